This is an optimization exercise on Yosys and OpenROAD, whose aim is small area, a short achievable clock period and few clock cycles per item, not a production implementation.
Where RTL was checked, it was by simulation tests only, not by an equivalence proof against the original.
Runs are listed by start time; runs that overlapped did not see each other's results, and the first one shown may already differ from the original design.
Some runs may be left out. An edit can pass the tests and still lose a function that they never use.
The RTL of runs 3 to 8, 11, 12, 20 and 23 was laid out without a check of its function.

File: flow/config.mk
export PLATFORM = sky130hd
export DESIGN_NAME = lfo_tick
export DESIGN_NICKNAME = lfo_tick
export VERILOG_FILES = /design/flow/design.v
export SDC_FILE = /design/flow/constraint.sdc
export NUM_CORES = 8
export LEC_CHECK = 0
export CAP_MARGIN = 20
export CORE_MARGIN = 2
export CORE_UTILIZATION = 30
export SLEW_MARGIN = 20
export SYNTH_MEMORY_MAX_BITS = 65536
File: flow/constraint.sdc
create_clock -name core_clock -period 24.0 [get_ports {clk}]
set_input_delay 4.8000 -clock core_clock [delete_from_list [all_inputs] [get_ports {clk}]]
set_output_delay 4.8000 -clock core_clock [all_outputs]
set_load 0.01 [all_outputs]
File: flow/design.v
module lfo_fround #(
    parameter W = 48
) (
    input  wire                sign,
    input  wire [W-1:0]        p,
    input  wire signed [11:0]  x,
    output wire [31:0]         y
);
    reg [6:0] lz;
    integer i;
    always @(*) begin
        lz = 7'd0;
        for (i = 0; i < W; i = i + 1)
            if (p[i]) lz = W - 1 - i;
    end
    wire [W-1:0]        pn = p << lz;
    wire signed [11:0]  be = x - $signed({5'd0, lz}) + (W - 1) + 127;
    wire signed [11:0]  sh_full = (be >= 1) ? (W - 24) : (W - 24 + 1 - be);
    wire [6:0]          sh = (sh_full > 63) ? 7'd63 : sh_full[6:0];
    wire [W+63:0]       wide = {pn, 64'd0} >> sh;
    wire [23:0]         sig = wide[W+63:64];
    wire                guard = wide[63];
    wire                sticky = |wide[62:0];
    wire                rnd = guard & (sticky | sig[0]);
    wire [7:0]          ef = (be >= 1) ? be[7:0] : 8'd0;
    wire [30:0]         packed_mag = {ef, sig[22:0]} + {30'd0, rnd};
    assign y = (be >= 255) ? {sign, 8'hFF, 23'd0} : {sign, packed_mag};
endmodule
module lfo_fmul (
    input  wire [31:0] a,
    input  wire [31:0] b,
    output wire [31:0] y
);
    wire        sa = a[31], sb = b[31];
    wire [7:0]  ea = a[30:23], eb = b[30:23];
    wire [22:0] ma = a[22:0], mb = b[22:0];
    wire a_nan  = (ea == 8'hFF) && (ma != 0);
    wire b_nan  = (eb == 8'hFF) && (mb != 0);
    wire a_inf  = (ea == 8'hFF) && (ma == 0);
    wire b_inf  = (eb == 8'hFF) && (mb == 0);
    wire a_zero = (ea == 8'h00) && (ma == 0);
    wire b_zero = (eb == 8'h00) && (mb == 0);
    wire s = sa ^ sb;
    wire [23:0] na = {(ea != 0), ma};
    wire [23:0] nb = {(eb != 0), mb};
    wire [7:0]  xa = (ea != 0) ? ea : 8'd1;
    wire [7:0]  xb = (eb != 0) ? eb : 8'd1;
    wire [47:0]        prod = na * nb;
    wire signed [11:0] px = $signed({4'd0, xa}) + $signed({4'd0, xb}) - 12'sd300;
    wire [31:0]        rounded;
    lfo_fround #(.W(48)) u_round (.sign(s), .p(prod), .x(px), .y(rounded));
    assign y = (a_nan || b_nan || (a_inf && b_zero) || (a_zero && b_inf)) ? 32'h7FC00000 :
               (a_inf || b_inf)   ? {s, 8'hFF, 23'd0} :
               (a_zero || b_zero) ? {s, 31'd0} :
               rounded;
endmodule
module lfo_fadd (
    input  wire [31:0] a,
    input  wire [31:0] b,
    output wire [31:0] y
);
    wire        sa = a[31], sb = b[31];
    wire [7:0]  ea = a[30:23], eb = b[30:23];
    wire [22:0] ma = a[22:0], mb = b[22:0];
    wire a_nan = (ea == 8'hFF) && (ma != 0);
    wire b_nan = (eb == 8'hFF) && (mb != 0);
    wire a_inf = (ea == 8'hFF) && (ma == 0);
    wire b_inf = (eb == 8'hFF) && (mb == 0);
    wire        swap = (b[30:0] > a[30:0]);
    wire [31:0] l = swap ? b : a;
    wire [31:0] r = swap ? a : b;
    wire [23:0] nl = {(l[30:23] != 0), l[22:0]};
    wire [23:0] nr = {(r[30:23] != 0), r[22:0]};
    wire [7:0]  xl = (l[30:23] != 0) ? l[30:23] : 8'd1;
    wire [7:0]  xr = (r[30:23] != 0) ? r[30:23] : 8'd1;
    wire [7:0]  d  = xl - xr;
    wire [5:0]  dc = (d > 8'd60) ? 6'd60 : d[5:0];
    wire [111:0] rw = {nr, 26'd0, 62'd0} >> dc;
    wire [50:0]  al = {nl, 26'd0, 1'b0};
    wire [50:0]  ar = {rw[111:62], |rw[61:0]};
    wire         same = (l[31] == r[31]);
    wire [51:0]  sum = same ? ({1'b0, al} + {1'b0, ar}) : ({1'b0, al} - {1'b0, ar});
    wire signed [11:0] sx = $signed({4'd0, xl}) - 12'sd177;
    wire [31:0]        rounded;
    lfo_fround #(.W(52)) u_round (.sign(l[31]), .p(sum), .x(sx), .y(rounded));
    assign y = (a_nan || b_nan)           ? 32'h7FC00000 :
               (a_inf && b_inf)           ? ((sa == sb) ? a : 32'h7FC00000) :
               a_inf                      ? a :
               b_inf                      ? b :
               (sum == 52'd0)             ? {sa & sb, 31'd0} :
               rounded;
endmodule
module lfo_sintab (
    input  wire [9:0]  idx,
    output reg  [31:0] val
);
    always @(*) begin
        case (idx)
            10'd0: val = 32'h00000000;
            10'd1: val = 32'h3BC90F88;
            10'd2: val = 32'h3C490E90;
            10'd3: val = 32'h3C96C9B6;
            10'd4: val = 32'h3CC90AB0;
            10'd5: val = 32'h3CFB49BA;
            10'd6: val = 32'h3D16C32C;
            10'd7: val = 32'h3D2FE007;
            10'd8: val = 32'h3D48FB30;
            10'd9: val = 32'h3D621469;
            10'd10: val = 32'h3D7B2B74;
            10'd11: val = 32'h3D8A200A;
            10'd12: val = 32'h3D96A905;
            10'd13: val = 32'h3DA3308C;
            10'd14: val = 32'h3DAFB680;
            10'd15: val = 32'h3DBC3AC3;
            10'd16: val = 32'h3DC8BD36;
            10'd17: val = 32'h3DD53DB9;
            10'd18: val = 32'h3DE1BC2E;
            10'd19: val = 32'h3DEE3876;
            10'd20: val = 32'h3DFAB273;
            10'd21: val = 32'h3E039502;
            10'd22: val = 32'h3E09CF86;
            10'd23: val = 32'h3E1008B7;
            10'd24: val = 32'h3E164083;
            10'd25: val = 32'h3E1C76DE;
            10'd26: val = 32'h3E22ABB6;
            10'd27: val = 32'h3E28DEFC;
            10'd28: val = 32'h3E2F10A2;
            10'd29: val = 32'h3E354098;
            10'd30: val = 32'h3E3B6ECF;
            10'd31: val = 32'h3E419B37;
            10'd32: val = 32'h3E47C5C2;
            10'd33: val = 32'h3E4DEE60;
            10'd34: val = 32'h3E541501;
            10'd35: val = 32'h3E5A3997;
            10'd36: val = 32'h3E605C13;
            10'd37: val = 32'h3E667C66;
            10'd38: val = 32'h3E6C9A7F;
            10'd39: val = 32'h3E72B651;
            10'd40: val = 32'h3E78CFCC;
            10'd41: val = 32'h3E7EE6E1;
            10'd42: val = 32'h3E827DC0;
            10'd43: val = 32'h3E8586CE;
            10'd44: val = 32'h3E888E93;
            10'd45: val = 32'h3E8B9507;
            10'd46: val = 32'h3E8E9A22;
            10'd47: val = 32'h3E919DDD;
            10'd48: val = 32'h3E94A031;
            10'd49: val = 32'h3E97A117;
            10'd50: val = 32'h3E9AA086;
            10'd51: val = 32'h3E9D9E78;
            10'd52: val = 32'h3EA09AE5;
            10'd53: val = 32'h3EA395C5;
            10'd54: val = 32'h3EA68F12;
            10'd55: val = 32'h3EA986C4;
            10'd56: val = 32'h3EAC7CD4;
            10'd57: val = 32'h3EAF713A;
            10'd58: val = 32'h3EB263EF;
            10'd59: val = 32'h3EB554EC;
            10'd60: val = 32'h3EB8442A;
            10'd61: val = 32'h3EBB31A0;
            10'd62: val = 32'h3EBE1D4A;
            10'd63: val = 32'h3EC1071E;
            10'd64: val = 32'h3EC3EF15;
            10'd65: val = 32'h3EC6D529;
            10'd66: val = 32'h3EC9B953;
            10'd67: val = 32'h3ECC9B8B;
            10'd68: val = 32'h3ECF7BCA;
            10'd69: val = 32'h3ED25A09;
            10'd70: val = 32'h3ED53641;
            10'd71: val = 32'h3ED8106B;
            10'd72: val = 32'h3EDAE880;
            10'd73: val = 32'h3EDDBE79;
            10'd74: val = 32'h3EE0924F;
            10'd75: val = 32'h3EE363FA;
            10'd76: val = 32'h3EE63375;
            10'd77: val = 32'h3EE900B7;
            10'd78: val = 32'h3EEBCBBB;
            10'd79: val = 32'h3EEE9479;
            10'd80: val = 32'h3EF15AEA;
            10'd81: val = 32'h3EF41F07;
            10'd82: val = 32'h3EF6E0CB;
            10'd83: val = 32'h3EF9A02D;
            10'd84: val = 32'h3EFC5D27;
            10'd85: val = 32'h3EFF17B2;
            10'd86: val = 32'h3F00E7E4;
            10'd87: val = 32'h3F0242B1;
            10'd88: val = 32'h3F039C3D;
            10'd89: val = 32'h3F04F484;
            10'd90: val = 32'h3F064B82;
            10'd91: val = 32'h3F07A136;
            10'd92: val = 32'h3F08F59B;
            10'd93: val = 32'h3F0A48AD;
            10'd94: val = 32'h3F0B9A6B;
            10'd95: val = 32'h3F0CEAD0;
            10'd96: val = 32'h3F0E39DA;
            10'd97: val = 32'h3F0F8784;
            10'd98: val = 32'h3F10D3CD;
            10'd99: val = 32'h3F121EB0;
            10'd100: val = 32'h3F13682A;
            10'd101: val = 32'h3F14B039;
            10'd102: val = 32'h3F15F6D9;
            10'd103: val = 32'h3F173C07;
            10'd104: val = 32'h3F187FC0;
            10'd105: val = 32'h3F19C200;
            10'd106: val = 32'h3F1B02C6;
            10'd107: val = 32'h3F1C420C;
            10'd108: val = 32'h3F1D7FD1;
            10'd109: val = 32'h3F1EBC12;
            10'd110: val = 32'h3F1FF6CB;
            10'd111: val = 32'h3F212FF9;
            10'd112: val = 32'h3F226799;
            10'd113: val = 32'h3F239DA9;
            10'd114: val = 32'h3F24D225;
            10'd115: val = 32'h3F26050A;
            10'd116: val = 32'h3F273656;
            10'd117: val = 32'h3F286605;
            10'd118: val = 32'h3F299415;
            10'd119: val = 32'h3F2AC082;
            10'd120: val = 32'h3F2BEB4A;
            10'd121: val = 32'h3F2D1469;
            10'd122: val = 32'h3F2E3BDE;
            10'd123: val = 32'h3F2F61A5;
            10'd124: val = 32'h3F3085BB;
            10'd125: val = 32'h3F31A81D;
            10'd126: val = 32'h3F32C8C9;
            10'd127: val = 32'h3F33E7BC;
            10'd128: val = 32'h3F3504F3;
            10'd129: val = 32'h3F36206C;
            10'd130: val = 32'h3F373A23;
            10'd131: val = 32'h3F385216;
            10'd132: val = 32'h3F396842;
            10'd133: val = 32'h3F3A7CA4;
            10'd134: val = 32'h3F3B8F3B;
            10'd135: val = 32'h3F3CA003;
            10'd136: val = 32'h3F3DAEF9;
            10'd137: val = 32'h3F3EBC1B;
            10'd138: val = 32'h3F3FC767;
            10'd139: val = 32'h3F40D0DA;
            10'd140: val = 32'h3F41D870;
            10'd141: val = 32'h3F42DE29;
            10'd142: val = 32'h3F43E200;
            10'd143: val = 32'h3F44E3F5;
            10'd144: val = 32'h3F45E403;
            10'd145: val = 32'h3F46E22A;
            10'd146: val = 32'h3F47DE65;
            10'd147: val = 32'h3F48D8B3;
            10'd148: val = 32'h3F49D112;
            10'd149: val = 32'h3F4AC77F;
            10'd150: val = 32'h3F4BBBF8;
            10'd151: val = 32'h3F4CAE79;
            10'd152: val = 32'h3F4D9F02;
            10'd153: val = 32'h3F4E8D90;
            10'd154: val = 32'h3F4F7A1F;
            10'd155: val = 32'h3F5064AF;
            10'd156: val = 32'h3F514D3D;
            10'd157: val = 32'h3F5233C6;
            10'd158: val = 32'h3F531849;
            10'd159: val = 32'h3F53FAC3;
            10'd160: val = 32'h3F54DB31;
            10'd161: val = 32'h3F55B993;
            10'd162: val = 32'h3F5695E5;
            10'd163: val = 32'h3F577026;
            10'd164: val = 32'h3F584853;
            10'd165: val = 32'h3F591E6A;
            10'd166: val = 32'h3F59F26A;
            10'd167: val = 32'h3F5AC450;
            10'd168: val = 32'h3F5B941A;
            10'd169: val = 32'h3F5C61C7;
            10'd170: val = 32'h3F5D2D53;
            10'd171: val = 32'h3F5DF6BE;
            10'd172: val = 32'h3F5EBE05;
            10'd173: val = 32'h3F5F8327;
            10'd174: val = 32'h3F604621;
            10'd175: val = 32'h3F6106F2;
            10'd176: val = 32'h3F61C598;
            10'd177: val = 32'h3F628210;
            10'd178: val = 32'h3F633C5A;
            10'd179: val = 32'h3F63F473;
            10'd180: val = 32'h3F64AA59;
            10'd181: val = 32'h3F655E0B;
            10'd182: val = 32'h3F660F88;
            10'd183: val = 32'h3F66BECC;
            10'd184: val = 32'h3F676BD8;
            10'd185: val = 32'h3F6816A8;
            10'd186: val = 32'h3F68BF3C;
            10'd187: val = 32'h3F696591;
            10'd188: val = 32'h3F6A09A7;
            10'd189: val = 32'h3F6AAB7B;
            10'd190: val = 32'h3F6B4B0C;
            10'd191: val = 32'h3F6BE858;
            10'd192: val = 32'h3F6C835E;
            10'd193: val = 32'h3F6D1C1D;
            10'd194: val = 32'h3F6DB293;
            10'd195: val = 32'h3F6E46BE;
            10'd196: val = 32'h3F6ED89E;
            10'd197: val = 32'h3F6F6830;
            10'd198: val = 32'h3F6FF573;
            10'd199: val = 32'h3F708066;
            10'd200: val = 32'h3F710908;
            10'd201: val = 32'h3F718F57;
            10'd202: val = 32'h3F721352;
            10'd203: val = 32'h3F7294F8;
            10'd204: val = 32'h3F731447;
            10'd205: val = 32'h3F73913F;
            10'd206: val = 32'h3F740BDD;
            10'd207: val = 32'h3F748422;
            10'd208: val = 32'h3F74FA0B;
            10'd209: val = 32'h3F756D97;
            10'd210: val = 32'h3F75DEC6;
            10'd211: val = 32'h3F764D97;
            10'd212: val = 32'h3F76BA07;
            10'd213: val = 32'h3F772417;
            10'd214: val = 32'h3F778BC5;
            10'd215: val = 32'h3F77F110;
            10'd216: val = 32'h3F7853F8;
            10'd217: val = 32'h3F78B47B;
            10'd218: val = 32'h3F791298;
            10'd219: val = 32'h3F796E4E;
            10'd220: val = 32'h3F79C79D;
            10'd221: val = 32'h3F7A1E84;
            10'd222: val = 32'h3F7A7302;
            10'd223: val = 32'h3F7AC516;
            10'd224: val = 32'h3F7B14BE;
            10'd225: val = 32'h3F7B61FC;
            10'd226: val = 32'h3F7BACCD;
            10'd227: val = 32'h3F7BF531;
            10'd228: val = 32'h3F7C3B28;
            10'd229: val = 32'h3F7C7EB0;
            10'd230: val = 32'h3F7CBFC9;
            10'd231: val = 32'h3F7CFE73;
            10'd232: val = 32'h3F7D3AAC;
            10'd233: val = 32'h3F7D7474;
            10'd234: val = 32'h3F7DABCC;
            10'd235: val = 32'h3F7DE0B1;
            10'd236: val = 32'h3F7E1324;
            10'd237: val = 32'h3F7E4323;
            10'd238: val = 32'h3F7E70B0;
            10'd239: val = 32'h3F7E9BC9;
            10'd240: val = 32'h3F7EC46D;
            10'd241: val = 32'h3F7EEA9D;
            10'd242: val = 32'h3F7F0E58;
            10'd243: val = 32'h3F7F2F9D;
            10'd244: val = 32'h3F7F4E6D;
            10'd245: val = 32'h3F7F6AC7;
            10'd246: val = 32'h3F7F84AB;
            10'd247: val = 32'h3F7F9C18;
            10'd248: val = 32'h3F7FB10F;
            10'd249: val = 32'h3F7FC38F;
            10'd250: val = 32'h3F7FD397;
            10'd251: val = 32'h3F7FE129;
            10'd252: val = 32'h3F7FEC43;
            10'd253: val = 32'h3F7FF4E6;
            10'd254: val = 32'h3F7FFB11;
            10'd255: val = 32'h3F7FFEC4;
            10'd256: val = 32'h3F800000;
            10'd257: val = 32'h3F7FFEC4;
            10'd258: val = 32'h3F7FFB11;
            10'd259: val = 32'h3F7FF4E6;
            10'd260: val = 32'h3F7FEC43;
            10'd261: val = 32'h3F7FE129;
            10'd262: val = 32'h3F7FD397;
            10'd263: val = 32'h3F7FC38F;
            10'd264: val = 32'h3F7FB10F;
            10'd265: val = 32'h3F7F9C18;
            10'd266: val = 32'h3F7F84AB;
            10'd267: val = 32'h3F7F6AC7;
            10'd268: val = 32'h3F7F4E6D;
            10'd269: val = 32'h3F7F2F9D;
            10'd270: val = 32'h3F7F0E58;
            10'd271: val = 32'h3F7EEA9D;
            10'd272: val = 32'h3F7EC46D;
            10'd273: val = 32'h3F7E9BC9;
            10'd274: val = 32'h3F7E70B0;
            10'd275: val = 32'h3F7E4323;
            10'd276: val = 32'h3F7E1324;
            10'd277: val = 32'h3F7DE0B1;
            10'd278: val = 32'h3F7DABCC;
            10'd279: val = 32'h3F7D7474;
            10'd280: val = 32'h3F7D3AAC;
            10'd281: val = 32'h3F7CFE73;
            10'd282: val = 32'h3F7CBFC9;
            10'd283: val = 32'h3F7C7EB0;
            10'd284: val = 32'h3F7C3B28;
            10'd285: val = 32'h3F7BF531;
            10'd286: val = 32'h3F7BACCD;
            10'd287: val = 32'h3F7B61FC;
            10'd288: val = 32'h3F7B14BE;
            10'd289: val = 32'h3F7AC516;
            10'd290: val = 32'h3F7A7302;
            10'd291: val = 32'h3F7A1E84;
            10'd292: val = 32'h3F79C79D;
            10'd293: val = 32'h3F796E4E;
            10'd294: val = 32'h3F791298;
            10'd295: val = 32'h3F78B47B;
            10'd296: val = 32'h3F7853F8;
            10'd297: val = 32'h3F77F110;
            10'd298: val = 32'h3F778BC5;
            10'd299: val = 32'h3F772417;
            10'd300: val = 32'h3F76BA07;
            10'd301: val = 32'h3F764D97;
            10'd302: val = 32'h3F75DEC6;
            10'd303: val = 32'h3F756D97;
            10'd304: val = 32'h3F74FA0B;
            10'd305: val = 32'h3F748422;
            10'd306: val = 32'h3F740BDD;
            10'd307: val = 32'h3F73913F;
            10'd308: val = 32'h3F731447;
            10'd309: val = 32'h3F7294F8;
            10'd310: val = 32'h3F721352;
            10'd311: val = 32'h3F718F57;
            10'd312: val = 32'h3F710908;
            10'd313: val = 32'h3F708066;
            10'd314: val = 32'h3F6FF573;
            10'd315: val = 32'h3F6F6830;
            10'd316: val = 32'h3F6ED89E;
            10'd317: val = 32'h3F6E46BE;
            10'd318: val = 32'h3F6DB293;
            10'd319: val = 32'h3F6D1C1D;
            10'd320: val = 32'h3F6C835E;
            10'd321: val = 32'h3F6BE858;
            10'd322: val = 32'h3F6B4B0C;
            10'd323: val = 32'h3F6AAB7B;
            10'd324: val = 32'h3F6A09A7;
            10'd325: val = 32'h3F696591;
            10'd326: val = 32'h3F68BF3C;
            10'd327: val = 32'h3F6816A8;
            10'd328: val = 32'h3F676BD8;
            10'd329: val = 32'h3F66BECC;
            10'd330: val = 32'h3F660F88;
            10'd331: val = 32'h3F655E0B;
            10'd332: val = 32'h3F64AA59;
            10'd333: val = 32'h3F63F473;
            10'd334: val = 32'h3F633C5A;
            10'd335: val = 32'h3F628210;
            10'd336: val = 32'h3F61C598;
            10'd337: val = 32'h3F6106F2;
            10'd338: val = 32'h3F604621;
            10'd339: val = 32'h3F5F8327;
            10'd340: val = 32'h3F5EBE05;
            10'd341: val = 32'h3F5DF6BE;
            10'd342: val = 32'h3F5D2D53;
            10'd343: val = 32'h3F5C61C7;
            10'd344: val = 32'h3F5B941A;
            10'd345: val = 32'h3F5AC450;
            10'd346: val = 32'h3F59F26A;
            10'd347: val = 32'h3F591E6A;
            10'd348: val = 32'h3F584853;
            10'd349: val = 32'h3F577026;
            10'd350: val = 32'h3F5695E5;
            10'd351: val = 32'h3F55B993;
            10'd352: val = 32'h3F54DB31;
            10'd353: val = 32'h3F53FAC3;
            10'd354: val = 32'h3F531849;
            10'd355: val = 32'h3F5233C6;
            10'd356: val = 32'h3F514D3D;
            10'd357: val = 32'h3F5064AF;
            10'd358: val = 32'h3F4F7A1F;
            10'd359: val = 32'h3F4E8D90;
            10'd360: val = 32'h3F4D9F02;
            10'd361: val = 32'h3F4CAE79;
            10'd362: val = 32'h3F4BBBF8;
            10'd363: val = 32'h3F4AC77F;
            10'd364: val = 32'h3F49D112;
            10'd365: val = 32'h3F48D8B3;
            10'd366: val = 32'h3F47DE65;
            10'd367: val = 32'h3F46E22A;
            10'd368: val = 32'h3F45E403;
            10'd369: val = 32'h3F44E3F5;
            10'd370: val = 32'h3F43E200;
            10'd371: val = 32'h3F42DE29;
            10'd372: val = 32'h3F41D870;
            10'd373: val = 32'h3F40D0DA;
            10'd374: val = 32'h3F3FC767;
            10'd375: val = 32'h3F3EBC1B;
            10'd376: val = 32'h3F3DAEF9;
            10'd377: val = 32'h3F3CA003;
            10'd378: val = 32'h3F3B8F3B;
            10'd379: val = 32'h3F3A7CA4;
            10'd380: val = 32'h3F396842;
            10'd381: val = 32'h3F385216;
            10'd382: val = 32'h3F373A23;
            10'd383: val = 32'h3F36206C;
            10'd384: val = 32'h3F3504F3;
            10'd385: val = 32'h3F33E7BC;
            10'd386: val = 32'h3F32C8C9;
            10'd387: val = 32'h3F31A81D;
            10'd388: val = 32'h3F3085BB;
            10'd389: val = 32'h3F2F61A5;
            10'd390: val = 32'h3F2E3BDE;
            10'd391: val = 32'h3F2D1469;
            10'd392: val = 32'h3F2BEB4A;
            10'd393: val = 32'h3F2AC082;
            10'd394: val = 32'h3F299415;
            10'd395: val = 32'h3F286605;
            10'd396: val = 32'h3F273656;
            10'd397: val = 32'h3F26050A;
            10'd398: val = 32'h3F24D225;
            10'd399: val = 32'h3F239DA9;
            10'd400: val = 32'h3F226799;
            10'd401: val = 32'h3F212FF9;
            10'd402: val = 32'h3F1FF6CB;
            10'd403: val = 32'h3F1EBC12;
            10'd404: val = 32'h3F1D7FD1;
            10'd405: val = 32'h3F1C420C;
            10'd406: val = 32'h3F1B02C6;
            10'd407: val = 32'h3F19C200;
            10'd408: val = 32'h3F187FC0;
            10'd409: val = 32'h3F173C07;
            10'd410: val = 32'h3F15F6D9;
            10'd411: val = 32'h3F14B039;
            10'd412: val = 32'h3F13682A;
            10'd413: val = 32'h3F121EB0;
            10'd414: val = 32'h3F10D3CD;
            10'd415: val = 32'h3F0F8784;
            10'd416: val = 32'h3F0E39DA;
            10'd417: val = 32'h3F0CEAD0;
            10'd418: val = 32'h3F0B9A6B;
            10'd419: val = 32'h3F0A48AD;
            10'd420: val = 32'h3F08F59B;
            10'd421: val = 32'h3F07A136;
            10'd422: val = 32'h3F064B82;
            10'd423: val = 32'h3F04F484;
            10'd424: val = 32'h3F039C3D;
            10'd425: val = 32'h3F0242B1;
            10'd426: val = 32'h3F00E7E4;
            10'd427: val = 32'h3EFF17B2;
            10'd428: val = 32'h3EFC5D27;
            10'd429: val = 32'h3EF9A02D;
            10'd430: val = 32'h3EF6E0CB;
            10'd431: val = 32'h3EF41F07;
            10'd432: val = 32'h3EF15AEA;
            10'd433: val = 32'h3EEE9479;
            10'd434: val = 32'h3EEBCBBB;
            10'd435: val = 32'h3EE900B7;
            10'd436: val = 32'h3EE63375;
            10'd437: val = 32'h3EE363FA;
            10'd438: val = 32'h3EE0924F;
            10'd439: val = 32'h3EDDBE79;
            10'd440: val = 32'h3EDAE880;
            10'd441: val = 32'h3ED8106B;
            10'd442: val = 32'h3ED53641;
            10'd443: val = 32'h3ED25A09;
            10'd444: val = 32'h3ECF7BCA;
            10'd445: val = 32'h3ECC9B8B;
            10'd446: val = 32'h3EC9B953;
            10'd447: val = 32'h3EC6D529;
            10'd448: val = 32'h3EC3EF15;
            10'd449: val = 32'h3EC1071E;
            10'd450: val = 32'h3EBE1D4A;
            10'd451: val = 32'h3EBB31A0;
            10'd452: val = 32'h3EB8442A;
            10'd453: val = 32'h3EB554EC;
            10'd454: val = 32'h3EB263EF;
            10'd455: val = 32'h3EAF713A;
            10'd456: val = 32'h3EAC7CD4;
            10'd457: val = 32'h3EA986C4;
            10'd458: val = 32'h3EA68F12;
            10'd459: val = 32'h3EA395C5;
            10'd460: val = 32'h3EA09AE5;
            10'd461: val = 32'h3E9D9E78;
            10'd462: val = 32'h3E9AA086;
            10'd463: val = 32'h3E97A117;
            10'd464: val = 32'h3E94A031;
            10'd465: val = 32'h3E919DDD;
            10'd466: val = 32'h3E8E9A22;
            10'd467: val = 32'h3E8B9507;
            10'd468: val = 32'h3E888E93;
            10'd469: val = 32'h3E8586CE;
            10'd470: val = 32'h3E827DC0;
            10'd471: val = 32'h3E7EE6E1;
            10'd472: val = 32'h3E78CFCC;
            10'd473: val = 32'h3E72B651;
            10'd474: val = 32'h3E6C9A7F;
            10'd475: val = 32'h3E667C66;
            10'd476: val = 32'h3E605C13;
            10'd477: val = 32'h3E5A3997;
            10'd478: val = 32'h3E541501;
            10'd479: val = 32'h3E4DEE60;
            10'd480: val = 32'h3E47C5C2;
            10'd481: val = 32'h3E419B37;
            10'd482: val = 32'h3E3B6ECF;
            10'd483: val = 32'h3E354098;
            10'd484: val = 32'h3E2F10A2;
            10'd485: val = 32'h3E28DEFC;
            10'd486: val = 32'h3E22ABB6;
            10'd487: val = 32'h3E1C76DE;
            10'd488: val = 32'h3E164083;
            10'd489: val = 32'h3E1008B7;
            10'd490: val = 32'h3E09CF86;
            10'd491: val = 32'h3E039502;
            10'd492: val = 32'h3DFAB273;
            10'd493: val = 32'h3DEE3876;
            10'd494: val = 32'h3DE1BC2E;
            10'd495: val = 32'h3DD53DB9;
            10'd496: val = 32'h3DC8BD36;
            10'd497: val = 32'h3DBC3AC3;
            10'd498: val = 32'h3DAFB680;
            10'd499: val = 32'h3DA3308C;
            10'd500: val = 32'h3D96A905;
            10'd501: val = 32'h3D8A200A;
            10'd502: val = 32'h3D7B2B74;
            10'd503: val = 32'h3D621469;
            10'd504: val = 32'h3D48FB30;
            10'd505: val = 32'h3D2FE007;
            10'd506: val = 32'h3D16C32C;
            10'd507: val = 32'h3CFB49BA;
            10'd508: val = 32'h3CC90AB0;
            10'd509: val = 32'h3C96C9B6;
            10'd510: val = 32'h3C490E90;
            10'd511: val = 32'h3BC90F88;
            10'd512: val = 32'h00000000;
            10'd513: val = 32'hBBC90F88;
            10'd514: val = 32'hBC490E90;
            10'd515: val = 32'hBC96C9B6;
            10'd516: val = 32'hBCC90AB0;
            10'd517: val = 32'hBCFB49BA;
            10'd518: val = 32'hBD16C32C;
            10'd519: val = 32'hBD2FE007;
            10'd520: val = 32'hBD48FB30;
            10'd521: val = 32'hBD621469;
            10'd522: val = 32'hBD7B2B74;
            10'd523: val = 32'hBD8A200A;
            10'd524: val = 32'hBD96A905;
            10'd525: val = 32'hBDA3308C;
            10'd526: val = 32'hBDAFB680;
            10'd527: val = 32'hBDBC3AC3;
            10'd528: val = 32'hBDC8BD36;
            10'd529: val = 32'hBDD53DB9;
            10'd530: val = 32'hBDE1BC2E;
            10'd531: val = 32'hBDEE3876;
            10'd532: val = 32'hBDFAB273;
            10'd533: val = 32'hBE039502;
            10'd534: val = 32'hBE09CF86;
            10'd535: val = 32'hBE1008B7;
            10'd536: val = 32'hBE164083;
            10'd537: val = 32'hBE1C76DE;
            10'd538: val = 32'hBE22ABB6;
            10'd539: val = 32'hBE28DEFC;
            10'd540: val = 32'hBE2F10A2;
            10'd541: val = 32'hBE354098;
            10'd542: val = 32'hBE3B6ECF;
            10'd543: val = 32'hBE419B37;
            10'd544: val = 32'hBE47C5C2;
            10'd545: val = 32'hBE4DEE60;
            10'd546: val = 32'hBE541501;
            10'd547: val = 32'hBE5A3997;
            10'd548: val = 32'hBE605C13;
            10'd549: val = 32'hBE667C66;
            10'd550: val = 32'hBE6C9A7F;
            10'd551: val = 32'hBE72B651;
            10'd552: val = 32'hBE78CFCC;
            10'd553: val = 32'hBE7EE6E1;
            10'd554: val = 32'hBE827DC0;
            10'd555: val = 32'hBE8586CE;
            10'd556: val = 32'hBE888E93;
            10'd557: val = 32'hBE8B9507;
            10'd558: val = 32'hBE8E9A22;
            10'd559: val = 32'hBE919DDD;
            10'd560: val = 32'hBE94A031;
            10'd561: val = 32'hBE97A117;
            10'd562: val = 32'hBE9AA086;
            10'd563: val = 32'hBE9D9E78;
            10'd564: val = 32'hBEA09AE5;
            10'd565: val = 32'hBEA395C5;
            10'd566: val = 32'hBEA68F12;
            10'd567: val = 32'hBEA986C4;
            10'd568: val = 32'hBEAC7CD4;
            10'd569: val = 32'hBEAF713A;
            10'd570: val = 32'hBEB263EF;
            10'd571: val = 32'hBEB554EC;
            10'd572: val = 32'hBEB8442A;
            10'd573: val = 32'hBEBB31A0;
            10'd574: val = 32'hBEBE1D4A;
            10'd575: val = 32'hBEC1071E;
            10'd576: val = 32'hBEC3EF15;
            10'd577: val = 32'hBEC6D529;
            10'd578: val = 32'hBEC9B953;
            10'd579: val = 32'hBECC9B8B;
            10'd580: val = 32'hBECF7BCA;
            10'd581: val = 32'hBED25A09;
            10'd582: val = 32'hBED53641;
            10'd583: val = 32'hBED8106B;
            10'd584: val = 32'hBEDAE880;
            10'd585: val = 32'hBEDDBE79;
            10'd586: val = 32'hBEE0924F;
            10'd587: val = 32'hBEE363FA;
            10'd588: val = 32'hBEE63375;
            10'd589: val = 32'hBEE900B7;
            10'd590: val = 32'hBEEBCBBB;
            10'd591: val = 32'hBEEE9479;
            10'd592: val = 32'hBEF15AEA;
            10'd593: val = 32'hBEF41F07;
            10'd594: val = 32'hBEF6E0CB;
            10'd595: val = 32'hBEF9A02D;
            10'd596: val = 32'hBEFC5D27;
            10'd597: val = 32'hBEFF17B2;
            10'd598: val = 32'hBF00E7E4;
            10'd599: val = 32'hBF0242B1;
            10'd600: val = 32'hBF039C3D;
            10'd601: val = 32'hBF04F484;
            10'd602: val = 32'hBF064B82;
            10'd603: val = 32'hBF07A136;
            10'd604: val = 32'hBF08F59B;
            10'd605: val = 32'hBF0A48AD;
            10'd606: val = 32'hBF0B9A6B;
            10'd607: val = 32'hBF0CEAD0;
            10'd608: val = 32'hBF0E39DA;
            10'd609: val = 32'hBF0F8784;
            10'd610: val = 32'hBF10D3CD;
            10'd611: val = 32'hBF121EB0;
            10'd612: val = 32'hBF13682A;
            10'd613: val = 32'hBF14B039;
            10'd614: val = 32'hBF15F6D9;
            10'd615: val = 32'hBF173C07;
            10'd616: val = 32'hBF187FC0;
            10'd617: val = 32'hBF19C200;
            10'd618: val = 32'hBF1B02C6;
            10'd619: val = 32'hBF1C420C;
            10'd620: val = 32'hBF1D7FD1;
            10'd621: val = 32'hBF1EBC12;
            10'd622: val = 32'hBF1FF6CB;
            10'd623: val = 32'hBF212FF9;
            10'd624: val = 32'hBF226799;
            10'd625: val = 32'hBF239DA9;
            10'd626: val = 32'hBF24D225;
            10'd627: val = 32'hBF26050A;
            10'd628: val = 32'hBF273656;
            10'd629: val = 32'hBF286605;
            10'd630: val = 32'hBF299415;
            10'd631: val = 32'hBF2AC082;
            10'd632: val = 32'hBF2BEB4A;
            10'd633: val = 32'hBF2D1469;
            10'd634: val = 32'hBF2E3BDE;
            10'd635: val = 32'hBF2F61A5;
            10'd636: val = 32'hBF3085BB;
            10'd637: val = 32'hBF31A81D;
            10'd638: val = 32'hBF32C8C9;
            10'd639: val = 32'hBF33E7BC;
            10'd640: val = 32'hBF3504F3;
            10'd641: val = 32'hBF36206C;
            10'd642: val = 32'hBF373A23;
            10'd643: val = 32'hBF385216;
            10'd644: val = 32'hBF396842;
            10'd645: val = 32'hBF3A7CA4;
            10'd646: val = 32'hBF3B8F3B;
            10'd647: val = 32'hBF3CA003;
            10'd648: val = 32'hBF3DAEF9;
            10'd649: val = 32'hBF3EBC1B;
            10'd650: val = 32'hBF3FC767;
            10'd651: val = 32'hBF40D0DA;
            10'd652: val = 32'hBF41D870;
            10'd653: val = 32'hBF42DE29;
            10'd654: val = 32'hBF43E200;
            10'd655: val = 32'hBF44E3F5;
            10'd656: val = 32'hBF45E403;
            10'd657: val = 32'hBF46E22A;
            10'd658: val = 32'hBF47DE65;
            10'd659: val = 32'hBF48D8B3;
            10'd660: val = 32'hBF49D112;
            10'd661: val = 32'hBF4AC77F;
            10'd662: val = 32'hBF4BBBF8;
            10'd663: val = 32'hBF4CAE79;
            10'd664: val = 32'hBF4D9F02;
            10'd665: val = 32'hBF4E8D90;
            10'd666: val = 32'hBF4F7A1F;
            10'd667: val = 32'hBF5064AF;
            10'd668: val = 32'hBF514D3D;
            10'd669: val = 32'hBF5233C6;
            10'd670: val = 32'hBF531849;
            10'd671: val = 32'hBF53FAC3;
            10'd672: val = 32'hBF54DB31;
            10'd673: val = 32'hBF55B993;
            10'd674: val = 32'hBF5695E5;
            10'd675: val = 32'hBF577026;
            10'd676: val = 32'hBF584853;
            10'd677: val = 32'hBF591E6A;
            10'd678: val = 32'hBF59F26A;
            10'd679: val = 32'hBF5AC450;
            10'd680: val = 32'hBF5B941A;
            10'd681: val = 32'hBF5C61C7;
            10'd682: val = 32'hBF5D2D53;
            10'd683: val = 32'hBF5DF6BE;
            10'd684: val = 32'hBF5EBE05;
            10'd685: val = 32'hBF5F8327;
            10'd686: val = 32'hBF604621;
            10'd687: val = 32'hBF6106F2;
            10'd688: val = 32'hBF61C598;
            10'd689: val = 32'hBF628210;
            10'd690: val = 32'hBF633C5A;
            10'd691: val = 32'hBF63F473;
            10'd692: val = 32'hBF64AA59;
            10'd693: val = 32'hBF655E0B;
            10'd694: val = 32'hBF660F88;
            10'd695: val = 32'hBF66BECC;
            10'd696: val = 32'hBF676BD8;
            10'd697: val = 32'hBF6816A8;
            10'd698: val = 32'hBF68BF3C;
            10'd699: val = 32'hBF696591;
            10'd700: val = 32'hBF6A09A7;
            10'd701: val = 32'hBF6AAB7B;
            10'd702: val = 32'hBF6B4B0C;
            10'd703: val = 32'hBF6BE858;
            10'd704: val = 32'hBF6C835E;
            10'd705: val = 32'hBF6D1C1D;
            10'd706: val = 32'hBF6DB293;
            10'd707: val = 32'hBF6E46BE;
            10'd708: val = 32'hBF6ED89E;
            10'd709: val = 32'hBF6F6830;
            10'd710: val = 32'hBF6FF573;
            10'd711: val = 32'hBF708066;
            10'd712: val = 32'hBF710908;
            10'd713: val = 32'hBF718F57;
            10'd714: val = 32'hBF721352;
            10'd715: val = 32'hBF7294F8;
            10'd716: val = 32'hBF731447;
            10'd717: val = 32'hBF73913F;
            10'd718: val = 32'hBF740BDD;
            10'd719: val = 32'hBF748422;
            10'd720: val = 32'hBF74FA0B;
            10'd721: val = 32'hBF756D97;
            10'd722: val = 32'hBF75DEC6;
            10'd723: val = 32'hBF764D97;
            10'd724: val = 32'hBF76BA07;
            10'd725: val = 32'hBF772417;
            10'd726: val = 32'hBF778BC5;
            10'd727: val = 32'hBF77F110;
            10'd728: val = 32'hBF7853F8;
            10'd729: val = 32'hBF78B47B;
            10'd730: val = 32'hBF791298;
            10'd731: val = 32'hBF796E4E;
            10'd732: val = 32'hBF79C79D;
            10'd733: val = 32'hBF7A1E84;
            10'd734: val = 32'hBF7A7302;
            10'd735: val = 32'hBF7AC516;
            10'd736: val = 32'hBF7B14BE;
            10'd737: val = 32'hBF7B61FC;
            10'd738: val = 32'hBF7BACCD;
            10'd739: val = 32'hBF7BF531;
            10'd740: val = 32'hBF7C3B28;
            10'd741: val = 32'hBF7C7EB0;
            10'd742: val = 32'hBF7CBFC9;
            10'd743: val = 32'hBF7CFE73;
            10'd744: val = 32'hBF7D3AAC;
            10'd745: val = 32'hBF7D7474;
            10'd746: val = 32'hBF7DABCC;
            10'd747: val = 32'hBF7DE0B1;
            10'd748: val = 32'hBF7E1324;
            10'd749: val = 32'hBF7E4323;
            10'd750: val = 32'hBF7E70B0;
            10'd751: val = 32'hBF7E9BC9;
            10'd752: val = 32'hBF7EC46D;
            10'd753: val = 32'hBF7EEA9D;
            10'd754: val = 32'hBF7F0E58;
            10'd755: val = 32'hBF7F2F9D;
            10'd756: val = 32'hBF7F4E6D;
            10'd757: val = 32'hBF7F6AC7;
            10'd758: val = 32'hBF7F84AB;
            10'd759: val = 32'hBF7F9C18;
            10'd760: val = 32'hBF7FB10F;
            10'd761: val = 32'hBF7FC38F;
            10'd762: val = 32'hBF7FD397;
            10'd763: val = 32'hBF7FE129;
            10'd764: val = 32'hBF7FEC43;
            10'd765: val = 32'hBF7FF4E6;
            10'd766: val = 32'hBF7FFB11;
            10'd767: val = 32'hBF7FFEC4;
            10'd768: val = 32'hBF800000;
            10'd769: val = 32'hBF7FFEC4;
            10'd770: val = 32'hBF7FFB11;
            10'd771: val = 32'hBF7FF4E6;
            10'd772: val = 32'hBF7FEC43;
            10'd773: val = 32'hBF7FE129;
            10'd774: val = 32'hBF7FD397;
            10'd775: val = 32'hBF7FC38F;
            10'd776: val = 32'hBF7FB10F;
            10'd777: val = 32'hBF7F9C18;
            10'd778: val = 32'hBF7F84AB;
            10'd779: val = 32'hBF7F6AC7;
            10'd780: val = 32'hBF7F4E6D;
            10'd781: val = 32'hBF7F2F9D;
            10'd782: val = 32'hBF7F0E58;
            10'd783: val = 32'hBF7EEA9D;
            10'd784: val = 32'hBF7EC46D;
            10'd785: val = 32'hBF7E9BC9;
            10'd786: val = 32'hBF7E70B0;
            10'd787: val = 32'hBF7E4323;
            10'd788: val = 32'hBF7E1324;
            10'd789: val = 32'hBF7DE0B1;
            10'd790: val = 32'hBF7DABCC;
            10'd791: val = 32'hBF7D7474;
            10'd792: val = 32'hBF7D3AAC;
            10'd793: val = 32'hBF7CFE73;
            10'd794: val = 32'hBF7CBFC9;
            10'd795: val = 32'hBF7C7EB0;
            10'd796: val = 32'hBF7C3B28;
            10'd797: val = 32'hBF7BF531;
            10'd798: val = 32'hBF7BACCD;
            10'd799: val = 32'hBF7B61FC;
            10'd800: val = 32'hBF7B14BE;
            10'd801: val = 32'hBF7AC516;
            10'd802: val = 32'hBF7A7302;
            10'd803: val = 32'hBF7A1E84;
            10'd804: val = 32'hBF79C79D;
            10'd805: val = 32'hBF796E4E;
            10'd806: val = 32'hBF791298;
            10'd807: val = 32'hBF78B47B;
            10'd808: val = 32'hBF7853F8;
            10'd809: val = 32'hBF77F110;
            10'd810: val = 32'hBF778BC5;
            10'd811: val = 32'hBF772417;
            10'd812: val = 32'hBF76BA07;
            10'd813: val = 32'hBF764D97;
            10'd814: val = 32'hBF75DEC6;
            10'd815: val = 32'hBF756D97;
            10'd816: val = 32'hBF74FA0B;
            10'd817: val = 32'hBF748422;
            10'd818: val = 32'hBF740BDD;
            10'd819: val = 32'hBF73913F;
            10'd820: val = 32'hBF731447;
            10'd821: val = 32'hBF7294F8;
            10'd822: val = 32'hBF721352;
            10'd823: val = 32'hBF718F57;
            10'd824: val = 32'hBF710908;
            10'd825: val = 32'hBF708066;
            10'd826: val = 32'hBF6FF573;
            10'd827: val = 32'hBF6F6830;
            10'd828: val = 32'hBF6ED89E;
            10'd829: val = 32'hBF6E46BE;
            10'd830: val = 32'hBF6DB293;
            10'd831: val = 32'hBF6D1C1D;
            10'd832: val = 32'hBF6C835E;
            10'd833: val = 32'hBF6BE858;
            10'd834: val = 32'hBF6B4B0C;
            10'd835: val = 32'hBF6AAB7B;
            10'd836: val = 32'hBF6A09A7;
            10'd837: val = 32'hBF696591;
            10'd838: val = 32'hBF68BF3C;
            10'd839: val = 32'hBF6816A8;
            10'd840: val = 32'hBF676BD8;
            10'd841: val = 32'hBF66BECC;
            10'd842: val = 32'hBF660F88;
            10'd843: val = 32'hBF655E0B;
            10'd844: val = 32'hBF64AA59;
            10'd845: val = 32'hBF63F473;
            10'd846: val = 32'hBF633C5A;
            10'd847: val = 32'hBF628210;
            10'd848: val = 32'hBF61C598;
            10'd849: val = 32'hBF6106F2;
            10'd850: val = 32'hBF604621;
            10'd851: val = 32'hBF5F8327;
            10'd852: val = 32'hBF5EBE05;
            10'd853: val = 32'hBF5DF6BE;
            10'd854: val = 32'hBF5D2D53;
            10'd855: val = 32'hBF5C61C7;
            10'd856: val = 32'hBF5B941A;
            10'd857: val = 32'hBF5AC450;
            10'd858: val = 32'hBF59F26A;
            10'd859: val = 32'hBF591E6A;
            10'd860: val = 32'hBF584853;
            10'd861: val = 32'hBF577026;
            10'd862: val = 32'hBF5695E5;
            10'd863: val = 32'hBF55B993;
            10'd864: val = 32'hBF54DB31;
            10'd865: val = 32'hBF53FAC3;
            10'd866: val = 32'hBF531849;
            10'd867: val = 32'hBF5233C6;
            10'd868: val = 32'hBF514D3D;
            10'd869: val = 32'hBF5064AF;
            10'd870: val = 32'hBF4F7A1F;
            10'd871: val = 32'hBF4E8D90;
            10'd872: val = 32'hBF4D9F02;
            10'd873: val = 32'hBF4CAE79;
            10'd874: val = 32'hBF4BBBF8;
            10'd875: val = 32'hBF4AC77F;
            10'd876: val = 32'hBF49D112;
            10'd877: val = 32'hBF48D8B3;
            10'd878: val = 32'hBF47DE65;
            10'd879: val = 32'hBF46E22A;
            10'd880: val = 32'hBF45E403;
            10'd881: val = 32'hBF44E3F5;
            10'd882: val = 32'hBF43E200;
            10'd883: val = 32'hBF42DE29;
            10'd884: val = 32'hBF41D870;
            10'd885: val = 32'hBF40D0DA;
            10'd886: val = 32'hBF3FC767;
            10'd887: val = 32'hBF3EBC1B;
            10'd888: val = 32'hBF3DAEF9;
            10'd889: val = 32'hBF3CA003;
            10'd890: val = 32'hBF3B8F3B;
            10'd891: val = 32'hBF3A7CA4;
            10'd892: val = 32'hBF396842;
            10'd893: val = 32'hBF385216;
            10'd894: val = 32'hBF373A23;
            10'd895: val = 32'hBF36206C;
            10'd896: val = 32'hBF3504F3;
            10'd897: val = 32'hBF33E7BC;
            10'd898: val = 32'hBF32C8C9;
            10'd899: val = 32'hBF31A81D;
            10'd900: val = 32'hBF3085BB;
            10'd901: val = 32'hBF2F61A5;
            10'd902: val = 32'hBF2E3BDE;
            10'd903: val = 32'hBF2D1469;
            10'd904: val = 32'hBF2BEB4A;
            10'd905: val = 32'hBF2AC082;
            10'd906: val = 32'hBF299415;
            10'd907: val = 32'hBF286605;
            10'd908: val = 32'hBF273656;
            10'd909: val = 32'hBF26050A;
            10'd910: val = 32'hBF24D225;
            10'd911: val = 32'hBF239DA9;
            10'd912: val = 32'hBF226799;
            10'd913: val = 32'hBF212FF9;
            10'd914: val = 32'hBF1FF6CB;
            10'd915: val = 32'hBF1EBC12;
            10'd916: val = 32'hBF1D7FD1;
            10'd917: val = 32'hBF1C420C;
            10'd918: val = 32'hBF1B02C6;
            10'd919: val = 32'hBF19C200;
            10'd920: val = 32'hBF187FC0;
            10'd921: val = 32'hBF173C07;
            10'd922: val = 32'hBF15F6D9;
            10'd923: val = 32'hBF14B039;
            10'd924: val = 32'hBF13682A;
            10'd925: val = 32'hBF121EB0;
            10'd926: val = 32'hBF10D3CD;
            10'd927: val = 32'hBF0F8784;
            10'd928: val = 32'hBF0E39DA;
            10'd929: val = 32'hBF0CEAD0;
            10'd930: val = 32'hBF0B9A6B;
            10'd931: val = 32'hBF0A48AD;
            10'd932: val = 32'hBF08F59B;
            10'd933: val = 32'hBF07A136;
            10'd934: val = 32'hBF064B82;
            10'd935: val = 32'hBF04F484;
            10'd936: val = 32'hBF039C3D;
            10'd937: val = 32'hBF0242B1;
            10'd938: val = 32'hBF00E7E4;
            10'd939: val = 32'hBEFF17B2;
            10'd940: val = 32'hBEFC5D27;
            10'd941: val = 32'hBEF9A02D;
            10'd942: val = 32'hBEF6E0CB;
            10'd943: val = 32'hBEF41F07;
            10'd944: val = 32'hBEF15AEA;
            10'd945: val = 32'hBEEE9479;
            10'd946: val = 32'hBEEBCBBB;
            10'd947: val = 32'hBEE900B7;
            10'd948: val = 32'hBEE63375;
            10'd949: val = 32'hBEE363FA;
            10'd950: val = 32'hBEE0924F;
            10'd951: val = 32'hBEDDBE79;
            10'd952: val = 32'hBEDAE880;
            10'd953: val = 32'hBED8106B;
            10'd954: val = 32'hBED53641;
            10'd955: val = 32'hBED25A09;
            10'd956: val = 32'hBECF7BCA;
            10'd957: val = 32'hBECC9B8B;
            10'd958: val = 32'hBEC9B953;
            10'd959: val = 32'hBEC6D529;
            10'd960: val = 32'hBEC3EF15;
            10'd961: val = 32'hBEC1071E;
            10'd962: val = 32'hBEBE1D4A;
            10'd963: val = 32'hBEBB31A0;
            10'd964: val = 32'hBEB8442A;
            10'd965: val = 32'hBEB554EC;
            10'd966: val = 32'hBEB263EF;
            10'd967: val = 32'hBEAF713A;
            10'd968: val = 32'hBEAC7CD4;
            10'd969: val = 32'hBEA986C4;
            10'd970: val = 32'hBEA68F12;
            10'd971: val = 32'hBEA395C5;
            10'd972: val = 32'hBEA09AE5;
            10'd973: val = 32'hBE9D9E78;
            10'd974: val = 32'hBE9AA086;
            10'd975: val = 32'hBE97A117;
            10'd976: val = 32'hBE94A031;
            10'd977: val = 32'hBE919DDD;
            10'd978: val = 32'hBE8E9A22;
            10'd979: val = 32'hBE8B9507;
            10'd980: val = 32'hBE888E93;
            10'd981: val = 32'hBE8586CE;
            10'd982: val = 32'hBE827DC0;
            10'd983: val = 32'hBE7EE6E1;
            10'd984: val = 32'hBE78CFCC;
            10'd985: val = 32'hBE72B651;
            10'd986: val = 32'hBE6C9A7F;
            10'd987: val = 32'hBE667C66;
            10'd988: val = 32'hBE605C13;
            10'd989: val = 32'hBE5A3997;
            10'd990: val = 32'hBE541501;
            10'd991: val = 32'hBE4DEE60;
            10'd992: val = 32'hBE47C5C2;
            10'd993: val = 32'hBE419B37;
            10'd994: val = 32'hBE3B6ECF;
            10'd995: val = 32'hBE354098;
            10'd996: val = 32'hBE2F10A2;
            10'd997: val = 32'hBE28DEFC;
            10'd998: val = 32'hBE22ABB6;
            10'd999: val = 32'hBE1C76DE;
            10'd1000: val = 32'hBE164083;
            10'd1001: val = 32'hBE1008B7;
            10'd1002: val = 32'hBE09CF86;
            10'd1003: val = 32'hBE039502;
            10'd1004: val = 32'hBDFAB273;
            10'd1005: val = 32'hBDEE3876;
            10'd1006: val = 32'hBDE1BC2E;
            10'd1007: val = 32'hBDD53DB9;
            10'd1008: val = 32'hBDC8BD36;
            10'd1009: val = 32'hBDBC3AC3;
            10'd1010: val = 32'hBDAFB680;
            10'd1011: val = 32'hBDA3308C;
            10'd1012: val = 32'hBD96A905;
            10'd1013: val = 32'hBD8A200A;
            10'd1014: val = 32'hBD7B2B74;
            10'd1015: val = 32'hBD621469;
            10'd1016: val = 32'hBD48FB30;
            10'd1017: val = 32'hBD2FE007;
            10'd1018: val = 32'hBD16C32C;
            10'd1019: val = 32'hBCFB49BA;
            10'd1020: val = 32'hBCC90AB0;
            10'd1021: val = 32'hBC96C9B6;
            10'd1022: val = 32'hBC490E90;
            10'd1023: val = 32'hBBC90F88;
            default: val = 32'h00000000;
        endcase
    end
endmodule
module lfo_tick (
    input  wire        clk,
    input  wire        rst,
    input  wire        cmd_valid,
    output wire        cmd_ready,
    input  wire [1:0]  cmd_op,
    input  wire [31:0] cmd_arg,
    input  wire [31:0] cmd_x0,
    input  wire [31:0] cmd_x1,
    output reg         res_valid,
    output reg  [31:0] res_y0,
    output reg  [31:0] res_y1,
    output reg  [31:0] res_mult,
    output reg  [31:0] res_sins,
    output reg  [31:0] res_phase
);
    localparam [1:0] OP_TICK  = 2'd0;
    localparam [1:0] OP_PINC  = 2'd1;
    localparam [1:0] OP_PHASE = 2'd2;
    localparam [31:0] ONE_F      = 32'h3F800000;
    localparam [31:0] TWO_PI_F   = 32'h40C90FDB;
    localparam [31:0] LUT_SCALE  = 32'h4322F983;
    localparam [31:0] QNAN       = 32'h7FC00000;
    localparam [2:0] S_IDLE = 3'd0;
    localparam [2:0] S_IDX  = 3'd1;    
    localparam [2:0] S_SIN  = 3'd2;    
    localparam [2:0] S_SS   = 3'd3;    
    localparam [2:0] S_GS   = 3'd4;    
    localparam [2:0] S_MULT = 3'd5;    
    localparam [2:0] S_APPLY = 3'd6;   
    reg [2:0]  state;
    reg [31:0] phase, pinc;
    reg [31:0] g_r, x0_r, x1_r;
    reg [31:0] t_r, sum_r, s_r, ss_r, omg_r, gs_r, m_r;
    assign cmd_ready = (state == S_IDLE);
    wire [31:0] t_w, sum_w;
    lfo_fmul u_mul_t   (.a(phase), .b(LUT_SCALE), .y(t_w));
    lfo_fadd u_add_ph  (.a(phase), .b(pinc),      .y(sum_w));
    wire [7:0]  te = t_r[30:23];
    wire [23:0] tm = {(te != 0), t_r[22:0]};
    wire signed [11:0] tx = $signed({4'd0, ((te != 0) ? te : 8'd1)}) - 12'sd150;   
    reg  [9:0]  int_lo;        
    reg         frac_nz;       
    always @(*) begin
        if (tx >= 12'sd10) begin
            int_lo  = 10'd0;
            frac_nz = 1'b0;
        end else if (tx >= 12'sd0) begin
            int_lo  = tm[9:0] << tx;
            frac_nz = 1'b0;
        end else if (tx > -12'sd24) begin
            int_lo  = tm >> (-tx);
            frac_nz = |(tm & ~(24'hFFFFFF << (-tx)));
        end else begin
            int_lo  = 10'd0;
            frac_nz = (tm != 0);
        end
    end
    wire [9:0]  idx = t_r[31] ? (10'd0 - (int_lo + {9'd0, frac_nz})) : int_lo;
    wire [31:0] tab;
    lfo_sintab u_tab (.idx(idx), .val(tab));
    wire t_bad = (te == 8'hFF);                   
    wire [31:0] s_w = t_bad ? QNAN : tab;
    wire sum_nan = (sum_r[30:23] == 8'hFF) && (sum_r[22:0] != 0);
    wire wrap = !sum_nan && !sum_r[31] && (sum_r[30:0] >= TWO_PI_F[30:0]);
    wire [31:0] wrapped;
    lfo_fadd u_add_wrap (.a(sum_r), .b({~TWO_PI_F[31], TWO_PI_F[30:0]}), .y(wrapped));
    wire [31:0] new_phase = wrap ? wrapped : sum_r;
    wire [31:0] one_plus_s;
    lfo_fadd u_add_s (.a(ONE_F), .b(s_r), .y(one_plus_s));
    wire [31:0] ss_w = (one_plus_s[30:23] == 8'hFF) ? QNAN :
                       (one_plus_s[30:0] == 31'd0)  ? 32'h00000000 :
                       {one_plus_s[31], one_plus_s[30:23] - 8'd1, one_plus_s[22:0]};
    wire [31:0] omg_w, gs_w;
    lfo_fadd u_add_omg (.a(ONE_F), .b({~g_r[31], g_r[30:0]}), .y(omg_w));
    lfo_fmul u_mul_gs  (.a(g_r),   .b(ss_r),                  .y(gs_w));
    wire [31:0] m_w;
    lfo_fadd u_add_m (.a(omg_r), .b(gs_r), .y(m_w));
    wire [31:0] y0_w, y1_w;
    lfo_fmul u_mul_y0 (.a(x0_r), .b(m_r), .y(y0_w));
    lfo_fmul u_mul_y1 (.a(x1_r), .b(m_r), .y(y1_w));
    always @(posedge clk) begin
        if (rst) begin
            state     <= S_IDLE;
            phase     <= 32'h00000000;
            pinc      <= 32'h00000000;
            res_valid <= 1'b0;
        end else begin
            res_valid <= 1'b0;
            case (state)
                S_IDLE: begin
                    if (cmd_valid) begin
                        case (cmd_op)
                            OP_TICK: begin
                                g_r   <= cmd_arg;
                                x0_r  <= cmd_x0;
                                x1_r  <= cmd_x1;
                                state <= S_IDX;
                            end
                            OP_PINC:  pinc  <= cmd_arg;
                            OP_PHASE: phase <= cmd_arg;
                            default: ;
                        endcase
                    end
                end
                S_IDX: begin
                    t_r   <= t_w;
                    sum_r <= sum_w;
                    state <= S_SIN;
                end
                S_SIN: begin
                    s_r   <= s_w;
                    phase <= new_phase;
                    state <= S_SS;
                end
                S_SS: begin
                    ss_r  <= ss_w;
                    state <= S_GS;
                end
                S_GS: begin
                    omg_r <= omg_w;
                    gs_r  <= gs_w;
                    state <= S_MULT;
                end
                S_MULT: begin
                    m_r   <= m_w;
                    state <= S_APPLY;
                end
                S_APPLY: begin
                    res_y0    <= y0_w;
                    res_y1    <= y1_w;
                    res_mult  <= m_r;
                    res_sins  <= ss_r;
                    res_phase <= phase;
                    res_valid <= 1'b1;
                    state     <= S_IDLE;
                end
                default: state <= S_IDLE;
            endcase
        end
    end
endmodule
File: flow/run.sh
#!/bin/bash
# synth_recipe.tcl (not shown) runs the flow's synth.tcl, then flattens the netlist and writes it again
# the make line also repeats each setting of config.mk as NAME=value (left out here)
make -C /OpenROAD-flow-scripts/flow DESIGN_CONFIG=/design/flow/config.mk WORK_HOME=/design/flow/orfs CLKGATE_MAP_FILE= SYNTH_SCRIPT=/design/flow/synth_recipe.tcl finish
==> run notes, run 1 <==
post-route minimum period 22.95 ns; # setup viols final 0; global route overflow 0; Worst Setup End Kind flop; synth unique cells 146; worst skew pair latency 0.90 ns; Num CTS Buffers 77; CP peak stage delay 1.03 ns; worst-case clock buffer depth 4; post-synthesis xor/xnor area fraction 0.0292; grt met3 use 0.0832; Avg Inst Size Synth 6.98 µm²; HPWL Detailed 1050000 µm; Clock Sink Count 546; multi-input gate area in the final layout 210000 µm²; synth top area cells fa_1, ha_1, edfxtp_1; vias in the first global route 283000; Mapped Area 244000 µm²; # nets final 37300; met2 Usage GRT 0.477; initial cell density of the core 0.301; synth-to-layout area growth 8.56%; setup bufs post-CTS 0; Hold Path Class flop to flop; Syn. warnings 4; first-pass GRT wire length 1980000 µm; sequential cell area 15700 µm²; # Max-Cap Violations 0; CP Launch Type flop; share of the synthesized area in the top cell type 0.137; WHS Endpoint pinc[11]; CP max stage cell a2111oi_0; GR peak layer met2; largest family of logic cells by synthesized area compound AO/OA/AOI/OAI gates; Post-synth EDFFs 478; num rows 331; Horiz. Die Dim 906 µm; hold buffer count at cts 0; met1 Use GR 0.409; initial antenna violation count 87; share of layout cells above drive strength 1 0.0707; worst reg2reg path depth 63; sequential area share after synthesis 0.0644; simple-gate share of the synthesized area 0.272; DRC Markers 0; drt pass-1 iters 13; 1st-iter DRT viols 45300; setup tns final 0 ns; drt wl/cell 30.4 µm; worst r2r src sum_r[29]; Synth area leader fa_1; H-tree levels 3; # fillers 87700; CTS tree built; PostCTS Resize Cnt 0; Top-Level Pins 263; mux share of post-synthesis cell area 0.0312; critical path arrival 23.66 ns; Min-Delay Path Depth 2; flop-to-flop setup slack 1.05 ns; ys async rst share 0; Critical Path RT 24.71 ns; CP max FO 21; worst slew pin tran 1.40 ns; DRT antenna net count 0; #FFs+latches synth 546; reg2reg end phase[6]; port buffer count 262; Final Slew Violations 0; GP Congestion 1.08; post-synthesis compound-gate area fraction 0.318; count leader, synth nand2_1; die area 820000 µm²; ys flop type edfxtp_1; part of the cycle the worst path needs 0.956; most common library cells after synthesis nand2_1, nor2_1, inv_1; routed wire length 1370000 µm; Vias per Instance 6.64; Max-slew headroom 0.0637; status no timing/DRC/antenna violations; cell count after synthesis 34900; gr usage total 0.316; clk_skew 0.116 ns; core region area 811000 µm²; Final Hold Fails 0; Die Y 906 µm; largest net degree at the start of global routing 125; Via Count 300000; achievable frequency 43.6 MHz; Hold Startpoint pinc[11]; Root Buffer clkbuf_16; RSZ-0062 raised after global routing no; Clock transition at path regs 0.07 ns; CP Class flop to flop; adder-cell share of the synthesized area 0.207
[cell type report]
cell class,count,share of cell area
flip-flops and latches,546,0.0593
inverters,2515,0.0357
clock buffers,95,0.00784
well taps,10800,0.0511
diodes,52,0.000491
clock inverters,42,0.00172
repair buffers,1631,0.0497
multi-input cells,29400,0.794
[per-stage QoR]
step / worst slack, ns / cell area [µm²] / hold slack [ns] / std cells / util
3_5_place_dp: 1.24 / 262000 / 0.521 / 44900 / 0.323
2_1_floorplan: 4.40 / 244000 / 0.406 / 34900 / -
5_1_grt: 0.0667 / 265000 / 0.559 / 45000 / 0.326
4_1_cts: 1.14 / 264000 / 0.527 / 45000 / 0.326
3_3_place_gp: 0.708 / 262000 / 0.512 / 44900 / 0.323
6_report: 1.05 / 265000 / 0.539 / 45100 / 0.326
[metal layers]
layer / vias to the layer above / share of wire
met3: 4679 / 0.12
li1: 128000 / -
met5: - / 0.00037
met2: 21100 / 0.42
met1: 146000 / 0.39
met4: 64 / 0.069
[cell usage in the layout, fill, tap and decap left out, types with 1343 or more instances in the layout]
cell     netlist  layout
nand2_1     3366    3355
nor2_1      2928    2872
inv_1       2483    2477
a21oi_1     2297    2276
o21ai_0     2040    2006
fa_1        1664    1664
and2_1      1627    1622
nand3_1     1570    1569
ha_1        1368    1361
buf_4         26    1343
[worst max-delay path, delay by kind of cell, from the launching register on]
kind	cells	cell delay (ns)
AND/OR/NAND/NOR	24	9.03
AO/OA/AOI/OAI	21	8.91
buffers and inverters	10	2.18
adder cells (fa/ha/maj)	5	1.40
XOR/XNOR	3	0.63
flip-flops	1	0.54
[cell families after synthesis]
| family | Yosys count |
|---|---|
| AND/OR/NAND/NOR | 13500 |
| AO/OA/AOI/OAI | 11400 |
| buffers and inverters | 4991 |
| adder cells (fa/ha/maj) | 3033 |
| XOR/XNOR | 812 |
| multiplexers | 703 |
| flip-flops | 546 |
| other | 1 |
[worst max-delay path by stage]
stage,from,end,slack [ns],cells after the start
3_5_place_dp,g_r[30],omg_r[26],1.24,64
3_3_place_gp,g_r[30],omg_r[26],0.71,64
5_1_grt,g_r[30],omg_r[26],0.07,64
4_1_cts,g_r[30],omg_r[26],1.14,64
6_report,sum_r[29],phase[6],1.05,63
2_1_floorplan,phase[12],sum_r[22],4.40,86
Testbench counts, summed over its fixed seeds: cycles 28,744, items 4,096.
Power of run 1 is left out: the tool's default activity adds up to more than one toggle a clock period on the data nets, which glitch-free logic cannot reach.
==> run 2, diff against run 1 <==
==> flow/design.v (replaced) <==
module fadd_a (
    input  wire [31:0] a,
    input  wire [31:0] b,
    output wire [27:0] s,
    output wire [7:0]  el,
    output wire        sl,
    output wire        sr,
    output wire        sub,
    output wire        nan,
    output wire        inf,
    output wire        infs,
    output wire        zs
);
    wire a_max = &a[30:23];
    wire b_max = &b[30:23];
    wire a_fz  = ~(|a[22:0]);
    wire b_fz  = ~(|b[22:0]);
    wire a_nan = a_max & ~a_fz;
    wire b_nan = b_max & ~b_fz;
    wire a_inf = a_max & a_fz;
    wire b_inf = b_max & b_fz;
    assign nan  = a_nan | b_nan | (a_inf & b_inf & (a[31] ^ b[31]));
    assign inf  = a_inf | b_inf;
    assign infs = a_inf ? a[31] : b[31];
    assign zs   = a[31] & b[31];
    assign sub  = a[31] ^ b[31];
    wire        anz = |a[30:23];
    wire        bnz = |b[30:23];
    wire [7:0]  ea = {a[30:24], a[23] | ~anz};
    wire [7:0]  eb = {b[30:24], b[23] | ~bnz};
    wire [23:0] ma = {anz, a[22:0]};
    wire [23:0] mb = {bnz, b[22:0]};
    wire [8:0]  dab = {1'b0, ea} - {1'b0, eb};
    wire [8:0]  dba = {1'b0, eb} - {1'b0, ea};
    wire        bgt = dab[8];
    assign el = bgt ? eb : ea;
    assign sl = bgt ? b[31] : a[31];
    assign sr = bgt ? a[31] : b[31];
    wire [23:0] ml = bgt ? mb : ma;
    wire [23:0] mr = bgt ? ma : mb;
    wire [7:0]  d  = bgt ? dba[7:0] : dab[7:0];
    wire [4:0]  dc = (d > 8'd26) ? 5'd26 : d[4:0];
    wire [49:0] shr = {mr, 26'd0} >> dc;
    wire [27:0] av = {1'b0, ml, 3'b000};
    wire [27:0] bv = {1'b0, shr[49:24], |shr[23:0]};
    assign s = sub ? (av - bv) : (av + bv);
endmodule
module fadd_f (
    input  wire [27:0] s,
    input  wire [7:0]  el,
    input  wire        sl,
    input  wire        nan,
    input  wire        inf,
    input  wire        infs,
    output wire [31:0] y,
    output wire [30:0] pre,
    output wire        rnd
);
    wire        co   = s[27];
    wire [23:0] mant = co ? s[27:4] : s[26:3];
    wire        g    = co ? s[3] : s[2];
    wire        st   = co ? (|s[2:0]) : (|s[1:0]);
    wire [7:0]  ef   = co ? (el + 8'd1) : (mant[23] ? el : 8'd0);
    assign pre = {ef, mant[22:0]};
    assign rnd = g & (st | mant[0]);
    wire [30:0] mag = pre + {30'd0, rnd};
    wire        ovf = co & (el == 8'd254);
    assign y = nan ? 32'h7FC00000 :
               inf ? {infs, 8'hFF, 23'd0} :
               ovf ? {sl, 8'hFF, 23'd0} :
               {sl, mag};
endmodule
module fadd_s (
    input  wire [27:0] s,
    input  wire [7:0]  el,
    input  wire        sl,
    input  wire        sr,
    input  wire        sub,
    input  wire        nan,
    input  wire        inf,
    input  wire        infs,
    input  wire        zs,
    output wire [31:0] y
);
    wire        neg = sub & s[27];
    wire [27:0] sa  = neg ? (28'd0 - s) : s;
    wire        sg  = neg ? sr : sl;
    wire        co  = ~sub & s[27];
    reg  [4:0]  lz;
    integer i;
    always @(*) begin
        lz = 5'd27;
        for (i = 0; i < 27; i = i + 1)
            if (sa[i]) lz = 26 - i;
    end
    wire [7:0]  elm1 = el - 8'd1;
    wire [4:0]  k  = ({3'd0, lz} > elm1) ? elm1[4:0] : lz;
    wire [26:0] sh = sa[26:0] << k;
    wire [23:0] mant = co ? sa[27:4] : sh[26:3];
    wire        g    = co ? sa[3] : sh[2];
    wire        st   = co ? (|sa[2:0]) : (|sh[1:0]);
    wire [7:0]  ef   = co ? (el + 8'd1) : (mant[23] ? (el - {3'd0, k}) : 8'd0);
    wire        rnd  = g & (st | mant[0]);
    wire [30:0] mag  = {ef, mant[22:0]} + {30'd0, rnd};
    wire        ovf  = co & (el == 8'd254);
    assign y = nan ? 32'h7FC00000 :
               inf ? {infs, 8'hFF, 23'd0} :
               (sa == 28'd0) ? {zs, 31'd0} :
               ovf ? {sg, 8'hFF, 23'd0} :
               {sg, mag};
endmodule
module fnorm (
    input  wire [31:0]       a,
    output wire signed [9:0] e,
    output wire [23:0]       m,
    output wire              nan,
    output wire              inf,
    output wire              zero
);
    wire        nz  = |a[30:23];
    wire [23:0] raw = {nz, a[22:0]};
    reg  [4:0]  lz;
    integer i;
    always @(*) begin
        lz = 5'd0;
        for (i = 0; i < 24; i = i + 1)
            if (raw[i]) lz = 23 - i;
    end
    assign m    = raw << lz;
    assign e    = nz ? $signed({2'b00, a[30:23]}) : (10'sd1 - $signed({5'd0, lz}));
    assign nan  = (&a[30:23]) & (|a[22:0]);
    assign inf  = (&a[30:23]) & ~(|a[22:0]);
    assign zero = ~(|a[30:0]);
endmodule
module fmul_core (
    input  wire              s,
    input  wire signed [9:0] ea,
    input  wire [23:0]       ma,
    input  wire signed [9:0] eb,
    input  wire [23:0]       mb,
    output wire [31:0]       y
);
    wire [47:0] p;
    mul24x24 u_m (.a(ma), .b(mb), .p(p));
    wire               hi  = p[47];
    wire signed [10:0] e0  = ea + eb - 11'sd127;
    wire signed [10:0] ex  = hi ? (e0 + 11'sd1) : e0;
    wire [24:0]        mn  = hi ? p[47:23] : p[46:22];
    wire               st0 = hi ? (|p[22:0]) : (|p[21:0]);
    wire signed [10:0] shs = 11'sd1 - ex;
    wire               sub = (ex < 11'sd1);
    wire [4:0]         sh  = (shs > 11'sd26) ? 5'd26 : shs[4:0];
    wire [4:0]         shm = sub ? sh : 5'd0;
    wire [49:0]        w   = {mn, 25'd0} >> shm;
    wire [23:0]        mant = w[49:26];
    wire               g   = w[25];
    wire               stk = st0 | (|w[24:0]);
    wire               rnd = g & (stk | mant[0]);
    wire [7:0]         ef  = sub ? 8'd0 : ex[7:0];
    wire [30:0]        mag = {ef, mant[22:0]} + {30'd0, rnd};
    wire               ovf = (ex > 11'sd254);
    assign y = ovf ? {s, 8'hFF, 23'd0} : {s, mag};
endmodule
module mul24x24(input [23:0] a, input [23:0] b, output [47:0] p);
  wire [27:0] bx = {3'd0, b, 1'b0};
  wire [25:0] ax = {1'b0, a, 1'b0};
  wire one0 = bx[1] ^ bx[0];
  wire two0 = (bx[2] & ~bx[1] & ~bx[0]) | (~bx[2] & bx[1] & bx[0]);
  wire neg0 = bx[2];
  wire nneg0 = ~bx[2];
  wire [24:0] pp0;
  genvar g0; generate for (g0 = 0; g0 <= 24; g0 = g0 + 1) begin : b0
    assign pp0[g0] = ((one0 & ax[g0+1]) | (two0 & ax[g0])) ^ neg0;
  end endgenerate
  wire one1 = bx[3] ^ bx[2];
  wire two1 = (bx[4] & ~bx[3] & ~bx[2]) | (~bx[4] & bx[3] & bx[2]);
  wire neg1 = bx[4];
  wire nneg1 = ~bx[4];
  wire [24:0] pp1;
  genvar g1; generate for (g1 = 0; g1 <= 24; g1 = g1 + 1) begin : b1
    assign pp1[g1] = ((one1 & ax[g1+1]) | (two1 & ax[g1])) ^ neg1;
  end endgenerate
  wire one2 = bx[5] ^ bx[4];
  wire two2 = (bx[6] & ~bx[5] & ~bx[4]) | (~bx[6] & bx[5] & bx[4]);
  wire neg2 = bx[6];
  wire nneg2 = ~bx[6];
  wire [24:0] pp2;
  genvar g2; generate for (g2 = 0; g2 <= 24; g2 = g2 + 1) begin : b2
    assign pp2[g2] = ((one2 & ax[g2+1]) | (two2 & ax[g2])) ^ neg2;
  end endgenerate
  wire one3 = bx[7] ^ bx[6];
  wire two3 = (bx[8] & ~bx[7] & ~bx[6]) | (~bx[8] & bx[7] & bx[6]);
  wire neg3 = bx[8];
  wire nneg3 = ~bx[8];
  wire [24:0] pp3;
  genvar g3; generate for (g3 = 0; g3 <= 24; g3 = g3 + 1) begin : b3
    assign pp3[g3] = ((one3 & ax[g3+1]) | (two3 & ax[g3])) ^ neg3;
  end endgenerate
  wire one4 = bx[9] ^ bx[8];
  wire two4 = (bx[10] & ~bx[9] & ~bx[8]) | (~bx[10] & bx[9] & bx[8]);
  wire neg4 = bx[10];
  wire nneg4 = ~bx[10];
  wire [24:0] pp4;
  genvar g4; generate for (g4 = 0; g4 <= 24; g4 = g4 + 1) begin : b4
    assign pp4[g4] = ((one4 & ax[g4+1]) | (two4 & ax[g4])) ^ neg4;
  end endgenerate
  wire one5 = bx[11] ^ bx[10];
  wire two5 = (bx[12] & ~bx[11] & ~bx[10]) | (~bx[12] & bx[11] & bx[10]);
  wire neg5 = bx[12];
  wire nneg5 = ~bx[12];
  wire [24:0] pp5;
  genvar g5; generate for (g5 = 0; g5 <= 24; g5 = g5 + 1) begin : b5
    assign pp5[g5] = ((one5 & ax[g5+1]) | (two5 & ax[g5])) ^ neg5;
  end endgenerate
  wire one6 = bx[13] ^ bx[12];
  wire two6 = (bx[14] & ~bx[13] & ~bx[12]) | (~bx[14] & bx[13] & bx[12]);
  wire neg6 = bx[14];
  wire nneg6 = ~bx[14];
  wire [24:0] pp6;
  genvar g6; generate for (g6 = 0; g6 <= 24; g6 = g6 + 1) begin : b6
    assign pp6[g6] = ((one6 & ax[g6+1]) | (two6 & ax[g6])) ^ neg6;
  end endgenerate
  wire one7 = bx[15] ^ bx[14];
  wire two7 = (bx[16] & ~bx[15] & ~bx[14]) | (~bx[16] & bx[15] & bx[14]);
  wire neg7 = bx[16];
  wire nneg7 = ~bx[16];
  wire [24:0] pp7;
  genvar g7; generate for (g7 = 0; g7 <= 24; g7 = g7 + 1) begin : b7
    assign pp7[g7] = ((one7 & ax[g7+1]) | (two7 & ax[g7])) ^ neg7;
  end endgenerate
  wire one8 = bx[17] ^ bx[16];
  wire two8 = (bx[18] & ~bx[17] & ~bx[16]) | (~bx[18] & bx[17] & bx[16]);
  wire neg8 = bx[18];
  wire nneg8 = ~bx[18];
  wire [24:0] pp8;
  genvar g8; generate for (g8 = 0; g8 <= 24; g8 = g8 + 1) begin : b8
    assign pp8[g8] = ((one8 & ax[g8+1]) | (two8 & ax[g8])) ^ neg8;
  end endgenerate
  wire one9 = bx[19] ^ bx[18];
  wire two9 = (bx[20] & ~bx[19] & ~bx[18]) | (~bx[20] & bx[19] & bx[18]);
  wire neg9 = bx[20];
  wire nneg9 = ~bx[20];
  wire [24:0] pp9;
  genvar g9; generate for (g9 = 0; g9 <= 24; g9 = g9 + 1) begin : b9
    assign pp9[g9] = ((one9 & ax[g9+1]) | (two9 & ax[g9])) ^ neg9;
  end endgenerate
  wire one10 = bx[21] ^ bx[20];
  wire two10 = (bx[22] & ~bx[21] & ~bx[20]) | (~bx[22] & bx[21] & bx[20]);
  wire neg10 = bx[22];
  wire nneg10 = ~bx[22];
  wire [24:0] pp10;
  genvar g10; generate for (g10 = 0; g10 <= 24; g10 = g10 + 1) begin : b10
    assign pp10[g10] = ((one10 & ax[g10+1]) | (two10 & ax[g10])) ^ neg10;
  end endgenerate
  wire one11 = bx[23] ^ bx[22];
  wire two11 = (bx[24] & ~bx[23] & ~bx[22]) | (~bx[24] & bx[23] & bx[22]);
  wire neg11 = bx[24];
  wire nneg11 = ~bx[24];
  wire [24:0] pp11;
  genvar g11; generate for (g11 = 0; g11 <= 24; g11 = g11 + 1) begin : b11
    assign pp11[g11] = ((one11 & ax[g11+1]) | (two11 & ax[g11])) ^ neg11;
  end endgenerate
  wire one12 = bx[25] ^ bx[24];
  wire two12 = (bx[26] & ~bx[25] & ~bx[24]) | (~bx[26] & bx[25] & bx[24]);
  wire neg12 = bx[26];
  wire nneg12 = ~bx[26];
  wire [24:0] pp12;
  genvar g12; generate for (g12 = 0; g12 <= 24; g12 = g12 + 1) begin : b12
    assign pp12[g12] = ((one12 & ax[g12+1]) | (two12 & ax[g12])) ^ neg12;
  end endgenerate
  wire s1, c2, s3, c4, s5, c6, s7, c8, s9, c10, s11, c12, s13, c14, s15, c16, s17, c18, s19, c20, s21, c22, s23, c24, s25, c26, s27, c28, s29, c30, s31, c32, s33, c34, s35, c36, s37, c38, s39, c40, s41, c42, s43, c44, s45, c46, s47, c48, s49, c50, s51, c52, s53, c54, s55, c56, s57, c58, s59, c60, s61, c62, s63, c64, s65, c66, s67, c68, s69, c70, s71, c72, s73, c74, s75, c76, s77, c78, s79, c80, s81, c82, s83, c84, s85, c86, s87, c88, s89, c90, s91, c92, s93, c94, s95, c96, s97, c98, s99, c100, s101, c102, s103, c104, s105, c106, s107, c108, s109, c110, s111, c112, s113, c114, s115, c116, s117, c118, s119, c120, s121, c122, s123, c124, s125, c126, s127, c128, s129, c130, s131, c132, s133, c134, s135, c136, s137, c138, s139, c140, s141, c142, s143, c144, s145, c146, s147, c148, s149, c150, s151, c152, s153, c154, s155, c156, s157, c158, s159, c160, s161, c162, s163, c164, s165, c166, s167, c168, s169, c170, s171, c172, s173, c174, s175, c176, s177, c178, s179, c180, s181, c182, s183, c184, s185, c186, s187, c188, s189, c190, s191, c192, s193, c194, s195, c196, s197, c198, s199, c200, s201, c202, s203, c204, s205, c206, s207, c208, s209, c210, s211, c212, s213, c214, s215, c216, s217, c218, s219, c220, s221, c222, s223, c224, s225, c226, s227, c228, s229, c230, s231, c232, s233, c234, s235, c236, s237, c238, s239, c240, s241, c242, s243, c244, s245, c246, s247, c248, s249, c250, s251, c252, s253, c254, s255, c256, s257, c258, s259, c260, s261, c262, s263, c264, s265, c266, s267, c268, s269, c270, s271, c272, s273, c274, s275, c276, s277, c278, s279, c280, s281, c282, s283, c284, s285, c286, s287, c288, s289, c290, s291, c292, s293, c294, s295, c296, s297, c298, s299, c300, s301, c302, s303, c304, s305, c306, s307, c308, s309, c310, s311, c312, s313, c314, s315, c316, s317, c318, s319, c320, s321, c322, s323, c324, s325, c326, s327, c328, s329, c330, s331, c332, s333, c334, s335, c336, s337, c338, s339, c340, s341, c342, s343, c344, s345, c346, s347, c348, s349, c350, s351, c352, s353, c354, s355, c356, s357, c358, s359, c360, s361, c362, s363, c364, s365, c366, s367, c368, s369, c370, s371, c372, s373, c374, s375, c376, s377, c378, s379, c380, s381, c382, s383, c384, s385, c386, s387, c388, s389, c390, s391, c392, s393, c394, s395, c396, s397, c398, s399, c400, s401, c402, s403, c404, s405, c406, s407, c408, s409, c410, s411, c412, s413, c414, s415, c416, s417, c418, s419, c420, s421, c422, s423, c424, s425, c426, s427, c428, s429, c430, s431, c432, s433, c434, s435, c436, s437, c438, s439, c440, s441, c442, s443, c444, s445, c446, s447, c448, s449, c450, s451, c452, s453, c454, s455, c456, s457, c458, s459, c460, s461, c462, s463, c464, s465, c466, s467, c468, s469, c470, s471, c472, s473, c474, s475, c476, s477, c478, s479, c480, s481, c482, s483, c484, s485, c486, s487, c488, s489, c490, s491, c492, s493, c494, s495, c496, s497, c498, s499, c500, s501, c502, s503, c504, s505, c506, s507, c508, s509, c510, s511, c512, s513, c514, s515, c516, s517, c518, s519, c520, s521, c522, s523, c524, s525, c526, s527, c528, s529, c530, s531, c532, s533, c534, s535, c536, s537, c538, s539, c540, s541, c542, s543, c544, s545, c546, s547, c548, s549, c550, s551, c552, s553, c554, s555, c556, s557, c558, s559, c560, s561, c562, s563, c564, s565, c566, s567, c568, s569, c570, s571, c572, s573, c574, s575, c576, s577, c578, s579, c580, s581, c582, s583, c584, s585, c586, s587, c588, s589, c590, s591, c592, s593, c594, s595, c596;
  assign {c2, s1} = nneg0 + pp1[23];
  assign {c4, s3} = pp1[24] + pp2[22];
  assign {c6, s5} = pp0[16] + pp1[14];
  assign {c8, s7} = pp0[17] + pp1[15];
  assign {c10, s9} = pp0[18] + pp1[16] + pp2[14];
  assign {c12, s11} = pp3[12] + pp4[10];
  assign {c14, s13} = pp0[19] + pp1[17] + pp2[15];
  assign {c16, s15} = pp3[13] + pp4[11];
  assign {c18, s17} = pp0[20] + pp1[18] + pp2[16];
  assign {c20, s19} = pp3[14] + pp4[12] + pp5[10];
  assign {c22, s21} = pp6[8] + pp7[6];
  assign {c24, s23} = pp0[21] + pp1[19] + pp2[17];
  assign {c26, s25} = pp3[15] + pp4[13] + pp5[11];
  assign {c28, s27} = pp6[9] + pp7[7];
  assign {c30, s29} = pp0[22] + pp1[20] + pp2[18];
  assign {c32, s31} = pp3[16] + pp4[14] + pp5[12];
  assign {c34, s33} = pp6[10] + pp7[8] + pp8[6];
  assign {c36, s35} = pp9[4] + pp10[2];
  assign {c38, s37} = pp0[23] + pp1[21] + pp2[19];
  assign {c40, s39} = pp3[17] + pp4[15] + pp5[13];
  assign {c42, s41} = pp6[11] + pp7[9] + pp8[7];
  assign {c44, s43} = pp9[5] + pp10[3];
  assign {c46, s45} = pp0[24] + pp1[22] + pp2[20];
  assign {c48, s47} = pp3[18] + pp4[16] + pp5[14];
  assign {c50, s49} = pp6[12] + pp7[10] + pp8[8];
  assign {c52, s51} = pp9[6] + pp10[4] + pp11[2];
  assign {c54, s53} = pp2[21] + pp3[19] + pp4[17];
  assign {c56, s55} = pp5[15] + pp6[13] + pp7[11];
  assign {c58, s57} = pp8[9] + pp9[7] + pp10[5];
  assign {c60, s59} = pp11[3] + pp12[1] + 1'b1;
  assign {c62, s61} = pp3[20] + pp4[18] + pp5[16];
  assign {c64, s63} = pp6[14] + pp7[12] + pp8[10];
  assign {c66, s65} = pp9[8] + pp10[6] + pp11[4];
  assign {c68, s67} = pp12[2] + 1'b1 + c2;
  assign {c70, s69} = nneg1 + pp2[23] + pp3[21];
  assign {c72, s71} = pp4[19] + pp5[17] + pp6[15];
  assign {c74, s73} = pp7[13] + pp8[11] + pp9[9];
  assign {c76, s75} = pp10[7] + pp11[5] + pp12[3];
  assign {c78, s77} = pp2[24] + pp3[22] + pp4[20];
  assign {c80, s79} = pp5[18] + pp6[16] + pp7[14];
  assign {c82, s81} = pp8[12] + pp9[10] + pp10[8];
  assign {c84, s83} = pp11[6] + pp12[4];
  assign {c86, s85} = nneg2 + pp3[23] + pp4[21];
  assign {c88, s87} = pp5[19] + pp6[17] + pp7[15];
  assign {c90, s89} = pp8[13] + pp9[11] + pp10[9];
  assign {c92, s91} = pp3[24] + pp4[22] + pp5[20];
  assign {c94, s93} = pp6[18] + pp7[16] + pp8[14];
  assign {c96, s95} = pp9[12] + pp10[10];
  assign {c98, s97} = nneg3 + pp4[23] + pp5[21];
  assign {c100, s99} = pp6[19] + pp7[17] + pp8[15];
  assign {c102, s101} = pp4[24] + pp5[22] + pp6[20];
  assign {c104, s103} = pp7[18] + pp8[16];
  assign {c106, s105} = nneg4 + pp5[23] + pp6[21];
  assign {c108, s107} = pp5[24] + pp6[22];
  assign {c110, s109} = pp0[10] + pp1[8];
  assign {c112, s111} = pp0[11] + pp1[9];
  assign {c114, s113} = pp0[12] + pp1[10] + pp2[8];
  assign {c116, s115} = pp3[6] + pp4[4];
  assign {c118, s117} = pp0[13] + pp1[11] + pp2[9];
  assign {c120, s119} = pp3[7] + pp4[5];
  assign {c122, s121} = pp0[14] + pp1[12] + pp2[10];
  assign {c124, s123} = pp3[8] + pp4[6] + pp5[4];
  assign {c126, s125} = pp6[2] + pp7[0];
  assign {c128, s127} = pp0[15] + pp1[13] + pp2[11];
  assign {c130, s129} = pp3[9] + pp4[7] + pp5[5];
  assign {c132, s131} = pp6[3] + pp7[1];
  assign {c134, s133} = pp2[12] + pp3[10] + pp4[8];
  assign {c136, s135} = pp5[6] + pp6[4] + pp7[2];
  assign {c138, s137} = pp8[0] + neg8 + s5;
  assign {c140, s139} = pp2[13] + pp3[11] + pp4[9];
  assign {c142, s141} = pp5[7] + pp6[5] + pp7[3];
  assign {c144, s143} = pp8[1] + c6 + s7;
  assign {c146, s145} = pp5[8] + pp6[6] + pp7[4];
  assign {c148, s147} = pp8[2] + pp9[0] + neg9;
  assign {c150, s149} = c8 + s9 + s11;
  assign {c152, s151} = pp5[9] + pp6[7] + pp7[5];
  assign {c154, s153} = pp8[3] + pp9[1] + c10;
  assign {c156, s155} = c12 + s13 + s15;
  assign {c158, s157} = pp8[4] + pp9[2] + pp10[0];
  assign {c160, s159} = neg10 + c14 + c16;
  assign {c162, s161} = s17 + s19 + s21;
  assign {c164, s163} = pp8[5] + pp9[3] + pp10[1];
  assign {c166, s165} = c18 + c20 + c22;
  assign {c168, s167} = s23 + s25 + s27;
  assign {c170, s169} = pp11[0] + neg11 + c24;
  assign {c172, s171} = c26 + c28 + s29;
  assign {c174, s173} = s31 + s33 + s35;
  assign {c176, s175} = pp11[1] + c30 + c32;
  assign {c178, s177} = c34 + c36 + s37;
  assign {c180, s179} = s39 + s41 + s43;
  assign {c182, s181} = pp12[0] + c38 + c40;
  assign {c184, s183} = c42 + c44 + s45;
  assign {c186, s185} = s47 + s49 + s51;
  assign {c188, s187} = s1 + c46 + c48;
  assign {c190, s189} = c50 + c52 + s53;
  assign {c192, s191} = s55 + s57 + s59;
  assign {c194, s193} = s3 + c54 + c56;
  assign {c196, s195} = c58 + c60 + s61;
  assign {c198, s197} = s63 + s65 + s67;
  assign {c200, s199} = c4 + c62 + c64;
  assign {c202, s201} = c66 + c68 + s69;
  assign {c204, s203} = s71 + s73 + s75;
  assign {c206, s205} = 1'b1 + c70 + c72;
  assign {c208, s207} = c74 + c76 + s77;
  assign {c210, s209} = s79 + s81 + s83;
  assign {c212, s211} = pp11[7] + pp12[5] + c78;
  assign {c214, s213} = c80 + c82 + c84;
  assign {c216, s215} = s85 + s87 + s89;
  assign {c218, s217} = pp11[8] + pp12[6] + 1'b1;
  assign {c220, s219} = c86 + c88 + c90;
  assign {c222, s221} = s91 + s93 + s95;
  assign {c224, s223} = pp9[13] + pp10[11] + pp11[9];
  assign {c226, s225} = pp12[7] + c92 + c94;
  assign {c228, s227} = c96 + s97 + s99;
  assign {c230, s229} = pp9[14] + pp10[12] + pp11[10];
  assign {c232, s231} = pp12[8] + 1'b1 + c98;
  assign {c234, s233} = c100 + s101 + s103;
  assign {c236, s235} = pp7[19] + pp8[17] + pp9[15];
  assign {c238, s237} = pp10[13] + pp11[11] + pp12[9];
  assign {c240, s239} = c102 + c104 + s105;
  assign {c242, s241} = pp7[20] + pp8[18] + pp9[16];
  assign {c244, s243} = pp10[14] + pp11[12] + pp12[10];
  assign {c246, s245} = 1'b1 + c106 + s107;
  assign {c248, s247} = nneg5 + pp6[23] + pp7[21];
  assign {c250, s249} = pp8[19] + pp9[17] + pp10[15];
  assign {c252, s251} = pp11[13] + pp12[11] + c108;
  assign {c254, s253} = pp6[24] + pp7[22] + pp8[20];
  assign {c256, s255} = pp9[18] + pp10[16] + pp11[14];
  assign {c258, s257} = pp12[12] + 1'b1;
  assign {c260, s259} = nneg6 + pp7[23] + pp8[21];
  assign {c262, s261} = pp9[19] + pp10[17] + pp11[15];
  assign {c264, s263} = pp7[24] + pp8[22] + pp9[20];
  assign {c266, s265} = pp10[18] + pp11[16];
  assign {c268, s267} = nneg7 + pp8[23] + pp9[21];
  assign {c270, s269} = pp8[24] + pp9[22];
  assign {c272, s271} = pp0[6] + pp1[4];
  assign {c274, s273} = pp0[7] + pp1[5];
  assign {c276, s275} = pp0[8] + pp1[6] + pp2[4];
  assign {c278, s277} = pp3[2] + pp4[0];
  assign {c280, s279} = pp0[9] + pp1[7] + pp2[5];
  assign {c282, s281} = pp3[3] + pp4[1];
  assign {c284, s283} = pp2[6] + pp3[4] + pp4[2];
  assign {c286, s285} = pp5[0] + neg5 + s109;
  assign {c288, s287} = pp2[7] + pp3[5] + pp4[3];
  assign {c290, s289} = pp5[1] + c110 + s111;
  assign {c292, s291} = pp5[2] + pp6[0] + neg6;
  assign {c294, s293} = c112 + s113 + s115;
  assign {c296, s295} = pp5[3] + pp6[1] + c114;
  assign {c298, s297} = c116 + s117 + s119;
  assign {c300, s299} = neg7 + c118 + c120;
  assign {c302, s301} = s121 + s123 + s125;
  assign {c304, s303} = c122 + c124 + c126;
  assign {c306, s305} = s127 + s129 + s131;
  assign {c308, s307} = c128 + c130 + c132;
  assign {c310, s309} = s133 + s135 + s137;
  assign {c312, s311} = c134 + c136 + c138;
  assign {c314, s313} = s139 + s141 + s143;
  assign {c316, s315} = c140 + c142 + c144;
  assign {c318, s317} = s145 + s147 + s149;
  assign {c320, s319} = c146 + c148 + c150;
  assign {c322, s321} = s151 + s153 + s155;
  assign {c324, s323} = c152 + c154 + c156;
  assign {c326, s325} = s157 + s159 + s161;
  assign {c328, s327} = c158 + c160 + c162;
  assign {c330, s329} = s163 + s165 + s167;
  assign {c332, s331} = c164 + c166 + c168;
  assign {c334, s333} = s169 + s171 + s173;
  assign {c336, s335} = c170 + c172 + c174;
  assign {c338, s337} = s175 + s177 + s179;
  assign {c340, s339} = c176 + c178 + c180;
  assign {c342, s341} = s181 + s183 + s185;
  assign {c344, s343} = c182 + c184 + c186;
  assign {c346, s345} = s187 + s189 + s191;
  assign {c348, s347} = c188 + c190 + c192;
  assign {c350, s349} = s193 + s195 + s197;
  assign {c352, s351} = c194 + c196 + c198;
  assign {c354, s353} = s199 + s201 + s203;
  assign {c356, s355} = c200 + c202 + c204;
  assign {c358, s357} = s205 + s207 + s209;
  assign {c360, s359} = c206 + c208 + c210;
  assign {c362, s361} = s211 + s213 + s215;
  assign {c364, s363} = c212 + c214 + c216;
  assign {c366, s365} = s217 + s219 + s221;
  assign {c368, s367} = c218 + c220 + c222;
  assign {c370, s369} = s223 + s225 + s227;
  assign {c372, s371} = c224 + c226 + c228;
  assign {c374, s373} = s229 + s231 + s233;
  assign {c376, s375} = c230 + c232 + c234;
  assign {c378, s377} = s235 + s237 + s239;
  assign {c380, s379} = c236 + c238 + c240;
  assign {c382, s381} = s241 + s243 + s245;
  assign {c384, s383} = c242 + c244 + c246;
  assign {c386, s385} = s247 + s249 + s251;
  assign {c388, s387} = c248 + c250 + c252;
  assign {c390, s389} = s253 + s255 + s257;
  assign {c392, s391} = pp12[13] + c254 + c256;
  assign {c394, s393} = c258 + s259 + s261;
  assign {c396, s395} = pp12[14] + 1'b1 + c260;
  assign {c398, s397} = c262 + s263 + s265;
  assign {c400, s399} = pp10[19] + pp11[17] + pp12[15];
  assign {c402, s401} = c264 + c266 + s267;
  assign {c404, s403} = pp10[20] + pp11[18] + pp12[16];
  assign {c406, s405} = 1'b1 + c268 + s269;
  assign {c408, s407} = nneg8 + pp9[23] + pp10[21];
  assign {c410, s409} = pp11[19] + pp12[17] + c270;
  assign {c412, s411} = pp9[24] + pp10[22] + pp11[20];
  assign {c414, s413} = pp12[18] + 1'b1;
  assign {c416, s415} = nneg9 + pp10[23] + pp11[21];
  assign {c418, s417} = pp10[24] + pp11[22];
  assign {c420, s419} = pp0[4] + pp1[2];
  assign {c422, s421} = pp0[5] + pp1[3];
  assign {c424, s423} = pp2[2] + pp3[0] + neg3;
  assign {c426, s425} = pp2[3] + pp3[1] + c272;
  assign {c428, s427} = neg4 + c274 + s275;
  assign {c430, s429} = c276 + c278 + s279;
  assign {c432, s431} = c280 + c282 + s283;
  assign {c434, s433} = c284 + c286 + s287;
  assign {c436, s435} = c288 + c290 + s291;
  assign {c438, s437} = c292 + c294 + s295;
  assign {c440, s439} = c296 + c298 + s299;
  assign {c442, s441} = c300 + c302 + s303;
  assign {c444, s443} = c304 + c306 + s307;
  assign {c446, s445} = c308 + c310 + s311;
  assign {c448, s447} = c312 + c314 + s315;
  assign {c450, s449} = c316 + c318 + s319;
  assign {c452, s451} = c320 + c322 + s323;
  assign {c454, s453} = c324 + c326 + s327;
  assign {c456, s455} = c328 + c330 + s331;
  assign {c458, s457} = c332 + c334 + s335;
  assign {c460, s459} = c336 + c338 + s339;
  assign {c462, s461} = c340 + c342 + s343;
  assign {c464, s463} = c344 + c346 + s347;
  assign {c466, s465} = c348 + c350 + s351;
  assign {c468, s467} = c352 + c354 + s355;
  assign {c470, s469} = c356 + c358 + s359;
  assign {c472, s471} = c360 + c362 + s363;
  assign {c474, s473} = c364 + c366 + s367;
  assign {c476, s475} = c368 + c370 + s371;
  assign {c478, s477} = c372 + c374 + s375;
  assign {c480, s479} = c376 + c378 + s379;
  assign {c482, s481} = c380 + c382 + s383;
  assign {c484, s483} = c384 + c386 + s387;
  assign {c486, s485} = c388 + c390 + s391;
  assign {c488, s487} = c392 + c394 + s395;
  assign {c490, s489} = c396 + c398 + s399;
  assign {c492, s491} = c400 + c402 + s403;
  assign {c494, s493} = c404 + c406 + s407;
  assign {c496, s495} = c408 + c410 + s411;
  assign {c498, s497} = pp12[19] + c412 + c414;
  assign {c500, s499} = pp12[20] + 1'b1 + c416;
  assign {c502, s501} = nneg10 + pp11[23] + pp12[21];
  assign {c504, s503} = pp11[24] + pp12[22];
  assign {c506, s505} = pp0[2] + pp1[0];
  assign {c508, s507} = pp0[3] + pp1[1];
  assign {c510, s509} = pp2[0] + neg2 + s419;
  assign {c512, s511} = pp2[1] + c420 + s421;
  assign {c514, s513} = s271 + c422 + s423;
  assign {c516, s515} = s273 + c424 + s425;
  assign {c518, s517} = s277 + c426 + s427;
  assign {c520, s519} = s281 + c428 + s429;
  assign {c522, s521} = s285 + c430 + s431;
  assign {c524, s523} = s289 + c432 + s433;
  assign {c526, s525} = s293 + c434 + s435;
  assign {c528, s527} = s297 + c436 + s437;
  assign {c530, s529} = s301 + c438 + s439;
  assign {c532, s531} = s305 + c440 + s441;
  assign {c534, s533} = s309 + c442 + s443;
  assign {c536, s535} = s313 + c444 + s445;
  assign {c538, s537} = s317 + c446 + s447;
  assign {c540, s539} = s321 + c448 + s449;
  assign {c542, s541} = s325 + c450 + s451;
  assign {c544, s543} = s329 + c452 + s453;
  assign {c546, s545} = s333 + c454 + s455;
  assign {c548, s547} = s337 + c456 + s457;
  assign {c550, s549} = s341 + c458 + s459;
  assign {c552, s551} = s345 + c460 + s461;
  assign {c554, s553} = s349 + c462 + s463;
  assign {c556, s555} = s353 + c464 + s465;
  assign {c558, s557} = s357 + c466 + s467;
  assign {c560, s559} = s361 + c468 + s469;
  assign {c562, s561} = s365 + c470 + s471;
  assign {c564, s563} = s369 + c472 + s473;
  assign {c566, s565} = s373 + c474 + s475;
  assign {c568, s567} = s377 + c476 + s477;
  assign {c570, s569} = s381 + c478 + s479;
  assign {c572, s571} = s385 + c480 + s481;
  assign {c574, s573} = s389 + c482 + s483;
  assign {c576, s575} = s393 + c484 + s485;
  assign {c578, s577} = s397 + c486 + s487;
  assign {c580, s579} = s401 + c488 + s489;
  assign {c582, s581} = s405 + c490 + s491;
  assign {c584, s583} = s409 + c492 + s493;
  assign {c586, s585} = s413 + c494 + s495;
  assign {c588, s587} = s415 + c496 + s497;
  assign {c590, s589} = s417 + c498 + s499;
  assign {c592, s591} = c418 + c500 + s501;
  assign {c594, s593} = 1'b1 + c502 + s503;
  assign {c596, s595} = nneg11 + pp12[23] + c504;
  wire [47:0] r0 = {c594, c592, c590, c588, c586, c584, c582, c580, c578, c576, c574, c572, c570, c568, c566, c564, c562, c560, c558, c556, c554, c552, c550, c548, c546, c544, c542, c540, c538, c536, c534, c532, c530, c528, c526, c524, c522, c520, c518, c516, c514, c512, c510, c508, c506, neg1, pp0[1], pp0[0]};
  wire [47:0] r1 = {s595, s593, s591, s589, s587, s585, s583, s581, s579, s577, s575, s573, s571, s569, s567, s565, s563, s561, s559, s557, s555, s553, s551, s549, s547, s545, s543, s541, s539, s537, s535, s533, s531, s529, s527, s525, s523, s521, s519, s517, s515, s513, s511, s509, s507, s505, 1'b0, neg0};
  assign p = r0 + r1;
endmodule
module lfo_cmul (input wire [23:0] a, output wire [47:0] p);
  wire [23:0] na = ~a;
  wire s1, c2, s3, c4, s5, c6, s7, c8, s9, c10, s11, c12, s13, c14, s15, c16, s17, c18, s19, c20, s21, c22, s23, c24, s25, c26, s27, c28, s29, c30, s31, c32, s33, c34, s35, c36, s37, c38, s39, c40, s41, c42, s43, c44, s45, c46, s47, c48, s49, c50, s51, c52, s53, c54, s55, c56, s57, c58, s59, c60, s61, c62, s63, c64, s65, c66, s67, c68, s69, c70, s71, c72, s73, c74, s75, c76, s77, c78, s79, c80, s81, c82, s83, c84, s85, c86, s87, c88, s89, c90, s91, c92, s93, c94, s95, c96, s97, c98, s99, c100, s101, c102, s103, c104, s105, c106, s107, c108, s109, c110, s111, c112, s113, c114, s115, c116, s117, c118, s119, c120, s121, c122, s123, c124, s125, c126, s127, c128, s129, c130, s131, c132, s133, c134, s135, c136, s137, c138, s139, c140, s141, c142, s143, c144, s145, c146, s147, c148, s149, c150, s151, c152, s153, c154, s155, c156, s157, c158, s159, c160, s161, c162, s163, c164, s165, c166, s167, c168, s169, c170, s171, c172, s173, c174, s175, c176, s177, c178, s179, c180, s181, c182, s183, c184, s185, c186, s187, c188, s189, c190, s191, c192, s193, c194, s195, c196, s197, c198, s199, c200, s201, c202, s203, c204, s205, c206, s207, c208, s209, c210, s211, c212, s213, c214, s215, c216, s217, c218, s219, c220, s221, c222, s223, c224, s225, c226, s227, c228, s229, c230, s231, c232, s233, c234, s235, c236, s237, c238, s239, c240, s241, c242, s243, c244, s245, c246, s247, c248, s249, c250, s251, c252, s253, c254, s255, c256, s257, c258, s259, c260, s261, c262, s263, c264, s265, c266, s267, c268, s269, c270, s271, c272, s273, c274, s275, c276, s277, c278, s279, c280, s281, c282, s283, c284, s285, c286, s287, c288, s289, c290, s291, c292, s293, c294, s295, c296, s297, c298, s299, c300, s301, c302, s303, c304, s305, c306, s307, c308, s309, c310, s311, c312, s313, c314, s315, c316, s317, c318, s319, c320, s321, c322, s323, c324, s325, c326, s327, c328, s329, c330, s331, c332, s333, c334, s335, c336, s337, c338, s339, c340, s341, c342, s343, c344;
  assign {c2, s1} = a[14] + a[7];
  assign {c4, s3} = a[15] + a[8];
  assign {c6, s5} = a[16] + a[9] + a[0];
  assign {c8, s7} = a[17] + a[10] + a[1];
  assign {c10, s9} = a[18] + a[11] + a[2];
  assign {c12, s11} = a[19] + a[12] + a[3];
  assign {c14, s13} = a[0] + na[21];
  assign {c16, s15} = a[20] + a[13] + a[4];
  assign {c18, s17} = a[1] + na[22] + na[15];
  assign {c20, s19} = a[21] + a[14] + a[5];
  assign {c22, s21} = a[2] + a[0] + na[23];
  assign {c24, s23} = na[16] + na[12];
  assign {c26, s25} = a[22] + a[15] + a[6];
  assign {c28, s27} = a[3] + a[1] + na[17];
  assign {c30, s29} = na[13] + na[8] + 1'b1;
  assign {c32, s31} = a[23] + a[16] + a[7];
  assign {c34, s33} = a[4] + a[2] + na[18];
  assign {c36, s35} = na[14] + na[9] + 1'b1;
  assign {c38, s37} = a[17] + a[8] + a[5];
  assign {c40, s39} = a[3] + na[19] + na[15];
  assign {c42, s41} = na[10] + 1'b1;
  assign {c44, s43} = a[18] + a[9] + a[6];
  assign {c46, s45} = a[4] + na[20] + na[16];
  assign {c48, s47} = na[11] + 1'b1;
  assign {c50, s49} = a[19] + a[10] + a[7];
  assign {c52, s51} = a[5] + na[21] + na[17];
  assign {c54, s53} = na[12] + 1'b1;
  assign {c56, s55} = a[20] + a[11] + a[8];
  assign {c58, s57} = a[6] + na[22] + na[18];
  assign {c60, s59} = na[13] + 1'b1;
  assign {c62, s61} = a[21] + a[12] + a[9];
  assign {c64, s63} = a[7] + na[23] + na[19];
  assign {c66, s65} = na[14] + 1'b1;
  assign {c68, s67} = a[22] + a[13] + a[10];
  assign {c70, s69} = a[8] + na[20];
  assign {c72, s71} = a[23] + a[14] + a[11];
  assign {c74, s73} = a[9] + na[21];
  assign {c76, s75} = a[15] + a[12] + a[10];
  assign {c78, s77} = a[16] + a[13];
  assign {c80, s79} = a[9] + a[2] + na[11];
  assign {c82, s81} = a[10] + a[3] + na[12];
  assign {c84, s83} = a[11] + a[4] + na[13];
  assign {c86, s85} = a[12] + a[5] + na[14];
  assign {c88, s87} = a[13] + a[6] + na[15];
  assign {c90, s89} = na[16] + na[9] + na[5];
  assign {c92, s91} = na[0] + 1'b1;
  assign {c94, s93} = na[17] + na[10] + na[6];
  assign {c96, s95} = na[1] + c2 + s3;
  assign {c98, s97} = na[18] + na[11] + na[7];
  assign {c100, s99} = na[2] + c4 + s5;
  assign {c102, s101} = na[19] + na[12] + na[8];
  assign {c104, s103} = na[3] + c6 + s7;
  assign {c106, s105} = na[20] + na[13] + na[9];
  assign {c108, s107} = na[4] + c8 + s9;
  assign {c110, s109} = na[14] + na[10] + na[5];
  assign {c112, s111} = c10 + s11 + s13;
  assign {c114, s113} = na[11] + na[6] + c12;
  assign {c116, s115} = c14 + s15 + s17;
  assign {c118, s117} = na[7] + c16 + c18;
  assign {c120, s119} = s19 + s21 + s23;
  assign {c122, s121} = c20 + c22 + c24;
  assign {c124, s123} = s25 + s27 + s29;
  assign {c126, s125} = c26 + c28 + c30;
  assign {c128, s127} = s31 + s33 + s35;
  assign {c130, s129} = c32 + c34 + c36;
  assign {c132, s131} = s37 + s39 + s41;
  assign {c134, s133} = c38 + c40 + c42;
  assign {c136, s135} = s43 + s45 + s47;
  assign {c138, s137} = c44 + c46 + c48;
  assign {c140, s139} = s49 + s51 + s53;
  assign {c142, s141} = c50 + c52 + c54;
  assign {c144, s143} = s55 + s57 + s59;
  assign {c146, s145} = c56 + c58 + c60;
  assign {c148, s147} = s61 + s63 + s65;
  assign {c150, s149} = na[15] + c62 + c64;
  assign {c152, s151} = c66 + s67 + s69;
  assign {c154, s153} = na[16] + 1'b1 + c68;
  assign {c156, s155} = c70 + s71 + s73;
  assign {c158, s157} = na[22] + na[17] + 1'b1;
  assign {c160, s159} = c72 + c74 + s75;
  assign {c162, s161} = a[11] + na[23] + na[18];
  assign {c164, s163} = 1'b1 + c76 + s77;
  assign {c166, s165} = a[17] + a[14] + a[12];
  assign {c168, s167} = na[19] + c78;
  assign {c170, s169} = a[18] + a[15] + a[13];
  assign {c172, s171} = na[20] + 1'b1;
  assign {c174, s173} = a[19] + a[16] + a[14];
  assign {c176, s175} = na[21] + 1'b1;
  assign {c178, s177} = a[20] + a[17] + a[15];
  assign {c180, s179} = na[22] + 1'b1;
  assign {c182, s181} = a[21] + a[18] + a[16];
  assign {c184, s183} = na[23] + 1'b1;
  assign {c186, s185} = a[22] + a[19];
  assign {c188, s187} = a[23] + a[20];
  assign {c190, s189} = a[5] + na[7];
  assign {c192, s191} = a[6] + na[8];
  assign {c194, s193} = a[7] + a[0] + na[9];
  assign {c196, s195} = a[8] + a[1] + na[10];
  assign {c198, s197} = na[4] + na[0] + 1'b1;
  assign {c200, s199} = na[5] + na[1] + c80;
  assign {c202, s201} = na[6] + na[2] + c82;
  assign {c204, s203} = na[7] + na[3] + c84;
  assign {c206, s205} = na[8] + na[4] + c86;
  assign {c208, s207} = s1 + c88 + s89;
  assign {c210, s209} = c90 + c92 + s93;
  assign {c212, s211} = c94 + c96 + s97;
  assign {c214, s213} = c98 + c100 + s101;
  assign {c216, s215} = c102 + c104 + s105;
  assign {c218, s217} = c106 + c108 + s109;
  assign {c220, s219} = c110 + c112 + s113;
  assign {c222, s221} = c114 + c116 + s117;
  assign {c224, s223} = c118 + c120 + s121;
  assign {c226, s225} = c122 + c124 + s125;
  assign {c228, s227} = c126 + c128 + s129;
  assign {c230, s229} = c130 + c132 + s133;
  assign {c232, s231} = c134 + c136 + s137;
  assign {c234, s233} = c138 + c140 + s141;
  assign {c236, s235} = c142 + c144 + s145;
  assign {c238, s237} = c146 + c148 + s149;
  assign {c240, s239} = c150 + c152 + s153;
  assign {c242, s241} = c154 + c156 + s157;
  assign {c244, s243} = c158 + c160 + s161;
  assign {c246, s245} = c162 + c164 + s165;
  assign {c248, s247} = c166 + c168 + s169;
  assign {c250, s249} = c170 + c172 + s173;
  assign {c252, s251} = c174 + c176 + s177;
  assign {c254, s253} = c178 + c180 + s181;
  assign {c256, s255} = a[17] + c182 + c184;
  assign {c258, s257} = a[18] + 1'b1 + c186;
  assign {c260, s259} = a[21] + a[19] + 1'b1;
  assign {c262, s261} = a[22] + a[20];
  assign {c264, s263} = a[23] + a[21];
  assign {c266, s265} = na[0] + 1'b1;
  assign {c268, s267} = na[1] + c190 + s191;
  assign {c270, s269} = na[2] + c192 + s193;
  assign {c272, s271} = na[3] + c194 + s195;
  assign {c274, s273} = s79 + c196 + s197;
  assign {c276, s275} = s81 + c198 + s199;
  assign {c278, s277} = s83 + c200 + s201;
  assign {c280, s279} = s85 + c202 + s203;
  assign {c282, s281} = s87 + c204 + s205;
  assign {c284, s283} = s91 + c206 + s207;
  assign {c286, s285} = s95 + c208 + s209;
  assign {c288, s287} = s99 + c210 + s211;
  assign {c290, s289} = s103 + c212 + s213;
  assign {c292, s291} = s107 + c214 + s215;
  assign {c294, s293} = s111 + c216 + s217;
  assign {c296, s295} = s115 + c218 + s219;
  assign {c298, s297} = s119 + c220 + s221;
  assign {c300, s299} = s123 + c222 + s223;
  assign {c302, s301} = s127 + c224 + s225;
  assign {c304, s303} = s131 + c226 + s227;
  assign {c306, s305} = s135 + c228 + s229;
  assign {c308, s307} = s139 + c230 + s231;
  assign {c310, s309} = s143 + c232 + s233;
  assign {c312, s311} = s147 + c234 + s235;
  assign {c314, s313} = s151 + c236 + s237;
  assign {c316, s315} = s155 + c238 + s239;
  assign {c318, s317} = s159 + c240 + s241;
  assign {c320, s319} = s163 + c242 + s243;
  assign {c322, s321} = s167 + c244 + s245;
  assign {c324, s323} = s171 + c246 + s247;
  assign {c326, s325} = s175 + c248 + s249;
  assign {c328, s327} = s179 + c250 + s251;
  assign {c330, s329} = s183 + c252 + s253;
  assign {c332, s331} = s185 + c254 + s255;
  assign {c334, s333} = s187 + c256 + s257;
  assign {c336, s335} = c188 + c258 + s259;
  assign {c338, s337} = 1'b1 + c260 + s261;
  assign {c340, s339} = 1'b1 + c262 + s263;
  assign {c342, s341} = a[22] + 1'b1 + c264;
  assign {c344, s343} = a[23] + 1'b1;
  wire [47:0] r0 = {1'b1, c342, c340, c338, c336, c334, c332, c330, c328, c326, c324, c322, c320, c318, c316, c314, c312, c310, c308, c306, c304, c302, c300, c298, c296, c294, c292, c290, c288, c286, c284, c282, c280, c278, c276, c274, c272, c270, c268, c266, s189, a[4], a[3], a[2], a[1], a[0], na[1], na[0]};
  wire [47:0] r1 = {c344, s343, s341, s339, s337, s335, s333, s331, s329, s327, s325, s323, s321, s319, s317, s315, s313, s311, s309, s307, s305, s303, s301, s299, s297, s295, s293, s291, s289, s287, s285, s283, s281, s279, s277, s275, s273, s271, s269, s267, s265, na[6], na[5], na[4], na[3], na[2], 1'b0, 1'b1};
  assign p = r0 + r1;
endmodule
module lfo_idx (
    input  wire [31:0] p,
    output wire [9:0]  idx,
    output wire        bad
);
    wire        nz = |p[30:23];
    wire [7:0]  e  = {p[30:24], p[23] | ~nz};
    wire [47:0] prod;
    lfo_cmul u_c (.a({nz, p[22:0]}), .p(prod));
    wire        hi  = prod[47];
    wire [23:0] tr  = hi ? prod[47:24] : prod[46:23];
    wire        g   = hi ? prod[23] : prod[22];
    wire        st  = hi ? (|prod[22:0]) : (|prod[21:0]);
    wire        rnd = g & (st | tr[0]);
    wire [24:0] t   = {1'b0, tr} + {24'd0, rnd};
    wire signed [9:0] sh = 10'sd143 - $signed({2'b00, e}) - $signed({9'd0, hi});
    wire signed [9:0] u  = sh + 10'sd10;
    reg  [9:0]  ilo;
    reg         frac;
    always @(*) begin
        if (u <= 10'sd0) begin
            ilo = 10'd0;
            frac = 1'b0;
        end else if (u >= 10'sd35) begin
            ilo = 10'd0;
            frac = (t != 25'd0);
        end else begin
            ilo = ({t, 10'd0} >> u[5:0]);
            frac = (sh > 10'sd0) && ((t & ~(25'h1FFFFFF << sh[4:0])) != 25'd0);
        end
    end
    assign idx = p[31] ? (10'd0 - ilo - {9'd0, frac}) : ilo;
    wire [8:0] te = {1'b0, e} + 9'd7 + {8'd0, hi} + {8'd0, t[24]};
    assign bad = (&p[30:23]) | (te >= 9'd255);
endmodule
module lfo_ss (
    input  wire [9:0]  idx,
    input  wire        bad,
    output wire [31:0] ss
);
    wire [7:0]  r    = idx[7:0];
    wire        full = idx[8] & (r == 8'd0);           
    wire [7:0]  j    = idx[8] ? (8'd0 - r) : r;
    wire [30:0] q;
    lfo_sintab u_tab (.idx(j), .val(q));                 
    wire [23:0] pm  = {1'b1, q[30:8]};
    wire        prn = q[7] & ((|q[6:0]) | q[8]);
    wire [24:0] pr  = {1'b0, pm} + {24'd0, prn};
    wire [31:0] ssp = (full | pr[24]) ? 32'h3F800000 : {1'b0, 8'd126, pr[22:0]};
    wire [31:0] x = full ? 32'd0 : (32'h80000000 - {1'b0, q});
    reg  [4:0]  lz;
    integer i;
    always @(*) begin
        lz = 5'd0;
        for (i = 0; i < 32; i = i + 1)
            if (x[i]) lz = 31 - i;
    end
    wire [31:0] xn  = x << lz;
    wire        nrn = xn[7] & ((|xn[6:0]) | xn[8]);
    wire [24:0] nr  = {1'b0, xn[31:8]} + {24'd0, nrn};
    wire [7:0]  ne  = 8'd126 - {3'd0, lz} + {7'd0, nr[24]};
    wire [31:0] ssn = (x == 32'd0) ? 32'd0 : {1'b0, ne, nr[24] ? 23'd0 : nr[22:0]};
    assign ss = bad ? 32'h7FC00000 : (idx[9] ? ssn : ssp);
endmodule
module lfo_sintab (
    input  wire [7:0]  idx,
    output reg  [30:0] val
);
    always @(*) begin
        case (idx)
            8'd0: val = 31'h00000000;
            8'd1: val = 31'h00C90F88;
            8'd2: val = 31'h01921D20;
            8'd3: val = 31'h025B26D8;
            8'd4: val = 31'h03242AC0;
            8'd5: val = 31'h03ED26E8;
            8'd6: val = 31'h04B61960;
            8'd7: val = 31'h057F0038;
            8'd8: val = 31'h0647D980;
            8'd9: val = 31'h0710A348;
            8'd10: val = 31'h07D95BA0;
            8'd11: val = 31'h08A200A0;
            8'd12: val = 31'h096A9050;
            8'd13: val = 31'h0A3308C0;
            8'd14: val = 31'h0AFB6800;
            8'd15: val = 31'h0BC3AC30;
            8'd16: val = 31'h0C8BD360;
            8'd17: val = 31'h0D53DB90;
            8'd18: val = 31'h0E1BC2E0;
            8'd19: val = 31'h0EE38760;
            8'd20: val = 31'h0FAB2730;
            8'd21: val = 31'h1072A040;
            8'd22: val = 31'h1139F0C0;
            8'd23: val = 31'h120116E0;
            8'd24: val = 31'h12C81060;
            8'd25: val = 31'h138EDBC0;
            8'd26: val = 31'h145576C0;
            8'd27: val = 31'h151BDF80;
            8'd28: val = 31'h15E21440;
            8'd29: val = 31'h16A81300;
            8'd30: val = 31'h176DD9E0;
            8'd31: val = 31'h183366E0;
            8'd32: val = 31'h18F8B840;
            8'd33: val = 31'h19BDCC00;
            8'd34: val = 31'h1A82A020;
            8'd35: val = 31'h1B4732E0;
            8'd36: val = 31'h1C0B8260;
            8'd37: val = 31'h1CCF8CC0;
            8'd38: val = 31'h1D934FE0;
            8'd39: val = 31'h1E56CA20;
            8'd40: val = 31'h1F19F980;
            8'd41: val = 31'h1FDCDC20;
            8'd42: val = 31'h209F7000;
            8'd43: val = 31'h2161B380;
            8'd44: val = 31'h2223A4C0;
            8'd45: val = 31'h22E541C0;
            8'd46: val = 31'h23A68880;
            8'd47: val = 31'h24677740;
            8'd48: val = 31'h25280C40;
            8'd49: val = 31'h25E845C0;
            8'd50: val = 31'h26A82180;
            8'd51: val = 31'h27679E00;
            8'd52: val = 31'h2826B940;
            8'd53: val = 31'h28E57140;
            8'd54: val = 31'h29A3C480;
            8'd55: val = 31'h2A61B100;
            8'd56: val = 31'h2B1F3500;
            8'd57: val = 31'h2BDC4E80;
            8'd58: val = 31'h2C98FBC0;
            8'd59: val = 31'h2D553B00;
            8'd60: val = 31'h2E110A80;
            8'd61: val = 31'h2ECC6800;
            8'd62: val = 31'h2F875280;
            8'd63: val = 31'h3041C780;
            8'd64: val = 31'h30FBC540;
            8'd65: val = 31'h31B54A40;
            8'd66: val = 31'h326E54C0;
            8'd67: val = 31'h3326E2C0;
            8'd68: val = 31'h33DEF280;
            8'd69: val = 31'h34968240;
            8'd70: val = 31'h354D9040;
            8'd71: val = 31'h36041AC0;
            8'd72: val = 31'h36BA2000;
            8'd73: val = 31'h376F9E40;
            8'd74: val = 31'h382493C0;
            8'd75: val = 31'h38D8FE80;
            8'd76: val = 31'h398CDD40;
            8'd77: val = 31'h3A402DC0;
            8'd78: val = 31'h3AF2EEC0;
            8'd79: val = 31'h3BA51E40;
            8'd80: val = 31'h3C56BA80;
            8'd81: val = 31'h3D07C1C0;
            8'd82: val = 31'h3DB832C0;
            8'd83: val = 31'h3E680B40;
            8'd84: val = 31'h3F1749C0;
            8'd85: val = 31'h3FC5EC80;
            8'd86: val = 31'h4073F200;
            8'd87: val = 31'h41215880;
            8'd88: val = 31'h41CE1E80;
            8'd89: val = 31'h427A4200;
            8'd90: val = 31'h4325C100;
            8'd91: val = 31'h43D09B00;
            8'd92: val = 31'h447ACD80;
            8'd93: val = 31'h45245680;
            8'd94: val = 31'h45CD3580;
            8'd95: val = 31'h46756800;
            8'd96: val = 31'h471CED00;
            8'd97: val = 31'h47C3C200;
            8'd98: val = 31'h4869E680;
            8'd99: val = 31'h490F5800;
            8'd100: val = 31'h49B41500;
            8'd101: val = 31'h4A581C80;
            8'd102: val = 31'h4AFB6C80;
            8'd103: val = 31'h4B9E0380;
            8'd104: val = 31'h4C3FE000;
            8'd105: val = 31'h4CE10000;
            8'd106: val = 31'h4D816300;
            8'd107: val = 31'h4E210600;
            8'd108: val = 31'h4EBFE880;
            8'd109: val = 31'h4F5E0900;
            8'd110: val = 31'h4FFB6580;
            8'd111: val = 31'h5097FC80;
            8'd112: val = 31'h5133CC80;
            8'd113: val = 31'h51CED480;
            8'd114: val = 31'h52691280;
            8'd115: val = 31'h53028500;
            8'd116: val = 31'h539B2B00;
            8'd117: val = 31'h54330280;
            8'd118: val = 31'h54CA0A80;
            8'd119: val = 31'h55604100;
            8'd120: val = 31'h55F5A500;
            8'd121: val = 31'h568A3480;
            8'd122: val = 31'h571DEF00;
            8'd123: val = 31'h57B0D280;
            8'd124: val = 31'h5842DD80;
            8'd125: val = 31'h58D40E80;
            8'd126: val = 31'h59646480;
            8'd127: val = 31'h59F3DE00;
            8'd128: val = 31'h5A827980;
            8'd129: val = 31'h5B103600;
            8'd130: val = 31'h5B9D1180;
            8'd131: val = 31'h5C290B00;
            8'd132: val = 31'h5CB42100;
            8'd133: val = 31'h5D3E5200;
            8'd134: val = 31'h5DC79D80;
            8'd135: val = 31'h5E500180;
            8'd136: val = 31'h5ED77C80;
            8'd137: val = 31'h5F5E0D80;
            8'd138: val = 31'h5FE3B380;
            8'd139: val = 31'h60686D00;
            8'd140: val = 31'h60EC3800;
            8'd141: val = 31'h616F1480;
            8'd142: val = 31'h61F10000;
            8'd143: val = 31'h6271FA80;
            8'd144: val = 31'h62F20180;
            8'd145: val = 31'h63711500;
            8'd146: val = 31'h63EF3280;
            8'd147: val = 31'h646C5980;
            8'd148: val = 31'h64E88900;
            8'd149: val = 31'h6563BF80;
            8'd150: val = 31'h65DDFC00;
            8'd151: val = 31'h66573C80;
            8'd152: val = 31'h66CF8100;
            8'd153: val = 31'h6746C800;
            8'd154: val = 31'h67BD0F80;
            8'd155: val = 31'h68325780;
            8'd156: val = 31'h68A69E80;
            8'd157: val = 31'h6919E300;
            8'd158: val = 31'h698C2480;
            8'd159: val = 31'h69FD6180;
            8'd160: val = 31'h6A6D9880;
            8'd161: val = 31'h6ADCC980;
            8'd162: val = 31'h6B4AF280;
            8'd163: val = 31'h6BB81300;
            8'd164: val = 31'h6C242980;
            8'd165: val = 31'h6C8F3500;
            8'd166: val = 31'h6CF93500;
            8'd167: val = 31'h6D622800;
            8'd168: val = 31'h6DCA0D00;
            8'd169: val = 31'h6E30E380;
            8'd170: val = 31'h6E96A980;
            8'd171: val = 31'h6EFB5F00;
            8'd172: val = 31'h6F5F0280;
            8'd173: val = 31'h6FC19380;
            8'd174: val = 31'h70231080;
            8'd175: val = 31'h70837900;
            8'd176: val = 31'h70E2CC00;
            8'd177: val = 31'h71410800;
            8'd178: val = 31'h719E2D00;
            8'd179: val = 31'h71FA3980;
            8'd180: val = 31'h72552C80;
            8'd181: val = 31'h72AF0580;
            8'd182: val = 31'h7307C400;
            8'd183: val = 31'h735F6600;
            8'd184: val = 31'h73B5EC00;
            8'd185: val = 31'h740B5400;
            8'd186: val = 31'h745F9E00;
            8'd187: val = 31'h74B2C880;
            8'd188: val = 31'h7504D380;
            8'd189: val = 31'h7555BD80;
            8'd190: val = 31'h75A58600;
            8'd191: val = 31'h75F42C00;
            8'd192: val = 31'h7641AF00;
            8'd193: val = 31'h768E0E80;
            8'd194: val = 31'h76D94980;
            8'd195: val = 31'h77235F00;
            8'd196: val = 31'h776C4F00;
            8'd197: val = 31'h77B41800;
            8'd198: val = 31'h77FAB980;
            8'd199: val = 31'h78403300;
            8'd200: val = 31'h78848400;
            8'd201: val = 31'h78C7AB80;
            8'd202: val = 31'h7909A900;
            8'd203: val = 31'h794A7C00;
            8'd204: val = 31'h798A2380;
            8'd205: val = 31'h79C89F80;
            8'd206: val = 31'h7A05EE80;
            8'd207: val = 31'h7A421100;
            8'd208: val = 31'h7A7D0580;
            8'd209: val = 31'h7AB6CB80;
            8'd210: val = 31'h7AEF6300;
            8'd211: val = 31'h7B26CB80;
            8'd212: val = 31'h7B5D0380;
            8'd213: val = 31'h7B920B80;
            8'd214: val = 31'h7BC5E280;
            8'd215: val = 31'h7BF88800;
            8'd216: val = 31'h7C29FC00;
            8'd217: val = 31'h7C5A3D80;
            8'd218: val = 31'h7C894C00;
            8'd219: val = 31'h7CB72700;
            8'd220: val = 31'h7CE3CE80;
            8'd221: val = 31'h7D0F4200;
            8'd222: val = 31'h7D398100;
            8'd223: val = 31'h7D628B00;
            8'd224: val = 31'h7D8A5F00;
            8'd225: val = 31'h7DB0FE00;
            8'd226: val = 31'h7DD66680;
            8'd227: val = 31'h7DFA9880;
            8'd228: val = 31'h7E1D9400;
            8'd229: val = 31'h7E3F5800;
            8'd230: val = 31'h7E5FE480;
            8'd231: val = 31'h7E7F3980;
            8'd232: val = 31'h7E9D5600;
            8'd233: val = 31'h7EBA3A00;
            8'd234: val = 31'h7ED5E600;
            8'd235: val = 31'h7EF05880;
            8'd236: val = 31'h7F099200;
            8'd237: val = 31'h7F219180;
            8'd238: val = 31'h7F385800;
            8'd239: val = 31'h7F4DE480;
            8'd240: val = 31'h7F623680;
            8'd241: val = 31'h7F754E80;
            8'd242: val = 31'h7F872C00;
            8'd243: val = 31'h7F97CE80;
            8'd244: val = 31'h7FA73680;
            8'd245: val = 31'h7FB56380;
            8'd246: val = 31'h7FC25580;
            8'd247: val = 31'h7FCE0C00;
            8'd248: val = 31'h7FD88780;
            8'd249: val = 31'h7FE1C780;
            8'd250: val = 31'h7FE9CB80;
            8'd251: val = 31'h7FF09480;
            8'd252: val = 31'h7FF62180;
            8'd253: val = 31'h7FFA7300;
            8'd254: val = 31'h7FFD8880;
            8'd255: val = 31'h7FFF6200;
            default: val = 31'h0;
        endcase
    end
endmodule
module lfo_tick (
    input  wire        clk,
    input  wire        rst,
    input  wire        cmd_valid,
    output wire        cmd_ready,
    input  wire [1:0]  cmd_op,
    input  wire [31:0] cmd_arg,
    input  wire [31:0] cmd_x0,
    input  wire [31:0] cmd_x1,
    output reg         res_valid,
    output reg  [31:0] res_y0,
    output reg  [31:0] res_y1,
    output reg  [31:0] res_mult,
    output reg  [31:0] res_sins,
    output reg  [31:0] res_phase
);
    localparam [1:0] OP_TICK  = 2'd0;
    localparam [1:0] OP_PINC  = 2'd1;
    localparam [1:0] OP_PHASE = 2'd2;
    localparam [31:0] ONE_F      = 32'h3F800000;
    localparam [31:0] NEG_TWO_PI = 32'hC0C90FDB;
    localparam [30:0] TWO_PI_M   = 31'h40C90FDB;
    localparam [31:0] QNAN       = 32'h7FC00000;
    localparam [1:0] P_IDLE = 2'd0;    
    localparam [1:0] P_FIN1 = 2'd1;    
    localparam [1:0] P_WRAP = 2'd2;    
    localparam [1:0] P_FIN2 = 2'd3;    
    reg  [1:0]  pst;
    reg  [31:0] phase, pinc;
    assign cmd_ready = (pst == P_IDLE);
    wire acc  = cmd_valid & (pst == P_IDLE);
    wire tick = acc & (cmd_op == OP_TICK);
    wire [31:0] pb = (pst == P_WRAP) ? NEG_TWO_PI : pinc;
    wire [27:0] pa_s;
    wire [7:0]  pa_el;
    wire        pa_sl, pa_sr, pa_sub, pa_nan, pa_inf, pa_infs, pa_zs;
    fadd_a u_pa (.a(phase), .b(pb), .s(pa_s), .el(pa_el), .sl(pa_sl), .sr(pa_sr),
                 .sub(pa_sub), .nan(pa_nan), .inf(pa_inf), .infs(pa_infs), .zs(pa_zs));
    wire [31:0] pf_y;
    wire [30:0] pf_pre;
    wire        pf_rnd;
    fadd_f u_pf (.s(pa_s), .el(pa_el), .sl(pa_sl), .nan(pa_nan), .inf(pa_inf),
                 .infs(pa_infs), .y(pf_y), .pre(pf_pre), .rnd(pf_rnd));
    wire pf_nw = ~pa_nan & ~pa_sl &
                 (pa_inf | (pf_pre >= TWO_PI_M) | ((pf_pre == TWO_PI_M - 31'd1) & pf_rnd));
    reg  [27:0] sv_s;
    reg  [7:0]  sv_el;
    reg         sv_sl, sv_sr, sv_sub, sv_nan, sv_inf, sv_infs, sv_zs;
    always @(posedge clk) begin
        sv_s    <= pa_s;
        sv_el   <= pa_el;
        sv_sl   <= pa_sl;
        sv_sr   <= pa_sr;
        sv_sub  <= pa_sub;
        sv_nan  <= pa_nan;
        sv_inf  <= pa_inf;
        sv_infs <= pa_infs;
        sv_zs   <= pa_zs;
    end
    wire [31:0] ps_y;
    fadd_s u_ps (.s(sv_s), .el(sv_el), .sl(sv_sl), .sr(sv_sr), .sub(sv_sub), .nan(sv_nan),
                 .inf(sv_inf), .infs(sv_infs), .zs(sv_zs), .y(ps_y));
    wire ps_nw = ~ps_y[31] & (ps_y[30:0] >= TWO_PI_M) & ~((&ps_y[30:23]) & (|ps_y[22:0]));
    always @(posedge clk) begin
        if (rst) begin
            pst   <= P_IDLE;
            phase <= 32'h00000000;
            pinc  <= 32'h00000000;
        end else begin
            case (pst)
                P_IDLE: begin
                    if (cmd_valid) begin
                        case (cmd_op)
                            OP_TICK: begin
                                if (!pa_sub) begin
                                    phase <= pf_y;
                                    pst   <= pf_nw ? P_WRAP : P_IDLE;
                                end else begin
                                    pst   <= P_FIN1;
                                end
                            end
                            OP_PINC:  pinc  <= cmd_arg;
                            OP_PHASE: phase <= cmd_arg;
                            default: ;
                        endcase
                    end
                end
                P_FIN1: begin
                    phase <= ps_y;
                    pst   <= ps_nw ? P_WRAP : P_IDLE;
                end
                P_WRAP: pst <= P_FIN2;
                default: begin
                    phase <= ps_y;
                    pst   <= P_IDLE;
                end
            endcase
        end
    end
    reg [31:0] h1, h2, h3, h4;
    always @(posedge clk) begin
        h1 <= phase;
        h2 <= h1;
        h3 <= h2;
        h4 <= h3;
    end
    reg v1, v2, v3, v4, v5;
    always @(posedge clk) begin
        if (rst) begin
            v1 <= 1'b0; v2 <= 1'b0; v3 <= 1'b0; v4 <= 1'b0; v5 <= 1'b0;
            res_valid <= 1'b0;
        end else begin
            v1 <= tick; v2 <= v1; v3 <= v2; v4 <= v3; v5 <= v4;
            res_valid <= v5;
        end
    end
    reg s1, s2, s3, s4, s5;
    reg r1, r2, r3, r4, r5;
    wire [9:0] idx_w;
    wire       bad_w;
    lfo_idx u_idx (.p(phase), .idx(idx_w), .bad(bad_w));
    reg [31:0] g1, x01, x11;
    reg [9:0]  idx1;
    reg        bad1;
    always @(posedge clk) begin
        g1   <= cmd_arg;
        x01  <= cmd_x0;
        x11  <= cmd_x1;
        idx1 <= idx_w;
        bad1 <= bad_w;
        s1   <= pa_sub;
        r1   <= ~pa_sub & pf_nw;
    end
    wire [31:0] ss_w;
    lfo_ss u_ss (.idx(idx1), .bad(bad1), .ss(ss_w));
    wire signed [9:0] ge_w;
    wire [23:0] gm_w;
    wire        gnan_w, ginf_w, gzero_w;
    fnorm u_gn (.a(g1), .e(ge_w), .m(gm_w), .nan(gnan_w), .inf(ginf_w), .zero(gzero_w));
    wire [27:0] oa_s;
    wire [7:0]  oa_el;
    wire        oa_sl, oa_sr, oa_sub, oa_nan, oa_inf, oa_infs, oa_zs;
    fadd_a u_oa (.a(ONE_F), .b({~g1[31], g1[30:0]}), .s(oa_s), .el(oa_el), .sl(oa_sl),
                 .sr(oa_sr), .sub(oa_sub), .nan(oa_nan), .inf(oa_inf), .infs(oa_infs), .zs(oa_zs));
    reg [31:0] ss2, x02, x12;
    reg signed [9:0] ge2;
    reg [23:0] gm2;
    reg        gs2, gnan2, ginf2, gzero2;
    reg [27:0] oa_s2;
    reg [7:0]  oa_el2;
    reg        oa_sl2, oa_sr2, oa_sub2, oa_nan2, oa_inf2, oa_infs2, oa_zs2;
    always @(posedge clk) begin
        ss2    <= ss_w;
        x02    <= x01;
        x12    <= x11;
        ge2    <= ge_w;
        gm2    <= gm_w;
        gs2    <= g1[31];
        gnan2  <= gnan_w;
        ginf2  <= ginf_w;
        gzero2 <= gzero_w;
        oa_s2  <= oa_s;
        oa_el2 <= oa_el;
        oa_sl2 <= oa_sl;
        oa_sr2 <= oa_sr;
        oa_sub2 <= oa_sub;
        oa_nan2 <= oa_nan;
        oa_inf2 <= oa_inf;
        oa_infs2 <= oa_infs;
        oa_zs2 <= oa_zs;
        s2     <= s1;
        r2     <= r1 | ((pst == P_FIN1) & ps_nw);
    end
    wire [31:0] gsc_w;
    fmul_core u_gs (.s(gs2), .ea(ge2), .ma(gm2), .eb({2'b00, ss2[30:23]}), .mb({1'b1, ss2[22:0]}),
                    .y(gsc_w));
    wire ss_nan  = &ss2[30:23];           
    wire ss_zero = ~(|ss2[30:0]);
    wire [31:0] gs_w = (gnan2 | ss_nan | (ginf2 & ss_zero)) ? QNAN :
                       ginf2 ? {gs2, 8'hFF, 23'd0} :
                       (gzero2 | ss_zero) ? {gs2, 31'd0} :
                       gsc_w;
    wire [31:0] omg_w;
    fadd_s u_of (.s(oa_s2), .el(oa_el2), .sl(oa_sl2), .sr(oa_sr2), .sub(oa_sub2), .nan(oa_nan2),
                 .inf(oa_inf2), .infs(oa_infs2), .zs(oa_zs2), .y(omg_w));
    reg [31:0] gs3, omg3, ss3, x03, x13;
    always @(posedge clk) begin
        gs3  <= gs_w;
        omg3 <= omg_w;
        ss3  <= ss2;
        x03  <= x02;
        x13  <= x12;
        s3   <= s2;
        r3   <= r2;
    end
    wire [27:0] ma_s;
    wire [7:0]  ma_el;
    wire        ma_sl, ma_sr, ma_sub, ma_nan, ma_inf, ma_infs, ma_zs;
    fadd_a u_ma (.a(omg3), .b(gs3), .s(ma_s), .el(ma_el), .sl(ma_sl), .sr(ma_sr), .sub(ma_sub),
                 .nan(ma_nan), .inf(ma_inf), .infs(ma_infs), .zs(ma_zs));
    reg [31:0] ss4, x04, x14;
    reg [27:0] ma_s4;
    reg [7:0]  ma_el4;
    reg        ma_sl4, ma_sr4, ma_sub4, ma_nan4, ma_inf4, ma_infs4, ma_zs4;
    always @(posedge clk) begin
        ss4     <= ss3;
        x04     <= x03;
        x14     <= x13;
        ma_s4   <= ma_s;
        ma_el4  <= ma_el;
        ma_sl4  <= ma_sl;
        ma_sr4  <= ma_sr;
        ma_sub4 <= ma_sub;
        ma_nan4 <= ma_nan;
        ma_inf4 <= ma_inf;
        ma_infs4 <= ma_infs;
        ma_zs4  <= ma_zs;
        s4      <= s3;
        r4      <= r3;
    end
    wire [31:0] m_w;
    fadd_s u_mf (.s(ma_s4), .el(ma_el4), .sl(ma_sl4), .sr(ma_sr4), .sub(ma_sub4), .nan(ma_nan4),
                 .inf(ma_inf4), .infs(ma_infs4), .zs(ma_zs4), .y(m_w));
    wire signed [9:0] x0e_w, x1e_w;
    wire [23:0] x0m_w, x1m_w;
    wire        x0nan_w, x0inf_w, x0zero_w, x1nan_w, x1inf_w, x1zero_w;
    fnorm u_x0n (.a(x04), .e(x0e_w), .m(x0m_w), .nan(x0nan_w), .inf(x0inf_w), .zero(x0zero_w));
    fnorm u_x1n (.a(x14), .e(x1e_w), .m(x1m_w), .nan(x1nan_w), .inf(x1inf_w), .zero(x1zero_w));
    reg [31:0] m5, ss5;
    reg signed [9:0] x0e5, x1e5;
    reg [23:0] x0m5, x1m5;
    reg        x0s5, x1s5, x0nan5, x0inf5, x0zero5, x1nan5, x1inf5, x1zero5;
    always @(posedge clk) begin
        m5      <= m_w;
        ss5     <= ss4;
        x0e5    <= x0e_w;
        x1e5    <= x1e_w;
        x0m5    <= x0m_w;
        x1m5    <= x1m_w;
        x0s5    <= x04[31];
        x1s5    <= x14[31];
        x0nan5  <= x0nan_w;
        x0inf5  <= x0inf_w;
        x0zero5 <= x0zero_w;
        x1nan5  <= x1nan_w;
        x1inf5  <= x1inf_w;
        x1zero5 <= x1zero_w;
        s5      <= s4;
        r5      <= r4;
    end
    wire m_nan  = (&m5[30:23]) & (|m5[22:0]);
    wire m_inf  = (&m5[30:23]) & ~(|m5[22:0]);
    wire m_zero = ~(|m5[30:0]);
    wire [31:0] y0c_w, y1c_w;
    fmul_core u_y0 (.s(x0s5 ^ m5[31]), .ea(x0e5), .ma(x0m5), .eb({2'b00, m5[30:23]}),
                    .mb({1'b1, m5[22:0]}), .y(y0c_w));
    fmul_core u_y1 (.s(x1s5 ^ m5[31]), .ea(x1e5), .ma(x1m5), .eb({2'b00, m5[30:23]}),
                    .mb({1'b1, m5[22:0]}), .y(y1c_w));
    wire [31:0] y0_w = (x0nan5 | m_nan | (x0inf5 & m_zero) | (x0zero5 & m_inf)) ? QNAN :
                       (x0inf5 | m_inf) ? {x0s5 ^ m5[31], 8'hFF, 23'd0} :
                       (x0zero5 | m_zero) ? {x0s5 ^ m5[31], 31'd0} :
                       y0c_w;
    wire [31:0] y1_w = (x1nan5 | m_nan | (x1inf5 & m_zero) | (x1zero5 & m_inf)) ? QNAN :
                       (x1inf5 | m_inf) ? {x1s5 ^ m5[31], 8'hFF, 23'd0} :
                       (x1zero5 | m_zero) ? {x1s5 ^ m5[31], 31'd0} :
                       y1c_w;
    always @(posedge clk) begin
        res_y0    <= y0_w;
        res_y1    <= y1_w;
        res_mult  <= m5;
        res_sins  <= ss5;
        case ({r5, s5})
            2'b00:   res_phase <= h4;
            2'b01:   res_phase <= h3;
            2'b10:   res_phase <= h2;
            default: res_phase <= h1;
        endcase
    end
endmodule
--- a/flow/config.mk
+++ b/flow/config.mk
@@ -7,2 +7,3 @@
 export LEC_CHECK = 0
+export ABC_AREA = 1
 export CAP_MARGIN = 20
==> run notes, run 2 <==
most common library cells after synthesis nand2_1, inv_1, nand3_1 (was nand2_1, nor2_1, inv_1); most frequent cells in the layout nand2_1, inv_1, nand3_1 (was nand2_1, nor2_1, inv_1); die area 452000 µm² (was 820000 µm²); Num CTS Buffers 141 (was 77); H-tree levels 4 (was 3); Max-slew headroom 0.171 (was 0.0637); synth top area cells dfxtp_1, nand2_1, fa_1 (was fa_1, ha_1, edfxtp_1); commonest non-fill, non-tap cell in the layout nand2_1 (unchanged); CP peak stage delay 0.75 ns (was 1.03 ns); ys async rst share 0 (unchanged); dpl ws 10.99 ns (was 1.24 ns); Syn. warnings 6 (was 4); cell count after synthesis 20400 (was 34900); Vias per Instance 5.30 (was 6.64); Worst Setup End Kind flop (unchanged); drt pass-1 iters 8 (was 13); Horiz. Die Dim 673 µm (was 906 µm); GR peak layer met2 (unchanged); Post-synth EDFFs 0 (was 478); post-synthesis xor/xnor area fraction 0.0784 (was 0.0292); initial antenna violation count 46 (was 87); achievable frequency 74.0 MHz (was 43.6 MHz); Post-Layout Cell Count 26100 (was 45100); simple-gate share of the synthesized area 0.283 (was 0.272); dpl cells 25800 (was 44900); global route overflow 0 (unchanged); CP max stage cell clkinv_1 (was a2111oi_0); slack of the critical path 10.49 ns (was 1.05 ns); Die Y 673 µm (was 906 µm); critical path arrival 14.30 ns (was 23.66 ns); post-route minimum period 13.51 ns (was 22.95 ns); met1 Use GR 0.285 (was 0.409); sequential area share after synthesis 0.168 (was 0.0644); GP Congestion 1.01 (was 1.08); worst slew pin tran 1.24 ns (was 1.40 ns); CP max FO 48 (was 21); vias in the first global route 132000 (was 283000); hold buffer count at cts 0 (unchanged); HPWL Detailed 405000 µm (was 1050000 µm); synth unique cells 97 (was 146); Clock Sink Count 1123 (was 546); largest family of logic cells by synthesized area simple AND/OR/NAND/NOR gates (was compound AO/OA/AOI/OAI gates); 1st-iter DRT viols 13700 (was 45300); part of the cycle the worst path needs 0.563 (was 0.956); Clock transition at path regs 0.07 ns (about the same); setup bufs post-CTS 0 (unchanged); setup tns final 0 ns (unchanged); largest net degree at the start of global routing 117 (was 125); # setup viols final 0 (unchanged); met2 Usage GRT 0.362 (was 0.477); clk_skew 0.0717 ns (was 0.116 ns); Root Buffer clkbuf_16 (unchanged); share of the synthesized area in the top cell type 0.168 (was 0.137); grt met3 use 0.0424 (was 0.0832); post-synthesis compound-gate area fraction 0.160 (was 0.318); synth-to-layout area growth 9.35% (was 8.56%); drt wl/cell 20.2 µm (was 30.4 µm); num rows 245 (was 331); status no timing/DRC/antenna violations (unchanged); worst-case clock buffer depth 4 (unchanged); DRT antenna net count 0 (unchanged); share of layout cells above drive strength 1 0.0465 (was 0.0707); mux share of post-synthesis cell area 0.00231 (was 0.0312); Top-Level Pins 263 (unchanged); most frequent CP cell nand2_1; # Max-Cap Violations 0 (unchanged); CP Launch Type flop (unchanged); CP Class flop to flop (unchanged); DRC Markers 0 (unchanged); # nets final 21700 (was 37300); initial cell density of the core 0.301 (about the same); gr usage total 0.225 (was 0.316); Mapped Area 134000 µm² (was 244000 µm²); count leader, synth nand2_1 (unchanged); Synth area leader dfxtp_1 (was fa_1); routed wire length 528000 µm (was 1370000 µm); Via Count 138000 (was 300000); port buffer count 261 (was 262); first-pass GRT wire length 798000 µm (was 1980000 µm); Critical Path RT 24.78 ns (was 24.71 ns); PostCTS Resize Cnt 0 (unchanged); worst skew pair latency 0.87 ns (was 0.90 ns); Final Hold Fails 0 (unchanged); ys flop type dfxtp_1 (was edfxtp_1); CTS tree built (unchanged); core region area 445000 µm² (was 811000 µm²); #FFs+latches synth 1123 (was 546); Final Slew Violations 0 (unchanged); RSZ-0062 raised after global routing no (unchanged); Avg Inst Size Synth 6.58 µm² (was 6.98 µm²); # fillers 49000 (was 87700); Hold Path Class flop to flop (unchanged); adder-cell share of the synthesized area 0.195 (was 0.207)
## run 2: cell type report
cell class              count  area (µm²)  share of cell area
multi-input cells       15400       96600               0.659
diodes                     37        92.6            0.000631
inverters                2916       11000              0.0747
clock buffers             182        3950              0.0269
clock inverters            66         928             0.00633
flip-flops and latches   1123       22500               0.153
repair buffers            475        4220              0.0288
well taps                5928        7420              0.0506
## run 2: cells by family after synthesis
logic type,count (synthesis)
DFF,1123
muxes,31
xor gates and xnor gates,1199
adders and majority gates,1560
and+or+nand+nor,8920
other,2
AOI/OAI and AO/OA,3681
buffers and inverters,3866
## run 2: metal layers
| metal | vias to the layer above | wire length (µm) |
|---|---|---|
| met4 | 16 | 31500 |
| met1 | 65000 | 218000 |
| li1 | 65800 | - |
| met5 | - | 96 |
| met2 | 6086 | 235000 |
| met3 | 1395 | 43000 |
## run 2: per-stage QoR
| step | utilization | hold WS, ns | area, µm² |
|---|---|---|---|
| after global placement | 0.318 | 0.310 | 142000 |
| after floorplan | - | 0.310 | 134000 |
| after detailed placement | 0.318 | 0.312 | 142000 |
| after CTS | 0.329 | 0.313 | 147000 |
| after global routing | 0.329 | 0.324 | 147000 |
| final | 0.329 | 0.312 | 147000 |
## run 2: final timing paths
kind / startpoint / depth (start not counted) / slack [ns] / endpoint
worst max register to register: pst[1] / 72 / 10.49 / phase[26]
worst min-delay path: x03[9] / 0 / 0.31 / x04[9]
worst min register to register: x03[9] / 0 / 0.31 / x04[9]
worst max-delay path: pst[1] / 72 / 10.49 / phase[26]
## run 2: critical path, delay by kind of cell (launching register included)
kind	cells	cell delay (ns)
adder cells (fa/ha/maj)	5	1.18
flip-flops	1	0.40
buffers and inverters	12	2.84
AO/OA/AOI/OAI	9	2.27
AND/OR/NAND/NOR	45	6.45
XOR/XNOR	1	0.21
Testbench counts for the RTL of run 2, summed over its fixed seeds: cycles 4,208, items 4,096.
Power of run 2 is left out for the same reason.
==> run 3, diff against run 2 <==
--- a/flow/design.v
+++ b/flow/design.v
@@ -4,2 +4,5 @@
     output wire [27:0] s,
+    output wire [23:0] ml,
+    output wire [25:0] ar,
+    output wire        st,
     output wire [7:0]  el,
@@ -17,7 +20,5 @@
     wire b_fz  = ~(|b[22:0]);
-    wire a_nan = a_max & ~a_fz;
-    wire b_nan = b_max & ~b_fz;
     wire a_inf = a_max & a_fz;
     wire b_inf = b_max & b_fz;
-    assign nan  = a_nan | b_nan | (a_inf & b_inf & (a[31] ^ b[31]));
+    assign nan  = (a_max & ~a_fz) | (b_max & ~b_fz) | (a_inf & b_inf & (a[31] ^ b[31]));
     assign inf  = a_inf | b_inf;
@@ -38,3 +39,3 @@
     assign sr = bgt ? a[31] : b[31];
-    wire [23:0] ml = bgt ? mb : ma;
+    assign ml = bgt ? mb : ma;
     wire [23:0] mr = bgt ? ma : mb;
@@ -42,9 +43,13 @@
     wire [4:0]  dc = (d > 8'd26) ? 5'd26 : d[4:0];
-    wire [49:0] shr = {mr, 26'd0} >> dc;
+    assign ar = {mr, 2'b00} >> dc;
+    wire [4:0]  dl = (dc > 5'd2) ? (dc - 5'd2) : 5'd0;
+    assign st = |(mr & ~(24'hFFFFFF << dl));
     wire [27:0] av = {1'b0, ml, 3'b000};
-    wire [27:0] bv = {1'b0, shr[49:24], |shr[23:0]};
+    wire [27:0] bv = {1'b0, ar, st};
     assign s = sub ? (av - bv) : (av + bv);
 endmodule
-module fadd_f (
-    input  wire [27:0] s,
+module fadd_fc (
+    input  wire [23:0] ml,
+    input  wire [25:0] ar,
+    input  wire        st,
     input  wire [7:0]  el,
@@ -55,14 +60,22 @@
     output wire [31:0] y,
-    output wire [30:0] pre,
-    output wire        rnd
+    output wire        ge
 );
-    wire        co   = s[27];
-    wire [23:0] mant = co ? s[27:4] : s[26:3];
-    wire        g    = co ? s[3] : s[2];
-    wire        st   = co ? (|s[2:0]) : (|s[1:0]);
-    wire [7:0]  ef   = co ? (el + 8'd1) : (mant[23] ? el : 8'd0);
-    assign pre = {ef, mant[22:0]};
-    assign rnd = g & (st | mant[0]);
-    wire [30:0] mag = pre + {30'd0, rnd};
-    wire        ovf = co & (el == 8'd254);
+    localparam [30:0] TWO_PI_M = 31'h40C90FDB;
+    wire [23:0] bi = ar[25:2];
+    wire        g  = ar[1];
+    wire        r  = ar[0];
+    wire [25:0] s0 = {2'b00, ml} + {2'b00, bi};
+    wire [25:0] s1 = {2'b00, ml} + {2'b00, bi} + 26'd1;
+    wire [25:0] s2 = {2'b00, ml} + {2'b00, bi} + 26'd2;
+    wire        co = s0[24];
+    wire        rnd0 = g & (r | st | s0[0]);
+    wire        rnd1 = s0[0] & (g | r | st | s0[1]);
+    wire [7:0]  el1 = el + 8'd1;
+    wire [7:0]  el2 = el + 8'd2;
+    wire [30:0] p00 = {s0[23] ? el : 8'd0, s0[22:0]};
+    wire [30:0] p01 = s1[24] ? {el1, 23'd0} : {s1[23] ? el : 8'd0, s1[22:0]};
+    wire [30:0] p10 = {el1, s0[23:1]};
+    wire [30:0] p11 = s2[25] ? {el2, 23'd0} : {el1, s2[23:1]};
+    wire [30:0] mag = co ? (rnd1 ? p11 : p10) : (rnd0 ? p01 : p00);
+    wire        ovf = (&mag[30:23]) | (co & (el == 8'd254));
     assign y = nan ? 32'h7FC00000 :
@@ -71,2 +84,5 @@
                {sl, mag};
+    wire ge0 = (p00 >= TWO_PI_M) | ((p00 == TWO_PI_M - 31'd1) & rnd0);
+    wire ge1 = (p10 >= TWO_PI_M) | ((p10 == TWO_PI_M - 31'd1) & rnd1);
+    assign ge = ~nan & ~sl & (inf | (co ? ge1 : ge0));
 endmodule
@@ -144,20 +160,23 @@
     mul24x24 u_m (.a(ma), .b(mb), .p(p));
-    wire               hi  = p[47];
-    wire signed [10:0] e0  = ea + eb - 11'sd127;
-    wire signed [10:0] ex  = hi ? (e0 + 11'sd1) : e0;
-    wire [24:0]        mn  = hi ? p[47:23] : p[46:22];
-    wire               st0 = hi ? (|p[22:0]) : (|p[21:0]);
-    wire signed [10:0] shs = 11'sd1 - ex;
-    wire               sub = (ex < 11'sd1);
-    wire [4:0]         sh  = (shs > 11'sd26) ? 5'd26 : shs[4:0];
-    wire [4:0]         shm = sub ? sh : 5'd0;
-    wire [49:0]        w   = {mn, 25'd0} >> shm;
-    wire [23:0]        mant = w[49:26];
-    wire               g   = w[25];
-    wire               stk = st0 | (|w[24:0]);
-    wire               rnd = g & (stk | mant[0]);
-    wire [7:0]         ef  = sub ? 8'd0 : ex[7:0];
-    wire [30:0]        mag = {ef, mant[22:0]} + {30'd0, rnd};
-    wire               ovf = (ex > 11'sd254);
-    assign y = ovf ? {s, 8'hFF, 23'd0} : {s, mag};
+    wire signed [10:0] e0 = ea + eb - 11'sd127;
+    wire [7:0]  e0l = e0[7:0];
+    wire [7:0]  e0h = e0[7:0] + 8'd1;
+    wire [23:0] mh  = p[47:24];
+    wire        rh  = p[23] & ((|p[22:0]) | mh[0]);
+    wire [30:0] nh  = {e0h, mh[22:0]} + {30'd0, rh};
+    wire [23:0] mlo = p[46:23];
+    wire        rl  = p[22] & ((|p[21:0]) | mlo[0]);
+    wire [30:0] nl  = {e0l, mlo[22:0]} + {30'd0, rl};
+    wire        ovh = (e0 >= 11'sd254);
+    wire        ovl = (e0 >= 11'sd255);
+    wire [4:0]  k   = (e0 < -11'sd25) ? 5'd26 : (5'd0 - e0[4:0]);
+    wire [25:0] wv  = p[47:22];
+    wire [25:0] ws  = wv >> k;
+    wire        sts = ws[0] | (|(wv & ~(26'h3FFFFFF << k))) | (|p[21:0]);
+    wire        rs  = ws[1] & (sts | ws[2]);
+    wire [30:0] ns  = {7'd0, ws[25:2]} + {30'd0, rs};
+    wire        sb  = (e0 < 11'sd1);
+    assign y = sb ? {s, ns} :
+               p[47] ? (ovh ? {s, 8'hFF, 23'd0} : {s, nh}) :
+                       (ovl ? {s, 8'hFF, 23'd0} : {s, nl});
 endmodule
@@ -754,3 +773,4 @@
     input  wire [31:0] p,
-    output wire [9:0]  idx,
+    output wire [9:0]  n,
+    output wire        neg,
     output wire        bad
@@ -783,3 +803,4 @@
     end
-    assign idx = p[31] ? (10'd0 - ilo - {9'd0, frac}) : ilo;
+    assign neg = p[31];
+    assign n   = ilo + {9'd0, p[31] & frac};
     wire [8:0] te = {1'b0, e} + 9'd7 + {8'd0, hi} + {8'd0, t[24]};
@@ -788,3 +809,4 @@
 module lfo_ss (
-    input  wire [9:0]  idx,
+    input  wire [9:0]  n,
+    input  wire        neg,
     input  wire        bad,
@@ -792,7 +814,8 @@
 );
-    wire [7:0]  r    = idx[7:0];
-    wire        full = idx[8] & (r == 8'd0);           
-    wire [7:0]  j    = idx[8] ? (8'd0 - r) : r;
+    wire [7:0]  r    = n[7:0];
+    wire        full = n[8] & (r == 8'd0);           
+    wire [7:0]  j    = n[8] ? (8'd0 - r) : r;
     wire [30:0] q;
-    lfo_sintab u_tab (.idx(j), .val(q));                 
+    wire [4:0]  qlz;
+    lfo_sintab u_tab (.idx(j), .val(q), .lz(qlz));   
     wire [23:0] pm  = {1'b1, q[30:8]};
@@ -801,16 +824,9 @@
     wire [31:0] ssp = (full | pr[24]) ? 32'h3F800000 : {1'b0, 8'd126, pr[22:0]};
-    wire [31:0] x = full ? 32'd0 : (32'h80000000 - {1'b0, q});
-    reg  [4:0]  lz;
-    integer i;
-    always @(*) begin
-        lz = 5'd0;
-        for (i = 0; i < 32; i = i + 1)
-            if (x[i]) lz = 31 - i;
-    end
-    wire [31:0] xn  = x << lz;
+    wire [31:0] x   = 32'h80000000 - {1'b0, q};
+    wire [31:0] xn  = x << qlz;
     wire        nrn = xn[7] & ((|xn[6:0]) | xn[8]);
     wire [24:0] nr  = {1'b0, xn[31:8]} + {24'd0, nrn};
-    wire [7:0]  ne  = 8'd126 - {3'd0, lz} + {7'd0, nr[24]};
-    wire [31:0] ssn = (x == 32'd0) ? 32'd0 : {1'b0, ne, nr[24] ? 23'd0 : nr[22:0]};
-    assign ss = bad ? 32'h7FC00000 : (idx[9] ? ssn : ssp);
+    wire [7:0]  ne  = 8'd126 - {3'd0, qlz} + {7'd0, nr[24]};
+    wire [31:0] ssn = full ? 32'd0 : {1'b0, ne, nr[24] ? 23'd0 : nr[22:0]};
+    assign ss = bad ? 32'h7FC00000 : ((n[9] ^ neg) ? ssn : ssp);
 endmodule
@@ -818,3 +834,4 @@
     input  wire [7:0]  idx,
-    output reg  [30:0] val
+    output reg  [30:0] val,
+    output reg  [4:0]  lz
 );
@@ -822,259 +839,259 @@
         case (idx)
-            8'd0: val = 31'h00000000;
-            8'd1: val = 31'h00C90F88;
-            8'd2: val = 31'h01921D20;
-            8'd3: val = 31'h025B26D8;
-            8'd4: val = 31'h03242AC0;
-            8'd5: val = 31'h03ED26E8;
-            8'd6: val = 31'h04B61960;
-            8'd7: val = 31'h057F0038;
-            8'd8: val = 31'h0647D980;
-            8'd9: val = 31'h0710A348;
-            8'd10: val = 31'h07D95BA0;
-            8'd11: val = 31'h08A200A0;
-            8'd12: val = 31'h096A9050;
-            8'd13: val = 31'h0A3308C0;
-            8'd14: val = 31'h0AFB6800;
-            8'd15: val = 31'h0BC3AC30;
-            8'd16: val = 31'h0C8BD360;
-            8'd17: val = 31'h0D53DB90;
-            8'd18: val = 31'h0E1BC2E0;
-            8'd19: val = 31'h0EE38760;
-            8'd20: val = 31'h0FAB2730;
-            8'd21: val = 31'h1072A040;
-            8'd22: val = 31'h1139F0C0;
-            8'd23: val = 31'h120116E0;
-            8'd24: val = 31'h12C81060;
-            8'd25: val = 31'h138EDBC0;
-            8'd26: val = 31'h145576C0;
-            8'd27: val = 31'h151BDF80;
-            8'd28: val = 31'h15E21440;
-            8'd29: val = 31'h16A81300;
-            8'd30: val = 31'h176DD9E0;
-            8'd31: val = 31'h183366E0;
-            8'd32: val = 31'h18F8B840;
-            8'd33: val = 31'h19BDCC00;
-            8'd34: val = 31'h1A82A020;
-            8'd35: val = 31'h1B4732E0;
-            8'd36: val = 31'h1C0B8260;
-            8'd37: val = 31'h1CCF8CC0;
-            8'd38: val = 31'h1D934FE0;
-            8'd39: val = 31'h1E56CA20;
-            8'd40: val = 31'h1F19F980;
-            8'd41: val = 31'h1FDCDC20;
-            8'd42: val = 31'h209F7000;
-            8'd43: val = 31'h2161B380;
-            8'd44: val = 31'h2223A4C0;
-            8'd45: val = 31'h22E541C0;
-            8'd46: val = 31'h23A68880;
-            8'd47: val = 31'h24677740;
-            8'd48: val = 31'h25280C40;
-            8'd49: val = 31'h25E845C0;
-            8'd50: val = 31'h26A82180;
-            8'd51: val = 31'h27679E00;
-            8'd52: val = 31'h2826B940;
-            8'd53: val = 31'h28E57140;
-            8'd54: val = 31'h29A3C480;
-            8'd55: val = 31'h2A61B100;
-            8'd56: val = 31'h2B1F3500;
-            8'd57: val = 31'h2BDC4E80;
-            8'd58: val = 31'h2C98FBC0;
-            8'd59: val = 31'h2D553B00;
-            8'd60: val = 31'h2E110A80;
-            8'd61: val = 31'h2ECC6800;
-            8'd62: val = 31'h2F875280;
-            8'd63: val = 31'h3041C780;
-            8'd64: val = 31'h30FBC540;
-            8'd65: val = 31'h31B54A40;
-            8'd66: val = 31'h326E54C0;
-            8'd67: val = 31'h3326E2C0;
-            8'd68: val = 31'h33DEF280;
-            8'd69: val = 31'h34968240;
-            8'd70: val = 31'h354D9040;
-            8'd71: val = 31'h36041AC0;
-            8'd72: val = 31'h36BA2000;
-            8'd73: val = 31'h376F9E40;
-            8'd74: val = 31'h382493C0;
-            8'd75: val = 31'h38D8FE80;
-            8'd76: val = 31'h398CDD40;
-            8'd77: val = 31'h3A402DC0;
-            8'd78: val = 31'h3AF2EEC0;
-            8'd79: val = 31'h3BA51E40;
-            8'd80: val = 31'h3C56BA80;
-            8'd81: val = 31'h3D07C1C0;
-            8'd82: val = 31'h3DB832C0;
-            8'd83: val = 31'h3E680B40;
-            8'd84: val = 31'h3F1749C0;
-            8'd85: val = 31'h3FC5EC80;
-            8'd86: val = 31'h4073F200;
-            8'd87: val = 31'h41215880;
-            8'd88: val = 31'h41CE1E80;
-            8'd89: val = 31'h427A4200;
-            8'd90: val = 31'h4325C100;
-            8'd91: val = 31'h43D09B00;
-            8'd92: val = 31'h447ACD80;
-            8'd93: val = 31'h45245680;
-            8'd94: val = 31'h45CD3580;
-            8'd95: val = 31'h46756800;
-            8'd96: val = 31'h471CED00;
-            8'd97: val = 31'h47C3C200;
-            8'd98: val = 31'h4869E680;
-            8'd99: val = 31'h490F5800;
-            8'd100: val = 31'h49B41500;
-            8'd101: val = 31'h4A581C80;
-            8'd102: val = 31'h4AFB6C80;
-            8'd103: val = 31'h4B9E0380;
-            8'd104: val = 31'h4C3FE000;
-            8'd105: val = 31'h4CE10000;
-            8'd106: val = 31'h4D816300;
-            8'd107: val = 31'h4E210600;
-            8'd108: val = 31'h4EBFE880;
-            8'd109: val = 31'h4F5E0900;
-            8'd110: val = 31'h4FFB6580;
-            8'd111: val = 31'h5097FC80;
-            8'd112: val = 31'h5133CC80;
-            8'd113: val = 31'h51CED480;
-            8'd114: val = 31'h52691280;
-            8'd115: val = 31'h53028500;
-            8'd116: val = 31'h539B2B00;
-            8'd117: val = 31'h54330280;
-            8'd118: val = 31'h54CA0A80;
-            8'd119: val = 31'h55604100;
-            8'd120: val = 31'h55F5A500;
-            8'd121: val = 31'h568A3480;
-            8'd122: val = 31'h571DEF00;
-            8'd123: val = 31'h57B0D280;
-            8'd124: val = 31'h5842DD80;
-            8'd125: val = 31'h58D40E80;
-            8'd126: val = 31'h59646480;
-            8'd127: val = 31'h59F3DE00;
-            8'd128: val = 31'h5A827980;
-            8'd129: val = 31'h5B103600;
-            8'd130: val = 31'h5B9D1180;
-            8'd131: val = 31'h5C290B00;
-            8'd132: val = 31'h5CB42100;
-            8'd133: val = 31'h5D3E5200;
-            8'd134: val = 31'h5DC79D80;
-            8'd135: val = 31'h5E500180;
-            8'd136: val = 31'h5ED77C80;
-            8'd137: val = 31'h5F5E0D80;
-            8'd138: val = 31'h5FE3B380;
-            8'd139: val = 31'h60686D00;
-            8'd140: val = 31'h60EC3800;
-            8'd141: val = 31'h616F1480;
-            8'd142: val = 31'h61F10000;
-            8'd143: val = 31'h6271FA80;
-            8'd144: val = 31'h62F20180;
-            8'd145: val = 31'h63711500;
-            8'd146: val = 31'h63EF3280;
-            8'd147: val = 31'h646C5980;
-            8'd148: val = 31'h64E88900;
-            8'd149: val = 31'h6563BF80;
-            8'd150: val = 31'h65DDFC00;
-            8'd151: val = 31'h66573C80;
-            8'd152: val = 31'h66CF8100;
-            8'd153: val = 31'h6746C800;
-            8'd154: val = 31'h67BD0F80;
-            8'd155: val = 31'h68325780;
-            8'd156: val = 31'h68A69E80;
-            8'd157: val = 31'h6919E300;
-            8'd158: val = 31'h698C2480;
-            8'd159: val = 31'h69FD6180;
-            8'd160: val = 31'h6A6D9880;
-            8'd161: val = 31'h6ADCC980;
-            8'd162: val = 31'h6B4AF280;
-            8'd163: val = 31'h6BB81300;
-            8'd164: val = 31'h6C242980;
-            8'd165: val = 31'h6C8F3500;
-            8'd166: val = 31'h6CF93500;
-            8'd167: val = 31'h6D622800;
-            8'd168: val = 31'h6DCA0D00;
-            8'd169: val = 31'h6E30E380;
-            8'd170: val = 31'h6E96A980;
-            8'd171: val = 31'h6EFB5F00;
-            8'd172: val = 31'h6F5F0280;
-            8'd173: val = 31'h6FC19380;
-            8'd174: val = 31'h70231080;
-            8'd175: val = 31'h70837900;
-            8'd176: val = 31'h70E2CC00;
-            8'd177: val = 31'h71410800;
-            8'd178: val = 31'h719E2D00;
-            8'd179: val = 31'h71FA3980;
-            8'd180: val = 31'h72552C80;
-            8'd181: val = 31'h72AF0580;
-            8'd182: val = 31'h7307C400;
-            8'd183: val = 31'h735F6600;
-            8'd184: val = 31'h73B5EC00;
-            8'd185: val = 31'h740B5400;
-            8'd186: val = 31'h745F9E00;
-            8'd187: val = 31'h74B2C880;
-            8'd188: val = 31'h7504D380;
-            8'd189: val = 31'h7555BD80;
-            8'd190: val = 31'h75A58600;
-            8'd191: val = 31'h75F42C00;
-            8'd192: val = 31'h7641AF00;
-            8'd193: val = 31'h768E0E80;
-            8'd194: val = 31'h76D94980;
-            8'd195: val = 31'h77235F00;
-            8'd196: val = 31'h776C4F00;
-            8'd197: val = 31'h77B41800;
-            8'd198: val = 31'h77FAB980;
-            8'd199: val = 31'h78403300;
-            8'd200: val = 31'h78848400;
-            8'd201: val = 31'h78C7AB80;
-            8'd202: val = 31'h7909A900;
-            8'd203: val = 31'h794A7C00;
-            8'd204: val = 31'h798A2380;
-            8'd205: val = 31'h79C89F80;
-            8'd206: val = 31'h7A05EE80;
-            8'd207: val = 31'h7A421100;
-            8'd208: val = 31'h7A7D0580;
-            8'd209: val = 31'h7AB6CB80;
-            8'd210: val = 31'h7AEF6300;
-            8'd211: val = 31'h7B26CB80;
-            8'd212: val = 31'h7B5D0380;
-            8'd213: val = 31'h7B920B80;
-            8'd214: val = 31'h7BC5E280;
-            8'd215: val = 31'h7BF88800;
-            8'd216: val = 31'h7C29FC00;
-            8'd217: val = 31'h7C5A3D80;
-            8'd218: val = 31'h7C894C00;
-            8'd219: val = 31'h7CB72700;
-            8'd220: val = 31'h7CE3CE80;
-            8'd221: val = 31'h7D0F4200;
-            8'd222: val = 31'h7D398100;
-            8'd223: val = 31'h7D628B00;
-            8'd224: val = 31'h7D8A5F00;
-            8'd225: val = 31'h7DB0FE00;
-            8'd226: val = 31'h7DD66680;
-            8'd227: val = 31'h7DFA9880;
-            8'd228: val = 31'h7E1D9400;
-            8'd229: val = 31'h7E3F5800;
-            8'd230: val = 31'h7E5FE480;
-            8'd231: val = 31'h7E7F3980;
-            8'd232: val = 31'h7E9D5600;
-            8'd233: val = 31'h7EBA3A00;
-            8'd234: val = 31'h7ED5E600;
-            8'd235: val = 31'h7EF05880;
-            8'd236: val = 31'h7F099200;
-            8'd237: val = 31'h7F219180;
-            8'd238: val = 31'h7F385800;
-            8'd239: val = 31'h7F4DE480;
-            8'd240: val = 31'h7F623680;
-            8'd241: val = 31'h7F754E80;
-            8'd242: val = 31'h7F872C00;
-            8'd243: val = 31'h7F97CE80;
-            8'd244: val = 31'h7FA73680;
-            8'd245: val = 31'h7FB56380;
-            8'd246: val = 31'h7FC25580;
-            8'd247: val = 31'h7FCE0C00;
-            8'd248: val = 31'h7FD88780;
-            8'd249: val = 31'h7FE1C780;
-            8'd250: val = 31'h7FE9CB80;
-            8'd251: val = 31'h7FF09480;
-            8'd252: val = 31'h7FF62180;
-            8'd253: val = 31'h7FFA7300;
-            8'd254: val = 31'h7FFD8880;
-            8'd255: val = 31'h7FFF6200;
-            default: val = 31'h0;
+            8'd0: begin val = 31'h00000000; lz = 5'd0; end
+            8'd1: begin val = 31'h00C90F88; lz = 5'd1; end
+            8'd2: begin val = 31'h01921D20; lz = 5'd1; end
+            8'd3: begin val = 31'h025B26D8; lz = 5'd1; end
+            8'd4: begin val = 31'h03242AC0; lz = 5'd1; end
+            8'd5: begin val = 31'h03ED26E8; lz = 5'd1; end
+            8'd6: begin val = 31'h04B61960; lz = 5'd1; end
+            8'd7: begin val = 31'h057F0038; lz = 5'd1; end
+            8'd8: begin val = 31'h0647D980; lz = 5'd1; end
+            8'd9: begin val = 31'h0710A348; lz = 5'd1; end
+            8'd10: begin val = 31'h07D95BA0; lz = 5'd1; end
+            8'd11: begin val = 31'h08A200A0; lz = 5'd1; end
+            8'd12: begin val = 31'h096A9050; lz = 5'd1; end
+            8'd13: begin val = 31'h0A3308C0; lz = 5'd1; end
+            8'd14: begin val = 31'h0AFB6800; lz = 5'd1; end
+            8'd15: begin val = 31'h0BC3AC30; lz = 5'd1; end
+            8'd16: begin val = 31'h0C8BD360; lz = 5'd1; end
+            8'd17: begin val = 31'h0D53DB90; lz = 5'd1; end
+            8'd18: begin val = 31'h0E1BC2E0; lz = 5'd1; end
+            8'd19: begin val = 31'h0EE38760; lz = 5'd1; end
+            8'd20: begin val = 31'h0FAB2730; lz = 5'd1; end
+            8'd21: begin val = 31'h1072A040; lz = 5'd1; end
+            8'd22: begin val = 31'h1139F0C0; lz = 5'd1; end
+            8'd23: begin val = 31'h120116E0; lz = 5'd1; end
+            8'd24: begin val = 31'h12C81060; lz = 5'd1; end
+            8'd25: begin val = 31'h138EDBC0; lz = 5'd1; end
+            8'd26: begin val = 31'h145576C0; lz = 5'd1; end
+            8'd27: begin val = 31'h151BDF80; lz = 5'd1; end
+            8'd28: begin val = 31'h15E21440; lz = 5'd1; end
+            8'd29: begin val = 31'h16A81300; lz = 5'd1; end
+            8'd30: begin val = 31'h176DD9E0; lz = 5'd1; end
+            8'd31: begin val = 31'h183366E0; lz = 5'd1; end
+            8'd32: begin val = 31'h18F8B840; lz = 5'd1; end
+            8'd33: begin val = 31'h19BDCC00; lz = 5'd1; end
+            8'd34: begin val = 31'h1A82A020; lz = 5'd1; end
+            8'd35: begin val = 31'h1B4732E0; lz = 5'd1; end
+            8'd36: begin val = 31'h1C0B8260; lz = 5'd1; end
+            8'd37: begin val = 31'h1CCF8CC0; lz = 5'd1; end
+            8'd38: begin val = 31'h1D934FE0; lz = 5'd1; end
+            8'd39: begin val = 31'h1E56CA20; lz = 5'd1; end
+            8'd40: begin val = 31'h1F19F980; lz = 5'd1; end
+            8'd41: begin val = 31'h1FDCDC20; lz = 5'd1; end
+            8'd42: begin val = 31'h209F7000; lz = 5'd1; end
+            8'd43: begin val = 31'h2161B380; lz = 5'd1; end
+            8'd44: begin val = 31'h2223A4C0; lz = 5'd1; end
+            8'd45: begin val = 31'h22E541C0; lz = 5'd1; end
+            8'd46: begin val = 31'h23A68880; lz = 5'd1; end
+            8'd47: begin val = 31'h24677740; lz = 5'd1; end
+            8'd48: begin val = 31'h25280C40; lz = 5'd1; end
+            8'd49: begin val = 31'h25E845C0; lz = 5'd1; end
+            8'd50: begin val = 31'h26A82180; lz = 5'd1; end
+            8'd51: begin val = 31'h27679E00; lz = 5'd1; end
+            8'd52: begin val = 31'h2826B940; lz = 5'd1; end
+            8'd53: begin val = 31'h28E57140; lz = 5'd1; end
+            8'd54: begin val = 31'h29A3C480; lz = 5'd1; end
+            8'd55: begin val = 31'h2A61B100; lz = 5'd1; end
+            8'd56: begin val = 31'h2B1F3500; lz = 5'd1; end
+            8'd57: begin val = 31'h2BDC4E80; lz = 5'd1; end
+            8'd58: begin val = 31'h2C98FBC0; lz = 5'd1; end
+            8'd59: begin val = 31'h2D553B00; lz = 5'd1; end
+            8'd60: begin val = 31'h2E110A80; lz = 5'd1; end
+            8'd61: begin val = 31'h2ECC6800; lz = 5'd1; end
+            8'd62: begin val = 31'h2F875280; lz = 5'd1; end
+            8'd63: begin val = 31'h3041C780; lz = 5'd1; end
+            8'd64: begin val = 31'h30FBC540; lz = 5'd1; end
+            8'd65: begin val = 31'h31B54A40; lz = 5'd1; end
+            8'd66: begin val = 31'h326E54C0; lz = 5'd1; end
+            8'd67: begin val = 31'h3326E2C0; lz = 5'd1; end
+            8'd68: begin val = 31'h33DEF280; lz = 5'd1; end
+            8'd69: begin val = 31'h34968240; lz = 5'd1; end
+            8'd70: begin val = 31'h354D9040; lz = 5'd1; end
+            8'd71: begin val = 31'h36041AC0; lz = 5'd1; end
+            8'd72: begin val = 31'h36BA2000; lz = 5'd1; end
+            8'd73: begin val = 31'h376F9E40; lz = 5'd1; end
+            8'd74: begin val = 31'h382493C0; lz = 5'd1; end
+            8'd75: begin val = 31'h38D8FE80; lz = 5'd1; end
+            8'd76: begin val = 31'h398CDD40; lz = 5'd1; end
+            8'd77: begin val = 31'h3A402DC0; lz = 5'd1; end
+            8'd78: begin val = 31'h3AF2EEC0; lz = 5'd1; end
+            8'd79: begin val = 31'h3BA51E40; lz = 5'd1; end
+            8'd80: begin val = 31'h3C56BA80; lz = 5'd1; end
+            8'd81: begin val = 31'h3D07C1C0; lz = 5'd1; end
+            8'd82: begin val = 31'h3DB832C0; lz = 5'd1; end
+            8'd83: begin val = 31'h3E680B40; lz = 5'd1; end
+            8'd84: begin val = 31'h3F1749C0; lz = 5'd1; end
+            8'd85: begin val = 31'h3FC5EC80; lz = 5'd1; end
+            8'd86: begin val = 31'h4073F200; lz = 5'd2; end
+            8'd87: begin val = 31'h41215880; lz = 5'd2; end
+            8'd88: begin val = 31'h41CE1E80; lz = 5'd2; end
+            8'd89: begin val = 31'h427A4200; lz = 5'd2; end
+            8'd90: begin val = 31'h4325C100; lz = 5'd2; end
+            8'd91: begin val = 31'h43D09B00; lz = 5'd2; end
+            8'd92: begin val = 31'h447ACD80; lz = 5'd2; end
+            8'd93: begin val = 31'h45245680; lz = 5'd2; end
+            8'd94: begin val = 31'h45CD3580; lz = 5'd2; end
+            8'd95: begin val = 31'h46756800; lz = 5'd2; end
+            8'd96: begin val = 31'h471CED00; lz = 5'd2; end
+            8'd97: begin val = 31'h47C3C200; lz = 5'd2; end
+            8'd98: begin val = 31'h4869E680; lz = 5'd2; end
+            8'd99: begin val = 31'h490F5800; lz = 5'd2; end
+            8'd100: begin val = 31'h49B41500; lz = 5'd2; end
+            8'd101: begin val = 31'h4A581C80; lz = 5'd2; end
+            8'd102: begin val = 31'h4AFB6C80; lz = 5'd2; end
+            8'd103: begin val = 31'h4B9E0380; lz = 5'd2; end
+            8'd104: begin val = 31'h4C3FE000; lz = 5'd2; end
+            8'd105: begin val = 31'h4CE10000; lz = 5'd2; end
+            8'd106: begin val = 31'h4D816300; lz = 5'd2; end
+            8'd107: begin val = 31'h4E210600; lz = 5'd2; end
+            8'd108: begin val = 31'h4EBFE880; lz = 5'd2; end
+            8'd109: begin val = 31'h4F5E0900; lz = 5'd2; end
+            8'd110: begin val = 31'h4FFB6580; lz = 5'd2; end
+            8'd111: begin val = 31'h5097FC80; lz = 5'd2; end
+            8'd112: begin val = 31'h5133CC80; lz = 5'd2; end
+            8'd113: begin val = 31'h51CED480; lz = 5'd2; end
+            8'd114: begin val = 31'h52691280; lz = 5'd2; end
+            8'd115: begin val = 31'h53028500; lz = 5'd2; end
+            8'd116: begin val = 31'h539B2B00; lz = 5'd2; end
+            8'd117: begin val = 31'h54330280; lz = 5'd2; end
+            8'd118: begin val = 31'h54CA0A80; lz = 5'd2; end
+            8'd119: begin val = 31'h55604100; lz = 5'd2; end
+            8'd120: begin val = 31'h55F5A500; lz = 5'd2; end
+            8'd121: begin val = 31'h568A3480; lz = 5'd2; end
+            8'd122: begin val = 31'h571DEF00; lz = 5'd2; end
+            8'd123: begin val = 31'h57B0D280; lz = 5'd2; end
+            8'd124: begin val = 31'h5842DD80; lz = 5'd2; end
+            8'd125: begin val = 31'h58D40E80; lz = 5'd2; end
+            8'd126: begin val = 31'h59646480; lz = 5'd2; end
+            8'd127: begin val = 31'h59F3DE00; lz = 5'd2; end
+            8'd128: begin val = 31'h5A827980; lz = 5'd2; end
+            8'd129: begin val = 31'h5B103600; lz = 5'd2; end
+            8'd130: begin val = 31'h5B9D1180; lz = 5'd2; end
+            8'd131: begin val = 31'h5C290B00; lz = 5'd2; end
+            8'd132: begin val = 31'h5CB42100; lz = 5'd2; end
+            8'd133: begin val = 31'h5D3E5200; lz = 5'd2; end
+            8'd134: begin val = 31'h5DC79D80; lz = 5'd2; end
+            8'd135: begin val = 31'h5E500180; lz = 5'd2; end
+            8'd136: begin val = 31'h5ED77C80; lz = 5'd2; end
+            8'd137: begin val = 31'h5F5E0D80; lz = 5'd2; end
+            8'd138: begin val = 31'h5FE3B380; lz = 5'd2; end
+            8'd139: begin val = 31'h60686D00; lz = 5'd3; end
+            8'd140: begin val = 31'h60EC3800; lz = 5'd3; end
+            8'd141: begin val = 31'h616F1480; lz = 5'd3; end
+            8'd142: begin val = 31'h61F10000; lz = 5'd3; end
+            8'd143: begin val = 31'h6271FA80; lz = 5'd3; end
+            8'd144: begin val = 31'h62F20180; lz = 5'd3; end
+            8'd145: begin val = 31'h63711500; lz = 5'd3; end
+            8'd146: begin val = 31'h63EF3280; lz = 5'd3; end
+            8'd147: begin val = 31'h646C5980; lz = 5'd3; end
+            8'd148: begin val = 31'h64E88900; lz = 5'd3; end
+            8'd149: begin val = 31'h6563BF80; lz = 5'd3; end
+            8'd150: begin val = 31'h65DDFC00; lz = 5'd3; end
+            8'd151: begin val = 31'h66573C80; lz = 5'd3; end
+            8'd152: begin val = 31'h66CF8100; lz = 5'd3; end
+            8'd153: begin val = 31'h6746C800; lz = 5'd3; end
+            8'd154: begin val = 31'h67BD0F80; lz = 5'd3; end
+            8'd155: begin val = 31'h68325780; lz = 5'd3; end
+            8'd156: begin val = 31'h68A69E80; lz = 5'd3; end
+            8'd157: begin val = 31'h6919E300; lz = 5'd3; end
+            8'd158: begin val = 31'h698C2480; lz = 5'd3; end
+            8'd159: begin val = 31'h69FD6180; lz = 5'd3; end
+            8'd160: begin val = 31'h6A6D9880; lz = 5'd3; end
+            8'd161: begin val = 31'h6ADCC980; lz = 5'd3; end
+            8'd162: begin val = 31'h6B4AF280; lz = 5'd3; end
+            8'd163: begin val = 31'h6BB81300; lz = 5'd3; end
+            8'd164: begin val = 31'h6C242980; lz = 5'd3; end
+            8'd165: begin val = 31'h6C8F3500; lz = 5'd3; end
+            8'd166: begin val = 31'h6CF93500; lz = 5'd3; end
+            8'd167: begin val = 31'h6D622800; lz = 5'd3; end
+            8'd168: begin val = 31'h6DCA0D00; lz = 5'd3; end
+            8'd169: begin val = 31'h6E30E380; lz = 5'd3; end
+            8'd170: begin val = 31'h6E96A980; lz = 5'd3; end
+            8'd171: begin val = 31'h6EFB5F00; lz = 5'd3; end
+            8'd172: begin val = 31'h6F5F0280; lz = 5'd3; end
+            8'd173: begin val = 31'h6FC19380; lz = 5'd3; end
+            8'd174: begin val = 31'h70231080; lz = 5'd4; end
+            8'd175: begin val = 31'h70837900; lz = 5'd4; end
+            8'd176: begin val = 31'h70E2CC00; lz = 5'd4; end
+            8'd177: begin val = 31'h71410800; lz = 5'd4; end
+            8'd178: begin val = 31'h719E2D00; lz = 5'd4; end
+            8'd179: begin val = 31'h71FA3980; lz = 5'd4; end
+            8'd180: begin val = 31'h72552C80; lz = 5'd4; end
+            8'd181: begin val = 31'h72AF0580; lz = 5'd4; end
+            8'd182: begin val = 31'h7307C400; lz = 5'd4; end
+            8'd183: begin val = 31'h735F6600; lz = 5'd4; end
+            8'd184: begin val = 31'h73B5EC00; lz = 5'd4; end
+            8'd185: begin val = 31'h740B5400; lz = 5'd4; end
+            8'd186: begin val = 31'h745F9E00; lz = 5'd4; end
+            8'd187: begin val = 31'h74B2C880; lz = 5'd4; end
+            8'd188: begin val = 31'h7504D380; lz = 5'd4; end
+            8'd189: begin val = 31'h7555BD80; lz = 5'd4; end
+            8'd190: begin val = 31'h75A58600; lz = 5'd4; end
+            8'd191: begin val = 31'h75F42C00; lz = 5'd4; end
+            8'd192: begin val = 31'h7641AF00; lz = 5'd4; end
+            8'd193: begin val = 31'h768E0E80; lz = 5'd4; end
+            8'd194: begin val = 31'h76D94980; lz = 5'd4; end
+            8'd195: begin val = 31'h77235F00; lz = 5'd4; end
+            8'd196: begin val = 31'h776C4F00; lz = 5'd4; end
+            8'd197: begin val = 31'h77B41800; lz = 5'd4; end
+            8'd198: begin val = 31'h77FAB980; lz = 5'd4; end
+            8'd199: begin val = 31'h78403300; lz = 5'd5; end
+            8'd200: begin val = 31'h78848400; lz = 5'd5; end
+            8'd201: begin val = 31'h78C7AB80; lz = 5'd5; end
+            8'd202: begin val = 31'h7909A900; lz = 5'd5; end
+            8'd203: begin val = 31'h794A7C00; lz = 5'd5; end
+            8'd204: begin val = 31'h798A2380; lz = 5'd5; end
+            8'd205: begin val = 31'h79C89F80; lz = 5'd5; end
+            8'd206: begin val = 31'h7A05EE80; lz = 5'd5; end
+            8'd207: begin val = 31'h7A421100; lz = 5'd5; end
+            8'd208: begin val = 31'h7A7D0580; lz = 5'd5; end
+            8'd209: begin val = 31'h7AB6CB80; lz = 5'd5; end
+            8'd210: begin val = 31'h7AEF6300; lz = 5'd5; end
+            8'd211: begin val = 31'h7B26CB80; lz = 5'd5; end
+            8'd212: begin val = 31'h7B5D0380; lz = 5'd5; end
+            8'd213: begin val = 31'h7B920B80; lz = 5'd5; end
+            8'd214: begin val = 31'h7BC5E280; lz = 5'd5; end
+            8'd215: begin val = 31'h7BF88800; lz = 5'd5; end
+            8'd216: begin val = 31'h7C29FC00; lz = 5'd6; end
+            8'd217: begin val = 31'h7C5A3D80; lz = 5'd6; end
+            8'd218: begin val = 31'h7C894C00; lz = 5'd6; end
+            8'd219: begin val = 31'h7CB72700; lz = 5'd6; end
+            8'd220: begin val = 31'h7CE3CE80; lz = 5'd6; end
+            8'd221: begin val = 31'h7D0F4200; lz = 5'd6; end
+            8'd222: begin val = 31'h7D398100; lz = 5'd6; end
+            8'd223: begin val = 31'h7D628B00; lz = 5'd6; end
+            8'd224: begin val = 31'h7D8A5F00; lz = 5'd6; end
+            8'd225: begin val = 31'h7DB0FE00; lz = 5'd6; end
+            8'd226: begin val = 31'h7DD66680; lz = 5'd6; end
+            8'd227: begin val = 31'h7DFA9880; lz = 5'd6; end
+            8'd228: begin val = 31'h7E1D9400; lz = 5'd7; end
+            8'd229: begin val = 31'h7E3F5800; lz = 5'd7; end
+            8'd230: begin val = 31'h7E5FE480; lz = 5'd7; end
+            8'd231: begin val = 31'h7E7F3980; lz = 5'd7; end
+            8'd232: begin val = 31'h7E9D5600; lz = 5'd7; end
+            8'd233: begin val = 31'h7EBA3A00; lz = 5'd7; end
+            8'd234: begin val = 31'h7ED5E600; lz = 5'd7; end
+            8'd235: begin val = 31'h7EF05880; lz = 5'd7; end
+            8'd236: begin val = 31'h7F099200; lz = 5'd8; end
+            8'd237: begin val = 31'h7F219180; lz = 5'd8; end
+            8'd238: begin val = 31'h7F385800; lz = 5'd8; end
+            8'd239: begin val = 31'h7F4DE480; lz = 5'd8; end
+            8'd240: begin val = 31'h7F623680; lz = 5'd8; end
+            8'd241: begin val = 31'h7F754E80; lz = 5'd8; end
+            8'd242: begin val = 31'h7F872C00; lz = 5'd9; end
+            8'd243: begin val = 31'h7F97CE80; lz = 5'd9; end
+            8'd244: begin val = 31'h7FA73680; lz = 5'd9; end
+            8'd245: begin val = 31'h7FB56380; lz = 5'd9; end
+            8'd246: begin val = 31'h7FC25580; lz = 5'd10; end
+            8'd247: begin val = 31'h7FCE0C00; lz = 5'd10; end
+            8'd248: begin val = 31'h7FD88780; lz = 5'd10; end
+            8'd249: begin val = 31'h7FE1C780; lz = 5'd11; end
+            8'd250: begin val = 31'h7FE9CB80; lz = 5'd11; end
+            8'd251: begin val = 31'h7FF09480; lz = 5'd12; end
+            8'd252: begin val = 31'h7FF62180; lz = 5'd12; end
+            8'd253: begin val = 31'h7FFA7300; lz = 5'd13; end
+            8'd254: begin val = 31'h7FFD8880; lz = 5'd14; end
+            8'd255: begin val = 31'h7FFF6200; lz = 5'd16; end
+            default: begin val = 31'h0; lz = 5'd0; end
         endcase
@@ -1111,18 +1128,17 @@
     reg  [31:0] phase, pinc;
+    reg  [31:0] opb;       
     assign cmd_ready = (pst == P_IDLE);
-    wire acc  = cmd_valid & (pst == P_IDLE);
-    wire tick = acc & (cmd_op == OP_TICK);
-    wire [31:0] pb = (pst == P_WRAP) ? NEG_TWO_PI : pinc;
+    wire tick = cmd_valid & (pst == P_IDLE) & (cmd_op == OP_TICK);
     wire [27:0] pa_s;
+    wire [23:0] pa_ml;
+    wire [25:0] pa_ar;
     wire [7:0]  pa_el;
-    wire        pa_sl, pa_sr, pa_sub, pa_nan, pa_inf, pa_infs, pa_zs;
-    fadd_a u_pa (.a(phase), .b(pb), .s(pa_s), .el(pa_el), .sl(pa_sl), .sr(pa_sr),
-                 .sub(pa_sub), .nan(pa_nan), .inf(pa_inf), .infs(pa_infs), .zs(pa_zs));
+    wire        pa_st, pa_sl, pa_sr, pa_sub, pa_nan, pa_inf, pa_infs, pa_zs;
+    fadd_a u_pa (.a(phase), .b(opb), .s(pa_s), .ml(pa_ml), .ar(pa_ar), .st(pa_st), .el(pa_el),
+                 .sl(pa_sl), .sr(pa_sr), .sub(pa_sub), .nan(pa_nan), .inf(pa_inf), .infs(pa_infs),
+                 .zs(pa_zs));
     wire [31:0] pf_y;
-    wire [30:0] pf_pre;
-    wire        pf_rnd;
-    fadd_f u_pf (.s(pa_s), .el(pa_el), .sl(pa_sl), .nan(pa_nan), .inf(pa_inf),
-                 .infs(pa_infs), .y(pf_y), .pre(pf_pre), .rnd(pf_rnd));
-    wire pf_nw = ~pa_nan & ~pa_sl &
-                 (pa_inf | (pf_pre >= TWO_PI_M) | ((pf_pre == TWO_PI_M - 31'd1) & pf_rnd));
+    wire        pf_nw;     
+    fadd_fc u_pf (.ml(pa_ml), .ar(pa_ar), .st(pa_st), .el(pa_el), .sl(pa_sl), .nan(pa_nan),
+                  .inf(pa_inf), .infs(pa_infs), .y(pf_y), .ge(pf_nw));
     reg  [27:0] sv_s;
@@ -1145,2 +1161,37 @@
     wire ps_nw = ~ps_y[31] & (ps_y[30:0] >= TWO_PI_M) & ~((&ps_y[30:23]) & (|ps_y[22:0]));
+    reg [1:0]  pst_n;
+    reg [31:0] phase_n, pinc_n;
+    always @(*) begin
+        pst_n   = pst;
+        phase_n = phase;
+        pinc_n  = pinc;
+        case (pst)
+            P_IDLE: begin
+                if (cmd_valid) begin
+                    case (cmd_op)
+                        OP_TICK: begin
+                            if (!pa_sub) begin
+                                phase_n = pf_y;
+                                pst_n   = pf_nw ? P_WRAP : P_IDLE;
+                            end else begin
+                                pst_n   = P_FIN1;
+                            end
+                        end
+                        OP_PINC:  pinc_n  = cmd_arg;
+                        OP_PHASE: phase_n = cmd_arg;
+                        default: ;
+                    endcase
+                end
+            end
+            P_FIN1: begin
+                phase_n = ps_y;
+                pst_n   = ps_nw ? P_WRAP : P_IDLE;
+            end
+            P_WRAP: pst_n = P_FIN2;
+            default: begin
+                phase_n = ps_y;
+                pst_n   = P_IDLE;
+            end
+        endcase
+    end
     always @(posedge clk) begin
@@ -1150,31 +1201,8 @@
             pinc  <= 32'h00000000;
+            opb   <= 32'h00000000;
         end else begin
-            case (pst)
-                P_IDLE: begin
-                    if (cmd_valid) begin
-                        case (cmd_op)
-                            OP_TICK: begin
-                                if (!pa_sub) begin
-                                    phase <= pf_y;
-                                    pst   <= pf_nw ? P_WRAP : P_IDLE;
-                                end else begin
-                                    pst   <= P_FIN1;
-                                end
-                            end
-                            OP_PINC:  pinc  <= cmd_arg;
-                            OP_PHASE: phase <= cmd_arg;
-                            default: ;
-                        endcase
-                    end
-                end
-                P_FIN1: begin
-                    phase <= ps_y;
-                    pst   <= ps_nw ? P_WRAP : P_IDLE;
-                end
-                P_WRAP: pst <= P_FIN2;
-                default: begin
-                    phase <= ps_y;
-                    pst   <= P_IDLE;
-                end
-            endcase
+            pst   <= pst_n;
+            phase <= phase_n;
+            pinc  <= pinc_n;
+            opb   <= (pst_n == P_WRAP) ? NEG_TWO_PI : pinc_n;
         end
@@ -1200,8 +1228,8 @@
     reg r1, r2, r3, r4, r5;
-    wire [9:0] idx_w;
-    wire       bad_w;
-    lfo_idx u_idx (.p(phase), .idx(idx_w), .bad(bad_w));
+    wire [9:0] n_w;
+    wire       neg_w, bad_w;
+    lfo_idx u_idx (.p(phase), .n(n_w), .neg(neg_w), .bad(bad_w));
     reg [31:0] g1, x01, x11;
-    reg [9:0]  idx1;
-    reg        bad1;
+    reg [9:0]  n1;
+    reg        neg1, bad1;
     always @(posedge clk) begin
@@ -1210,3 +1238,4 @@
         x11  <= cmd_x1;
-        idx1 <= idx_w;
+        n1   <= n_w;
+        neg1 <= neg_w;
         bad1 <= bad_w;
@@ -1216,3 +1245,3 @@
     wire [31:0] ss_w;
-    lfo_ss u_ss (.idx(idx1), .bad(bad1), .ss(ss_w));
+    lfo_ss u_ss (.n(n1), .neg(neg1), .bad(bad1), .ss(ss_w));
     wire signed [9:0] ge_w;
==> flow/flow/run.sh (new file) <==
#!/bin/bash
set -euo pipefail
MARGIN=$(cat flow/margin.txt)
bash standard.sh SETUP_SLACK_MARGIN=$MARGIN finish > layout.log 2>&1
==> flow/flow/margin.txt (new file) <==
13
==> flow/standard.sh (new file) <==
#!/bin/bash
# synth_recipe.tcl (not shown) runs the flow's synth.tcl, then flattens the netlist and writes it again
# the make line also repeats each setting of config.mk as NAME=value (left out here)
make -C /OpenROAD-flow-scripts/flow DESIGN_CONFIG=/design/flow/config.mk WORK_HOME=/design/flow/orfs CLKGATE_MAP_FILE= SYNTH_SCRIPT=/design/flow/synth_recipe.tcl "${@:-finish}"
removed: flow/run.sh
==> run notes, run 3 <==
GP Congestion 1.01 (about the same); DRC Markers 0 (unchanged); cell area after layout 151000 µm² (was 147000 µm²); achievable frequency 96.1 MHz (was 74.0 MHz); WHS Endpoint ss5[11] (was x04[9]); CP max stage cell buf_4 (was clkinv_1); Hold Path Class flop to flop (unchanged); die area 459000 µm² (was 452000 µm²); Worst Setup End Kind flop (unchanged); #FFs+latches synth 1155 (was 1123); part of the cycle the worst path needs 0.434 (was 0.563); share of the synthesized area in the top cell type 0.170 (was 0.168); core region area 452000 µm² (was 445000 µm²); synth unique cells 94 (was 97); mux share of post-synthesis cell area 0.00449 (was 0.00231); Root Buffer clkbuf_16 (unchanged); share of layout cells above drive strength 1 0.0545 (was 0.0465); DP Area 145000 µm² (was 142000 µm²); clk_skew 0.100 ns (was 0.0717 ns); most common library cells after synthesis nand2_1, inv_1, nor2_1 (was nand2_1, inv_1, nand3_1); Max-slew headroom 0.124 (was 0.171); Syn. warnings 5 (was 6); worst-case clock buffer depth 4 (unchanged); drt wl/cell 22.1 µm (was 20.2 µm); synth-to-layout area growth 11.0% (was 9.35%); Clock Sink Count 1155 (was 1123); worst r2r src m5[17] (was pst[1]); CTS tree built (unchanged); CP max FO 41 (was 48); Final Slew Violations 0 (unchanged); status no timing/DRC/antenna violations (unchanged); routed wire length 585000 µm (was 528000 µm); 1st-iter DRT viols 14400 (was 13700); Die Y 677 µm (was 673 µm); Hold Startpoint ss4[11] (was x03[9]); H-tree levels 4 (unchanged); gr usage total 0.244 (was 0.225); adder-cell share of the synthesized area 0.192 (was 0.195); sequential area share after synthesis 0.170 (was 0.168); synth top area cells dfxtp_1, fa_1, nand2_1 (was dfxtp_1, nand2_1, fa_1); Mapped Area 136000 µm² (was 134000 µm²); worst skew pair latency 0.93 ns (was 0.87 ns); # setup viols final 0 (unchanged); port buffer count 261 (unchanged); post-synthesis xor/xnor area fraction 0.0868 (was 0.0784); Num CTS Buffers 146 (was 141); Top-Level Pins 263 (unchanged); Via Count 142000 (was 138000); hold buffer count at cts 0 (unchanged); critical path arrival 11.24 ns (was 14.30 ns); Final Hold Fails 0 (unchanged); ys async rst share 0 (unchanged); setup tns final 0 ns (unchanged); global route overflow 0 (unchanged); simple-gate share of the synthesized area 0.248 (was 0.283); Min-Delay Path Depth 0 (unchanged); commonest non-fill, non-tap cell in the layout nand2_1 (unchanged); initial cell density of the core 0.301 (about the same); num rows 247 (was 245); post-synthesis compound-gate area fraction 0.182 (was 0.160); Horiz. Die Dim 677 µm (was 673 µm); Avg Inst Size Synth 6.62 µm² (was 6.58 µm²); most frequent cells in the layout nand2_1, inv_1, nor2_1 (was nand2_1, inv_1, nand3_1); worst reg2reg path depth 38 (was 72); # Max-Cap Violations 0 (unchanged); largest net degree at the start of global routing 119 (was 117); largest family of logic cells by synthesized area simple AND/OR/NAND/NOR gates (unchanged); initial antenna violation count 24 (was 46); cell count after synthesis 20600 (was 20400); first-pass GRT wire length 868000 µm (was 798000 µm); post-route minimum period 10.41 ns (was 13.51 ns); CP peak stage delay 0.62 ns (was 0.75 ns); Critical Path RT 24.83 ns (was 24.78 ns); reg2reg end res_y1[10] (was phase[26]); # nets final 22000 (was 21700); worst slew pin tran 1.30 ns (was 1.24 ns); CP Launch Type flop (unchanged); Vias per Instance 5.35 (was 5.30); Clock transition at path regs 0.07 ns (about the same); most frequent CP cell nand2_1 (unchanged); Synth area leader dfxtp_1 (unchanged); # fillers 49500 (was 49000); multi-input gate area in the final layout 97800 µm² (was 96600 µm²); sequential cell area 23100 µm² (was 22500 µm²); count leader, synth nand2_1 (unchanged); drt pass-1 iters 6 (was 8); CP Class flop to flop (unchanged); flop-to-flop setup slack 13.59 ns (was 10.49 ns); DRT antenna net count 0 (unchanged); HPWL Detailed 450000 µm (was 405000 µm); vias in the first global route 136000 (was 132000); Post-synth EDFFs 0 (unchanged); ys flop type dfxtp_1 (unchanged); RSZ-0062 raised after global routing no (unchanged)
==> run 3: critical path, delay by kind of cell, from the launching register on <==
kind                     cells  cell delay, ns
adder cells (fa/ha/maj)      7            3.04
AO/OA/AOI/OAI               12            3.09
AND/OR/NAND/NOR             12            1.82
buffers and inverters        5            1.25
XOR/XNOR                     2            0.54
flip-flops                   1            0.59
==> run 3: cells by family after synthesis <==
family,after synthesis
buffers and inverters,4163
other,2
muxes,61
and+or+nand+nor,8028
adders and majority gates,1553
xor gates and xnor gates,1339
AOI/OAI and AO/OA,4255
DFF,1155
==> run 3: worst max path at each step <==
stage	start	endpoint	slack, ns	cells after the start
6_report	m5[17]	res_y1[10]	13.59	38
5_1_grt	phase[28]	phase[16]	12.97	74
4_1_cts	phase[27]	phase[8]	12.99	64
3_5_place_dp	phase[27]	phase[8]	9.78	70
3_3_place_gp	phase[27]	phase[4]	9.84	70
2_1_floorplan	phase[27]	n1[8]	14.57	50
==> run 3: stage by stage <==
step / cells / setup WS (ns) / hold WS, ns / utilization
5_1_grt: 26500 / 12.97 / 0.318 / 0.334
3_3_place_gp: 26100 / 9.84 / 0.310 / 0.320
4_1_cts: 26400 / 12.99 / 0.311 / 0.332
3_5_place_dp: 26100 / 9.78 / 0.312 / 0.320
6_report: 26500 / 13.59 / 0.314 / 0.334
2_1_floorplan: 20600 / 14.57 / 0.310 / -
==> run 3: layout make-up <==
class | count | area share
inverter | 3247 | 0.0812
antenna | 27 | 0.000447
timing repair buffer | 581 | 0.0340
clock buffer | 178 | 0.0266
clock inverter | 80 | 0.00727
timing repair inverter | 5 | 0.000215
multi-input combinational | 15300 | 0.647
sequential | 1155 | 0.153
tap | 5976 | 0.0495
==> run 3: timing repair <==
item	4_1_cts	5_1_grt
setup endpoints to repair	77	107
pin swaps	4	26
cloned	6	14
setup buffers	6	40
resized for setup	40	132
==> run 3: metal layers <==
layer,wire [µm],GRT usage
met2,264000,0.396
met5,85,0
met1,241000,0.313
met4,34500,0.124
met3,45300,0.0386
Power of run 3 is left out for the same reason.
==> run 4, diff against run 3 <==
==> flow/flow/margin.txt (replaced) <==
14.5
==> run notes, run 4 <==
cell count after synthesis 20600 (unchanged); worst-case clock buffer depth 4 (unchanged); CP Launch Type flop (unchanged); Clock transition at path regs 0.07 ns (about the same); most frequent cells in the layout nand2_1, inv_1, nor2_1 (unchanged); DP Area 145000 µm² (unchanged); # nets final 22300 (was 22000); share of the synthesized area in the top cell type 0.170 (unchanged); Worst Setup End Kind flop (unchanged); sequential cell area 23200 µm² (was 23100 µm²); synth unique cells 94 (unchanged); ys flop type dfxtp_1 (unchanged); # fillers 49200 (was 49500); Die Y 677 µm (unchanged); most frequent CP cell nand2_2 (was nand2_1); largest net degree at the start of global routing 119 (unchanged); drt pass-1 iters 7 (was 6); global route overflow 0 (unchanged); Horiz. Die Dim 677 µm (unchanged); slack of the critical path 14.63 ns (was 13.59 ns); multi-input gate area in the final layout 99500 µm² (was 97800 µm²); Avg Inst Size Synth 6.62 µm² (unchanged); H-tree levels 4 (unchanged); #FFs+latches synth 1155 (unchanged); routed wire length 592000 µm (was 585000 µm); cell area after layout 155000 µm² (was 151000 µm²); core region area 452000 µm² (unchanged); DRC Markers 0 (unchanged); count leader, synth nand2_1 (unchanged); synth top area cells dfxtp_1, fa_1, nand2_1 (unchanged); ys async rst share 0 (unchanged); worst slew pin tran 1.27 ns (was 1.30 ns); Mapped Area 136000 µm² (unchanged); most common library cells after synthesis nand2_1, inv_1, nor2_1 (unchanged); commonest non-fill, non-tap cell in the layout nand2_1 (unchanged); setup tns final 0 ns (unchanged); clk_skew 0.101 ns (was 0.100 ns); CP max FO 9 (was 41); # setup viols final 0 (unchanged); CTS tree built (unchanged); Critical Path RT 24.83 ns (about the same); die area 459000 µm² (unchanged); synth-to-layout area growth 14.0% (was 11.0%); CP Class flop to flop (unchanged); HPWL Detailed 450000 µm (unchanged); RSZ-0062 raised after global routing yes (was no); first-pass GRT wire length 876000 µm (was 868000 µm); vias in the first global route 137000 (was 136000); 1st-iter DRT viols 14700 (was 14400); Synth area leader dfxtp_1 (unchanged); port buffer count 261 (unchanged); share of layout cells above drive strength 1 0.0797 (was 0.0545); part of the cycle the worst path needs 0.390 (was 0.434); Final Hold Fails 0 (unchanged); CP max stage cell a31oi_2 (was buf_4); gr usage total 0.246 (was 0.244); Top-Level Pins 263 (unchanged); DRT antenna net count 0 (unchanged); GP Congestion 1.01 (unchanged); status no timing/DRC/antenna violations (unchanged); Num CTS Buffers 146 (unchanged); critical path arrival 10.20 ns (was 11.24 ns); sequential area share after synthesis 0.170 (unchanged); Via Count 143000 (was 142000); # Max-Cap Violations 0 (unchanged); num rows 247 (unchanged); Syn. warnings 5 (unchanged); Clock Sink Count 1155 (unchanged); achievable frequency 107 MHz (was 96.1 MHz); CP peak stage delay 0.83 ns (was 0.62 ns); dpl ws 9.78 ns (unchanged); initial antenna violation count 23 (was 24); hold buffer count at cts 0 (unchanged); Final Slew Violations 0 (unchanged); initial cell density of the core 0.301 (unchanged); Root Buffer clkbuf_16 (unchanged); Hold Path Class flop to flop (unchanged); Post-synth EDFFs 0 (unchanged); Max-slew headroom 0.146 (was 0.124); worst skew pair latency 0.93 ns (about the same); drt wl/cell 22.1 µm (about the same); post-route minimum period 9.37 ns (was 10.41 ns); Vias per Instance 5.36 (was 5.35)
[run 4: cell counts after synthesis]
No cell type changed its count.
[run 4: final cells by class]
cell class | count | area share
Multi-Input combinational cell | 15300 | 0.642
Sequential cell | 1155 | 0.149
Inverter | 3247 | 0.0800
Tap cell | 5976 | 0.0482
Timing Repair Buffer | 786 | 0.0465
Clock buffer | 178 | 0.0260
Clock inverter | 80 | 0.00708
Timing Repair inverter | 16 | 0.000694
Antenna cell | 22 | 0.000355
[run 4: stage by stage]
step	util	hold WS (ns)	std cells
5_1_grt	0.343	0.319	26700
2_1_floorplan	-	0.310	20600
3_5_place_dp	0.320	0.312	26100
3_3_place_gp	0.320	0.310	26100
4_1_cts	0.336	0.311	26600
6_report	0.343	0.311	26700
[run 4: worst max-delay path, delay by kind of cell (launching register included)]
kind                       cells  cell delay, ns
AOI/OAI and AO/OA             13            2.48
xor gates and xnor gates       1            0.16
adders and majority gates      3            1.02
buffers and inverters         13            1.42
DFF                            1            0.61
and+or+nand+nor               35            3.51
[run 4: cells by family after synthesis]
family | after synthesis | synth area share
AND/OR/NAND/NOR | 8028 | 0.248
XOR/XNOR | 1339 | 0.0868
adder cells (fa/ha/maj) | 1553 | 0.192
flip-flops | 1155 | 0.170
AO/OA/AOI/OAI | 4255 | 0.182
other | 2 | 0.0000552
buffers and inverters | 4163 | 0.117
multiplexers | 61 | 0.00449
[run 4: worst paths after layout]
check | startpoint | end | slack [ns] | depth (start not counted)
setup reg to reg | phase[29] | phase[14] | 14.63 | 65
hold / removal | ss4[11] | ss5[11] | 0.31 | 0
setup / recovery | phase[29] | phase[14] | 14.63 | 65
hold reg to reg | ss4[11] | ss5[11] | 0.31 | 0
[run 4: timing repair]
item | in CTS | in global routing
setup endpoints to repair | 208 | 179
setup buffers | 116 | 132
pin swaps | 53 | 128
gates resized for setup | 293 | 476
cloned | 29 | 8
[run 4: metal layers]
layer	track usage	routed length, µm
met1	0.314	242000
met2	0.400	268000
met3	0.0409	46600
met4	0.127	35000
met5	0	119
Power of run 4 is left out for the same reason.
==> run 5, diff against run 4 <==
--- a/flow/design.v
+++ b/flow/design.v
@@ -50,40 +50,2 @@
 endmodule
-module fadd_fc (
-    input  wire [23:0] ml,
-    input  wire [25:0] ar,
-    input  wire        st,
-    input  wire [7:0]  el,
-    input  wire        sl,
-    input  wire        nan,
-    input  wire        inf,
-    input  wire        infs,
-    output wire [31:0] y,
-    output wire        ge
-);
-    localparam [30:0] TWO_PI_M = 31'h40C90FDB;
-    wire [23:0] bi = ar[25:2];
-    wire        g  = ar[1];
-    wire        r  = ar[0];
-    wire [25:0] s0 = {2'b00, ml} + {2'b00, bi};
-    wire [25:0] s1 = {2'b00, ml} + {2'b00, bi} + 26'd1;
-    wire [25:0] s2 = {2'b00, ml} + {2'b00, bi} + 26'd2;
-    wire        co = s0[24];
-    wire        rnd0 = g & (r | st | s0[0]);
-    wire        rnd1 = s0[0] & (g | r | st | s0[1]);
-    wire [7:0]  el1 = el + 8'd1;
-    wire [7:0]  el2 = el + 8'd2;
-    wire [30:0] p00 = {s0[23] ? el : 8'd0, s0[22:0]};
-    wire [30:0] p01 = s1[24] ? {el1, 23'd0} : {s1[23] ? el : 8'd0, s1[22:0]};
-    wire [30:0] p10 = {el1, s0[23:1]};
-    wire [30:0] p11 = s2[25] ? {el2, 23'd0} : {el1, s2[23:1]};
-    wire [30:0] mag = co ? (rnd1 ? p11 : p10) : (rnd0 ? p01 : p00);
-    wire        ovf = (&mag[30:23]) | (co & (el == 8'd254));
-    assign y = nan ? 32'h7FC00000 :
-               inf ? {infs, 8'hFF, 23'd0} :
-               ovf ? {sl, 8'hFF, 23'd0} :
-               {sl, mag};
-    wire ge0 = (p00 >= TWO_PI_M) | ((p00 == TWO_PI_M - 31'd1) & rnd0);
-    wire ge1 = (p10 >= TWO_PI_M) | ((p10 == TWO_PI_M - 31'd1) & rnd1);
-    assign ge = ~nan & ~sl & (inf | (co ? ge1 : ge0));
-endmodule
 module fadd_s (
@@ -150,13 +112,19 @@
 endmodule
-module fmul_core (
-    input  wire              s,
-    input  wire signed [9:0] ea,
-    input  wire [23:0]       ma,
-    input  wire signed [9:0] eb,
-    input  wire [23:0]       mb,
-    output wire [31:0]       y
+module fmul_p (
+    input  wire signed [9:0]  ea,
+    input  wire [23:0]        ma,
+    input  wire signed [9:0]  eb,
+    input  wire [23:0]        mb,
+    output wire [47:0]        p,
+    output wire signed [10:0] e0       
 );
-    wire [47:0] p;
     mul24x24 u_m (.a(ma), .b(mb), .p(p));
-    wire signed [10:0] e0 = ea + eb - 11'sd127;
+    assign e0 = ea + eb - 11'sd127;
+endmodule
+module fmul_r (
+    input  wire               s,
+    input  wire [47:0]        p,
+    input  wire signed [10:0] e0,
+    output wire [31:0]        y
+);
     wire [7:0]  e0l = e0[7:0];
@@ -182,2 +150,57 @@
 endmodule
+module lfo_pfast (
+    input  wire [31:0] a,
+    input  wire [25:0] ar,
+    input  wire        st,
+    output wire [31:0] y,
+    output wire [1:0]  k,
+    output wire        ge,
+    output wire        ovf
+);
+    localparam [30:0] TWO_PI_M = 31'h40C90FDB;
+    wire        anz = |a[30:23];
+    wire [23:0] ml  = {anz, a[22:0]};
+    wire [7:0]  el  = {a[30:24], a[23] | ~anz};
+    wire [23:0] bi  = ar[25:2];
+    wire        g   = ar[1];
+    wire        r   = ar[0];
+    wire [25:0] s0  = {2'b00, ml} + {2'b00, bi};
+    wire [25:0] s1  = {2'b00, ml} + {2'b00, bi} + 26'd1;
+    wire [25:0] s2  = {2'b00, ml} + {2'b00, bi} + 26'd2;
+    wire        co  = s0[24];
+    wire        rnd0 = g & (r | st | s0[0]);
+    wire        rnd1 = s0[0] & (g | r | st | s0[1]);
+    wire [7:0]  el1 = el + 8'd1;
+    wire [7:0]  el2 = el + 8'd2;
+    wire [30:0] p00 = {s0[23] ? el : 8'd0, s0[22:0]};
+    wire [30:0] p01 = s1[24] ? {el1, 23'd0} : {s1[23] ? el : 8'd0, s1[22:0]};
+    wire [30:0] p10 = {el1, s0[23:1]};
+    wire [30:0] p11 = s2[25] ? {el2, 23'd0} : {el1, s2[23:1]};
+    wire [30:0] mag = co ? (rnd1 ? p11 : p10) : (rnd0 ? p01 : p00);
+    assign ovf = (&mag[30:23]) | (co & (el == 8'd254));
+    assign y   = ovf ? {a[31], 8'hFF, 23'd0} : {a[31], mag};
+    assign k   = co ? ((rnd1 & s2[25]) ? 2'd2 : 2'd1) : {1'b0, rnd0 & s1[24]};
+    wire ge0 = (p00 >= TWO_PI_M) | ((p00 == TWO_PI_M - 31'd1) & rnd0);
+    wire ge1 = (p10 >= TWO_PI_M) | ((p10 == TWO_PI_M - 31'd1) & rnd1);
+    assign ge  = ~a[31] & (ovf | (co ? ge1 : ge0));
+endmodule
+module lfo_palign (
+    input  wire [31:0] a,
+    input  wire [31:0] b,
+    output wire [25:0] ar,
+    output wire        st,
+    output wire        ok
+);
+    wire        anz = |a[30:23];
+    wire        bnz = |b[30:23];
+    wire [7:0]  ea  = {a[30:24], a[23] | ~anz};
+    wire [7:0]  eb  = {b[30:24], b[23] | ~bnz};
+    wire [23:0] mb  = {bnz, b[22:0]};
+    wire [8:0]  d   = {1'b0, ea} - {1'b0, eb};
+    wire [4:0]  dc  = (d[7:0] > 8'd26) ? 5'd26 : d[4:0];
+    assign ar = {mb, 2'b00} >> dc;
+    wire [4:0]  dl  = (dc > 5'd2) ? (dc - 5'd2) : 5'd0;
+    assign st = |(mb & ~(24'hFFFFFF << dl));
+    assign ok = ~d[8] & (a[31] == b[31]) & ~(&a[30:23]) & ~(&b[30:23]);
+endmodule
 module mul24x24(input [23:0] a, input [23:0] b, output [47:0] p);
@@ -772,15 +795,16 @@
 module lfo_idx (
-    input  wire [31:0] p,
-    output wire [9:0]  n,
-    output wire        neg,
+    input  wire [25:0] pr,
+    input  wire        lz,
+    input  wire [7:0]  e,         
+    input  wire        sgn,
+    input  wire        spec,      
+    output wire [7:0]  j,
+    output wire        full,
+    output wire        sn,
     output wire        bad
 );
-    wire        nz = |p[30:23];
-    wire [7:0]  e  = {p[30:24], p[23] | ~nz};
-    wire [47:0] prod;
-    lfo_cmul u_c (.a({nz, p[22:0]}), .p(prod));
-    wire        hi  = prod[47];
-    wire [23:0] tr  = hi ? prod[47:24] : prod[46:23];
-    wire        g   = hi ? prod[23] : prod[22];
-    wire        st  = hi ? (|prod[22:0]) : (|prod[21:0]);
+    wire        hi  = pr[25];
+    wire [23:0] tr  = hi ? pr[25:2] : pr[24:1];
+    wire        g   = hi ? pr[1] : pr[0];
+    wire        st  = hi ? (pr[0] | ~lz) : ~lz;
     wire        rnd = g & (st | tr[0]);
@@ -803,10 +827,13 @@
     end
-    assign neg = p[31];
-    assign n   = ilo + {9'd0, p[31] & frac};
+    wire [9:0] n = ilo + {9'd0, sgn & frac};
+    assign full = n[8] & (n[7:0] == 8'd0);
+    assign j    = n[8] ? (8'd0 - n[7:0]) : n[7:0];
+    assign sn   = n[9] ^ sgn;
     wire [8:0] te = {1'b0, e} + 9'd7 + {8'd0, hi} + {8'd0, t[24]};
-    assign bad = (&p[30:23]) | (te >= 9'd255);
+    assign bad  = spec | (te >= 9'd255);
 endmodule
 module lfo_ss (
-    input  wire [9:0]  n,
-    input  wire        neg,
+    input  wire [7:0]  j,
+    input  wire        full,
+    input  wire        sn,
     input  wire        bad,
@@ -814,5 +841,2 @@
 );
-    wire [7:0]  r    = n[7:0];
-    wire        full = n[8] & (r == 8'd0);           
-    wire [7:0]  j    = n[8] ? (8'd0 - r) : r;
     wire [30:0] q;
@@ -820,5 +844,4 @@
     lfo_sintab u_tab (.idx(j), .val(q), .lz(qlz));   
-    wire [23:0] pm  = {1'b1, q[30:8]};
     wire        prn = q[7] & ((|q[6:0]) | q[8]);
-    wire [24:0] pr  = {1'b0, pm} + {24'd0, prn};
+    wire [24:0] pr  = {2'b01, q[30:8]} + {24'd0, prn};
     wire [31:0] ssp = (full | pr[24]) ? 32'h3F800000 : {1'b0, 8'd126, pr[22:0]};
@@ -830,3 +853,3 @@
     wire [31:0] ssn = full ? 32'd0 : {1'b0, ne, nr[24] ? 23'd0 : nr[22:0]};
-    assign ss = bad ? 32'h7FC00000 : ((n[9] ^ neg) ? ssn : ssp);
+    assign ss = bad ? 32'h7FC00000 : (sn ? ssn : ssp);
 endmodule
@@ -1122,23 +1145,24 @@
     localparam [31:0] QNAN       = 32'h7FC00000;
-    localparam [1:0] P_IDLE = 2'd0;    
-    localparam [1:0] P_FIN1 = 2'd1;    
-    localparam [1:0] P_WRAP = 2'd2;    
-    localparam [1:0] P_FIN2 = 2'd3;    
-    reg  [1:0]  pst;
+    localparam [2:0] P_IDLE = 3'd0;    
+    localparam [2:0] P_SB   = 3'd1;    
+    localparam [2:0] P_WA   = 3'd2;    
+    localparam [2:0] P_WB   = 3'd3;    
+    localparam [2:0] P_AL   = 3'd4;    
+    reg  [2:0]  pst;
     reg  [31:0] phase, pinc;
     reg  [31:0] opb;       
+    reg  [25:0] par;       
+    reg         pst_k;     
+    reg         pok;       
     assign cmd_ready = (pst == P_IDLE);
     wire tick = cmd_valid & (pst == P_IDLE) & (cmd_op == OP_TICK);
+    wire [31:0] pf_y;
+    wire [1:0]  pf_k;
+    wire        pf_ge, pf_ovf;
+    lfo_pfast u_pf (.a(phase), .ar(par), .st(pst_k), .y(pf_y), .k(pf_k), .ge(pf_ge), .ovf(pf_ovf));
     wire [27:0] pa_s;
-    wire [23:0] pa_ml;
-    wire [25:0] pa_ar;
     wire [7:0]  pa_el;
-    wire        pa_st, pa_sl, pa_sr, pa_sub, pa_nan, pa_inf, pa_infs, pa_zs;
-    fadd_a u_pa (.a(phase), .b(opb), .s(pa_s), .ml(pa_ml), .ar(pa_ar), .st(pa_st), .el(pa_el),
-                 .sl(pa_sl), .sr(pa_sr), .sub(pa_sub), .nan(pa_nan), .inf(pa_inf), .infs(pa_infs),
-                 .zs(pa_zs));
-    wire [31:0] pf_y;
-    wire        pf_nw;     
-    fadd_fc u_pf (.ml(pa_ml), .ar(pa_ar), .st(pa_st), .el(pa_el), .sl(pa_sl), .nan(pa_nan),
-                  .inf(pa_inf), .infs(pa_infs), .y(pf_y), .ge(pf_nw));
+    wire        pa_sl, pa_sr, pa_sub, pa_nan, pa_inf, pa_infs, pa_zs;
+    fadd_a u_pa (.a(phase), .b(opb), .s(pa_s), .ml(), .ar(), .st(), .el(pa_el), .sl(pa_sl),
+                 .sr(pa_sr), .sub(pa_sub), .nan(pa_nan), .inf(pa_inf), .infs(pa_infs), .zs(pa_zs));
     reg  [27:0] sv_s;
@@ -1160,4 +1184,7 @@
                  .inf(sv_inf), .infs(sv_infs), .zs(sv_zs), .y(ps_y));
-    wire ps_nw = ~ps_y[31] & (ps_y[30:0] >= TWO_PI_M) & ~((&ps_y[30:23]) & (|ps_y[22:0]));
-    reg [1:0]  pst_n;
+    wire ps_ge = ~ps_y[31] & (ps_y[30:0] >= TWO_PI_M) & ~((&ps_y[30:23]) & (|ps_y[22:0]));
+    wire [25:0] al_ar;
+    wire        al_st, al_ok;
+    lfo_palign u_al (.a(phase), .b(pinc), .ar(al_ar), .st(al_st), .ok(al_ok));
+    reg [2:0]  pst_n;
     reg [31:0] phase_n, pinc_n;
@@ -1172,11 +1199,17 @@
                         OP_TICK: begin
-                            if (!pa_sub) begin
+                            if (pok) begin
                                 phase_n = pf_y;
-                                pst_n   = pf_nw ? P_WRAP : P_IDLE;
+                                pst_n   = pf_ge ? P_WA : P_IDLE;
                             end else begin
-                                pst_n   = P_FIN1;
+                                pst_n   = P_SB;
                             end
                         end
-                        OP_PINC:  pinc_n  = cmd_arg;
-                        OP_PHASE: phase_n = cmd_arg;
+                        OP_PINC: begin
+                            pinc_n = cmd_arg;
+                            pst_n  = P_AL;
+                        end
+                        OP_PHASE: begin
+                            phase_n = cmd_arg;
+                            pst_n   = P_AL;
+                        end
                         default: ;
@@ -1185,13 +1218,17 @@
             end
-            P_FIN1: begin
+            P_SB: begin
                 phase_n = ps_y;
-                pst_n   = ps_nw ? P_WRAP : P_IDLE;
+                pst_n   = ps_ge ? P_WA : P_AL;
             end
-            P_WRAP: pst_n = P_FIN2;
-            default: begin
+            P_WA: pst_n = P_WB;
+            P_WB: begin
                 phase_n = ps_y;
-                pst_n   = P_IDLE;
+                pst_n   = P_AL;
             end
+            default: pst_n = P_IDLE;
         endcase
     end
+    wire [25:0] par_k = (pf_k == 2'd0) ? par :
+                        (pf_k == 2'd1) ? {1'b0, par[25:1]} : {2'b00, par[25:2]};
+    wire        pst_kk = pst_k | ((pf_k != 2'd0) & par[0]) | ((pf_k == 2'd2) & par[1]);
     always @(posedge clk) begin
@@ -1202,2 +1239,5 @@
             opb   <= 32'h00000000;
+            pok   <= 1'b1;
+            par   <= 26'd0;
+            pst_k <= 1'b0;
         end else begin
@@ -1206,6 +1246,15 @@
             pinc  <= pinc_n;
-            opb   <= (pst_n == P_WRAP) ? NEG_TWO_PI : pinc_n;
+            opb   <= (pst_n == P_WA) ? NEG_TWO_PI : pinc_n;
+            if (pst == P_AL) begin
+                par   <= al_ar;
+                pst_k <= al_st;
+                pok   <= al_ok;
+            end else if (tick) begin
+                par   <= par_k;
+                pst_k <= pst_kk;
+                pok   <= pok & ~pf_ovf;
+            end
         end
     end
-    reg [31:0] h1, h2, h3, h4;
+    reg [31:0] h1, h2, h3, h4, h5, h6, h7;
     always @(posedge clk) begin
@@ -1215,37 +1264,43 @@
         h4 <= h3;
+        h5 <= h4;
+        h6 <= h5;
+        h7 <= h6;
     end
-    reg v1, v2, v3, v4, v5;
+    reg v1, v2, v3, v4, v5, v6, v7, v8;
     always @(posedge clk) begin
         if (rst) begin
-            v1 <= 1'b0; v2 <= 1'b0; v3 <= 1'b0; v4 <= 1'b0; v5 <= 1'b0;
+            v1 <= 1'b0; v2 <= 1'b0; v3 <= 1'b0; v4 <= 1'b0;
+            v5 <= 1'b0; v6 <= 1'b0; v7 <= 1'b0; v8 <= 1'b0;
             res_valid <= 1'b0;
         end else begin
-            v1 <= tick; v2 <= v1; v3 <= v2; v4 <= v3; v5 <= v4;
-            res_valid <= v5;
+            v1 <= tick; v2 <= v1; v3 <= v2; v4 <= v3;
+            v5 <= v4; v6 <= v5; v7 <= v6; v8 <= v7;
+            res_valid <= v8;
         end
     end
-    reg s1, s2, s3, s4, s5;
-    reg r1, r2, r3, r4, r5;
-    wire [9:0] n_w;
-    wire       neg_w, bad_w;
-    lfo_idx u_idx (.p(phase), .n(n_w), .neg(neg_w), .bad(bad_w));
+    reg s1, s2, s3, s4, s5, s6, s7, s8;
+    reg r1, r2, r3, r4, r5, r6, r7, r8;
+    wire        ph_nz = |phase[30:23];
+    wire [47:0] prod;
+    lfo_cmul u_cm (.a({ph_nz, phase[22:0]}), .p(prod));
+    reg [25:0] pr1;
+    reg        lz1, sg1, sp1;
+    reg [7:0]  e1;
     reg [31:0] g1, x01, x11;
-    reg [9:0]  n1;
-    reg        neg1, bad1;
     always @(posedge clk) begin
-        g1   <= cmd_arg;
-        x01  <= cmd_x0;
-        x11  <= cmd_x1;
-        n1   <= n_w;
-        neg1 <= neg_w;
-        bad1 <= bad_w;
-        s1   <= pa_sub;
-        r1   <= ~pa_sub & pf_nw;
+        pr1 <= prod[47:22];
+        lz1 <= ~(|phase[21:0]);           
+        e1  <= {phase[30:24], phase[23] | ~ph_nz};
+        sg1 <= phase[31];
+        sp1 <= &phase[30:23];
+        g1  <= cmd_arg;
+        x01 <= cmd_x0;
+        x11 <= cmd_x1;
+        s1  <= ~pok;
+        r1  <= pok & pf_ge;
     end
-    wire [31:0] ss_w;
-    lfo_ss u_ss (.n(n1), .neg(neg1), .bad(bad1), .ss(ss_w));
-    wire signed [9:0] ge_w;
-    wire [23:0] gm_w;
-    wire        gnan_w, ginf_w, gzero_w;
-    fnorm u_gn (.a(g1), .e(ge_w), .m(gm_w), .nan(gnan_w), .inf(ginf_w), .zero(gzero_w));
+    wire [7:0] j_w;
+    wire       full_w, sn_w, bad_w;
+    lfo_idx u_idx (.pr(pr1), .lz(lz1), .e(e1), .sgn(sg1), .spec(sp1), .j(j_w), .full(full_w),
+                   .sn(sn_w), .bad(bad_w));
     wire [27:0] oa_s;
@@ -1253,8 +1308,8 @@
     wire        oa_sl, oa_sr, oa_sub, oa_nan, oa_inf, oa_infs, oa_zs;
-    fadd_a u_oa (.a(ONE_F), .b({~g1[31], g1[30:0]}), .s(oa_s), .el(oa_el), .sl(oa_sl),
-                 .sr(oa_sr), .sub(oa_sub), .nan(oa_nan), .inf(oa_inf), .infs(oa_infs), .zs(oa_zs));
-    reg [31:0] ss2, x02, x12;
-    reg signed [9:0] ge2;
-    reg [23:0] gm2;
-    reg        gs2, gnan2, ginf2, gzero2;
+    fadd_a u_oa (.a(ONE_F), .b({~g1[31], g1[30:0]}), .s(oa_s), .ml(), .ar(), .st(), .el(oa_el),
+                 .sl(oa_sl), .sr(oa_sr), .sub(oa_sub), .nan(oa_nan), .inf(oa_inf), .infs(oa_infs),
+                 .zs(oa_zs));
+    reg [7:0]  j2;
+    reg        full2, sn2, bad2;
+    reg [31:0] g2, x02, x12;
     reg [27:0] oa_s2;
@@ -1263,32 +1318,23 @@
     always @(posedge clk) begin
-        ss2    <= ss_w;
-        x02    <= x01;
-        x12    <= x11;
-        ge2    <= ge_w;
-        gm2    <= gm_w;
-        gs2    <= g1[31];
-        gnan2  <= gnan_w;
-        ginf2  <= ginf_w;
-        gzero2 <= gzero_w;
-        oa_s2  <= oa_s;
-        oa_el2 <= oa_el;
-        oa_sl2 <= oa_sl;
-        oa_sr2 <= oa_sr;
-        oa_sub2 <= oa_sub;
-        oa_nan2 <= oa_nan;
-        oa_inf2 <= oa_inf;
+        j2       <= j_w;
+        full2    <= full_w;
+        sn2      <= sn_w;
+        bad2     <= bad_w;
+        g2       <= g1;
+        x02      <= x01;
+        x12      <= x11;
+        oa_s2    <= oa_s;
+        oa_el2   <= oa_el;
+        oa_sl2   <= oa_sl;
+        oa_sr2   <= oa_sr;
+        oa_sub2  <= oa_sub;
+        oa_nan2  <= oa_nan;
+        oa_inf2  <= oa_inf;
         oa_infs2 <= oa_infs;
-        oa_zs2 <= oa_zs;
-        s2     <= s1;
-        r2     <= r1 | ((pst == P_FIN1) & ps_nw);
+        oa_zs2   <= oa_zs;
+        s2       <= s1;
+        r2       <= r1 | ((pst == P_SB) & ps_ge);
     end
-    wire [31:0] gsc_w;
-    fmul_core u_gs (.s(gs2), .ea(ge2), .ma(gm2), .eb({2'b00, ss2[30:23]}), .mb({1'b1, ss2[22:0]}),
-                    .y(gsc_w));
-    wire ss_nan  = &ss2[30:23];           
-    wire ss_zero = ~(|ss2[30:0]);
-    wire [31:0] gs_w = (gnan2 | ss_nan | (ginf2 & ss_zero)) ? QNAN :
-                       ginf2 ? {gs2, 8'hFF, 23'd0} :
-                       (gzero2 | ss_zero) ? {gs2, 31'd0} :
-                       gsc_w;
+    wire [31:0] ss_w;
+    lfo_ss u_ss (.j(j2), .full(full2), .sn(sn2), .bad(bad2), .ss(ss_w));
     wire [31:0] omg_w;
@@ -1296,11 +1342,63 @@
                  .inf(oa_inf2), .infs(oa_infs2), .zs(oa_zs2), .y(omg_w));
-    reg [31:0] gs3, omg3, ss3, x03, x13;
+    wire signed [9:0] ge_w;
+    wire [23:0] gm_w;
+    wire        gnan_w, ginf_w, gzero_w;
+    fnorm u_gn (.a(g2), .e(ge_w), .m(gm_w), .nan(gnan_w), .inf(ginf_w), .zero(gzero_w));
+    reg [31:0] ss3, omg3, x03, x13;
+    reg signed [9:0] ge3;
+    reg [23:0] gm3;
+    reg        gs3, gnan3, ginf3, gzero3;
+    always @(posedge clk) begin
+        ss3    <= ss_w;
+        omg3   <= omg_w;
+        x03    <= x02;
+        x13    <= x12;
+        ge3    <= ge_w;
+        gm3    <= gm_w;
+        gs3    <= g2[31];
+        gnan3  <= gnan_w;
+        ginf3  <= ginf_w;
+        gzero3 <= gzero_w;
+        s3     <= s2;
+        r3     <= r2;
+    end
+    wire [47:0]        gp_w;
+    wire signed [10:0] ge0_w;
+    fmul_p u_gp (.ea(ge3), .ma(gm3), .eb({2'b00, ss3[30:23]}), .mb({1'b1, ss3[22:0]}),
+                 .p(gp_w), .e0(ge0_w));
+    wire ss_nan  = &ss3[30:23];
+    wire ss_zero = ~(|ss3[30:0]);
+    reg [47:0]        gp4;
+    reg signed [10:0] ge04;
+    reg               gsg4, gqn4, gin4, gzr4;
+    reg [31:0]        ss4, omg4, x04, x14;
     always @(posedge clk) begin
-        gs3  <= gs_w;
-        omg3 <= omg_w;
-        ss3  <= ss2;
-        x03  <= x02;
-        x13  <= x12;
-        s3   <= s2;
-        r3   <= r2;
+        gp4  <= gp_w;
+        ge04 <= ge0_w;
+        gsg4 <= gs3;
+        gqn4 <= gnan3 | ss_nan | (ginf3 & ss_zero);
+        gin4 <= ginf3;
+        gzr4 <= gzero3 | ss_zero;
+        ss4  <= ss3;
+        omg4 <= omg3;
+        x04  <= x03;
+        x14  <= x13;
+        s4   <= s3;
+        r4   <= r3;
+    end
+    wire [31:0] gsr_w;
+    fmul_r u_gr (.s(gsg4), .p(gp4), .e0(ge04), .y(gsr_w));
+    wire [31:0] gs_w = gqn4 ? QNAN :
+                       gin4 ? {gsg4, 8'hFF, 23'd0} :
+                       gzr4 ? {gsg4, 31'd0} :
+                       gsr_w;
+    reg [31:0] gs5, omg5, ss5, x05, x15;
+    always @(posedge clk) begin
+        gs5  <= gs_w;
+        omg5 <= omg4;
+        ss5  <= ss4;
+        x05  <= x04;
+        x15  <= x14;
+        s5   <= s4;
+        r5   <= r4;
     end
@@ -1309,27 +1407,27 @@
     wire        ma_sl, ma_sr, ma_sub, ma_nan, ma_inf, ma_infs, ma_zs;
-    fadd_a u_ma (.a(omg3), .b(gs3), .s(ma_s), .el(ma_el), .sl(ma_sl), .sr(ma_sr), .sub(ma_sub),
-                 .nan(ma_nan), .inf(ma_inf), .infs(ma_infs), .zs(ma_zs));
-    reg [31:0] ss4, x04, x14;
-    reg [27:0] ma_s4;
-    reg [7:0]  ma_el4;
-    reg        ma_sl4, ma_sr4, ma_sub4, ma_nan4, ma_inf4, ma_infs4, ma_zs4;
+    fadd_a u_ma (.a(omg5), .b(gs5), .s(ma_s), .ml(), .ar(), .st(), .el(ma_el), .sl(ma_sl),
+                 .sr(ma_sr), .sub(ma_sub), .nan(ma_nan), .inf(ma_inf), .infs(ma_infs), .zs(ma_zs));
+    reg [27:0] ma_s6;
+    reg [7:0]  ma_el6;
+    reg        ma_sl6, ma_sr6, ma_sub6, ma_nan6, ma_inf6, ma_infs6, ma_zs6;
+    reg [31:0] ss6, x06, x16;
     always @(posedge clk) begin
-        ss4     <= ss3;
-        x04     <= x03;
-        x14     <= x13;
-        ma_s4   <= ma_s;
-        ma_el4  <= ma_el;
-        ma_sl4  <= ma_sl;
-        ma_sr4  <= ma_sr;
-        ma_sub4 <= ma_sub;
-        ma_nan4 <= ma_nan;
-        ma_inf4 <= ma_inf;
-        ma_infs4 <= ma_infs;
-        ma_zs4  <= ma_zs;
-        s4      <= s3;
-        r4      <= r3;
+        ma_s6    <= ma_s;
+        ma_el6   <= ma_el;
+        ma_sl6   <= ma_sl;
+        ma_sr6   <= ma_sr;
+        ma_sub6  <= ma_sub;
+        ma_nan6  <= ma_nan;
+        ma_inf6  <= ma_inf;
+        ma_infs6 <= ma_infs;
+        ma_zs6   <= ma_zs;
+        ss6      <= ss5;
+        x06      <= x05;
+        x16      <= x15;
+        s6       <= s5;
+        r6       <= r5;
     end
     wire [31:0] m_w;
-    fadd_s u_mf (.s(ma_s4), .el(ma_el4), .sl(ma_sl4), .sr(ma_sr4), .sub(ma_sub4), .nan(ma_nan4),
-                 .inf(ma_inf4), .infs(ma_infs4), .zs(ma_zs4), .y(m_w));
+    fadd_s u_mf (.s(ma_s6), .el(ma_el6), .sl(ma_sl6), .sr(ma_sr6), .sub(ma_sub6), .nan(ma_nan6),
+                 .inf(ma_inf6), .infs(ma_infs6), .zs(ma_zs6), .y(m_w));
     wire signed [9:0] x0e_w, x1e_w;
@@ -1337,52 +1435,70 @@
     wire        x0nan_w, x0inf_w, x0zero_w, x1nan_w, x1inf_w, x1zero_w;
-    fnorm u_x0n (.a(x04), .e(x0e_w), .m(x0m_w), .nan(x0nan_w), .inf(x0inf_w), .zero(x0zero_w));
-    fnorm u_x1n (.a(x14), .e(x1e_w), .m(x1m_w), .nan(x1nan_w), .inf(x1inf_w), .zero(x1zero_w));
-    reg [31:0] m5, ss5;
-    reg signed [9:0] x0e5, x1e5;
-    reg [23:0] x0m5, x1m5;
-    reg        x0s5, x1s5, x0nan5, x0inf5, x0zero5, x1nan5, x1inf5, x1zero5;
+    fnorm u_x0n (.a(x06), .e(x0e_w), .m(x0m_w), .nan(x0nan_w), .inf(x0inf_w), .zero(x0zero_w));
+    fnorm u_x1n (.a(x16), .e(x1e_w), .m(x1m_w), .nan(x1nan_w), .inf(x1inf_w), .zero(x1zero_w));
+    reg [31:0] m7, ss7;
+    reg signed [9:0] x0e7, x1e7;
+    reg [23:0] x0m7, x1m7;
+    reg        x0s7, x1s7, x0nan7, x0inf7, x0zero7, x1nan7, x1inf7, x1zero7;
+    always @(posedge clk) begin
+        m7      <= m_w;
+        ss7     <= ss6;
+        x0e7    <= x0e_w;
+        x1e7    <= x1e_w;
+        x0m7    <= x0m_w;
+        x1m7    <= x1m_w;
+        x0s7    <= x06[31];
+        x1s7    <= x16[31];
+        x0nan7  <= x0nan_w;
+        x0inf7  <= x0inf_w;
+        x0zero7 <= x0zero_w;
+        x1nan7  <= x1nan_w;
+        x1inf7  <= x1inf_w;
+        x1zero7 <= x1zero_w;
+        s7      <= s6;
+        r7      <= r6;
+    end
+    wire m_nan  = (&m7[30:23]) & (|m7[22:0]);
+    wire m_inf  = (&m7[30:23]) & ~(|m7[22:0]);
+    wire m_zero = ~(|m7[30:0]);
+    wire [47:0]        y0p_w, y1p_w;
+    wire signed [10:0] y0e_w, y1e_w;
+    fmul_p u_y0p (.ea(x0e7), .ma(x0m7), .eb({2'b00, m7[30:23]}), .mb({1'b1, m7[22:0]}),
+                  .p(y0p_w), .e0(y0e_w));
+    fmul_p u_y1p (.ea(x1e7), .ma(x1m7), .eb({2'b00, m7[30:23]}), .mb({1'b1, m7[22:0]}),
+                  .p(y1p_w), .e0(y1e_w));
+    reg [47:0]        y0p8, y1p8;
+    reg signed [10:0] y0e8, y1e8;
+    reg               y0s8, y1s8, y0qn8, y1qn8, y0in8, y1in8, y0zr8, y1zr8;
+    reg [31:0]        m8, ss8;
     always @(posedge clk) begin
-        m5      <= m_w;
-        ss5     <= ss4;
-        x0e5    <= x0e_w;
-        x1e5    <= x1e_w;
-        x0m5    <= x0m_w;
-        x1m5    <= x1m_w;
-        x0s5    <= x04[31];
-        x1s5    <= x14[31];
-        x0nan5  <= x0nan_w;
-        x0inf5  <= x0inf_w;
-        x0zero5 <= x0zero_w;
-        x1nan5  <= x1nan_w;
-        x1inf5  <= x1inf_w;
-        x1zero5 <= x1zero_w;
-        s5      <= s4;
-        r5      <= r4;
+        y0p8  <= y0p_w;
+        y1p8  <= y1p_w;
+        y0e8  <= y0e_w;
+        y1e8  <= y1e_w;
+        y0s8  <= x0s7 ^ m7[31];
+        y1s8  <= x1s7 ^ m7[31];
+        y0qn8 <= x0nan7 | m_nan | (x0inf7 & m_zero) | (x0zero7 & m_inf);
+        y1qn8 <= x1nan7 | m_nan | (x1inf7 & m_zero) | (x1zero7 & m_inf);
+        y0in8 <= x0inf7 | m_inf;
+        y1in8 <= x1inf7 | m_inf;
+        y0zr8 <= x0zero7 | m_zero;
+        y1zr8 <= x1zero7 | m_zero;
+        m8    <= m7;
+        ss8   <= ss7;
+        s8    <= s7;
+        r8    <= r7;
     end
-    wire m_nan  = (&m5[30:23]) & (|m5[22:0]);
-    wire m_inf  = (&m5[30:23]) & ~(|m5[22:0]);
-    wire m_zero = ~(|m5[30:0]);
-    wire [31:0] y0c_w, y1c_w;
-    fmul_core u_y0 (.s(x0s5 ^ m5[31]), .ea(x0e5), .ma(x0m5), .eb({2'b00, m5[30:23]}),
-                    .mb({1'b1, m5[22:0]}), .y(y0c_w));
-    fmul_core u_y1 (.s(x1s5 ^ m5[31]), .ea(x1e5), .ma(x1m5), .eb({2'b00, m5[30:23]}),
-                    .mb({1'b1, m5[22:0]}), .y(y1c_w));
-    wire [31:0] y0_w = (x0nan5 | m_nan | (x0inf5 & m_zero) | (x0zero5 & m_inf)) ? QNAN :
-                       (x0inf5 | m_inf) ? {x0s5 ^ m5[31], 8'hFF, 23'd0} :
-                       (x0zero5 | m_zero) ? {x0s5 ^ m5[31], 31'd0} :
-                       y0c_w;
-    wire [31:0] y1_w = (x1nan5 | m_nan | (x1inf5 & m_zero) | (x1zero5 & m_inf)) ? QNAN :
-                       (x1inf5 | m_inf) ? {x1s5 ^ m5[31], 8'hFF, 23'd0} :
-                       (x1zero5 | m_zero) ? {x1s5 ^ m5[31], 31'd0} :
-                       y1c_w;
+    wire [31:0] y0r_w, y1r_w;
+    fmul_r u_y0r (.s(y0s8), .p(y0p8), .e0(y0e8), .y(y0r_w));
+    fmul_r u_y1r (.s(y1s8), .p(y1p8), .e0(y1e8), .y(y1r_w));
     always @(posedge clk) begin
-        res_y0    <= y0_w;
-        res_y1    <= y1_w;
-        res_mult  <= m5;
-        res_sins  <= ss5;
-        case ({r5, s5})
-            2'b00:   res_phase <= h4;
-            2'b01:   res_phase <= h3;
-            2'b10:   res_phase <= h2;
-            default: res_phase <= h1;
+        res_y0   <= y0qn8 ? QNAN : y0in8 ? {y0s8, 8'hFF, 23'd0} : y0zr8 ? {y0s8, 31'd0} : y0r_w;
+        res_y1   <= y1qn8 ? QNAN : y1in8 ? {y1s8, 8'hFF, 23'd0} : y1zr8 ? {y1s8, 31'd0} : y1r_w;
+        res_mult <= m8;
+        res_sins <= ss8;
+        case ({r8, s8})
+            2'b00:   res_phase <= h7;
+            2'b01:   res_phase <= h6;
+            2'b10:   res_phase <= h5;
+            default: res_phase <= h4;
         endcase
==> flow/flow/margin.txt (replaced) <==
16
==> run notes, run 5 <==
status no timing/DRC/antenna violations (unchanged); Num CTS Buffers 206 (was 146); most frequent cells in the layout nand2_1, inv_1, dfxtp_1 (was nand2_1, inv_1, nor2_1); drt pass-1 iters 8 (was 7); Top-Level Pins 263 (unchanged); ys flop type dfxtp_1 (unchanged); first-pass GRT wire length 878000 µm (was 876000 µm); #FFs+latches synth 1853 (was 1155); synth unique cells 95 (was 94); Critical Path RT 24.85 ns (was 24.83 ns); Hold Path Class flop to flop (unchanged); most common library cells after synthesis nand2_1, inv_1, dfxtp_1 (was nand2_1, inv_1, nor2_1); num rows 259 (was 247); Synth area leader dfxtp_1 (unchanged); worst-case clock buffer depth 4 (unchanged); worst slew pin tran 1.24 ns (was 1.27 ns); CTS tree built (unchanged); CP peak stage delay 0.79 ns (was 0.83 ns); 1st-iter DRT viols 15000 (was 14700); share of layout cells above drive strength 1 0.0864 (was 0.0797); Largest regs gp4 x48, y0p8 x48, y1p8 x48; cell class contributing the biggest share of worst-path delay buffers and inverters (was simple AND/OR/NAND/NOR gates); # nets final 22600 (was 22300); worst reg2reg path depth 50 (was 65); share of the synthesized area in the top cell type 0.247 (was 0.170); Clock Sink Count 1853 (was 1155); Post-synth EDFFs 0 (unchanged); H-tree levels 4 (unchanged); gr usage total 0.222 (was 0.246); Worst setup endpoint phase[19] (was phase[14]); WP depth 12 (was 65); die area 505000 µm² (was 459000 µm²); DRC Markers 0 (unchanged); count leader, synth nand2_1 (unchanged); largest net degree at the start of global routing 74 (was 119); # Max-Cap Violations 0 (unchanged); Horiz. Die Dim 711 µm (was 677 µm); CP Cell Sequence clkdlybuf4s50_1 > inv_1 > ha_2 > clkinv_1 > nand2_1 > nor2_1 > nor3_1 > inv_1 > buf_4 > a21oi_1 > o21ai_0 > a21oi_1; Root Buffer clkbuf_16 (unchanged); Worst Setup End Kind flop (unchanged); Max-slew headroom 0.167 (was 0.146); commonest non-fill, non-tap cell in the layout nand2_1 (unchanged); hold buffer count at cts 0 (unchanged); Clock transition at path regs 0.06 ns (was 0.07 ns); RSZ-0062 raised after global routing yes (unchanged); Buf/Inv on CP 5 (was 13); worst r2r src opb[24] (was phase[29]); setup tns final 0 ns (unchanged); Via Count 147000 (was 143000); # setup viols final 0 (unchanged); global route overflow 0 (unchanged); worst skew pair latency 0.96 ns (was 0.93 ns); CP max stage cell nor3_1 (was a31oi_2); vias in the first global route 140000 (was 137000); dpl cells 27000 (was 26100); part of the cycle the worst path needs 0.328 (was 0.390); reg2reg end sv_s[26] (was phase[14]); Final Hold Fails 0 (unchanged); initial antenna violation count 23 (unchanged); critical path arrival 8.71 ns (was 10.20 ns); cell count after synthesis 20800 (was 20600); post-route minimum period 7.86 ns (was 9.37 ns); Vias per Instance 5.29 (was 5.36); synth-to-layout area growth 15.0% (was 14.0%); flop-to-flop setup slack 16.28 ns (was 14.63 ns); ys async rst share 0 (unchanged); initial cell density of the core 0.301 (about the same); GP Congestion 0.994 (was 1.01); sequential area share after synthesis 0.247 (was 0.170); CP Launch Type input port (was flop); CP Class input port to flop (was flop to flop); CP max FO 57 (was 9); clk_skew 0.0988 ns (was 0.101 ns); port buffer count 261 (unchanged); drt wl/cell 21.5 µm (was 22.1 µm); Setup crit start cmd_op[0] (was phase[29]); Mapped Area 150000 µm² (was 136000 µm²); Die Y 711 µm (was 677 µm); DRT antenna net count 0 (unchanged); HPWL Detailed 440000 µm (was 450000 µm); achievable frequency 127 MHz (was 107 MHz); Final Slew Violations 0 (unchanged); core region area 498000 µm² (was 452000 µm²); Syn. warnings 5 (unchanged); routed wire length 596000 µm (was 592000 µm); synth top area cells dfxtp_1, fa_1, nand2_1 (unchanged); Post-Layout Cell Count 27700 (was 26700); Avg Inst Size Synth 7.22 µm² (was 6.62 µm²)
run 5: worst register-to-register path: cells and delay by family (launching register included):
kind | cells | cell delay, ns
AO/OA/AOI/OAI | 23 | 3.64
adder cells (fa/ha/maj) | 3 | 0.85
XOR/XNOR | 2 | 0.30
flip-flops | 1 | 0.34
AND/OR/NAND/NOR | 12 | 1.30
buffers and inverters | 10 | 1.26
run 5: cell type report:
cell class	instances	area (µm²)
Timing Repair inverter	19	126
Sequential cell	1853	37200
Inverter	3104	11900
Clock buffer	260	5650
Antenna cell	26	65.1
Tap cell	6655	8330
Multi-Input combinational cell	14900	99800
Clock inverter	115	1580
Fill cell	53100	325000
Timing Repair Buffer	797	7660
run 5: logic make-up after synthesis:
| kind of cell | synth area share |
|---|---|
| flops | 0.247 |
| simple gates | 0.200 |
| compound gates | 0.180 |
| other cells | 0.0000501 |
| xor+xnor | 0.0874 |
| mux | 0.00394 |
| fa+ha+maj | 0.178 |
| buf+inv | 0.103 |
run 5: through the flow:
step           area, µm²  hold slack, ns   util  worst slack, ns
3_5_place_dp      159000           0.312  0.320            13.96
4_1_cts           168000           0.246  0.337            15.90
6_report          172000           0.281  0.346            16.14
2_1_floorplan     150000           0.310      -            16.02
3_3_place_gp      159000           0.310  0.320            13.99
5_1_grt           172000           0.258  0.346            15.79
run 5: repair_timing:
action,4_1_cts,5_1_grt
setup endpoints to repair,205,209
cloned,19,36
gates resized for setup,224,706
setup buffers,45,190
pin swaps,21,146
run 5: how the worst min path moves through the flow:
stage | startpoint | endpoint | cells after the start
after floorplan | g2[31] | gs3 | 0
after global placement | ss7[12] | ss8[12] | 0
after detailed placement | x01[27] | x02[27] | 0
after CTS | ss7[26] | ss8[26] | 0
after global routing | ss8[8] | res_sins[8] | 0
final | x13[20] | x14[20] | 0
run 5: metal layers:
metal / track usage / part of all wire / vias up
li1: - / - / 68400
met1: 0.291 / 0.42 / 69800
met4: 0.112 / 0.057 / 10
met3: 0.0404 / 0.085 / 1525
met5: 0 / 0.00012 / -
met2: 0.350 / 0.44 / 6857
Power of run 5 is left out for the same reason.
==> run 6, diff against run 5 <==
==> flow/flow/margin.txt (replaced) <==
17
==> run notes, run 6 <==
setup tns final 0 ns (unchanged); # Max-Cap Violations 0 (unchanged); slack of the critical path 16.39 ns (was 16.14 ns); adder-cell share of the synthesized area 0.178 (unchanged); num rows 259 (unchanged); #FFs+latches synth 1853 (unchanged); Hold Startpoint x13[25] (was x13[20]); Vias per Instance 5.33 (was 5.29); # nets final 23300 (was 22600); largest family of logic cells by synthesized area simple AND/OR/NAND/NOR gates (unchanged); port buffer count 261 (unchanged); core region area 498000 µm² (unchanged); GP Congestion 1.00 (was 0.994); cell count after synthesis 20800 (unchanged); share of the synthesized area in the top cell type 0.247 (unchanged); Final Hold Fails 0 (unchanged); clk_skew 0.0884 ns (was 0.0988 ns); synth unique cells 95 (unchanged); Post-synth EDFFs 0 (unchanged); Top-Level Pins 263 (unchanged); CP max stage cell fa_2 (was nor3_1); Worst Hold Margin 0.298 ns (was 0.281 ns); RSZ-0062 raised after global routing yes (unchanged); largest net degree at the start of global routing 64 (was 74); Final Slew Violations 0 (unchanged); share of layout cells above drive strength 1 0.162 (was 0.0864); DRC Markers 0 (unchanged); CTS tree built (unchanged); status no timing/DRC/antenna violations (unchanged); worst skew pair latency 0.96 ns (about the same); worst slew pin tran 1.29 ns (was 1.24 ns); post-route minimum period 7.61 ns (was 7.86 ns); die area 505000 µm² (unchanged); Mapped Area 150000 µm² (unchanged); CP peak stage delay 0.35 ns (was 0.79 ns); Syn. warnings 5 (unchanged); CP max FO 19 (was 57); gr usage total 0.233 (was 0.222); Num CTS Buffers 211 (was 206); first-pass GRT wire length 913000 µm (was 878000 µm); CP Class flop to flop (was input port to flop); Worst Setup End Kind flop (unchanged); synth top area cells dfxtp_1, fa_1, nand2_1 (unchanged); sequential area share after synthesis 0.247 (unchanged); post-synthesis xor/xnor area fraction 0.0874 (unchanged); drt pass-1 iters 9 (was 8); flop-to-flop setup slack 16.39 ns (was 16.28 ns); routed wire length 629000 µm (was 596000 µm); Via Count 151000 (was 147000); 1st-iter DRT viols 16200 (was 15000); commonest non-fill, non-tap cell in the layout nand2_1 (unchanged); mux share of post-synthesis cell area 0.00394 (unchanged); Clock Sink Count 1853 (unchanged); Hold Path Class flop to flop (unchanged); worst-case clock buffer depth 4 (unchanged); vias in the first global route 144000 (was 140000); Max-slew headroom 0.128 (was 0.167); DRT antenna net count 0 (unchanged); most common library cells after synthesis nand2_1, inv_1, dfxtp_1 (unchanged); worst reg2reg path depth 54 (was 50); Critical Path RT 24.75 ns (was 24.85 ns); HPWL Detailed 444000 µm (was 440000 µm); post-synthesis compound-gate area fraction 0.180 (unchanged); Largest regs gp4 x48, y0p8 x48, y1p8 x48 (unchanged); drt wl/cell 22.1 µm (was 21.5 µm); dpl ws 13.41 ns (was 13.96 ns); global route overflow 0 (unchanged); simple-gate share of the synthesized area 0.200 (unchanged); synth-to-layout area growth 24.0% (was 15.0%); achievable frequency 131 MHz (was 127 MHz); initial antenna violation count 28 (was 23); Synth area leader dfxtp_1 (unchanged); CP Launch Type flop (was input port); Min-Delay Path Depth 0 (unchanged); # setup viols final 0 (unchanged); reg2reg end ma_s6[26] (was sv_s[26]); Avg Inst Size Synth 7.22 µm² (unchanged); initial cell density of the core 0.301 (unchanged); Clock transition at path regs 0.06 ns (about the same); Die Y 711 µm (unchanged); WHS Endpoint x14[25] (was x14[20]); part of the cycle the worst path needs 0.317 (was 0.328); ys async rst share 0 (unchanged); count leader, synth nand2_1 (unchanged); worst r2r src gs5[26] (was opb[24]); ys flop type dfxtp_1 (unchanged); critical path arrival 8.36 ns (was 8.71 ns); most frequent cells in the layout nand2_1, inv_1, dfxtp_1 (unchanged); H-tree levels 4 (unchanged); Horiz. Die Dim 711 µm (unchanged); Root Buffer clkbuf_16 (unchanged)
-- run 6: through the flow --
step | std cells | utilization | cell area, µm²
after CTS | 27900 | 0.354 | 176000
after global routing | 28400 | 0.373 | 186000
after floorplan | 20800 | - | 150000
after detailed placement | 27000 | 0.320 | 159000
final | 28400 | 0.373 | 186000
after global placement | 27000 | 0.320 | 159000
-- run 6: cells by family after synthesis --
logic type | count (synthesis)
AND/OR/NAND/NOR | 7110
AO/OA/AOI/OAI | 4606
buffers and inverters | 4048
flip-flops | 1853
adder cells (fa/ha/maj) | 1602
XOR/XNOR | 1488
multiplexers | 59
other | 2
-- run 6: worst max path at each step --
stage	from	endpoint	slack, ns
after floorplan	phase[27]	sv_s[26]	16.87
after global routing	gs5[26]	ma_s6[26]	15.92
after detailed placement	pr1[25]	u_ss.q[28]	13.41
after CTS	gs5[24]	ma_s6[26]	16.63
after global placement	pr1[25]	u_ss.q[28]	13.32
final	gs5[26]	ma_s6[26]	16.39
-- run 6: area by class of cell --
cell class                      count  area, µm²
Multi-Input combinational cell  14900     105000
Timing Repair Buffer             1489      15100
Timing Repair inverter             28        208
Sequential cell                  1853      37200
Tap cell                         6655       8330
Clock inverter                    121       1610
Clock buffer                      265       5830
Antenna cell                       24       60.1
Fill cell                       51900     312000
Inverter                         3104      12300
-- run 6: worst max-delay path, delay by kind of cell, from the launching register on --
family / cells / cell delay [ns]
xor+xnor: 2 / 0.40
flops: 1 / 0.34
buf+inv: 9 / 0.74
compound gates: 22 / 3.34
simple gates: 18 / 1.87
fa+ha+maj: 3 / 0.71
-- run 6: layer usage --
layer  GRT usage  vias up  wire length [µm]
li1            -    69900                 -
met1       0.303    72000            257000
met2       0.364     7652            274000
met3      0.0448     1955             57400
met4       0.123       16             40500
met5           0        -               129
-- run 6: what timing repair did --
| item | in CTS | in global routing |
|---|---|---|
| hold endpoints to repair | 0 | 0 |
| pin swaps | 289 | 563 |
| endpoints found under the setup margin | 303 | 258 |
| setup buffers | 453 | 426 |
| hold buffers | 0 | 0 |
| gates resized for setup | 1259 | 1352 |
| cloned | 79 | 46 |
Power of run 6 is left out for the same reason.
==> run 7, diff against run 6 <==
--- a/flow/design.v
+++ b/flow/design.v
@@ -1,11 +1,47 @@
-module fadd_a (
+module fadd_pre (
     input  wire [31:0] a,
     input  wire [31:0] b,
-    output wire [27:0] s,
-    output wire [23:0] ml,
+    output wire        swp,      
+    output wire [4:0]  dd        
+);
+    wire        anz = |a[30:23];
+    wire        bnz = |b[30:23];
+    wire [7:0]  ea  = {a[30:24], a[23] | ~anz};
+    wire [7:0]  eb  = {b[30:24], b[23] | ~bnz};
+    assign swp = b[30:0] > a[30:0];
+    wire [7:0]  dab = ea - eb;
+    wire [7:0]  dba = eb - ea;
+    wire [7:0]  d   = swp ? dba : dab;
+    assign dd = (d > 8'd26) ? 5'd26 : d[4:0];
+endmodule
+module falign (
+    input  wire [23:0] m,
+    input  wire [4:0]  d,
     output wire [25:0] ar,
-    output wire        st,
+    output wire        st
+);
+    assign ar = {m, 2'b00} >> d;
+    wire [4:0] dl = (d > 5'd2) ? (d - 5'd2) : 5'd0;
+    assign st = |(m & ~(24'hFFFFFF << dl));
+endmodule
+module flzc27 (
+    input  wire [26:0] s,
+    output reg  [4:0]  lz
+);
+    integer i;
+    always @(*) begin
+        lz = 5'd27;
+        for (i = 0; i < 27; i = i + 1)
+            if (s[i]) lz = 26 - i;
+    end
+endmodule
+module fadd_x (
+    input  wire [31:0] a,
+    input  wire [31:0] b,
+    input  wire        swp,
+    input  wire [4:0]  dd,
+    output wire [27:0] s,        
+    output wire [4:0]  lz,
     output wire [7:0]  el,
-    output wire        sl,
-    output wire        sr,
+    output wire        sg,
     output wire        sub,
@@ -18,7 +54,5 @@
     wire b_max = &b[30:23];
-    wire a_fz  = ~(|a[22:0]);
-    wire b_fz  = ~(|b[22:0]);
-    wire a_inf = a_max & a_fz;
-    wire b_inf = b_max & b_fz;
-    assign nan  = (a_max & ~a_fz) | (b_max & ~b_fz) | (a_inf & b_inf & (a[31] ^ b[31]));
+    wire a_inf = a_max & ~(|a[22:0]);
+    wire b_inf = b_max & ~(|b[22:0]);
+    assign nan  = (a_max & (|a[22:0])) | (b_max & (|b[22:0])) | (a_inf & b_inf & (a[31] ^ b[31]));
     assign inf  = a_inf | b_inf;
@@ -27,30 +61,21 @@
     assign sub  = a[31] ^ b[31];
-    wire        anz = |a[30:23];
-    wire        bnz = |b[30:23];
-    wire [7:0]  ea = {a[30:24], a[23] | ~anz};
-    wire [7:0]  eb = {b[30:24], b[23] | ~bnz};
-    wire [23:0] ma = {anz, a[22:0]};
-    wire [23:0] mb = {bnz, b[22:0]};
-    wire [8:0]  dab = {1'b0, ea} - {1'b0, eb};
-    wire [8:0]  dba = {1'b0, eb} - {1'b0, ea};
-    wire        bgt = dab[8];
-    assign el = bgt ? eb : ea;
-    assign sl = bgt ? b[31] : a[31];
-    assign sr = bgt ? a[31] : b[31];
-    assign ml = bgt ? mb : ma;
-    wire [23:0] mr = bgt ? ma : mb;
-    wire [7:0]  d  = bgt ? dba[7:0] : dab[7:0];
-    wire [4:0]  dc = (d > 8'd26) ? 5'd26 : d[4:0];
-    assign ar = {mr, 2'b00} >> dc;
-    wire [4:0]  dl = (dc > 5'd2) ? (dc - 5'd2) : 5'd0;
-    assign st = |(mr & ~(24'hFFFFFF << dl));
-    wire [27:0] av = {1'b0, ml, 3'b000};
+    wire [31:0] l = swp ? b : a;
+    wire [31:0] r = swp ? a : b;
+    wire        lnz = |l[30:23];
+    wire        rnz = |r[30:23];
+    assign el = {l[30:24], l[23] | ~lnz};
+    assign sg = l[31];
+    wire [25:0] ar;
+    wire        st;
+    falign u_al (.m({rnz, r[22:0]}), .d(dd), .ar(ar), .st(st));
+    wire [27:0] av = {1'b0, lnz, l[22:0], 3'b000};
     wire [27:0] bv = {1'b0, ar, st};
     assign s = sub ? (av - bv) : (av + bv);
+    flzc27 u_lz (.s(s[26:0]), .lz(lz));
 endmodule
-module fadd_s (
+module fadd_y (
     input  wire [27:0] s,
+    input  wire [4:0]  lz,
     input  wire [7:0]  el,
-    input  wire        sl,
-    input  wire        sr,
+    input  wire        sg,
     input  wire        sub,
@@ -62,19 +87,9 @@
 );
-    wire        neg = sub & s[27];
-    wire [27:0] sa  = neg ? (28'd0 - s) : s;
-    wire        sg  = neg ? sr : sl;
-    wire        co  = ~sub & s[27];
-    reg  [4:0]  lz;
-    integer i;
-    always @(*) begin
-        lz = 5'd27;
-        for (i = 0; i < 27; i = i + 1)
-            if (sa[i]) lz = 26 - i;
-    end
+    wire        co   = ~sub & s[27];
     wire [7:0]  elm1 = el - 8'd1;
-    wire [4:0]  k  = ({3'd0, lz} > elm1) ? elm1[4:0] : lz;
-    wire [26:0] sh = sa[26:0] << k;
-    wire [23:0] mant = co ? sa[27:4] : sh[26:3];
-    wire        g    = co ? sa[3] : sh[2];
-    wire        st   = co ? (|sa[2:0]) : (|sh[1:0]);
+    wire [4:0]  k    = ({3'd0, lz} > elm1) ? elm1[4:0] : lz;
+    wire [26:0] sh   = s[26:0] << k;
+    wire [23:0] mant = co ? s[27:4] : sh[26:3];
+    wire        g    = co ? s[3] : sh[2];
+    wire        st   = co ? (|s[2:0]) : (|sh[1:0]);
     wire [7:0]  ef   = co ? (el + 8'd1) : (mant[23] ? (el - {3'd0, k}) : 8'd0);
@@ -85,3 +100,3 @@
                inf ? {infs, 8'hFF, 23'd0} :
-               (sa == 28'd0) ? {zs, 31'd0} :
+               (s == 28'd0) ? {zs, 31'd0} :
                ovf ? {sg, 8'hFF, 23'd0} :
@@ -186,20 +201,68 @@
 endmodule
+module lfo_walign (
+    input  wire [7:0]  e,
+    output wire [25:0] ar,
+    output wire        st
+);
+    wire [7:0] d  = e - 8'd129;
+    wire [4:0] dc = (d > 8'd26) ? 5'd26 : d[4:0];
+    falign u_al (.m(24'hC90FDB), .d(dc), .ar(ar), .st(st));
+endmodule
+module lfo_pslow (
+    input  wire [31:0] p,
+    input  wire [31:0] q,
+    input  wire [25:0] ar,
+    input  wire        st,
+    input  wire        pswp,
+    input  wire        wrap,
+    output wire [27:0] s,
+    output wire [4:0]  lz,
+    output wire [7:0]  el,
+    output wire        sg,
+    output wire        sub,
+    output wire        nan,
+    output wire        inf,
+    output wire        infs,
+    output wire        zs
+);
+    wire p_max = &p[30:23];
+    wire q_max = &q[30:23];
+    wire p_inf = p_max & ~(|p[22:0]);
+    wire q_inf = q_max & ~(|q[22:0]);
+    wire pnz = |p[30:23];
+    wire qnz = |q[30:23];
+    wire [7:0] ep = {p[30:24], p[23] | ~pnz};
+    wire [7:0] eq = {q[30:24], q[23] | ~qnz};
+    wire [25:0] war;
+    wire        wst;
+    lfo_walign u_w (.e(ep), .ar(war), .st(wst));
+    wire        tq = ~wrap & pswp;           
+    assign nan  = ~wrap & ((p_max & (|p[22:0])) | (q_max & (|q[22:0])) | (p_inf & q_inf & (p[31] ^ q[31])));
+    assign inf  = p_inf | (~wrap & q_inf);
+    assign infs = ~wrap & (p_inf ? p[31] : q[31]);
+    assign zs   = ~wrap & p[31] & q[31];
+    assign sub  = wrap | (p[31] ^ q[31]);
+    assign sg   = ~wrap & (tq ? q[31] : p[31]);
+    assign el   = tq ? eq : ep;
+    wire [23:0] ml = tq ? {qnz, q[22:0]} : {pnz, p[22:0]};
+    wire [25:0] a2 = wrap ? war : ar;
+    wire        s2 = wrap ? wst : st;
+    wire [27:0] av = {1'b0, ml, 3'b000};
+    wire [27:0] bv = {1'b0, a2, s2};
+    assign s = sub ? (av - bv) : (av + bv);
+    flzc27 u_lz (.s(s[26:0]), .lz(lz));
+endmodule
 module lfo_palign (
-    input  wire [31:0] a,
-    input  wire [31:0] b,
+    input  wire [31:0] p,
+    input  wire [31:0] q,
     output wire [25:0] ar,
     output wire        st,
+    output wire        pswp,
     output wire        ok
 );
-    wire        anz = |a[30:23];
-    wire        bnz = |b[30:23];
-    wire [7:0]  ea  = {a[30:24], a[23] | ~anz};
-    wire [7:0]  eb  = {b[30:24], b[23] | ~bnz};
-    wire [23:0] mb  = {bnz, b[22:0]};
-    wire [8:0]  d   = {1'b0, ea} - {1'b0, eb};
-    wire [4:0]  dc  = (d[7:0] > 8'd26) ? 5'd26 : d[4:0];
-    assign ar = {mb, 2'b00} >> dc;
-    wire [4:0]  dl  = (dc > 5'd2) ? (dc - 5'd2) : 5'd0;
-    assign st = |(mb & ~(24'hFFFFFF << dl));
-    assign ok = ~d[8] & (a[31] == b[31]) & ~(&a[30:23]) & ~(&b[30:23]);
+    wire [4:0] dd;
+    fadd_pre u_pre (.a(p), .b(q), .swp(pswp), .dd(dd));
+    wire [23:0] mr = pswp ? {|p[30:23], p[22:0]} : {|q[30:23], q[22:0]};
+    falign u_al (.m(mr), .d(dd), .ar(ar), .st(st));
+    assign ok = ~pswp & (p[31] == q[31]) & ~(&p[30:23]) & ~(&q[30:23]);
 endmodule
@@ -800,5 +863,3 @@
     input  wire        spec,      
-    output wire [7:0]  j,
-    output wire        full,
-    output wire        sn,
+    output wire [9:0]  n,
     output wire        bad
@@ -827,6 +888,3 @@
     end
-    wire [9:0] n = ilo + {9'd0, sgn & frac};
-    assign full = n[8] & (n[7:0] == 8'd0);
-    assign j    = n[8] ? (8'd0 - n[7:0]) : n[7:0];
-    assign sn   = n[9] ^ sgn;
+    assign n = ilo + {9'd0, sgn & frac};
     wire [8:0] te = {1'b0, e} + 9'd7 + {8'd0, hi} + {8'd0, t[24]};
@@ -835,5 +893,4 @@
 module lfo_ss (
-    input  wire [7:0]  j,
-    input  wire        full,
-    input  wire        sn,
+    input  wire [9:0]  n,
+    input  wire        sgn,
     input  wire        bad,
@@ -841,2 +898,5 @@
 );
+    wire        full = n[8] & (n[7:0] == 8'd0);
+    wire [7:0]  j    = n[8] ? (8'd0 - n[7:0]) : n[7:0];
+    wire        sn   = n[9] ^ sgn;
     wire [30:0] q;
@@ -1142,3 +1202,2 @@
     localparam [31:0] ONE_F      = 32'h3F800000;
-    localparam [31:0] NEG_TWO_PI = 32'hC0C90FDB;
     localparam [30:0] TWO_PI_M   = 31'h40C90FDB;
@@ -1151,9 +1210,32 @@
     reg  [2:0]  pst;
+    reg         rdy;
+    reg         cv;
+    reg  [1:0]  c_op;
+    reg  [31:0] c_arg, c_x0, c_x1;
+    assign cmd_ready = rdy;
+    wire acc = cmd_valid & rdy;
+    wire go  = cv & (pst == P_IDLE);
+    wire go_tick = go & (c_op == OP_TICK);
+    reg  [2:0]  pst_n;
+    wire cv_n = acc | (cv & ~go);
+    always @(posedge clk) begin
+        if (rdy) begin
+            c_op  <= cmd_op;
+            c_arg <= cmd_arg;
+            c_x0  <= cmd_x0;
+            c_x1  <= cmd_x1;
+        end
+        if (rst) begin
+            cv  <= 1'b0;
+            rdy <= 1'b1;
+        end else begin
+            cv  <= cv_n;
+            rdy <= ~cv_n | (pst_n == P_IDLE);
+        end
+    end
     reg  [31:0] phase, pinc;
-    reg  [31:0] opb;       
     reg  [25:0] par;       
     reg         pst_k;     
+    reg         pswp;      
     reg         pok;       
-    assign cmd_ready = (pst == P_IDLE);
-    wire tick = cmd_valid & (pst == P_IDLE) & (cmd_op == OP_TICK);
     wire [31:0] pf_y;
@@ -1163,14 +1245,17 @@
     wire [27:0] pa_s;
+    wire [4:0]  pa_lz;
     wire [7:0]  pa_el;
-    wire        pa_sl, pa_sr, pa_sub, pa_nan, pa_inf, pa_infs, pa_zs;
-    fadd_a u_pa (.a(phase), .b(opb), .s(pa_s), .ml(), .ar(), .st(), .el(pa_el), .sl(pa_sl),
-                 .sr(pa_sr), .sub(pa_sub), .nan(pa_nan), .inf(pa_inf), .infs(pa_infs), .zs(pa_zs));
+    wire        pa_sg, pa_sub, pa_nan, pa_inf, pa_infs, pa_zs;
+    lfo_pslow u_pa (.p(phase), .q(pinc), .ar(par), .st(pst_k), .pswp(pswp), .wrap(pst == P_WA),
+                    .s(pa_s), .lz(pa_lz), .el(pa_el), .sg(pa_sg), .sub(pa_sub), .nan(pa_nan),
+                    .inf(pa_inf), .infs(pa_infs), .zs(pa_zs));
     reg  [27:0] sv_s;
+    reg  [4:0]  sv_lz;
     reg  [7:0]  sv_el;
-    reg         sv_sl, sv_sr, sv_sub, sv_nan, sv_inf, sv_infs, sv_zs;
+    reg         sv_sg, sv_sub, sv_nan, sv_inf, sv_infs, sv_zs;
     always @(posedge clk) begin
         sv_s    <= pa_s;
+        sv_lz   <= pa_lz;
         sv_el   <= pa_el;
-        sv_sl   <= pa_sl;
-        sv_sr   <= pa_sr;
+        sv_sg   <= pa_sg;
         sv_sub  <= pa_sub;
@@ -1182,3 +1267,3 @@
     wire [31:0] ps_y;
-    fadd_s u_ps (.s(sv_s), .el(sv_el), .sl(sv_sl), .sr(sv_sr), .sub(sv_sub), .nan(sv_nan),
+    fadd_y u_ps (.s(sv_s), .lz(sv_lz), .el(sv_el), .sg(sv_sg), .sub(sv_sub), .nan(sv_nan),
                  .inf(sv_inf), .infs(sv_infs), .zs(sv_zs), .y(ps_y));
@@ -1186,5 +1271,4 @@
     wire [25:0] al_ar;
-    wire        al_st, al_ok;
-    lfo_palign u_al (.a(phase), .b(pinc), .ar(al_ar), .st(al_st), .ok(al_ok));
-    reg [2:0]  pst_n;
+    wire        al_st, al_swp, al_ok;
+    lfo_palign u_al (.p(phase), .q(pinc), .ar(al_ar), .st(al_st), .pswp(al_swp), .ok(al_ok));
     reg [31:0] phase_n, pinc_n;
@@ -1196,4 +1280,4 @@
             P_IDLE: begin
-                if (cmd_valid) begin
-                    case (cmd_op)
+                if (cv) begin
+                    case (c_op)
                         OP_TICK: begin
@@ -1207,3 +1291,3 @@
                         OP_PINC: begin
-                            pinc_n = cmd_arg;
+                            pinc_n = c_arg;
                             pst_n  = P_AL;
@@ -1211,3 +1295,3 @@
                         OP_PHASE: begin
-                            phase_n = cmd_arg;
+                            phase_n = c_arg;
                             pst_n   = P_AL;
@@ -1238,4 +1322,4 @@
             pinc  <= 32'h00000000;
-            opb   <= 32'h00000000;
             pok   <= 1'b1;
+            pswp  <= 1'b0;
             par   <= 26'd0;
@@ -1246,3 +1330,2 @@
             pinc  <= pinc_n;
-            opb   <= (pst_n == P_WA) ? NEG_TWO_PI : pinc_n;
             if (pst == P_AL) begin
@@ -1250,7 +1333,8 @@
                 pst_k <= al_st;
+                pswp  <= al_swp;
                 pok   <= al_ok;
-            end else if (tick) begin
+            end else if (go_tick & pok) begin
                 par   <= par_k;
                 pst_k <= pst_kk;
-                pok   <= pok & ~pf_ovf;
+                pok   <= ~pf_ovf;
             end
@@ -1275,3 +1359,3 @@
         end else begin
-            v1 <= tick; v2 <= v1; v3 <= v2; v4 <= v3;
+            v1 <= go_tick; v2 <= v1; v3 <= v2; v4 <= v3;
             v5 <= v4; v6 <= v5; v7 <= v6; v8 <= v7;
@@ -1295,5 +1379,5 @@
         sp1 <= &phase[30:23];
-        g1  <= cmd_arg;
-        x01 <= cmd_x0;
-        x11 <= cmd_x1;
+        g1  <= c_arg;
+        x01 <= c_x0;
+        x11 <= c_x1;
         s1  <= ~pok;
@@ -1301,43 +1385,33 @@
     end
-    wire [7:0] j_w;
-    wire       full_w, sn_w, bad_w;
-    lfo_idx u_idx (.pr(pr1), .lz(lz1), .e(e1), .sgn(sg1), .spec(sp1), .j(j_w), .full(full_w),
-                   .sn(sn_w), .bad(bad_w));
-    wire [27:0] oa_s;
-    wire [7:0]  oa_el;
-    wire        oa_sl, oa_sr, oa_sub, oa_nan, oa_inf, oa_infs, oa_zs;
-    fadd_a u_oa (.a(ONE_F), .b({~g1[31], g1[30:0]}), .s(oa_s), .ml(), .ar(), .st(), .el(oa_el),
-                 .sl(oa_sl), .sr(oa_sr), .sub(oa_sub), .nan(oa_nan), .inf(oa_inf), .infs(oa_infs),
-                 .zs(oa_zs));
-    reg [7:0]  j2;
-    reg        full2, sn2, bad2;
+    wire [9:0] n_w;
+    wire       bad_w;
+    lfo_idx u_idx (.pr(pr1), .lz(lz1), .e(e1), .sgn(sg1), .spec(sp1), .n(n_w), .bad(bad_w));
+    wire       oswp_w;
+    wire [4:0] odd_w;
+    fadd_pre u_op (.a(ONE_F), .b({~g1[31], g1[30:0]}), .swp(oswp_w), .dd(odd_w));
+    reg [9:0]  n2;
+    reg        sg2, bad2, oswp2;
+    reg [4:0]  odd2;
     reg [31:0] g2, x02, x12;
-    reg [27:0] oa_s2;
-    reg [7:0]  oa_el2;
-    reg        oa_sl2, oa_sr2, oa_sub2, oa_nan2, oa_inf2, oa_infs2, oa_zs2;
     always @(posedge clk) begin
-        j2       <= j_w;
-        full2    <= full_w;
-        sn2      <= sn_w;
-        bad2     <= bad_w;
-        g2       <= g1;
-        x02      <= x01;
-        x12      <= x11;
-        oa_s2    <= oa_s;
-        oa_el2   <= oa_el;
-        oa_sl2   <= oa_sl;
-        oa_sr2   <= oa_sr;
-        oa_sub2  <= oa_sub;
-        oa_nan2  <= oa_nan;
-        oa_inf2  <= oa_inf;
-        oa_infs2 <= oa_infs;
-        oa_zs2   <= oa_zs;
-        s2       <= s1;
-        r2       <= r1 | ((pst == P_SB) & ps_ge);
+        n2    <= n_w;
+        sg2   <= sg1;
+        bad2  <= bad_w;
+        oswp2 <= oswp_w;
+        odd2  <= odd_w;
+        g2    <= g1;
+        x02   <= x01;
+        x12   <= x11;
+        s2    <= s1;
+        r2    <= r1 | ((pst == P_SB) & ps_ge);
     end
     wire [31:0] ss_w;
-    lfo_ss u_ss (.j(j2), .full(full2), .sn(sn2), .bad(bad2), .ss(ss_w));
-    wire [31:0] omg_w;
-    fadd_s u_of (.s(oa_s2), .el(oa_el2), .sl(oa_sl2), .sr(oa_sr2), .sub(oa_sub2), .nan(oa_nan2),
-                 .inf(oa_inf2), .infs(oa_infs2), .zs(oa_zs2), .y(omg_w));
+    lfo_ss u_ss (.n(n2), .sgn(sg2), .bad(bad2), .ss(ss_w));
+    wire [27:0] oa_s;
+    wire [4:0]  oa_lz;
+    wire [7:0]  oa_el;
+    wire        oa_sg, oa_sub, oa_nan, oa_inf, oa_infs, oa_zs;
+    fadd_x u_oa (.a(ONE_F), .b({~g2[31], g2[30:0]}), .swp(oswp2), .dd(odd2), .s(oa_s), .lz(oa_lz),
+                 .el(oa_el), .sg(oa_sg), .sub(oa_sub), .nan(oa_nan), .inf(oa_inf), .infs(oa_infs),
+                 .zs(oa_zs));
     wire signed [9:0] ge_w;
@@ -1346,3 +1420,7 @@
     fnorm u_gn (.a(g2), .e(ge_w), .m(gm_w), .nan(gnan_w), .inf(ginf_w), .zero(gzero_w));
-    reg [31:0] ss3, omg3, x03, x13;
+    reg [31:0] ss3, x03, x13;
+    reg [27:0] oa_s3;
+    reg [4:0]  oa_lz3;
+    reg [7:0]  oa_el3;
+    reg        oa_sg3, oa_sub3, oa_nan3, oa_inf3, oa_infs3, oa_zs3;
     reg signed [9:0] ge3;
@@ -1351,14 +1429,22 @@
     always @(posedge clk) begin
-        ss3    <= ss_w;
-        omg3   <= omg_w;
-        x03    <= x02;
-        x13    <= x12;
-        ge3    <= ge_w;
-        gm3    <= gm_w;
-        gs3    <= g2[31];
-        gnan3  <= gnan_w;
-        ginf3  <= ginf_w;
-        gzero3 <= gzero_w;
-        s3     <= s2;
-        r3     <= r2;
+        ss3      <= ss_w;
+        x03      <= x02;
+        x13      <= x12;
+        oa_s3    <= oa_s;
+        oa_lz3   <= oa_lz;
+        oa_el3   <= oa_el;
+        oa_sg3   <= oa_sg;
+        oa_sub3  <= oa_sub;
+        oa_nan3  <= oa_nan;
+        oa_inf3  <= oa_inf;
+        oa_infs3 <= oa_infs;
+        oa_zs3   <= oa_zs;
+        ge3      <= ge_w;
+        gm3      <= gm_w;
+        gs3      <= g2[31];
+        gnan3    <= gnan_w;
+        ginf3    <= ginf_w;
+        gzero3   <= gzero_w;
+        s3       <= s2;
+        r3       <= r2;
     end
@@ -1370,2 +1456,5 @@
     wire ss_zero = ~(|ss3[30:0]);
+    wire [31:0] omg_w;
+    fadd_y u_of (.s(oa_s3), .lz(oa_lz3), .el(oa_el3), .sg(oa_sg3), .sub(oa_sub3), .nan(oa_nan3),
+                 .inf(oa_inf3), .infs(oa_infs3), .zs(oa_zs3), .y(omg_w));
     reg [47:0]        gp4;
@@ -1382,3 +1471,3 @@
         ss4  <= ss3;
-        omg4 <= omg3;
+        omg4 <= omg_w;
         x04  <= x03;
@@ -1394,20 +1483,29 @@
                        gsr_w;
+    wire       mswp_w;
+    wire [4:0] mdd_w;
+    fadd_pre u_mp (.a(omg4), .b(gs_w), .swp(mswp_w), .dd(mdd_w));
     reg [31:0] gs5, omg5, ss5, x05, x15;
+    reg        mswp5;
+    reg [4:0]  mdd5;
     always @(posedge clk) begin
-        gs5  <= gs_w;
-        omg5 <= omg4;
-        ss5  <= ss4;
-        x05  <= x04;
-        x15  <= x14;
-        s5   <= s4;
-        r5   <= r4;
+        gs5   <= gs_w;
+        omg5  <= omg4;
+        mswp5 <= mswp_w;
+        mdd5  <= mdd_w;
+        ss5   <= ss4;
+        x05   <= x04;
+        x15   <= x14;
+        s5    <= s4;
+        r5    <= r4;
     end
     wire [27:0] ma_s;
+    wire [4:0]  ma_lz;
     wire [7:0]  ma_el;
-    wire        ma_sl, ma_sr, ma_sub, ma_nan, ma_inf, ma_infs, ma_zs;
-    fadd_a u_ma (.a(omg5), .b(gs5), .s(ma_s), .ml(), .ar(), .st(), .el(ma_el), .sl(ma_sl),
-                 .sr(ma_sr), .sub(ma_sub), .nan(ma_nan), .inf(ma_inf), .infs(ma_infs), .zs(ma_zs));
+    wire        ma_sg, ma_sub, ma_nan, ma_inf, ma_infs, ma_zs;
+    fadd_x u_ma (.a(omg5), .b(gs5), .swp(mswp5), .dd(mdd5), .s(ma_s), .lz(ma_lz), .el(ma_el),
+                 .sg(ma_sg), .sub(ma_sub), .nan(ma_nan), .inf(ma_inf), .infs(ma_infs), .zs(ma_zs));
     reg [27:0] ma_s6;
+    reg [4:0]  ma_lz6;
     reg [7:0]  ma_el6;
-    reg        ma_sl6, ma_sr6, ma_sub6, ma_nan6, ma_inf6, ma_infs6, ma_zs6;
+    reg        ma_sg6, ma_sub6, ma_nan6, ma_inf6, ma_infs6, ma_zs6;
     reg [31:0] ss6, x06, x16;
@@ -1415,5 +1513,5 @@
         ma_s6    <= ma_s;
+        ma_lz6   <= ma_lz;
         ma_el6   <= ma_el;
-        ma_sl6   <= ma_sl;
-        ma_sr6   <= ma_sr;
+        ma_sg6   <= ma_sg;
         ma_sub6  <= ma_sub;
@@ -1430,3 +1528,3 @@
     wire [31:0] m_w;
-    fadd_s u_mf (.s(ma_s6), .el(ma_el6), .sl(ma_sl6), .sr(ma_sr6), .sub(ma_sub6), .nan(ma_nan6),
+    fadd_y u_mf (.s(ma_s6), .lz(ma_lz6), .el(ma_el6), .sg(ma_sg6), .sub(ma_sub6), .nan(ma_nan6),
                  .inf(ma_inf6), .infs(ma_infs6), .zs(ma_zs6), .y(m_w));
==> run notes, run 7 <==
CP Class flop to flop (unchanged); setup tns final 0 ns (unchanged); Clock transition at path regs 0.06 ns (about the same); # fillers 53300 (was 51900); CP Launch Type flop (unchanged); CP max stage cell o21ai_0 (was fa_2); CP max FO 13 (was 19); commonest non-fill, non-tap cell in the layout nand2_1 (unchanged); RSZ-0062 raised after global routing yes (unchanged); port buffer count 261 (unchanged); # nets final 22300 (was 23300); initial cell density of the core 0.301 (about the same); global route overflow 0 (unchanged); DRT antenna net count 0 (unchanged); largest net degree at the start of global routing 93 (was 64); num rows 260 (was 259); most frequent cells in the layout nand2_1, inv_1, dfxtp_1 (unchanged); Syn. warnings 5 (unchanged); GP Congestion 1.04 (was 1.00); vias in the first global route 138000 (was 144000); Top-Level Pins 263 (unchanged); Synth area leader dfxtp_1 (unchanged); Critical Path RT 24.76 ns (was 24.75 ns); ys flop type dfxtp_1 (unchanged); initial antenna violation count 41 (was 28); Die Y 712 µm (was 711 µm); DRC Markers 0 (unchanged); synth top area cells dfxtp_1, fa_1, nand2_1 (unchanged); achievable frequency 142 MHz (was 131 MHz); CP peak stage delay 0.43 ns (was 0.35 ns); gr usage total 0.219 (was 0.233); worst slew pin tran 1.27 ns (was 1.29 ns); Num CTS Buffers 216 (was 211); CTS tree built (unchanged); Worst Setup End Kind flop (unchanged); most common library cells after synthesis nand2_1, inv_1, dfxtp_1 (unchanged); Final Hold Fails 0 (unchanged); Via Count 144000 (was 151000); die area 507000 µm² (was 505000 µm²); most frequent CP cell buf_6; #FFs+latches synth 1887 (was 1853); share of the synthesized area in the top cell type 0.238 (was 0.247); part of the cycle the worst path needs 0.294 (was 0.317); sequential cell area 38900 µm² (was 37200 µm²); HPWL Detailed 439000 µm (was 444000 µm); Post-synth EDFFs 98 (was 0); Avg Inst Size Synth 7.31 µm² (was 7.22 µm²); drt pass-1 iters 7 (was 9); Mapped Area 151000 µm² (was 150000 µm²); synth-to-layout area growth 13.2% (was 24.0%); core region area 501000 µm² (was 498000 µm²); synth unique cells 101 (was 95); first-pass GRT wire length 863000 µm (was 913000 µm); # Max-Cap Violations 0 (unchanged); ys async rst share 0 (unchanged); Largest regs gp4 x48, y0p8 x48, y1p8 x48 (unchanged); hold buffer count at cts 0 (unchanged); status no timing/DRC/antenna violations (unchanged); critical path arrival 7.81 ns (was 8.36 ns); Vias per Instance 5.24 (was 5.33); Root Buffer clkbuf_16 (unchanged); Clock Sink Count 1887 (was 1853); routed wire length 583000 µm (was 629000 µm); cell count after synthesis 20600 (was 20800); worst-case clock buffer depth 4 (unchanged); drt wl/cell 21.2 µm (was 22.1 µm); Hold Path Class flop to flop (unchanged); Final Slew Violations 0 (unchanged); clk_skew 0.110 ns (was 0.0884 ns); share of layout cells above drive strength 1 0.0726 (was 0.162); Max-slew headroom 0.144 (was 0.128); sequential area share after synthesis 0.257 (was 0.247); H-tree levels 4 (unchanged); 1st-iter DRT viols 13800 (was 16200); post-route minimum period 7.04 ns (was 7.61 ns); count leader, synth nand2_1 (unchanged); Horiz. Die Dim 712 µm (was 711 µm); multi-input gate area in the final layout 97700 µm² (was 105000 µm²); worst skew pair latency 0.98 ns (was 0.96 ns); # setup viols final 0 (unchanged)
run 7: cell types whose count changed after synthesis, sizes merged, moves of 21 or more:
cell	change
inv	-61
a211oi	-22
dfxtp	-64
or2	+26
a21oi	+78
nand2	+108
nand3	+64
edfxtp	+98
ha	+38
clkbuf	-29
a21boi	+21
o21ai	-124
xor2	-104
nor2	-118
run 7: metrics by stage:
step	instance area [µm²]	util	setup slack, ns	cells	hold WS (ns)
finish	170000	0.340	16.96	27500	0.288
global route	170000	0.340	16.59	27400	0.292
CTS	168000	0.336	16.96	27300	0.280
detailed placement	159000	0.318	15.01	26900	0.312
global placement	159000	0.318	14.99	26900	0.310
floorplan	151000	-	17.28	20600	0.310
run 7: final cells by class:
cell class,instances,share of cell area
Clock buffer,274,0.0354
Clock inverter,128,0.00916
Multi-Input combinational cell,14800,0.573
Timing Repair Buffer,669,0.0360
Antenna cell,23,0.000338
Inverter,3026,0.0679
Sequential cell,1887,0.228
Timing Repair inverter,12,0.000411
Tap cell,6681,0.0491
run 7: worst paths after layout:
kind                start  endpoint  slack [ns]  cells after the start
setup / recovery  ge04[6]   mdd5[4]       16.96                     41
hold / removal     x01[8]    x02[8]        0.29                      0
setup reg to reg  ge04[6]   mdd5[4]       16.96                     41
hold reg to reg    x01[8]    x02[8]        0.29                      0
run 7: timing repair:
action,4_1_cts,5_1_grt
gates cloned,14,15
resized for setup,201,324
setup buffers,63,95
endpoints found under the setup margin,126,126
pin swaps,23,75
run 7: per-layer routing:
layer / GRT usage / share of wire / vias to the layer above
li1: - / - / 67700
met5: 0 / 0.000099 / -
met4: 0.123 / 0.065 / 8
met2: 0.354 / 0.45 / 6321
met1: 0.275 / 0.41 / 68400
met3: 0.0375 / 0.077 / 1479
run 7: kinds of logic after synthesis:
| kind of cell | share of synthesized area |
|---|---|
| AOI/OAI and AO/OA | 0.174 |
| xor gates and xnor gates | 0.0797 |
| adders and majority gates | 0.181 |
| buffers and inverters | 0.103 |
| DFF | 0.257 |
| muxes | 0.00299 |
| other | 0.0000249 |
| and+or+nand+nor | 0.203 |
run 7: worst max-delay path, delay by kind of cell (launching register included):
kind / cells / cell delay (ns)
flip-flops: 1 / 0.36
buffers and inverters: 8 / 0.89
AO/OA/AOI/OAI: 11 / 2.36
AND/OR/NAND/NOR: 20 / 2.81
adder cells (fa/ha/maj): 2 / 0.45
Power of run 7 is left out for the same reason.
==> run 8, diff against run 7 <==
==> flow/flow/margin.txt (replaced) <==
17.6
==> run notes, run 8 <==
status no timing/DRC/antenna violations (unchanged); largest family of logic cells by synthesized area simple AND/OR/NAND/NOR gates (unchanged); DRC Markers 0 (unchanged); ys flop type dfxtp_1 (unchanged); most frequent CP cell nand2_1 (was buf_6); first-pass GRT wire length 882000 µm (was 863000 µm); CTS tree built (unchanged); CP max FO 17 (was 13); clk_skew 0.126 ns (was 0.110 ns); H-tree levels 4 (unchanged); Max-slew headroom 0.183 (was 0.144); Worst Setup End Kind flop (unchanged); setup tns final 0 ns (unchanged); #FFs+latches synth 1887 (unchanged); # Max-Cap Violations 0 (unchanged); # setup viols final 0 (unchanged); Clock Sink Count 1887 (unchanged); worst slew pin tran 1.22 ns (was 1.27 ns); sequential area share after synthesis 0.257 (unchanged); drt pass-1 iters 8 (was 7); Vias per Instance 5.28 (was 5.24); achievable frequency 150 MHz (was 142 MHz); CP Launch Type flop (unchanged); initial cell density of the core 0.301 (unchanged); CP peak stage delay 0.55 ns (was 0.43 ns); vias in the first global route 140000 (was 138000); ys async rst share 0 (unchanged); initial antenna violation count 36 (was 41); Synth area leader dfxtp_1 (unchanged); global route overflow 0 (unchanged); hold buffer count at cts 0 (unchanged); synth-to-layout area growth 16.1% (was 13.2%); share of the synthesized area in the top cell type 0.238 (unchanged); Largest regs gp4 x48, y0p8 x48, y1p8 x48 (unchanged); mux share of post-synthesis cell area 0.00299 (unchanged); Hold Startpoint omg4[15] (was x01[8]); Num CTS Buffers 212 (was 216); num rows 260 (unchanged); most common library cells after synthesis nand2_1, inv_1, dfxtp_1 (unchanged); Root Buffer clkbuf_16 (unchanged); commonest non-fill, non-tap cell in the layout nand2_1 (unchanged); CP Class flop to flop (unchanged); port buffer count 261 (unchanged); largest net degree at the start of global routing 94 (was 93); Setup crit start ge04[0] (was ge04[6]); post-route minimum period 6.65 ns (was 7.04 ns); Critical Path RT 24.74 ns (was 24.76 ns); reg2reg end mdd5[3] (was mdd5[4]); # fillers 53000 (was 53300); Hold Path Class flop to flop (unchanged); synth unique cells 101 (unchanged); multi-input gate area in the final layout 99600 µm² (was 97700 µm²); Clock transition at path regs 0.06 ns (about the same); DRT antenna net count 0 (unchanged); worst skew pair latency 0.98 ns (about the same); critical path arrival 7.38 ns (was 7.81 ns); Horiz. Die Dim 712 µm (unchanged); Final Hold Fails 0 (unchanged); die area 507000 µm² (unchanged); worst r2r src ge04[0] (was ge04[6]); routed wire length 605000 µm (was 583000 µm); HPWL Detailed 445000 µm (was 439000 µm); Syn. warnings 5 (unchanged); # nets final 22600 (was 22300); share of layout cells above drive strength 1 0.102 (was 0.0726); synth top area cells dfxtp_1, fa_1, nand2_1 (unchanged); Avg Inst Size Synth 7.31 µm² (unchanged); Via Count 146000 (was 144000); WHS Endpoint omg5[15] (was x02[8]); worst-case clock buffer depth 4 (unchanged); GP Congestion 1.03 (was 1.04); Mapped Area 151000 µm² (unchanged); Top-Level Pins 263 (unchanged); adder-cell share of the synthesized area 0.181 (unchanged); 1st-iter DRT viols 13800 (about the same); sequential cell area 38900 µm² (about the same); post-synthesis xor/xnor area fraction 0.0797 (unchanged); simple-gate share of the synthesized area 0.203 (unchanged); RSZ-0062 raised after global routing yes (unchanged); Die Y 712 µm (unchanged); worst reg2reg path depth 33 (was 41); most frequent cells in the layout nand2_1, inv_1, dfxtp_1 (unchanged); cell count after synthesis 20600 (unchanged); flop-to-flop setup slack 17.35 ns (was 16.96 ns); gr usage total 0.224 (was 0.219); count leader, synth nand2_1 (unchanged); drt wl/cell 21.8 µm (was 21.2 µm); CP max stage cell a221oi_1 (was o21ai_0); core region area 501000 µm² (unchanged); part of the cycle the worst path needs 0.277 (was 0.294); Post-synth EDFFs 98 (unchanged); post-synthesis compound-gate area fraction 0.174 (unchanged); Final Slew Violations 0 (unchanged); Min-Delay Path Depth 0 (unchanged)
run 8: cell types whose count changed in the layout (fill, tap and decap cells not counted), moves of 48 or more:
| cell | before | now |
|---|---|---|
| buf_4 | 352 | 537 |
| clkdlybuf4s50_1 | 259 | 99 |
| dlygate4sd2_1 | 0 | 107 |
| nand2_1 | 3865 | 3812 |
| inv_1 | 2811 | 2759 |
| nor2_1 | 1449 | 1401 |
run 8: cell families (layout without fill, tap and decap cells):
family | count (synthesis) | in the layout
AO/OA/AOI/OAI | 4493 | 4497
buffers and inverters | 3960 | 4356
AND/OR/NAND/NOR | 7211 | 7223
adder cells (fa/ha/maj) | 1639 | 1639
multiplexers | 45 | 45
other | 1 | 20
XOR/XNOR | 1365 | 1365
flip-flops | 1887 | 1887
run 8: worst max-delay path: cells and delay by family (launching register included):
kind / cells / cell delay, ns
AOI/OAI and AO/OA: 11 / 2.83
and+or+nand+nor: 14 / 1.32
DFF: 1 / 0.37
buffers and inverters: 5 / 1.18
xor gates and xnor gates: 1 / 0.21
adders and majority gates: 2 / 0.58
run 8: repair_timing:
action,4_1_cts,5_1_grt
pin swaps,93,187
gates cloned,35,30
setup buffers,203,184
gates resized for setup,826,645
setup endpoints to repair,366,178
run 8: per-stage QoR:
step                hold slack, ns  instances  area [µm²]   util  setup slack, ns
floorplan                    0.310      20600      151000      -            17.61
global placement             0.311      26900      160000  0.319            15.28
detailed placement           0.312      26900      160000  0.319            15.35
CTS                          0.294      27500      170000  0.340            17.32
global route                 0.301      27700      175000  0.349            16.97
finish                       0.289      27700      175000  0.349            17.35
run 8: layer usage:
metal | wire (µm) | track usage | up-vias
met5 | 102 | 0 | -
met1 | 242000 | 0.281 | 69400
met3 | 46800 | 0.0341 | 1812
met4 | 42800 | 0.131 | 14
met2 | 273000 | 0.366 | 6781
li1 | - | - | 68300
run 8: worst max path at each step:
stage	endpoint	slack, ns	cells past startpoint
floorplan	sv_lz[4]	17.61	47
global placement	ss3[25]	15.28	37
detailed placement	ss3[25]	15.35	37
CTS	mdd5[2]	17.32	50
global route	sv_lz[4]	16.97	46
finish	mdd5[3]	17.35	33
run 8: cell type report:
cell class | count | area share
Multi-Input combinational cell | 14800 | 0.570
Sequential cell | 1887 | 0.223
Inverter | 3026 | 0.0672
Timing Repair Buffer | 926 | 0.0500
Tap cell | 6681 | 0.0478
Clock buffer | 273 | 0.0337
Clock inverter | 110 | 0.00743
Timing Repair inverter | 21 | 0.000781
Antenna cell | 19 | 0.000272
Power of run 8 is left out for the same reason.
==> run 9, diff against run 8 <==
--- a/flow/design.v
+++ b/flow/design.v
@@ -144,22 +144,13 @@
 );
-    wire [7:0]  e0l = e0[7:0];
-    wire [7:0]  e0h = e0[7:0] + 8'd1;
-    wire [23:0] mh  = p[47:24];
-    wire        rh  = p[23] & ((|p[22:0]) | mh[0]);
-    wire [30:0] nh  = {e0h, mh[22:0]} + {30'd0, rh};
-    wire [23:0] mlo = p[46:23];
-    wire        rl  = p[22] & ((|p[21:0]) | mlo[0]);
-    wire [30:0] nl  = {e0l, mlo[22:0]} + {30'd0, rl};
-    wire        ovh = (e0 >= 11'sd254);
-    wire        ovl = (e0 >= 11'sd255);
-    wire [4:0]  k   = (e0 < -11'sd25) ? 5'd26 : (5'd0 - e0[4:0]);
-    wire [25:0] wv  = p[47:22];
-    wire [25:0] ws  = wv >> k;
-    wire        sts = ws[0] | (|(wv & ~(26'h3FFFFFF << k))) | (|p[21:0]);
-    wire        rs  = ws[1] & (sts | ws[2]);
-    wire [30:0] ns  = {7'd0, ws[25:2]} + {30'd0, rs};
     wire        sb  = (e0 < 11'sd1);
-    assign y = sb ? {s, ns} :
-               p[47] ? (ovh ? {s, 8'hFF, 23'd0} : {s, nh}) :
-                       (ovl ? {s, 8'hFF, 23'd0} : {s, nl});
+    wire [4:0]  k   = (e0 < -11'sd26) ? 5'd27 : (5'd1 - e0[4:0]);
+    wire [4:0]  sh  = sb ? k : {4'd0, p[47]};
+    wire [26:0] wv  = p[47:21];
+    wire [26:0] ws  = wv >> sh;
+    wire        sts = ws[0] | (|(wv & ~(27'h7FFFFFF << sh))) | (|p[20:0]);
+    wire        rnd = ws[1] & (sts | ws[2]);
+    wire [7:0]  ef  = sb ? {7'd0, ws[25]} : (e0[7:0] + {7'd0, p[47]});
+    wire [30:0] mag = {ef, ws[24:2]} + {30'd0, rnd};
+    wire        ovf = ~sb & ((e0 + {10'd0, p[47]}) >= 11'sd255);
+    assign y = ovf ? {s, 8'hFF, 23'd0} : {s, mag};
 endmodule
@@ -176,26 +167,17 @@
     wire        anz = |a[30:23];
-    wire [23:0] ml  = {anz, a[22:0]};
     wire [7:0]  el  = {a[30:24], a[23] | ~anz};
-    wire [23:0] bi  = ar[25:2];
-    wire        g   = ar[1];
-    wire        r   = ar[0];
-    wire [25:0] s0  = {2'b00, ml} + {2'b00, bi};
-    wire [25:0] s1  = {2'b00, ml} + {2'b00, bi} + 26'd1;
-    wire [25:0] s2  = {2'b00, ml} + {2'b00, bi} + 26'd2;
+    wire [24:0] s0  = {1'b0, anz, a[22:0]} + {1'b0, ar[25:2]};
     wire        co  = s0[24];
-    wire        rnd0 = g & (r | st | s0[0]);
-    wire        rnd1 = s0[0] & (g | r | st | s0[1]);
-    wire [7:0]  el1 = el + 8'd1;
-    wire [7:0]  el2 = el + 8'd2;
-    wire [30:0] p00 = {s0[23] ? el : 8'd0, s0[22:0]};
-    wire [30:0] p01 = s1[24] ? {el1, 23'd0} : {s1[23] ? el : 8'd0, s1[22:0]};
-    wire [30:0] p10 = {el1, s0[23:1]};
-    wire [30:0] p11 = s2[25] ? {el2, 23'd0} : {el1, s2[23:1]};
-    wire [30:0] mag = co ? (rnd1 ? p11 : p10) : (rnd0 ? p01 : p00);
+    wire [23:0] mt  = co ? s0[24:1] : s0[23:0];
+    wire        g   = co ? s0[0] : ar[1];
+    wire        sk  = co ? (ar[1] | ar[0] | st) : (ar[0] | st);
+    wire [7:0]  ef  = co ? (el + 8'd1) : (mt[23] ? el : 8'd0);
+    wire [30:0] pre = {ef, mt[22:0]};
+    wire        rnd = g & (sk | mt[0]);
+    wire [30:0] mag = pre + {30'd0, rnd};
     assign ovf = (&mag[30:23]) | (co & (el == 8'd254));
     assign y   = ovf ? {a[31], 8'hFF, 23'd0} : {a[31], mag};
-    assign k   = co ? ((rnd1 & s2[25]) ? 2'd2 : 2'd1) : {1'b0, rnd0 & s1[24]};
-    wire ge0 = (p00 >= TWO_PI_M) | ((p00 == TWO_PI_M - 31'd1) & rnd0);
-    wire ge1 = (p10 >= TWO_PI_M) | ((p10 == TWO_PI_M - 31'd1) & rnd1);
-    assign ge  = ~a[31] & (ovf | (co ? ge1 : ge0));
+    wire        rc  = rnd & (&mt);
+    assign k   = {co & rc, co ^ rc};
+    assign ge  = ~a[31] & (ovf | (pre >= TWO_PI_M) | ((pre == TWO_PI_M - 31'd1) & rnd));
 endmodule
@@ -1245,3 +1227,2 @@
     wire [27:0] pa_s;
-    wire [4:0]  pa_lz;
     wire [7:0]  pa_el;
@@ -1249,6 +1230,5 @@
     lfo_pslow u_pa (.p(phase), .q(pinc), .ar(par), .st(pst_k), .pswp(pswp), .wrap(pst == P_WA),
-                    .s(pa_s), .lz(pa_lz), .el(pa_el), .sg(pa_sg), .sub(pa_sub), .nan(pa_nan),
+                    .s(pa_s), .lz(), .el(pa_el), .sg(pa_sg), .sub(pa_sub), .nan(pa_nan),
                     .inf(pa_inf), .infs(pa_infs), .zs(pa_zs));
     reg  [27:0] sv_s;
-    reg  [4:0]  sv_lz;
     reg  [7:0]  sv_el;
@@ -1257,3 +1237,2 @@
         sv_s    <= pa_s;
-        sv_lz   <= pa_lz;
         sv_el   <= pa_el;
@@ -1266,2 +1245,4 @@
     end
+    wire [4:0]  sv_lz;
+    flzc27 u_plz (.s(sv_s[26:0]), .lz(sv_lz));
     wire [31:0] ps_y;
==> run notes, run 9 <==
port buffer count 261 (unchanged); worst slew pin tran 1.27 ns (was 1.22 ns); # setup viols final 0 (unchanged); Finished Core Util 0.364 (was 0.349); routed wire length 554000 µm (was 605000 µm); critical path arrival 7.94 ns (was 7.38 ns); synth unique cells 107 (was 101); CP Class flop to flop (unchanged); CTS tree built (unchanged); achievable frequency 141 MHz (was 150 MHz); sequential area share after synthesis 0.270 (was 0.257); first-pass GRT wire length 814000 µm (was 882000 µm); Mapped Area 143000 µm² (was 151000 µm²); core region area 475000 µm² (was 501000 µm²); largest net degree at the start of global routing 65 (was 94); #FFs+latches synth 1882 (was 1887); Avg Inst Size Synth 7.46 µm² (was 7.31 µm²); post-route minimum period 7.09 ns (was 6.65 ns); synth top area cells dfxtp_1, fa_1, nand2_1 (unchanged); vias in the first global route 132000 (was 140000); Hold Path Class flop to flop (unchanged); multi-input gate area in the final layout 95400 µm² (was 99600 µm²); DP Area 152000 µm² (was 160000 µm²); Post-synth EDFFs 98 (unchanged); Critical Path RT 24.85 ns (was 24.74 ns); CP max stage cell or3b_4 (was a221oi_1); share of layout cells above drive strength 1 0.138 (was 0.102); CP peak stage delay 0.40 ns (was 0.55 ns); Num CTS Buffers 212 (unchanged); die area 483000 µm² (was 507000 µm²); DRT antenna net count 0 (unchanged); Synth area leader dfxtp_1 (unchanged); Horiz. Die Dim 695 µm (was 712 µm); cell area after layout 173000 µm² (was 175000 µm²); share of the synthesized area in the top cell type 0.249 (was 0.238); hold buffer count at cts 0 (unchanged); Clock Sink Count 1882 (was 1887); cell count after synthesis 19200 (was 20600); Die Y 695 µm (was 712 µm); Largest regs gp4 x48, y0p8 x48, y1p8 x48 (unchanged); GP Congestion 1.03 (about the same); Clock transition at path regs 0.07 ns (was 0.06 ns); CP Launch Type flop (unchanged); HPWL Detailed 397000 µm (was 445000 µm); ys flop type dfxtp_1 (unchanged); clk_skew 0.115 ns (was 0.126 ns); gr usage total 0.217 (was 0.224); worst skew pair latency 0.97 ns (was 0.98 ns); Top-Level Pins 263 (unchanged); DRC Markers 0 (unchanged); Final Slew Violations 0 (unchanged); # nets final 21500 (was 22600); CP max FO 6 (was 17); setup tns final 0 ns (unchanged); Via Count 139000 (was 146000); synth-to-layout area growth 20.9% (was 16.1%); 1st-iter DRT viols 13700 (was 13800); ys async rst share 0 (unchanged); Max-slew headroom 0.147 (was 0.183); H-tree levels 4 (unchanged); num rows 253 (was 260); most frequent cells in the layout nand2_1, inv_1, dfxtp_1 (unchanged); Syn. warnings 5 (unchanged); global route overflow 0 (unchanged); status no timing/DRC/antenna violations (unchanged); initial cell density of the core 0.301 (about the same); count leader, synth nand2_1 (unchanged); Worst Hold Margin 0.313 ns (was 0.289 ns); most common library cells after synthesis nand2_1, inv_1, dfxtp_1 (unchanged); RSZ-0062 raised after global routing yes (unchanged); Vias per Instance 5.26 (was 5.28); # Max-Cap Violations 0 (unchanged); Worst Setup End Kind flop (unchanged); Final Hold Fails 0 (unchanged); part of the cycle the worst path needs 0.296 (was 0.277); drt wl/cell 21.0 µm (was 21.8 µm); sequential cell area 38800 µm² (was 38900 µm²); commonest non-fill, non-tap cell in the layout nand2_1 (unchanged); most frequent CP cell nand2_2 (was nand2_1); drt pass-1 iters 7 (was 8); # fillers 49300 (was 53000); worst-case clock buffer depth 4 (unchanged); Root Buffer clkbuf_16 (unchanged); initial antenna violation count 37 (was 36)
[run 9: cell count changes after synthesis, sizes merged, moves of 48 or more]
cell	change
a21oi	-65
inv	-133
xor2	-108
o21ai	-48
nor2	-154
nand3	-95
nor3	-50
nand2	-510
buf	-63
[run 9: timing repair]
item,4_1_cts,5_1_grt
setup endpoints to repair,365,219
pin swaps,179,425
setup buffers,320,298
gates resized for setup,1099,978
cloned,58,30
[run 9: critical path: cells and delay by family (launching register included)]
family / cells / cell delay [ns]
flops: 1 / 0.32
buf+inv: 11 / 0.88
xor+xnor: 1 / 0.19
fa+ha+maj: 2 / 0.54
compound gates: 9 / 1.09
simple gates: 31 / 3.95
[run 9: cell families (layout without fill, tap and decap cells)]
logic type                 count (synthesis)  in the layout  synth area share
AOI/OAI and AO/OA                       4303           4306             0.175
xor gates and xnor gates                1228           1228            0.0752
adders and majority gates               1629           1629             0.189
buffers and inverters                   3783           4500             0.101
DFF                                     1882           1882             0.270
muxes                                     66             66           0.00461
other                                      1             53         0.0000262
and+or+nand+nor                         6308           6314             0.185
[run 9: path summary, 6_finish.rpt]
path | startpoint | to | slack [ns] | depth (start not counted)
max | ge04[3] | mdd5[2] | 16.91 | 54
min | x05[21] | x06[21] | 0.31 | 0
max reg2reg | ge04[3] | mdd5[2] | 16.91 | 54
min reg2reg | x05[21] | x06[21] | 0.31 | 0
[run 9: cell type report]
type,instances,share of cell area
Multi-Input combinational cell,13500,0.551
Sequential cell,1882,0.224
Clock buffer,280,0.0346
Antenna cell,52,0.000751
Tap cell,6375,0.0461
Inverter,2894,0.0656
Timing Repair inverter,30,0.00111
Timing Repair Buffer,1178,0.0678
Clock inverter,118,0.00885
[run 9: stage by stage]
step / setup WS [ns] / instances
final: 16.91 / 26400
after global routing: 16.31 / 26300
after CTS: 17.20 / 26000
after detailed placement: 15.34 / 25200
after global placement: 15.43 / 25200
after floorplan: 17.52 / 19200
[run 9: per-layer routing]
| metal | share of wire | vias to the layer above | wire length, µm | global-route usage |
|---|---|---|---|---|
| li1 | - | 64400 | - | - |
| met1 | 0.39 | 65800 | 216000 | 0.265 |
| met2 | 0.46 | 6553 | 255000 | 0.358 |
| met3 | 0.082 | 1787 | 45700 | 0.0390 |
| met4 | 0.068 | 6 | 37700 | 0.125 |
| met5 | 0.000065 | - | 36 | 0 |
Testbench counts for the RTL of run 9, summed over its fixed seeds: cycles 4,324, items 4,096.
Power of run 9 is left out for the same reason.
==> run 10, diff against run 9 <==
==> flow/flow/margin.txt (replaced) <==
18
==> run notes, run 10 <==
Largest regs gp4 x48, y0p8 x48, y1p8 x48 (unchanged); synth unique cells 107 (unchanged); Hold Path Class flop to flop (unchanged); Syn. warnings 5 (unchanged); CP max FO 5 (was 6); post-route minimum period 7.08 ns (was 7.09 ns); global route overflow 0 (unchanged); Clock Sink Count 1882 (unchanged); first-pass GRT wire length 834000 µm (was 814000 µm); num rows 253 (unchanged); setup tns final 0 ns (unchanged); port buffer count 261 (unchanged); drt wl/cell 21.4 µm (was 21.0 µm); # setup viols final 0 (unchanged); most frequent CP cell nand2_2 (unchanged); RSZ-0062 raised after global routing yes (unchanged); drt pass-1 iters 9 (was 7); initial antenna violation count 34 (was 37); CP Class flop to flop (unchanged); vias in the first global route 135000 (was 132000); CP peak stage delay 0.39 ns (was 0.40 ns); #FFs+latches synth 1882 (unchanged); share of the synthesized area in the top cell type 0.249 (unchanged); Final Hold Fails 0 (unchanged); gr usage total 0.223 (was 0.217); Root Buffer clkbuf_16 (unchanged); Clock transition at path regs 0.06 ns (was 0.07 ns); DRC Markers 0 (unchanged); die area 483000 µm² (unchanged); ys async rst share 0 (unchanged); Mapped Area 143000 µm² (unchanged); core region area 475000 µm² (unchanged); Finished Core Util 0.377 (was 0.364); # Max-Cap Violations 0 (unchanged); achievable frequency 141 MHz (about the same); Num CTS Buffers 212 (unchanged); Die Y 695 µm (unchanged); 1st-iter DRT viols 14000 (was 13700); Synth area leader dfxtp_1 (unchanged); Horiz. Die Dim 695 µm (unchanged); H-tree levels 4 (unchanged); HPWL Detailed 401000 µm (was 397000 µm); count leader, synth nand2_1 (unchanged); DRT antenna net count 0 (unchanged); Worst Setup End Kind flop (unchanged); hold buffer count at cts 0 (unchanged); cell count after synthesis 19200 (unchanged); clk_skew 0.0837 ns (was 0.115 ns); critical path arrival 7.90 ns (was 7.94 ns); # fillers 48600 (was 49300); CTS tree built (unchanged); part of the cycle the worst path needs 0.295 (was 0.296); worst slew pin tran 1.18 ns (was 1.27 ns); Top-Level Pins 263 (unchanged); Avg Inst Size Synth 7.46 µm² (unchanged); status no timing/DRC/antenna violations (unchanged); CP Launch Type flop (unchanged); initial cell density of the core 0.301 (unchanged); # nets final 21900 (was 21500); most common library cells after synthesis nand2_1, inv_1, dfxtp_1 (unchanged); synth-to-layout area growth 25.2% (was 20.9%); Via Count 141000 (was 139000); most frequent cells in the layout nand2_1, inv_1, dfxtp_1 (unchanged); Vias per Instance 5.28 (was 5.26); Max-slew headroom 0.203 (was 0.147); CP max stage cell or3b_4 (unchanged); ys flop type dfxtp_1 (unchanged); Post-synth EDFFs 98 (unchanged); share of layout cells above drive strength 1 0.186 (was 0.138); GP Congestion 1.02 (was 1.03); synth top area cells dfxtp_1, fa_1, nand2_1 (unchanged); Final Slew Violations 0 (unchanged); routed wire length 574000 µm (was 554000 µm); largest net degree at the start of global routing 65 (unchanged); worst-case clock buffer depth 4 (unchanged); commonest non-fill, non-tap cell in the layout nand2_1 (unchanged); Critical Path RT 24.82 ns (was 24.85 ns); sequential area share after synthesis 0.270 (unchanged); worst skew pair latency 0.97 ns (about the same)
[run 10: cell counts after synthesis]
Identical to the previous run, type by type.
[run 10: final timing paths]
check | start | cells past startpoint | endpoint | slack [ns]
setup / recovery | ge04[10] | 53 | mdd5[2] | 16.92
hold / removal | h1[17] | 0 | h2[17] | 0.27
setup reg to reg | ge04[10] | 53 | mdd5[2] | 16.92
hold reg to reg | h1[17] | 0 | h2[17] | 0.27
[run 10: metrics by stage]
stage	area (µm²)	worst slack [ns]	hold slack (ns)	instances
CTS	171000	16.95	0.272	26300
global placement	153000	15.71	0.310	25200
global route	179000	16.43	0.288	26800
detailed placement	153000	15.83	0.312	25200
finish	179000	16.92	0.274	26800
floorplan	144000	17.60	0.310	19200
[run 10: kinds of logic after synthesis]
| group | Yosys count | share of synthesized area |
|---|---|---|
| flops | 1882 | 0.270 |
| fa+ha+maj | 1629 | 0.189 |
| buf+inv | 3783 | 0.101 |
| simple gates | 6308 | 0.185 |
| other cells | 1 | 0.0000262 |
| mux | 66 | 0.00461 |
| xor+xnor | 1228 | 0.0752 |
| compound gates | 4303 | 0.175 |
[run 10: timing repair]
item                                   4_1_cts  5_1_grt
pin swaps                                  364      524
resized for setup                         2115     1258
endpoints found under the hold margin        0        0
setup buffers                              677      380
setup endpoints to repair                  422      422
gates cloned                                72       26
[run 10: metal layers]
| layer | track usage | routed length [µm] |
|---|---|---|
| met3 | 0.0476 | 52000 |
| met2 | 0.365 | 263000 |
| met1 | 0.272 | 221000 |
| met5 | 0 | 215 |
| met4 | 0.125 | 38000 |
[run 10: cell type report]
cell class              count  area [µm²]  area share
multi-input cells       13500       97400       0.543
repair buffers           1613       15800      0.0883
flip-flops and latches   1882       39000       0.218
clock buffers             267        5840      0.0326
diodes                     37        92.6    0.000517
clock inverters           128        1430     0.00799
inverters                2894       11500      0.0639
repair inverters           31         214     0.00119
well taps                6375        7980      0.0445
[run 10: worst max-delay path, delay by kind of cell (launching register included)]
| family | cells | cell delay, ns |
|---|---|---|
| fa+ha+maj | 2 | 0.57 |
| simple gates | 32 | 4.11 |
| flops | 1 | 0.33 |
| buf+inv | 9 | 0.73 |
| compound gates | 9 | 0.97 |
| xor+xnor | 1 | 0.21 |
Power of run 10 is left out for the same reason.
==> run 11, diff against run 10 <==
--- a/flow/design.v
+++ b/flow/design.v
@@ -16,2 +16,21 @@
 endmodule
+module fadd_pre_r (
+    input  wire [31:0] a,
+    input  wire [30:0] pre,
+    input  wire        rnd,
+    input  wire        spec,
+    output wire        swp,      
+    output wire [4:0]  dd        
+);
+    wire        anz = |a[30:23];
+    wire [7:0]  ea  = {a[30:24], a[23] | ~anz};
+    assign swp = ~spec & (rnd ? (pre >= a[30:0]) : (pre > a[30:0]));
+    wire        c   = rnd & (&pre[22:0]);            
+    wire [7:0]  eb0 = {pre[30:24], pre[23] | ~(|pre[30:23])};
+    wire [7:0]  eb1 = pre[30:23] + 8'd1;
+    wire [7:0]  d0  = swp ? (eb0 - ea) : (ea - eb0);
+    wire [7:0]  d1  = swp ? (eb1 - ea) : (ea - eb1);
+    wire [7:0]  d   = c ? d1 : d0;
+    assign dd = (d > 8'd26) ? 5'd26 : d[4:0];
+endmodule
 module falign (
@@ -142,3 +161,6 @@
     input  wire signed [10:0] e0,
-    output wire [31:0]        y
+    output wire [31:0]        y,
+    output wire [30:0]        pre,     
+    output wire               rnd,
+    output wire               ovf
 );
@@ -150,6 +172,7 @@
     wire        sts = ws[0] | (|(wv & ~(27'h7FFFFFF << sh))) | (|p[20:0]);
-    wire        rnd = ws[1] & (sts | ws[2]);
+    assign      rnd = ws[1] & (sts | ws[2]);
     wire [7:0]  ef  = sb ? {7'd0, ws[25]} : (e0[7:0] + {7'd0, p[47]});
-    wire [30:0] mag = {ef, ws[24:2]} + {30'd0, rnd};
-    wire        ovf = ~sb & ((e0 + {10'd0, p[47]}) >= 11'sd255);
+    assign      pre = {ef, ws[24:2]};
+    wire [30:0] mag = pre + {30'd0, rnd};
+    assign      ovf = ~sb & ((e0 + {10'd0, p[47]}) >= 11'sd255);
     assign y = ovf ? {s, 8'hFF, 23'd0} : {s, mag};
@@ -1459,3 +1482,5 @@
     wire [31:0] gsr_w;
-    fmul_r u_gr (.s(gsg4), .p(gp4), .e0(ge04), .y(gsr_w));
+    wire [30:0] gs_pre;
+    wire        gs_rnd, gs_ovf;
+    fmul_r u_gr (.s(gsg4), .p(gp4), .e0(ge04), .y(gsr_w), .pre(gs_pre), .rnd(gs_rnd), .ovf(gs_ovf));
     wire [31:0] gs_w = gqn4 ? QNAN :
@@ -1466,3 +1491,4 @@
     wire [4:0] mdd_w;
-    fadd_pre u_mp (.a(omg4), .b(gs_w), .swp(mswp_w), .dd(mdd_w));
+    fadd_pre_r u_mp (.a(omg4), .pre(gs_pre), .rnd(gs_rnd), .spec(gqn4 | gin4 | gzr4 | gs_ovf),
+                     .swp(mswp_w), .dd(mdd_w));
     reg [31:0] gs5, omg5, ss5, x05, x15;
@@ -1570,4 +1596,4 @@
     wire [31:0] y0r_w, y1r_w;
-    fmul_r u_y0r (.s(y0s8), .p(y0p8), .e0(y0e8), .y(y0r_w));
-    fmul_r u_y1r (.s(y1s8), .p(y1p8), .e0(y1e8), .y(y1r_w));
+    fmul_r u_y0r (.s(y0s8), .p(y0p8), .e0(y0e8), .y(y0r_w), .pre(), .rnd(), .ovf());
+    fmul_r u_y1r (.s(y1s8), .p(y1p8), .e0(y1e8), .y(y1r_w), .pre(), .rnd(), .ovf());
     always @(posedge clk) begin
==> flow/flow/margin.txt (replaced) <==
17.7
==> run notes, run 11 <==
status no timing/DRC/antenna violations (unchanged); post-synthesis xor/xnor area fraction 0.0757 (was 0.0752); Post-synth EDFFs 98 (unchanged); Final Slew Violations 0 (unchanged); Max-slew headroom 0.185 (was 0.203); Clock transition at path regs 0.07 ns (was 0.06 ns); DP Area 154000 µm² (was 153000 µm²); CP Launch Type flop (unchanged); Largest regs gp4 x48, y0p8 x48, y1p8 x48 (unchanged); most common library cells after synthesis nand2_1, inv_1, dfxtp_1 (unchanged); Vias per Instance 5.27 (was 5.28); share of layout cells above drive strength 1 0.148 (was 0.186); vias in the first global route 134000 (was 135000); Top-Level Pins 263 (unchanged); clk_skew 0.134 ns (was 0.0837 ns); routed wire length 578000 µm (was 574000 µm); share of the synthesized area in the top cell type 0.246 (was 0.249); DRC Markers 0 (unchanged); worst skew pair latency 0.98 ns (was 0.97 ns); post-route minimum period 6.49 ns (was 7.08 ns); GP Congestion 1.02 (about the same); sequential area share after synthesis 0.267 (was 0.270); RSZ-0062 raised after global routing yes (unchanged); Syn. warnings 5 (unchanged); adder-cell share of the synthesized area 0.188 (was 0.189); num rows 255 (was 253); synth-to-layout area growth 20.5% (was 25.2%); largest net degree at the start of global routing 65 (unchanged); 1st-iter DRT viols 13700 (was 14000); multi-input gate area in the final layout 97000 µm² (was 97400 µm²); CP Class flop to primary output (was flop to flop); commonest non-fill, non-tap cell in the layout nand2_1 (unchanged); Root Buffer clkbuf_16 (unchanged); Die Y 699 µm (was 695 µm); ys flop type dfxtp_1 (unchanged); critical path arrival 1.69 ns (was 7.90 ns); achievable frequency 154 MHz (was 141 MHz); # fillers 50200 (was 48600); synth top area cells dfxtp_1, fa_1, nand2_1 (unchanged); initial cell density of the core 0.301 (about the same); cell class contributing the biggest share of worst-path delay flip-flops (was simple AND/OR/NAND/NOR gates); drt wl/cell 21.8 µm (was 21.4 µm); global route overflow 0 (unchanged); cell area after layout 175000 µm² (was 179000 µm²); largest family of logic cells by synthesized area adder cells (unchanged); # setup viols final 0 (unchanged); # Max-Cap Violations 0 (unchanged); Synth area leader dfxtp_1 (unchanged); HPWL Detailed 412000 µm (was 401000 µm); Buf/Inv on CP 2 (was 9); port buffer count 261 (unchanged); Critical Path RT 19.20 ns (was 24.82 ns); Clock Sink Count 1882 (unchanged); worst r2r src m7[3] (was ge04[10]); setup tns final 0 ns (unchanged); Hold Path Class flop to flop (unchanged); hold buffer count at cts 0 (unchanged); # nets final 21700 (was 21900); simple-gate share of the synthesized area 0.185 (about the same); ys async rst share 0 (unchanged); CP max FO 2 (was 5); worst slew pin tran 1.21 ns (was 1.18 ns); most frequent cells in the layout nand2_1, inv_1, dfxtp_1 (unchanged); cell count after synthesis 19400 (was 19200); drt pass-1 iters 8 (was 9); part of the cycle the worst path needs 0.270 (was 0.295); H-tree levels 4 (unchanged); Worst Setup End Kind primary output (was flop); mux share of post-synthesis cell area 0.00387 (was 0.00461); core region area 482000 µm² (was 475000 µm²); synth unique cells 99 (was 107); sequential cell area 38900 µm² (was 39000 µm²); count leader, synth nand2_1 (unchanged); Num CTS Buffers 212 (unchanged); Hold Startpoint x15[11] (was h1[17]); DRT antenna net count 0 (unchanged); CP max stage cell dfxtp_4 (was or3b_4); die area 489000 µm² (was 483000 µm²); #FFs+latches synth 1882 (unchanged); Setup crit start rdy (was ge04[10]); Horiz. Die Dim 699 µm (was 695 µm); initial antenna violation count 39 (was 34); Mapped Area 145000 µm² (was 143000 µm²); CP Cell Sequence buf_12 > buf_6; worst-case clock buffer depth 4 (unchanged); Avg Inst Size Synth 7.47 µm² (was 7.46 µm²); CP peak stage delay 0.42 ns (was 0.39 ns); gr usage total 0.222 (was 0.223); CTS tree built (unchanged); Final Hold Fails 0 (unchanged); first-pass GRT wire length 839000 µm (was 834000 µm); Via Count 140000 (was 141000); Worst Hold Margin 0.292 ns (was 0.274 ns); post-synthesis compound-gate area fraction 0.178 (was 0.175)
-- run 11: through the flow --
step | cells | setup WS (ns) | util
floorplan | 19400 | 17.70 | -
global placement | 25400 | 15.35 | 0.320
detailed placement | 25400 | 15.42 | 0.320
CTS | 26200 | 17.38 | 0.347
global route | 26500 | 17.27 | 0.362
finish | 26600 | 17.51 | 0.363
-- run 11: layout make-up --
cell class | instances | area share
clock buffers | 270 | 0.0336
well taps | 6425 | 0.0460
repair buffers | 1160 | 0.0650
flip-flops and latches | 1882 | 0.222
multi-input cells | 13700 | 0.555
diodes | 28 | 0.000401
inverters | 2973 | 0.0671
repair inverters | 25 | 0.000960
clock inverters | 123 | 0.00910
-- run 11: layer usage --
layer  track usage  vias to the layer above  wire length, µm
met5       0.00157                        -              200
met2         0.365                     6655           262000
li1              -                    65100                -
met3        0.0419                     1887            48800
met1         0.272                    66400           226000
met4         0.127                       18            41400
-- run 11: what timing repair did --
| item | in CTS | in global routing |
|---|---|---|
| cloned | 62 | 44 |
| setup buffers | 264 | 325 |
| setup endpoints to repair | 396 | 193 |
| resized for setup | 1468 | 1089 |
| pin swaps | 170 | 434 |
-- run 11: path summary, 6_finish.rpt --
check              endpoint  slack, ns  cells past startpoint
setup reg to reg   y1p8[44]      17.58                     35
hold / removal      x16[11]       0.29                      0
setup / recovery  cmd_ready      17.51                      2
hold reg to reg     x16[11]       0.29                      0
-- run 11: kinds of logic (layout without fill, tap and decap cells) --
group                      after synthesis  after routing
AOI/OAI and AO/OA                     4419           4424
other                                    1             29
and+or+nand+nor                       6277           6290
adders and majority gates             1646           1646
xor gates and xnor gates              1252           1253
DFF                                   1882           1882
muxes                                   56             56
buffers and inverters                 3870           4551
Power of run 11 is left out for the same reason.
==> run 12, diff against run 11 <==
--- a/flow/design.v
+++ b/flow/design.v
@@ -1210,6 +1210,7 @@
     localparam [2:0] P_IDLE = 3'd0;    
-    localparam [2:0] P_SB   = 3'd1;    
-    localparam [2:0] P_WA   = 3'd2;    
-    localparam [2:0] P_WB   = 3'd3;    
-    localparam [2:0] P_AL   = 3'd4;    
+    localparam [2:0] P_WAIT = 3'd1;    
+    localparam [2:0] P_G1   = 3'd2;    
+    localparam [2:0] P_G2   = 3'd3;    
+    localparam [2:0] P_G3   = 3'd4;    
+    localparam [2:0] P_AL   = 3'd5;    
     reg  [2:0]  pst;
@@ -1249,27 +1250,5 @@
     lfo_pfast u_pf (.a(phase), .ar(par), .st(pst_k), .y(pf_y), .k(pf_k), .ge(pf_ge), .ovf(pf_ovf));
-    wire [27:0] pa_s;
-    wire [7:0]  pa_el;
-    wire        pa_sg, pa_sub, pa_nan, pa_inf, pa_infs, pa_zs;
-    lfo_pslow u_pa (.p(phase), .q(pinc), .ar(par), .st(pst_k), .pswp(pswp), .wrap(pst == P_WA),
-                    .s(pa_s), .lz(), .el(pa_el), .sg(pa_sg), .sub(pa_sub), .nan(pa_nan),
-                    .inf(pa_inf), .infs(pa_infs), .zs(pa_zs));
-    reg  [27:0] sv_s;
-    reg  [7:0]  sv_el;
-    reg         sv_sg, sv_sub, sv_nan, sv_inf, sv_infs, sv_zs;
-    always @(posedge clk) begin
-        sv_s    <= pa_s;
-        sv_el   <= pa_el;
-        sv_sg   <= pa_sg;
-        sv_sub  <= pa_sub;
-        sv_nan  <= pa_nan;
-        sv_inf  <= pa_inf;
-        sv_infs <= pa_infs;
-        sv_zs   <= pa_zs;
-    end
-    wire [4:0]  sv_lz;
-    flzc27 u_plz (.s(sv_s[26:0]), .lz(sv_lz));
-    wire [31:0] ps_y;
-    fadd_y u_ps (.s(sv_s), .lz(sv_lz), .el(sv_el), .sg(sv_sg), .sub(sv_sub), .nan(sv_nan),
-                 .inf(sv_inf), .infs(sv_infs), .zs(sv_zs), .y(ps_y));
-    wire ps_ge = ~ps_y[31] & (ps_y[30:0] >= TWO_PI_M) & ~((&ps_y[30:23]) & (|ps_y[22:0]));
+    reg         pwr;
+    wire [31:0] omg_w;
+    wire ps_ge = ~omg_w[31] & (omg_w[30:0] >= TWO_PI_M) & ~((&omg_w[30:23]) & (|omg_w[22:0]));
     wire [25:0] al_ar;
@@ -1289,5 +1268,5 @@
                                 phase_n = pf_y;
-                                pst_n   = pf_ge ? P_WA : P_IDLE;
+                                pst_n   = pf_ge ? P_WAIT : P_IDLE;
                             end else begin
-                                pst_n   = P_SB;
+                                pst_n   = P_WAIT;
                             end
@@ -1306,10 +1285,8 @@
             end
-            P_SB: begin
-                phase_n = ps_y;
-                pst_n   = ps_ge ? P_WA : P_AL;
-            end
-            P_WA: pst_n = P_WB;
-            P_WB: begin
-                phase_n = ps_y;
-                pst_n   = P_AL;
+            P_WAIT: pst_n = P_G1;
+            P_G1:   pst_n = P_G2;
+            P_G2:   pst_n = P_G3;
+            P_G3: begin
+                phase_n = omg_w;
+                pst_n   = (~pwr & ps_ge) ? P_G1 : P_AL;
             end
@@ -1330,3 +1307,8 @@
             pst_k <= 1'b0;
+            pwr   <= 1'b0;
         end else begin
+            if (go_tick)
+                pwr <= pok;                        
+            else if (pst == P_G3)
+                pwr <= 1'b1;
             pst   <= pst_n;
@@ -1394,3 +1376,7 @@
     wire [4:0] odd_w;
-    fadd_pre u_op (.a(ONE_F), .b({~g1[31], g1[30:0]}), .swp(oswp_w), .dd(odd_w));
+    wire       bor1 = (pst == P_G1);
+    wire [31:0] ob1 = pwr ? 32'hC0C90FDB : pinc;
+    wire [31:0] oa1 = bor1 ? phase : ONE_F;
+    wire [31:0] nb1 = bor1 ? {~ob1[31], ob1[30:0]} : g1;      
+    fadd_pre u_op (.a(oa1), .b({~nb1[31], nb1[30:0]}), .swp(oswp_w), .dd(odd_w));
     reg [9:0]  n2;
@@ -1405,3 +1391,3 @@
         odd2  <= odd_w;
-        g2    <= g1;
+        g2    <= nb1;
         x02   <= x01;
@@ -1409,3 +1395,3 @@
         s2    <= s1;
-        r2    <= r1 | ((pst == P_SB) & ps_ge);
+        r2    <= r1;
     end
@@ -1417,3 +1403,3 @@
     wire        oa_sg, oa_sub, oa_nan, oa_inf, oa_infs, oa_zs;
-    fadd_x u_oa (.a(ONE_F), .b({~g2[31], g2[30:0]}), .swp(oswp2), .dd(odd2), .s(oa_s), .lz(oa_lz),
+    fadd_x u_oa (.a((pst == P_G2) ? phase : ONE_F), .b({~g2[31], g2[30:0]}), .swp(oswp2), .dd(odd2), .s(oa_s), .lz(oa_lz),
                  .el(oa_el), .sg(oa_sg), .sub(oa_sub), .nan(oa_nan), .inf(oa_inf), .infs(oa_infs),
@@ -1460,3 +1446,2 @@
     wire ss_zero = ~(|ss3[30:0]);
-    wire [31:0] omg_w;
     fadd_y u_of (.s(oa_s3), .lz(oa_lz3), .el(oa_el3), .sg(oa_sg3), .sub(oa_sub3), .nan(oa_nan3),
@@ -1505,3 +1490,3 @@
         s5    <= s4;
-        r5    <= r4;
+        r5    <= r4 | ((pst == P_G3) & ~pwr & ps_ge);
     end
@@ -1605,5 +1590,4 @@
             2'b00:   res_phase <= h7;
-            2'b01:   res_phase <= h6;
-            2'b10:   res_phase <= h5;
-            default: res_phase <= h4;
+            2'b11:   res_phase <= phase;
+            default: res_phase <= h3;
         endcase
==> run notes, run 12 <==
achievable frequency 159 MHz (was 154 MHz); Via Count 136000 (was 140000); Largest regs gp4 x48, y0p8 x48, y1p8 x48 (unchanged); Clock transition at path regs 0.06 ns (was 0.07 ns); hold buffer count at cts 0 (unchanged); Hold Path Class flop to flop (unchanged); vias in the first global route 129000 (was 134000); Num CTS Buffers 204 (was 212); GP Congestion 1.00 (was 1.02); Horiz. Die Dim 692 µm (was 699 µm); Vias per Instance 5.27 (about the same); Mapped Area 142000 µm² (was 145000 µm²); Top-Level Pins 263 (unchanged); setup tns final 0 ns (unchanged); CP Class flop to primary output (unchanged); Syn. warnings 5 (unchanged); worst-case clock buffer depth 4 (unchanged); sequential area share after synthesis 0.267 (about the same); drt pass-1 iters 8 (unchanged); H-tree levels 4 (unchanged); most frequent cells in the layout nand2_1, inv_1, dfxtp_1 (unchanged); most common library cells after synthesis nand2_1, inv_1, dfxtp_1 (unchanged); commonest non-fill, non-tap cell in the layout nand2_1 (unchanged); routed wire length 566000 µm (was 578000 µm); CP Launch Type flop (unchanged); largest net degree at the start of global routing 113 (was 65); Synth area leader dfxtp_1 (unchanged); Final Hold Fails 0 (unchanged); count leader, synth nand2_1 (unchanged); DRC Markers 0 (unchanged); Buf/Inv on CP 1 (was 2); Final Slew Violations 0 (unchanged); Critical Path RT 19.20 ns (about the same); 1st-iter DRT viols 13900 (was 13700); post-route minimum period 6.29 ns (was 6.49 ns); Root Buffer clkbuf_16 (unchanged); ys flop type dfxtp_1 (unchanged); CP max FO 1 (was 2); gr usage total 0.224 (was 0.222); part of the cycle the worst path needs 0.262 (was 0.270); # nets final 21100 (was 21700); share of the synthesized area in the top cell type 0.246 (about the same); cell count after synthesis 19300 (was 19400); clk_skew 0.0942 ns (was 0.134 ns); status no timing/DRC/antenna violations (unchanged); num rows 252 (was 255); CP Cell Sequence buf_6 (was buf_12 > buf_6); # Max-Cap Violations 0 (unchanged); worst slew pin tran 1.06 ns (was 1.21 ns); core region area 471000 µm² (was 482000 µm²); Die Y 692 µm (was 699 µm); HPWL Detailed 420000 µm (was 412000 µm); port buffer count 261 (unchanged); DRT antenna net count 0 (unchanged); Worst Setup End Kind primary output (unchanged); Max-slew headroom 0.286 (was 0.185); drt wl/cell 21.9 µm (was 21.8 µm); die area 479000 µm² (was 489000 µm²); synth-to-layout area growth 14.6% (was 20.5%); Post-synth EDFFs 98 (unchanged); first-pass GRT wire length 825000 µm (was 839000 µm); CTS tree built (unchanged); initial antenna violation count 40 (was 39); CP peak stage delay 0.40 ns (was 0.42 ns); Clock Sink Count 1844 (was 1882); synth unique cells 86 (was 99); #FFs+latches synth 1844 (was 1882); initial cell density of the core 0.301 (about the same); RSZ-0062 raised after global routing yes (unchanged); # setup viols final 0 (unchanged); CP max stage cell dfxtp_4 (unchanged); cell class contributing the biggest share of worst-path delay flip-flops (unchanged); synth top area cells dfxtp_1, fa_1, nand2_1 (unchanged); share of layout cells above drive strength 1 0.0904 (was 0.148); critical path arrival 1.49 ns (was 1.69 ns); worst skew pair latency 0.97 ns (was 0.98 ns); ys async rst share 0 (unchanged); global route overflow 0 (unchanged); Avg Inst Size Synth 7.37 µm² (was 7.47 µm²)
run 12: area by class of cell:
cell class / instances / area [µm²]
fill: 49700 / 309000
multi-input combinational: 13800 / 92100
sequential: 1844 / 38100
inverter: 2736 / 10700
tap: 6223 / 7790
timing repair buffer: 749 / 6820
clock buffer: 265 / 5790
clock inverter: 109 / 1350
timing repair inverter: 16 / 106
antenna: 23 / 57.6
run 12: logic make-up after synthesis:
family,synth area share
compound gates,0.157
xor+xnor,0.0749
fa+ha+maj,0.189
buf+inv,0.0990
flops,0.267
mux,0.00299
other cells,0.0000264
simple gates,0.210
run 12: metrics by stage:
step,hold slack (ns),setup slack (ns),instance area (µm²),cells,util
finish,0.250,17.71,163000,25800,0.345
global placement,0.310,16.12,151000,25100,0.319
detailed placement,0.312,16.12,151000,25100,0.319
global route,0.275,17.59,163000,25800,0.345
floorplan,0.310,17.71,142000,19300,-
CTS,0.249,17.63,159000,25600,0.338
run 12: routing by layer:
metal / vias to the layer above / track usage / wire length (µm)
met5: - / 0 / 317
met4: 24 / 0.115 / 34900
met3: 1571 / 0.0420 / 50000
met2: 6599 / 0.361 / 253000
met1: 64300 / 0.284 / 228000
li1: 63400 / - / -
run 12: path summary, 6_finish.rpt:
| check | startpoint | end | slack [ns] | cells after the start |
|---|---|---|---|---|
| setup / recovery | res_valid | res_valid | 17.71 | 1 |
| hold / removal | h5[20] | h6[20] | 0.25 | 0 |
| setup reg to reg | m7[13] | y0p8[46] | 17.82 | 23 |
| hold reg to reg | h5[20] | h6[20] | 0.25 | 0 |
run 12: repair_timing:
item | 4_1_cts | 5_1_grt
setup endpoints to repair | 350 | 182
pin swaps | 21 | 69
cloned | 20 | 28
resized for setup | 993 | 483
setup buffers | 74 | 162
Power of run 12 is left out for the same reason.
==> run 13, diff against run 12 <==
--- a/flow/design.v
+++ b/flow/design.v
@@ -271,3 +271,3 @@
     falign u_al (.m(mr), .d(dd), .ar(ar), .st(st));
-    assign ok = ~pswp & (p[31] == q[31]) & ~(&p[30:23]) & ~(&q[30:23]);
+    assign ok = (p[31] == q[31]) & ~(&p[30:23]) & ~(&q[30:23]);
 endmodule
@@ -1249,3 +1249,3 @@
     wire        pf_ge, pf_ovf;
-    lfo_pfast u_pf (.a(phase), .ar(par), .st(pst_k), .y(pf_y), .k(pf_k), .ge(pf_ge), .ovf(pf_ovf));
+    lfo_pfast u_pf (.a(pswp ? pinc : phase), .ar(par), .st(pst_k), .y(pf_y), .k(pf_k), .ge(pf_ge), .ovf(pf_ovf));
     reg         pwr;
@@ -1255,3 +1255,6 @@
     wire        al_st, al_swp, al_ok;
-    lfo_palign u_al (.p(phase), .q(pinc), .ar(al_ar), .st(al_st), .pswp(al_swp), .ok(al_ok));
+    wire go_pinc  = go & (c_op == OP_PINC);
+    wire go_phase = go & (c_op == OP_PHASE);
+    lfo_palign u_al (.p(go_phase ? c_arg : phase), .q(go_pinc ? c_arg : pinc), .ar(al_ar), .st(al_st),
+                     .pswp(al_swp), .ok(al_ok));
     reg [31:0] phase_n, pinc_n;
@@ -1268,3 +1271,3 @@
                                 phase_n = pf_y;
-                                pst_n   = pf_ge ? P_WAIT : P_IDLE;
+                                pst_n   = pf_ge ? P_WAIT : (pswp ? P_AL : P_IDLE);
                             end else begin
@@ -1273,10 +1276,4 @@
                         end
-                        OP_PINC: begin
-                            pinc_n = c_arg;
-                            pst_n  = P_AL;
-                        end
-                        OP_PHASE: begin
-                            phase_n = c_arg;
-                            pst_n   = P_AL;
-                        end
+                        OP_PINC:  pinc_n  = c_arg;
+                        OP_PHASE: phase_n = c_arg;
                         default: ;
@@ -1316,3 +1313,3 @@
             pinc  <= pinc_n;
-            if (pst == P_AL) begin
+            if ((pst == P_AL) | go_pinc | go_phase) begin
                 par   <= al_ar;
==> run notes, run 13 <==
status no timing/DRC/antenna violations (unchanged); count leader, synth nand2_1 (unchanged); Root Buffer clkbuf_16 (unchanged); Setup crit start rdy (was res_valid); Top-Level Pins 263 (unchanged); routed wire length 550000 µm (was 566000 µm); port buffer count 261 (unchanged); Vias per Instance 5.29 (was 5.27); worst-case clock buffer depth 4 (unchanged); Critical Path RT 19.20 ns (about the same); Syn. warnings 5 (unchanged); CP max FO 2 (was 1); # Max-Cap Violations 0 (unchanged); most frequent cells in the layout nand2_1, inv_1, dfxtp_1 (unchanged); Die Y 691 µm (was 692 µm); dpl ws 15.18 ns (was 16.12 ns); Avg Inst Size Synth 7.41 µm² (was 7.37 µm²); Final Slew Violations 0 (unchanged); Worst setup endpoint cmd_ready (was res_valid); most common library cells after synthesis nand2_1, inv_1, dfxtp_1 (unchanged); worst reg2reg path depth 47 (was 23); Synth area leader dfxtp_1 (unchanged); ys async rst share 0 (unchanged); part of the cycle the worst path needs 0.263 (was 0.262); Buf/Inv on CP 1 (unchanged); global route overflow 0 (unchanged); critical path arrival 1.50 ns (was 1.49 ns); dpl cells 25000 (was 25100); flop-to-flop setup slack 17.74 ns (was 17.82 ns); RSZ-0062 raised after global routing yes (unchanged); Num CTS Buffers 207 (was 204); ys flop type dfxtp_1 (unchanged); drt wl/cell 21.4 µm (was 21.9 µm); worst slew pin tran 1.17 ns (was 1.06 ns); Worst Setup End Kind primary output (unchanged); Mapped Area 142000 µm² (about the same); commonest non-fill, non-tap cell in the layout nand2_1 (unchanged); Final Hold Fails 0 (unchanged); share of layout cells above drive strength 1 0.104 (was 0.0904); Clock transition at path regs 0.06 ns (about the same); synth-to-layout area growth 15.9% (was 14.6%); # setup viols final 0 (unchanged); GP Congestion 1.04 (was 1.00); share of the synthesized area in the top cell type 0.247 (was 0.246); Via Count 136000 (about the same); worst r2r src pst[1] (was m7[13]); # nets final 21000 (was 21100); #FFs+latches synth 1845 (was 1844); Worst Hold Margin 0.245 ns (was 0.250 ns); initial antenna violation count 28 (was 40); # fillers 49800 (was 49700); CP max stage cell dfxtp_4 (unchanged); reg2reg end pst_k (was y0p8[46]); Largest regs gp4 x48, y0p8 x48, y1p8 x48 (unchanged); synth top area cells dfxtp_1, fa_1, nand2_1 (unchanged); Post-Layout Cell Count 25700 (was 25800); Max-slew headroom 0.212 (was 0.286); die area 478000 µm² (was 479000 µm²); HPWL Detailed 400000 µm (was 420000 µm); DRC Markers 0 (unchanged); clk_skew 0.149 ns (was 0.0942 ns); synth unique cells 92 (was 86); CP peak stage delay 0.40 ns (about the same); DRT antenna net count 0 (unchanged); Clock Sink Count 1845 (was 1844); largest net degree at the start of global routing 96 (was 113); Hold Path Class flop to flop (unchanged); CP Class flop to primary output (unchanged); gr usage total 0.217 (was 0.224); slack of the critical path 17.70 ns (was 17.71 ns); first-pass GRT wire length 809000 µm (was 825000 µm); CTS tree built (unchanged); achievable frequency 159 MHz (about the same); worst skew pair latency 1.01 ns (was 0.97 ns); setup tns final 0 ns (unchanged); num rows 252 (unchanged); WP depth 1 (unchanged); sequential area share after synthesis 0.268 (was 0.267); vias in the first global route 129000 (about the same); post-route minimum period 6.30 ns (was 6.29 ns); CP Cell Sequence buf_6 (unchanged); CP Launch Type flop (unchanged); cell count after synthesis 19100 (was 19300); drt pass-1 iters 7 (was 8); cell class contributing the biggest share of worst-path delay flip-flops (unchanged); core region area 471000 µm² (about the same); Horiz. Die Dim 691 µm (was 692 µm); initial cell density of the core 0.301 (about the same); H-tree levels 4 (unchanged); 1st-iter DRT viols 15400 (was 13900); Post-synth EDFFs 98 (unchanged)
## run 13: cell types whose count changed after synthesis, moves of 35 or more
| cell | delta |
|---|---|
| a21oi_1 | -94 |
| inv_1 | +35 |
| nand2_1 | -141 |
| nand3_1 | -86 |
| nor2_1 | -53 |
| o21ai_0 | +132 |
## run 13: cell type report
type	count	area (µm²)	share of cell area
clock inverters	119	1520	0.00923
diodes	13	32.5	0.000198
repair inverters	19	116	0.000709
inverters	2763	10800	0.0655
flip-flops and latches	1845	38100	0.232
multi-input cells	13600	92700	0.564
repair buffers	824	7590	0.0462
well taps	6223	7790	0.0474
clock buffers	262	5720	0.0348
## run 13: what timing repair did
action                                  4_1_cts  5_1_grt
resized for setup                          1048      706
pin swaps                                    30      182
gates cloned                                 23       41
setup buffers                                78      215
endpoints found under the setup margin      361      194
hold buffers                                  0        0
## run 13: logic make-up (layout without fill, tap and decap cells)
group	count (synthesis)	count (layout)	synth area share
simple gates	6752	6765	0.202
compound gates	3996	4001	0.163
buf+inv	3659	3987	0.0993
flops	1845	1845	0.268
fa+ha+maj	1609	1609	0.189
xor+xnor	1203	1203	0.0744
mux	59	59	0.00426
other cells	1	14	0.0000265
## run 13: per-layer routing
layer,routed length (µm),global-route usage,vias up
met4,33300,0.111,22
met2,240000,0.341,6767
li1,-,-,63300
met1,225000,0.281,64400
met3,51300,0.0452,1611
met5,147,0.000500,-
## run 13: per-stage QoR
step / instance area, µm² / util
2_1_floorplan: 142000 / -
5_1_grt: 164000 / 0.349
3_5_place_dp: 150000 / 0.320
3_3_place_gp: 150000 / 0.320
4_1_cts: 159000 / 0.338
6_report: 164000 / 0.349
## run 13: worst min path at each step
| stage | start | end | slack (ns) | cells past startpoint |
|---|---|---|---|---|
| 5_1_grt | h6[13] | h7[13] | 0.25 | 0 |
| 6_report | h6[13] | h7[13] | 0.25 | 0 |
| 3_3_place_gp | h5[25] | h6[25] | 0.31 | 0 |
| 2_1_floorplan | gs3 | gsg4 | 0.31 | 0 |
| 4_1_cts | h6[13] | h7[13] | 0.23 | 0 |
| 3_5_place_dp | h5[26] | h6[26] | 0.31 | 0 |
Testbench counts for the RTL of run 13, summed over its fixed seeds: cycles 4,250, items 4,096.
Power of run 13 is left out for the same reason.
==> run 14, diff against run 13 <==
==> flow/flow/run.sh (replaced) <==
#!/bin/bash
set -euo pipefail
MARGIN=$(cat flow/margin.txt)
EXTRA=""
if [[ -f flow/extra.txt ]]; then EXTRA=$(cat flow/extra.txt); fi
bash standard.sh SETUP_SLACK_MARGIN=$MARGIN $EXTRA finish > layout.log 2>&1
==> flow/flow/extra.txt (new file) <==
REMOVE_ABC_BUFFERS=1
==> run notes, run 14 <==
die area 478000 µm² (unchanged); first-pass GRT wire length 825000 µm (was 809000 µm); DRC Markers 0 (unchanged); synth top area cells dfxtp_1, fa_1, nand2_1 (unchanged); share of layout cells above drive strength 1 0.109 (was 0.104); cell area after layout 165000 µm² (was 164000 µm²); RSZ-0062 raised after global routing yes (unchanged); most frequent cells in the layout nand2_1, inv_1, dfxtp_1 (unchanged); # setup viols final 0 (unchanged); Worst Hold Margin 0.300 ns (was 0.245 ns); vias in the first global route 129000 (about the same); post-route minimum period 6.29 ns (was 6.30 ns); GP Congestion 1.03 (was 1.04); Synth area leader dfxtp_1 (unchanged); # fillers 49700 (was 49800); largest net degree at the start of global routing 95 (was 96); Avg Inst Size Synth 7.41 µm² (unchanged); sequential area share after synthesis 0.268 (unchanged); synth-to-layout area growth 16.4% (was 15.9%); Hold Path Class flop to flop (unchanged); DP Area 150000 µm² (about the same); clk_skew 0.0914 ns (was 0.149 ns); drt wl/cell 22.1 µm (was 21.4 µm); worst slew pin tran 1.12 ns (was 1.17 ns); Buf/Inv on CP 1 (unchanged); status no timing/DRC/antenna violations (unchanged); Vias per Instance 5.31 (was 5.29); num rows 252 (unchanged); ys async rst share 0 (unchanged); core region area 471000 µm² (unchanged); initial antenna violation count 33 (was 28); global route overflow 0 (unchanged); setup tns final 0 ns (unchanged); #FFs+latches synth 1845 (unchanged); worst skew pair latency 0.97 ns (was 1.01 ns); Horiz. Die Dim 691 µm (unchanged); multi-input gate area in the final layout 92900 µm² (was 92700 µm²); Finished Core Util 0.350 (was 0.349); Final Slew Violations 0 (unchanged); critical path arrival 1.49 ns (was 1.50 ns); Post-synth EDFFs 98 (unchanged); CTS tree built (unchanged); initial cell density of the core 0.301 (unchanged); Critical Path RT 19.20 ns (about the same); CP max FO 1 (was 2); CP Launch Type flop (unchanged); Via Count 137000 (was 136000); Max-slew headroom 0.249 (was 0.212); worst-case clock buffer depth 4 (unchanged); achievable frequency 159 MHz (about the same); port buffer count 261 (unchanged); Root Buffer clkbuf_16 (unchanged); Mapped Area 142000 µm² (unchanged); 1st-iter DRT viols 14000 (was 15400); share of the synthesized area in the top cell type 0.247 (unchanged); count leader, synth nand2_1 (unchanged); CP max stage cell dfxtp_4 (unchanged); Die Y 691 µm (unchanged); most common library cells after synthesis nand2_1, inv_1, dfxtp_1 (unchanged); Final Hold Fails 0 (unchanged); commonest non-fill, non-tap cell in the layout nand2_1 (unchanged); CP Cell Sequence buf_6 (unchanged); cell count after synthesis 19100 (unchanged); Syn. warnings 5 (unchanged); cell class contributing the biggest share of worst-path delay flip-flops (unchanged); Largest regs gp4 x48, y0p8 x48, y1p8 x48 (unchanged); drt pass-1 iters 7 (unchanged); synth unique cells 92 (unchanged); HPWL Detailed 412000 µm (was 400000 µm); sequential cell area 38100 µm² (about the same); # nets final 21000 (about the same); routed wire length 568000 µm (was 550000 µm); Worst Setup End Kind primary output (unchanged); hold buffer count at cts 0 (unchanged); H-tree levels 4 (unchanged); Clock Sink Count 1845 (unchanged); part of the cycle the worst path needs 0.262 (was 0.263); ys flop type dfxtp_1 (unchanged); Clock transition at path regs 0.07 ns (was 0.06 ns); Top-Level Pins 263 (unchanged); CP Class flop to primary output (unchanged); DRT antenna net count 0 (unchanged); gr usage total 0.223 (was 0.217); CP peak stage delay 0.44 ns (was 0.40 ns); Num CTS Buffers 209 (was 207); # Max-Cap Violations 0 (unchanged)
run 14: through the flow:
stage / cells / setup slack (ns)
after floorplan: 18200 / 14.06
after global placement: 25000 / 15.35
after detailed placement: 25000 / 15.61
after CTS: 25400 / 17.63
after global routing: 25700 / 17.60
final: 25700 / 17.71
run 14: repair_timing:
| action | in CTS | in global routing |
|---|---|---|
| gates resized for setup | 1173 | 655 |
| setup buffers | 76 | 231 |
| endpoints found under the setup margin | 359 | 179 |
| gates cloned | 31 | 41 |
| pin swaps | 28 | 148 |
run 14: cell type report:
class / instances / share of cell area
Clock buffer: 265 / 0.0357
Tap cell: 6223 / 0.0472
Timing Repair inverter: 18 / 0.000652
Antenna cell: 16 / 0.000243
Timing Repair Buffer: 850 / 0.0489
Clock inverter: 119 / 0.00846
Inverter: 2763 / 0.0651
Multi-Input combinational cell: 13600 / 0.563
Sequential cell: 1845 / 0.231
run 14: cells by family (layout without fill, tap and decap cells):
group / count (synthesis) / count (layout) / share of synthesized area
other: 1 / 17 / 0.0000265
xor gates and xnor gates: 1203 / 1203 / 0.0744
and+or+nand+nor: 6752 / 6762 / 0.202
DFF: 1845 / 1845 / 0.268
AOI/OAI and AO/OA: 3996 / 4003 / 0.163
adders and majority gates: 1609 / 1609 / 0.189
buffers and inverters: 3659 / 4015 / 0.0993
muxes: 59 / 59 / 0.00426
run 14: routing by layer:
layer / GRT usage / wire (µm)
met5: 0 / 83
met4: 0.121 / 36600
met3: 0.0425 / 52900
met2: 0.360 / 254000
met1: 0.282 / 224000
run 14: path summary, 6_finish.rpt:
path                 startpoint       endpoint  slack, ns  cells after the start
setup reg to reg          m7[7]       y0p8[47]      17.83                     21
hold / removal          x03[31]        x04[31]       0.30                      0
hold reg to reg         x03[31]        x04[31]       0.30                      0
setup / recovery  res_phase[25]  res_phase[25]      17.71                      1
Power of run 14 is left out for the same reason.
==> run 15, diff against run 14 <==
==> flow/flow/margin.txt (replaced) <==
17.3
removed: flow/flow/extra.txt
==> run notes, run 15 <==
synth-to-layout area growth 13.4% (was 16.4%); CP Class flop to primary output (unchanged); clk_skew 0.116 ns (was 0.0914 ns); Synth area leader dfxtp_1 (unchanged); drt wl/cell 21.2 µm (was 22.1 µm); GP Congestion 1.02 (was 1.03); Die Y 691 µm (unchanged); Worst Setup End Kind primary output (unchanged); synth top area cells dfxtp_1, fa_1, nand2_1 (unchanged); Horiz. Die Dim 691 µm (unchanged); Final Slew Violations 0 (unchanged); cell count after synthesis 19100 (unchanged); dpl ws 15.19 ns (was 15.61 ns); slack of the critical path 17.37 ns (was 17.71 ns); ys async rst share 0 (unchanged); worst-case clock buffer depth 4 (unchanged); simple-gate share of the synthesized area 0.202 (unchanged); multi-input gate area in the final layout 91000 µm² (was 92900 µm²); share of the synthesized area in the top cell type 0.247 (unchanged); Setup crit start res_phase[1] (was res_phase[25]); count leader, synth nand2_1 (unchanged); routed wire length 541000 µm (was 568000 µm); CP max stage cell clkdlybuf4s50_1 (was dfxtp_4); post-synthesis compound-gate area fraction 0.163 (unchanged); Post-synth EDFFs 98 (unchanged); gr usage total 0.216 (was 0.223); initial cell density of the core 0.301 (unchanged); global route overflow 0 (unchanged); Hold Path Class flop to flop (unchanged); Buf/Inv on CP 1 (unchanged); commonest non-fill, non-tap cell in the layout nand2_1 (unchanged); RSZ-0062 raised after global routing yes (unchanged); Avg Inst Size Synth 7.41 µm² (unchanged); CP Cell Sequence clkdlybuf4s50_1 (was buf_6); DP Area 150000 µm² (about the same); initial antenna violation count 43 (was 33); setup tns final 0 ns (unchanged); sequential cell area 38000 µm² (was 38100 µm²); CP max FO 1 (unchanged); Clock Sink Count 1845 (unchanged); Mapped Area 142000 µm² (unchanged); HPWL Detailed 402000 µm (was 412000 µm); Top-Level Pins 263 (unchanged); DRT antenna net count 0 (unchanged); CP peak stage delay 0.54 ns (was 0.44 ns); share of layout cells above drive strength 1 0.0717 (was 0.109); drt pass-1 iters 8 (was 7); part of the cycle the worst path needs 0.276 (was 0.262); Clock transition at path regs 0.06 ns (was 0.07 ns); worst r2r src m7[11] (was m7[7]); CP Launch Type flop (unchanged); Root Buffer clkbuf_16 (unchanged); critical path arrival 1.83 ns (was 1.49 ns); port buffer count 261 (unchanged); cell class contributing the biggest share of worst-path delay buffers and inverters (was flip-flops); Critical Path RT 19.20 ns (about the same); Vias per Instance 5.26 (was 5.31); post-route minimum period 6.63 ns (was 6.29 ns); ys flop type dfxtp_1 (unchanged); Via Count 134000 (was 137000); # Max-Cap Violations 0 (unchanged); DRC Markers 0 (unchanged); die area 478000 µm² (unchanged); worst skew pair latency 1.00 ns (was 0.97 ns); num rows 252 (unchanged); most frequent cells in the layout nand2_1, inv_1, dfxtp_1 (unchanged); Syn. warnings 5 (unchanged); # nets final 20800 (was 21000); CTS tree built (unchanged); H-tree levels 4 (unchanged); first-pass GRT wire length 805000 µm (was 825000 µm); most common library cells after synthesis nand2_1, inv_1, dfxtp_1 (unchanged); achievable frequency 151 MHz (was 159 MHz); 1st-iter DRT viols 13600 (was 14000); status no timing/DRC/antenna violations (unchanged); largest net degree at the start of global routing 94 (was 95); adder-cell share of the synthesized area 0.189 (unchanged); #FFs+latches synth 1845 (unchanged); # fillers 50000 (was 49700); largest family of logic cells by synthesized area simple AND/OR/NAND/NOR gates (unchanged); post-synthesis xor/xnor area fraction 0.0744 (unchanged); # setup viols final 0 (unchanged); cell area after layout 161000 µm² (was 165000 µm²); Largest regs gp4 x48, y0p8 x48, y1p8 x48 (unchanged); sequential area share after synthesis 0.268 (unchanged); Max-slew headroom 0.253 (was 0.249); worst slew pin tran 1.12 ns (about the same); Final Hold Fails 0 (unchanged); synth unique cells 92 (unchanged); core region area 471000 µm² (unchanged); Hold Startpoint x13[24] (was x03[31]); Num CTS Buffers 206 (was 209); vias in the first global route 129000 (about the same); mux share of post-synthesis cell area 0.00426 (unchanged); flop-to-flop setup slack 17.57 ns (was 17.83 ns)
[run 15: cell counts after synthesis]
Identical to the previous run, type by type.
[run 15: kinds of logic after synthesis]
| group | count (synthesis) |
|---|---|
| muxes | 59 |
| and+or+nand+nor | 6752 |
| xor gates and xnor gates | 1203 |
| buffers and inverters | 3659 |
| DFF | 1845 |
| AOI/OAI and AO/OA | 3996 |
| adders and majority gates | 1609 |
| other | 1 |
[run 15: cell type report]
class / instances / area share
clock inverters: 111 / 0.00870
repair inverters: 10 / 0.000413
repair buffers: 639 / 0.0375
flip-flops and latches: 1845 / 0.236
diodes: 18 / 0.000280
well taps: 6223 / 0.0485
multi-input cells: 13600 / 0.566
clock buffers: 270 / 0.0360
inverters: 2763 / 0.0658
[run 15: worst paths after layout]
| check | end | cells after the start |
|---|---|---|
| worst max-delay path | res_phase[1] | 1 |
| worst min-delay path | x14[24] | 0 |
| worst max register to register | y0p8[47] | 22 |
| worst min register to register | x14[24] | 0 |
[run 15: what timing repair did]
item                       CTS  global route
setup endpoints to repair  185           152
hold buffers                 0             0
cloned                       8            14
pin swaps                   10            37
gates resized for setup    229           360
setup buffers               24           112
[run 15: stage by stage]
| step | hold slack (ns) | std cells | utilization |
|---|---|---|---|
| 3_5_place_dp | 0.312 | 24900 | 0.319 |
| 2_1_floorplan | 0.310 | 19100 | - |
| 3_3_place_gp | 0.310 | 24900 | 0.319 |
| 4_1_cts | 0.289 | 25400 | 0.337 |
| 5_1_grt | 0.303 | 25500 | 0.341 |
| 6_report | 0.292 | 25500 | 0.341 |
[run 15: layer usage]
metal  vias to the layer above  global-route usage  routed length [µm]
met5                         -                   0                 149
met2                      6306               0.346              241000
met3                      1460              0.0421               46300
met4                        14               0.110               31500
met1                     63700               0.277              222000
li1                      62800                   -                   -
Power of run 15 is left out for the same reason.
==> run 16, diff against run 15 <==
==> flow/flow/margin.txt (replaced) <==
17.7
--- a/flow/config.mk
+++ b/flow/config.mk
@@ -11,2 +11,3 @@
 export CORE_UTILIZATION = 30
+export CTS_BUF_LIST = sky130_fd_sc_hd__clkbuf_8
 export SLEW_MARGIN = 20
==> run notes, run 16 <==
status no timing/DRC/antenna violations (unchanged); Num CTS Buffers 318 (was 206); top sig layer met5 (unchanged); GP Congestion 1.04 (was 1.02); # Max-Cap Violations 0 (unchanged); Largest regs gp4 x48, y0p8 x48, y1p8 x48 (unchanged); drt wl/cell 21.3 µm (was 21.2 µm); achievable frequency 152 MHz (was 151 MHz); metal2 WL 240000 µm (was 241000 µm); largest net degree at the start of global routing 96 (was 94); # nets final 21100 (was 20800); simple-gate share of the synthesized area 0.202 (unchanged); sequential cell area 38200 µm² (was 38000 µm²); DRT antenna net count 0 (unchanged); #FFs+latches synth 1845 (unchanged); post-synthesis xor/xnor area fraction 0.0744 (unchanged); worst-case clock buffer depth 4 (unchanged); ys flop type dfxtp_1 (unchanged); DRT met1 WL 223000 µm (was 222000 µm); vias in the first global route 130000 (was 129000); adder-cell share of the synthesized area 0.189 (unchanged); Post-synth EDFFs 98 (unchanged); Setup crit start n2[0] (was res_phase[1]); initial antenna violation count 30 (was 43); share of layout cells above drive strength 1 0.114 (was 0.0717); global route overflow 0 (unchanged); Syn. warnings 5 (unchanged); Clock Sink Count 1845 (unchanged); first-pass GRT wire length 810000 µm (was 805000 µm); CP max FO 9 (was 1); Hold Path Class flop to flop (unchanged); Clock transition at path regs 0.06 ns (about the same); Synth area leader dfxtp_1 (unchanged); mux share of post-synthesis cell area 0.00426 (unchanged); cell count after synthesis 19100 (unchanged); synth top area cells dfxtp_1, fa_1, nand2_1 (unchanged); # setup viols final 0 (unchanged); multi-input gate area in the final layout 92500 µm² (was 91000 µm²); num rows 252 (unchanged); ys async rst share 0 (unchanged); synth unique cells 92 (unchanged); Final Hold Fails 0 (unchanged); drt pass-1 iters 7 (was 8); clk_skew 0.162 ns (was 0.116 ns); CP peak stage delay 0.95 ns (was 0.54 ns); worst reg2reg path depth 30 (was 22); synth-to-layout area growth 16.0% (was 13.4%); share of the synthesized area in the top cell type 0.247 (unchanged); Critical Path RT 25.00 ns (was 19.20 ns); CP max stage cell nor3_1 (was clkdlybuf4s50_1); CP Class flop to flop (was flop to primary output); post-route minimum period 6.56 ns (was 6.63 ns); WL met3 53600 µm (was 46300 µm); Horiz. Die Dim 691 µm (unchanged); dpl ws 15.18 ns (was 15.19 ns); Top-Level Pins 263 (unchanged); Die Y 691 µm (unchanged); port buffer count 261 (unchanged); part of the cycle the worst path needs 0.273 (was 0.276); H-tree levels 5 (was 4); RSZ-0062 raised after global routing yes (unchanged); Vias per Instance 5.28 (was 5.26); reg2reg end ss3[25] (was y0p8[47]); Final Slew Violations 0 (unchanged); 1st-iter DRT viols 14800 (was 13600); HPWL Detailed 400000 µm (was 402000 µm); worst slew pin tran 1.25 ns (was 1.12 ns); most frequent cells in the layout nand2_1, inv_1, dfxtp_1 (unchanged); Worst Setup End Kind flop (was primary output); count leader, synth nand2_1 (unchanged); Via Count 137000 (was 134000); DRC Markers 0 (unchanged); Root Buffer clkbuf_8 (was clkbuf_16); most frequent CP cell nand3_1; CTS tree built (unchanged); Mapped Area 142000 µm² (unchanged); worst skew pair latency 1.21 ns (was 1.00 ns); flop-to-flop setup slack 17.44 ns (was 17.57 ns); Max-slew headroom 0.159 (was 0.253); most common library cells after synthesis nand2_1, inv_1, dfxtp_1 (unchanged); # fillers 49700 (was 50000); routed wire length 550000 µm (was 541000 µm); commonest non-fill, non-tap cell in the layout nand2_1 (unchanged); largest family of logic cells by synthesized area simple AND/OR/NAND/NOR gates (unchanged); sequential area share after synthesis 0.268 (unchanged); initial cell density of the core 0.301 (unchanged); core region area 471000 µm² (unchanged); Avg Inst Size Synth 7.41 µm² (unchanged); CP Launch Type flop (unchanged); worst r2r src n2[0] (was m7[11]); Worst setup endpoint ss3[25] (was res_phase[1]); setup tns final 0 ns (unchanged); hold buffer count at cts 0 (unchanged); slack of the critical path 17.44 ns (was 17.37 ns); critical path arrival 7.56 ns (was 1.83 ns); gr usage total 0.217 (was 0.216); die area 478000 µm² (unchanged); post-synthesis compound-gate area fraction 0.163 (unchanged)
-- run 16: cell counts after synthesis --
Identical to the previous run, type by type.
-- run 16: layout make-up --
| type | count | share of cell area |
|---|---|---|
| repair inverters | 21 | 0.000754 |
| clock inverters | 189 | 0.0112 |
| repair buffers | 806 | 0.0481 |
| clock buffers | 384 | 0.0322 |
| inverters | 2763 | 0.0652 |
| diodes | 14 | 0.000213 |
| flip-flops and latches | 1845 | 0.232 |
| well taps | 6223 | 0.0474 |
| multi-input cells | 13600 | 0.563 |
-- run 16: metrics by stage --
step,area [µm²],hold slack (ns),instances,util
after CTS,159000,0.210,25600,0.339
after global routing,164000,0.228,25900,0.349
after floorplan,142000,0.310,19100,-
final,164000,0.199,25900,0.349
after detailed placement,150000,0.312,25000,0.320
after global placement,150000,0.310,25000,0.320
-- run 16: worst min-delay path by stage --
stage	to	from	depth (start not counted)
3_3_place_gp	h6[25]	h5[25]	0
4_1_cts	x14[20]	x13[20]	0
5_1_grt	x14[20]	x13[20]	0
2_1_floorplan	gsg4	gs3	0
6_report	x14[20]	x13[20]	0
3_5_place_dp	h6[26]	h5[26]	0
-- run 16: worst max-delay path: cells and delay by family, from the launching register on --
kind	cells	cell delay (ns)
AND/OR/NAND/NOR	17	3.26
AO/OA/AOI/OAI	5	1.10
adder cells (fa/ha/maj)	3	0.83
buffers and inverters	4	0.74
XOR/XNOR	1	0.16
flip-flops	1	0.37
-- run 16: per-layer routing --
layer,GRT usage,up-vias
met4,0.115,24
met3,0.0479,1714
met5,0.000400,-
met1,0.279,64400
met2,0.338,6965
li1,-,63500
-- run 16: cell families (layout without fill, tap and decap cells) --
| family | count (synthesis) | count (layout) |
|---|---|---|
| flip-flops | 1845 | 1845 |
| adder cells (fa/ha/maj) | 1609 | 1609 |
| other | 1 | 15 |
| buffers and inverters | 3659 | 4163 |
| AND/OR/NAND/NOR | 6752 | 6764 |
| multiplexers | 59 | 59 |
| XOR/XNOR | 1203 | 1203 |
| AO/OA/AOI/OAI | 3996 | 4001 |
-- run 16: repair_timing --
action | 4_1_cts | 5_1_grt
setup endpoints to repair | 363 | 345
setup buffers | 75 | 199
cloned | 23 | 43
pin swaps | 28 | 171
gates resized for setup | 1206 | 739
Power of run 16 is left out for the same reason.
==> run 17, diff against run 16 <==
--- a/flow/config.mk
+++ b/flow/config.mk
@@ -11,3 +11,4 @@
 export CORE_UTILIZATION = 30
-export CTS_BUF_LIST = sky130_fd_sc_hd__clkbuf_8
+export CTS_CLUSTER_DIAMETER = 80
+export CTS_CLUSTER_SIZE = 30
 export SLEW_MARGIN = 20
==> run notes, run 17 <==
status no timing/DRC/antenna violations (unchanged); simple-gate share of the synthesized area 0.202 (unchanged); #FFs+latches synth 1845 (unchanged); largest family of logic cells by synthesized area simple AND/OR/NAND/NOR gates (unchanged); DRC Markers 0 (unchanged); dpl cells 25000 (unchanged); achievable frequency 158 MHz (was 152 MHz); # fillers 49900 (was 49700); flop-to-flop setup slack 17.75 ns (was 17.44 ns); first-pass GRT wire length 803000 µm (was 810000 µm); RSZ-0062 raised after global routing yes (unchanged); gr usage total 0.215 (was 0.217); mux share of post-synthesis cell area 0.00426 (unchanged); CP Cell Sequence buf_6; core region area 471000 µm² (unchanged); met1 Use GR 0.280 (was 0.279); Via Count 135000 (was 137000); Hold Path Class flop to flop (unchanged); # Max-Cap Violations 0 (unchanged); synth-to-layout area growth 14.2% (was 16.0%); met2 Usage GRT 0.337 (was 0.338); initial cell density of the core 0.301 (unchanged); DRT antenna net count 0 (unchanged); CP max FO 2 (was 9); setup tns final 0 ns (unchanged); die area 478000 µm² (unchanged); vias in the first global route 128000 (was 130000); synth unique cells 92 (unchanged); sequential area share after synthesis 0.268 (unchanged); Horiz. Die Dim 691 µm (unchanged); Max-slew headroom 0.186 (was 0.159); grt met3 use 0.0432 (was 0.0479); Buf/Inv on CP 1 (was 4); post-route minimum period 6.32 ns (was 6.56 ns); largest net degree at the start of global routing 96 (unchanged); initial antenna violation count 31 (was 30); Avg Inst Size Synth 7.41 µm² (unchanged); port buffer count 261 (unchanged); worst slew pin tran 1.21 ns (was 1.25 ns); drt pass-1 iters 9 (was 7); most common library cells after synthesis nand2_1, inv_1, dfxtp_1 (unchanged); Num CTS Buffers 124 (was 318); post-synthesis compound-gate area fraction 0.163 (unchanged); routed wire length 545000 µm (was 550000 µm); Final Hold Fails 0 (unchanged); Root Buffer clkbuf_16 (was clkbuf_8); CP Class flop to primary output (was flop to flop); global route overflow 0 (unchanged); Syn. warnings 5 (unchanged); worst-case clock buffer depth 4 (unchanged); Clock Sink Count 1845 (unchanged); Vias per Instance 5.30 (was 5.28); Die Y 691 µm (unchanged); # setup viols final 0 (unchanged); CP max stage cell dfxtp_4 (was nor3_1); adder-cell share of the synthesized area 0.189 (unchanged); H-tree levels 3 (was 5); CP peak stage delay 0.42 ns (was 0.95 ns); commonest non-fill, non-tap cell in the layout nand2_1 (unchanged); ys flop type dfxtp_1 (unchanged); Worst Hold Margin 0.259 ns (was 0.199 ns); critical path arrival 1.52 ns (was 7.56 ns); part of the cycle the worst path needs 0.263 (was 0.273); count leader, synth nand2_1 (unchanged); Synth area leader dfxtp_1 (unchanged); Post-synth EDFFs 98 (unchanged); Critical Path RT 19.20 ns (was 25.00 ns); worst skew pair latency 0.98 ns (was 1.21 ns); post-synthesis xor/xnor area fraction 0.0744 (unchanged); Clock transition at path regs 0.10 ns (was 0.06 ns); CTS tree built (unchanged); most frequent cells in the layout nand2_1, inv_1, dfxtp_1 (unchanged); drt wl/cell 21.4 µm (was 21.3 µm); # nets final 20900 (was 21100); Final Slew Violations 0 (unchanged); Post-Layout Cell Count 25500 (was 25900); Mapped Area 142000 µm² (unchanged); Worst Setup End Kind primary output (was flop); HPWL Detailed 400000 µm (unchanged); num rows 252 (unchanged); synth top area cells dfxtp_1, fa_1, nand2_1 (unchanged); Top-Level Pins 263 (unchanged); cell class contributing the biggest share of worst-path delay flip-flops (was simple AND/OR/NAND/NOR gates); clk_skew 0.119 ns (was 0.162 ns); CP Launch Type flop (unchanged); GP Congestion 1.04 (unchanged); ys async rst share 0 (unchanged); cell count after synthesis 19100 (unchanged); 1st-iter DRT viols 14700 (was 14800); Largest regs gp4 x48, y0p8 x48, y1p8 x48 (unchanged); GR peak layer met2 (unchanged); share of the synthesized area in the top cell type 0.247 (unchanged); share of layout cells above drive strength 1 0.0997 (was 0.114)
==> run 17: cell count changes in the layout (fill, tap and decap cells not counted), moves of 60 or more <==
| cell | previous run | this run |
|---|---|---|
| buf_2 | 56 | 153 |
| buf_6 | 148 | 43 |
| clkbuf_16 | 19 | 143 |
| clkbuf_8 | 385 | 1 |
| dfxtp_1 | 1594 | 1655 |
| dfxtp_2 | 132 | 72 |
| inv_1 | 2621 | 2540 |
==> run 17: timing repair <==
action,CTS,global route
resized for setup,1138,739
hold buffers,0,0
pin swaps,32,172
endpoints found under the setup margin,363,188
hold endpoints to repair,0,0
cloned,25,40
setup buffers,84,196
==> run 17: final cells by class <==
type	instances	area [µm²]	area share
tap	6223	7790	0.0481
clock buffer	133	3140	0.0194
inverter	2763	10700	0.0663
clock inverter	83	1670	0.0103
timing repair inverter	17	100	0.000619
sequential	1845	38100	0.235
timing repair buffer	811	7450	0.0460
multi-input combinational	13600	92800	0.574
antenna	15	37.5	0.000232
==> run 17: kinds of logic after synthesis <==
kind of cell             count (synthesis)
AND/OR/NAND/NOR                       6752
AO/OA/AOI/OAI                         3996
buffers and inverters                 3659
flip-flops                            1845
adder cells (fa/ha/maj)               1609
XOR/XNOR                              1203
multiplexers                            59
other                                    1
==> run 17: routing by layer <==
layer | share of wire | vias to the layer above
met4 | 0.059 | 22
met3 | 0.092 | 1566
li1 | - | 63000
met1 | 0.41 | 64100
met2 | 0.44 | 6600
met5 | 0.00025 | -
==> run 17: metrics by stage <==
step | utilization | area, µm² | worst slack [ns]
after detailed placement | 0.320 | 150000 | 15.18
after floorplan | - | 142000 | 17.71
after CTS | 0.334 | 157000 | 17.62
after global routing | 0.344 | 162000 | 17.34
after global placement | 0.320 | 150000 | 15.18
final | 0.344 | 162000 | 17.68
==> run 17: path summary, 6_finish.rpt <==
check | startpoint | depth (start not counted) | end
setup / recovery | rdy | 1 | cmd_ready
hold / removal | h5[3] | 0 | h6[3]
setup reg to reg | pst[0] | 46 | pst_k
hold reg to reg | h5[3] | 0 | h6[3]
==> run 17: worst reg2reg max path: cells and delay by family, from the launching register on <==
kind                     cells  cell delay [ns]
adder cells (fa/ha/maj)      3             0.81
AO/OA/AOI/OAI                7             1.35
AND/OR/NAND/NOR             20             2.18
flip-flops                   1             0.34
buffers and inverters       15             1.38
XOR/XNOR                     1             0.08
Power of run 17 is left out for the same reason.
==> run 18, diff against run 17 <==
==> flow/flow/extra.txt (new file) <==
REMOVE_ABC_BUFFERS=1
--- a/flow/config.mk
+++ b/flow/config.mk
@@ -11,2 +11,3 @@
 export CORE_UTILIZATION = 30
+export CTS_BUF_LIST = sky130_fd_sc_hd__clkbuf_4 sky130_fd_sc_hd__clkbuf_8 sky130_fd_sc_hd__clkbuf_16
 export CTS_CLUSTER_DIAMETER = 80
==> run notes, run 18 <==
Num CTS Buffers 125 (was 124); DRT antenna net count 0 (unchanged); synth unique cells 92 (unchanged); cell class contributing the biggest share of worst-path delay flip-flops (unchanged); part of the cycle the worst path needs 0.265 (was 0.263); Via Count 135000 (about the same); GR peak layer met2 (unchanged); WP depth 1 (unchanged); Syn. warnings 5 (unchanged); die area 478000 µm² (unchanged); cell count after synthesis 19100 (unchanged); Largest regs gp4 x48, y0p8 x48, y1p8 x48 (unchanged); most frequent cells in the layout nand2_1, inv_1, dfxtp_1 (unchanged); met1 Use GR 0.281 (was 0.280); Top-Level Pins 263 (unchanged); sequential area share after synthesis 0.268 (unchanged); # Max-Cap Violations 0 (unchanged); Mapped Area 142000 µm² (unchanged); port buffer count 261 (unchanged); Root Buffer clkbuf_16 (unchanged); synth-to-layout area growth 14.4% (was 14.2%); gr usage total 0.222 (was 0.215); Clock transition at path regs 0.10 ns (about the same); commonest non-fill, non-tap cell in the layout nand2_1 (unchanged); worst skew pair latency 0.99 ns (was 0.98 ns); drt wl/cell 22.0 µm (was 21.4 µm); ys async rst share 0 (unchanged); num rows 252 (unchanged); CP Cell Sequence buf_6 (unchanged); HPWL Detailed 412000 µm (was 400000 µm); Min-Delay Path Depth 0 (unchanged); CP Class flop to primary output (unchanged); setup tns final 0 ns (unchanged); Vias per Instance 5.30 (about the same); global route overflow 0 (unchanged); routed wire length 562000 µm (was 545000 µm); post-route minimum period 6.35 ns (was 6.32 ns); Max-slew headroom 0.153 (was 0.186); RSZ-0062 raised after global routing yes (unchanged); Die Y 691 µm (unchanged); CP max FO 1 (was 2); ys flop type dfxtp_1 (unchanged); Critical Path RT 19.20 ns (about the same); 1st-iter DRT viols 13900 (was 14700); Post-synth EDFFs 98 (unchanged); Hold Path Class flop to flop (unchanged); count leader, synth nand2_1 (unchanged); Final Hold Fails 0 (unchanged); synth top area cells dfxtp_1, fa_1, nand2_1 (unchanged); # nets final 20900 (about the same); Avg Inst Size Synth 7.41 µm² (unchanged); CP peak stage delay 0.47 ns (was 0.42 ns); worst slew pin tran 1.27 ns (was 1.21 ns); CP Launch Type flop (unchanged); Horiz. Die Dim 691 µm (unchanged); CP max stage cell dfxtp_4 (unchanged); CTS tree built (unchanged); status no timing/DRC/antenna violations (unchanged); vias in the first global route 128000 (about the same); # setup viols final 0 (unchanged); critical path arrival 1.55 ns (was 1.52 ns); worst reg2reg path depth 47 (was 46); hold buffer count at cts 0 (unchanged); grt met3 use 0.0412 (was 0.0432); achievable frequency 157 MHz (was 158 MHz); met2 Usage GRT 0.359 (was 0.337); drt pass-1 iters 7 (was 9); DRC Markers 0 (unchanged); share of layout cells above drive strength 1 0.0994 (was 0.0997); initial antenna violation count 29 (was 31); core region area 471000 µm² (unchanged); share of the synthesized area in the top cell type 0.247 (unchanged); #FFs+latches synth 1845 (unchanged); most common library cells after synthesis nand2_1, inv_1, dfxtp_1 (unchanged); Clock Sink Count 1845 (unchanged); Worst Setup End Kind primary output (unchanged); # fillers 49900 (about the same); initial cell density of the core 0.301 (unchanged); Buf/Inv on CP 1 (unchanged); first-pass GRT wire length 819000 µm (was 803000 µm); worst-case clock buffer depth 4 (unchanged); GP Congestion 1.03 (was 1.04); clk_skew 0.0707 ns (was 0.119 ns); Final Slew Violations 0 (unchanged); largest net degree at the start of global routing 95 (was 96); H-tree levels 3 (unchanged); Synth area leader dfxtp_1 (unchanged)
[run 18: cell counts after synthesis]
No cell type changed its count.
[run 18: area by class of cell]
type                            count  area (µm²)  share of cell area
Sequential cell                  1845       38200               0.235
Clock buffer                      136        3260              0.0201
Clock inverter                     86        1900              0.0117
Tap cell                         6223        7790              0.0480
Inverter                         2763       10700              0.0661
Timing Repair Buffer              804        7740              0.0477
Antenna cell                       15        37.5            0.000231
Multi-Input combinational cell  13600       92500               0.570
Timing Repair inverter             18         106            0.000656
[run 18: path summary, 6_finish.rpt]
path                                     from            end  slack, ns
worst max-delay path            res_phase[24]  res_phase[24]      17.65
worst min-delay path                   ss7[6]         ss8[6]       0.28
worst max register to register         pst[0]          pst_k      17.82
worst min register to register         ss7[6]         ss8[6]       0.28
[run 18: layer usage]
layer	up-vias	part of all wire
met5	-	0.000094
met4	8	0.064
met3	1704	0.089
met2	6588	0.45
met1	64100	0.40
li1	62900	-
[run 18: cell families after synthesis]
family                   share of synthesized area
flip-flops                                   0.268
other                                    0.0000265
AND/OR/NAND/NOR                              0.202
AO/OA/AOI/OAI                                0.163
buffers and inverters                       0.0993
XOR/XNOR                                    0.0744
multiplexers                               0.00426
adder cells (fa/ha/maj)                      0.189
[run 18: per-stage QoR]
step | worst slack, ns | cells | area, µm² | hold slack, ns | util
after floorplan | 14.06 | 18200 | 138000 | 0.310 | -
after global placement | 15.35 | 25000 | 150000 | 0.310 | 0.320
after detailed placement | 15.61 | 25000 | 150000 | 0.312 | 0.320
after CTS | 17.53 | 25300 | 158000 | 0.268 | 0.335
after global routing | 17.45 | 25500 | 162000 | 0.264 | 0.344
final | 17.65 | 25500 | 162000 | 0.282 | 0.344
[run 18: repair_timing]
item | 4_1_cts | 5_1_grt
cloned | 30 | 35
gates resized for setup | 1255 | 604
setup buffers | 63 | 206
pin swaps | 29 | 119
setup endpoints to repair | 361 | 236
Power of run 18 is left out for the same reason.
==> run 19, diff against run 18 <==
--- a/flow/config.mk
+++ b/flow/config.mk
@@ -11,5 +11,5 @@
 export CORE_UTILIZATION = 30
-export CTS_BUF_LIST = sky130_fd_sc_hd__clkbuf_4 sky130_fd_sc_hd__clkbuf_8 sky130_fd_sc_hd__clkbuf_16
 export CTS_CLUSTER_DIAMETER = 80
 export CTS_CLUSTER_SIZE = 30
+export PLACE_DENSITY = 0.66
 export SLEW_MARGIN = 20
==> run notes, run 19 <==
core region area 471000 µm² (unchanged); Syn. warnings 5 (unchanged); worst-case clock buffer depth 4 (unchanged); 1st-iter DRT viols 14600 (was 13900); port buffer count 261 (unchanged); cell count after synthesis 19100 (unchanged); most common library cells after synthesis nand2_1, inv_1, dfxtp_1 (unchanged); Worst Setup End Kind flop (was primary output); setup tns final 0 ns (unchanged); slack of the critical path 17.59 ns (was 17.65 ns); worst skew pair latency 0.96 ns (was 0.99 ns); Avg Inst Size Synth 7.41 µm² (unchanged); CP Launch Type flop (unchanged); H-tree levels 4 (was 3); synth unique cells 92 (unchanged); commonest non-fill, non-tap cell in the layout nand2_1 (unchanged); Root Buffer clkbuf_16 (unchanged); share of the synthesized area in the top cell type 0.247 (unchanged); initial antenna violation count 28 (was 29); Horiz. Die Dim 691 µm (unchanged); DRC Markers 0 (unchanged); critical path arrival 7.16 ns (was 1.55 ns); largest net degree at the start of global routing 96 (was 95); status no timing/DRC/antenna violations (unchanged); initial cell density of the core 0.301 (unchanged); Max-slew headroom 0.132 (was 0.153); Worst Hold Margin 0.281 ns (was 0.282 ns); Clock transition at path regs 0.09 ns (was 0.10 ns); CP peak stage delay 0.38 ns (was 0.47 ns); Die Y 691 µm (unchanged); count leader, synth nand2_1 (unchanged); Num CTS Buffers 135 (was 125); Via Count 136000 (was 135000); HPWL Detailed 405000 µm (was 412000 µm); post-route minimum period 6.41 ns (was 6.35 ns); part of the cycle the worst path needs 0.267 (was 0.265); # Max-Cap Violations 0 (unchanged); achievable frequency 156 MHz (was 157 MHz); clk_skew 0.104 ns (was 0.0707 ns); die area 478000 µm² (unchanged); DRT antenna net count 0 (unchanged); num rows 252 (unchanged); Final Slew Violations 0 (unchanged); dpl ws 15.40 ns (was 15.61 ns); ys async rst share 0 (unchanged); GP Congestion 1.02 (was 1.03); CP max FO 22 (was 1); synth-to-layout area growth 14.4% (about the same); Hold Path Class flop to flop (unchanged); routed wire length 554000 µm (was 562000 µm); share of layout cells above drive strength 1 0.101 (was 0.0994); RSZ-0062 raised after global routing yes (unchanged); CP max stage cell fa_2 (was dfxtp_4); Top-Level Pins 263 (unchanged); #FFs+latches synth 1845 (unchanged); CP Class flop to flop (was flop to primary output); Final Hold Fails 0 (unchanged); global route overflow 0 (unchanged); worst slew pin tran 1.29 ns (was 1.27 ns); ys flop type dfxtp_1 (unchanged); first-pass GRT wire length 810000 µm (was 819000 µm); Clock Sink Count 1845 (unchanged); Critical Path RT 24.75 ns (was 19.20 ns); Largest regs gp4 x48, y0p8 x48, y1p8 x48 (unchanged); CTS tree built (unchanged); vias in the first global route 129000 (was 128000); drt wl/cell 21.7 µm (was 22.0 µm); sequential area share after synthesis 0.268 (unchanged); most frequent cells in the layout nand2_1, inv_1, dfxtp_1 (unchanged); Synth area leader dfxtp_1 (unchanged); # setup viols final 0 (unchanged); Post-synth EDFFs 98 (unchanged); hold buffer count at cts 0 (unchanged); Mapped Area 142000 µm² (unchanged); Finished Core Util 0.344 (about the same); Vias per Instance 5.31 (was 5.30); drt pass-1 iters 9 (was 7); # nets final 20900 (about the same); gr usage total 0.218 (was 0.222); synth top area cells dfxtp_1, fa_1, nand2_1 (unchanged)
[run 19: changes by cell type in the layout (fill, tap and decap cells not counted), moves of 22 or more]
cell,before,now
ha_1,688,664
clkinv_16,40,17
buf_2,96,126
buf_4,424,392
clkdlybuf4s15_2,0,22
o21ai_0,1300,1259
buf_6,87,39
dfxtp_1,1625,1653
[run 19: worst max-delay path, delay by kind of cell, from the launching register on]
| kind | cells | cell delay, ns |
|---|---|---|
| compound gates | 6 | 1.07 |
| xor+xnor | 1 | 0.08 |
| fa+ha+maj | 2 | 0.52 |
| buf+inv | 14 | 1.49 |
| flops | 1 | 0.35 |
| simple gates | 23 | 2.73 |
[run 19: metal layers]
| metal | GRT usage | vias up | wire, µm |
|---|---|---|---|
| li1 | - | 63000 | - |
| met5 | 0 | - | 185 |
| met3 | 0.0460 | 1703 | 52400 |
| met2 | 0.350 | 6687 | 245000 |
| met1 | 0.276 | 64200 | 221000 |
| met4 | 0.111 | 22 | 35600 |
[run 19: path summary, 6_finish.rpt]
path	startpoint	end	slack, ns	depth (start not counted)
worst max register to register	pst[1]	pst_k	17.59	46
worst min-delay path	x12[22]	x13[22]	0.28	0
worst min register to register	x12[22]	x13[22]	0.28	0
worst max-delay path	pst[1]	pst_k	17.59	46
[run 19: cells by family (layout without fill, tap and decap cells)]
logic type | after synthesis | after routing | synth area share
buffers and inverters | 3659 | 3786 | 0.0993
and+or+nand+nor | 6752 | 6769 | 0.202
AOI/OAI and AO/OA | 3996 | 4001 | 0.163
other | 1 | 18 | 0.0000265
muxes | 59 | 59 | 0.00426
adders and majority gates | 1609 | 1609 | 0.189
xor gates and xnor gates | 1203 | 1203 | 0.0744
DFF | 1845 | 1845 | 0.268
[run 19: repair_timing]
action / CTS / global route
setup buffers: 67 / 187
setup endpoints to repair: 361 / 187
resized for setup: 1154 / 716
pin swaps: 38 / 169
cloned: 28 / 39
[run 19: layout make-up]
class | count | area [µm²]
fillers | 49500 | 309000
multi-input cells | 13600 | 93100
clock buffers | 150 | 3540
inverters | 2763 | 10700
repair inverters | 20 | 118
repair buffers | 770 | 7140
flip-flops and latches | 1845 | 38100
well taps | 6223 | 7790
diodes | 17 | 42.5
clock inverters | 83 | 1530
[run 19: per-stage QoR]
| step | instances | instance area (µm²) |
|---|---|---|
| floorplan | 18200 | 138000 |
| global placement | 24900 | 150000 |
| detailed placement | 24900 | 150000 |
| CTS | 25300 | 157000 |
| global route | 25500 | 162000 |
| finish | 25500 | 162000 |
Power of run 19 is left out for the same reason.
==> run 20, diff against run 19 <==
--- a/flow/design.v
+++ b/flow/design.v
@@ -151,6 +151,10 @@
     input  wire [23:0]        mb,
-    output wire [47:0]        p,
+    output wire [26:0]        p,       
+    output wire               pst,     
     output wire signed [10:0] e0       
 );
-    mul24x24 u_m (.a(ma), .b(mb), .p(p));
+    wire [47:0] pf;
+    mul24x24 u_m (.a(ma), .b(mb), .p(pf));
+    assign p   = pf[47:21];
+    assign pst = |pf[20:0];
     assign e0 = ea + eb - 11'sd127;
@@ -159,3 +163,4 @@
     input  wire               s,
-    input  wire [47:0]        p,
+    input  wire [26:0]        p,       
+    input  wire               pst,     
     input  wire signed [10:0] e0,
@@ -168,11 +173,11 @@
     wire [4:0]  k   = (e0 < -11'sd26) ? 5'd27 : (5'd1 - e0[4:0]);
-    wire [4:0]  sh  = sb ? k : {4'd0, p[47]};
-    wire [26:0] wv  = p[47:21];
+    wire [4:0]  sh  = sb ? k : {4'd0, p[26]};
+    wire [26:0] wv  = p;
     wire [26:0] ws  = wv >> sh;
-    wire        sts = ws[0] | (|(wv & ~(27'h7FFFFFF << sh))) | (|p[20:0]);
+    wire        sts = ws[0] | (|(wv & ~(27'h7FFFFFF << sh))) | pst;
     assign      rnd = ws[1] & (sts | ws[2]);
-    wire [7:0]  ef  = sb ? {7'd0, ws[25]} : (e0[7:0] + {7'd0, p[47]});
+    wire [7:0]  ef  = sb ? {7'd0, ws[25]} : (e0[7:0] + {7'd0, p[26]});
     assign      pre = {ef, ws[24:2]};
     wire [30:0] mag = pre + {30'd0, rnd};
-    assign      ovf = ~sb & ((e0 + {10'd0, p[47]}) >= 11'sd255);
+    assign      ovf = ~sb & ((e0 + {10'd0, p[26]}) >= 11'sd255);
     assign y = ovf ? {s, 8'hFF, 23'd0} : {s, mag};
@@ -1437,6 +1442,7 @@
     end
-    wire [47:0]        gp_w;
+    wire [26:0]        gp_w;
+    wire               gpst_w;
     wire signed [10:0] ge0_w;
     fmul_p u_gp (.ea(ge3), .ma(gm3), .eb({2'b00, ss3[30:23]}), .mb({1'b1, ss3[22:0]}),
-                 .p(gp_w), .e0(ge0_w));
+                 .p(gp_w), .pst(gpst_w), .e0(ge0_w));
     wire ss_nan  = &ss3[30:23];
@@ -1445,3 +1451,4 @@
                  .inf(oa_inf3), .infs(oa_infs3), .zs(oa_zs3), .y(omg_w));
-    reg [47:0]        gp4;
+    reg [26:0]        gp4;
+    reg               gpst4;
     reg signed [10:0] ge04;
@@ -1451,2 +1458,3 @@
         gp4  <= gp_w;
+        gpst4 <= gpst_w;
         ge04 <= ge0_w;
@@ -1466,3 +1474,3 @@
     wire        gs_rnd, gs_ovf;
-    fmul_r u_gr (.s(gsg4), .p(gp4), .e0(ge04), .y(gsr_w), .pre(gs_pre), .rnd(gs_rnd), .ovf(gs_ovf));
+    fmul_r u_gr (.s(gsg4), .p(gp4), .pst(gpst4), .e0(ge04), .y(gsr_w), .pre(gs_pre), .rnd(gs_rnd), .ovf(gs_ovf));
     wire [31:0] gs_w = gqn4 ? QNAN :
@@ -1549,9 +1557,11 @@
     wire m_zero = ~(|m7[30:0]);
-    wire [47:0]        y0p_w, y1p_w;
+    wire [26:0]        y0p_w, y1p_w;
+    wire               y0pst_w, y1pst_w;
     wire signed [10:0] y0e_w, y1e_w;
     fmul_p u_y0p (.ea(x0e7), .ma(x0m7), .eb({2'b00, m7[30:23]}), .mb({1'b1, m7[22:0]}),
-                  .p(y0p_w), .e0(y0e_w));
+                  .p(y0p_w), .pst(y0pst_w), .e0(y0e_w));
     fmul_p u_y1p (.ea(x1e7), .ma(x1m7), .eb({2'b00, m7[30:23]}), .mb({1'b1, m7[22:0]}),
-                  .p(y1p_w), .e0(y1e_w));
-    reg [47:0]        y0p8, y1p8;
+                  .p(y1p_w), .pst(y1pst_w), .e0(y1e_w));
+    reg [26:0]        y0p8, y1p8;
+    reg               y0pst8, y1pst8;
     reg signed [10:0] y0e8, y1e8;
@@ -1562,2 +1572,4 @@
         y1p8  <= y1p_w;
+        y0pst8 <= y0pst_w;
+        y1pst8 <= y1pst_w;
         y0e8  <= y0e_w;
@@ -1578,4 +1590,4 @@
     wire [31:0] y0r_w, y1r_w;
-    fmul_r u_y0r (.s(y0s8), .p(y0p8), .e0(y0e8), .y(y0r_w), .pre(), .rnd(), .ovf());
-    fmul_r u_y1r (.s(y1s8), .p(y1p8), .e0(y1e8), .y(y1r_w), .pre(), .rnd(), .ovf());
+    fmul_r u_y0r (.s(y0s8), .p(y0p8), .pst(y0pst8), .e0(y0e8), .y(y0r_w), .pre(), .rnd(), .ovf());
+    fmul_r u_y1r (.s(y1s8), .p(y1p8), .pst(y1pst8), .e0(y1e8), .y(y1r_w), .pre(), .rnd(), .ovf());
     always @(posedge clk) begin
--- a/flow/config.mk
+++ b/flow/config.mk
@@ -13,3 +13,2 @@
 export CTS_CLUSTER_SIZE = 30
-export PLACE_DENSITY = 0.66
 export SLEW_MARGIN = 20
==> run notes, run 20 <==
status no timing/DRC/antenna violations (unchanged); cell count after synthesis 19500 (was 19100); port buffer count 261 (unchanged); count leader, synth nand2_1 (unchanged); drt pass-1 iters 9 (unchanged); initial antenna violation count 34 (was 28); # setup viols final 0 (unchanged); Post-synth EDFFs 98 (unchanged); simple-gate share of the synthesized area 0.217 (was 0.202); setup tns final 0 ns (unchanged); WHS Endpoint h3[12] (was x13[22]); gr usage total 0.223 (was 0.218); Clock transition at path regs 0.11 ns (was 0.09 ns); most common library cells after synthesis nand2_1, inv_1, dfxtp_1 (unchanged); GP Congestion 1.02 (about the same); post-synthesis compound-gate area fraction 0.159 (was 0.163); Synth area leader dfxtp_1 (unchanged); worst skew pair latency 0.97 ns (was 0.96 ns); critical path arrival 1.46 ns (was 7.16 ns); DRT antenna net count 0 (unchanged); CP Class flop to primary output (was flop to flop); Root Buffer clkbuf_16 (unchanged); adder-cell share of the synthesized area 0.189 (about the same); Critical Path RT 19.20 ns (was 24.75 ns); WP depth 1 (was 46); Worst Setup End Kind primary output (was flop); synth unique cells 94 (was 92); flop-to-flop setup slack 17.80 ns (was 17.59 ns); Die Y 692 µm (was 691 µm); Clock Sink Count 1785 (was 1845); HPWL Detailed 413000 µm (was 405000 µm); Worst Hold Margin 0.285 ns (was 0.281 ns); Max-slew headroom 0.198 (was 0.132); synth-to-layout area growth 14.6% (was 14.4%); # fillers 50200 (was 49500); Vias per Instance 5.28 (was 5.31); CP max stage cell dfxtp_2 (was fa_2); initial cell density of the core 0.301 (about the same); Horiz. Die Dim 692 µm (was 691 µm); vias in the first global route 131000 (was 129000); sequential cell area 36900 µm² (was 38100 µm²); worst-case clock buffer depth 4 (unchanged); Avg Inst Size Synth 7.29 µm² (was 7.41 µm²); Final Hold Fails 0 (unchanged); Hold Startpoint h2[12] (was x12[22]); share of the synthesized area in the top cell type 0.238 (was 0.247); cell class contributing the biggest share of worst-path delay flip-flops (was simple AND/OR/NAND/NOR gates); commonest non-fill, non-tap cell in the layout nand2_1 (unchanged); Top-Level Pins 263 (unchanged); Buf/Inv on CP 1 (was 14); ys async rst share 0 (unchanged); clk_skew 0.0943 ns (was 0.104 ns); # nets final 21300 (was 20900); worst slew pin tran 1.19 ns (was 1.29 ns); Via Count 137000 (was 136000); Num CTS Buffers 115 (was 135); num rows 252 (unchanged); global route overflow 0 (unchanged); CP peak stage delay 0.38 ns (about the same); DRC Markers 0 (unchanged); achievable frequency 160 MHz (was 156 MHz); RSZ-0062 raised after global routing yes (unchanged); ys flop type dfxtp_1 (unchanged); post-synthesis xor/xnor area fraction 0.0720 (was 0.0744); part of the cycle the worst path needs 0.261 (was 0.267); CP Cell Sequence buf_6; CP max FO 1 (was 22); share of layout cells above drive strength 1 0.104 (was 0.101); routed wire length 564000 µm (was 554000 µm); most frequent cells in the layout nand2_1, inv_1, dfxtp_1 (unchanged); Hold Path Class flop to flop (unchanged); mux share of post-synthesis cell area 0.00374 (was 0.00426); die area 479000 µm² (was 478000 µm²); Mapped Area 142000 µm² (about the same); synth top area cells dfxtp_1, fa_1, nand2_1 (unchanged); Min-Delay Path Depth 0 (unchanged); Final Slew Violations 0 (unchanged); 1st-iter DRT viols 14100 (was 14600); CTS tree built (unchanged); H-tree levels 3 (was 4); # Max-Cap Violations 0 (unchanged); first-pass GRT wire length 828000 µm (was 810000 µm); reg2reg end y1p8[20] (was pst_k); hold buffer count at cts 0 (unchanged); core region area 471000 µm² (about the same); #FFs+latches synth 1785 (was 1845); Syn. warnings 5 (unchanged); worst r2r src m7[13] (was pst[1]); CP Launch Type flop (unchanged); post-route minimum period 6.26 ns (was 6.41 ns); worst reg2reg path depth 24 (was 46); largest net degree at the start of global routing 100 (was 96); multi-input gate area in the final layout 93900 µm² (was 93100 µm²); largest family of logic cells by synthesized area simple AND/OR/NAND/NOR gates (unchanged); sequential area share after synthesis 0.259 (was 0.268); drt wl/cell 21.7 µm (about the same)
-- run 20: layout make-up --
class | count | share of cell area
sequential | 1785 | 0.227
tap | 6223 | 0.0478
clock inverter | 74 | 0.00940
antenna | 26 | 0.000400
timing repair inverter | 25 | 0.00101
timing repair buffer | 881 | 0.0512
clock buffer | 132 | 0.0185
inverter | 2836 | 0.0679
multi-input combinational | 14000 | 0.577
-- run 20: per-layer routing --
metal	routed length, µm	GRT usage	part of all wire
met5	230	0	0.00041
met1	226000	0.281	0.40
met2	251000	0.361	0.45
met3	50400	0.0433	0.089
met4	36400	0.117	0.065
-- run 20: kinds of logic (layout without fill, tap and decap cells) --
| kind of cell | count (synthesis) | in the layout |
|---|---|---|
| XOR/XNOR | 1165 | 1165 |
| AND/OR/NAND/NOR | 7211 | 7220 |
| buffers and inverters | 3734 | 3948 |
| adder cells (fa/ha/maj) | 1610 | 1610 |
| flip-flops | 1785 | 1785 |
| multiplexers | 53 | 53 |
| other | 1 | 27 |
| AO/OA/AOI/OAI | 3910 | 3913 |
-- run 20: how the worst max path moves through the flow --
stage,startpoint,end,slack (ns)
after floorplan,c_op[1],par[2],14.38
after global placement,c_op[1],pst_k,14.88
final,res_sins[26],res_sins[26],17.74
after CTS,pst[1],pst_k,17.56
after global routing,pst[1],par[0],17.62
after detailed placement,c_op[1],pst_k,15.02
-- run 20: what timing repair did --
item,CTS,global route
setup endpoints to repair,357,191
hold endpoints to repair,0,0
setup buffers,95,242
resized for setup,1247,669
gates cloned,30,40
pin swaps,35,155
-- run 20: stage by stage --
step	instances	worst slack [ns]	instance area, µm²	utilization
3_3_place_gp	25300	14.88	151000	0.320
4_1_cts	25600	17.56	158000	0.335
2_1_floorplan	18600	14.38	138000	-
6_report	25900	17.74	163000	0.346
3_5_place_dp	25300	15.02	151000	0.320
5_1_grt	25900	17.62	163000	0.345
Power of run 20 is left out for the same reason.
==> run 21, diff against run 20 <==
==> flow/design.v: back to that of run 13 <==
==> run notes, run 21 <==
status no timing/DRC/antenna violations (unchanged); Syn. warnings 5 (unchanged); drt pass-1 iters 9 (unchanged); die area 478000 µm² (was 479000 µm²); global route overflow 0 (unchanged); share of layout cells above drive strength 1 0.0991 (was 0.104); cell class contributing the biggest share of worst-path delay flip-flops (unchanged); initial cell density of the core 0.301 (about the same); most common library cells after synthesis nand2_1, inv_1, dfxtp_1 (unchanged); largest family of logic cells by synthesized area simple AND/OR/NAND/NOR gates (unchanged); Post-Layout Cell Count 25500 (was 25900); Synth area leader dfxtp_1 (unchanged); Die Y 691 µm (was 692 µm); CTS tree built (unchanged); synth-to-layout area growth 14.4% (was 14.6%); Final Slew Violations 0 (unchanged); num rows 252 (unchanged); # fillers 49900 (was 50200); most frequent cells in the layout nand2_1, inv_1, dfxtp_1 (unchanged); Root Buffer clkbuf_16 (unchanged); Post-synth EDFFs 98 (unchanged); flop-to-flop setup slack 17.82 ns (was 17.80 ns); Via Count 135000 (was 137000); first-pass GRT wire length 819000 µm (was 828000 µm); critical path arrival 1.55 ns (was 1.46 ns); H-tree levels 3 (unchanged); # Max-Cap Violations 0 (unchanged); CP max stage cell dfxtp_4 (was dfxtp_2); DP Area 150000 µm² (was 151000 µm²); Clock Sink Count 1845 (was 1785); Finished Core Util 0.344 (was 0.346); Setup crit start res_phase[24] (was res_sins[26]); part of the cycle the worst path needs 0.265 (was 0.261); Worst setup endpoint res_phase[24] (was res_sins[26]); reg2reg end pst_k (was y1p8[20]); synth top area cells dfxtp_1, fa_1, nand2_1 (unchanged); mux share of post-synthesis cell area 0.00426 (was 0.00374); WP depth 1 (unchanged); commonest non-fill, non-tap cell in the layout nand2_1 (unchanged); CP Launch Type flop (unchanged); Clock transition at path regs 0.10 ns (was 0.11 ns); drt wl/cell 22.0 µm (was 21.7 µm); share of the synthesized area in the top cell type 0.247 (was 0.238); worst r2r src pst[0] (was m7[13]); cell count after synthesis 19100 (was 19500); cell area after layout 162000 µm² (was 163000 µm²); initial antenna violation count 29 (was 34); ys flop type dfxtp_1 (unchanged); # setup viols final 0 (unchanged); CP Cell Sequence buf_6 (unchanged); vias in the first global route 128000 (was 131000); gr usage total 0.222 (was 0.223); DRT antenna net count 0 (unchanged); Num CTS Buffers 125 (was 115); Horiz. Die Dim 691 µm (was 692 µm); worst slew pin tran 1.27 ns (was 1.19 ns); Buf/Inv on CP 1 (unchanged); Mapped Area 142000 µm² (about the same); sequential cell area 38200 µm² (was 36900 µm²); dpl cells 25000 (was 25300); RSZ-0062 raised after global routing yes (unchanged); adder-cell share of the synthesized area 0.189 (about the same); Worst Setup End Kind primary output (unchanged); #FFs+latches synth 1845 (was 1785); Largest regs gp4 x48, y0p8 x48, y1p8 x48; HPWL Detailed 412000 µm (was 413000 µm); Avg Inst Size Synth 7.41 µm² (was 7.29 µm²); worst skew pair latency 0.99 ns (was 0.97 ns); worst-case clock buffer depth 4 (unchanged); post-synthesis xor/xnor area fraction 0.0744 (was 0.0720); clk_skew 0.0686 ns (was 0.0943 ns); Max-slew headroom 0.153 (was 0.198); Top-Level Pins 263 (unchanged); GP Congestion 1.03 (was 1.02); DRC Markers 0 (unchanged); simple-gate share of the synthesized area 0.202 (was 0.217); core region area 471000 µm² (about the same); worst reg2reg path depth 47 (was 24); Hold Startpoint ss7[6] (was h2[12]); Vias per Instance 5.31 (was 5.28); multi-input gate area in the final layout 92500 µm² (was 93900 µm²); achievable frequency 157 MHz (was 160 MHz); # nets final 20900 (was 21300); Final Hold Fails 0 (unchanged); Critical Path RT 19.20 ns (about the same); CP max FO 1 (unchanged); routed wire length 562000 µm (was 564000 µm); ys async rst share 0 (unchanged); sequential area share after synthesis 0.268 (was 0.259); setup tns final 0 ns (unchanged); Hold Path Class flop to flop (unchanged); CP Class flop to primary output (unchanged); largest net degree at the start of global routing 95 (was 100); post-route minimum period 6.35 ns (was 6.26 ns); post-synthesis compound-gate area fraction 0.163 (was 0.159); count leader, synth nand2_1 (unchanged); CP peak stage delay 0.47 ns (was 0.38 ns); 1st-iter DRT viols 13900 (was 14100); synth unique cells 92 (was 94); port buffer count 261 (unchanged)
run 21: cell types whose count changed after synthesis, moves of 16 or more:
cell	before	now
nand2_1	3768	3620
nor2_1	1387	1279
inv_1	2692	2613
inv_2	100	120
nand2_2	40	24
dfxtp_1	1687	1747
nand3_1	1271	1107
a31oi_1	104	134
nand3b_1	32	11
xnor2_1	90	115
run 21: worst min path at each step:
stage / end / cells past startpoint
after floorplan: gsg4 / 0
after global placement: h7[24] / 0
after detailed placement: h3[26] / 0
after CTS: ss8[6] / 0
after global routing: ss8[6] / 0
final: ss8[6] / 0
run 21: cell families after synthesis:
logic type,count (synthesis)
xor gates and xnor gates,1203
other,1
adders and majority gates,1609
and+or+nand+nor,6752
muxes,59
DFF,1845
buffers and inverters,3659
AOI/OAI and AO/OA,3996
run 21: per-stage QoR:
| step | hold slack [ns] | worst slack, ns |
|---|---|---|
| after CTS | 0.262 | 17.53 |
| after detailed placement | 0.312 | 15.61 |
| after global placement | 0.310 | 15.35 |
| after floorplan | 0.310 | 14.06 |
| after global routing | 0.264 | 17.45 |
| final | 0.280 | 17.65 |
run 21: routing by layer:
layer | share of wire | vias up | track usage
met1 | 0.40 | 64500 | 0.281
li1 | - | 62900 | -
met4 | 0.062 | 8 | 0.114
met3 | 0.087 | 1631 | 0.0412
met5 | 0.000094 | - | 0
met2 | 0.45 | 6433 | 0.359
run 21: area by class of cell:
class / count / share of cell area
multi-input cells: 13600 / 0.570
flip-flops and latches: 1845 / 0.235
inverters: 2763 / 0.0661
well taps: 6223 / 0.0480
repair buffers: 804 / 0.0478
clock buffers: 136 / 0.0199
clock inverters: 86 / 0.0117
repair inverters: 18 / 0.000656
diodes: 16 / 0.000247
run 21: repair_timing:
action / 4_1_cts / 5_1_grt
gates cloned: 30 / 35
setup buffers: 63 / 206
hold buffers: 0 / 0
resized for setup: 1256 / 604
endpoints found under the setup margin: 361 / 236
pin swaps: 29 / 119
Testbench counts for the RTL of run 21, summed over its fixed seeds: cycles 4,250, items 4,096.
Power of run 21 is left out for the same reason.
==> run 22, diff against run 21 <==
==> flow/flow/margin.txt (replaced) <==
18.0
==> run notes, run 22 <==
status no timing/DRC/antenna violations (unchanged); largest family of logic cells by synthesized area simple AND/OR/NAND/NOR gates (unchanged); H-tree levels 3 (unchanged); vias in the first global route 130000 (was 128000); Clock transition at path regs 0.10 ns (about the same); Avg Inst Size Synth 7.41 µm² (unchanged); core region area 471000 µm² (unchanged); CP Class flop to primary output (unchanged); Hold Path Class flop to flop (unchanged); Via Count 138000 (was 135000); worst slew pin tran 1.29 ns (was 1.27 ns); commonest non-fill, non-tap cell in the layout nand2_1 (unchanged); Clock Sink Count 1845 (unchanged); worst r2r src m7[5] (was pst[0]); simple-gate share of the synthesized area 0.202 (unchanged); DRT antenna net count 0 (unchanged); # setup viols final 0 (unchanged); num rows 252 (unchanged); Die Y 691 µm (unchanged); largest net degree at the start of global routing 95 (unchanged); synth unique cells 92 (unchanged); CP max FO 1 (unchanged); Vias per Instance 5.35 (was 5.31); # Max-Cap Violations 0 (unchanged); post-synthesis compound-gate area fraction 0.163 (unchanged); Top-Level Pins 263 (unchanged); port buffer count 261 (unchanged); Buf/Inv on CP 1 (unchanged); cell count after synthesis 19100 (unchanged); Num CTS Buffers 125 (unchanged); # fillers 49200 (was 49900); initial antenna violation count 36 (was 29); CP peak stage delay 0.47 ns (about the same); Final Hold Fails 0 (unchanged); Root Buffer clkbuf_16 (unchanged); Mapped Area 142000 µm² (unchanged); first-pass GRT wire length 831000 µm (was 819000 µm); Worst Setup End Kind primary output (unchanged); Critical Path RT 19.20 ns (about the same); CP Cell Sequence buf_6 (unchanged); Largest regs gp4 x48, y0p8 x48, y1p8 x48 (unchanged); Max-slew headroom 0.138 (was 0.153); achievable frequency 157 MHz (about the same); count leader, synth nand2_1 (unchanged); drt pass-1 iters 8 (was 9); Horiz. Die Dim 691 µm (unchanged); CTS tree built (unchanged); hold buffer count at cts 0 (unchanged); Synth area leader dfxtp_1 (unchanged); CP max stage cell dfxtp_4 (unchanged); clk_skew 0.0715 ns (was 0.0686 ns); global route overflow 0 (unchanged); Final Slew Violations 0 (unchanged); routed wire length 576000 µm (was 562000 µm); drt wl/cell 22.3 µm (was 22.0 µm); share of the synthesized area in the top cell type 0.247 (unchanged); gr usage total 0.225 (was 0.222); most common library cells after synthesis nand2_1, inv_1, dfxtp_1 (unchanged); 1st-iter DRT viols 14800 (was 13900); DRC Markers 0 (unchanged); initial cell density of the core 0.301 (unchanged); critical path arrival 1.55 ns (about the same); post-route minimum period 6.35 ns (about the same); synth-to-layout area growth 18.8% (was 14.4%); Hold Startpoint ss7[6] (unchanged); synth top area cells dfxtp_1, fa_1, nand2_1 (unchanged); post-synthesis xor/xnor area fraction 0.0744 (unchanged); most frequent cells in the layout nand2_1, inv_1, dfxtp_1 (unchanged); RSZ-0062 raised after global routing yes (unchanged); die area 478000 µm² (unchanged); GP Congestion 1.03 (unchanged); worst skew pair latency 0.99 ns (about the same); sequential area share after synthesis 0.268 (unchanged); Post-synth EDFFs 98 (unchanged); worst-case clock buffer depth 4 (unchanged); Syn. warnings 5 (unchanged); setup tns final 0 ns (unchanged); #FFs+latches synth 1845 (unchanged); ys async rst share 0 (unchanged); CP Launch Type flop (unchanged); HPWL Detailed 412000 µm (unchanged); part of the cycle the worst path needs 0.265 (about the same); ys flop type dfxtp_1 (unchanged); mux share of post-synthesis cell area 0.00426 (unchanged); adder-cell share of the synthesized area 0.189 (unchanged); Setup crit start res_phase[25] (was res_phase[24]); share of layout cells above drive strength 1 0.136 (was 0.0991); cell class contributing the biggest share of worst-path delay flip-flops (unchanged); # nets final 21200 (was 20900)
==> run 22: cell count changes in the layout (fill, tap and decap cells not counted), moves of 57 or more <==
cell | before | now
buf_4 | 424 | 572
dfxtp_1 | 1624 | 1567
nand2_1 | 3535 | 3468
fa_1 | 873 | 815
buf_6 | 87 | 171
fa_2 | 17 | 75
o21ai_0 | 1300 | 1222
==> run 22: path summary, 6_finish.rpt <==
| check | end | slack (ns) | cells past startpoint |
|---|---|---|---|
| max reg2reg | y1p8[47] | 17.89 | 21 |
| max | res_phase[25] | 17.65 | 1 |
| min | ss8[6] | 0.28 | 0 |
| min reg2reg | ss8[6] | 0.28 | 0 |
==> run 22: worst register-to-register path: cells and delay by family, from the launching register on <==
family | cells | cell delay, ns
buf+inv | 6 | 1.01
compound gates | 7 | 1.41
xor+xnor | 1 | 0.27
flops | 1 | 0.33
fa+ha+maj | 6 | 2.88
simple gates | 1 | 0.08
==> run 22: layer usage <==
layer / vias up / global-route usage / wire length (µm)
met2: 7124 / 0.363 / 257000
li1: 63500 / - / -
met5: - / 0 / 273
met1: 65400 / 0.283 / 226000
met3: 1832 / 0.0465 / 54900
met4: 24 / 0.120 / 37900
==> run 22: cells by family (layout without fill, tap and decap cells) <==
kind of cell / after synthesis / in the layout
simple gates: 6752 / 6770
compound gates: 3996 / 4003
buf+inv: 3659 / 4055
flops: 1845 / 1845
fa+ha+maj: 1609 / 1609
xor+xnor: 1203 / 1203
mux: 59 / 59
other cells: 1 / 21
==> run 22: what timing repair did <==
item | in CTS | in global routing
endpoints found under the setup margin | 396 | 358
resized for setup | 1654 | 1135
setup buffers | 147 | 342
cloned | 54 | 47
pin swaps | 96 | 363
==> run 22: final cells by class <==
type	count	area, µm²	share of cell area
Timing Repair Buffer	1049	10800	0.0644
Tap cell	6223	7790	0.0463
Clock buffer	136	3230	0.0192
Inverter	2763	10900	0.0646
Sequential cell	1845	38300	0.227
Multi-Input combinational cell	13600	95300	0.566
Timing Repair inverter	21	134	0.000795
Clock inverter	86	1900	0.0113
Antenna cell	20	50.0	0.000297
==> run 22: stage by stage <==
step | util | cell area (µm²) | setup slack, ns | hold WS [ns] | instances
floorplan | - | 138000 | 14.06 | 0.310 | 18200
global placement | 0.320 | 150000 | 15.35 | 0.310 | 25000
detailed placement | 0.320 | 150000 | 15.61 | 0.312 | 25000
CTS | 0.341 | 160000 | 17.63 | 0.262 | 25400
global route | 0.358 | 168000 | 17.49 | 0.264 | 25800
finish | 0.358 | 168000 | 17.65 | 0.283 | 25800
Power of run 22 is left out for the same reason.
==> run 23, diff against run 22 <==
--- a/flow/design.v
+++ b/flow/design.v
@@ -151,11 +151,31 @@
     input  wire [23:0]        mb,
-    output wire [47:0]        p,
+    output wire [26:0]        p,       
+    output wire               pst,     
     output wire signed [10:0] e0       
 );
-    mul24x24 u_m (.a(ma), .b(mb), .p(p));
+    wire [47:0] pf;
+    mul24x24 u_m (.a(ma), .b(mb), .p(pf));
+    assign p   = pf[47:21];
+    assign pst = |pf[20:0];
     assign e0 = ea + eb - 11'sd127;
 endmodule
+module fmul_pe (
+    input  wire signed [9:0]  ea,
+    input  wire [23:0]        ma,
+    input  wire signed [9:0]  eb,
+    input  wire [38:0]        enc,
+    output wire [26:0]        p,       
+    output wire               pst,     
+    output wire signed [10:0] e0       
+);
+    wire [47:0] pf;
+    mul24x24e u_m (.a(ma), .enc(enc), .p(pf));
+    assign p   = pf[47:21];
+    assign pst = |pf[20:0];
+    assign e0  = ea + eb - 11'sd127;
+endmodule
 module fmul_r (
     input  wire               s,
-    input  wire [47:0]        p,
+    input  wire [26:0]        p,       
+    input  wire               pst,     
     input  wire signed [10:0] e0,
@@ -168,11 +188,11 @@
     wire [4:0]  k   = (e0 < -11'sd26) ? 5'd27 : (5'd1 - e0[4:0]);
-    wire [4:0]  sh  = sb ? k : {4'd0, p[47]};
-    wire [26:0] wv  = p[47:21];
+    wire [4:0]  sh  = sb ? k : {4'd0, p[26]};
+    wire [26:0] wv  = p;
     wire [26:0] ws  = wv >> sh;
-    wire        sts = ws[0] | (|(wv & ~(27'h7FFFFFF << sh))) | (|p[20:0]);
+    wire        sts = ws[0] | (|(wv & ~(27'h7FFFFFF << sh))) | pst;
     assign      rnd = ws[1] & (sts | ws[2]);
-    wire [7:0]  ef  = sb ? {7'd0, ws[25]} : (e0[7:0] + {7'd0, p[47]});
+    wire [7:0]  ef  = sb ? {7'd0, ws[25]} : (e0[7:0] + {7'd0, p[26]});
     assign      pre = {ef, ws[24:2]};
     wire [30:0] mag = pre + {30'd0, rnd};
-    assign      ovf = ~sb & ((e0 + {10'd0, p[47]}) >= 11'sd255);
+    assign      ovf = ~sb & ((e0 + {10'd0, p[26]}) >= 11'sd255);
     assign y = ovf ? {s, 8'hFF, 23'd0} : {s, mag};
@@ -862,2 +882,453 @@
 endmodule
+module mul24x24e(input [23:0] a, input [38:0] enc, output [47:0] p);
+  wire [25:0] ax = {1'b0, a, 1'b0};
+  wire one0 = enc[0];
+  wire two0 = enc[1];
+  wire neg0 = enc[2];
+  wire nneg0 = ~enc[2];
+  wire [24:0] pp0;
+  genvar g0; generate for (g0 = 0; g0 <= 24; g0 = g0 + 1) begin : b0
+    assign pp0[g0] = ((one0 & ax[g0+1]) | (two0 & ax[g0])) ^ neg0;
+  end endgenerate
+  wire one1 = enc[3];
+  wire two1 = enc[4];
+  wire neg1 = enc[5];
+  wire nneg1 = ~enc[5];
+  wire [24:0] pp1;
+  genvar g1; generate for (g1 = 0; g1 <= 24; g1 = g1 + 1) begin : b1
+    assign pp1[g1] = ((one1 & ax[g1+1]) | (two1 & ax[g1])) ^ neg1;
+  end endgenerate
+  wire one2 = enc[6];
+  wire two2 = enc[7];
+  wire neg2 = enc[8];
+  wire nneg2 = ~enc[8];
+  wire [24:0] pp2;
+  genvar g2; generate for (g2 = 0; g2 <= 24; g2 = g2 + 1) begin : b2
+    assign pp2[g2] = ((one2 & ax[g2+1]) | (two2 & ax[g2])) ^ neg2;
+  end endgenerate
+  wire one3 = enc[9];
+  wire two3 = enc[10];
+  wire neg3 = enc[11];
+  wire nneg3 = ~enc[11];
+  wire [24:0] pp3;
+  genvar g3; generate for (g3 = 0; g3 <= 24; g3 = g3 + 1) begin : b3
+    assign pp3[g3] = ((one3 & ax[g3+1]) | (two3 & ax[g3])) ^ neg3;
+  end endgenerate
+  wire one4 = enc[12];
+  wire two4 = enc[13];
+  wire neg4 = enc[14];
+  wire nneg4 = ~enc[14];
+  wire [24:0] pp4;
+  genvar g4; generate for (g4 = 0; g4 <= 24; g4 = g4 + 1) begin : b4
+    assign pp4[g4] = ((one4 & ax[g4+1]) | (two4 & ax[g4])) ^ neg4;
+  end endgenerate
+  wire one5 = enc[15];
+  wire two5 = enc[16];
+  wire neg5 = enc[17];
+  wire nneg5 = ~enc[17];
+  wire [24:0] pp5;
+  genvar g5; generate for (g5 = 0; g5 <= 24; g5 = g5 + 1) begin : b5
+    assign pp5[g5] = ((one5 & ax[g5+1]) | (two5 & ax[g5])) ^ neg5;
+  end endgenerate
+  wire one6 = enc[18];
+  wire two6 = enc[19];
+  wire neg6 = enc[20];
+  wire nneg6 = ~enc[20];
+  wire [24:0] pp6;
+  genvar g6; generate for (g6 = 0; g6 <= 24; g6 = g6 + 1) begin : b6
+    assign pp6[g6] = ((one6 & ax[g6+1]) | (two6 & ax[g6])) ^ neg6;
+  end endgenerate
+  wire one7 = enc[21];
+  wire two7 = enc[22];
+  wire neg7 = enc[23];
+  wire nneg7 = ~enc[23];
+  wire [24:0] pp7;
+  genvar g7; generate for (g7 = 0; g7 <= 24; g7 = g7 + 1) begin : b7
+    assign pp7[g7] = ((one7 & ax[g7+1]) | (two7 & ax[g7])) ^ neg7;
+  end endgenerate
+  wire one8 = enc[24];
+  wire two8 = enc[25];
+  wire neg8 = enc[26];
+  wire nneg8 = ~enc[26];
+  wire [24:0] pp8;
+  genvar g8; generate for (g8 = 0; g8 <= 24; g8 = g8 + 1) begin : b8
+    assign pp8[g8] = ((one8 & ax[g8+1]) | (two8 & ax[g8])) ^ neg8;
+  end endgenerate
+  wire one9 = enc[27];
+  wire two9 = enc[28];
+  wire neg9 = enc[29];
+  wire nneg9 = ~enc[29];
+  wire [24:0] pp9;
+  genvar g9; generate for (g9 = 0; g9 <= 24; g9 = g9 + 1) begin : b9
+    assign pp9[g9] = ((one9 & ax[g9+1]) | (two9 & ax[g9])) ^ neg9;
+  end endgenerate
+  wire one10 = enc[30];
+  wire two10 = enc[31];
+  wire neg10 = enc[32];
+  wire nneg10 = ~enc[32];
+  wire [24:0] pp10;
+  genvar g10; generate for (g10 = 0; g10 <= 24; g10 = g10 + 1) begin : b10
+    assign pp10[g10] = ((one10 & ax[g10+1]) | (two10 & ax[g10])) ^ neg10;
+  end endgenerate
+  wire one11 = enc[33];
+  wire two11 = enc[34];
+  wire neg11 = enc[35];
+  wire nneg11 = ~enc[35];
+  wire [24:0] pp11;
+  genvar g11; generate for (g11 = 0; g11 <= 24; g11 = g11 + 1) begin : b11
+    assign pp11[g11] = ((one11 & ax[g11+1]) | (two11 & ax[g11])) ^ neg11;
+  end endgenerate
+  wire one12 = enc[36];
+  wire two12 = enc[37];
+  wire neg12 = enc[38];
+  wire nneg12 = ~enc[38];
+  wire [24:0] pp12;
+  genvar g12; generate for (g12 = 0; g12 <= 24; g12 = g12 + 1) begin : b12
+    assign pp12[g12] = ((one12 & ax[g12+1]) | (two12 & ax[g12])) ^ neg12;
+  end endgenerate
+  wire s1, c2, s3, c4, s5, c6, s7, c8, s9, c10, s11, c12, s13, c14, s15, c16, s17, c18, s19, c20, s21, c22, s23, c24, s25, c26, s27, c28, s29, c30, s31, c32, s33, c34, s35, c36, s37, c38, s39, c40, s41, c42, s43, c44, s45, c46, s47, c48, s49, c50, s51, c52, s53, c54, s55, c56, s57, c58, s59, c60, s61, c62, s63, c64, s65, c66, s67, c68, s69, c70, s71, c72, s73, c74, s75, c76, s77, c78, s79, c80, s81, c82, s83, c84, s85, c86, s87, c88, s89, c90, s91, c92, s93, c94, s95, c96, s97, c98, s99, c100, s101, c102, s103, c104, s105, c106, s107, c108, s109, c110, s111, c112, s113, c114, s115, c116, s117, c118, s119, c120, s121, c122, s123, c124, s125, c126, s127, c128, s129, c130, s131, c132, s133, c134, s135, c136, s137, c138, s139, c140, s141, c142, s143, c144, s145, c146, s147, c148, s149, c150, s151, c152, s153, c154, s155, c156, s157, c158, s159, c160, s161, c162, s163, c164, s165, c166, s167, c168, s169, c170, s171, c172, s173, c174, s175, c176, s177, c178, s179, c180, s181, c182, s183, c184, s185, c186, s187, c188, s189, c190, s191, c192, s193, c194, s195, c196, s197, c198, s199, c200, s201, c202, s203, c204, s205, c206, s207, c208, s209, c210, s211, c212, s213, c214, s215, c216, s217, c218, s219, c220, s221, c222, s223, c224, s225, c226, s227, c228, s229, c230, s231, c232, s233, c234, s235, c236, s237, c238, s239, c240, s241, c242, s243, c244, s245, c246, s247, c248, s249, c250, s251, c252, s253, c254, s255, c256, s257, c258, s259, c260, s261, c262, s263, c264, s265, c266, s267, c268, s269, c270, s271, c272, s273, c274, s275, c276, s277, c278, s279, c280, s281, c282, s283, c284, s285, c286, s287, c288, s289, c290, s291, c292, s293, c294, s295, c296, s297, c298, s299, c300, s301, c302, s303, c304, s305, c306, s307, c308, s309, c310, s311, c312, s313, c314, s315, c316, s317, c318, s319, c320, s321, c322, s323, c324, s325, c326, s327, c328, s329, c330, s331, c332, s333, c334, s335, c336, s337, c338, s339, c340, s341, c342, s343, c344, s345, c346, s347, c348, s349, c350, s351, c352, s353, c354, s355, c356, s357, c358, s359, c360, s361, c362, s363, c364, s365, c366, s367, c368, s369, c370, s371, c372, s373, c374, s375, c376, s377, c378, s379, c380, s381, c382, s383, c384, s385, c386, s387, c388, s389, c390, s391, c392, s393, c394, s395, c396, s397, c398, s399, c400, s401, c402, s403, c404, s405, c406, s407, c408, s409, c410, s411, c412, s413, c414, s415, c416, s417, c418, s419, c420, s421, c422, s423, c424, s425, c426, s427, c428, s429, c430, s431, c432, s433, c434, s435, c436, s437, c438, s439, c440, s441, c442, s443, c444, s445, c446, s447, c448, s449, c450, s451, c452, s453, c454, s455, c456, s457, c458, s459, c460, s461, c462, s463, c464, s465, c466, s467, c468, s469, c470, s471, c472, s473, c474, s475, c476, s477, c478, s479, c480, s481, c482, s483, c484, s485, c486, s487, c488, s489, c490, s491, c492, s493, c494, s495, c496, s497, c498, s499, c500, s501, c502, s503, c504, s505, c506, s507, c508, s509, c510, s511, c512, s513, c514, s515, c516, s517, c518, s519, c520, s521, c522, s523, c524, s525, c526, s527, c528, s529, c530, s531, c532, s533, c534, s535, c536, s537, c538, s539, c540, s541, c542, s543, c544, s545, c546, s547, c548, s549, c550, s551, c552, s553, c554, s555, c556, s557, c558, s559, c560, s561, c562, s563, c564, s565, c566, s567, c568, s569, c570, s571, c572, s573, c574, s575, c576, s577, c578, s579, c580, s581, c582, s583, c584, s585, c586, s587, c588, s589, c590, s591, c592, s593, c594, s595, c596;
+  assign {c2, s1} = nneg0 + pp1[23];
+  assign {c4, s3} = pp1[24] + pp2[22];
+  assign {c6, s5} = pp0[16] + pp1[14];
+  assign {c8, s7} = pp0[17] + pp1[15];
+  assign {c10, s9} = pp0[18] + pp1[16] + pp2[14];
+  assign {c12, s11} = pp3[12] + pp4[10];
+  assign {c14, s13} = pp0[19] + pp1[17] + pp2[15];
+  assign {c16, s15} = pp3[13] + pp4[11];
+  assign {c18, s17} = pp0[20] + pp1[18] + pp2[16];
+  assign {c20, s19} = pp3[14] + pp4[12] + pp5[10];
+  assign {c22, s21} = pp6[8] + pp7[6];
+  assign {c24, s23} = pp0[21] + pp1[19] + pp2[17];
+  assign {c26, s25} = pp3[15] + pp4[13] + pp5[11];
+  assign {c28, s27} = pp6[9] + pp7[7];
+  assign {c30, s29} = pp0[22] + pp1[20] + pp2[18];
+  assign {c32, s31} = pp3[16] + pp4[14] + pp5[12];
+  assign {c34, s33} = pp6[10] + pp7[8] + pp8[6];
+  assign {c36, s35} = pp9[4] + pp10[2];
+  assign {c38, s37} = pp0[23] + pp1[21] + pp2[19];
+  assign {c40, s39} = pp3[17] + pp4[15] + pp5[13];
+  assign {c42, s41} = pp6[11] + pp7[9] + pp8[7];
+  assign {c44, s43} = pp9[5] + pp10[3];
+  assign {c46, s45} = pp0[24] + pp1[22] + pp2[20];
+  assign {c48, s47} = pp3[18] + pp4[16] + pp5[14];
+  assign {c50, s49} = pp6[12] + pp7[10] + pp8[8];
+  assign {c52, s51} = pp9[6] + pp10[4] + pp11[2];
+  assign {c54, s53} = pp2[21] + pp3[19] + pp4[17];
+  assign {c56, s55} = pp5[15] + pp6[13] + pp7[11];
+  assign {c58, s57} = pp8[9] + pp9[7] + pp10[5];
+  assign {c60, s59} = pp11[3] + pp12[1] + 1'b1;
+  assign {c62, s61} = pp3[20] + pp4[18] + pp5[16];
+  assign {c64, s63} = pp6[14] + pp7[12] + pp8[10];
+  assign {c66, s65} = pp9[8] + pp10[6] + pp11[4];
+  assign {c68, s67} = pp12[2] + 1'b1 + c2;
+  assign {c70, s69} = nneg1 + pp2[23] + pp3[21];
+  assign {c72, s71} = pp4[19] + pp5[17] + pp6[15];
+  assign {c74, s73} = pp7[13] + pp8[11] + pp9[9];
+  assign {c76, s75} = pp10[7] + pp11[5] + pp12[3];
+  assign {c78, s77} = pp2[24] + pp3[22] + pp4[20];
+  assign {c80, s79} = pp5[18] + pp6[16] + pp7[14];
+  assign {c82, s81} = pp8[12] + pp9[10] + pp10[8];
+  assign {c84, s83} = pp11[6] + pp12[4];
+  assign {c86, s85} = nneg2 + pp3[23] + pp4[21];
+  assign {c88, s87} = pp5[19] + pp6[17] + pp7[15];
+  assign {c90, s89} = pp8[13] + pp9[11] + pp10[9];
+  assign {c92, s91} = pp3[24] + pp4[22] + pp5[20];
+  assign {c94, s93} = pp6[18] + pp7[16] + pp8[14];
+  assign {c96, s95} = pp9[12] + pp10[10];
+  assign {c98, s97} = nneg3 + pp4[23] + pp5[21];
+  assign {c100, s99} = pp6[19] + pp7[17] + pp8[15];
+  assign {c102, s101} = pp4[24] + pp5[22] + pp6[20];
+  assign {c104, s103} = pp7[18] + pp8[16];
+  assign {c106, s105} = nneg4 + pp5[23] + pp6[21];
+  assign {c108, s107} = pp5[24] + pp6[22];
+  assign {c110, s109} = pp0[10] + pp1[8];
+  assign {c112, s111} = pp0[11] + pp1[9];
+  assign {c114, s113} = pp0[12] + pp1[10] + pp2[8];
+  assign {c116, s115} = pp3[6] + pp4[4];
+  assign {c118, s117} = pp0[13] + pp1[11] + pp2[9];
+  assign {c120, s119} = pp3[7] + pp4[5];
+  assign {c122, s121} = pp0[14] + pp1[12] + pp2[10];
+  assign {c124, s123} = pp3[8] + pp4[6] + pp5[4];
+  assign {c126, s125} = pp6[2] + pp7[0];
+  assign {c128, s127} = pp0[15] + pp1[13] + pp2[11];
+  assign {c130, s129} = pp3[9] + pp4[7] + pp5[5];
+  assign {c132, s131} = pp6[3] + pp7[1];
+  assign {c134, s133} = pp2[12] + pp3[10] + pp4[8];
+  assign {c136, s135} = pp5[6] + pp6[4] + pp7[2];
+  assign {c138, s137} = pp8[0] + neg8 + s5;
+  assign {c140, s139} = pp2[13] + pp3[11] + pp4[9];
+  assign {c142, s141} = pp5[7] + pp6[5] + pp7[3];
+  assign {c144, s143} = pp8[1] + c6 + s7;
+  assign {c146, s145} = pp5[8] + pp6[6] + pp7[4];
+  assign {c148, s147} = pp8[2] + pp9[0] + neg9;
+  assign {c150, s149} = c8 + s9 + s11;
+  assign {c152, s151} = pp5[9] + pp6[7] + pp7[5];
+  assign {c154, s153} = pp8[3] + pp9[1] + c10;
+  assign {c156, s155} = c12 + s13 + s15;
+  assign {c158, s157} = pp8[4] + pp9[2] + pp10[0];
+  assign {c160, s159} = neg10 + c14 + c16;
+  assign {c162, s161} = s17 + s19 + s21;
+  assign {c164, s163} = pp8[5] + pp9[3] + pp10[1];
+  assign {c166, s165} = c18 + c20 + c22;
+  assign {c168, s167} = s23 + s25 + s27;
+  assign {c170, s169} = pp11[0] + neg11 + c24;
+  assign {c172, s171} = c26 + c28 + s29;
+  assign {c174, s173} = s31 + s33 + s35;
+  assign {c176, s175} = pp11[1] + c30 + c32;
+  assign {c178, s177} = c34 + c36 + s37;
+  assign {c180, s179} = s39 + s41 + s43;
+  assign {c182, s181} = pp12[0] + c38 + c40;
+  assign {c184, s183} = c42 + c44 + s45;
+  assign {c186, s185} = s47 + s49 + s51;
+  assign {c188, s187} = s1 + c46 + c48;
+  assign {c190, s189} = c50 + c52 + s53;
+  assign {c192, s191} = s55 + s57 + s59;
+  assign {c194, s193} = s3 + c54 + c56;
+  assign {c196, s195} = c58 + c60 + s61;
+  assign {c198, s197} = s63 + s65 + s67;
+  assign {c200, s199} = c4 + c62 + c64;
+  assign {c202, s201} = c66 + c68 + s69;
+  assign {c204, s203} = s71 + s73 + s75;
+  assign {c206, s205} = 1'b1 + c70 + c72;
+  assign {c208, s207} = c74 + c76 + s77;
+  assign {c210, s209} = s79 + s81 + s83;
+  assign {c212, s211} = pp11[7] + pp12[5] + c78;
+  assign {c214, s213} = c80 + c82 + c84;
+  assign {c216, s215} = s85 + s87 + s89;
+  assign {c218, s217} = pp11[8] + pp12[6] + 1'b1;
+  assign {c220, s219} = c86 + c88 + c90;
+  assign {c222, s221} = s91 + s93 + s95;
+  assign {c224, s223} = pp9[13] + pp10[11] + pp11[9];
+  assign {c226, s225} = pp12[7] + c92 + c94;
+  assign {c228, s227} = c96 + s97 + s99;
+  assign {c230, s229} = pp9[14] + pp10[12] + pp11[10];
+  assign {c232, s231} = pp12[8] + 1'b1 + c98;
+  assign {c234, s233} = c100 + s101 + s103;
+  assign {c236, s235} = pp7[19] + pp8[17] + pp9[15];
+  assign {c238, s237} = pp10[13] + pp11[11] + pp12[9];
+  assign {c240, s239} = c102 + c104 + s105;
+  assign {c242, s241} = pp7[20] + pp8[18] + pp9[16];
+  assign {c244, s243} = pp10[14] + pp11[12] + pp12[10];
+  assign {c246, s245} = 1'b1 + c106 + s107;
+  assign {c248, s247} = nneg5 + pp6[23] + pp7[21];
+  assign {c250, s249} = pp8[19] + pp9[17] + pp10[15];
+  assign {c252, s251} = pp11[13] + pp12[11] + c108;
+  assign {c254, s253} = pp6[24] + pp7[22] + pp8[20];
+  assign {c256, s255} = pp9[18] + pp10[16] + pp11[14];
+  assign {c258, s257} = pp12[12] + 1'b1;
+  assign {c260, s259} = nneg6 + pp7[23] + pp8[21];
+  assign {c262, s261} = pp9[19] + pp10[17] + pp11[15];
+  assign {c264, s263} = pp7[24] + pp8[22] + pp9[20];
+  assign {c266, s265} = pp10[18] + pp11[16];
+  assign {c268, s267} = nneg7 + pp8[23] + pp9[21];
+  assign {c270, s269} = pp8[24] + pp9[22];
+  assign {c272, s271} = pp0[6] + pp1[4];
+  assign {c274, s273} = pp0[7] + pp1[5];
+  assign {c276, s275} = pp0[8] + pp1[6] + pp2[4];
+  assign {c278, s277} = pp3[2] + pp4[0];
+  assign {c280, s279} = pp0[9] + pp1[7] + pp2[5];
+  assign {c282, s281} = pp3[3] + pp4[1];
+  assign {c284, s283} = pp2[6] + pp3[4] + pp4[2];
+  assign {c286, s285} = pp5[0] + neg5 + s109;
+  assign {c288, s287} = pp2[7] + pp3[5] + pp4[3];
+  assign {c290, s289} = pp5[1] + c110 + s111;
+  assign {c292, s291} = pp5[2] + pp6[0] + neg6;
+  assign {c294, s293} = c112 + s113 + s115;
+  assign {c296, s295} = pp5[3] + pp6[1] + c114;
+  assign {c298, s297} = c116 + s117 + s119;
+  assign {c300, s299} = neg7 + c118 + c120;
+  assign {c302, s301} = s121 + s123 + s125;
+  assign {c304, s303} = c122 + c124 + c126;
+  assign {c306, s305} = s127 + s129 + s131;
+  assign {c308, s307} = c128 + c130 + c132;
+  assign {c310, s309} = s133 + s135 + s137;
+  assign {c312, s311} = c134 + c136 + c138;
+  assign {c314, s313} = s139 + s141 + s143;
+  assign {c316, s315} = c140 + c142 + c144;
+  assign {c318, s317} = s145 + s147 + s149;
+  assign {c320, s319} = c146 + c148 + c150;
+  assign {c322, s321} = s151 + s153 + s155;
+  assign {c324, s323} = c152 + c154 + c156;
+  assign {c326, s325} = s157 + s159 + s161;
+  assign {c328, s327} = c158 + c160 + c162;
+  assign {c330, s329} = s163 + s165 + s167;
+  assign {c332, s331} = c164 + c166 + c168;
+  assign {c334, s333} = s169 + s171 + s173;
+  assign {c336, s335} = c170 + c172 + c174;
+  assign {c338, s337} = s175 + s177 + s179;
+  assign {c340, s339} = c176 + c178 + c180;
+  assign {c342, s341} = s181 + s183 + s185;
+  assign {c344, s343} = c182 + c184 + c186;
+  assign {c346, s345} = s187 + s189 + s191;
+  assign {c348, s347} = c188 + c190 + c192;
+  assign {c350, s349} = s193 + s195 + s197;
+  assign {c352, s351} = c194 + c196 + c198;
+  assign {c354, s353} = s199 + s201 + s203;
+  assign {c356, s355} = c200 + c202 + c204;
+  assign {c358, s357} = s205 + s207 + s209;
+  assign {c360, s359} = c206 + c208 + c210;
+  assign {c362, s361} = s211 + s213 + s215;
+  assign {c364, s363} = c212 + c214 + c216;
+  assign {c366, s365} = s217 + s219 + s221;
+  assign {c368, s367} = c218 + c220 + c222;
+  assign {c370, s369} = s223 + s225 + s227;
+  assign {c372, s371} = c224 + c226 + c228;
+  assign {c374, s373} = s229 + s231 + s233;
+  assign {c376, s375} = c230 + c232 + c234;
+  assign {c378, s377} = s235 + s237 + s239;
+  assign {c380, s379} = c236 + c238 + c240;
+  assign {c382, s381} = s241 + s243 + s245;
+  assign {c384, s383} = c242 + c244 + c246;
+  assign {c386, s385} = s247 + s249 + s251;
+  assign {c388, s387} = c248 + c250 + c252;
+  assign {c390, s389} = s253 + s255 + s257;
+  assign {c392, s391} = pp12[13] + c254 + c256;
+  assign {c394, s393} = c258 + s259 + s261;
+  assign {c396, s395} = pp12[14] + 1'b1 + c260;
+  assign {c398, s397} = c262 + s263 + s265;
+  assign {c400, s399} = pp10[19] + pp11[17] + pp12[15];
+  assign {c402, s401} = c264 + c266 + s267;
+  assign {c404, s403} = pp10[20] + pp11[18] + pp12[16];
+  assign {c406, s405} = 1'b1 + c268 + s269;
+  assign {c408, s407} = nneg8 + pp9[23] + pp10[21];
+  assign {c410, s409} = pp11[19] + pp12[17] + c270;
+  assign {c412, s411} = pp9[24] + pp10[22] + pp11[20];
+  assign {c414, s413} = pp12[18] + 1'b1;
+  assign {c416, s415} = nneg9 + pp10[23] + pp11[21];
+  assign {c418, s417} = pp10[24] + pp11[22];
+  assign {c420, s419} = pp0[4] + pp1[2];
+  assign {c422, s421} = pp0[5] + pp1[3];
+  assign {c424, s423} = pp2[2] + pp3[0] + neg3;
+  assign {c426, s425} = pp2[3] + pp3[1] + c272;
+  assign {c428, s427} = neg4 + c274 + s275;
+  assign {c430, s429} = c276 + c278 + s279;
+  assign {c432, s431} = c280 + c282 + s283;
+  assign {c434, s433} = c284 + c286 + s287;
+  assign {c436, s435} = c288 + c290 + s291;
+  assign {c438, s437} = c292 + c294 + s295;
+  assign {c440, s439} = c296 + c298 + s299;
+  assign {c442, s441} = c300 + c302 + s303;
+  assign {c444, s443} = c304 + c306 + s307;
+  assign {c446, s445} = c308 + c310 + s311;
+  assign {c448, s447} = c312 + c314 + s315;
+  assign {c450, s449} = c316 + c318 + s319;
+  assign {c452, s451} = c320 + c322 + s323;
+  assign {c454, s453} = c324 + c326 + s327;
+  assign {c456, s455} = c328 + c330 + s331;
+  assign {c458, s457} = c332 + c334 + s335;
+  assign {c460, s459} = c336 + c338 + s339;
+  assign {c462, s461} = c340 + c342 + s343;
+  assign {c464, s463} = c344 + c346 + s347;
+  assign {c466, s465} = c348 + c350 + s351;
+  assign {c468, s467} = c352 + c354 + s355;
+  assign {c470, s469} = c356 + c358 + s359;
+  assign {c472, s471} = c360 + c362 + s363;
+  assign {c474, s473} = c364 + c366 + s367;
+  assign {c476, s475} = c368 + c370 + s371;
+  assign {c478, s477} = c372 + c374 + s375;
+  assign {c480, s479} = c376 + c378 + s379;
+  assign {c482, s481} = c380 + c382 + s383;
+  assign {c484, s483} = c384 + c386 + s387;
+  assign {c486, s485} = c388 + c390 + s391;
+  assign {c488, s487} = c392 + c394 + s395;
+  assign {c490, s489} = c396 + c398 + s399;
+  assign {c492, s491} = c400 + c402 + s403;
+  assign {c494, s493} = c404 + c406 + s407;
+  assign {c496, s495} = c408 + c410 + s411;
+  assign {c498, s497} = pp12[19] + c412 + c414;
+  assign {c500, s499} = pp12[20] + 1'b1 + c416;
+  assign {c502, s501} = nneg10 + pp11[23] + pp12[21];
+  assign {c504, s503} = pp11[24] + pp12[22];
+  assign {c506, s505} = pp0[2] + pp1[0];
+  assign {c508, s507} = pp0[3] + pp1[1];
+  assign {c510, s509} = pp2[0] + neg2 + s419;
+  assign {c512, s511} = pp2[1] + c420 + s421;
+  assign {c514, s513} = s271 + c422 + s423;
+  assign {c516, s515} = s273 + c424 + s425;
+  assign {c518, s517} = s277 + c426 + s427;
+  assign {c520, s519} = s281 + c428 + s429;
+  assign {c522, s521} = s285 + c430 + s431;
+  assign {c524, s523} = s289 + c432 + s433;
+  assign {c526, s525} = s293 + c434 + s435;
+  assign {c528, s527} = s297 + c436 + s437;
+  assign {c530, s529} = s301 + c438 + s439;
+  assign {c532, s531} = s305 + c440 + s441;
+  assign {c534, s533} = s309 + c442 + s443;
+  assign {c536, s535} = s313 + c444 + s445;
+  assign {c538, s537} = s317 + c446 + s447;
+  assign {c540, s539} = s321 + c448 + s449;
+  assign {c542, s541} = s325 + c450 + s451;
+  assign {c544, s543} = s329 + c452 + s453;
+  assign {c546, s545} = s333 + c454 + s455;
+  assign {c548, s547} = s337 + c456 + s457;
+  assign {c550, s549} = s341 + c458 + s459;
+  assign {c552, s551} = s345 + c460 + s461;
+  assign {c554, s553} = s349 + c462 + s463;
+  assign {c556, s555} = s353 + c464 + s465;
+  assign {c558, s557} = s357 + c466 + s467;
+  assign {c560, s559} = s361 + c468 + s469;
+  assign {c562, s561} = s365 + c470 + s471;
+  assign {c564, s563} = s369 + c472 + s473;
+  assign {c566, s565} = s373 + c474 + s475;
+  assign {c568, s567} = s377 + c476 + s477;
+  assign {c570, s569} = s381 + c478 + s479;
+  assign {c572, s571} = s385 + c480 + s481;
+  assign {c574, s573} = s389 + c482 + s483;
+  assign {c576, s575} = s393 + c484 + s485;
+  assign {c578, s577} = s397 + c486 + s487;
+  assign {c580, s579} = s401 + c488 + s489;
+  assign {c582, s581} = s405 + c490 + s491;
+  assign {c584, s583} = s409 + c492 + s493;
+  assign {c586, s585} = s413 + c494 + s495;
+  assign {c588, s587} = s415 + c496 + s497;
+  assign {c590, s589} = s417 + c498 + s499;
+  assign {c592, s591} = c418 + c500 + s501;
+  assign {c594, s593} = 1'b1 + c502 + s503;
+  assign {c596, s595} = nneg11 + pp12[23] + c504;
+  wire [47:0] r0 = {c594, c592, c590, c588, c586, c584, c582, c580, c578, c576, c574, c572, c570, c568, c566, c564, c562, c560, c558, c556, c554, c552, c550, c548, c546, c544, c542, c540, c538, c536, c534, c532, c530, c528, c526, c524, c522, c520, c518, c516, c514, c512, c510, c508, c506, neg1, pp0[1], pp0[0]};
+  wire [47:0] r1 = {s595, s593, s591, s589, s587, s585, s583, s581, s579, s577, s575, s573, s571, s569, s567, s565, s563, s561, s559, s557, s555, s553, s551, s549, s547, s545, s543, s541, s539, s537, s535, s533, s531, s529, s527, s525, s523, s521, s519, s517, s515, s513, s511, s509, s507, s505, 1'b0, neg0};
+  assign p = r0 + r1;
+endmodule
+module benc24 (input wire [23:0] b, output wire [38:0] enc);
+  wire [27:0] bx = {3'd0, b, 1'b0};
+  assign enc[0] = bx[1] ^ bx[0];
+  assign enc[1] = (bx[2] & ~bx[1] & ~bx[0]) | (~bx[2] & bx[1] & bx[0]);
+  assign enc[2] = bx[2];
+  assign enc[3] = bx[3] ^ bx[2];
+  assign enc[4] = (bx[4] & ~bx[3] & ~bx[2]) | (~bx[4] & bx[3] & bx[2]);
+  assign enc[5] = bx[4];
+  assign enc[6] = bx[5] ^ bx[4];
+  assign enc[7] = (bx[6] & ~bx[5] & ~bx[4]) | (~bx[6] & bx[5] & bx[4]);
+  assign enc[8] = bx[6];
+  assign enc[9] = bx[7] ^ bx[6];
+  assign enc[10] = (bx[8] & ~bx[7] & ~bx[6]) | (~bx[8] & bx[7] & bx[6]);
+  assign enc[11] = bx[8];
+  assign enc[12] = bx[9] ^ bx[8];
+  assign enc[13] = (bx[10] & ~bx[9] & ~bx[8]) | (~bx[10] & bx[9] & bx[8]);
+  assign enc[14] = bx[10];
+  assign enc[15] = bx[11] ^ bx[10];
+  assign enc[16] = (bx[12] & ~bx[11] & ~bx[10]) | (~bx[12] & bx[11] & bx[10]);
+  assign enc[17] = bx[12];
+  assign enc[18] = bx[13] ^ bx[12];
+  assign enc[19] = (bx[14] & ~bx[13] & ~bx[12]) | (~bx[14] & bx[13] & bx[12]);
+  assign enc[20] = bx[14];
+  assign enc[21] = bx[15] ^ bx[14];
+  assign enc[22] = (bx[16] & ~bx[15] & ~bx[14]) | (~bx[16] & bx[15] & bx[14]);
+  assign enc[23] = bx[16];
+  assign enc[24] = bx[17] ^ bx[16];
+  assign enc[25] = (bx[18] & ~bx[17] & ~bx[16]) | (~bx[18] & bx[17] & bx[16]);
+  assign enc[26] = bx[18];
+  assign enc[27] = bx[19] ^ bx[18];
+  assign enc[28] = (bx[20] & ~bx[19] & ~bx[18]) | (~bx[20] & bx[19] & bx[18]);
+  assign enc[29] = bx[20];
+  assign enc[30] = bx[21] ^ bx[20];
+  assign enc[31] = (bx[22] & ~bx[21] & ~bx[20]) | (~bx[22] & bx[21] & bx[20]);
+  assign enc[32] = bx[22];
+  assign enc[33] = bx[23] ^ bx[22];
+  assign enc[34] = (bx[24] & ~bx[23] & ~bx[22]) | (~bx[24] & bx[23] & bx[22]);
+  assign enc[35] = bx[24];
+  assign enc[36] = bx[25] ^ bx[24];
+  assign enc[37] = (bx[26] & ~bx[25] & ~bx[24]) | (~bx[26] & bx[25] & bx[24]);
+  assign enc[38] = bx[26];
+endmodule
 module lfo_idx (
@@ -1437,6 +1908,7 @@
     end
-    wire [47:0]        gp_w;
+    wire [26:0]        gp_w;
+    wire               gpst_w;
     wire signed [10:0] ge0_w;
     fmul_p u_gp (.ea(ge3), .ma(gm3), .eb({2'b00, ss3[30:23]}), .mb({1'b1, ss3[22:0]}),
-                 .p(gp_w), .e0(ge0_w));
+                 .p(gp_w), .pst(gpst_w), .e0(ge0_w));
     wire ss_nan  = &ss3[30:23];
@@ -1445,3 +1917,4 @@
                  .inf(oa_inf3), .infs(oa_infs3), .zs(oa_zs3), .y(omg_w));
-    reg [47:0]        gp4;
+    reg [26:0]        gp4;
+    reg               gpst4;
     reg signed [10:0] ge04;
@@ -1451,2 +1924,3 @@
         gp4  <= gp_w;
+        gpst4 <= gpst_w;
         ge04 <= ge0_w;
@@ -1466,3 +1940,3 @@
     wire        gs_rnd, gs_ovf;
-    fmul_r u_gr (.s(gsg4), .p(gp4), .e0(ge04), .y(gsr_w), .pre(gs_pre), .rnd(gs_rnd), .ovf(gs_ovf));
+    fmul_r u_gr (.s(gsg4), .p(gp4), .pst(gpst4), .e0(ge04), .y(gsr_w), .pre(gs_pre), .rnd(gs_rnd), .ovf(gs_ovf));
     wire [31:0] gs_w = gqn4 ? QNAN :
@@ -1524,2 +1998,5 @@
     fnorm u_x1n (.a(x16), .e(x1e_w), .m(x1m_w), .nan(x1nan_w), .inf(x1inf_w), .zero(x1zero_w));
+    wire [38:0] menc_w;
+    benc24 u_me (.b({1'b1, m_w[22:0]}), .enc(menc_w));
+    reg [38:0] menc7;
     reg [31:0] m7, ss7;
@@ -1530,2 +2007,3 @@
         m7      <= m_w;
+        menc7   <= menc_w;
         ss7     <= ss6;
@@ -1549,9 +2027,11 @@
     wire m_zero = ~(|m7[30:0]);
-    wire [47:0]        y0p_w, y1p_w;
+    wire [26:0]        y0p_w, y1p_w;
+    wire               y0pst_w, y1pst_w;
     wire signed [10:0] y0e_w, y1e_w;
-    fmul_p u_y0p (.ea(x0e7), .ma(x0m7), .eb({2'b00, m7[30:23]}), .mb({1'b1, m7[22:0]}),
-                  .p(y0p_w), .e0(y0e_w));
-    fmul_p u_y1p (.ea(x1e7), .ma(x1m7), .eb({2'b00, m7[30:23]}), .mb({1'b1, m7[22:0]}),
-                  .p(y1p_w), .e0(y1e_w));
-    reg [47:0]        y0p8, y1p8;
+    fmul_pe u_y0p (.ea(x0e7), .ma(x0m7), .eb({2'b00, m7[30:23]}), .enc(menc7),
+                  .p(y0p_w), .pst(y0pst_w), .e0(y0e_w));
+    fmul_pe u_y1p (.ea(x1e7), .ma(x1m7), .eb({2'b00, m7[30:23]}), .enc(menc7),
+                  .p(y1p_w), .pst(y1pst_w), .e0(y1e_w));
+    reg [26:0]        y0p8, y1p8;
+    reg               y0pst8, y1pst8;
     reg signed [10:0] y0e8, y1e8;
@@ -1562,2 +2042,4 @@
         y1p8  <= y1p_w;
+        y0pst8 <= y0pst_w;
+        y1pst8 <= y1pst_w;
         y0e8  <= y0e_w;
@@ -1578,4 +2060,4 @@
     wire [31:0] y0r_w, y1r_w;
-    fmul_r u_y0r (.s(y0s8), .p(y0p8), .e0(y0e8), .y(y0r_w), .pre(), .rnd(), .ovf());
-    fmul_r u_y1r (.s(y1s8), .p(y1p8), .e0(y1e8), .y(y1r_w), .pre(), .rnd(), .ovf());
+    fmul_r u_y0r (.s(y0s8), .p(y0p8), .pst(y0pst8), .e0(y0e8), .y(y0r_w), .pre(), .rnd(), .ovf());
+    fmul_r u_y1r (.s(y1s8), .p(y1p8), .pst(y1pst8), .e0(y1e8), .y(y1r_w), .pre(), .rnd(), .ovf());
     always @(posedge clk) begin
==> flow/flow/margin.txt (replaced) <==
17.7
==> run notes, run 23 <==
GP Congestion 1.00 (was 1.03); DRC Markers 0 (unchanged); initial antenna violation count 41 (was 36); CP Cell Sequence buf_6 (unchanged); drt wl/cell 22.2 µm (was 22.3 µm); Via Count 139000 (was 138000); first-pass GRT wire length 842000 µm (was 831000 µm); post-route minimum period 6.35 ns (about the same); part of the cycle the worst path needs 0.264 (was 0.265); # setup viols final 0 (unchanged); synth unique cells 93 (was 92); Buf/Inv on CP 1 (unchanged); Top reg by flops menc7; ys async rst share 0 (unchanged); initial cell density of the core 0.302 (was 0.301); # Max-Cap Violations 0 (unchanged); clk_skew 0.156 ns (was 0.0715 ns); synth top area cells dfxtp_1, fa_1, nand2_1 (unchanged); Final Slew Violations 0 (unchanged); Root Buffer clkbuf_16 (unchanged); largest net degree at the start of global routing 86 (was 95); HPWL Detailed 436000 µm (was 412000 µm); cell count after synthesis 19700 (was 19100); hold buffer count at cts 0 (unchanged); gr usage total 0.227 (was 0.225); Top-Level Pins 263 (unchanged); RSZ-0062 raised after global routing yes (unchanged); Clock Sink Count 1808 (was 1845); Worst Setup End Kind primary output (unchanged); Worst Hold Margin 0.265 ns (was 0.283 ns); Num CTS Buffers 114 (was 125); multi-input gate area in the final layout 94000 µm² (was 95300 µm²); share of the synthesized area in the top cell type 0.239 (was 0.247); #FFs+latches synth 1808 (was 1845); Finished Core Util 0.342 (was 0.358); ys flop type dfxtp_1 (unchanged); Final Hold Fails 0 (unchanged); synth-to-layout area growth 13.5% (was 18.8%); most frequent cells in the layout nand2_1, inv_1, dfxtp_1 (unchanged); commonest non-fill, non-tap cell in the layout nand2_1 (unchanged); sequential area share after synthesis 0.259 (was 0.268); count leader, synth nand2_1 (unchanged); global route overflow 0 (unchanged); Mapped Area 143000 µm² (was 142000 µm²); Die Y 695 µm (was 691 µm); 1st-iter DRT viols 14800 (about the same); achievable frequency 158 MHz (was 157 MHz); Vias per Instance 5.28 (was 5.35); CP peak stage delay 0.40 ns (was 0.47 ns); port buffer count 261 (unchanged); routed wire length 582000 µm (was 576000 µm); Avg Inst Size Synth 7.29 µm² (was 7.41 µm²); cell class contributing the biggest share of worst-path delay flip-flops (unchanged); worst skew pair latency 1.03 ns (was 0.99 ns); CP max FO 1 (unchanged); Hold Path Class flop to flop (unchanged); status no timing/DRC/antenna violations (unchanged); worst-case clock buffer depth 4 (unchanged); CTS tree built (unchanged); num rows 253 (was 252); max reg flops 35; vias in the first global route 132000 (was 130000); Clock transition at path regs 0.10 ns (about the same); Post-synth EDFFs 98 (unchanged); CP Class flop to primary output (unchanged); flop-to-flop setup slack 17.79 ns (was 17.89 ns); setup tns final 0 ns (unchanged); DRT antenna net count 0 (unchanged); critical path arrival 1.55 ns (about the same); share of layout cells above drive strength 1 0.0949 (was 0.136); most common library cells after synthesis nand2_1, inv_1, dfxtp_1 (unchanged); Max-slew headroom 0.155 (was 0.138); Syn. warnings 5 (unchanged); die area 484000 µm² (was 478000 µm²); drt pass-1 iters 9 (was 8); CP max stage cell dfxtp_4 (unchanged); # nets final 21400 (was 21200); H-tree levels 3 (unchanged); Critical Path RT 19.20 ns (about the same); CP Launch Type flop (unchanged); worst slew pin tran 1.26 ns (was 1.29 ns); core region area 475000 µm² (was 471000 µm²); # fillers 50800 (was 49200); Synth area leader dfxtp_1 (unchanged); Horiz. Die Dim 695 µm (was 691 µm); sequential cell area 37400 µm² (was 38300 µm²)
run 23: cell types whose count changed after synthesis, moves of 33 or more:
cell / change
a31oi_1: -40
buf_1: +42
clkbuf_1: -63
dfxtp_1: -37
inv_1: +38
inv_2: +33
nand2_1: +371
nand3_1: +188
nand4_1: +33
nor2_1: +87
o21ai_0: -161
o21ai_1: +40
run 23: per-stage QoR:
step | setup slack, ns | cells | area (µm²)
after floorplan | 14.52 | 18800 | 140000
after global placement | 15.35 | 25700 | 152000
after detailed placement | 15.69 | 25700 | 152000
after CTS | 17.56 | 26000 | 158000
after global routing | 17.53 | 26200 | 163000
final | 17.65 | 26200 | 163000
run 23: worst paths after layout:
kind / start / endpoint / cells past startpoint
worst max-delay path: res_mult[3] / res_mult[3] / 1
worst min-delay path: x15[10] / x16[10] / 0
worst max register to register: n2[0] / ss3[0] / 35
worst min register to register: x15[10] / x16[10] / 0
run 23: cell type report:
| cell class | instances | share of cell area |
|---|---|---|
| antenna | 64 | 0.000984 |
| clock buffer | 128 | 0.0179 |
| inverter | 2836 | 0.0679 |
| timing repair buffer | 804 | 0.0468 |
| tap | 6375 | 0.0490 |
| sequential | 1808 | 0.230 |
| multi-input combinational | 14100 | 0.578 |
| timing repair inverter | 20 | 0.000830 |
| clock inverter | 74 | 0.00893 |
run 23: cell families after synthesis:
kind of cell	count (synthesis)	share of synthesized area
XOR/XNOR	1219	0.0744
AND/OR/NAND/NOR	7478	0.223
flip-flops	1808	0.259
AO/OA/AOI/OAI	3774	0.152
adder cells (fa/ha/maj)	1612	0.187
buffers and inverters	3725	0.101
other	1	0.0000261
multiplexers	49	0.00347
run 23: routing by layer:
layer,up-vias,part of all wire,GRT usage
met5,-,0.00027,0
met4,22,0.066,0.125
met3,1659,0.088,0.0439
met2,6776,0.45,0.367
met1,65800,0.40,0.284
li1,64400,-,-
run 23: what timing repair did:
action | in CTS | in global routing
resized for setup | 1122 | 648
hold endpoints to repair | 0 | 0
gates cloned | 20 | 37
endpoints found under the setup margin | 359 | 210
setup buffers | 72 | 181
pin swaps | 24 | 100
Power of run 23 is left out for the same reason.
==> run 24, diff against run 23 <==
--- a/flow/design.v
+++ b/flow/design.v
@@ -1688,25 +1688,9 @@
     reg         rdy;
-    reg         cv;
-    reg  [1:0]  c_op;
-    reg  [31:0] c_arg, c_x0, c_x1;
     assign cmd_ready = rdy;
-    wire acc = cmd_valid & rdy;
-    wire go  = cv & (pst == P_IDLE);
-    wire go_tick = go & (c_op == OP_TICK);
+    wire go      = cmd_valid & rdy;
+    wire go_tick = go & (cmd_op == OP_TICK);
     reg  [2:0]  pst_n;
-    wire cv_n = acc | (cv & ~go);
     always @(posedge clk) begin
-        if (rdy) begin
-            c_op  <= cmd_op;
-            c_arg <= cmd_arg;
-            c_x0  <= cmd_x0;
-            c_x1  <= cmd_x1;
-        end
-        if (rst) begin
-            cv  <= 1'b0;
-            rdy <= 1'b1;
-        end else begin
-            cv  <= cv_n;
-            rdy <= ~cv_n | (pst_n == P_IDLE);
-        end
+        if (rst) rdy <= 1'b1;
+        else     rdy <= (pst_n == P_IDLE);
     end
@@ -1726,5 +1710,3 @@
     wire        al_st, al_swp, al_ok;
-    wire go_pinc  = go & (c_op == OP_PINC);
-    wire go_phase = go & (c_op == OP_PHASE);
-    lfo_palign u_al (.p(go_phase ? c_arg : phase), .q(go_pinc ? c_arg : pinc), .ar(al_ar), .st(al_st),
+    lfo_palign u_al (.p(phase), .q(pinc), .ar(al_ar), .st(al_st),
                      .pswp(al_swp), .ok(al_ok));
@@ -1737,4 +1719,4 @@
             P_IDLE: begin
-                if (cv) begin
-                    case (c_op)
+                if (cmd_valid) begin
+                    case (cmd_op)
                         OP_TICK: begin
@@ -1747,4 +1729,10 @@
                         end
-                        OP_PINC:  pinc_n  = c_arg;
-                        OP_PHASE: phase_n = c_arg;
+                        OP_PINC: begin
+                            pinc_n = cmd_arg;
+                            pst_n  = P_AL;
+                        end
+                        OP_PHASE: begin
+                            phase_n = cmd_arg;
+                            pst_n   = P_AL;
+                        end
                         default: ;
@@ -1784,3 +1772,3 @@
             pinc  <= pinc_n;
-            if ((pst == P_AL) | go_pinc | go_phase) begin
+            if (pst == P_AL) begin
                 par   <= al_ar;
@@ -1833,5 +1821,5 @@
         sp1 <= &phase[30:23];
-        g1  <= c_arg;
-        x01 <= c_x0;
-        x11 <= c_x1;
+        g1  <= cmd_arg;
+        x01 <= cmd_x0;
+        x11 <= cmd_x1;
         s1  <= ~pok;
==> run notes, run 24 <==
status no timing/DRC/antenna violations (unchanged); sequential area share after synthesis 0.246 (was 0.259); port buffer count 261 (unchanged); ys async rst share 0 (unchanged); critical path arrival 1.50 ns (was 1.55 ns); post-route minimum period 6.30 ns (was 6.35 ns); core region area 461000 µm² (was 475000 µm²); Top-Level Pins 263 (unchanged); drt wl/cell 21.7 µm (was 22.2 µm); part of the cycle the worst path needs 0.262 (was 0.264); synth-to-layout area growth 13.0% (was 13.5%); num rows 249 (was 253); Worst Setup End Kind primary output (unchanged); Top reg by flops menc7 (unchanged); Die Y 685 µm (was 695 µm); GP Congestion 0.995 (was 1.00); Root Buffer clkbuf_16 (unchanged); Via Count 135000 (was 139000); # nets final 21000 (was 21400); Num CTS Buffers 108 (was 114); Clock transition at path regs 0.10 ns (about the same); share of layout cells above drive strength 1 0.0889 (was 0.0949); ys flop type dfxtp_1 (unchanged); gr usage total 0.224 (was 0.227); Hold Path Class flop to flop (unchanged); Clock Sink Count 1709 (was 1808); RSZ-0062 raised after global routing yes (unchanged); CP max FO 1 (unchanged); HPWL Detailed 412000 µm (was 436000 µm); Horiz. Die Dim 685 µm (was 695 µm); sequential cell area 34400 µm² (was 37400 µm²); CP peak stage delay 0.45 ns (was 0.40 ns); cell count after synthesis 19200 (was 19700); vias in the first global route 128000 (was 132000); DRT antenna net count 0 (unchanged); first-pass GRT wire length 814000 µm (was 842000 µm); synth unique cells 85 (was 93); hold buffer count at cts 0 (unchanged); # fillers 49100 (was 50800); share of the synthesized area in the top cell type 0.246 (was 0.239); routed wire length 553000 µm (was 582000 µm); Finished Core Util 0.341 (was 0.342); max reg flops 35 (unchanged); Synth area leader dfxtp_1 (unchanged); CTS tree built (unchanged); Buf/Inv on CP 1 (unchanged); multi-input gate area in the final layout 92500 µm² (was 94000 µm²); Final Hold Fails 0 (unchanged); CP Cell Sequence buf_6 (unchanged); most common library cells after synthesis nand2_1, inv_1, dfxtp_1 (unchanged); count leader, synth nand2_1 (unchanged); global route overflow 0 (unchanged); die area 469000 µm² (was 484000 µm²); Syn. warnings 5 (unchanged); worst-case clock buffer depth 4 (unchanged); metal2 WL 246000 µm (was 261000 µm); initial antenna violation count 36 (was 41); dpl ws 14.78 ns (was 15.69 ns); slack of the critical path 17.70 ns (was 17.65 ns); Avg Inst Size Synth 7.23 µm² (was 7.29 µm²); # setup viols final 0 (unchanged); WL met3 47100 µm (was 51300 µm); DRT met1 WL 228000 µm (was 231000 µm); Max-slew headroom 0.105 (was 0.155); cell class contributing the biggest share of worst-path delay flip-flops (unchanged); # Max-Cap Violations 0 (unchanged); initial cell density of the core 0.302 (about the same); clk_skew 0.103 ns (was 0.156 ns); top sig layer met5 (unchanged); DRC Markers 0 (unchanged); setup tns final 0 ns (unchanged); largest net degree at the start of global routing 95 (was 86); #FFs+latches synth 1709 (was 1808); most frequent cells in the layout nand2_1, inv_1, dfxtp_1 (unchanged); commonest non-fill, non-tap cell in the layout nand2_1 (unchanged); CP max stage cell dfxtp_4 (unchanged); Final Slew Violations 0 (unchanged); Vias per Instance 5.30 (was 5.28); synth top area cells dfxtp_1, fa_1, nand2_1 (unchanged); CP Launch Type flop (unchanged); Post-synth EDFFs 0 (was 98); worst slew pin tran 1.33 ns (was 1.26 ns); 1st-iter DRT viols 14100 (was 14800); flop-to-flop setup slack 17.83 ns (was 17.79 ns); Critical Path RT 19.20 ns (about the same); H-tree levels 3 (unchanged); CP Class flop to primary output (unchanged); drt pass-1 iters 9 (unchanged); Mapped Area 139000 µm² (was 143000 µm²); worst skew pair latency 0.95 ns (was 1.03 ns); achievable frequency 159 MHz (was 158 MHz)
run 24: cell types whose count changed after synthesis, moves of 23 or more:
cell and change:
o21ai_1 -50, nand3_1 -77, o21ai_0 +107, edfxtp_1 -98, nor3_1 +23, inv_2 -36, nor2_1 -61, a31oi_1 +24
a21oi_1 +39, nand4_1 -34, nand2_1 -253, nor2_2 -24
run 24: metal layers:
metal	up-vias	global-route usage
li1	63100	-
met1	63900	0.292
met2	6567	0.360
met3	1528	0.0367
met4	14	0.106
met5	-	0
run 24: final cells by class:
| cell class | instances | area share |
|---|---|---|
| multi-input combinational | 13800 | 0.589 |
| sequential | 1709 | 0.219 |
| inverter | 2807 | 0.0701 |
| tap | 6149 | 0.0490 |
| timing repair buffer | 794 | 0.0455 |
| clock buffer | 114 | 0.0177 |
| clock inverter | 67 | 0.00852 |
| timing repair inverter | 20 | 0.000733 |
| antenna | 12 | 0.000191 |
run 24: cell families after synthesis:
kind of cell             Yosys count  synth area share
AO/OA/AOI/OAI                   3920             0.163
XOR/XNOR                        1228            0.0774
adder cells (fa/ha/maj)         1613             0.193
buffers and inverters           3690             0.102
flip-flops                      1709             0.246
multiplexers                      50           0.00365
other                              1         0.0000270
AND/OR/NAND/NOR                 7017             0.214
run 24: through the flow:
step	hold WS, ns	area, µm²	std cells
floorplan	0.310	135000	18300
global placement	0.310	147000	25000
detailed placement	0.312	147000	25000
CTS	0.303	153000	25300
global route	0.314	157000	25500
finish	0.300	157000	25500
run 24: path summary, 6_finish.rpt:
kind | depth (start not counted) | start | to
setup / recovery | 1 | res_phase[24] | res_phase[24]
hold reg to reg | 0 | x15[5] | x16[5]
setup reg to reg | 19 | menc7[19] | y0p8[22]
hold / removal | 0 | x15[5] | x16[5]
run 24: timing repair:
action / CTS / global route
gates resized for setup: 1019 / 606
pin swaps: 17 / 72
gates cloned: 20 / 24
setup endpoints to repair: 340 / 201
setup buffers: 91 / 195
hold endpoints to repair: 0 / 0
Testbench counts for the RTL of run 24, summed over its fixed seeds: cycles 4,306, items 4,096.
Power of run 24 is left out for the same reason.
==> run 25, diff against run 24 <==
--- a/flow/config.mk
+++ b/flow/config.mk
@@ -15 +15,2 @@
 export SYNTH_MEMORY_MAX_BITS = 65536
+export TNS_END_PERCENT = 30
==> run notes, run 25 <==
num rows 249 (unchanged); Root Buffer clkbuf_16 (unchanged); CP max FO 2 (was 1); Hold Startpoint x15[5] (unchanged); max reg flops 35 (unchanged); CTS tree built (unchanged); worst skew pair latency 0.95 ns (about the same); die area 469000 µm² (unchanged); status no timing/DRC/antenna violations (unchanged); H-tree levels 3 (unchanged); worst slew pin tran 1.25 ns (was 1.33 ns); Post-Layout Cell Count 25500 (about the same); hold buffer count at cts 0 (unchanged); WHS Endpoint x16[5] (unchanged); core region area 461000 µm² (unchanged); Post-synth EDFFs 0 (unchanged); drt pass-1 iters 6 (was 9); achievable frequency 157 MHz (was 159 MHz); dpl cells 25000 (unchanged); reg2reg end y0p8[22] (unchanged); drt wl/cell 21.7 µm (about the same); Num CTS Buffers 108 (unchanged); largest net degree at the start of global routing 95 (unchanged); count leader, synth nand2_1 (unchanged); worst-case clock buffer depth 4 (unchanged); synth-to-layout area growth 13.2% (was 13.0%); Hold Path Class flop to flop (unchanged); initial antenna violation count 32 (was 36); CP Launch Type flop (unchanged); Finished Core Util 0.342 (was 0.341); CP Cell Sequence clkdlybuf4s15_1 (was buf_6); routed wire length 553000 µm (about the same); Synth area leader dfxtp_1 (unchanged); post-route minimum period 6.37 ns (was 6.30 ns); Die Y 685 µm (unchanged); vias in the first global route 128000 (about the same); Horiz. Die Dim 685 µm (unchanged); RSZ-0062 raised after global routing yes (unchanged); worst reg2reg path depth 20 (was 19); part of the cycle the worst path needs 0.265 (was 0.262); gr usage total 0.224 (about the same); Min-Delay Path Depth 0 (unchanged); # fillers 49100 (about the same); cell class contributing the biggest share of worst-path delay flip-flops (unchanged); HPWL Detailed 412000 µm (unchanged); 1st-iter DRT viols 14000 (was 14100); Buf/Inv on CP 1 (unchanged); #FFs+latches synth 1709 (unchanged); Top-Level Pins 263 (unchanged); share of layout cells above drive strength 1 0.0804 (was 0.0889); synth unique cells 85 (unchanged); setup tns final 0 ns (unchanged); ys flop type dfxtp_1 (unchanged); Clock transition at path regs 0.09 ns (was 0.10 ns); Clock Sink Count 1709 (unchanged); most frequent cells in the layout nand2_1, inv_1, dfxtp_1 (unchanged); ys async rst share 0 (unchanged); DRT antenna net count 0 (unchanged); Max-slew headroom 0.157 (was 0.105); initial cell density of the core 0.302 (unchanged); DRC Markers 0 (unchanged); most common library cells after synthesis nand2_1, inv_1, dfxtp_1 (unchanged); # nets final 21000 (about the same); sequential area share after synthesis 0.246 (unchanged); Worst Setup End Kind primary output (unchanged); Syn. warnings 5 (unchanged); # setup viols final 0 (unchanged); # Max-Cap Violations 0 (unchanged); Mapped Area 139000 µm² (unchanged); Final Slew Violations 0 (unchanged); share of the synthesized area in the top cell type 0.246 (unchanged); Critical Path RT 19.20 ns (about the same); critical path arrival 1.57 ns (was 1.50 ns); Avg Inst Size Synth 7.23 µm² (unchanged); Vias per Instance 5.30 (about the same); port buffer count 261 (unchanged); CP max stage cell dfxtp_1 (was dfxtp_4); commonest non-fill, non-tap cell in the layout nand2_1 (unchanged); CP peak stage delay 0.41 ns (was 0.45 ns); CP Class flop to primary output (unchanged); Via Count 135000 (about the same); clk_skew 0.102 ns (was 0.103 ns); worst r2r src menc7[25] (was menc7[19]); Worst Hold Margin 0.295 ns (was 0.300 ns); flop-to-flop setup slack 17.84 ns (was 17.83 ns); synth top area cells dfxtp_1, fa_1, nand2_1 (unchanged); GP Congestion 0.995 (unchanged); cell count after synthesis 19200 (unchanged); Top reg by flops menc7 (unchanged); global route overflow 0 (unchanged); first-pass GRT wire length 814000 µm (about the same); Final Hold Fails 0 (unchanged)
run 25: cell counts after synthesis:
No cell type changed its count.
run 25: layout make-up:
type | count | area, µm² | area share
inverter | 2807 | 11000 | 0.0699
tap | 6149 | 7690 | 0.0489
clock buffer | 114 | 2790 | 0.0177
timing repair inverter | 21 | 120 | 0.000763
antenna | 12 | 30.0 | 0.000191
sequential | 1709 | 34400 | 0.218
timing repair buffer | 788 | 7580 | 0.0481
clock inverter | 67 | 1340 | 0.00850
multi-input combinational | 13800 | 92400 | 0.587
run 25: per-layer routing:
layer	vias up	track usage	wire length, µm
li1	63100	-	-
met1	64000	0.292	228000
met2	6664	0.360	246000
met3	1525	0.0371	47800
met4	8	0.104	31200
met5	-	0	51
run 25: repair_timing:
action	4_1_cts	5_1_grt
setup buffers	87	193
setup endpoints to repair	340	340
gates resized for setup	651	566
pin swaps	17	70
gates cloned	20	25
run 25: kinds of logic after synthesis:
family                   count (synthesis)  share of synthesized area
AND/OR/NAND/NOR                       7017                      0.214
multiplexers                            50                    0.00365
XOR/XNOR                              1228                     0.0774
flip-flops                            1709                      0.246
AO/OA/AOI/OAI                         3920                      0.163
adder cells (fa/ha/maj)               1613                      0.193
other                                    1                  0.0000270
buffers and inverters                 3690                      0.102
run 25: worst max path at each step:
stage / startpoint / endpoint / slack, ns / cells after the start
after floorplan: n2[0] / ss3[25] / 15.22 / 29
after global routing: res_phase[21] / res_phase[21] / 17.57 / 1
after CTS: res_y0[18] / res_y0[18] / 17.60 / 1
final: rdy / cmd_ready / 17.63 / 1
after global placement: cmd_op[0] / phase[25] / 14.69 / 12
after detailed placement: cmd_op[0] / phase[25] / 14.78 / 12
run 25: stage by stage:
stage / worst slack [ns] / cell area, µm²
floorplan: 15.22 / 135000
global placement: 14.69 / 147000
detailed placement: 14.78 / 147000
CTS: 17.60 / 154000
global route: 17.57 / 157000
finish: 17.63 / 157000
Power of run 25 is left out for the same reason.
==> run 26, diff against run 25 <==
==> flow/flow/margin.txt (replaced) <==
17.85
--- a/flow/config.mk
+++ b/flow/config.mk
@@ -15,2 +15 @@
 export SYNTH_MEMORY_MAX_BITS = 65536
-export TNS_END_PERCENT = 30
==> run notes, run 26 <==
CP Cell Sequence buf_6 (was clkdlybuf4s15_1); CP max stage cell dfxtp_4 (was dfxtp_1); core region area 461000 µm² (unchanged); Finished Core Util 0.346 (was 0.342); most common library cells after synthesis nand2_1, inv_1, dfxtp_1 (unchanged); Top-Level Pins 263 (unchanged); ys flop type dfxtp_1 (unchanged); synth top area cells dfxtp_1, fa_1, nand2_1 (unchanged); Hold Startpoint x15[5] (unchanged); share of layout cells above drive strength 1 0.103 (was 0.0804); critical path arrival 1.49 ns (was 1.57 ns); clk_skew 0.103 ns (was 0.102 ns); Setup crit start res_phase[24] (was rdy); # setup viols final 0 (unchanged); part of the cycle the worst path needs 0.262 (was 0.265); RSZ-0062 raised after global routing yes (unchanged); #FFs+latches synth 1709 (unchanged); Worst setup endpoint res_phase[24] (was cmd_ready); Post-synth EDFFs 0 (unchanged); worst slew pin tran 1.26 ns (was 1.25 ns); top sig layer met5 (unchanged); die area 469000 µm² (unchanged); flop-to-flop setup slack 18.00 ns (was 17.84 ns); initial antenna violation count 39 (was 32); synth unique cells 85 (unchanged); achievable frequency 159 MHz (was 157 MHz); Syn. warnings 5 (unchanged); ys async rst share 0 (unchanged); gr usage total 0.224 (about the same); Top reg by flops menc7 (unchanged); sequential area share after synthesis 0.246 (unchanged); Clock Sink Count 1709 (unchanged); drt pass-1 iters 9 (was 6); multi-input gate area in the final layout 93200 µm² (was 92400 µm²); CP Class flop to primary output (unchanged); cell count after synthesis 19200 (unchanged); status no timing/DRC/antenna violations (unchanged); # fillers 48900 (was 49100); synth-to-layout area growth 14.7% (was 13.2%); Max-slew headroom 0.151 (was 0.157); commonest non-fill, non-tap cell in the layout nand2_1 (unchanged); worst-case clock buffer depth 4 (unchanged); count leader, synth nand2_1 (unchanged); Via Count 136000 (was 135000); # nets final 21100 (was 21000); global route overflow 0 (unchanged); HPWL Detailed 412000 µm (unchanged); GP Congestion 0.995 (unchanged); Final Hold Fails 0 (unchanged); Avg Inst Size Synth 7.23 µm² (unchanged); H-tree levels 3 (unchanged); DRC Markers 0 (unchanged); DRT met1 WL 229000 µm (was 228000 µm); CP max FO 1 (was 2); Vias per Instance 5.31 (was 5.30); routed wire length 557000 µm (was 553000 µm); cell class contributing the biggest share of worst-path delay flip-flops (unchanged); Final Slew Violations 0 (unchanged); Worst Setup End Kind primary output (unchanged); Synth area leader dfxtp_1 (unchanged); vias in the first global route 128000 (about the same); Die Y 685 µm (unchanged); reg2reg end y0p8[16] (was y0p8[22]); CP Launch Type flop (unchanged); metal2 WL 248000 µm (was 246000 µm); drt wl/cell 21.8 µm (was 21.7 µm); CTS tree built (unchanged); worst reg2reg path depth 21 (was 20); first-pass GRT wire length 815000 µm (was 814000 µm); 1st-iter DRT viols 14100 (was 14000); Clock transition at path regs 0.10 ns (was 0.09 ns); Buf/Inv on CP 1 (unchanged); Hold Path Class flop to flop (unchanged); Num CTS Buffers 108 (unchanged); post-route minimum period 6.29 ns (was 6.37 ns); Root Buffer clkbuf_16 (unchanged); sequential cell area 34600 µm² (was 34400 µm²); Horiz. Die Dim 685 µm (unchanged); setup tns final 0 ns (unchanged); initial cell density of the core 0.302 (unchanged); CP peak stage delay 0.44 ns (was 0.41 ns); worst r2r src menc7[25] (unchanged); Mapped Area 139000 µm² (unchanged); max reg flops 35 (unchanged); Critical Path RT 19.20 ns (about the same); port buffer count 261 (unchanged); worst skew pair latency 0.95 ns (about the same); most frequent cells in the layout nand2_1, inv_1, dfxtp_1 (unchanged); DRT antenna net count 0 (unchanged); WL met3 47700 µm (was 47800 µm); largest net degree at the start of global routing 95 (unchanged); num rows 249 (unchanged); # Max-Cap Violations 0 (unchanged); WP depth 1 (unchanged); share of the synthesized area in the top cell type 0.246 (unchanged); hold buffer count at cts 0 (unchanged)
==> run 26: changes by cell type in the layout (fill, tap and decap cells not counted), sizes merged, moves of 3 or more <==
cell,change
bufbuf,+3
clkbuf,+5
dlygate4sd2,-98
clkinv,-4
buf,+221
clkdlybuf4s15,-55
clkinvlp,+7
==> run 26: worst min-delay path by stage <==
stage                         endpoint  slack (ns)  cells after the start
after floorplan                   gsg4        0.31                      0
after global placement          h7[20]        0.31                      0
after detailed placement  res_sins[29]        0.31                      0
after CTS                       x16[5]        0.30                      0
after global routing           ss8[19]        0.31                      0
final                           x16[5]        0.30                      0
==> run 26: metal layers <==
metal,global-route usage,vias up
met5,0,-
met4,0.106,14
met3,0.0370,1585
met2,0.360,6620
met1,0.293,64300
li1,-,63200
==> run 26: layout make-up <==
| cell class | count | share of cell area |
|---|---|---|
| clock buffers | 114 | 0.0175 |
| clock inverters | 67 | 0.00839 |
| diodes | 12 | 0.000188 |
| flip-flops and latches | 1709 | 0.217 |
| inverters | 2807 | 0.0694 |
| repair inverters | 25 | 0.000966 |
| well taps | 6149 | 0.0483 |
| multi-input cells | 13800 | 0.585 |
| repair buffers | 864 | 0.0537 |
==> run 26: cells by family (layout without fill, tap and decap cells) <==
family,Yosys count,after routing,synth area share
other,1,13,0.0000270
and+or+nand+nor,7017,7025,0.214
xor gates and xnor gates,1228,1228,0.0774
muxes,50,50,0.00365
DFF,1709,1709,0.246
buffers and inverters,3690,3877,0.102
adders and majority gates,1613,1613,0.193
AOI/OAI and AO/OA,3920,3922,0.163
==> run 26: stage by stage <==
step / cells / cell area [µm²] / hold slack [ns] / setup slack [ns]
after floorplan: 18300 / 135000 / 0.310 / 15.22
after global placement: 25000 / 147000 / 0.310 / 14.69
after detailed placement: 25000 / 147000 / 0.312 / 14.78
after CTS: 25300 / 154000 / 0.303 / 17.63
after global routing: 25600 / 159000 / 0.314 / 17.66
final: 25600 / 159000 / 0.298 / 17.71
==> run 26: repair_timing <==
| item | 4_1_cts | 5_1_grt |
|---|---|---|
| setup buffers | 126 | 223 |
| pin swaps | 27 | 118 |
| cloned | 25 | 33 |
| resized for setup | 1320 | 788 |
| setup endpoints to repair | 356 | 358 |
Power of run 26 is left out for the same reason.

-- re-timing with driven ports --
The results above use ideal ports. As a check the final layouts listed here were re-extracted and re-timed, cells and wires unchanged. Step 1: set_driving_cell puts a clkbuf_16 on clk and a buf_2 on each other input, an assumption about the parent block. Step 2 adds t to the input delays and takes it off the output delays; t is the mean of the earliest and latest rising clock arrival at the registers after step 1. Input paths then give back, and output paths get back, about the clock's delay inside the block. a / b / c = ideal ports / drivers / drivers and shift; a / b = the first two.
run | t, ns | slack for setup (ns) | worst setup path at the end | latest minus earliest clock arrival (ns) | slew at the worst register clock pin (ns)
run 1 | 0.982 | 1.051 / 1.051 / 1.051 | register to register | 0.130 / 0.130 | 0.08 / 0.08
run 2 | 0.950 | 10.489 / 10.489 / 10.489 | register to register | 0.097 / 0.096 | 0.08 / 0.08
run 3 | 0.994 | 13.594 / 13.594 / 13.594 | register to register | 0.110 / 0.110 | 0.09 / 0.09
run 4 | 0.988 | 14.634 / 14.634 / 14.634 | register to register | 0.112 / 0.112 | 0.09 / 0.09
run 5 | 1.036 | 16.139 / 16.243 / 15.208 | input to register | 0.110 / 0.109 | 0.08 / 0.08
run 6 | 1.051 | 16.395 / 16.395 / 16.078 | input to register | 0.104 / 0.104 | 0.07 / 0.07
run 7 | 1.030 | 16.956 / 16.956 / 16.956 | register to register | 0.127 / 0.127 | 0.07 / 0.07
run 8 | 1.024 | 17.354 / 17.354 / 17.354 | register to register | 0.145 / 0.145 | 0.08 / 0.08
run 9 | 1.026 | 16.908 / 16.908 / 16.908 | register to register | 0.140 / 0.139 | 0.07 / 0.07
run 10 | 1.048 | 16.920 / 16.920 / 16.920 | register to register | 0.085 / 0.085 | 0.08 / 0.08
run 11 | 1.020 | 17.508 / 17.403 / 17.531 | input to register | 0.136 / 0.136 | 0.08 / 0.08
run 12 | 1.044 | 17.712 / 17.587 / 17.070 | input to register | 0.105 / 0.105 | 0.07 / 0.07
run 13 | 1.062 | 17.696 / 17.567 / 17.430 | input to register | 0.151 / 0.152 | 0.08 / 0.08
run 14 | 1.043 | 17.707 / 17.587 / 17.412 | input to register | 0.108 / 0.108 | 0.09 / 0.09
run 15 | 1.056 | 17.374 / 17.249 / 17.568 | register to register | 0.136 / 0.135 | 0.09 / 0.09
run 16 | 1.242 | 17.442 / 17.354 / 17.442 | register to register | 0.173 / 0.173 | 0.08 / 0.08
run 17 | 1.054 | 17.678 / 17.550 / 17.455 | input to register | 0.125 / 0.125 | 0.11 / 0.11
run 18 | 1.077 | 17.650 / 17.524 / 17.529 | input to register | 0.089 / 0.090 | 0.11 / 0.11
run 19 | 1.021 | 17.593 / 17.593 / 17.064 | input to register | 0.111 / 0.110 | 0.11 / 0.11
run 20 | 1.043 | 17.735 / 17.612 / 17.790 | input to register | 0.099 / 0.099 | 0.11 / 0.11
run 21 | 1.078 | 17.649 / 17.524 / 17.541 | input to register | 0.089 / 0.089 | 0.11 / 0.11
run 22 | 1.078 | 17.650 / 17.525 / 17.504 | input to register | 0.085 / 0.085 | 0.11 / 0.11
run 23 | 1.058 | 17.654 / 17.552 / 17.578 | input to register | 0.156 / 0.156 | 0.11 / 0.11
run 24 | 0.998 | 17.702 / 17.598 / 16.845 | input to register | 0.104 / 0.104 | 0.12 / 0.12
run 25 | 0.999 | 17.629 / 17.524 / 16.822 | input to register | 0.101 / 0.102 | 0.12 / 0.12
run 26 | 0.998 | 17.708 / 17.606 / 17.039 | input to register | 0.102 / 0.103 | 0.12 / 0.12
After both steps every run listed still meets setup and hold. For run 5, which loses most, drivers alone change the setup slack by +0.104 ns; drivers and shift together by -0.931 ns.
